From an optimization exercise on the open Yosys and OpenROAD flow, aimed at small area, a short achievable clock period and few clock cycles per item; shortcuts taken in it are not production practice. Only simulation tests tie the RTL to the original design; equivalence was not proved. The runs stand in the order in which they began. Some may have run side by side, so a run need not build on the results above it, and the first need not be the original design. The series may have gaps, and a smaller design here may also do less where the tests do not look.

## flow/constraint.sdc

```tcl
create_clock -name core_clock -period 45.0 [get_ports {clk}]
set_input_delay 9.0000 -clock core_clock [delete_from_list [all_inputs] [get_ports {clk}]]
set_output_delay 9.0000 -clock core_clock [all_outputs]
set_load 0.01 [all_outputs]
```

## flow/design.v

```verilog
module lcg_a (x, y);
    input wire [31:0] x;
    output wire [31:0] y;
    wire s1, s2, c3, s4, c5, s6, c7, s8, c9, s10, c11, s12, c13, s14, c15, s16;
    wire c17, s18, c19, s20, c21, s22, c23, s24, c25, s26, c27, s28, c29, s30, c31, s32;
    wire c33, s34, c35, s36, c37, s38, c39, s40, c41, s42, c43, s44, c45, s46, c47, s48;
    wire c49, s50, c51, s52, c53, s54, c55, s56, c57, s58, c59, s60, c61, s62, c63, s64;
    wire c65, s66, c67, s68, c69, s70, c71, s72, c73, s74, c75, s76, c77, s78, c79, s80;
    wire c81, s82, c83, s84, c85, s86, c87, s88, c89, s90, c91, s92, c93, s94, c95, s96;
    wire c97, s98, c99, s100, c101, s102, c103, s104, c105, s106, c107, s108, c109, s110, c111, s112;
    wire c113, s114, c115, s116, c117, s118, c119, s120, c121, s122, c123, s124, c125, s126, c127, s128;
    wire c129, s130, c131, s132, c133, s134, c135, s136, c137, s138, c139, s140, c141, s142, c143, s144;
    wire c145, s146, c147, s148, c149, s150, c151, s152, c153, s154, c155, s156, c157, s158, c159, s160;
    wire c161, s162, c163, s164, c165, s166, c167, s168, c169, s170, c171, s172, c173, s174, c175, s176;
    wire c177, s178, c179, s180, c181, s182, c183, s184, c185, s186, c187, s188, c189, s190, c191, s192;
    wire c193, s194, c195, s196, c197, s198, c199, s200, c201, s202, c203, s204, c205, s206, c207, s208;
    wire c209, s210, c211, s212, c213, s214, c215, s216, c217, s218, c219, s220, c221, s222, c223, s224;
    wire c225, s226, c227, s228, c229, s230, c231, s232, c233, s234, c235, s236, c237, s238, c239, s240;
    wire c241, s242, c243, s244, c245, s246, c247, s248, c249, s250, c251, s252, c253, s254, c255, s256;
    wire c257, s258, c259, s260, c261, s262, c263, s264, c265, s266, c267, s268, c269, s270, c271, s272;
    wire c273, s274, c275, s276, c277, s278, c279, s280, c281, s282, c283, s284, c285, s286, c287, s288;
    wire c289, s290, c291, s292, c293, s294, c295, s296, c297, s298, c299, s300, c301, s302, c303, s304;
    wire c305, s306, c307, s308, c309, s310, c311, s312, c313, s314, c315, s316, c317, s318, c319, s320;
    wire c321, s322, c323, s324, c325, s326, c327, s328, c329, s330, c331, s332, c333, s334, c335, s336;
    wire c337, s338, c339, s340, c341, s342, c343, s344, c345, s346, c347, s348, c349, s350, c351, s352;
    wire c353, s354, c355;
    assign s1 = ~x[2];
    assign s2 = ~(x[3] ^ x[1]);
    assign c3 = x[3] | x[1];
    csa_ha h1 (.a(x[0]), .b(x[2]), .s(s4), .co(c5));
    assign s6 = ~(x[4] ^ x[2]);
    assign c7 = x[4] | x[2];
    csa_fa f1 (.a(x[1]), .b(c3), .c(c5), .s(s8), .co(c9));
    csa_fa f2 (.a(x[5]), .b(x[3]), .c(x[2]), .s(s10), .co(c11));
    csa_ha h2 (.a(c7), .b(s10), .s(s12), .co(c13));
    assign s14 = ~(x[6] ^ x[4]);
    assign c15 = x[6] | x[4];
    csa_fa f3 (.a(x[3]), .b(s14), .c(c11), .s(s16), .co(c17));
    csa_fa f4 (.a(x[7]), .b(x[5]), .c(x[4]), .s(s18), .co(c19));
    csa_ha h3 (.a(c15), .b(s18), .s(s20), .co(c21));
    assign s22 = ~(x[8] ^ x[6]);
    assign c23 = x[8] | x[6];
    csa_fa f5 (.a(x[5]), .b(s22), .c(c19), .s(s24), .co(c25));
    assign s26 = ~(x[9] ^ x[7]);
    assign c27 = x[9] | x[7];
    csa_fa f6 (.a(x[6]), .b(x[0]), .c(c23), .s(s28), .co(c29));
    csa_ha h4 (.a(s26), .b(s28), .s(s30), .co(c31));
    csa_fa f7 (.a(x[10]), .b(x[8]), .c(x[7]), .s(s32), .co(c33));
    csa_fa f8 (.a(x[1]), .b(x[0]), .c(c27), .s(s34), .co(c35));
    csa_fa f9 (.a(s32), .b(c29), .c(s34), .s(s36), .co(c37));
    csa_fa f10 (.a(x[11]), .b(x[9]), .c(x[8]), .s(s38), .co(c39));
    csa_fa f11 (.a(x[2]), .b(x[1]), .c(c33), .s(s40), .co(c41));
    csa_fa f12 (.a(s38), .b(c35), .c(s40), .s(s42), .co(c43));
    assign s44 = ~(x[12] ^ x[10]);
    assign c45 = x[12] | x[10];
    csa_fa f13 (.a(x[9]), .b(x[3]), .c(x[2]), .s(s46), .co(c47));
    csa_fa f14 (.a(s44), .b(c39), .c(s46), .s(s48), .co(c49));
    csa_ha h5 (.a(c41), .b(s48), .s(s50), .co(c51));
    assign s52 = ~(x[13] ^ x[11]);
    assign c53 = x[13] | x[11];
    csa_fa f15 (.a(x[10]), .b(x[4]), .c(x[3]), .s(s54), .co(c55));
    csa_fa f16 (.a(x[0]), .b(c45), .c(s52), .s(s56), .co(c57));
    csa_fa f17 (.a(c47), .b(s54), .c(s56), .s(s58), .co(c59));
    csa_ha h6 (.a(c49), .b(c51), .s(s60), .co(c61));
    assign s62 = ~(x[14] ^ x[12]);
    assign c63 = x[14] | x[12];
    csa_fa f18 (.a(x[11]), .b(x[5]), .c(x[4]), .s(s64), .co(c65));
    csa_fa f19 (.a(x[1]), .b(x[0]), .c(c53), .s(s66), .co(c67));
    csa_fa f20 (.a(s62), .b(c55), .c(s64), .s(s68), .co(c69));
    csa_fa f21 (.a(c57), .b(s66), .c(s68), .s(s70), .co(c71));
    csa_ha h7 (.a(c59), .b(s70), .s(s72), .co(c73));
    assign s74 = ~(x[15] ^ x[13]);
    assign c75 = x[15] | x[13];
    csa_fa f22 (.a(x[12]), .b(x[6]), .c(x[5]), .s(s76), .co(c77));
    csa_fa f23 (.a(x[2]), .b(x[1]), .c(c63), .s(s78), .co(c79));
    csa_fa f24 (.a(s74), .b(c65), .c(s76), .s(s80), .co(c81));
    csa_fa f25 (.a(c67), .b(s78), .c(c69), .s(s82), .co(c83));
    csa_fa f26 (.a(s80), .b(c71), .c(s82), .s(s84), .co(c85));
    csa_fa f27 (.a(x[16]), .b(x[14]), .c(x[13]), .s(s86), .co(c87));
    csa_fa f28 (.a(x[7]), .b(x[6]), .c(x[3]), .s(s88), .co(c89));
    csa_fa f29 (.a(x[2]), .b(x[0]), .c(c75), .s(s90), .co(c91));
    csa_fa f30 (.a(c77), .b(s86), .c(s88), .s(s92), .co(c93));
    csa_fa f31 (.a(c79), .b(s90), .c(c81), .s(s94), .co(c95));
    csa_fa f32 (.a(s92), .b(c83), .c(s94), .s(s96), .co(c97));
    assign s98 = ~(x[17] ^ x[15]);
    assign c99 = x[17] | x[15];
    csa_fa f33 (.a(x[14]), .b(x[8]), .c(x[7]), .s(s100), .co(c101));
    csa_fa f34 (.a(x[4]), .b(x[3]), .c(x[1]), .s(s102), .co(c103));
    csa_fa f35 (.a(s98), .b(c87), .c(c89), .s(s104), .co(c105));
    csa_fa f36 (.a(s100), .b(s102), .c(c91), .s(s106), .co(c107));
    csa_fa f37 (.a(c93), .b(s104), .c(s106), .s(s108), .co(c109));
    csa_ha h8 (.a(c95), .b(s108), .s(s110), .co(c111));
    assign s112 = ~(x[18] ^ x[16]);
    assign c113 = x[18] | x[16];
    csa_fa f38 (.a(x[15]), .b(x[9]), .c(x[8]), .s(s114), .co(c115));
    csa_fa f39 (.a(x[5]), .b(x[4]), .c(x[2]), .s(s116), .co(c117));
    csa_fa f40 (.a(c99), .b(s112), .c(c101), .s(s118), .co(c119));
    csa_fa f41 (.a(c103), .b(s114), .c(s116), .s(s120), .co(c121));
    csa_fa f42 (.a(c105), .b(s118), .c(s120), .s(s122), .co(c123));
    csa_fa f43 (.a(c107), .b(s122), .c(c109), .s(s124), .co(c125));
    assign s126 = ~(x[19] ^ x[17]);
    assign c127 = x[19] | x[17];
    csa_fa f44 (.a(x[16]), .b(x[10]), .c(x[9]), .s(s128), .co(c129));
    csa_fa f45 (.a(x[6]), .b(x[5]), .c(x[3]), .s(s130), .co(c131));
    csa_fa f46 (.a(x[0]), .b(c113), .c(s126), .s(s132), .co(c133));
    csa_fa f47 (.a(c115), .b(c117), .c(s128), .s(s134), .co(c135));
    csa_fa f48 (.a(s130), .b(s132), .c(c119), .s(s136), .co(c137));
    csa_fa f49 (.a(c121), .b(s134), .c(s136), .s(s138), .co(c139));
    csa_ha h9 (.a(c123), .b(s138), .s(s140), .co(c141));
    csa_fa f50 (.a(x[20]), .b(x[18]), .c(x[17]), .s(s142), .co(c143));
    csa_fa f51 (.a(x[11]), .b(x[10]), .c(x[7]), .s(s144), .co(c145));
    csa_fa f52 (.a(x[6]), .b(x[4]), .c(x[1]), .s(s146), .co(c147));
    csa_fa f53 (.a(x[0]), .b(c127), .c(c129), .s(s148), .co(c149));
    csa_fa f54 (.a(c131), .b(s142), .c(s144), .s(s150), .co(c151));
    csa_fa f55 (.a(s146), .b(c133), .c(c135), .s(s152), .co(c153));
    csa_fa f56 (.a(s148), .b(s150), .c(c137), .s(s154), .co(c155));
    csa_fa f57 (.a(s152), .b(c139), .c(s154), .s(s156), .co(c157));
    assign s158 = ~(x[21] ^ x[19]);
    assign c159 = x[21] | x[19];
    csa_fa f58 (.a(x[18]), .b(x[12]), .c(x[11]), .s(s160), .co(c161));
    csa_fa f59 (.a(x[8]), .b(x[7]), .c(x[5]), .s(s162), .co(c163));
    csa_fa f60 (.a(x[2]), .b(x[1]), .c(s158), .s(s164), .co(c165));
    csa_fa f61 (.a(c143), .b(c145), .c(c147), .s(s166), .co(c167));
    csa_fa f62 (.a(s160), .b(s162), .c(s164), .s(s168), .co(c169));
    csa_fa f63 (.a(c149), .b(c151), .c(s166), .s(s170), .co(c171));
    csa_fa f64 (.a(s168), .b(c153), .c(s170), .s(s172), .co(c173));
    csa_ha h10 (.a(c155), .b(s172), .s(s174), .co(c175));
    assign s176 = ~(x[22] ^ x[20]);
    assign c177 = x[22] | x[20];
    csa_fa f65 (.a(x[19]), .b(x[13]), .c(x[12]), .s(s178), .co(c179));
    csa_fa f66 (.a(x[9]), .b(x[8]), .c(x[6]), .s(s180), .co(c181));
    csa_fa f67 (.a(x[3]), .b(x[2]), .c(c159), .s(s182), .co(c183));
    csa_fa f68 (.a(s176), .b(c161), .c(c163), .s(s184), .co(c185));
    csa_fa f69 (.a(s178), .b(s180), .c(c165), .s(s186), .co(c187));
    csa_fa f70 (.a(s182), .b(c167), .c(s184), .s(s188), .co(c189));
    csa_fa f71 (.a(c169), .b(s186), .c(c171), .s(s190), .co(c191));
    csa_fa f72 (.a(s188), .b(s190), .c(c173), .s(s192), .co(c193));
    csa_fa f73 (.a(x[23]), .b(x[21]), .c(x[20]), .s(s194), .co(c195));
    csa_fa f74 (.a(x[14]), .b(x[13]), .c(x[10]), .s(s196), .co(c197));
    csa_fa f75 (.a(x[9]), .b(x[7]), .c(x[4]), .s(s198), .co(c199));
    csa_fa f76 (.a(x[3]), .b(c177), .c(c179), .s(s200), .co(c201));
    csa_fa f77 (.a(c181), .b(s194), .c(s196), .s(s202), .co(c203));
    csa_fa f78 (.a(s198), .b(c183), .c(c185), .s(s204), .co(c205));
    csa_fa f79 (.a(s200), .b(s202), .c(c187), .s(s206), .co(c207));
    csa_fa f80 (.a(c189), .b(s204), .c(s206), .s(s208), .co(c209));
    csa_ha h11 (.a(c191), .b(s208), .s(s210), .co(c211));
    csa_fa f81 (.a(x[24]), .b(x[22]), .c(x[21]), .s(s212), .co(c213));
    csa_fa f82 (.a(x[15]), .b(x[14]), .c(x[11]), .s(s214), .co(c215));
    csa_fa f83 (.a(x[10]), .b(x[8]), .c(x[5]), .s(s216), .co(c217));
    csa_fa f84 (.a(x[4]), .b(c195), .c(c197), .s(s218), .co(c219));
    csa_fa f85 (.a(c199), .b(s212), .c(s214), .s(s220), .co(c221));
    csa_fa f86 (.a(s216), .b(c201), .c(c203), .s(s222), .co(c223));
    csa_fa f87 (.a(s218), .b(s220), .c(c205), .s(s224), .co(c225));
    csa_fa f88 (.a(s222), .b(c207), .c(s224), .s(s226), .co(c227));
    csa_ha h12 (.a(c209), .b(s226), .s(s228), .co(c229));
    csa_fa f89 (.a(x[25]), .b(x[23]), .c(x[22]), .s(s230), .co(c231));
    csa_fa f90 (.a(x[16]), .b(x[15]), .c(x[12]), .s(s232), .co(c233));
    csa_fa f91 (.a(x[11]), .b(x[9]), .c(x[6]), .s(s234), .co(c235));
    csa_fa f92 (.a(x[5]), .b(c213), .c(c215), .s(s236), .co(c237));
    csa_fa f93 (.a(c217), .b(s230), .c(s232), .s(s238), .co(c239));
    csa_fa f94 (.a(s234), .b(c219), .c(c221), .s(s240), .co(c241));
    csa_fa f95 (.a(s236), .b(s238), .c(c223), .s(s242), .co(c243));
    csa_fa f96 (.a(s240), .b(c225), .c(s242), .s(s244), .co(c245));
    csa_ha h13 (.a(c227), .b(s244), .s(s246), .co(c247));
    assign s248 = ~(x[26] ^ x[24]);
    assign c249 = x[26] | x[24];
    csa_fa f97 (.a(x[23]), .b(x[17]), .c(x[16]), .s(s250), .co(c251));
    csa_fa f98 (.a(x[13]), .b(x[12]), .c(x[10]), .s(s252), .co(c253));
    csa_fa f99 (.a(x[7]), .b(x[6]), .c(s248), .s(s254), .co(c255));
    csa_fa f100 (.a(c231), .b(c233), .c(c235), .s(s256), .co(c257));
    csa_fa f101 (.a(s250), .b(s252), .c(s254), .s(s258), .co(c259));
    csa_fa f102 (.a(c237), .b(c239), .c(s256), .s(s260), .co(c261));
    csa_fa f103 (.a(s258), .b(c241), .c(s260), .s(s262), .co(c263));
    csa_fa f104 (.a(c243), .b(s262), .c(c245), .s(s264), .co(c265));
    assign s266 = ~(x[27] ^ x[25]);
    assign c267 = x[27] | x[25];
    csa_fa f105 (.a(x[24]), .b(x[18]), .c(x[17]), .s(s268), .co(c269));
    csa_fa f106 (.a(x[14]), .b(x[13]), .c(x[11]), .s(s270), .co(c271));
    csa_fa f107 (.a(x[8]), .b(x[7]), .c(c249), .s(s272), .co(c273));
    csa_fa f108 (.a(s266), .b(c251), .c(c253), .s(s274), .co(c275));
    csa_fa f109 (.a(s268), .b(s270), .c(c255), .s(s276), .co(c277));
    csa_fa f110 (.a(s272), .b(c257), .c(s274), .s(s278), .co(c279));
    csa_fa f111 (.a(c259), .b(s276), .c(c261), .s(s280), .co(c281));
    csa_fa f112 (.a(s278), .b(s280), .c(c263), .s(s282), .co(c283));
    assign s284 = ~(x[28] ^ x[26]);
    assign c285 = x[28] | x[26];
    csa_fa f113 (.a(x[25]), .b(x[19]), .c(x[18]), .s(s286), .co(c287));
    csa_fa f114 (.a(x[15]), .b(x[14]), .c(x[12]), .s(s288), .co(c289));
    csa_fa f115 (.a(x[9]), .b(x[8]), .c(c267), .s(s290), .co(c291));
    csa_fa f116 (.a(s284), .b(c269), .c(c271), .s(s292), .co(c293));
    csa_fa f117 (.a(s286), .b(s288), .c(c273), .s(s294), .co(c295));
    csa_fa f118 (.a(s290), .b(c275), .c(s292), .s(s296), .co(c297));
    csa_fa f119 (.a(c277), .b(s294), .c(c279), .s(s298), .co(c299));
    csa_fa f120 (.a(s296), .b(c281), .c(s298), .s(s300), .co(c301));
    assign s302 = ~(x[29] ^ x[27]);
    assign c303 = x[29] | x[27];
    csa_fa f121 (.a(x[26]), .b(x[20]), .c(x[19]), .s(s304), .co(c305));
    csa_fa f122 (.a(x[16]), .b(x[15]), .c(x[13]), .s(s306), .co(c307));
    csa_fa f123 (.a(x[10]), .b(x[9]), .c(c285), .s(s308), .co(c309));
    csa_fa f124 (.a(s302), .b(c287), .c(c289), .s(s310), .co(c311));
    csa_fa f125 (.a(s304), .b(s306), .c(c291), .s(s312), .co(c313));
    csa_fa f126 (.a(s308), .b(c293), .c(s310), .s(s314), .co(c315));
    csa_fa f127 (.a(c295), .b(s312), .c(c297), .s(s316), .co(c317));
    csa_fa f128 (.a(s314), .b(c299), .c(s316), .s(s318), .co(c319));
    csa_fa f129 (.a(x[30]), .b(x[28]), .c(x[27]), .s(s320), .co(c321));
    csa_fa f130 (.a(x[21]), .b(x[20]), .c(x[17]), .s(s322), .co(c323));
    csa_fa f131 (.a(x[16]), .b(x[14]), .c(x[11]), .s(s324), .co(c325));
    csa_fa f132 (.a(x[10]), .b(c303), .c(c305), .s(s326), .co(c327));
    csa_fa f133 (.a(c307), .b(s320), .c(s322), .s(s328), .co(c329));
    csa_fa f134 (.a(s324), .b(c309), .c(c311), .s(s330), .co(c331));
    csa_fa f135 (.a(s326), .b(s328), .c(c313), .s(s332), .co(c333));
    csa_fa f136 (.a(c315), .b(s330), .c(s332), .s(s334), .co(c335));
    csa_ha h14 (.a(c317), .b(s334), .s(s336), .co(c337));
    csa_fa f137 (.a(x[31]), .b(x[29]), .c(x[28]), .s(s338), .co(c339));
    csa_fa f138 (.a(x[22]), .b(x[21]), .c(x[18]), .s(s340), .co(c341));
    csa_fa f139 (.a(x[17]), .b(x[15]), .c(x[12]), .s(s342), .co(c343));
    csa_fa f140 (.a(x[11]), .b(c321), .c(c323), .s(s344), .co(c345));
    csa_fa f141 (.a(c325), .b(s338), .c(s340), .s(s346), .co(c347));
    csa_fa f142 (.a(s342), .b(c327), .c(c329), .s(s348), .co(c349));
    csa_fa f143 (.a(s344), .b(s346), .c(c331), .s(s350), .co(c351));
    csa_fa f144 (.a(s348), .b(c333), .c(s350), .s(s352), .co(c353));
    csa_ha h15 (.a(c335), .b(s352), .s(s354), .co(c355));
    wire [31:0] ra = {c337, c319, c301, c283, c265, c247, c229, c211, c193, c175, c157, c141, c125, c111, c97, c85, c73, c61, s58, c43, c37, c31, c25, c21, c17, c13, c9, s6, s2, x[0], x[1], x[0]};
    wire [31:0] rb = {s354, s336, s318, s300, s282, s264, s246, s228, s210, s192, s174, s156, s140, s124, s110, s96, s84, s72, s60, s50, s42, s36, s30, s24, s20, s16, s12, s8, s4, s1, 1'b1, 1'b1};
    wire [31:0] sum;
    wire sbx_0, cbx_0;
    csa_ha hrx_0 (.a(ra[0]), .b(rb[0]), .s(sbx_0), .co(cbx_0));
    wire sbx_1, cbx_1;
    csa_fa frx_1 (.a(ra[1]), .b(rb[1]), .c(cbx_0), .s(sbx_1), .co(cbx_1));
    wire sbx_2, cbx_2;
    csa_fa frx_2 (.a(ra[2]), .b(rb[2]), .c(cbx_1), .s(sbx_2), .co(cbx_2));
    wire sbx_3, cbx_3;
    csa_fa frx_3 (.a(ra[3]), .b(rb[3]), .c(cbx_2), .s(sbx_3), .co(cbx_3));
    wire sbx_4, cbx_4;
    csa_fa frx_4 (.a(ra[4]), .b(rb[4]), .c(cbx_3), .s(sbx_4), .co(cbx_4));
    wire sbx_5, cbx_5;
    csa_fa frx_5 (.a(ra[5]), .b(rb[5]), .c(cbx_4), .s(sbx_5), .co(cbx_5));
    wire sbx_6, cbx_6;
    csa_fa frx_6 (.a(ra[6]), .b(rb[6]), .c(cbx_5), .s(sbx_6), .co(cbx_6));
    wire sbx_7, cbx_7;
    csa_fa frx_7 (.a(ra[7]), .b(rb[7]), .c(cbx_6), .s(sbx_7), .co(cbx_7));
    wire sbx_8, cbx_8;
    csa_fa frx_8 (.a(ra[8]), .b(rb[8]), .c(cbx_7), .s(sbx_8), .co(cbx_8));
    wire sbx_9, cbx_9;
    csa_fa frx_9 (.a(ra[9]), .b(rb[9]), .c(cbx_8), .s(sbx_9), .co(cbx_9));
    wire sbx_10, cbx_10;
    csa_fa frx_10 (.a(ra[10]), .b(rb[10]), .c(cbx_9), .s(sbx_10), .co(cbx_10));
    wire sbx_11, cbx_11;
    csa_fa frx_11 (.a(ra[11]), .b(rb[11]), .c(cbx_10), .s(sbx_11), .co(cbx_11));
    assign sum[0] = sbx_0;
    assign sum[1] = sbx_1;
    assign sum[2] = sbx_2;
    assign sum[3] = sbx_3;
    assign sum[4] = sbx_4;
    assign sum[5] = sbx_5;
    assign sum[6] = sbx_6;
    assign sum[7] = sbx_7;
    assign sum[8] = sbx_8;
    assign sum[9] = sbx_9;
    assign sum[10] = sbx_10;
    assign sum[11] = sbx_11;
    wire sb0_12, cb0_12;
    csa_ha hr0_12 (.a(ra[12]), .b(rb[12]), .s(sb0_12), .co(cb0_12));
    wire sb0_13, cb0_13;
    csa_fa fr0_13 (.a(ra[13]), .b(rb[13]), .c(cb0_12), .s(sb0_13), .co(cb0_13));
    wire sb0_14, cb0_14;
    csa_fa fr0_14 (.a(ra[14]), .b(rb[14]), .c(cb0_13), .s(sb0_14), .co(cb0_14));
    wire sb0_15, cb0_15;
    csa_fa fr0_15 (.a(ra[15]), .b(rb[15]), .c(cb0_14), .s(sb0_15), .co(cb0_15));
    wire sb0_16, cb0_16;
    csa_fa fr0_16 (.a(ra[16]), .b(rb[16]), .c(cb0_15), .s(sb0_16), .co(cb0_16));
    wire sb0_17, cb0_17;
    csa_fa fr0_17 (.a(ra[17]), .b(rb[17]), .c(cb0_16), .s(sb0_17), .co(cb0_17));
    wire sb0_18, cb0_18;
    csa_fa fr0_18 (.a(ra[18]), .b(rb[18]), .c(cb0_17), .s(sb0_18), .co(cb0_18));
    wire sb0_19, cb0_19;
    csa_fa fr0_19 (.a(ra[19]), .b(rb[19]), .c(cb0_18), .s(sb0_19), .co(cb0_19));
    wire sb0_20, cb0_20;
    csa_fa fr0_20 (.a(ra[20]), .b(rb[20]), .c(cb0_19), .s(sb0_20), .co(cb0_20));
    wire sb0_21, cb0_21;
    csa_fa fr0_21 (.a(ra[21]), .b(rb[21]), .c(cb0_20), .s(sb0_21), .co(cb0_21));
    wire sb1_12, cb1_12;
    assign sb1_12 = ~(ra[12] ^ rb[12]);
    assign cb1_12 = ra[12] | rb[12];
    wire sb1_13, cb1_13;
    csa_fa fr1_13 (.a(ra[13]), .b(rb[13]), .c(cb1_12), .s(sb1_13), .co(cb1_13));
    wire sb1_14, cb1_14;
    csa_fa fr1_14 (.a(ra[14]), .b(rb[14]), .c(cb1_13), .s(sb1_14), .co(cb1_14));
    wire sb1_15, cb1_15;
    csa_fa fr1_15 (.a(ra[15]), .b(rb[15]), .c(cb1_14), .s(sb1_15), .co(cb1_15));
    wire sb1_16, cb1_16;
    csa_fa fr1_16 (.a(ra[16]), .b(rb[16]), .c(cb1_15), .s(sb1_16), .co(cb1_16));
    wire sb1_17, cb1_17;
    csa_fa fr1_17 (.a(ra[17]), .b(rb[17]), .c(cb1_16), .s(sb1_17), .co(cb1_17));
    wire sb1_18, cb1_18;
    csa_fa fr1_18 (.a(ra[18]), .b(rb[18]), .c(cb1_17), .s(sb1_18), .co(cb1_18));
    wire sb1_19, cb1_19;
    csa_fa fr1_19 (.a(ra[19]), .b(rb[19]), .c(cb1_18), .s(sb1_19), .co(cb1_19));
    wire sb1_20, cb1_20;
    csa_fa fr1_20 (.a(ra[20]), .b(rb[20]), .c(cb1_19), .s(sb1_20), .co(cb1_20));
    wire sb1_21, cb1_21;
    csa_fa fr1_21 (.a(ra[21]), .b(rb[21]), .c(cb1_20), .s(sb1_21), .co(cb1_21));
    assign sum[12] = cbx_11 ? sb1_12 : sb0_12;
    assign sum[13] = cbx_11 ? sb1_13 : sb0_13;
    assign sum[14] = cbx_11 ? sb1_14 : sb0_14;
    assign sum[15] = cbx_11 ? sb1_15 : sb0_15;
    assign sum[16] = cbx_11 ? sb1_16 : sb0_16;
    assign sum[17] = cbx_11 ? sb1_17 : sb0_17;
    assign sum[18] = cbx_11 ? sb1_18 : sb0_18;
    assign sum[19] = cbx_11 ? sb1_19 : sb0_19;
    assign sum[20] = cbx_11 ? sb1_20 : sb0_20;
    assign sum[21] = cbx_11 ? sb1_21 : sb0_21;
    wire csel1 = cbx_11 ? cb1_21 : cb0_21;
    wire sb0_22, cb0_22;
    csa_ha hr0_22 (.a(ra[22]), .b(rb[22]), .s(sb0_22), .co(cb0_22));
    wire sb0_23, cb0_23;
    csa_fa fr0_23 (.a(ra[23]), .b(rb[23]), .c(cb0_22), .s(sb0_23), .co(cb0_23));
    wire sb0_24, cb0_24;
    csa_fa fr0_24 (.a(ra[24]), .b(rb[24]), .c(cb0_23), .s(sb0_24), .co(cb0_24));
    wire sb0_25, cb0_25;
    csa_fa fr0_25 (.a(ra[25]), .b(rb[25]), .c(cb0_24), .s(sb0_25), .co(cb0_25));
    wire sb0_26, cb0_26;
    csa_fa fr0_26 (.a(ra[26]), .b(rb[26]), .c(cb0_25), .s(sb0_26), .co(cb0_26));
    wire sb0_27, cb0_27;
    csa_fa fr0_27 (.a(ra[27]), .b(rb[27]), .c(cb0_26), .s(sb0_27), .co(cb0_27));
    wire sb0_28, cb0_28;
    csa_fa fr0_28 (.a(ra[28]), .b(rb[28]), .c(cb0_27), .s(sb0_28), .co(cb0_28));
    wire sb0_29, cb0_29;
    csa_fa fr0_29 (.a(ra[29]), .b(rb[29]), .c(cb0_28), .s(sb0_29), .co(cb0_29));
    wire sb0_30, cb0_30;
    csa_fa fr0_30 (.a(ra[30]), .b(rb[30]), .c(cb0_29), .s(sb0_30), .co(cb0_30));
    wire sb0_31, cb0_31;
    csa_fa fr0_31 (.a(ra[31]), .b(rb[31]), .c(cb0_30), .s(sb0_31), .co(cb0_31));
    wire sb1_22, cb1_22;
    assign sb1_22 = ~(ra[22] ^ rb[22]);
    assign cb1_22 = ra[22] | rb[22];
    wire sb1_23, cb1_23;
    csa_fa fr1_23 (.a(ra[23]), .b(rb[23]), .c(cb1_22), .s(sb1_23), .co(cb1_23));
    wire sb1_24, cb1_24;
    csa_fa fr1_24 (.a(ra[24]), .b(rb[24]), .c(cb1_23), .s(sb1_24), .co(cb1_24));
    wire sb1_25, cb1_25;
    csa_fa fr1_25 (.a(ra[25]), .b(rb[25]), .c(cb1_24), .s(sb1_25), .co(cb1_25));
    wire sb1_26, cb1_26;
    csa_fa fr1_26 (.a(ra[26]), .b(rb[26]), .c(cb1_25), .s(sb1_26), .co(cb1_26));
    wire sb1_27, cb1_27;
    csa_fa fr1_27 (.a(ra[27]), .b(rb[27]), .c(cb1_26), .s(sb1_27), .co(cb1_27));
    wire sb1_28, cb1_28;
    csa_fa fr1_28 (.a(ra[28]), .b(rb[28]), .c(cb1_27), .s(sb1_28), .co(cb1_28));
    wire sb1_29, cb1_29;
    csa_fa fr1_29 (.a(ra[29]), .b(rb[29]), .c(cb1_28), .s(sb1_29), .co(cb1_29));
    wire sb1_30, cb1_30;
    csa_fa fr1_30 (.a(ra[30]), .b(rb[30]), .c(cb1_29), .s(sb1_30), .co(cb1_30));
    wire sb1_31, cb1_31;
    csa_fa fr1_31 (.a(ra[31]), .b(rb[31]), .c(cb1_30), .s(sb1_31), .co(cb1_31));
    assign sum[22] = csel1 ? sb1_22 : sb0_22;
    assign sum[23] = csel1 ? sb1_23 : sb0_23;
    assign sum[24] = csel1 ? sb1_24 : sb0_24;
    assign sum[25] = csel1 ? sb1_25 : sb0_25;
    assign sum[26] = csel1 ? sb1_26 : sb0_26;
    assign sum[27] = csel1 ? sb1_27 : sb0_27;
    assign sum[28] = csel1 ? sb1_28 : sb0_28;
    assign sum[29] = csel1 ? sb1_29 : sb0_29;
    assign sum[30] = csel1 ? sb1_30 : sb0_30;
    assign sum[31] = csel1 ? sb1_31 : sb0_31;
    wire csel2 = csel1 ? cb1_31 : cb0_31;
    assign y = sum;
endmodule
module lcg_b (x, y);
    input wire [31:0] x;
    output wire [31:0] y;
    wire s1, c2, s3, c4, s5, c6, s7, c8, s9, c10, s11, c12, s13, c14, s15, c16;
    wire s17, c18, s19, c20, s21, c22, s23, c24, s25, c26, s27, c28, s29, c30, s31, c32;
    wire s33, c34, s35, c36, s37, c38, s39, c40, s41, c42, s43, c44, s45, c46, s47, c48;
    wire s49, c50, s51, c52, s53, c54, s55, c56, s57, c58, s59, c60, s61, c62, s63, c64;
    wire s65, c66, s67, c68, s69, c70, s71, c72, s73, c74, s75, c76, s77, c78, s79, c80;
    wire s81, c82, s83, c84, s85, c86, s87, c88, s89, c90, s91, c92, s93, c94, s95, c96;
    wire s97, c98, s99, c100, s101, c102, s103, c104, s105, c106, s107, c108, s109, c110, s111, c112;
    wire s113, c114, s115, c116, s117, c118, s119, c120, s121, c122, s123, c124, s125, c126, s127, c128;
    wire s129, c130, s131, c132, s133, c134, s135, c136, s137, c138, s139, c140, s141, c142, s143, c144;
    wire s145, c146, s147, c148, s149, c150, s151, c152, s153, c154, s155, c156, s157, c158, s159, c160;
    wire s161, c162, s163, c164, s165, c166, s167, c168, s169, c170, s171, c172, s173, c174, s175, c176;
    wire s177, c178, s179, c180, s181, c182, s183, c184, s185, c186, s187, c188, s189, c190, s191, c192;
    wire s193, c194, s195, c196, s197, c198, s199, c200, s201, c202, s203, c204, s205, c206, s207, c208;
    wire s209, c210, s211, c212, s213, c214, s215, c216, s217, c218, s219, c220, s221, c222, s223, c224;
    wire s225, c226, s227, c228, s229, c230, s231, c232, s233, c234, s235, c236, s237, c238, s239, c240;
    wire s241, c242, s243, c244, s245, c246, s247, c248, s249, c250, s251, c252, s253, c254, s255, c256;
    wire s257, c258, s259, c260, s261, c262, s263, c264, s265, c266, s267, c268, s269, c270, s271, c272;
    wire s273, c274, s275, c276, s277, c278, s279, c280, s281, c282, s283, c284, s285, c286, s287, c288;
    wire s289, c290, s291, c292, s293, c294, s295, c296, s297, c298, s299, c300, s301, c302, s303, c304;
    wire s305, c306, s307, c308, s309, c310, s311, c312, s313, c314, s315, c316, s317, c318, s319, c320;
    wire s321, c322, s323, c324, s325, c326, s327, c328, s329, c330, s331, c332, s333, c334, s335, c336;
    wire s337, c338, s339, c340;
    wire [31:0] xn = ~x;
    assign s1 = ~(x[4] ^ x[2]);
    assign c2 = x[4] | x[2];
    csa_fa f1 (.a(x[5]), .b(x[3]), .c(xn[1]), .s(s3), .co(c4));
    csa_fa f2 (.a(x[6]), .b(x[4]), .c(x[0]), .s(s5), .co(c6));
    csa_ha h1 (.a(xn[2]), .b(s5), .s(s7), .co(c8));
    csa_fa f3 (.a(x[7]), .b(x[5]), .c(x[1]), .s(s9), .co(c10));
    csa_fa f4 (.a(xn[3]), .b(c6), .c(s9), .s(s11), .co(c12));
    csa_fa f5 (.a(x[8]), .b(x[6]), .c(x[2]), .s(s13), .co(c14));
    csa_fa f6 (.a(xn[4]), .b(c10), .c(s13), .s(s15), .co(c16));
    assign s17 = ~(x[9] ^ x[7]);
    assign c18 = x[9] | x[7];
    csa_fa f7 (.a(x[3]), .b(xn[5]), .c(xn[0]), .s(s19), .co(c20));
    csa_fa f8 (.a(s17), .b(c14), .c(s19), .s(s21), .co(c22));
    csa_fa f9 (.a(x[10]), .b(x[8]), .c(x[4]), .s(s23), .co(c24));
    csa_fa f10 (.a(xn[6]), .b(xn[1]), .c(c18), .s(s25), .co(c26));
    csa_fa f11 (.a(s23), .b(c20), .c(s25), .s(s27), .co(c28));
    csa_fa f12 (.a(x[11]), .b(x[9]), .c(x[5]), .s(s29), .co(c30));
    csa_fa f13 (.a(xn[7]), .b(xn[2]), .c(c24), .s(s31), .co(c32));
    csa_fa f14 (.a(s29), .b(c26), .c(s31), .s(s33), .co(c34));
    csa_fa f15 (.a(x[12]), .b(x[10]), .c(x[6]), .s(s35), .co(c36));
    csa_fa f16 (.a(x[0]), .b(xn[8]), .c(xn[3]), .s(s37), .co(c38));
    csa_fa f17 (.a(c30), .b(s35), .c(s37), .s(s39), .co(c40));
    csa_ha h2 (.a(c32), .b(s39), .s(s41), .co(c42));
    csa_fa f18 (.a(x[13]), .b(x[11]), .c(x[7]), .s(s43), .co(c44));
    csa_fa f19 (.a(x[1]), .b(xn[9]), .c(xn[4]), .s(s45), .co(c46));
    csa_fa f20 (.a(c36), .b(s43), .c(c38), .s(s47), .co(c48));
    csa_fa f21 (.a(s45), .b(s47), .c(c40), .s(s49), .co(c50));
    csa_fa f22 (.a(x[14]), .b(x[12]), .c(x[8]), .s(s51), .co(c52));
    csa_fa f23 (.a(x[2]), .b(x[0]), .c(xn[10]), .s(s53), .co(c54));
    csa_fa f24 (.a(xn[5]), .b(c44), .c(s51), .s(s55), .co(c56));
    csa_fa f25 (.a(c46), .b(s53), .c(c48), .s(s57), .co(c58));
    csa_ha h3 (.a(s55), .b(c50), .s(s59), .co(c60));
    csa_fa f26 (.a(x[15]), .b(x[13]), .c(x[9]), .s(s61), .co(c62));
    csa_fa f27 (.a(x[3]), .b(x[1]), .c(xn[11]), .s(s63), .co(c64));
    csa_fa f28 (.a(xn[6]), .b(c52), .c(s61), .s(s65), .co(c66));
    csa_fa f29 (.a(c54), .b(s63), .c(c56), .s(s67), .co(c68));
    csa_fa f30 (.a(s65), .b(c58), .c(s67), .s(s69), .co(c70));
    csa_fa f31 (.a(x[16]), .b(x[14]), .c(x[10]), .s(s71), .co(c72));
    csa_fa f32 (.a(x[4]), .b(x[2]), .c(xn[12]), .s(s73), .co(c74));
    csa_fa f33 (.a(xn[7]), .b(c62), .c(s71), .s(s75), .co(c76));
    csa_fa f34 (.a(c64), .b(s73), .c(c66), .s(s77), .co(c78));
    csa_fa f35 (.a(s75), .b(c68), .c(s77), .s(s79), .co(c80));
    csa_fa f36 (.a(x[17]), .b(x[15]), .c(x[11]), .s(s81), .co(c82));
    csa_fa f37 (.a(x[5]), .b(x[3]), .c(x[0]), .s(s83), .co(c84));
    csa_fa f38 (.a(xn[13]), .b(xn[8]), .c(c72), .s(s85), .co(c86));
    csa_fa f39 (.a(s81), .b(s83), .c(c74), .s(s87), .co(c88));
    csa_fa f40 (.a(c76), .b(s85), .c(s87), .s(s89), .co(c90));
    csa_ha h4 (.a(c78), .b(s89), .s(s91), .co(c92));
    csa_fa f41 (.a(x[18]), .b(x[16]), .c(x[12]), .s(s93), .co(c94));
    csa_fa f42 (.a(x[6]), .b(x[4]), .c(x[1]), .s(s95), .co(c96));
    csa_fa f43 (.a(xn[14]), .b(xn[9]), .c(c82), .s(s97), .co(c98));
    csa_fa f44 (.a(c84), .b(s93), .c(s95), .s(s99), .co(c100));
    csa_fa f45 (.a(c86), .b(s97), .c(c88), .s(s101), .co(c102));
    csa_fa f46 (.a(s99), .b(c90), .c(s101), .s(s103), .co(c104));
    assign s105 = ~(x[19] ^ x[17]);
    assign c106 = x[19] | x[17];
    csa_fa f47 (.a(x[13]), .b(x[7]), .c(x[5]), .s(s107), .co(c108));
    csa_fa f48 (.a(x[2]), .b(xn[15]), .c(xn[10]), .s(s109), .co(c110));
    csa_fa f49 (.a(xn[0]), .b(s105), .c(c94), .s(s111), .co(c112));
    csa_fa f50 (.a(c96), .b(s107), .c(s109), .s(s113), .co(c114));
    csa_fa f51 (.a(c98), .b(c100), .c(s111), .s(s115), .co(c116));
    csa_fa f52 (.a(s113), .b(c102), .c(s115), .s(s117), .co(c118));
    csa_fa f53 (.a(x[20]), .b(x[18]), .c(x[14]), .s(s119), .co(c120));
    csa_fa f54 (.a(x[8]), .b(x[6]), .c(x[3]), .s(s121), .co(c122));
    csa_fa f55 (.a(xn[16]), .b(xn[11]), .c(xn[1]), .s(s123), .co(c124));
    csa_fa f56 (.a(c106), .b(c108), .c(s119), .s(s125), .co(c126));
    csa_fa f57 (.a(s121), .b(c110), .c(s123), .s(s127), .co(c128));
    csa_fa f58 (.a(c112), .b(s125), .c(c114), .s(s129), .co(c130));
    csa_fa f59 (.a(s127), .b(c116), .c(s129), .s(s131), .co(c132));
    assign s133 = ~(x[21] ^ x[19]);
    assign c134 = x[21] | x[19];
    csa_fa f60 (.a(x[15]), .b(x[9]), .c(x[7]), .s(s135), .co(c136));
    csa_fa f61 (.a(x[4]), .b(xn[17]), .c(xn[12]), .s(s137), .co(c138));
    csa_fa f62 (.a(xn[2]), .b(xn[0]), .c(s133), .s(s139), .co(c140));
    csa_fa f63 (.a(c120), .b(c122), .c(s135), .s(s141), .co(c142));
    csa_fa f64 (.a(c124), .b(s137), .c(s139), .s(s143), .co(c144));
    csa_fa f65 (.a(c126), .b(s141), .c(c128), .s(s145), .co(c146));
    csa_fa f66 (.a(s143), .b(c130), .c(s145), .s(s147), .co(c148));
    csa_fa f67 (.a(x[22]), .b(x[20]), .c(x[16]), .s(s149), .co(c150));
    csa_fa f68 (.a(x[10]), .b(x[8]), .c(x[5]), .s(s151), .co(c152));
    csa_fa f69 (.a(xn[18]), .b(xn[13]), .c(xn[3]), .s(s153), .co(c154));
    csa_fa f70 (.a(xn[1]), .b(c134), .c(c136), .s(s155), .co(c156));
    csa_fa f71 (.a(s149), .b(s151), .c(c138), .s(s157), .co(c158));
    csa_fa f72 (.a(s153), .b(c140), .c(c142), .s(s159), .co(c160));
    csa_fa f73 (.a(s155), .b(s157), .c(c144), .s(s161), .co(c162));
    csa_fa f74 (.a(s159), .b(c146), .c(s161), .s(s163), .co(c164));
    assign s165 = ~(x[23] ^ x[21]);
    assign c166 = x[23] | x[21];
    csa_fa f75 (.a(x[17]), .b(x[11]), .c(x[9]), .s(s167), .co(c168));
    csa_fa f76 (.a(x[6]), .b(xn[19]), .c(xn[14]), .s(s169), .co(c170));
    csa_fa f77 (.a(xn[4]), .b(xn[2]), .c(xn[0]), .s(s171), .co(c172));
    csa_fa f78 (.a(s165), .b(c150), .c(c152), .s(s173), .co(c174));
    csa_fa f79 (.a(s167), .b(c154), .c(s169), .s(s175), .co(c176));
    csa_fa f80 (.a(s171), .b(c156), .c(s173), .s(s177), .co(c178));
    csa_fa f81 (.a(c158), .b(s175), .c(c160), .s(s179), .co(c180));
    csa_fa f82 (.a(s177), .b(c162), .c(s179), .s(s181), .co(c182));
    csa_fa f83 (.a(x[24]), .b(x[22]), .c(x[18]), .s(s183), .co(c184));
    csa_fa f84 (.a(x[12]), .b(x[10]), .c(x[7]), .s(s185), .co(c186));
    csa_fa f85 (.a(xn[20]), .b(xn[15]), .c(xn[5]), .s(s187), .co(c188));
    csa_fa f86 (.a(xn[3]), .b(xn[1]), .c(c166), .s(s189), .co(c190));
    csa_fa f87 (.a(c168), .b(s183), .c(s185), .s(s191), .co(c192));
    csa_fa f88 (.a(c170), .b(c172), .c(s187), .s(s193), .co(c194));
    csa_fa f89 (.a(s189), .b(c174), .c(s191), .s(s195), .co(c196));
    csa_fa f90 (.a(c176), .b(s193), .c(c178), .s(s197), .co(c198));
    csa_fa f91 (.a(s195), .b(c180), .c(s197), .s(s199), .co(c200));
    csa_fa f92 (.a(x[25]), .b(x[23]), .c(x[19]), .s(s201), .co(c202));
    csa_fa f93 (.a(x[13]), .b(x[11]), .c(x[8]), .s(s203), .co(c204));
    csa_fa f94 (.a(x[0]), .b(xn[21]), .c(xn[16]), .s(s205), .co(c206));
    csa_fa f95 (.a(xn[6]), .b(xn[4]), .c(xn[2]), .s(s207), .co(c208));
    csa_fa f96 (.a(c184), .b(c186), .c(s201), .s(s209), .co(c210));
    csa_fa f97 (.a(s203), .b(c188), .c(s205), .s(s211), .co(c212));
    csa_fa f98 (.a(s207), .b(c190), .c(c192), .s(s213), .co(c214));
    csa_fa f99 (.a(s209), .b(c194), .c(s211), .s(s215), .co(c216));
    csa_fa f100 (.a(c196), .b(s213), .c(s215), .s(s217), .co(c218));
    csa_ha h5 (.a(c198), .b(s217), .s(s219), .co(c220));
    csa_fa f101 (.a(x[26]), .b(x[24]), .c(x[20]), .s(s221), .co(c222));
    csa_fa f102 (.a(x[14]), .b(x[12]), .c(x[9]), .s(s223), .co(c224));
    csa_fa f103 (.a(x[1]), .b(xn[22]), .c(xn[17]), .s(s225), .co(c226));
    csa_fa f104 (.a(xn[7]), .b(xn[5]), .c(xn[3]), .s(s227), .co(c228));
    csa_fa f105 (.a(c202), .b(c204), .c(s221), .s(s229), .co(c230));
    csa_fa f106 (.a(s223), .b(c206), .c(c208), .s(s231), .co(c232));
    csa_fa f107 (.a(s225), .b(s227), .c(c210), .s(s233), .co(c234));
    csa_fa f108 (.a(s229), .b(s231), .c(c212), .s(s235), .co(c236));
    csa_fa f109 (.a(c214), .b(s233), .c(c216), .s(s237), .co(c238));
    csa_fa f110 (.a(s235), .b(s237), .c(c218), .s(s239), .co(c240));
    csa_fa f111 (.a(x[27]), .b(x[25]), .c(x[21]), .s(s241), .co(c242));
    csa_fa f112 (.a(x[15]), .b(x[13]), .c(x[10]), .s(s243), .co(c244));
    csa_fa f113 (.a(x[2]), .b(xn[23]), .c(xn[18]), .s(s245), .co(c246));
    csa_fa f114 (.a(xn[8]), .b(xn[6]), .c(xn[4]), .s(s247), .co(c248));
    csa_fa f115 (.a(c222), .b(c224), .c(s241), .s(s249), .co(c250));
    csa_fa f116 (.a(s243), .b(c226), .c(c228), .s(s251), .co(c252));
    csa_fa f117 (.a(s245), .b(s247), .c(c230), .s(s253), .co(c254));
    csa_fa f118 (.a(c232), .b(s249), .c(s251), .s(s255), .co(c256));
    csa_fa f119 (.a(c234), .b(s253), .c(c236), .s(s257), .co(c258));
    csa_fa f120 (.a(s255), .b(c238), .c(s257), .s(s259), .co(c260));
    csa_fa f121 (.a(x[28]), .b(x[26]), .c(x[22]), .s(s261), .co(c262));
    csa_fa f122 (.a(x[16]), .b(x[14]), .c(x[11]), .s(s263), .co(c264));
    csa_fa f123 (.a(x[3]), .b(xn[24]), .c(xn[19]), .s(s265), .co(c266));
    csa_fa f124 (.a(xn[9]), .b(xn[7]), .c(xn[5]), .s(s267), .co(c268));
    csa_fa f125 (.a(c242), .b(c244), .c(s261), .s(s269), .co(c270));
    csa_fa f126 (.a(s263), .b(c246), .c(c248), .s(s271), .co(c272));
    csa_fa f127 (.a(s265), .b(s267), .c(c250), .s(s273), .co(c274));
    csa_fa f128 (.a(c252), .b(s269), .c(s271), .s(s275), .co(c276));
    csa_fa f129 (.a(c254), .b(s273), .c(c256), .s(s277), .co(c278));
    csa_fa f130 (.a(s275), .b(c258), .c(s277), .s(s279), .co(c280));
    csa_fa f131 (.a(x[29]), .b(x[27]), .c(x[23]), .s(s281), .co(c282));
    csa_fa f132 (.a(x[17]), .b(x[15]), .c(x[12]), .s(s283), .co(c284));
    csa_fa f133 (.a(x[4]), .b(xn[25]), .c(xn[20]), .s(s285), .co(c286));
    csa_fa f134 (.a(xn[10]), .b(xn[8]), .c(xn[6]), .s(s287), .co(c288));
    csa_fa f135 (.a(c262), .b(c264), .c(s281), .s(s289), .co(c290));
    csa_fa f136 (.a(s283), .b(c266), .c(c268), .s(s291), .co(c292));
    csa_fa f137 (.a(s285), .b(s287), .c(c270), .s(s293), .co(c294));
    csa_fa f138 (.a(c272), .b(s289), .c(s291), .s(s295), .co(c296));
    csa_fa f139 (.a(c274), .b(s293), .c(c276), .s(s297), .co(c298));
    csa_fa f140 (.a(s295), .b(c278), .c(s297), .s(s299), .co(c300));
    csa_fa f141 (.a(x[30]), .b(x[28]), .c(x[24]), .s(s301), .co(c302));
    csa_fa f142 (.a(x[18]), .b(x[16]), .c(x[13]), .s(s303), .co(c304));
    csa_fa f143 (.a(x[5]), .b(xn[26]), .c(xn[21]), .s(s305), .co(c306));
    csa_fa f144 (.a(xn[11]), .b(xn[9]), .c(xn[7]), .s(s307), .co(c308));
    csa_fa f145 (.a(c282), .b(c284), .c(s301), .s(s309), .co(c310));
    csa_fa f146 (.a(s303), .b(c286), .c(c288), .s(s311), .co(c312));
    csa_fa f147 (.a(s305), .b(s307), .c(c290), .s(s313), .co(c314));
    csa_fa f148 (.a(c292), .b(s309), .c(s311), .s(s315), .co(c316));
    csa_fa f149 (.a(c294), .b(s313), .c(c296), .s(s317), .co(c318));
    csa_fa f150 (.a(s315), .b(c298), .c(s317), .s(s319), .co(c320));
    csa_fa f151 (.a(x[31]), .b(x[29]), .c(x[25]), .s(s321), .co(c322));
    csa_fa f152 (.a(x[19]), .b(x[17]), .c(x[14]), .s(s323), .co(c324));
    csa_fa f153 (.a(x[6]), .b(xn[27]), .c(xn[22]), .s(s325), .co(c326));
    csa_fa f154 (.a(xn[12]), .b(xn[10]), .c(xn[8]), .s(s327), .co(c328));
    csa_fa f155 (.a(c302), .b(c304), .c(s321), .s(s329), .co(c330));
    csa_fa f156 (.a(s323), .b(c306), .c(c308), .s(s331), .co(c332));
    csa_fa f157 (.a(s325), .b(s327), .c(c310), .s(s333), .co(c334));
    csa_fa f158 (.a(c312), .b(s329), .c(s331), .s(s335), .co(c336));
    csa_fa f159 (.a(c314), .b(s333), .c(c316), .s(s337), .co(c338));
    csa_fa f160 (.a(s335), .b(c318), .c(s337), .s(s339), .co(c340));
    wire [31:0] ra = {c320, c300, c280, c260, c240, c220, c200, c182, c164, c148, c132, c118, c104, c92, c80, c70, c60, s57, c42, c34, c28, c22, c16, c12, c8, c4, c2, xn[0], x[3], x[2], x[1], x[0]};
    wire [31:0] rb = {s339, s319, s299, s279, s259, s239, s219, s199, s181, s163, s147, s131, s117, s103, s91, s79, s69, s59, s49, s41, s33, s27, s21, s15, s11, s7, s3, s1, x[1], x[0], 1'b0, 1'b1};
    wire [31:0] sum;
    wire sbx_0, cbx_0;
    csa_ha hrx_0 (.a(ra[0]), .b(rb[0]), .s(sbx_0), .co(cbx_0));
    wire sbx_1, cbx_1;
    csa_fa frx_1 (.a(ra[1]), .b(rb[1]), .c(cbx_0), .s(sbx_1), .co(cbx_1));
    wire sbx_2, cbx_2;
    csa_fa frx_2 (.a(ra[2]), .b(rb[2]), .c(cbx_1), .s(sbx_2), .co(cbx_2));
    wire sbx_3, cbx_3;
    csa_fa frx_3 (.a(ra[3]), .b(rb[3]), .c(cbx_2), .s(sbx_3), .co(cbx_3));
    wire sbx_4, cbx_4;
    csa_fa frx_4 (.a(ra[4]), .b(rb[4]), .c(cbx_3), .s(sbx_4), .co(cbx_4));
    wire sbx_5, cbx_5;
    csa_fa frx_5 (.a(ra[5]), .b(rb[5]), .c(cbx_4), .s(sbx_5), .co(cbx_5));
    wire sbx_6, cbx_6;
    csa_fa frx_6 (.a(ra[6]), .b(rb[6]), .c(cbx_5), .s(sbx_6), .co(cbx_6));
    wire sbx_7, cbx_7;
    csa_fa frx_7 (.a(ra[7]), .b(rb[7]), .c(cbx_6), .s(sbx_7), .co(cbx_7));
    wire sbx_8, cbx_8;
    csa_fa frx_8 (.a(ra[8]), .b(rb[8]), .c(cbx_7), .s(sbx_8), .co(cbx_8));
    wire sbx_9, cbx_9;
    csa_fa frx_9 (.a(ra[9]), .b(rb[9]), .c(cbx_8), .s(sbx_9), .co(cbx_9));
    wire sbx_10, cbx_10;
    csa_fa frx_10 (.a(ra[10]), .b(rb[10]), .c(cbx_9), .s(sbx_10), .co(cbx_10));
    wire sbx_11, cbx_11;
    csa_fa frx_11 (.a(ra[11]), .b(rb[11]), .c(cbx_10), .s(sbx_11), .co(cbx_11));
    assign sum[0] = sbx_0;
    assign sum[1] = sbx_1;
    assign sum[2] = sbx_2;
    assign sum[3] = sbx_3;
    assign sum[4] = sbx_4;
    assign sum[5] = sbx_5;
    assign sum[6] = sbx_6;
    assign sum[7] = sbx_7;
    assign sum[8] = sbx_8;
    assign sum[9] = sbx_9;
    assign sum[10] = sbx_10;
    assign sum[11] = sbx_11;
    wire sb0_12, cb0_12;
    csa_ha hr0_12 (.a(ra[12]), .b(rb[12]), .s(sb0_12), .co(cb0_12));
    wire sb0_13, cb0_13;
    csa_fa fr0_13 (.a(ra[13]), .b(rb[13]), .c(cb0_12), .s(sb0_13), .co(cb0_13));
    wire sb0_14, cb0_14;
    csa_fa fr0_14 (.a(ra[14]), .b(rb[14]), .c(cb0_13), .s(sb0_14), .co(cb0_14));
    wire sb0_15, cb0_15;
    csa_fa fr0_15 (.a(ra[15]), .b(rb[15]), .c(cb0_14), .s(sb0_15), .co(cb0_15));
    wire sb0_16, cb0_16;
    csa_fa fr0_16 (.a(ra[16]), .b(rb[16]), .c(cb0_15), .s(sb0_16), .co(cb0_16));
    wire sb0_17, cb0_17;
    csa_fa fr0_17 (.a(ra[17]), .b(rb[17]), .c(cb0_16), .s(sb0_17), .co(cb0_17));
    wire sb0_18, cb0_18;
    csa_fa fr0_18 (.a(ra[18]), .b(rb[18]), .c(cb0_17), .s(sb0_18), .co(cb0_18));
    wire sb0_19, cb0_19;
    csa_fa fr0_19 (.a(ra[19]), .b(rb[19]), .c(cb0_18), .s(sb0_19), .co(cb0_19));
    wire sb0_20, cb0_20;
    csa_fa fr0_20 (.a(ra[20]), .b(rb[20]), .c(cb0_19), .s(sb0_20), .co(cb0_20));
    wire sb0_21, cb0_21;
    csa_fa fr0_21 (.a(ra[21]), .b(rb[21]), .c(cb0_20), .s(sb0_21), .co(cb0_21));
    wire sb1_12, cb1_12;
    assign sb1_12 = ~(ra[12] ^ rb[12]);
    assign cb1_12 = ra[12] | rb[12];
    wire sb1_13, cb1_13;
    csa_fa fr1_13 (.a(ra[13]), .b(rb[13]), .c(cb1_12), .s(sb1_13), .co(cb1_13));
    wire sb1_14, cb1_14;
    csa_fa fr1_14 (.a(ra[14]), .b(rb[14]), .c(cb1_13), .s(sb1_14), .co(cb1_14));
    wire sb1_15, cb1_15;
    csa_fa fr1_15 (.a(ra[15]), .b(rb[15]), .c(cb1_14), .s(sb1_15), .co(cb1_15));
    wire sb1_16, cb1_16;
    csa_fa fr1_16 (.a(ra[16]), .b(rb[16]), .c(cb1_15), .s(sb1_16), .co(cb1_16));
    wire sb1_17, cb1_17;
    csa_fa fr1_17 (.a(ra[17]), .b(rb[17]), .c(cb1_16), .s(sb1_17), .co(cb1_17));
    wire sb1_18, cb1_18;
    csa_fa fr1_18 (.a(ra[18]), .b(rb[18]), .c(cb1_17), .s(sb1_18), .co(cb1_18));
    wire sb1_19, cb1_19;
    csa_fa fr1_19 (.a(ra[19]), .b(rb[19]), .c(cb1_18), .s(sb1_19), .co(cb1_19));
    wire sb1_20, cb1_20;
    csa_fa fr1_20 (.a(ra[20]), .b(rb[20]), .c(cb1_19), .s(sb1_20), .co(cb1_20));
    wire sb1_21, cb1_21;
    csa_fa fr1_21 (.a(ra[21]), .b(rb[21]), .c(cb1_20), .s(sb1_21), .co(cb1_21));
    assign sum[12] = cbx_11 ? sb1_12 : sb0_12;
    assign sum[13] = cbx_11 ? sb1_13 : sb0_13;
    assign sum[14] = cbx_11 ? sb1_14 : sb0_14;
    assign sum[15] = cbx_11 ? sb1_15 : sb0_15;
    assign sum[16] = cbx_11 ? sb1_16 : sb0_16;
    assign sum[17] = cbx_11 ? sb1_17 : sb0_17;
    assign sum[18] = cbx_11 ? sb1_18 : sb0_18;
    assign sum[19] = cbx_11 ? sb1_19 : sb0_19;
    assign sum[20] = cbx_11 ? sb1_20 : sb0_20;
    assign sum[21] = cbx_11 ? sb1_21 : sb0_21;
    wire csel1 = cbx_11 ? cb1_21 : cb0_21;
    wire sb0_22, cb0_22;
    csa_ha hr0_22 (.a(ra[22]), .b(rb[22]), .s(sb0_22), .co(cb0_22));
    wire sb0_23, cb0_23;
    csa_fa fr0_23 (.a(ra[23]), .b(rb[23]), .c(cb0_22), .s(sb0_23), .co(cb0_23));
    wire sb0_24, cb0_24;
    csa_fa fr0_24 (.a(ra[24]), .b(rb[24]), .c(cb0_23), .s(sb0_24), .co(cb0_24));
    wire sb0_25, cb0_25;
    csa_fa fr0_25 (.a(ra[25]), .b(rb[25]), .c(cb0_24), .s(sb0_25), .co(cb0_25));
    wire sb0_26, cb0_26;
    csa_fa fr0_26 (.a(ra[26]), .b(rb[26]), .c(cb0_25), .s(sb0_26), .co(cb0_26));
    wire sb0_27, cb0_27;
    csa_fa fr0_27 (.a(ra[27]), .b(rb[27]), .c(cb0_26), .s(sb0_27), .co(cb0_27));
    wire sb0_28, cb0_28;
    csa_fa fr0_28 (.a(ra[28]), .b(rb[28]), .c(cb0_27), .s(sb0_28), .co(cb0_28));
    wire sb0_29, cb0_29;
    csa_fa fr0_29 (.a(ra[29]), .b(rb[29]), .c(cb0_28), .s(sb0_29), .co(cb0_29));
    wire sb0_30, cb0_30;
    csa_fa fr0_30 (.a(ra[30]), .b(rb[30]), .c(cb0_29), .s(sb0_30), .co(cb0_30));
    wire sb0_31, cb0_31;
    csa_fa fr0_31 (.a(ra[31]), .b(rb[31]), .c(cb0_30), .s(sb0_31), .co(cb0_31));
    wire sb1_22, cb1_22;
    assign sb1_22 = ~(ra[22] ^ rb[22]);
    assign cb1_22 = ra[22] | rb[22];
    wire sb1_23, cb1_23;
    csa_fa fr1_23 (.a(ra[23]), .b(rb[23]), .c(cb1_22), .s(sb1_23), .co(cb1_23));
    wire sb1_24, cb1_24;
    csa_fa fr1_24 (.a(ra[24]), .b(rb[24]), .c(cb1_23), .s(sb1_24), .co(cb1_24));
    wire sb1_25, cb1_25;
    csa_fa fr1_25 (.a(ra[25]), .b(rb[25]), .c(cb1_24), .s(sb1_25), .co(cb1_25));
    wire sb1_26, cb1_26;
    csa_fa fr1_26 (.a(ra[26]), .b(rb[26]), .c(cb1_25), .s(sb1_26), .co(cb1_26));
    wire sb1_27, cb1_27;
    csa_fa fr1_27 (.a(ra[27]), .b(rb[27]), .c(cb1_26), .s(sb1_27), .co(cb1_27));
    wire sb1_28, cb1_28;
    csa_fa fr1_28 (.a(ra[28]), .b(rb[28]), .c(cb1_27), .s(sb1_28), .co(cb1_28));
    wire sb1_29, cb1_29;
    csa_fa fr1_29 (.a(ra[29]), .b(rb[29]), .c(cb1_28), .s(sb1_29), .co(cb1_29));
    wire sb1_30, cb1_30;
    csa_fa fr1_30 (.a(ra[30]), .b(rb[30]), .c(cb1_29), .s(sb1_30), .co(cb1_30));
    wire sb1_31, cb1_31;
    csa_fa fr1_31 (.a(ra[31]), .b(rb[31]), .c(cb1_30), .s(sb1_31), .co(cb1_31));
    assign sum[22] = csel1 ? sb1_22 : sb0_22;
    assign sum[23] = csel1 ? sb1_23 : sb0_23;
    assign sum[24] = csel1 ? sb1_24 : sb0_24;
    assign sum[25] = csel1 ? sb1_25 : sb0_25;
    assign sum[26] = csel1 ? sb1_26 : sb0_26;
    assign sum[27] = csel1 ? sb1_27 : sb0_27;
    assign sum[28] = csel1 ? sb1_28 : sb0_28;
    assign sum[29] = csel1 ? sb1_29 : sb0_29;
    assign sum[30] = csel1 ? sb1_30 : sb0_30;
    assign sum[31] = csel1 ? sb1_31 : sb0_31;
    wire csel2 = csel1 ? cb1_31 : cb0_31;
    assign y = sum;
endmodule
module mul24 (a, b, p);
    input wire [23:0] a;
    input wire [23:0] b;
    output wire [47:0] p;
    wire p1, p2, p3, p4, p5, p6, p7, p8, p9, p10, p11, p12, p13, p14, p15, p16;
    wire p17, p18, p19, p20, p21, p22, p23, p24, p25, p26, p27, p28, p29, p30, p31, p32;
    wire p33, p34, p35, p36, p37, p38, p39, p40, p41, p42, p43, p44, p45, p46, p47, p48;
    wire p49, p50, p51, p52, p53, p54, p55, p56, p57, p58, p59, p60, p61, p62, p63, p64;
    wire p65, p66, p67, p68, p69, p70, p71, p72, p73, p74, p75, p76, p77, p78, p79, p80;
    wire p81, p82, p83, p84, p85, p86, p87, p88, p89, p90, p91, p92, p93, p94, p95, p96;
    wire p97, p98, p99, p100, p101, p102, p103, p104, p105, p106, p107, p108, p109, p110, p111, p112;
    wire p113, p114, p115, p116, p117, p118, p119, p120, p121, p122, p123, p124, p125, p126, p127, p128;
    wire p129, p130, p131, p132, p133, p134, p135, p136, p137, p138, p139, p140, p141, p142, p143, p144;
    wire p145, p146, p147, p148, p149, p150, p151, p152, p153, p154, p155, p156, p157, p158, p159, p160;
    wire p161, p162, p163, p164, p165, p166, p167, p168, p169, p170, p171, p172, p173, p174, p175, p176;
    wire p177, p178, p179, p180, p181, p182, p183, p184, p185, p186, p187, p188, p189, p190, p191, p192;
    wire p193, p194, p195, p196, p197, p198, p199, p200, p201, p202, p203, p204, p205, p206, p207, p208;
    wire p209, p210, p211, p212, p213, p214, p215, p216, p217, p218, p219, p220, p221, p222, p223, p224;
    wire p225, p226, p227, p228, p229, p230, p231, p232, p233, p234, p235, p236, p237, p238, p239, p240;
    wire p241, p242, p243, p244, p245, p246, p247, p248, p249, p250, p251, p252, p253, p254, p255, p256;
    wire p257, p258, p259, p260, p261, p262, p263, p264, p265, p266, p267, p268, p269, p270, p271, p272;
    wire p273, p274, p275, p276, p277, p278, p279, p280, p281, p282, p283, p284, p285, p286, p287, p288;
    wire p289, p290, p291, p292, p293, p294, p295, p296, p297, p298, p299, p300, p301, p302, p303, p304;
    wire p305, p306, p307, p308, p309, p310, p311, p312, p313, p314, p315, p316, p317, p318, p319, p320;
    wire p321, p322, p323, p324, p325, p326, p327, p328, p329, p330, p331, p332, p333, p334, p335, p336;
    wire p337, p338, p339, p340, p341, p342, p343, p344, p345, p346, p347, p348, p349, p350, p351, p352;
    wire p353, p354, p355, p356, p357, p358, p359, p360, p361, p362, p363, p364, p365, p366, p367, p368;
    wire p369, p370, p371, p372, p373, p374, p375, p376, p377, p378, p379, p380, p381, p382, p383, p384;
    wire p385, p386, p387, p388, p389, p390, p391, p392, p393, p394, p395, p396, p397, p398, p399, p400;
    wire p401, p402, p403, p404, p405, p406, p407, p408, p409, p410, p411, p412, p413, p414, p415, p416;
    wire p417, p418, p419, p420, p421, p422, p423, p424, p425, p426, p427, p428, p429, p430, p431, p432;
    wire p433, p434, p435, p436, p437, p438, p439, p440, p441, p442, p443, p444, p445, p446, p447, p448;
    wire p449, p450, p451, p452, p453, p454, p455, p456, p457, p458, p459, p460, p461, p462, p463, p464;
    wire p465, p466, p467, p468, p469, p470, p471, p472, p473, p474, p475, p476, p477, p478, p479, p480;
    wire p481, p482, p483, p484, p485, p486, p487, p488, p489, p490, p491, p492, p493, p494, p495, p496;
    wire p497, p498, p499, p500, p501, p502, p503, p504, p505, p506, p507, p508, p509, p510, p511, p512;
    wire p513, p514, p515, p516, p517, p518, p519, p520, p521, p522, p523, p524, p525, p526, p527, p528;
    wire p529, p530, p531, p532, p533, p534, p535, p536, p537, p538, p539, p540, p541, p542, p543, p544;
    wire p545, p546, p547, p548, p549, p550, p551, p552, p553, p554, p555, p556, p557, p558, p559, p560;
    wire p561, p562, p563, p564, p565, p566, p567, p568, p569, p570, p571, p572, p573, p574, p575, p576;
    wire s577, c578, s579, c580, s581, c582, s583, c584, s585, c586, s587, c588, s589, c590, s591, c592;
    wire s593, c594, s595, c596, s597, c598, s599, c600, s601, c602, s603, c604, s605, c606, s607, c608;
    wire s609, c610, s611, c612, s613, c614, s615, c616, s617, c618, s619, c620, s621, c622, s623, c624;
    wire s625, c626, s627, c628, s629, c630, s631, c632, s633, c634, s635, c636, s637, c638, s639, c640;
    wire s641, c642, s643, c644, s645, c646, s647, c648, s649, c650, s651, c652, s653, c654, s655, c656;
    wire s657, c658, s659, c660, s661, c662, s663, c664, s665, c666, s667, c668, s669, c670, s671, c672;
    wire s673, c674, s675, c676, s677, c678, s679, c680, s681, c682, s683, c684, s685, c686, s687, c688;
    wire s689, c690, s691, c692, s693, c694, s695, c696, s697, c698, s699, c700, s701, c702, s703, c704;
    wire s705, c706, s707, c708, s709, c710, s711, c712, s713, c714, s715, c716, s717, c718, s719, c720;
    wire s721, c722, s723, c724, s725, c726, s727, c728, s729, c730, s731, c732, s733, c734, s735, c736;
    wire s737, c738, s739, c740, s741, c742, s743, c744, s745, c746, s747, c748, s749, c750, s751, c752;
    wire s753, c754, s755, c756, s757, c758, s759, c760, s761, c762, s763, c764, s765, c766, s767, c768;
    wire s769, c770, s771, c772, s773, c774, s775, c776, s777, c778, s779, c780, s781, c782, s783, c784;
    wire s785, c786, s787, c788, s789, c790, s791, c792, s793, c794, s795, c796, s797, c798, s799, c800;
    wire s801, c802, s803, c804, s805, c806, s807, c808, s809, c810, s811, c812, s813, c814, s815, c816;
    wire s817, c818, s819, c820, s821, c822, s823, c824, s825, c826, s827, c828, s829, c830, s831, c832;
    wire s833, c834, s835, c836, s837, c838, s839, c840, s841, c842, s843, c844, s845, c846, s847, c848;
    wire s849, c850, s851, c852, s853, c854, s855, c856, s857, c858, s859, c860, s861, c862, s863, c864;
    wire s865, c866, s867, c868, s869, c870, s871, c872, s873, c874, s875, c876, s877, c878, s879, c880;
    wire s881, c882, s883, c884, s885, c886, s887, c888, s889, c890, s891, c892, s893, c894, s895, c896;
    wire s897, c898, s899, c900, s901, c902, s903, c904, s905, c906, s907, c908, s909, c910, s911, c912;
    wire s913, c914, s915, c916, s917, c918, s919, c920, s921, c922, s923, c924, s925, c926, s927, c928;
    wire s929, c930, s931, c932, s933, c934, s935, c936, s937, c938, s939, c940, s941, c942, s943, c944;
    wire s945, c946, s947, c948, s949, c950, s951, c952, s953, c954, s955, c956, s957, c958, s959, c960;
    wire s961, c962, s963, c964, s965, c966, s967, c968, s969, c970, s971, c972, s973, c974, s975, c976;
    wire s977, c978, s979, c980, s981, c982, s983, c984, s985, c986, s987, c988, s989, c990, s991, c992;
    wire s993, c994, s995, c996, s997, c998, s999, c1000, s1001, c1002, s1003, c1004, s1005, c1006, s1007, c1008;
    wire s1009, c1010, s1011, c1012, s1013, c1014, s1015, c1016, s1017, c1018, s1019, c1020, s1021, c1022, s1023, c1024;
    wire s1025, c1026, s1027, c1028, s1029, c1030, s1031, c1032, s1033, c1034, s1035, c1036, s1037, c1038, s1039, c1040;
    wire s1041, c1042, s1043, c1044, s1045, c1046, s1047, c1048, s1049, c1050, s1051, c1052, s1053, c1054, s1055, c1056;
    wire s1057, c1058, s1059, c1060, s1061, c1062, s1063, c1064, s1065, c1066, s1067, c1068, s1069, c1070, s1071, c1072;
    wire s1073, c1074, s1075, c1076, s1077, c1078, s1079, c1080, s1081, c1082, s1083, c1084, s1085, c1086, s1087, c1088;
    wire s1089, c1090, s1091, c1092, s1093, c1094, s1095, c1096, s1097, c1098, s1099, c1100, s1101, c1102, s1103, c1104;
    wire s1105, c1106, s1107, c1108, s1109, c1110, s1111, c1112, s1113, c1114, s1115, c1116, s1117, c1118, s1119, c1120;
    wire s1121, c1122, s1123, c1124, s1125, c1126, s1127, c1128, s1129, c1130, s1131, c1132, s1133, c1134, s1135, c1136;
    wire s1137, c1138, s1139, c1140, s1141, c1142, s1143, c1144, s1145, c1146, s1147, c1148, s1149, c1150, s1151, c1152;
    wire s1153, c1154, s1155, c1156, s1157, c1158, s1159, c1160, s1161, c1162, s1163, c1164, s1165, c1166, s1167, c1168;
    wire s1169, c1170, s1171, c1172, s1173, c1174, s1175, c1176, s1177, c1178, s1179, c1180, s1181, c1182, s1183, c1184;
    wire s1185, c1186, s1187, c1188, s1189, c1190, s1191, c1192, s1193, c1194, s1195, c1196, s1197, c1198, s1199, c1200;
    wire s1201, c1202, s1203, c1204, s1205, c1206, s1207, c1208, s1209, c1210, s1211, c1212, s1213, c1214, s1215, c1216;
    wire s1217, c1218, s1219, c1220, s1221, c1222, s1223, c1224, s1225, c1226, s1227, c1228, s1229, c1230, s1231, c1232;
    wire s1233, c1234, s1235, c1236, s1237, c1238, s1239, c1240, s1241, c1242, s1243, c1244, s1245, c1246, s1247, c1248;
    wire s1249, c1250, s1251, c1252, s1253, c1254, s1255, c1256, s1257, c1258, s1259, c1260, s1261, c1262, s1263, c1264;
    wire s1265, c1266, s1267, c1268, s1269, c1270, s1271, c1272, s1273, c1274, s1275, c1276, s1277, c1278, s1279, c1280;
    wire s1281, c1282, s1283, c1284, s1285, c1286, s1287, c1288, s1289, c1290, s1291, c1292, s1293, c1294, s1295, c1296;
    wire s1297, c1298, s1299, c1300, s1301, c1302, s1303, c1304, s1305, c1306, s1307, c1308, s1309, c1310, s1311, c1312;
    wire s1313, c1314, s1315, c1316, s1317, c1318, s1319, c1320, s1321, c1322, s1323, c1324, s1325, c1326, s1327, c1328;
    wire s1329, c1330, s1331, c1332, s1333, c1334, s1335, c1336, s1337, c1338, s1339, c1340, s1341, c1342, s1343, c1344;
    wire s1345, c1346, s1347, c1348, s1349, c1350, s1351, c1352, s1353, c1354, s1355, c1356, s1357, c1358, s1359, c1360;
    wire s1361, c1362, s1363, c1364, s1365, c1366, s1367, c1368, s1369, c1370, s1371, c1372, s1373, c1374, s1375, c1376;
    wire s1377, c1378, s1379, c1380, s1381, c1382, s1383, c1384, s1385, c1386, s1387, c1388, s1389, c1390, s1391, c1392;
    wire s1393, c1394, s1395, c1396, s1397, c1398, s1399, c1400, s1401, c1402, s1403, c1404, s1405, c1406, s1407, c1408;
    wire s1409, c1410, s1411, c1412, s1413, c1414, s1415, c1416, s1417, c1418, s1419, c1420, s1421, c1422, s1423, c1424;
    wire s1425, c1426, s1427, c1428, s1429, c1430, s1431, c1432, s1433, c1434, s1435, c1436, s1437, c1438, s1439, c1440;
    wire s1441, c1442, s1443, c1444, s1445, c1446, s1447, c1448, s1449, c1450, s1451, c1452, s1453, c1454, s1455, c1456;
    wire s1457, c1458, s1459, c1460, s1461, c1462, s1463, c1464, s1465, c1466, s1467, c1468, s1469, c1470, s1471, c1472;
    wire s1473, c1474, s1475, c1476, s1477, c1478, s1479, c1480, s1481, c1482, s1483, c1484, s1485, c1486, s1487, c1488;
    wire s1489, c1490, s1491, c1492, s1493, c1494, s1495, c1496, s1497, c1498, s1499, c1500, s1501, c1502, s1503, c1504;
    wire s1505, c1506, s1507, c1508, s1509, c1510, s1511, c1512, s1513, c1514, s1515, c1516, s1517, c1518, s1519, c1520;
    wire s1521, c1522, s1523, c1524, s1525, c1526, s1527, c1528, s1529, c1530, s1531, c1532, s1533, c1534, s1535, c1536;
    wire s1537, c1538, s1539, c1540, s1541, c1542, s1543, c1544, s1545, c1546, s1547, c1548, s1549, c1550, s1551, c1552;
    wire s1553, c1554, s1555, c1556, s1557, c1558, s1559, c1560, s1561, c1562, s1563, c1564, s1565, c1566, s1567, c1568;
    wire s1569, c1570, s1571, c1572, s1573, c1574, s1575, c1576, s1577, c1578, s1579, c1580, s1581, c1582, s1583, c1584;
    wire s1585, c1586, s1587, c1588;
    assign p1 = ~(a[0] & b[0]);
    assign p2 = ~(a[0] & b[1]);
    assign p3 = ~(a[0] & b[2]);
    assign p4 = ~(a[0] & b[3]);
    assign p5 = ~(a[0] & b[4]);
    assign p6 = ~(a[0] & b[5]);
    assign p7 = ~(a[0] & b[6]);
    assign p8 = ~(a[0] & b[7]);
    assign p9 = ~(a[0] & b[8]);
    assign p10 = ~(a[0] & b[9]);
    assign p11 = ~(a[0] & b[10]);
    assign p12 = ~(a[0] & b[11]);
    assign p13 = ~(a[0] & b[12]);
    assign p14 = ~(a[0] & b[13]);
    assign p15 = ~(a[0] & b[14]);
    assign p16 = ~(a[0] & b[15]);
    assign p17 = ~(a[0] & b[16]);
    assign p18 = ~(a[0] & b[17]);
    assign p19 = ~(a[0] & b[18]);
    assign p20 = ~(a[0] & b[19]);
    assign p21 = ~(a[0] & b[20]);
    assign p22 = ~(a[0] & b[21]);
    assign p23 = ~(a[0] & b[22]);
    assign p24 = ~(a[0] & b[23]);
    assign p25 = ~(a[1] & b[0]);
    assign p26 = ~(a[1] & b[1]);
    assign p27 = ~(a[1] & b[2]);
    assign p28 = ~(a[1] & b[3]);
    assign p29 = ~(a[1] & b[4]);
    assign p30 = ~(a[1] & b[5]);
    assign p31 = ~(a[1] & b[6]);
    assign p32 = ~(a[1] & b[7]);
    assign p33 = ~(a[1] & b[8]);
    assign p34 = ~(a[1] & b[9]);
    assign p35 = ~(a[1] & b[10]);
    assign p36 = ~(a[1] & b[11]);
    assign p37 = ~(a[1] & b[12]);
    assign p38 = ~(a[1] & b[13]);
    assign p39 = ~(a[1] & b[14]);
    assign p40 = ~(a[1] & b[15]);
    assign p41 = ~(a[1] & b[16]);
    assign p42 = ~(a[1] & b[17]);
    assign p43 = ~(a[1] & b[18]);
    assign p44 = ~(a[1] & b[19]);
    assign p45 = ~(a[1] & b[20]);
    assign p46 = ~(a[1] & b[21]);
    assign p47 = ~(a[1] & b[22]);
    assign p48 = ~(a[1] & b[23]);
    assign p49 = ~(a[2] & b[0]);
    assign p50 = ~(a[2] & b[1]);
    assign p51 = ~(a[2] & b[2]);
    assign p52 = ~(a[2] & b[3]);
    assign p53 = ~(a[2] & b[4]);
    assign p54 = ~(a[2] & b[5]);
    assign p55 = ~(a[2] & b[6]);
    assign p56 = ~(a[2] & b[7]);
    assign p57 = ~(a[2] & b[8]);
    assign p58 = ~(a[2] & b[9]);
    assign p59 = ~(a[2] & b[10]);
    assign p60 = ~(a[2] & b[11]);
    assign p61 = ~(a[2] & b[12]);
    assign p62 = ~(a[2] & b[13]);
    assign p63 = ~(a[2] & b[14]);
    assign p64 = ~(a[2] & b[15]);
    assign p65 = ~(a[2] & b[16]);
    assign p66 = ~(a[2] & b[17]);
    assign p67 = ~(a[2] & b[18]);
    assign p68 = ~(a[2] & b[19]);
    assign p69 = ~(a[2] & b[20]);
    assign p70 = ~(a[2] & b[21]);
    assign p71 = ~(a[2] & b[22]);
    assign p72 = ~(a[2] & b[23]);
    assign p73 = ~(a[3] & b[0]);
    assign p74 = ~(a[3] & b[1]);
    assign p75 = ~(a[3] & b[2]);
    assign p76 = ~(a[3] & b[3]);
    assign p77 = ~(a[3] & b[4]);
    assign p78 = ~(a[3] & b[5]);
    assign p79 = ~(a[3] & b[6]);
    assign p80 = ~(a[3] & b[7]);
    assign p81 = ~(a[3] & b[8]);
    assign p82 = ~(a[3] & b[9]);
    assign p83 = ~(a[3] & b[10]);
    assign p84 = ~(a[3] & b[11]);
    assign p85 = ~(a[3] & b[12]);
    assign p86 = ~(a[3] & b[13]);
    assign p87 = ~(a[3] & b[14]);
    assign p88 = ~(a[3] & b[15]);
    assign p89 = ~(a[3] & b[16]);
    assign p90 = ~(a[3] & b[17]);
    assign p91 = ~(a[3] & b[18]);
    assign p92 = ~(a[3] & b[19]);
    assign p93 = ~(a[3] & b[20]);
    assign p94 = ~(a[3] & b[21]);
    assign p95 = ~(a[3] & b[22]);
    assign p96 = ~(a[3] & b[23]);
    assign p97 = ~(a[4] & b[0]);
    assign p98 = ~(a[4] & b[1]);
    assign p99 = ~(a[4] & b[2]);
    assign p100 = ~(a[4] & b[3]);
    assign p101 = ~(a[4] & b[4]);
    assign p102 = ~(a[4] & b[5]);
    assign p103 = ~(a[4] & b[6]);
    assign p104 = ~(a[4] & b[7]);
    assign p105 = ~(a[4] & b[8]);
    assign p106 = ~(a[4] & b[9]);
    assign p107 = ~(a[4] & b[10]);
    assign p108 = ~(a[4] & b[11]);
    assign p109 = ~(a[4] & b[12]);
    assign p110 = ~(a[4] & b[13]);
    assign p111 = ~(a[4] & b[14]);
    assign p112 = ~(a[4] & b[15]);
    assign p113 = ~(a[4] & b[16]);
    assign p114 = ~(a[4] & b[17]);
    assign p115 = ~(a[4] & b[18]);
    assign p116 = ~(a[4] & b[19]);
    assign p117 = ~(a[4] & b[20]);
    assign p118 = ~(a[4] & b[21]);
    assign p119 = ~(a[4] & b[22]);
    assign p120 = ~(a[4] & b[23]);
    assign p121 = ~(a[5] & b[0]);
    assign p122 = ~(a[5] & b[1]);
    assign p123 = ~(a[5] & b[2]);
    assign p124 = ~(a[5] & b[3]);
    assign p125 = ~(a[5] & b[4]);
    assign p126 = ~(a[5] & b[5]);
    assign p127 = ~(a[5] & b[6]);
    assign p128 = ~(a[5] & b[7]);
    assign p129 = ~(a[5] & b[8]);
    assign p130 = ~(a[5] & b[9]);
    assign p131 = ~(a[5] & b[10]);
    assign p132 = ~(a[5] & b[11]);
    assign p133 = ~(a[5] & b[12]);
    assign p134 = ~(a[5] & b[13]);
    assign p135 = ~(a[5] & b[14]);
    assign p136 = ~(a[5] & b[15]);
    assign p137 = ~(a[5] & b[16]);
    assign p138 = ~(a[5] & b[17]);
    assign p139 = ~(a[5] & b[18]);
    assign p140 = ~(a[5] & b[19]);
    assign p141 = ~(a[5] & b[20]);
    assign p142 = ~(a[5] & b[21]);
    assign p143 = ~(a[5] & b[22]);
    assign p144 = ~(a[5] & b[23]);
    assign p145 = ~(a[6] & b[0]);
    assign p146 = ~(a[6] & b[1]);
    assign p147 = ~(a[6] & b[2]);
    assign p148 = ~(a[6] & b[3]);
    assign p149 = ~(a[6] & b[4]);
    assign p150 = ~(a[6] & b[5]);
    assign p151 = ~(a[6] & b[6]);
    assign p152 = ~(a[6] & b[7]);
    assign p153 = ~(a[6] & b[8]);
    assign p154 = ~(a[6] & b[9]);
    assign p155 = ~(a[6] & b[10]);
    assign p156 = ~(a[6] & b[11]);
    assign p157 = ~(a[6] & b[12]);
    assign p158 = ~(a[6] & b[13]);
    assign p159 = ~(a[6] & b[14]);
    assign p160 = ~(a[6] & b[15]);
    assign p161 = ~(a[6] & b[16]);
    assign p162 = ~(a[6] & b[17]);
    assign p163 = ~(a[6] & b[18]);
    assign p164 = ~(a[6] & b[19]);
    assign p165 = ~(a[6] & b[20]);
    assign p166 = ~(a[6] & b[21]);
    assign p167 = ~(a[6] & b[22]);
    assign p168 = ~(a[6] & b[23]);
    assign p169 = ~(a[7] & b[0]);
    assign p170 = ~(a[7] & b[1]);
    assign p171 = ~(a[7] & b[2]);
    assign p172 = ~(a[7] & b[3]);
    assign p173 = ~(a[7] & b[4]);
    assign p174 = ~(a[7] & b[5]);
    assign p175 = ~(a[7] & b[6]);
    assign p176 = ~(a[7] & b[7]);
    assign p177 = ~(a[7] & b[8]);
    assign p178 = ~(a[7] & b[9]);
    assign p179 = ~(a[7] & b[10]);
    assign p180 = ~(a[7] & b[11]);
    assign p181 = ~(a[7] & b[12]);
    assign p182 = ~(a[7] & b[13]);
    assign p183 = ~(a[7] & b[14]);
    assign p184 = ~(a[7] & b[15]);
    assign p185 = ~(a[7] & b[16]);
    assign p186 = ~(a[7] & b[17]);
    assign p187 = ~(a[7] & b[18]);
    assign p188 = ~(a[7] & b[19]);
    assign p189 = ~(a[7] & b[20]);
    assign p190 = ~(a[7] & b[21]);
    assign p191 = ~(a[7] & b[22]);
    assign p192 = ~(a[7] & b[23]);
    assign p193 = ~(a[8] & b[0]);
    assign p194 = ~(a[8] & b[1]);
    assign p195 = ~(a[8] & b[2]);
    assign p196 = ~(a[8] & b[3]);
    assign p197 = ~(a[8] & b[4]);
    assign p198 = ~(a[8] & b[5]);
    assign p199 = ~(a[8] & b[6]);
    assign p200 = ~(a[8] & b[7]);
    assign p201 = ~(a[8] & b[8]);
    assign p202 = ~(a[8] & b[9]);
    assign p203 = ~(a[8] & b[10]);
    assign p204 = ~(a[8] & b[11]);
    assign p205 = ~(a[8] & b[12]);
    assign p206 = ~(a[8] & b[13]);
    assign p207 = ~(a[8] & b[14]);
    assign p208 = ~(a[8] & b[15]);
    assign p209 = ~(a[8] & b[16]);
    assign p210 = ~(a[8] & b[17]);
    assign p211 = ~(a[8] & b[18]);
    assign p212 = ~(a[8] & b[19]);
    assign p213 = ~(a[8] & b[20]);
    assign p214 = ~(a[8] & b[21]);
    assign p215 = ~(a[8] & b[22]);
    assign p216 = ~(a[8] & b[23]);
    assign p217 = ~(a[9] & b[0]);
    assign p218 = ~(a[9] & b[1]);
    assign p219 = ~(a[9] & b[2]);
    assign p220 = ~(a[9] & b[3]);
    assign p221 = ~(a[9] & b[4]);
    assign p222 = ~(a[9] & b[5]);
    assign p223 = ~(a[9] & b[6]);
    assign p224 = ~(a[9] & b[7]);
    assign p225 = ~(a[9] & b[8]);
    assign p226 = ~(a[9] & b[9]);
    assign p227 = ~(a[9] & b[10]);
    assign p228 = ~(a[9] & b[11]);
    assign p229 = ~(a[9] & b[12]);
    assign p230 = ~(a[9] & b[13]);
    assign p231 = ~(a[9] & b[14]);
    assign p232 = ~(a[9] & b[15]);
    assign p233 = ~(a[9] & b[16]);
    assign p234 = ~(a[9] & b[17]);
    assign p235 = ~(a[9] & b[18]);
    assign p236 = ~(a[9] & b[19]);
    assign p237 = ~(a[9] & b[20]);
    assign p238 = ~(a[9] & b[21]);
    assign p239 = ~(a[9] & b[22]);
    assign p240 = ~(a[9] & b[23]);
    assign p241 = ~(a[10] & b[0]);
    assign p242 = ~(a[10] & b[1]);
    assign p243 = ~(a[10] & b[2]);
    assign p244 = ~(a[10] & b[3]);
    assign p245 = ~(a[10] & b[4]);
    assign p246 = ~(a[10] & b[5]);
    assign p247 = ~(a[10] & b[6]);
    assign p248 = ~(a[10] & b[7]);
    assign p249 = ~(a[10] & b[8]);
    assign p250 = ~(a[10] & b[9]);
    assign p251 = ~(a[10] & b[10]);
    assign p252 = ~(a[10] & b[11]);
    assign p253 = ~(a[10] & b[12]);
    assign p254 = ~(a[10] & b[13]);
    assign p255 = ~(a[10] & b[14]);
    assign p256 = ~(a[10] & b[15]);
    assign p257 = ~(a[10] & b[16]);
    assign p258 = ~(a[10] & b[17]);
    assign p259 = ~(a[10] & b[18]);
    assign p260 = ~(a[10] & b[19]);
    assign p261 = ~(a[10] & b[20]);
    assign p262 = ~(a[10] & b[21]);
    assign p263 = ~(a[10] & b[22]);
    assign p264 = ~(a[10] & b[23]);
    assign p265 = ~(a[11] & b[0]);
    assign p266 = ~(a[11] & b[1]);
    assign p267 = ~(a[11] & b[2]);
    assign p268 = ~(a[11] & b[3]);
    assign p269 = ~(a[11] & b[4]);
    assign p270 = ~(a[11] & b[5]);
    assign p271 = ~(a[11] & b[6]);
    assign p272 = ~(a[11] & b[7]);
    assign p273 = ~(a[11] & b[8]);
    assign p274 = ~(a[11] & b[9]);
    assign p275 = ~(a[11] & b[10]);
    assign p276 = ~(a[11] & b[11]);
    assign p277 = ~(a[11] & b[12]);
    assign p278 = ~(a[11] & b[13]);
    assign p279 = ~(a[11] & b[14]);
    assign p280 = ~(a[11] & b[15]);
    assign p281 = ~(a[11] & b[16]);
    assign p282 = ~(a[11] & b[17]);
    assign p283 = ~(a[11] & b[18]);
    assign p284 = ~(a[11] & b[19]);
    assign p285 = ~(a[11] & b[20]);
    assign p286 = ~(a[11] & b[21]);
    assign p287 = ~(a[11] & b[22]);
    assign p288 = ~(a[11] & b[23]);
    assign p289 = ~(a[12] & b[0]);
    assign p290 = ~(a[12] & b[1]);
    assign p291 = ~(a[12] & b[2]);
    assign p292 = ~(a[12] & b[3]);
    assign p293 = ~(a[12] & b[4]);
    assign p294 = ~(a[12] & b[5]);
    assign p295 = ~(a[12] & b[6]);
    assign p296 = ~(a[12] & b[7]);
    assign p297 = ~(a[12] & b[8]);
    assign p298 = ~(a[12] & b[9]);
    assign p299 = ~(a[12] & b[10]);
    assign p300 = ~(a[12] & b[11]);
    assign p301 = ~(a[12] & b[12]);
    assign p302 = ~(a[12] & b[13]);
    assign p303 = ~(a[12] & b[14]);
    assign p304 = ~(a[12] & b[15]);
    assign p305 = ~(a[12] & b[16]);
    assign p306 = ~(a[12] & b[17]);
    assign p307 = ~(a[12] & b[18]);
    assign p308 = ~(a[12] & b[19]);
    assign p309 = ~(a[12] & b[20]);
    assign p310 = ~(a[12] & b[21]);
    assign p311 = ~(a[12] & b[22]);
    assign p312 = ~(a[12] & b[23]);
    assign p313 = ~(a[13] & b[0]);
    assign p314 = ~(a[13] & b[1]);
    assign p315 = ~(a[13] & b[2]);
    assign p316 = ~(a[13] & b[3]);
    assign p317 = ~(a[13] & b[4]);
    assign p318 = ~(a[13] & b[5]);
    assign p319 = ~(a[13] & b[6]);
    assign p320 = ~(a[13] & b[7]);
    assign p321 = ~(a[13] & b[8]);
    assign p322 = ~(a[13] & b[9]);
    assign p323 = ~(a[13] & b[10]);
    assign p324 = ~(a[13] & b[11]);
    assign p325 = ~(a[13] & b[12]);
    assign p326 = ~(a[13] & b[13]);
    assign p327 = ~(a[13] & b[14]);
    assign p328 = ~(a[13] & b[15]);
    assign p329 = ~(a[13] & b[16]);
    assign p330 = ~(a[13] & b[17]);
    assign p331 = ~(a[13] & b[18]);
    assign p332 = ~(a[13] & b[19]);
    assign p333 = ~(a[13] & b[20]);
    assign p334 = ~(a[13] & b[21]);
    assign p335 = ~(a[13] & b[22]);
    assign p336 = ~(a[13] & b[23]);
    assign p337 = ~(a[14] & b[0]);
    assign p338 = ~(a[14] & b[1]);
    assign p339 = ~(a[14] & b[2]);
    assign p340 = ~(a[14] & b[3]);
    assign p341 = ~(a[14] & b[4]);
    assign p342 = ~(a[14] & b[5]);
    assign p343 = ~(a[14] & b[6]);
    assign p344 = ~(a[14] & b[7]);
    assign p345 = ~(a[14] & b[8]);
    assign p346 = ~(a[14] & b[9]);
    assign p347 = ~(a[14] & b[10]);
    assign p348 = ~(a[14] & b[11]);
    assign p349 = ~(a[14] & b[12]);
    assign p350 = ~(a[14] & b[13]);
    assign p351 = ~(a[14] & b[14]);
    assign p352 = ~(a[14] & b[15]);
    assign p353 = ~(a[14] & b[16]);
    assign p354 = ~(a[14] & b[17]);
    assign p355 = ~(a[14] & b[18]);
    assign p356 = ~(a[14] & b[19]);
    assign p357 = ~(a[14] & b[20]);
    assign p358 = ~(a[14] & b[21]);
    assign p359 = ~(a[14] & b[22]);
    assign p360 = ~(a[14] & b[23]);
    assign p361 = ~(a[15] & b[0]);
    assign p362 = ~(a[15] & b[1]);
    assign p363 = ~(a[15] & b[2]);
    assign p364 = ~(a[15] & b[3]);
    assign p365 = ~(a[15] & b[4]);
    assign p366 = ~(a[15] & b[5]);
    assign p367 = ~(a[15] & b[6]);
    assign p368 = ~(a[15] & b[7]);
    assign p369 = ~(a[15] & b[8]);
    assign p370 = ~(a[15] & b[9]);
    assign p371 = ~(a[15] & b[10]);
    assign p372 = ~(a[15] & b[11]);
    assign p373 = ~(a[15] & b[12]);
    assign p374 = ~(a[15] & b[13]);
    assign p375 = ~(a[15] & b[14]);
    assign p376 = ~(a[15] & b[15]);
    assign p377 = ~(a[15] & b[16]);
    assign p378 = ~(a[15] & b[17]);
    assign p379 = ~(a[15] & b[18]);
    assign p380 = ~(a[15] & b[19]);
    assign p381 = ~(a[15] & b[20]);
    assign p382 = ~(a[15] & b[21]);
    assign p383 = ~(a[15] & b[22]);
    assign p384 = ~(a[15] & b[23]);
    assign p385 = ~(a[16] & b[0]);
    assign p386 = ~(a[16] & b[1]);
    assign p387 = ~(a[16] & b[2]);
    assign p388 = ~(a[16] & b[3]);
    assign p389 = ~(a[16] & b[4]);
    assign p390 = ~(a[16] & b[5]);
    assign p391 = ~(a[16] & b[6]);
    assign p392 = ~(a[16] & b[7]);
    assign p393 = ~(a[16] & b[8]);
    assign p394 = ~(a[16] & b[9]);
    assign p395 = ~(a[16] & b[10]);
    assign p396 = ~(a[16] & b[11]);
    assign p397 = ~(a[16] & b[12]);
    assign p398 = ~(a[16] & b[13]);
    assign p399 = ~(a[16] & b[14]);
    assign p400 = ~(a[16] & b[15]);
    assign p401 = ~(a[16] & b[16]);
    assign p402 = ~(a[16] & b[17]);
    assign p403 = ~(a[16] & b[18]);
    assign p404 = ~(a[16] & b[19]);
    assign p405 = ~(a[16] & b[20]);
    assign p406 = ~(a[16] & b[21]);
    assign p407 = ~(a[16] & b[22]);
    assign p408 = ~(a[16] & b[23]);
    assign p409 = ~(a[17] & b[0]);
    assign p410 = ~(a[17] & b[1]);
    assign p411 = ~(a[17] & b[2]);
    assign p412 = ~(a[17] & b[3]);
    assign p413 = ~(a[17] & b[4]);
    assign p414 = ~(a[17] & b[5]);
    assign p415 = ~(a[17] & b[6]);
    assign p416 = ~(a[17] & b[7]);
    assign p417 = ~(a[17] & b[8]);
    assign p418 = ~(a[17] & b[9]);
    assign p419 = ~(a[17] & b[10]);
    assign p420 = ~(a[17] & b[11]);
    assign p421 = ~(a[17] & b[12]);
    assign p422 = ~(a[17] & b[13]);
    assign p423 = ~(a[17] & b[14]);
    assign p424 = ~(a[17] & b[15]);
    assign p425 = ~(a[17] & b[16]);
    assign p426 = ~(a[17] & b[17]);
    assign p427 = ~(a[17] & b[18]);
    assign p428 = ~(a[17] & b[19]);
    assign p429 = ~(a[17] & b[20]);
    assign p430 = ~(a[17] & b[21]);
    assign p431 = ~(a[17] & b[22]);
    assign p432 = ~(a[17] & b[23]);
    assign p433 = ~(a[18] & b[0]);
    assign p434 = ~(a[18] & b[1]);
    assign p435 = ~(a[18] & b[2]);
    assign p436 = ~(a[18] & b[3]);
    assign p437 = ~(a[18] & b[4]);
    assign p438 = ~(a[18] & b[5]);
    assign p439 = ~(a[18] & b[6]);
    assign p440 = ~(a[18] & b[7]);
    assign p441 = ~(a[18] & b[8]);
    assign p442 = ~(a[18] & b[9]);
    assign p443 = ~(a[18] & b[10]);
    assign p444 = ~(a[18] & b[11]);
    assign p445 = ~(a[18] & b[12]);
    assign p446 = ~(a[18] & b[13]);
    assign p447 = ~(a[18] & b[14]);
    assign p448 = ~(a[18] & b[15]);
    assign p449 = ~(a[18] & b[16]);
    assign p450 = ~(a[18] & b[17]);
    assign p451 = ~(a[18] & b[18]);
    assign p452 = ~(a[18] & b[19]);
    assign p453 = ~(a[18] & b[20]);
    assign p454 = ~(a[18] & b[21]);
    assign p455 = ~(a[18] & b[22]);
    assign p456 = ~(a[18] & b[23]);
    assign p457 = ~(a[19] & b[0]);
    assign p458 = ~(a[19] & b[1]);
    assign p459 = ~(a[19] & b[2]);
    assign p460 = ~(a[19] & b[3]);
    assign p461 = ~(a[19] & b[4]);
    assign p462 = ~(a[19] & b[5]);
    assign p463 = ~(a[19] & b[6]);
    assign p464 = ~(a[19] & b[7]);
    assign p465 = ~(a[19] & b[8]);
    assign p466 = ~(a[19] & b[9]);
    assign p467 = ~(a[19] & b[10]);
    assign p468 = ~(a[19] & b[11]);
    assign p469 = ~(a[19] & b[12]);
    assign p470 = ~(a[19] & b[13]);
    assign p471 = ~(a[19] & b[14]);
    assign p472 = ~(a[19] & b[15]);
    assign p473 = ~(a[19] & b[16]);
    assign p474 = ~(a[19] & b[17]);
    assign p475 = ~(a[19] & b[18]);
    assign p476 = ~(a[19] & b[19]);
    assign p477 = ~(a[19] & b[20]);
    assign p478 = ~(a[19] & b[21]);
    assign p479 = ~(a[19] & b[22]);
    assign p480 = ~(a[19] & b[23]);
    assign p481 = ~(a[20] & b[0]);
    assign p482 = ~(a[20] & b[1]);
    assign p483 = ~(a[20] & b[2]);
    assign p484 = ~(a[20] & b[3]);
    assign p485 = ~(a[20] & b[4]);
    assign p486 = ~(a[20] & b[5]);
    assign p487 = ~(a[20] & b[6]);
    assign p488 = ~(a[20] & b[7]);
    assign p489 = ~(a[20] & b[8]);
    assign p490 = ~(a[20] & b[9]);
    assign p491 = ~(a[20] & b[10]);
    assign p492 = ~(a[20] & b[11]);
    assign p493 = ~(a[20] & b[12]);
    assign p494 = ~(a[20] & b[13]);
    assign p495 = ~(a[20] & b[14]);
    assign p496 = ~(a[20] & b[15]);
    assign p497 = ~(a[20] & b[16]);
    assign p498 = ~(a[20] & b[17]);
    assign p499 = ~(a[20] & b[18]);
    assign p500 = ~(a[20] & b[19]);
    assign p501 = ~(a[20] & b[20]);
    assign p502 = ~(a[20] & b[21]);
    assign p503 = ~(a[20] & b[22]);
    assign p504 = ~(a[20] & b[23]);
    assign p505 = ~(a[21] & b[0]);
    assign p506 = ~(a[21] & b[1]);
    assign p507 = ~(a[21] & b[2]);
    assign p508 = ~(a[21] & b[3]);
    assign p509 = ~(a[21] & b[4]);
    assign p510 = ~(a[21] & b[5]);
    assign p511 = ~(a[21] & b[6]);
    assign p512 = ~(a[21] & b[7]);
    assign p513 = ~(a[21] & b[8]);
    assign p514 = ~(a[21] & b[9]);
    assign p515 = ~(a[21] & b[10]);
    assign p516 = ~(a[21] & b[11]);
    assign p517 = ~(a[21] & b[12]);
    assign p518 = ~(a[21] & b[13]);
    assign p519 = ~(a[21] & b[14]);
    assign p520 = ~(a[21] & b[15]);
    assign p521 = ~(a[21] & b[16]);
    assign p522 = ~(a[21] & b[17]);
    assign p523 = ~(a[21] & b[18]);
    assign p524 = ~(a[21] & b[19]);
    assign p525 = ~(a[21] & b[20]);
    assign p526 = ~(a[21] & b[21]);
    assign p527 = ~(a[21] & b[22]);
    assign p528 = ~(a[21] & b[23]);
    assign p529 = ~(a[22] & b[0]);
    assign p530 = ~(a[22] & b[1]);
    assign p531 = ~(a[22] & b[2]);
    assign p532 = ~(a[22] & b[3]);
    assign p533 = ~(a[22] & b[4]);
    assign p534 = ~(a[22] & b[5]);
    assign p535 = ~(a[22] & b[6]);
    assign p536 = ~(a[22] & b[7]);
    assign p537 = ~(a[22] & b[8]);
    assign p538 = ~(a[22] & b[9]);
    assign p539 = ~(a[22] & b[10]);
    assign p540 = ~(a[22] & b[11]);
    assign p541 = ~(a[22] & b[12]);
    assign p542 = ~(a[22] & b[13]);
    assign p543 = ~(a[22] & b[14]);
    assign p544 = ~(a[22] & b[15]);
    assign p545 = ~(a[22] & b[16]);
    assign p546 = ~(a[22] & b[17]);
    assign p547 = ~(a[22] & b[18]);
    assign p548 = ~(a[22] & b[19]);
    assign p549 = ~(a[22] & b[20]);
    assign p550 = ~(a[22] & b[21]);
    assign p551 = ~(a[22] & b[22]);
    assign p552 = ~(a[22] & b[23]);
    assign p553 = ~(a[23] & b[0]);
    assign p554 = ~(a[23] & b[1]);
    assign p555 = ~(a[23] & b[2]);
    assign p556 = ~(a[23] & b[3]);
    assign p557 = ~(a[23] & b[4]);
    assign p558 = ~(a[23] & b[5]);
    assign p559 = ~(a[23] & b[6]);
    assign p560 = ~(a[23] & b[7]);
    assign p561 = ~(a[23] & b[8]);
    assign p562 = ~(a[23] & b[9]);
    assign p563 = ~(a[23] & b[10]);
    assign p564 = ~(a[23] & b[11]);
    assign p565 = ~(a[23] & b[12]);
    assign p566 = ~(a[23] & b[13]);
    assign p567 = ~(a[23] & b[14]);
    assign p568 = ~(a[23] & b[15]);
    assign p569 = ~(a[23] & b[16]);
    assign p570 = ~(a[23] & b[17]);
    assign p571 = ~(a[23] & b[18]);
    assign p572 = ~(a[23] & b[19]);
    assign p573 = ~(a[23] & b[20]);
    assign p574 = ~(a[23] & b[21]);
    assign p575 = ~(a[23] & b[22]);
    assign p576 = ~(a[23] & b[23]);
    cell_xnor x1 (.a(p20), .b(p43), .y(s577));
    cell_or o1 (.a(p20), .b(p43), .y(c578));
    csa_fa f1 (.a(p21), .b(p44), .c(p67), .s(s579), .co(c580));
    cell_xnor x2 (.a(p90), .b(p113), .y(s581));
    cell_or o2 (.a(p90), .b(p113), .y(c582));
    csa_fa f2 (.a(p22), .b(p45), .c(p68), .s(s583), .co(c584));
    csa_fa f3 (.a(p91), .b(p114), .c(p137), .s(s585), .co(c586));
    cell_xnor x3 (.a(p160), .b(p183), .y(s587));
    cell_or o3 (.a(p160), .b(p183), .y(c588));
    csa_fa f4 (.a(p23), .b(p46), .c(p69), .s(s589), .co(c590));
    csa_fa f5 (.a(p92), .b(p115), .c(p138), .s(s591), .co(c592));
    csa_fa f6 (.a(p161), .b(p184), .c(p207), .s(s593), .co(c594));
    cell_xnor x4 (.a(p230), .b(p253), .y(s595));
    cell_or o4 (.a(p230), .b(p253), .y(c596));
    csa_fa f7 (.a(p24), .b(p47), .c(p70), .s(s597), .co(c598));
    csa_fa f8 (.a(p93), .b(p116), .c(p139), .s(s599), .co(c600));
    csa_fa f9 (.a(p162), .b(p185), .c(p208), .s(s601), .co(c602));
    csa_fa f10 (.a(p231), .b(p254), .c(p277), .s(s603), .co(c604));
    cell_xnor x5 (.a(p300), .b(p323), .y(s605));
    cell_or o5 (.a(p300), .b(p323), .y(c606));
    csa_fa f11 (.a(p48), .b(p71), .c(p94), .s(s607), .co(c608));
    csa_fa f12 (.a(p117), .b(p140), .c(p163), .s(s609), .co(c610));
    csa_fa f13 (.a(p186), .b(p209), .c(p232), .s(s611), .co(c612));
    csa_fa f14 (.a(p255), .b(p278), .c(p301), .s(s613), .co(c614));
    cell_xnor x6 (.a(p324), .b(p347), .y(s615));
    cell_or o6 (.a(p324), .b(p347), .y(c616));
    csa_fa f15 (.a(p72), .b(p95), .c(p118), .s(s617), .co(c618));
    csa_fa f16 (.a(p141), .b(p164), .c(p187), .s(s619), .co(c620));
    csa_fa f17 (.a(p210), .b(p233), .c(p256), .s(s621), .co(c622));
    csa_fa f18 (.a(p279), .b(p302), .c(p325), .s(s623), .co(c624));
    csa_fa f19 (.a(p96), .b(p119), .c(p142), .s(s625), .co(c626));
    csa_fa f20 (.a(p165), .b(p188), .c(p211), .s(s627), .co(c628));
    csa_fa f21 (.a(p234), .b(p257), .c(p280), .s(s629), .co(c630));
    csa_fa f22 (.a(p120), .b(p143), .c(p166), .s(s631), .co(c632));
    csa_fa f23 (.a(p189), .b(p212), .c(p235), .s(s633), .co(c634));
    csa_fa f24 (.a(p144), .b(p167), .c(p190), .s(s635), .co(c636));
    cell_xnor x7 (.a(p14), .b(p37), .y(s637));
    cell_or o7 (.a(p14), .b(p37), .y(c638));
    csa_fa f25 (.a(p15), .b(p38), .c(p61), .s(s639), .co(c640));
    cell_xnor x8 (.a(p84), .b(p107), .y(s641));
    cell_or o8 (.a(p84), .b(p107), .y(c642));
    csa_fa f26 (.a(p16), .b(p39), .c(p62), .s(s643), .co(c644));
    csa_fa f27 (.a(p85), .b(p108), .c(p131), .s(s645), .co(c646));
    cell_xnor x9 (.a(p154), .b(p177), .y(s647));
    cell_or o9 (.a(p154), .b(p177), .y(c648));
    csa_fa f28 (.a(p17), .b(p40), .c(p63), .s(s649), .co(c650));
    csa_fa f29 (.a(p86), .b(p109), .c(p132), .s(s651), .co(c652));
    csa_fa f30 (.a(p155), .b(p178), .c(p201), .s(s653), .co(c654));
    cell_xnor x10 (.a(p224), .b(p247), .y(s655));
    cell_or o10 (.a(p224), .b(p247), .y(c656));
    csa_fa f31 (.a(p18), .b(p41), .c(p64), .s(s657), .co(c658));
    csa_fa f32 (.a(p87), .b(p110), .c(p133), .s(s659), .co(c660));
    csa_fa f33 (.a(p156), .b(p179), .c(p202), .s(s661), .co(c662));
    csa_fa f34 (.a(p225), .b(p248), .c(p271), .s(s663), .co(c664));
    cell_xnor x11 (.a(p294), .b(p317), .y(s665));
    cell_or o11 (.a(p294), .b(p317), .y(c666));
    csa_fa f35 (.a(p19), .b(p42), .c(p65), .s(s667), .co(c668));
    csa_fa f36 (.a(p88), .b(p111), .c(p134), .s(s669), .co(c670));
    csa_fa f37 (.a(p157), .b(p180), .c(p203), .s(s671), .co(c672));
    csa_fa f38 (.a(p226), .b(p249), .c(p272), .s(s673), .co(c674));
    csa_fa f39 (.a(p295), .b(p318), .c(p341), .s(s675), .co(c676));
    cell_xnor x12 (.a(p364), .b(p387), .y(s677));
    cell_or o12 (.a(p364), .b(p387), .y(c678));
    csa_fa f40 (.a(p66), .b(p89), .c(p112), .s(s679), .co(c680));
    csa_fa f41 (.a(p135), .b(p158), .c(p181), .s(s681), .co(c682));
    csa_fa f42 (.a(p204), .b(p227), .c(p250), .s(s683), .co(c684));
    csa_fa f43 (.a(p273), .b(p296), .c(p319), .s(s685), .co(c686));
    csa_fa f44 (.a(p342), .b(p365), .c(p388), .s(s687), .co(c688));
    csa_fa f45 (.a(p411), .b(p434), .c(p457), .s(s689), .co(c690));
    csa_fa f46 (.a(p136), .b(p159), .c(p182), .s(s691), .co(c692));
    csa_fa f47 (.a(p205), .b(p228), .c(p251), .s(s693), .co(c694));
    csa_fa f48 (.a(p274), .b(p297), .c(p320), .s(s695), .co(c696));
    csa_fa f49 (.a(p343), .b(p366), .c(p389), .s(s697), .co(c698));
    csa_fa f50 (.a(p412), .b(p435), .c(p458), .s(s699), .co(c700));
    csa_fa f51 (.a(p481), .b(c578), .c(s581), .s(s701), .co(c702));
    csa_fa f52 (.a(p206), .b(p229), .c(p252), .s(s703), .co(c704));
    csa_fa f53 (.a(p275), .b(p298), .c(p321), .s(s705), .co(c706));
    csa_fa f54 (.a(p344), .b(p367), .c(p390), .s(s707), .co(c708));
    csa_fa f55 (.a(p413), .b(p436), .c(p459), .s(s709), .co(c710));
    csa_fa f56 (.a(p482), .b(p505), .c(c582), .s(s711), .co(c712));
    csa_fa f57 (.a(s587), .b(c580), .c(s583), .s(s713), .co(c714));
    csa_fa f58 (.a(p276), .b(p299), .c(p322), .s(s715), .co(c716));
    csa_fa f59 (.a(p345), .b(p368), .c(p391), .s(s717), .co(c718));
    csa_fa f60 (.a(p414), .b(p437), .c(p460), .s(s719), .co(c720));
    csa_fa f61 (.a(p483), .b(p506), .c(p529), .s(s721), .co(c722));
    csa_fa f62 (.a(c588), .b(s595), .c(c584), .s(s723), .co(c724));
    csa_fa f63 (.a(c586), .b(s589), .c(s591), .s(s725), .co(c726));
    csa_fa f64 (.a(p346), .b(p369), .c(p392), .s(s727), .co(c728));
    csa_fa f65 (.a(p415), .b(p438), .c(p461), .s(s729), .co(c730));
    csa_fa f66 (.a(p484), .b(p507), .c(p530), .s(s731), .co(c732));
    csa_fa f67 (.a(p553), .b(c596), .c(s605), .s(s733), .co(c734));
    csa_fa f68 (.a(c590), .b(c592), .c(c594), .s(s735), .co(c736));
    csa_fa f69 (.a(s597), .b(s599), .c(s601), .s(s737), .co(c738));
    csa_fa f70 (.a(p370), .b(p393), .c(p416), .s(s739), .co(c740));
    csa_fa f71 (.a(p439), .b(p462), .c(p485), .s(s741), .co(c742));
    csa_fa f72 (.a(p508), .b(p531), .c(p554), .s(s743), .co(c744));
    csa_fa f73 (.a(c606), .b(s615), .c(c598), .s(s745), .co(c746));
    csa_fa f74 (.a(c600), .b(c602), .c(c604), .s(s747), .co(c748));
    csa_fa f75 (.a(s607), .b(s609), .c(s611), .s(s749), .co(c750));
    csa_fa f76 (.a(p348), .b(p371), .c(p394), .s(s751), .co(c752));
    csa_fa f77 (.a(p417), .b(p440), .c(p463), .s(s753), .co(c754));
    csa_fa f78 (.a(p486), .b(p509), .c(p532), .s(s755), .co(c756));
    csa_fa f79 (.a(p555), .b(c616), .c(c608), .s(s757), .co(c758));
    csa_fa f80 (.a(c610), .b(c612), .c(c614), .s(s759), .co(c760));
    csa_fa f81 (.a(s617), .b(s619), .c(s621), .s(s761), .co(c762));
    csa_fa f82 (.a(p303), .b(p326), .c(p349), .s(s763), .co(c764));
    csa_fa f83 (.a(p372), .b(p395), .c(p418), .s(s765), .co(c766));
    csa_fa f84 (.a(p441), .b(p464), .c(p487), .s(s767), .co(c768));
    csa_fa f85 (.a(p510), .b(p533), .c(p556), .s(s769), .co(c770));
    csa_fa f86 (.a(c618), .b(c620), .c(c622), .s(s771), .co(c772));
    csa_fa f87 (.a(c624), .b(s625), .c(s627), .s(s773), .co(c774));
    csa_fa f88 (.a(p258), .b(p281), .c(p304), .s(s775), .co(c776));
    csa_fa f89 (.a(p327), .b(p350), .c(p373), .s(s777), .co(c778));
    csa_fa f90 (.a(p396), .b(p419), .c(p442), .s(s779), .co(c780));
    csa_fa f91 (.a(p465), .b(p488), .c(p511), .s(s781), .co(c782));
    csa_fa f92 (.a(p534), .b(p557), .c(c626), .s(s783), .co(c784));
    csa_fa f93 (.a(c628), .b(c630), .c(s631), .s(s785), .co(c786));
    csa_fa f94 (.a(p213), .b(p236), .c(p259), .s(s787), .co(c788));
    csa_fa f95 (.a(p282), .b(p305), .c(p328), .s(s789), .co(c790));
    csa_fa f96 (.a(p351), .b(p374), .c(p397), .s(s791), .co(c792));
    csa_fa f97 (.a(p420), .b(p443), .c(p466), .s(s793), .co(c794));
    csa_fa f98 (.a(p489), .b(p512), .c(p535), .s(s795), .co(c796));
    csa_fa f99 (.a(p558), .b(c632), .c(c634), .s(s797), .co(c798));
    csa_fa f100 (.a(p168), .b(p191), .c(p214), .s(s799), .co(c800));
    csa_fa f101 (.a(p237), .b(p260), .c(p283), .s(s801), .co(c802));
    csa_fa f102 (.a(p306), .b(p329), .c(p352), .s(s803), .co(c804));
    csa_fa f103 (.a(p375), .b(p398), .c(p421), .s(s805), .co(c806));
    csa_fa f104 (.a(p444), .b(p467), .c(p490), .s(s807), .co(c808));
    csa_fa f105 (.a(p513), .b(p536), .c(p559), .s(s809), .co(c810));
    csa_fa f106 (.a(p192), .b(p215), .c(p238), .s(s811), .co(c812));
    csa_fa f107 (.a(p261), .b(p284), .c(p307), .s(s813), .co(c814));
    csa_fa f108 (.a(p330), .b(p353), .c(p376), .s(s815), .co(c816));
    csa_fa f109 (.a(p399), .b(p422), .c(p445), .s(s817), .co(c818));
    csa_fa f110 (.a(p468), .b(p491), .c(p514), .s(s819), .co(c820));
    csa_fa f111 (.a(p216), .b(p239), .c(p262), .s(s821), .co(c822));
    csa_fa f112 (.a(p285), .b(p308), .c(p331), .s(s823), .co(c824));
    csa_fa f113 (.a(p354), .b(p377), .c(p400), .s(s825), .co(c826));
    csa_fa f114 (.a(p423), .b(p446), .c(p469), .s(s827), .co(c828));
    csa_fa f115 (.a(p240), .b(p263), .c(p286), .s(s829), .co(c830));
    csa_fa f116 (.a(p309), .b(p332), .c(p355), .s(s831), .co(c832));
    csa_fa f117 (.a(p378), .b(p401), .c(p424), .s(s833), .co(c834));
    csa_fa f118 (.a(p264), .b(p287), .c(p310), .s(s835), .co(c836));
    csa_fa f119 (.a(p333), .b(p356), .c(p379), .s(s837), .co(c838));
    csa_fa f120 (.a(p288), .b(p311), .c(p334), .s(s839), .co(c840));
    cell_xnor x13 (.a(p10), .b(p33), .y(s841));
    cell_or o13 (.a(p10), .b(p33), .y(c842));
    csa_fa f121 (.a(p11), .b(p34), .c(p57), .s(s843), .co(c844));
    cell_xnor x14 (.a(p80), .b(p103), .y(s845));
    cell_or o14 (.a(p80), .b(p103), .y(c846));
    csa_fa f122 (.a(p12), .b(p35), .c(p58), .s(s847), .co(c848));
    csa_fa f123 (.a(p81), .b(p104), .c(p127), .s(s849), .co(c850));
    cell_xnor x15 (.a(p150), .b(p173), .y(s851));
    cell_or o15 (.a(p150), .b(p173), .y(c852));
    csa_fa f124 (.a(p13), .b(p36), .c(p59), .s(s853), .co(c854));
    csa_fa f125 (.a(p82), .b(p105), .c(p128), .s(s855), .co(c856));
    csa_fa f126 (.a(p151), .b(p174), .c(p197), .s(s857), .co(c858));
    cell_xnor x16 (.a(p220), .b(p243), .y(s859));
    cell_or o16 (.a(p220), .b(p243), .y(c860));
    csa_fa f127 (.a(p60), .b(p83), .c(p106), .s(s861), .co(c862));
    csa_fa f128 (.a(p129), .b(p152), .c(p175), .s(s863), .co(c864));
    csa_fa f129 (.a(p198), .b(p221), .c(p244), .s(s865), .co(c866));
    csa_fa f130 (.a(p267), .b(p290), .c(p313), .s(s867), .co(c868));
    csa_fa f131 (.a(p130), .b(p153), .c(p176), .s(s869), .co(c870));
    csa_fa f132 (.a(p199), .b(p222), .c(p245), .s(s871), .co(c872));
    csa_fa f133 (.a(p268), .b(p291), .c(p314), .s(s873), .co(c874));
    csa_fa f134 (.a(p337), .b(c638), .c(s641), .s(s875), .co(c876));
    csa_fa f135 (.a(p200), .b(p223), .c(p246), .s(s877), .co(c878));
    csa_fa f136 (.a(p269), .b(p292), .c(p315), .s(s879), .co(c880));
    csa_fa f137 (.a(p338), .b(p361), .c(c642), .s(s881), .co(c882));
    csa_fa f138 (.a(s647), .b(c640), .c(s643), .s(s883), .co(c884));
    csa_fa f139 (.a(p270), .b(p293), .c(p316), .s(s885), .co(c886));
    csa_fa f140 (.a(p339), .b(p362), .c(p385), .s(s887), .co(c888));
    csa_fa f141 (.a(c648), .b(s655), .c(c644), .s(s889), .co(c890));
    csa_fa f142 (.a(c646), .b(s649), .c(s651), .s(s891), .co(c892));
    csa_fa f143 (.a(p340), .b(p363), .c(p386), .s(s893), .co(c894));
    csa_fa f144 (.a(p409), .b(c656), .c(s665), .s(s895), .co(c896));
    csa_fa f145 (.a(c650), .b(c652), .c(c654), .s(s897), .co(c898));
    csa_fa f146 (.a(s657), .b(s659), .c(s661), .s(s899), .co(c900));
    csa_fa f147 (.a(p410), .b(p433), .c(c666), .s(s901), .co(c902));
    csa_fa f148 (.a(s677), .b(c658), .c(c660), .s(s903), .co(c904));
    csa_fa f149 (.a(c662), .b(c664), .c(s667), .s(s905), .co(c906));
    csa_fa f150 (.a(s669), .b(s671), .c(s673), .s(s907), .co(c908));
    csa_fa f151 (.a(c678), .b(s577), .c(c668), .s(s909), .co(c910));
    csa_fa f152 (.a(c670), .b(c672), .c(c674), .s(s911), .co(c912));
    csa_fa f153 (.a(c676), .b(s679), .c(s681), .s(s913), .co(c914));
    csa_fa f154 (.a(s683), .b(s685), .c(s687), .s(s915), .co(c916));
    csa_fa f155 (.a(c680), .b(c682), .c(c684), .s(s917), .co(c918));
    csa_fa f156 (.a(c686), .b(c688), .c(c690), .s(s919), .co(c920));
    csa_fa f157 (.a(s691), .b(s693), .c(s695), .s(s921), .co(c922));
    csa_fa f158 (.a(s697), .b(s699), .c(s579), .s(s923), .co(c924));
    csa_fa f159 (.a(c692), .b(c694), .c(c696), .s(s925), .co(c926));
    csa_fa f160 (.a(c698), .b(c700), .c(s703), .s(s927), .co(c928));
    csa_fa f161 (.a(s705), .b(s707), .c(s709), .s(s929), .co(c930));
    csa_fa f162 (.a(s585), .b(s711), .c(c702), .s(s931), .co(c932));
    csa_fa f163 (.a(c704), .b(c706), .c(c708), .s(s933), .co(c934));
    csa_fa f164 (.a(c710), .b(s715), .c(s717), .s(s935), .co(c936));
    csa_fa f165 (.a(s719), .b(s721), .c(s593), .s(s937), .co(c938));
    csa_fa f166 (.a(c712), .b(s723), .c(c714), .s(s939), .co(c940));
    csa_fa f167 (.a(c716), .b(c718), .c(c720), .s(s941), .co(c942));
    csa_fa f168 (.a(c722), .b(s727), .c(s729), .s(s943), .co(c944));
    csa_fa f169 (.a(s731), .b(s603), .c(s733), .s(s945), .co(c946));
    csa_fa f170 (.a(c724), .b(s735), .c(c726), .s(s947), .co(c948));
    csa_fa f171 (.a(c728), .b(c730), .c(c732), .s(s949), .co(c950));
    csa_fa f172 (.a(s739), .b(s741), .c(s743), .s(s951), .co(c952));
    csa_fa f173 (.a(s613), .b(c734), .c(c736), .s(s953), .co(c954));
    csa_fa f174 (.a(s745), .b(s747), .c(c738), .s(s955), .co(c956));
    csa_fa f175 (.a(c740), .b(c742), .c(c744), .s(s957), .co(c958));
    csa_fa f176 (.a(s751), .b(s753), .c(s755), .s(s959), .co(c960));
    csa_fa f177 (.a(s623), .b(c746), .c(c748), .s(s961), .co(c962));
    csa_fa f178 (.a(s757), .b(s759), .c(c750), .s(s963), .co(c964));
    csa_fa f179 (.a(c752), .b(c754), .c(c756), .s(s965), .co(c966));
    csa_fa f180 (.a(s763), .b(s765), .c(s767), .s(s967), .co(c968));
    csa_fa f181 (.a(s769), .b(s629), .c(c758), .s(s969), .co(c970));
    csa_fa f182 (.a(c760), .b(s771), .c(c762), .s(s971), .co(c972));
    csa_fa f183 (.a(c764), .b(c766), .c(c768), .s(s973), .co(c974));
    csa_fa f184 (.a(c770), .b(s775), .c(s777), .s(s975), .co(c976));
    csa_fa f185 (.a(s779), .b(s781), .c(s633), .s(s977), .co(c978));
    csa_fa f186 (.a(c772), .b(s783), .c(c774), .s(s979), .co(c980));
    csa_fa f187 (.a(c776), .b(c778), .c(c780), .s(s981), .co(c982));
    csa_fa f188 (.a(c782), .b(s787), .c(s789), .s(s983), .co(c984));
    csa_fa f189 (.a(s791), .b(s793), .c(s795), .s(s985), .co(c986));
    csa_fa f190 (.a(s635), .b(c784), .c(s797), .s(s987), .co(c988));
    csa_fa f191 (.a(c636), .b(c788), .c(c790), .s(s989), .co(c990));
    csa_fa f192 (.a(c792), .b(c794), .c(c796), .s(s991), .co(c992));
    csa_fa f193 (.a(s799), .b(s801), .c(s803), .s(s993), .co(c994));
    csa_fa f194 (.a(s805), .b(s807), .c(s809), .s(s995), .co(c996));
    csa_fa f195 (.a(p537), .b(p560), .c(c800), .s(s997), .co(c998));
    csa_fa f196 (.a(c802), .b(c804), .c(c806), .s(s999), .co(c1000));
    csa_fa f197 (.a(c808), .b(c810), .c(s811), .s(s1001), .co(c1002));
    csa_fa f198 (.a(s813), .b(s815), .c(s817), .s(s1003), .co(c1004));
    csa_fa f199 (.a(p492), .b(p515), .c(p538), .s(s1005), .co(c1006));
    csa_fa f200 (.a(p561), .b(c812), .c(c814), .s(s1007), .co(c1008));
    csa_fa f201 (.a(c816), .b(c818), .c(c820), .s(s1009), .co(c1010));
    csa_fa f202 (.a(s821), .b(s823), .c(s825), .s(s1011), .co(c1012));
    csa_fa f203 (.a(p447), .b(p470), .c(p493), .s(s1013), .co(c1014));
    csa_fa f204 (.a(p516), .b(p539), .c(p562), .s(s1015), .co(c1016));
    csa_fa f205 (.a(c822), .b(c824), .c(c826), .s(s1017), .co(c1018));
    csa_fa f206 (.a(c828), .b(s829), .c(s831), .s(s1019), .co(c1020));
    csa_fa f207 (.a(p402), .b(p425), .c(p448), .s(s1021), .co(c1022));
    csa_fa f208 (.a(p471), .b(p494), .c(p517), .s(s1023), .co(c1024));
    csa_fa f209 (.a(p540), .b(p563), .c(c830), .s(s1025), .co(c1026));
    csa_fa f210 (.a(c832), .b(c834), .c(s835), .s(s1027), .co(c1028));
    csa_fa f211 (.a(p357), .b(p380), .c(p403), .s(s1029), .co(c1030));
    csa_fa f212 (.a(p426), .b(p449), .c(p472), .s(s1031), .co(c1032));
    csa_fa f213 (.a(p495), .b(p518), .c(p541), .s(s1033), .co(c1034));
    csa_fa f214 (.a(p564), .b(c836), .c(c838), .s(s1035), .co(c1036));
    csa_fa f215 (.a(p312), .b(p335), .c(p358), .s(s1037), .co(c1038));
    csa_fa f216 (.a(p381), .b(p404), .c(p427), .s(s1039), .co(c1040));
    csa_fa f217 (.a(p450), .b(p473), .c(p496), .s(s1041), .co(c1042));
    csa_fa f218 (.a(p519), .b(p542), .c(p565), .s(s1043), .co(c1044));
    csa_fa f219 (.a(p336), .b(p359), .c(p382), .s(s1045), .co(c1046));
    csa_fa f220 (.a(p405), .b(p428), .c(p451), .s(s1047), .co(c1048));
    csa_fa f221 (.a(p474), .b(p497), .c(p520), .s(s1049), .co(c1050));
    csa_fa f222 (.a(p360), .b(p383), .c(p406), .s(s1051), .co(c1052));
    csa_fa f223 (.a(p429), .b(p452), .c(p475), .s(s1053), .co(c1054));
    csa_fa f224 (.a(p384), .b(p407), .c(p430), .s(s1055), .co(c1056));
    cell_xnor x17 (.a(p7), .b(p30), .y(s1057));
    cell_or o17 (.a(p7), .b(p30), .y(c1058));
    csa_fa f225 (.a(p8), .b(p31), .c(p54), .s(s1059), .co(c1060));
    cell_xnor x18 (.a(p77), .b(p100), .y(s1061));
    cell_or o18 (.a(p77), .b(p100), .y(c1062));
    csa_fa f226 (.a(p9), .b(p32), .c(p55), .s(s1063), .co(c1064));
    csa_fa f227 (.a(p78), .b(p101), .c(p124), .s(s1065), .co(c1066));
    cell_xnor x19 (.a(p147), .b(p170), .y(s1067));
    cell_or o19 (.a(p147), .b(p170), .y(c1068));
    csa_fa f228 (.a(p56), .b(p79), .c(p102), .s(s1069), .co(c1070));
    csa_fa f229 (.a(p125), .b(p148), .c(p171), .s(s1071), .co(c1072));
    csa_fa f230 (.a(p194), .b(p217), .c(s841), .s(s1073), .co(c1074));
    csa_fa f231 (.a(p126), .b(p149), .c(p172), .s(s1075), .co(c1076));
    csa_fa f232 (.a(p195), .b(p218), .c(p241), .s(s1077), .co(c1078));
    csa_fa f233 (.a(c842), .b(s845), .c(s843), .s(s1079), .co(c1080));
    csa_fa f234 (.a(p196), .b(p219), .c(p242), .s(s1081), .co(c1082));
    csa_fa f235 (.a(p265), .b(c846), .c(s851), .s(s1083), .co(c1084));
    csa_fa f236 (.a(c844), .b(s847), .c(s849), .s(s1085), .co(c1086));
    csa_fa f237 (.a(p266), .b(p289), .c(c852), .s(s1087), .co(c1088));
    csa_fa f238 (.a(s859), .b(c848), .c(c850), .s(s1089), .co(c1090));
    csa_fa f239 (.a(s853), .b(s855), .c(s857), .s(s1091), .co(c1092));
    csa_fa f240 (.a(c860), .b(s637), .c(c854), .s(s1093), .co(c1094));
    csa_fa f241 (.a(c856), .b(c858), .c(s861), .s(s1095), .co(c1096));
    csa_fa f242 (.a(s863), .b(s865), .c(s867), .s(s1097), .co(c1098));
    csa_fa f243 (.a(c862), .b(c864), .c(c866), .s(s1099), .co(c1100));
    csa_fa f244 (.a(c868), .b(s869), .c(s871), .s(s1101), .co(c1102));
    csa_fa f245 (.a(s873), .b(s639), .c(s875), .s(s1103), .co(c1104));
    csa_fa f246 (.a(c870), .b(c872), .c(c874), .s(s1105), .co(c1106));
    csa_fa f247 (.a(s877), .b(s879), .c(s645), .s(s1107), .co(c1108));
    csa_fa f248 (.a(s881), .b(c876), .c(s883), .s(s1109), .co(c1110));
    csa_fa f249 (.a(c878), .b(c880), .c(s885), .s(s1111), .co(c1112));
    csa_fa f250 (.a(s887), .b(s653), .c(c882), .s(s1113), .co(c1114));
    csa_fa f251 (.a(s889), .b(c884), .c(s891), .s(s1115), .co(c1116));
    csa_fa f252 (.a(c886), .b(c888), .c(s893), .s(s1117), .co(c1118));
    csa_fa f253 (.a(s663), .b(s895), .c(c890), .s(s1119), .co(c1120));
    csa_fa f254 (.a(s897), .b(c892), .c(s899), .s(s1121), .co(c1122));
    csa_fa f255 (.a(c894), .b(s675), .c(s901), .s(s1123), .co(c1124));
    csa_fa f256 (.a(c896), .b(c898), .c(s903), .s(s1125), .co(c1126));
    csa_fa f257 (.a(c900), .b(s905), .c(s907), .s(s1127), .co(c1128));
    csa_fa f258 (.a(s689), .b(c902), .c(c904), .s(s1129), .co(c1130));
    csa_fa f259 (.a(s909), .b(s911), .c(c906), .s(s1131), .co(c1132));
    csa_fa f260 (.a(c908), .b(s913), .c(s915), .s(s1133), .co(c1134));
    csa_fa f261 (.a(s701), .b(c910), .c(c912), .s(s1135), .co(c1136));
    csa_fa f262 (.a(s917), .b(s919), .c(c914), .s(s1137), .co(c1138));
    csa_fa f263 (.a(c916), .b(s921), .c(s923), .s(s1139), .co(c1140));
    csa_fa f264 (.a(c918), .b(c920), .c(s925), .s(s1141), .co(c1142));
    csa_fa f265 (.a(c922), .b(c924), .c(s927), .s(s1143), .co(c1144));
    csa_fa f266 (.a(s929), .b(s713), .c(s931), .s(s1145), .co(c1146));
    csa_fa f267 (.a(c926), .b(s933), .c(c928), .s(s1147), .co(c1148));
    csa_fa f268 (.a(c930), .b(s935), .c(s937), .s(s1149), .co(c1150));
    csa_fa f269 (.a(s725), .b(c932), .c(s939), .s(s1151), .co(c1152));
    csa_fa f270 (.a(c934), .b(s941), .c(c936), .s(s1153), .co(c1154));
    csa_fa f271 (.a(c938), .b(s943), .c(s737), .s(s1155), .co(c1156));
    csa_fa f272 (.a(s945), .b(c940), .c(s947), .s(s1157), .co(c1158));
    csa_fa f273 (.a(c942), .b(s949), .c(c944), .s(s1159), .co(c1160));
    csa_fa f274 (.a(s951), .b(s749), .c(c946), .s(s1161), .co(c1162));
    csa_fa f275 (.a(s953), .b(c948), .c(s955), .s(s1163), .co(c1164));
    csa_fa f276 (.a(c950), .b(s957), .c(c952), .s(s1165), .co(c1166));
    csa_fa f277 (.a(s959), .b(s761), .c(c954), .s(s1167), .co(c1168));
    csa_fa f278 (.a(s961), .b(c956), .c(s963), .s(s1169), .co(c1170));
    csa_fa f279 (.a(c958), .b(s965), .c(c960), .s(s1171), .co(c1172));
    csa_fa f280 (.a(s967), .b(s773), .c(c962), .s(s1173), .co(c1174));
    csa_fa f281 (.a(s969), .b(c964), .c(s971), .s(s1175), .co(c1176));
    csa_fa f282 (.a(c966), .b(s973), .c(c968), .s(s1177), .co(c1178));
    csa_fa f283 (.a(s975), .b(s977), .c(s785), .s(s1179), .co(c1180));
    csa_fa f284 (.a(c970), .b(c972), .c(s979), .s(s1181), .co(c1182));
    csa_fa f285 (.a(c974), .b(s981), .c(c786), .s(s1183), .co(c1184));
    csa_fa f286 (.a(c976), .b(c978), .c(s983), .s(s1185), .co(c1186));
    csa_fa f287 (.a(s985), .b(c980), .c(s987), .s(s1187), .co(c1188));
    csa_fa f288 (.a(c798), .b(c982), .c(s989), .s(s1189), .co(c1190));
    csa_fa f289 (.a(s991), .b(c984), .c(c986), .s(s1191), .co(c1192));
    csa_fa f290 (.a(s993), .b(s995), .c(c988), .s(s1193), .co(c1194));
    csa_fa f291 (.a(s819), .b(c990), .c(c992), .s(s1195), .co(c1196));
    csa_fa f292 (.a(s997), .b(s999), .c(c994), .s(s1197), .co(c1198));
    csa_fa f293 (.a(c996), .b(s1001), .c(s1003), .s(s1199), .co(c1200));
    csa_fa f294 (.a(s1005), .b(s827), .c(c998), .s(s1201), .co(c1202));
    csa_fa f295 (.a(c1000), .b(s1007), .c(s1009), .s(s1203), .co(c1204));
    csa_fa f296 (.a(c1002), .b(c1004), .c(s1011), .s(s1205), .co(c1206));
    csa_fa f297 (.a(c1006), .b(s1013), .c(s1015), .s(s1207), .co(c1208));
    csa_fa f298 (.a(s833), .b(c1008), .c(c1010), .s(s1209), .co(c1210));
    csa_fa f299 (.a(s1017), .b(c1012), .c(s1019), .s(s1211), .co(c1212));
    csa_fa f300 (.a(c1014), .b(c1016), .c(s1021), .s(s1213), .co(c1214));
    csa_fa f301 (.a(s1023), .b(s837), .c(c1018), .s(s1215), .co(c1216));
    csa_fa f302 (.a(s1025), .b(c1020), .c(s1027), .s(s1217), .co(c1218));
    csa_fa f303 (.a(c1022), .b(c1024), .c(s1029), .s(s1219), .co(c1220));
    csa_fa f304 (.a(s1031), .b(s1033), .c(s839), .s(s1221), .co(c1222));
    csa_fa f305 (.a(c1026), .b(s1035), .c(c1028), .s(s1223), .co(c1224));
    csa_fa f306 (.a(c840), .b(c1030), .c(c1032), .s(s1225), .co(c1226));
    csa_fa f307 (.a(c1034), .b(s1037), .c(s1039), .s(s1227), .co(c1228));
    csa_fa f308 (.a(s1041), .b(s1043), .c(c1036), .s(s1229), .co(c1230));
    csa_fa f309 (.a(p543), .b(p566), .c(c1038), .s(s1231), .co(c1232));
    csa_fa f310 (.a(c1040), .b(c1042), .c(c1044), .s(s1233), .co(c1234));
    csa_fa f311 (.a(s1045), .b(s1047), .c(s1049), .s(s1235), .co(c1236));
    csa_fa f312 (.a(p498), .b(p521), .c(p544), .s(s1237), .co(c1238));
    csa_fa f313 (.a(p567), .b(c1046), .c(c1048), .s(s1239), .co(c1240));
    csa_fa f314 (.a(c1050), .b(s1051), .c(s1053), .s(s1241), .co(c1242));
    csa_fa f315 (.a(p453), .b(p476), .c(p499), .s(s1243), .co(c1244));
    csa_fa f316 (.a(p522), .b(p545), .c(p568), .s(s1245), .co(c1246));
    csa_fa f317 (.a(c1052), .b(c1054), .c(s1055), .s(s1247), .co(c1248));
    csa_fa f318 (.a(p408), .b(p431), .c(p454), .s(s1249), .co(c1250));
    csa_fa f319 (.a(p477), .b(p500), .c(p523), .s(s1251), .co(c1252));
    csa_fa f320 (.a(p546), .b(p569), .c(c1056), .s(s1253), .co(c1254));
    csa_fa f321 (.a(p432), .b(p455), .c(p478), .s(s1255), .co(c1256));
    csa_fa f322 (.a(p501), .b(p524), .c(p547), .s(s1257), .co(c1258));
    csa_fa f323 (.a(p456), .b(p479), .c(p502), .s(s1259), .co(c1260));
    cell_xnor x20 (.a(p5), .b(p28), .y(s1261));
    cell_or o20 (.a(p5), .b(p28), .y(c1262));
    csa_fa f324 (.a(p6), .b(p29), .c(p52), .s(s1263), .co(c1264));
    cell_xnor x21 (.a(p75), .b(p98), .y(s1265));
    cell_or o21 (.a(p75), .b(p98), .y(c1266));
    csa_fa f325 (.a(p53), .b(p76), .c(p99), .s(s1267), .co(c1268));
    csa_fa f326 (.a(p122), .b(p145), .c(s1057), .s(s1269), .co(c1270));
    csa_fa f327 (.a(p123), .b(p146), .c(p169), .s(s1271), .co(c1272));
    csa_fa f328 (.a(c1058), .b(s1061), .c(s1059), .s(s1273), .co(c1274));
    csa_fa f329 (.a(p193), .b(c1062), .c(s1067), .s(s1275), .co(c1276));
    csa_fa f330 (.a(c1060), .b(s1063), .c(s1065), .s(s1277), .co(c1278));
    csa_fa f331 (.a(c1068), .b(c1064), .c(c1066), .s(s1279), .co(c1280));
    csa_fa f332 (.a(s1069), .b(s1071), .c(s1073), .s(s1281), .co(c1282));
    csa_fa f333 (.a(c1070), .b(c1072), .c(s1075), .s(s1283), .co(c1284));
    csa_fa f334 (.a(s1077), .b(c1074), .c(s1079), .s(s1285), .co(c1286));
    csa_fa f335 (.a(c1076), .b(c1078), .c(s1081), .s(s1287), .co(c1288));
    csa_fa f336 (.a(s1083), .b(c1080), .c(s1085), .s(s1289), .co(c1290));
    csa_fa f337 (.a(c1082), .b(s1087), .c(c1084), .s(s1291), .co(c1292));
    csa_fa f338 (.a(s1089), .b(c1086), .c(s1091), .s(s1293), .co(c1294));
    csa_fa f339 (.a(c1088), .b(c1090), .c(s1093), .s(s1295), .co(c1296));
    csa_fa f340 (.a(c1092), .b(s1095), .c(s1097), .s(s1297), .co(c1298));
    csa_fa f341 (.a(c1094), .b(s1099), .c(c1096), .s(s1299), .co(c1300));
    csa_fa f342 (.a(c1098), .b(s1101), .c(s1103), .s(s1301), .co(c1302));
    csa_fa f343 (.a(c1100), .b(s1105), .c(c1102), .s(s1303), .co(c1304));
    csa_fa f344 (.a(s1107), .b(c1104), .c(s1109), .s(s1305), .co(c1306));
    csa_fa f345 (.a(c1106), .b(c1108), .c(s1111), .s(s1307), .co(c1308));
    csa_fa f346 (.a(s1113), .b(c1110), .c(s1115), .s(s1309), .co(c1310));
    csa_fa f347 (.a(c1112), .b(s1117), .c(c1114), .s(s1311), .co(c1312));
    csa_fa f348 (.a(s1119), .b(c1116), .c(s1121), .s(s1313), .co(c1314));
    csa_fa f349 (.a(c1118), .b(s1123), .c(c1120), .s(s1315), .co(c1316));
    csa_fa f350 (.a(s1125), .b(c1122), .c(s1127), .s(s1317), .co(c1318));
    csa_fa f351 (.a(c1124), .b(s1129), .c(c1126), .s(s1319), .co(c1320));
    csa_fa f352 (.a(c1128), .b(s1131), .c(s1133), .s(s1321), .co(c1322));
    csa_fa f353 (.a(c1130), .b(s1135), .c(c1132), .s(s1323), .co(c1324));
    csa_fa f354 (.a(c1134), .b(s1137), .c(s1139), .s(s1325), .co(c1326));
    csa_fa f355 (.a(c1136), .b(c1138), .c(s1141), .s(s1327), .co(c1328));
    csa_fa f356 (.a(c1140), .b(s1143), .c(s1145), .s(s1329), .co(c1330));
    csa_fa f357 (.a(c1142), .b(c1144), .c(s1147), .s(s1331), .co(c1332));
    csa_fa f358 (.a(s1149), .b(c1146), .c(s1151), .s(s1333), .co(c1334));
    csa_fa f359 (.a(c1148), .b(c1150), .c(s1153), .s(s1335), .co(c1336));
    csa_fa f360 (.a(s1155), .b(c1152), .c(s1157), .s(s1337), .co(c1338));
    csa_fa f361 (.a(c1154), .b(c1156), .c(s1159), .s(s1339), .co(c1340));
    csa_fa f362 (.a(s1161), .b(c1158), .c(s1163), .s(s1341), .co(c1342));
    csa_fa f363 (.a(c1160), .b(s1165), .c(c1162), .s(s1343), .co(c1344));
    csa_fa f364 (.a(s1167), .b(c1164), .c(s1169), .s(s1345), .co(c1346));
    csa_fa f365 (.a(c1166), .b(s1171), .c(c1168), .s(s1347), .co(c1348));
    csa_fa f366 (.a(s1173), .b(c1170), .c(s1175), .s(s1349), .co(c1350));
    csa_fa f367 (.a(c1172), .b(s1177), .c(s1179), .s(s1351), .co(c1352));
    csa_fa f368 (.a(c1174), .b(c1176), .c(s1181), .s(s1353), .co(c1354));
    csa_fa f369 (.a(c1178), .b(c1180), .c(s1183), .s(s1355), .co(c1356));
    csa_fa f370 (.a(s1185), .b(c1182), .c(s1187), .s(s1357), .co(c1358));
    csa_fa f371 (.a(c1184), .b(s1189), .c(c1186), .s(s1359), .co(c1360));
    csa_fa f372 (.a(s1191), .b(c1188), .c(s1193), .s(s1361), .co(c1362));
    csa_fa f373 (.a(s1195), .b(c1190), .c(c1192), .s(s1363), .co(c1364));
    csa_fa f374 (.a(s1197), .b(s1199), .c(c1194), .s(s1365), .co(c1366));
    csa_fa f375 (.a(c1196), .b(s1201), .c(c1198), .s(s1367), .co(c1368));
    csa_fa f376 (.a(s1203), .b(c1200), .c(s1205), .s(s1369), .co(c1370));
    csa_fa f377 (.a(s1207), .b(c1202), .c(s1209), .s(s1371), .co(c1372));
    csa_fa f378 (.a(c1204), .b(c1206), .c(s1211), .s(s1373), .co(c1374));
    csa_fa f379 (.a(c1208), .b(s1213), .c(c1210), .s(s1375), .co(c1376));
    csa_fa f380 (.a(s1215), .b(c1212), .c(s1217), .s(s1377), .co(c1378));
    csa_fa f381 (.a(c1214), .b(s1219), .c(s1221), .s(s1379), .co(c1380));
    csa_fa f382 (.a(c1216), .b(c1218), .c(s1223), .s(s1381), .co(c1382));
    csa_fa f383 (.a(s1225), .b(c1220), .c(c1222), .s(s1383), .co(c1384));
    csa_fa f384 (.a(s1227), .b(s1229), .c(c1224), .s(s1385), .co(c1386));
    csa_fa f385 (.a(c1226), .b(s1231), .c(s1233), .s(s1387), .co(c1388));
    csa_fa f386 (.a(c1228), .b(s1235), .c(c1230), .s(s1389), .co(c1390));
    csa_fa f387 (.a(s1237), .b(c1232), .c(c1234), .s(s1391), .co(c1392));
    csa_fa f388 (.a(s1239), .b(c1236), .c(s1241), .s(s1393), .co(c1394));
    csa_fa f389 (.a(c1238), .b(s1243), .c(s1245), .s(s1395), .co(c1396));
    csa_fa f390 (.a(c1240), .b(c1242), .c(s1247), .s(s1397), .co(c1398));
    csa_fa f391 (.a(c1244), .b(c1246), .c(s1249), .s(s1399), .co(c1400));
    csa_fa f392 (.a(s1251), .b(s1253), .c(c1248), .s(s1401), .co(c1402));
    csa_fa f393 (.a(p570), .b(c1250), .c(c1252), .s(s1403), .co(c1404));
    csa_fa f394 (.a(s1255), .b(s1257), .c(c1254), .s(s1405), .co(c1406));
    csa_fa f395 (.a(p525), .b(p548), .c(p571), .s(s1407), .co(c1408));
    csa_fa f396 (.a(c1256), .b(c1258), .c(s1259), .s(s1409), .co(c1410));
    csa_fa f397 (.a(p480), .b(p503), .c(p526), .s(s1411), .co(c1412));
    csa_fa f398 (.a(p549), .b(p572), .c(c1260), .s(s1413), .co(c1414));
    csa_fa f399 (.a(p504), .b(p527), .c(p550), .s(s1415), .co(c1416));
    cell_xnor x22 (.a(p4), .b(p27), .y(s1417));
    cell_or o22 (.a(p4), .b(p27), .y(c1418));
    csa_fa f400 (.a(p51), .b(p74), .c(p97), .s(s1419), .co(c1420));
    csa_fa f401 (.a(p121), .b(c1262), .c(s1265), .s(s1421), .co(c1422));
    csa_fa f402 (.a(c1266), .b(c1264), .c(s1267), .s(s1423), .co(c1424));
    csa_fa f403 (.a(c1268), .b(s1271), .c(c1270), .s(s1425), .co(c1426));
    csa_fa f404 (.a(c1272), .b(s1275), .c(c1274), .s(s1427), .co(c1428));
    csa_fa f405 (.a(c1276), .b(s1279), .c(c1278), .s(s1429), .co(c1430));
    csa_fa f406 (.a(c1280), .b(s1283), .c(c1282), .s(s1431), .co(c1432));
    csa_fa f407 (.a(c1284), .b(s1287), .c(c1286), .s(s1433), .co(c1434));
    csa_fa f408 (.a(c1288), .b(s1291), .c(c1290), .s(s1435), .co(c1436));
    csa_fa f409 (.a(c1292), .b(s1295), .c(c1294), .s(s1437), .co(c1438));
    csa_fa f410 (.a(c1296), .b(c1298), .c(s1299), .s(s1439), .co(c1440));
    csa_fa f411 (.a(c1300), .b(s1303), .c(c1302), .s(s1441), .co(c1442));
    csa_fa f412 (.a(c1304), .b(s1307), .c(c1306), .s(s1443), .co(c1444));
    csa_fa f413 (.a(c1308), .b(s1311), .c(c1310), .s(s1445), .co(c1446));
    csa_fa f414 (.a(c1312), .b(s1315), .c(c1314), .s(s1447), .co(c1448));
    csa_fa f415 (.a(c1316), .b(s1319), .c(c1318), .s(s1449), .co(c1450));
    csa_fa f416 (.a(c1320), .b(s1323), .c(c1322), .s(s1451), .co(c1452));
    csa_fa f417 (.a(c1324), .b(s1327), .c(c1326), .s(s1453), .co(c1454));
    csa_fa f418 (.a(c1328), .b(s1331), .c(c1330), .s(s1455), .co(c1456));
    csa_fa f419 (.a(c1332), .b(s1335), .c(c1334), .s(s1457), .co(c1458));
    csa_fa f420 (.a(c1336), .b(s1339), .c(c1338), .s(s1459), .co(c1460));
    csa_fa f421 (.a(c1340), .b(s1343), .c(c1342), .s(s1461), .co(c1462));
    csa_fa f422 (.a(c1344), .b(s1347), .c(c1346), .s(s1463), .co(c1464));
    csa_fa f423 (.a(s1351), .b(c1348), .c(c1350), .s(s1465), .co(c1466));
    csa_fa f424 (.a(s1355), .b(c1352), .c(c1354), .s(s1467), .co(c1468));
    csa_fa f425 (.a(c1356), .b(s1359), .c(s1361), .s(s1469), .co(c1470));
    csa_fa f426 (.a(c1360), .b(s1363), .c(s1365), .s(s1471), .co(c1472));
    csa_fa f427 (.a(c1364), .b(s1367), .c(s1369), .s(s1473), .co(c1474));
    csa_fa f428 (.a(c1368), .b(s1371), .c(c1370), .s(s1475), .co(c1476));
    csa_fa f429 (.a(s1375), .b(c1372), .c(c1374), .s(s1477), .co(c1478));
    csa_fa f430 (.a(s1379), .b(c1376), .c(s1381), .s(s1479), .co(c1480));
    csa_fa f431 (.a(c1380), .b(s1383), .c(s1385), .s(s1481), .co(c1482));
    csa_fa f432 (.a(c1384), .b(s1387), .c(s1389), .s(s1483), .co(c1484));
    csa_fa f433 (.a(s1391), .b(c1388), .c(s1393), .s(s1485), .co(c1486));
    csa_fa f434 (.a(s1395), .b(c1392), .c(c1394), .s(s1487), .co(c1488));
    csa_fa f435 (.a(c1396), .b(s1399), .c(c1398), .s(s1489), .co(c1490));
    csa_fa f436 (.a(s1403), .b(c1400), .c(s1405), .s(s1491), .co(c1492));
    csa_fa f437 (.a(s1407), .b(c1404), .c(s1409), .s(s1493), .co(c1494));
    csa_fa f438 (.a(c1408), .b(s1411), .c(s1413), .s(s1495), .co(c1496));
    csa_fa f439 (.a(p573), .b(c1412), .c(s1415), .s(s1497), .co(c1498));
    csa_fa f440 (.a(p528), .b(p551), .c(p574), .s(s1499), .co(c1500));
    cell_xnor x23 (.a(p3), .b(p26), .y(s1501));
    cell_or o23 (.a(p3), .b(p26), .y(c1502));
    csa_fa f441 (.a(p50), .b(p73), .c(s1417), .s(s1503), .co(c1504));
    csa_fa f442 (.a(c1418), .b(s1261), .c(s1419), .s(s1505), .co(c1506));
    csa_fa f443 (.a(c1420), .b(s1263), .c(s1421), .s(s1507), .co(c1508));
    csa_fa f444 (.a(c1422), .b(s1269), .c(s1423), .s(s1509), .co(c1510));
    csa_fa f445 (.a(c1424), .b(s1273), .c(s1425), .s(s1511), .co(c1512));
    csa_fa f446 (.a(s1277), .b(c1426), .c(s1427), .s(s1513), .co(c1514));
    csa_fa f447 (.a(s1281), .b(c1428), .c(s1429), .s(s1515), .co(c1516));
    csa_fa f448 (.a(c1430), .b(s1285), .c(s1431), .s(s1517), .co(c1518));
    csa_fa f449 (.a(s1289), .b(c1432), .c(s1433), .s(s1519), .co(c1520));
    csa_fa f450 (.a(s1293), .b(c1434), .c(s1435), .s(s1521), .co(c1522));
    csa_fa f451 (.a(s1297), .b(c1436), .c(s1437), .s(s1523), .co(c1524));
    csa_fa f452 (.a(s1301), .b(c1438), .c(s1439), .s(s1525), .co(c1526));
    csa_fa f453 (.a(c1440), .b(s1305), .c(s1441), .s(s1527), .co(c1528));
    csa_fa f454 (.a(s1309), .b(c1442), .c(s1443), .s(s1529), .co(c1530));
    csa_fa f455 (.a(s1313), .b(c1444), .c(s1445), .s(s1531), .co(c1532));
    csa_fa f456 (.a(s1317), .b(c1446), .c(s1447), .s(s1533), .co(c1534));
    csa_fa f457 (.a(s1321), .b(c1448), .c(s1449), .s(s1535), .co(c1536));
    csa_fa f458 (.a(s1325), .b(c1450), .c(s1451), .s(s1537), .co(c1538));
    csa_fa f459 (.a(s1329), .b(c1452), .c(s1453), .s(s1539), .co(c1540));
    csa_fa f460 (.a(c1454), .b(s1333), .c(s1455), .s(s1541), .co(c1542));
    csa_fa f461 (.a(s1337), .b(c1456), .c(s1457), .s(s1543), .co(c1544));
    csa_fa f462 (.a(s1341), .b(c1458), .c(s1459), .s(s1545), .co(c1546));
    csa_fa f463 (.a(s1345), .b(c1460), .c(s1461), .s(s1547), .co(c1548));
    csa_fa f464 (.a(s1349), .b(c1462), .c(s1463), .s(s1549), .co(c1550));
    csa_fa f465 (.a(s1353), .b(c1464), .c(s1465), .s(s1551), .co(c1552));
    csa_fa f466 (.a(s1357), .b(c1466), .c(s1467), .s(s1553), .co(c1554));
    csa_fa f467 (.a(c1358), .b(c1468), .c(s1469), .s(s1555), .co(c1556));
    csa_fa f468 (.a(c1362), .b(c1470), .c(s1471), .s(s1557), .co(c1558));
    csa_fa f469 (.a(c1366), .b(s1473), .c(c1472), .s(s1559), .co(c1560));
    csa_fa f470 (.a(s1373), .b(c1474), .c(s1475), .s(s1561), .co(c1562));
    csa_fa f471 (.a(s1377), .b(c1476), .c(s1477), .s(s1563), .co(c1564));
    csa_fa f472 (.a(c1378), .b(c1478), .c(s1479), .s(s1565), .co(c1566));
    csa_fa f473 (.a(c1382), .b(s1481), .c(c1480), .s(s1567), .co(c1568));
    csa_fa f474 (.a(c1386), .b(s1483), .c(c1482), .s(s1569), .co(c1570));
    csa_fa f475 (.a(c1390), .b(s1485), .c(c1484), .s(s1571), .co(c1572));
    csa_fa f476 (.a(s1397), .b(s1487), .c(c1486), .s(s1573), .co(c1574));
    csa_fa f477 (.a(s1401), .b(c1488), .c(s1489), .s(s1575), .co(c1576));
    csa_fa f478 (.a(c1402), .b(c1490), .c(s1491), .s(s1577), .co(c1578));
    csa_fa f479 (.a(c1406), .b(s1493), .c(c1492), .s(s1579), .co(c1580));
    csa_fa f480 (.a(c1410), .b(s1495), .c(c1494), .s(s1581), .co(c1582));
    csa_fa f481 (.a(c1414), .b(s1497), .c(c1496), .s(s1583), .co(c1584));
    csa_fa f482 (.a(c1416), .b(s1499), .c(c1498), .s(s1585), .co(c1586));
    csa_fa f483 (.a(p552), .b(p575), .c(c1500), .s(s1587), .co(c1588));
    wire bkg0_0, bkp0_0;
    csa_ha hb0 (.a(p1), .b(1'b1), .s(bkp0_0), .co(bkg0_0));
    wire bkg1_0, bkp1_0;
    csa_ha hb1 (.a(p2), .b(p25), .s(bkp1_0), .co(bkg1_0));
    wire bkg2_0, bkp2_0;
    csa_ha hb2 (.a(s1501), .b(p49), .s(bkp2_0), .co(bkg2_0));
    wire bkg3_0, bkp3_0;
    csa_ha hb3 (.a(s1503), .b(c1502), .s(bkp3_0), .co(bkg3_0));
    wire bkg4_0, bkp4_0;
    csa_ha hb4 (.a(s1505), .b(c1504), .s(bkp4_0), .co(bkg4_0));
    wire bkg5_0, bkp5_0;
    csa_ha hb5 (.a(s1507), .b(c1506), .s(bkp5_0), .co(bkg5_0));
    wire bkg6_0, bkp6_0;
    csa_ha hb6 (.a(s1509), .b(c1508), .s(bkp6_0), .co(bkg6_0));
    wire bkg7_0, bkp7_0;
    csa_ha hb7 (.a(s1511), .b(c1510), .s(bkp7_0), .co(bkg7_0));
    wire bkg8_0, bkp8_0;
    csa_ha hb8 (.a(s1513), .b(c1512), .s(bkp8_0), .co(bkg8_0));
    wire bkg9_0, bkp9_0;
    csa_ha hb9 (.a(s1515), .b(c1514), .s(bkp9_0), .co(bkg9_0));
    wire bkg10_0, bkp10_0;
    csa_ha hb10 (.a(s1517), .b(c1516), .s(bkp10_0), .co(bkg10_0));
    wire bkg11_0, bkp11_0;
    csa_ha hb11 (.a(s1519), .b(c1518), .s(bkp11_0), .co(bkg11_0));
    wire bkg12_0, bkp12_0;
    csa_ha hb12 (.a(s1521), .b(c1520), .s(bkp12_0), .co(bkg12_0));
    wire bkg13_0, bkp13_0;
    csa_ha hb13 (.a(s1523), .b(c1522), .s(bkp13_0), .co(bkg13_0));
    wire bkg14_0, bkp14_0;
    csa_ha hb14 (.a(s1525), .b(c1524), .s(bkp14_0), .co(bkg14_0));
    wire bkg15_0, bkp15_0;
    csa_ha hb15 (.a(s1527), .b(c1526), .s(bkp15_0), .co(bkg15_0));
    wire bkg16_0, bkp16_0;
    csa_ha hb16 (.a(s1529), .b(c1528), .s(bkp16_0), .co(bkg16_0));
    wire bkg17_0, bkp17_0;
    csa_ha hb17 (.a(s1531), .b(c1530), .s(bkp17_0), .co(bkg17_0));
    wire bkg18_0, bkp18_0;
    csa_ha hb18 (.a(s1533), .b(c1532), .s(bkp18_0), .co(bkg18_0));
    wire bkg19_0, bkp19_0;
    csa_ha hb19 (.a(s1535), .b(c1534), .s(bkp19_0), .co(bkg19_0));
    wire bkg20_0, bkp20_0;
    csa_ha hb20 (.a(s1537), .b(c1536), .s(bkp20_0), .co(bkg20_0));
    wire bkg21_0, bkp21_0;
    csa_ha hb21 (.a(s1539), .b(c1538), .s(bkp21_0), .co(bkg21_0));
    wire bkg22_0, bkp22_0;
    csa_ha hb22 (.a(s1541), .b(c1540), .s(bkp22_0), .co(bkg22_0));
    wire bkg23_0, bkp23_0;
    csa_ha hb23 (.a(s1543), .b(c1542), .s(bkp23_0), .co(bkg23_0));
    wire bkg24_0, bkp24_0;
    csa_ha hb24 (.a(s1545), .b(c1544), .s(bkp24_0), .co(bkg24_0));
    wire bkg25_0, bkp25_0;
    csa_ha hb25 (.a(s1547), .b(c1546), .s(bkp25_0), .co(bkg25_0));
    wire bkg26_0, bkp26_0;
    csa_ha hb26 (.a(s1549), .b(c1548), .s(bkp26_0), .co(bkg26_0));
    wire bkg27_0, bkp27_0;
    csa_ha hb27 (.a(s1551), .b(c1550), .s(bkp27_0), .co(bkg27_0));
    wire bkg28_0, bkp28_0;
    csa_ha hb28 (.a(s1553), .b(c1552), .s(bkp28_0), .co(bkg28_0));
    wire bkg29_0, bkp29_0;
    csa_ha hb29 (.a(s1555), .b(c1554), .s(bkp29_0), .co(bkg29_0));
    wire bkg30_0, bkp30_0;
    csa_ha hb30 (.a(s1557), .b(c1556), .s(bkp30_0), .co(bkg30_0));
    wire bkg31_0, bkp31_0;
    csa_ha hb31 (.a(s1559), .b(c1558), .s(bkp31_0), .co(bkg31_0));
    wire bkg32_0, bkp32_0;
    csa_ha hb32 (.a(s1561), .b(c1560), .s(bkp32_0), .co(bkg32_0));
    wire bkg33_0, bkp33_0;
    csa_ha hb33 (.a(s1563), .b(c1562), .s(bkp33_0), .co(bkg33_0));
    wire bkg34_0, bkp34_0;
    csa_ha hb34 (.a(s1565), .b(c1564), .s(bkp34_0), .co(bkg34_0));
    wire bkg35_0, bkp35_0;
    csa_ha hb35 (.a(s1567), .b(c1566), .s(bkp35_0), .co(bkg35_0));
    wire bkg36_0, bkp36_0;
    csa_ha hb36 (.a(s1569), .b(c1568), .s(bkp36_0), .co(bkg36_0));
    wire bkg37_0, bkp37_0;
    csa_ha hb37 (.a(s1571), .b(c1570), .s(bkp37_0), .co(bkg37_0));
    wire bkg38_0, bkp38_0;
    csa_ha hb38 (.a(s1573), .b(c1572), .s(bkp38_0), .co(bkg38_0));
    wire bkg39_0, bkp39_0;
    csa_ha hb39 (.a(s1575), .b(c1574), .s(bkp39_0), .co(bkg39_0));
    wire bkg40_0, bkp40_0;
    csa_ha hb40 (.a(s1577), .b(c1576), .s(bkp40_0), .co(bkg40_0));
    wire bkg41_0, bkp41_0;
    csa_ha hb41 (.a(s1579), .b(c1578), .s(bkp41_0), .co(bkg41_0));
    wire bkg42_0, bkp42_0;
    csa_ha hb42 (.a(s1581), .b(c1580), .s(bkp42_0), .co(bkg42_0));
    wire bkg43_0, bkp43_0;
    csa_ha hb43 (.a(s1583), .b(c1582), .s(bkp43_0), .co(bkg43_0));
    wire bkg44_0, bkp44_0;
    csa_ha hb44 (.a(s1585), .b(c1584), .s(bkp44_0), .co(bkg44_0));
    wire bkg45_0, bkp45_0;
    csa_ha hb45 (.a(s1587), .b(c1586), .s(bkp45_0), .co(bkg45_0));
    wire bkg46_0, bkp46_0;
    csa_ha hb46 (.a(p576), .b(c1588), .s(bkp46_0), .co(bkg46_0));
    wire bkg47_0, bkp47_0;
    csa_ha hb47 (.a(1'b1), .b(1'b1), .s(bkp47_0), .co(bkg47_0));
    wire bkg0c = bkg0_0 | (bkp0_0 & 1'b1);
    wire bkG1 = bkg1_0 | (bkp1_0 & bkg0c);
    wire bkP1 = bkp1_0 & bkp0_0;
    wire bkG2 = bkg3_0 | (bkp3_0 & bkg2_0);
    wire bkP2 = bkp3_0 & bkp2_0;
    wire bkG3 = bkg5_0 | (bkp5_0 & bkg4_0);
    wire bkP3 = bkp5_0 & bkp4_0;
    wire bkG4 = bkg7_0 | (bkp7_0 & bkg6_0);
    wire bkP4 = bkp7_0 & bkp6_0;
    wire bkG5 = bkg9_0 | (bkp9_0 & bkg8_0);
    wire bkP5 = bkp9_0 & bkp8_0;
    wire bkG6 = bkg11_0 | (bkp11_0 & bkg10_0);
    wire bkP6 = bkp11_0 & bkp10_0;
    wire bkG7 = bkg13_0 | (bkp13_0 & bkg12_0);
    wire bkP7 = bkp13_0 & bkp12_0;
    wire bkG8 = bkg15_0 | (bkp15_0 & bkg14_0);
    wire bkP8 = bkp15_0 & bkp14_0;
    wire bkG9 = bkg17_0 | (bkp17_0 & bkg16_0);
    wire bkP9 = bkp17_0 & bkp16_0;
    wire bkG10 = bkg19_0 | (bkp19_0 & bkg18_0);
    wire bkP10 = bkp19_0 & bkp18_0;
    wire bkG11 = bkg21_0 | (bkp21_0 & bkg20_0);
    wire bkP11 = bkp21_0 & bkp20_0;
    wire bkG12 = bkg23_0 | (bkp23_0 & bkg22_0);
    wire bkP12 = bkp23_0 & bkp22_0;
    wire bkG13 = bkg25_0 | (bkp25_0 & bkg24_0);
    wire bkP13 = bkp25_0 & bkp24_0;
    wire bkG14 = bkg27_0 | (bkp27_0 & bkg26_0);
    wire bkP14 = bkp27_0 & bkp26_0;
    wire bkG15 = bkg29_0 | (bkp29_0 & bkg28_0);
    wire bkP15 = bkp29_0 & bkp28_0;
    wire bkG16 = bkg31_0 | (bkp31_0 & bkg30_0);
    wire bkP16 = bkp31_0 & bkp30_0;
    wire bkG17 = bkg33_0 | (bkp33_0 & bkg32_0);
    wire bkP17 = bkp33_0 & bkp32_0;
    wire bkG18 = bkg35_0 | (bkp35_0 & bkg34_0);
    wire bkP18 = bkp35_0 & bkp34_0;
    wire bkG19 = bkg37_0 | (bkp37_0 & bkg36_0);
    wire bkP19 = bkp37_0 & bkp36_0;
    wire bkG20 = bkg39_0 | (bkp39_0 & bkg38_0);
    wire bkP20 = bkp39_0 & bkp38_0;
    wire bkG21 = bkg41_0 | (bkp41_0 & bkg40_0);
    wire bkP21 = bkp41_0 & bkp40_0;
    wire bkG22 = bkg43_0 | (bkp43_0 & bkg42_0);
    wire bkP22 = bkp43_0 & bkp42_0;
    wire bkG23 = bkg45_0 | (bkp45_0 & bkg44_0);
    wire bkP23 = bkp45_0 & bkp44_0;
    wire bkG24 = bkg47_0 | (bkp47_0 & bkg46_0);
    wire bkP24 = bkp47_0 & bkp46_0;
    wire bkG25 = bkG2 | (bkP2 & bkG1);
    wire bkP25 = bkP2 & bkP1;
    wire bkG26 = bkG4 | (bkP4 & bkG3);
    wire bkP26 = bkP4 & bkP3;
    wire bkG27 = bkG6 | (bkP6 & bkG5);
    wire bkP27 = bkP6 & bkP5;
    wire bkG28 = bkG8 | (bkP8 & bkG7);
    wire bkP28 = bkP8 & bkP7;
    wire bkG29 = bkG10 | (bkP10 & bkG9);
    wire bkP29 = bkP10 & bkP9;
    wire bkG30 = bkG12 | (bkP12 & bkG11);
    wire bkP30 = bkP12 & bkP11;
    wire bkG31 = bkG14 | (bkP14 & bkG13);
    wire bkP31 = bkP14 & bkP13;
    wire bkG32 = bkG16 | (bkP16 & bkG15);
    wire bkP32 = bkP16 & bkP15;
    wire bkG33 = bkG18 | (bkP18 & bkG17);
    wire bkP33 = bkP18 & bkP17;
    wire bkG34 = bkG20 | (bkP20 & bkG19);
    wire bkP34 = bkP20 & bkP19;
    wire bkG35 = bkG22 | (bkP22 & bkG21);
    wire bkP35 = bkP22 & bkP21;
    wire bkG36 = bkG24 | (bkP24 & bkG23);
    wire bkP36 = bkP24 & bkP23;
    wire bkG37 = bkG26 | (bkP26 & bkG25);
    wire bkP37 = bkP26 & bkP25;
    wire bkG38 = bkG28 | (bkP28 & bkG27);
    wire bkP38 = bkP28 & bkP27;
    wire bkG39 = bkG30 | (bkP30 & bkG29);
    wire bkP39 = bkP30 & bkP29;
    wire bkG40 = bkG32 | (bkP32 & bkG31);
    wire bkP40 = bkP32 & bkP31;
    wire bkG41 = bkG34 | (bkP34 & bkG33);
    wire bkP41 = bkP34 & bkP33;
    wire bkG42 = bkG36 | (bkP36 & bkG35);
    wire bkP42 = bkP36 & bkP35;
    wire bkG43 = bkG38 | (bkP38 & bkG37);
    wire bkP43 = bkP38 & bkP37;
    wire bkG44 = bkG40 | (bkP40 & bkG39);
    wire bkP44 = bkP40 & bkP39;
    wire bkG45 = bkG42 | (bkP42 & bkG41);
    wire bkP45 = bkP42 & bkP41;
    wire bkG46 = bkG44 | (bkP44 & bkG43);
    wire bkP46 = bkP44 & bkP43;
    wire bkG47 = bkG45 | (bkP45 & bkG46);
    wire bkP47 = bkP45 & bkP46;
    wire bkG48 = bkG39 | (bkP39 & bkG43);
    wire bkP48 = bkP39 & bkP43;
    wire bkG49 = bkG41 | (bkP41 & bkG46);
    wire bkP49 = bkP41 & bkP46;
    wire bkG50 = bkG27 | (bkP27 & bkG37);
    wire bkP50 = bkP27 & bkP37;
    wire bkG51 = bkG29 | (bkP29 & bkG43);
    wire bkP51 = bkP29 & bkP43;
    wire bkG52 = bkG31 | (bkP31 & bkG48);
    wire bkP52 = bkP31 & bkP48;
    wire bkG53 = bkG33 | (bkP33 & bkG46);
    wire bkP53 = bkP33 & bkP46;
    wire bkG54 = bkG35 | (bkP35 & bkG49);
    wire bkP54 = bkP35 & bkP49;
    wire bkG55 = bkG3 | (bkP3 & bkG25);
    wire bkP55 = bkP3 & bkP25;
    wire bkG56 = bkG5 | (bkP5 & bkG37);
    wire bkP56 = bkP5 & bkP37;
    wire bkG57 = bkG7 | (bkP7 & bkG50);
    wire bkP57 = bkP7 & bkP50;
    wire bkG58 = bkG9 | (bkP9 & bkG43);
    wire bkP58 = bkP9 & bkP43;
    wire bkG59 = bkG11 | (bkP11 & bkG51);
    wire bkP59 = bkP11 & bkP51;
    wire bkG60 = bkG13 | (bkP13 & bkG48);
    wire bkP60 = bkP13 & bkP48;
    wire bkG61 = bkG15 | (bkP15 & bkG52);
    wire bkP61 = bkP15 & bkP52;
    wire bkG62 = bkG17 | (bkP17 & bkG46);
    wire bkP62 = bkP17 & bkP46;
    wire bkG63 = bkG19 | (bkP19 & bkG53);
    wire bkP63 = bkP19 & bkP53;
    wire bkG64 = bkG21 | (bkP21 & bkG49);
    wire bkP64 = bkP21 & bkP49;
    wire bkG65 = bkG23 | (bkP23 & bkG54);
    wire bkP65 = bkP23 & bkP54;
    wire bkG66 = bkg2_0 | (bkp2_0 & bkG1);
    wire bkP66 = bkp2_0 & bkP1;
    wire bkG67 = bkg4_0 | (bkp4_0 & bkG25);
    wire bkP67 = bkp4_0 & bkP25;
    wire bkG68 = bkg6_0 | (bkp6_0 & bkG55);
    wire bkP68 = bkp6_0 & bkP55;
    wire bkG69 = bkg8_0 | (bkp8_0 & bkG37);
    wire bkP69 = bkp8_0 & bkP37;
    wire bkG70 = bkg10_0 | (bkp10_0 & bkG56);
    wire bkP70 = bkp10_0 & bkP56;
    wire bkG71 = bkg12_0 | (bkp12_0 & bkG50);
    wire bkP71 = bkp12_0 & bkP50;
    wire bkG72 = bkg14_0 | (bkp14_0 & bkG57);
    wire bkP72 = bkp14_0 & bkP57;
    wire bkG73 = bkg16_0 | (bkp16_0 & bkG43);
    wire bkP73 = bkp16_0 & bkP43;
    wire bkG74 = bkg18_0 | (bkp18_0 & bkG58);
    wire bkP74 = bkp18_0 & bkP58;
    wire bkG75 = bkg20_0 | (bkp20_0 & bkG51);
    wire bkP75 = bkp20_0 & bkP51;
    wire bkG76 = bkg22_0 | (bkp22_0 & bkG59);
    wire bkP76 = bkp22_0 & bkP59;
    wire bkG77 = bkg24_0 | (bkp24_0 & bkG48);
    wire bkP77 = bkp24_0 & bkP48;
    wire bkG78 = bkg26_0 | (bkp26_0 & bkG60);
    wire bkP78 = bkp26_0 & bkP60;
    wire bkG79 = bkg28_0 | (bkp28_0 & bkG52);
    wire bkP79 = bkp28_0 & bkP52;
    wire bkG80 = bkg30_0 | (bkp30_0 & bkG61);
    wire bkP80 = bkp30_0 & bkP61;
    wire bkG81 = bkg32_0 | (bkp32_0 & bkG46);
    wire bkP81 = bkp32_0 & bkP46;
    wire bkG82 = bkg34_0 | (bkp34_0 & bkG62);
    wire bkP82 = bkp34_0 & bkP62;
    wire bkG83 = bkg36_0 | (bkp36_0 & bkG53);
    wire bkP83 = bkp36_0 & bkP53;
    wire bkG84 = bkg38_0 | (bkp38_0 & bkG63);
    wire bkP84 = bkp38_0 & bkP63;
    wire bkG85 = bkg40_0 | (bkp40_0 & bkG49);
    wire bkP85 = bkp40_0 & bkP49;
    wire bkG86 = bkg42_0 | (bkp42_0 & bkG64);
    wire bkP86 = bkp42_0 & bkP64;
    wire bkG87 = bkg44_0 | (bkp44_0 & bkG54);
    wire bkP87 = bkp44_0 & bkP54;
    wire bkG88 = bkg46_0 | (bkp46_0 & bkG65);
    wire bkP88 = bkp46_0 & bkP65;
    wire bks0 = ~bkp0_0;
    wire bks1 = bkp1_0 ^ bkg0c;
    wire bks2 = bkp2_0 ^ bkG1;
    wire bks3 = bkp3_0 ^ bkG66;
    wire bks4 = bkp4_0 ^ bkG25;
    wire bks5 = bkp5_0 ^ bkG67;
    wire bks6 = bkp6_0 ^ bkG55;
    wire bks7 = bkp7_0 ^ bkG68;
    wire bks8 = bkp8_0 ^ bkG37;
    wire bks9 = bkp9_0 ^ bkG69;
    wire bks10 = bkp10_0 ^ bkG56;
    wire bks11 = bkp11_0 ^ bkG70;
    wire bks12 = bkp12_0 ^ bkG50;
    wire bks13 = bkp13_0 ^ bkG71;
    wire bks14 = bkp14_0 ^ bkG57;
    wire bks15 = bkp15_0 ^ bkG72;
    wire bks16 = bkp16_0 ^ bkG43;
    wire bks17 = bkp17_0 ^ bkG73;
    wire bks18 = bkp18_0 ^ bkG58;
    wire bks19 = bkp19_0 ^ bkG74;
    wire bks20 = bkp20_0 ^ bkG51;
    wire bks21 = bkp21_0 ^ bkG75;
    wire bks22 = bkp22_0 ^ bkG59;
    wire bks23 = bkp23_0 ^ bkG76;
    wire bks24 = bkp24_0 ^ bkG48;
    wire bks25 = bkp25_0 ^ bkG77;
    wire bks26 = bkp26_0 ^ bkG60;
    wire bks27 = bkp27_0 ^ bkG78;
    wire bks28 = bkp28_0 ^ bkG52;
    wire bks29 = bkp29_0 ^ bkG79;
    wire bks30 = bkp30_0 ^ bkG61;
    wire bks31 = bkp31_0 ^ bkG80;
    wire bks32 = bkp32_0 ^ bkG46;
    wire bks33 = bkp33_0 ^ bkG81;
    wire bks34 = bkp34_0 ^ bkG62;
    wire bks35 = bkp35_0 ^ bkG82;
    wire bks36 = bkp36_0 ^ bkG53;
    wire bks37 = bkp37_0 ^ bkG83;
    wire bks38 = bkp38_0 ^ bkG63;
    wire bks39 = bkp39_0 ^ bkG84;
    wire bks40 = bkp40_0 ^ bkG49;
    wire bks41 = bkp41_0 ^ bkG85;
    wire bks42 = bkp42_0 ^ bkG64;
    wire bks43 = bkp43_0 ^ bkG86;
    wire bks44 = bkp44_0 ^ bkG54;
    wire bks45 = bkp45_0 ^ bkG87;
    wire bks46 = bkp46_0 ^ bkG65;
    wire bks47 = bkp47_0 ^ bkG88;
    assign p = ~{bks47, bks46, bks45, bks44, bks43, bks42, bks41, bks40, bks39, bks38, bks37, bks36, bks35, bks34, bks33, bks32, bks31, bks30, bks29, bks28, bks27, bks26, bks25, bks24, bks23, bks22, bks21, bks20, bks19, bks18, bks17, bks16, bks15, bks14, bks13, bks12, bks11, bks10, bks9, bks8, bks7, bks6, bks5, bks4, bks3, bks2, bks1, bks0};
endmodule
module carry24 (a, b, ci, co);
    input wire [23:0] a;
    input wire [23:0] b;
    input wire ci;
    output wire co;
    wire bkg0_0, bkp0_0;
    csa_ha hb0 (.a(a[0]), .b(b[0]), .s(bkp0_0), .co(bkg0_0));
    wire bkg1_0, bkp1_0;
    csa_ha hb1 (.a(a[1]), .b(b[1]), .s(bkp1_0), .co(bkg1_0));
    wire bkg2_0, bkp2_0;
    csa_ha hb2 (.a(a[2]), .b(b[2]), .s(bkp2_0), .co(bkg2_0));
    wire bkg3_0, bkp3_0;
    csa_ha hb3 (.a(a[3]), .b(b[3]), .s(bkp3_0), .co(bkg3_0));
    wire bkg4_0, bkp4_0;
    csa_ha hb4 (.a(a[4]), .b(b[4]), .s(bkp4_0), .co(bkg4_0));
    wire bkg5_0, bkp5_0;
    csa_ha hb5 (.a(a[5]), .b(b[5]), .s(bkp5_0), .co(bkg5_0));
    wire bkg6_0, bkp6_0;
    csa_ha hb6 (.a(a[6]), .b(b[6]), .s(bkp6_0), .co(bkg6_0));
    wire bkg7_0, bkp7_0;
    csa_ha hb7 (.a(a[7]), .b(b[7]), .s(bkp7_0), .co(bkg7_0));
    wire bkg8_0, bkp8_0;
    csa_ha hb8 (.a(a[8]), .b(b[8]), .s(bkp8_0), .co(bkg8_0));
    wire bkg9_0, bkp9_0;
    csa_ha hb9 (.a(a[9]), .b(b[9]), .s(bkp9_0), .co(bkg9_0));
    wire bkg10_0, bkp10_0;
    csa_ha hb10 (.a(a[10]), .b(b[10]), .s(bkp10_0), .co(bkg10_0));
    wire bkg11_0, bkp11_0;
    csa_ha hb11 (.a(a[11]), .b(b[11]), .s(bkp11_0), .co(bkg11_0));
    wire bkg12_0, bkp12_0;
    csa_ha hb12 (.a(a[12]), .b(b[12]), .s(bkp12_0), .co(bkg12_0));
    wire bkg13_0, bkp13_0;
    csa_ha hb13 (.a(a[13]), .b(b[13]), .s(bkp13_0), .co(bkg13_0));
    wire bkg14_0, bkp14_0;
    csa_ha hb14 (.a(a[14]), .b(b[14]), .s(bkp14_0), .co(bkg14_0));
    wire bkg15_0, bkp15_0;
    csa_ha hb15 (.a(a[15]), .b(b[15]), .s(bkp15_0), .co(bkg15_0));
    wire bkg16_0, bkp16_0;
    csa_ha hb16 (.a(a[16]), .b(b[16]), .s(bkp16_0), .co(bkg16_0));
    wire bkg17_0, bkp17_0;
    csa_ha hb17 (.a(a[17]), .b(b[17]), .s(bkp17_0), .co(bkg17_0));
    wire bkg18_0, bkp18_0;
    csa_ha hb18 (.a(a[18]), .b(b[18]), .s(bkp18_0), .co(bkg18_0));
    wire bkg19_0, bkp19_0;
    csa_ha hb19 (.a(a[19]), .b(b[19]), .s(bkp19_0), .co(bkg19_0));
    wire bkg20_0, bkp20_0;
    csa_ha hb20 (.a(a[20]), .b(b[20]), .s(bkp20_0), .co(bkg20_0));
    wire bkg21_0, bkp21_0;
    csa_ha hb21 (.a(a[21]), .b(b[21]), .s(bkp21_0), .co(bkg21_0));
    wire bkg22_0, bkp22_0;
    csa_ha hb22 (.a(a[22]), .b(b[22]), .s(bkp22_0), .co(bkg22_0));
    wire bkg23_0, bkp23_0;
    csa_ha hb23 (.a(a[23]), .b(b[23]), .s(bkp23_0), .co(bkg23_0));
    wire bkg24_0, bkp24_0;
    csa_ha hb24 (.a(1'b0), .b(1'b0), .s(bkp24_0), .co(bkg24_0));
    wire bkg0c = bkg0_0 | (bkp0_0 & ci);
    wire bkG1 = bkg1_0 | (bkp1_0 & bkg0c);
    wire bkP1 = bkp1_0 & bkp0_0;
    wire bkG2 = bkg3_0 | (bkp3_0 & bkg2_0);
    wire bkP2 = bkp3_0 & bkp2_0;
    wire bkG3 = bkg5_0 | (bkp5_0 & bkg4_0);
    wire bkP3 = bkp5_0 & bkp4_0;
    wire bkG4 = bkg7_0 | (bkp7_0 & bkg6_0);
    wire bkP4 = bkp7_0 & bkp6_0;
    wire bkG5 = bkg9_0 | (bkp9_0 & bkg8_0);
    wire bkP5 = bkp9_0 & bkp8_0;
    wire bkG6 = bkg11_0 | (bkp11_0 & bkg10_0);
    wire bkP6 = bkp11_0 & bkp10_0;
    wire bkG7 = bkg13_0 | (bkp13_0 & bkg12_0);
    wire bkP7 = bkp13_0 & bkp12_0;
    wire bkG8 = bkg15_0 | (bkp15_0 & bkg14_0);
    wire bkP8 = bkp15_0 & bkp14_0;
    wire bkG9 = bkg17_0 | (bkp17_0 & bkg16_0);
    wire bkP9 = bkp17_0 & bkp16_0;
    wire bkG10 = bkg19_0 | (bkp19_0 & bkg18_0);
    wire bkP10 = bkp19_0 & bkp18_0;
    wire bkG11 = bkg21_0 | (bkp21_0 & bkg20_0);
    wire bkP11 = bkp21_0 & bkp20_0;
    wire bkG12 = bkg23_0 | (bkp23_0 & bkg22_0);
    wire bkP12 = bkp23_0 & bkp22_0;
    wire bkG13 = bkG2 | (bkP2 & bkG1);
    wire bkP13 = bkP2 & bkP1;
    wire bkG14 = bkG4 | (bkP4 & bkG3);
    wire bkP14 = bkP4 & bkP3;
    wire bkG15 = bkG6 | (bkP6 & bkG5);
    wire bkP15 = bkP6 & bkP5;
    wire bkG16 = bkG8 | (bkP8 & bkG7);
    wire bkP16 = bkP8 & bkP7;
    wire bkG17 = bkG10 | (bkP10 & bkG9);
    wire bkP17 = bkP10 & bkP9;
    wire bkG18 = bkG12 | (bkP12 & bkG11);
    wire bkP18 = bkP12 & bkP11;
    wire bkG19 = bkG14 | (bkP14 & bkG13);
    wire bkP19 = bkP14 & bkP13;
    wire bkG20 = bkG16 | (bkP16 & bkG15);
    wire bkP20 = bkP16 & bkP15;
    wire bkG21 = bkG18 | (bkP18 & bkG17);
    wire bkP21 = bkP18 & bkP17;
    wire bkG22 = bkG20 | (bkP20 & bkG19);
    wire bkP22 = bkP20 & bkP19;
    wire bkG23 = bkG21 | (bkP21 & bkG22);
    wire bkP23 = bkP21 & bkP22;
    wire bkG24 = bkG15 | (bkP15 & bkG19);
    wire bkP24 = bkP15 & bkP19;
    wire bkG25 = bkG17 | (bkP17 & bkG22);
    wire bkP25 = bkP17 & bkP22;
    wire bkG26 = bkG3 | (bkP3 & bkG13);
    wire bkP26 = bkP3 & bkP13;
    wire bkG27 = bkG5 | (bkP5 & bkG19);
    wire bkP27 = bkP5 & bkP19;
    wire bkG28 = bkG7 | (bkP7 & bkG24);
    wire bkP28 = bkP7 & bkP24;
    wire bkG29 = bkG9 | (bkP9 & bkG22);
    wire bkP29 = bkP9 & bkP22;
    wire bkG30 = bkG11 | (bkP11 & bkG25);
    wire bkP30 = bkP11 & bkP25;
    wire bkG31 = bkg2_0 | (bkp2_0 & bkG1);
    wire bkP31 = bkp2_0 & bkP1;
    wire bkG32 = bkg4_0 | (bkp4_0 & bkG13);
    wire bkP32 = bkp4_0 & bkP13;
    wire bkG33 = bkg6_0 | (bkp6_0 & bkG26);
    wire bkP33 = bkp6_0 & bkP26;
    wire bkG34 = bkg8_0 | (bkp8_0 & bkG19);
    wire bkP34 = bkp8_0 & bkP19;
    wire bkG35 = bkg10_0 | (bkp10_0 & bkG27);
    wire bkP35 = bkp10_0 & bkP27;
    wire bkG36 = bkg12_0 | (bkp12_0 & bkG24);
    wire bkP36 = bkp12_0 & bkP24;
    wire bkG37 = bkg14_0 | (bkp14_0 & bkG28);
    wire bkP37 = bkp14_0 & bkP28;
    wire bkG38 = bkg16_0 | (bkp16_0 & bkG22);
    wire bkP38 = bkp16_0 & bkP22;
    wire bkG39 = bkg18_0 | (bkp18_0 & bkG29);
    wire bkP39 = bkp18_0 & bkP29;
    wire bkG40 = bkg20_0 | (bkp20_0 & bkG25);
    wire bkP40 = bkp20_0 & bkP25;
    wire bkG41 = bkg22_0 | (bkp22_0 & bkG30);
    wire bkP41 = bkp22_0 & bkP30;
    wire bkG42 = bkg24_0 | (bkp24_0 & bkG23);
    wire bkP42 = bkp24_0 & bkP23;
    wire bks0 = bkp0_0 ^ ci;
    wire bks1 = bkp1_0 ^ bkg0c;
    wire bks2 = bkp2_0 ^ bkG1;
    wire bks3 = bkp3_0 ^ bkG31;
    wire bks4 = bkp4_0 ^ bkG13;
    wire bks5 = bkp5_0 ^ bkG32;
    wire bks6 = bkp6_0 ^ bkG26;
    wire bks7 = bkp7_0 ^ bkG33;
    wire bks8 = bkp8_0 ^ bkG19;
    wire bks9 = bkp9_0 ^ bkG34;
    wire bks10 = bkp10_0 ^ bkG27;
    wire bks11 = bkp11_0 ^ bkG35;
    wire bks12 = bkp12_0 ^ bkG24;
    wire bks13 = bkp13_0 ^ bkG36;
    wire bks14 = bkp14_0 ^ bkG28;
    wire bks15 = bkp15_0 ^ bkG37;
    wire bks16 = bkp16_0 ^ bkG22;
    wire bks17 = bkp17_0 ^ bkG38;
    wire bks18 = bkp18_0 ^ bkG29;
    wire bks19 = bkp19_0 ^ bkG39;
    wire bks20 = bkp20_0 ^ bkG25;
    wire bks21 = bkp21_0 ^ bkG40;
    wire bks22 = bkp22_0 ^ bkG30;
    wire bks23 = bkp23_0 ^ bkG41;
    wire bks24 = bkp24_0 ^ bkG23;
    assign co = bks24;
endmodule
module csa_fa (input wire a, input wire b, input wire c, output wire s, output wire co);
    assign s  = a ^ b ^ c;
    assign co = (a & b) | (a & c) | (b & c);
endmodule
module booth_ao (input wire one, input wire two, input wire a0, input wire a1, output wire y);
    assign y = ~((one & a0) | (two & a1));
endmodule
module cell_xnor (input wire a, input wire b, output wire y);
    assign y = ~(a ^ b);
endmodule
module cell_or (input wire a, input wire b, output wire y);
    assign y = a | b;
endmodule
module csa_ha (input wire a, input wire b, output wire s, output wire co);
    assign s  = a ^ b;
    assign co = a & b;
endmodule
module out_stage (
    input  wire        clk,
    input  wire        rst,           
    input  wire        cfg_we,
    input  wire [31:0] cfg_gain,      
    input  wire [1:0]  cfg_bits,      
    input  wire        cfg_rate_ok,   
    input  wire        sreset,
    input  wire        in_valid,
    output wire        in_ready,
    input  wire [31:0] in_data,
    output reg         out_valid,
    output reg  [31:0] out_data
);
    localparam [31:0] SEED_A = 32'd12345;
    localparam [31:0] SEED_B = 32'd67890;
    reg [1:0]  obits;
    reg        rate_ok;
    reg [31:0] sa, sb;
    function [4:0] tzc24;
        input [23:0] x;
        integer i;
        begin
            tzc24 = 5'd0;
            for (i = 23; i >= 0; i = i - 1)
                if (x[i]) tzc24 = i[4:0];
        end
    endfunction
    reg        v0;
    reg        as0;
    reg [8:0]  ae0;                 
    reg [23:0] am0;
    reg        gs;
    reg [8:0]  ge;
    reg [23:0] gm;
    reg        na, ng;              
    reg        rdy;
    wire       stall = v0 & (na | ng);
    wire       go    = v0 & ~stall;
    assign in_ready = rdy;
    wire       v0_n  = ~rst & (stall | in_valid);
    wire       na_n  = stall ? (na & ~am0[22])
                             : ((in_data[30:23] == 8'd0) & (in_data[22:0] != 23'd0));
    wire       ng_n  = rst ? 1'b0
                     : cfg_we ? ((cfg_gain[30:23] == 8'd0) & (cfg_gain[22:0] != 23'd0))
                     : (ng & ~gm[22]);
    always @(posedge clk) begin
        v0  <= v0_n;
        na  <= na_n;
        ng  <= ng_n;
        rdy <= ~(v0_n & (na_n | ng_n));
        if (~stall) begin
            as0 <= in_data[31];
            ae0 <= (in_data[30:23] == 8'd0) ? 9'd1 : {1'b0, in_data[30:23]};
            am0 <= {(in_data[30:23] != 8'd0), in_data[22:0]};
        end else if (na) begin
            ae0 <= ae0 - 9'd1;
            am0 <= {am0[22:0], 1'b0};
        end
    end
    wire        sg1 = as0 ^ gs;
    wire        zf1 = (am0 == 24'd0) | (gm == 24'd0);
    wire [5:0]  tzs = {1'b0, tzc24(am0)} + {1'b0, tzc24(gm)};
    wire [47:0] p1;
    mul24 u_mul (.a(am0), .b(gm), .p(p1));
    wire [9:0]  ex1 = {ae0[8], ae0} + {ge[8], ge} - 10'd126;
    reg        v1, sg2, zf2, st23, st22;
    reg [25:0] pw2;
    reg [9:0]  ex2;
    always @(posedge clk) begin
        v1   <= go & ~rst;
        sg2  <= sg1;
        zf2  <= zf1;
        pw2  <= p1[47:22];
        ex2  <= ex1;
        st23 <= (tzs < 6'd23);    
        st22 <= (tzs < 6'd22);    
    end
    wire        top  = pw2[25];
    wire [23:0] mant = top ? pw2[25:2] : pw2[24:1];
    wire        gbit = top ? pw2[1] : pw2[0];
    wire        st   = top ? st23 : st22;
    wire signed [10:0] e1 = $signed({ex2[9], ex2}) - $signed({10'd0, ~top});
    wire        rnd  = gbit & (st | mant[0]);
    wire [24:0] m25  = {1'b0, mant} + {24'd0, rnd};
    wire        rovf = m25[24];
    wire [23:0] mr   = rovf ? 24'h800000 : m25[23:0];
    wire        nz   = ~zf2 & ((e1 > -11'sd23) ||
                               ((e1 == -11'sd23) && ((mant[22:0] != 23'd0) || gbit || st)));
    wire        big  = ~zf2 & ((e1 > 11'sd127) ||
                               ((e1 == 11'sd127) && ((mant[22:0] != 23'd0) || rnd)));
    wire [23:0] mc   = big ? 24'h800000 : mr;
    wire [4:0]  bm1  = (obits == 2'd0) ? 5'd15 : (obits == 2'd1) ? 5'd19 : 5'd23;
    wire signed [10:0] sr = e1 - 11'sd126 + $signed({6'd0, bm1});
    wire signed [10:0] s  = big ? $signed({6'd0, bm1}) + 11'sd1 : sr + $signed({10'd0, rovf});
    wire        lowr = zf2 | (s < -11'sd23);      
    wire [25:0] dp   = {2'b00, sa[31:8]} - {2'b00, sb[31:8]} + 26'd8388608;
    wire [25:0] f2   = (dp ^ {26{sg2}}) + {1'b0, sg2, 24'd0};
    reg        v2, sg3, lowr3, lrg3, cz3;
    reg [25:0] f;
    reg [23:0] mc3;
    reg [5:0]  r3;
    always @(posedge clk) begin
        v2    <= v1 & ~rst;
        sg3   <= sg2;
        lowr3 <= lowr;
        lrg3  <= ~lowr & (s > 11'sd0);
        cz3   <= sg2 & nz;              
        mc3   <= mc;
        r3    <= 6'd24 - s[5:0];        
        f     <= f2;
    end
    wire [47:0] wide = {mc3, 24'd0} >> r3;
    wire [23:0] lo   = lowr3 ? 24'd0 : wide[23:0];
    wire [4:0]  n    = lrg3 ? r3[4:0] : (r3[4:0] - 5'd24);    
    wire [23:0] tm   = ~(24'hFFFFFF << n);
    wire        stlo = ~lrg3 & ((mc3 & tm) != 24'd0);
    wire        cin  = lowr3 ? cz3 : (sg3 & stlo);
    wire        c24;
    carry24 u_t (.a(lo), .b(f[23:0]), .ci(cin), .co(c24));
    wire [2:0]  t    = {f[25], f[25:24]} + {2'd0, c24};    
    wire        tneg = t[2];
    wire        t1   = (t == 3'd1);
    wire        t2   = (t == 3'd2);
    wire [23:0] mh   = mc3 & ~tm;
    wire [24:0] oh   = {tm, 1'b1} & ~{1'b0, tm};    
    wire [25:0] add  = tneg ? {2'b11, ~tm} : t2 ? {oh, 1'b0} : t1 ? {1'b0, oh} : 26'd0;
    wire [25:0] mq   = {2'b00, mh} + add;
    wire        dup  = mq[24];
    wire        ddn  = ~mq[24] & ~mq[23];
    wire [22:0] qf   = dup ? mq[23:1] : ddn ? {mq[21:0], 1'b0} : mq[22:0];
    wire [4:0]  bm3  = (obits == 2'd0) ? 5'd15 : (obits == 2'd1) ? 5'd19 : 5'd23;
    wire [7:0]  ec3  = 8'd150 - {3'd0, bm3} - {2'd0, r3};
    wire [7:0]  ecp  = 8'd151 - {3'd0, bm3} - {2'd0, r3};
    wire [7:0]  ecm  = 8'd149 - {3'd0, bm3} - {2'd0, r3};
    wire [7:0]  qe   = dup ? ecp : ddn ? ecm : ec3;
    wire        kz   = (mq[24:22] == 3'd0);
    wire [31:0] ql   = kz ? 32'd0 : {sg3, qe, qf};
    wire [7:0]  es   = 8'd127 - {3'd0, bm3} + {7'd0, t2};
    wire [31:0] qs   = (t == 3'd0) ? 32'd0 : {sg3 ^ tneg, es, 23'd0};
    wire [31:0] q    = lrg3 ? ql : qs;
    wire [31:0] y    = rate_ok ? q : {q[31], 31'd0};
    always @(posedge clk) begin
        out_valid <= v2 & ~rst;
        out_data  <= y;
    end
    wire [31:0] sa_n, sb_n;
    lcg_a u_lcg_a (.x(sa), .y(sa_n));
    lcg_b u_lcg_b (.x(sb), .y(sb_n));
    always @(posedge clk) begin
        if (rst) begin
            gs      <= 1'b0;            
            ge      <= 9'd127;
            gm      <= 24'hFF64C1;
            obits   <= 2'd0;            
            rate_ok <= 1'b0;            
        end else if (cfg_we) begin
            gs      <= cfg_gain[31];
            ge      <= (cfg_gain[30:23] == 8'd0) ? 9'd1 : {1'b0, cfg_gain[30:23]};
            gm      <= {(cfg_gain[30:23] != 8'd0), cfg_gain[22:0]};
            obits   <= cfg_bits;
            rate_ok <= cfg_rate_ok;
        end else if (ng) begin
            ge      <= ge - 9'd1;
            gm      <= {gm[22:0], 1'b0};
        end
        if (rst | sreset) begin
            sa <= SEED_A;
            sb <= SEED_B;
        end else if (go) begin
            sa <= sa_n;
            sb <= sb_n;
        end
    end
endmodule
```

## flow/run.sh

```bash
#!/bin/bash
# synth_recipe.tcl (not shown) runs the flow's synth.tcl, then flattens the netlist and writes it again
# the make line also repeats each setting of config.mk as NAME=value (left out here)
make -C /OpenROAD-flow-scripts/flow DESIGN_CONFIG=/design/flow/config.mk WORK_HOME=/design/flow/orfs CLKGATE_MAP_FILE= SYNTH_SCRIPT=/design/flow/synth_recipe.tcl finish
```

## flow/config.mk

```make
export PLATFORM = sky130hd
export DESIGN_NAME = out_stage
export DESIGN_NICKNAME = out_stage
export VERILOG_FILES = /design/flow/design.v
export SDC_FILE = /design/flow/constraint.sdc
export NUM_CORES = 4
export LEC_CHECK = 0
export CAP_MARGIN = 20
export CORE_MARGIN = 2
export CORE_UTILIZATION = 35
export CTS_CLUSTER_DIAMETER = 100
export CTS_CLUSTER_SIZE = 20
export PLACE_DENSITY = 0.6
export SETUP_SLACK_MARGIN = 1.5
export SLEW_MARGIN = 20
export SYNTH_HIERARCHICAL = 1
export SYNTH_MINIMUM_KEEP_SIZE = 0
```

==> qor.yml, run 1 <==
die_x_um: 355
drtIter0Drc: 2821
cts_hold_buf: 0
skew_ns: 0.0296
finish.instance_area_sq_um: 46500
grt_pass1_vias: 34200
pin_count: 106
crit_buf_inv: 1
crit_path_end_kind: "output pin"
dpl-instance-area_sq_um: 45700
antenna_left: 0
cts_root_buffer: "clkbuf_16"
cts_tree: "done"
initial_utilization: 0.353
numCtsBuffers: 25
final.setup.tns_ns: 0
finalSetupViolCount: 0
grt_pass1_wl_um: 197000
path_class: "reg -> out"
htree_levels: 1
max_stage_delay_ns: 0.61
ctsLongestPathBuffers: 3
port-buffer-count: 105
netlist_area_sq_um: 43100
drc: 0
hold_violations: 0
wirelength_um: 125000
clock_sinks: 274
grt_usage: 0.199
post-dp-hpwl_um: 90200
cts_setup_buffers: 0
clk_pin_slew_ns: 0.09
start_kind: "register"
avgViaCountPerCell: 5.43
synthCells: 4434
drive_gt1_frac: 0.0589
n_fill_cell: 12100
dieArea_sq_um: 126000
grt_max_degree: 67
crit_slowest_cell: "clkdlybuf4s50_1"
num_rows: 128
period_minus_slack_ns: 10.56
syn_avg_cell_area_sq_um: 9.72
clk_latency_ns: 0.64
arrival_ns: 1.56
wire_per_inst_um: 20.8
gp_congestion: 0.913
die_y_um: 355
outcome: "timing/DRC/antenna clean"
period_share: 0.235
final_nets: 5600
crit_required_ns: 36.00
drv_cap: 0
antenna_found_initial: 2
hold_class: "reg -> reg"
cp_top_family: "buffers and inverters"
syn2layout_area_growth_pct: 7.95
vias: 32700
slew_violations: 0
ys.warnings.count: 7
cts_resized: 0
grt_overflow_total: 0
worst_slew_pin_slew_ns: 1.14
fmax_ghz: 0.0947
cp_max_fo: 1
max_slew_margin: 0.238
core_sq_um: 122000
rsz0062_at_grt: "false"
first_pass_iters: 8
worstPathCellList: "clkdlybuf4s50_1"
## cell type report
cell class / count / area [sq um] / share of cell area
tap: 1625 / 2030 / 0.0437
inverter: 248 / 931 / 0.0200
clock inverter: 16 / 223 / 0.00479
sequential: 274 / 5840 / 0.126
multi-input combinational: 3664 / 35300 / 0.759
timing repair buffer: 172 / 1540 / 0.0332
antenna: 1 / 2.50 / 0.0000538
clock buffer: 27 / 633 / 0.0136
## placed cells by master, fill, tap and decap left out, types with 25 or more instances in the layout
cell               n
nor2_1           239
mux2i_1           71
ha_1             256
nand2_1          907
xor2_1            65
nor3_1            50
xnor2_1          112
fa_1             887
nand3_1           63
clkbuf_16         25
a211oi_1          45
inv_1            246
nor4_1            34
o21ai_0          115
dfxtp_1          229
a21oi_1          231
buf_4             67
nor2b_1           31
a21o_1            44
mux2_2            75
nand2b_1          43
and3_1            29
edfxtp_1          34
clkdlybuf4s50_1  103
## worst paths after layout
kind	slack (ns)	cells after the start	from	to
max	34.44	1	rdy$_DFF_P_	in_ready
min	0.45	1	v1$_DFF_P_	v2$_DFF_P_
max reg2reg	34.53	32	r3[1]$_DFF_P_	out_data[26]$_SDFF_PN0_
min reg2reg	0.45	1	v1$_DFF_P_	v2$_DFF_P_
## state kept, by name, indices dropped and copies added, names as in the netlist, 2 cells and up
register,count
mc3,24
sb,32
r3,6
ex2,10
obits,2
out_data,32
gm,24
pw2,26
ge,9
f,26
ae0,9
am0,24
sa,32
## per-layer routing
metal  GRT usage  vias up  part of all wire
met2       0.320     1378              0.46
met1       0.272    16600              0.43
li1            -    14500                 -
met5           0        -          0.000056
met3      0.0413      261             0.083
met4      0.0504        2             0.027
## stage by stage
step | worst slack, ns | instances | utilization | hold slack [ns]
6_report | 34.44 | 6027 | 0.381 | 0.451
5_1_grt | 34.05 | 6026 | 0.381 | 0.464
4_1_cts | 34.42 | 6025 | 0.381 | 0.456
3_5_place_dp | 33.98 | 5982 | 0.374 | 0.441
3_3_place_gp | 34.00 | 5982 | 0.374 | 0.424
2_1_floorplan | 34.81 | 4438 | - | 0.354
Testbench counts, summed over its fixed seeds: cycles 33,024, items 32,768.
Power of run 1 is not shown: default switching activity piles up to over one toggle a cycle in this logic, so the estimate is an artifact.
==> run 2, diff against run 1 <==
--- a/flow/design.v
+++ b/flow/design.v
@@ -2520,4 +2520,5 @@
                                ((e1 == 11'sd127) && ((mant[22:0] != 23'd0) || rnd)));
     wire [23:0] mc   = big ? 24'h800000 : mr;
+    wire [7:0]  ec   = big ? 8'd127 : (e1[7:0] + {7'd0, rovf});
     wire [4:0]  bm1  = (obits == 2'd0) ? 5'd15 : (obits == 2'd1) ? 5'd19 : 5'd23;
     wire signed [10:0] sr = e1 - 11'sd126 + $signed({6'd0, bm1});
@@ -2529,4 +2530,5 @@
     reg [25:0] f;
     reg [23:0] mc3;
+    reg [7:0]  ec3;
     reg [5:0]  r3;
     always @(posedge clk) begin
@@ -2537,4 +2539,5 @@
         cz3   <= sg2 & nz;              
         mc3   <= mc;
+        ec3   <= ec;
         r3    <= 6'd24 - s[5:0];        
         f     <= f2;
@@ -2560,7 +2563,6 @@
     wire [22:0] qf   = dup ? mq[23:1] : ddn ? {mq[21:0], 1'b0} : mq[22:0];
     wire [4:0]  bm3  = (obits == 2'd0) ? 5'd15 : (obits == 2'd1) ? 5'd19 : 5'd23;
-    wire [7:0]  ec3  = 8'd150 - {3'd0, bm3} - {2'd0, r3};
-    wire [7:0]  ecp  = 8'd151 - {3'd0, bm3} - {2'd0, r3};
-    wire [7:0]  ecm  = 8'd149 - {3'd0, bm3} - {2'd0, r3};
+    wire [7:0]  ecp  = ec3 + 8'd1;
+    wire [7:0]  ecm  = ec3 - 8'd1;
     wire [7:0]  qe   = dup ? ecp : ddn ? ecm : ec3;
     wire        kz   = (mq[24:22] == 3'd0);
==> run 2 against run 1 <==
Effect of this change:
- area after synthesis down 0.76%
- critical path depth unchanged
- global-route usage down 0.55 points
- largest cell class unchanged
- cell count down 0.86%
- hold slack worse by 0.012 ns
- clock skew up 0.010 ns
==> qor.yml, run 2 <==
outcome: "timing/DRC/antenna clean"
finalSetupViolCount: 0
gp_congestion: 0.927
drive_gt1_frac: 0.0570
grt_usage: 0.193
final_nets: 5536
final_util: 0.379
antenna_cells: 0
timing.rr.end: "out_data[23]$_SDFF_PN0_"
die_y_um: 354
first_pass_iters: 5
grt_max_degree: 67
avgViaCountPerCell: 5.35
synthCells: 4381
grt_pass1_wl_um: 192000
period_minus_slack_ns: 10.53
clk_latency_ns: 0.58
period_share: 0.234
slew_violations: 0
cts_setup_buffers: 0
max_slew_margin: 0.341
core_sq_um: 122000
clk_pin_slew_ns: 0.08
netlist_area_sq_um: 42800
wirelength_um: 120000
grt_overflow_total: 0
initial_utilization: 0.352
worstPathCellList: "clkdlybuf4s50_1"
start_kind: "register"
final.setup.tns_ns: 0
cp_max_fo: 1
place_inst: 5937
drc: 0
ff2ff_path_depth: 33
final_common_cell: "fa_1"
crit_slowest_cell: "clkdlybuf4s50_1"
r2r-start: "r3[2]$_DFF_P_"
reg_top3: "out_data: 32 flops, sa: 32 flops, sb: 32 flops"
fmax_ghz: 0.0950
cts_hold_buf: 0
cts_tree: "done"
crit_required_ns: 36.00
port-buffer-count: 105
layoutNonFillerInstCount: 5975
dieArea_sq_um: 125000
post-dp-hpwl_um: 88300
grt_pass1_vias: 34100
layout_common_cells: "fa_1, nand2_1, inv_1"
vias: 31900
syn_avg_cell_area_sq_um: 9.76
drtIter0Drc: 2207
min_to: "v2$_DFF_P_"
worst_slew_pin_slew_ns: 0.985
ctsLongestPathBuffers: 3
dpl-instance-area_sq_um: 45400
cts_resized: 0
path_class: "reg -> out"
pin_count: 106
skew_ns: 0.0397
hold_violations: 0
wire_per_inst_um: 20.1
clock_sinks: 282
ys.warnings.count: 7
antenna_left: 0
drv_cap: 0
hold_class: "reg -> reg"
syn2layout_area_growth_pct: 7.83
cp_top_family: "buffers and inverters"
arrival_ns: 1.53
reg2reg_slack_ns: 35.37
crit_buf_inv: 1
antenna_found_initial: 0
die_x_um: 354
worstHoldStart: "v1$_DFF_P_"
numCtsBuffers: 22
whs_path_depth: 1
finish.instance_area_sq_um: 46100
rsz0062_at_grt: "false"
htree_levels: 1
cts_root_buffer: "clkbuf_16"
num_rows: 128
crit_path_end_kind: "output pin"
max_stage_delay_ns: 0.57
run 2: cell count changes in the layout (fill, tap and decap cells not counted), moves of 6 or more:
cell      delta
mux4_2       -9
a21o_1       -9
ha_1        -13
xnor2_1     +17
dfxtp_1      +9
or3_1        -6
nor3_1       +8
mux2i_1     +14
a21boi_0     -6
nand2_1     -37
a21oi_1     -12
mux2_2      +11
run 2: layer usage:
metal	share of wire	track usage	vias up
li1	-	-	14200
met1	0.42	0.254	16300
met2	0.49	0.333	1167
met3	0.064	0.0236	222
met4	0.027	0.0557	0
met5	0	0	-
run 2: area by class of cell:
class,count,area (sq um)
Clock inverter,9,134
Fill cell,12000,75400
Tap cell,1625,2030
Multi-Input combinational cell,3604,34800
Clock buffer,29,608
Inverter,250,938
Timing Repair Buffer,176,1570
Sequential cell,282,6000
run 2: per-stage QoR:
stage / worst slack (ns) / hold slack (ns)
CTS: 34.44 / 0.449
detailed placement: 34.24 / 0.424
global placement: 34.06 / 0.418
finish: 34.47 / 0.440
floorplan: 34.81 / 0.354
global route: 34.43 / 0.465
run 2: how the worst max path moves through the flow:
stage / from / endpoint / slack [ns] / depth (start not counted)
2_1_floorplan: cfg_we / gm[0]$_SDFFE_PP1P_ / 34.81 / 4
3_3_place_gp: rst / sa[9]$_SDFFE_PP0P_ / 34.06 / 4
3_5_place_dp: cfg_gain[28] / rdy$_DFF_P_ / 34.24 / 6
4_1_cts: out_valid$_DFF_P_ / out_valid / 34.44 / 1
5_1_grt: out_valid$_DFF_P_ / out_valid / 34.43 / 1
6_report: out_valid$_DFF_P_ / out_valid / 34.47 / 1
Testbench counts for the RTL of run 2, summed over its fixed seeds: cycles 33,024, items 32,768.
Power of run 2 is left out for the same reason.
==> run 3, diff against run 2 <==
--- a/flow/config.mk
+++ b/flow/config.mk
@@ -11,4 +11,5 @@
 export CTS_CLUSTER_DIAMETER = 100
 export CTS_CLUSTER_SIZE = 20
+export GPL_TIMING_DRIVEN = 0
 export PLACE_DENSITY = 0.6
 export SETUP_SLACK_MARGIN = 1.5
==> run 3 against run 2 <==
Effect of this change:
- routed wire length increased by 4.4%
- hold slack about the same
- fmax decreased by 1.4%
- still clean
- utilization increased by 0.36 points
- sequential cell count unchanged
- via count increased by 2.0%
- area after synthesis unchanged
- critical path depth unchanged
- clock skew increased by 0.0098 ns
- largest cell class unchanged
- count of clock-buffer cells in the layout decreased by 3
- cell count increased by 3.0%
==> qor.yml, run 3 <==
outcome: "timing/DRC/antenna clean"
worstHoldStart: "v2$_DFF_P_"
antenna_left: 0
worstPathCellList: "clkdlybuf4s50_1"
numCtsBuffers: 22
drive_gt1_frac: 0.0449
cts_hold_buf: 0
syn2layout_area_growth_pct: 8.86
wirelength_um: 125000
skew_ns: 0.0495
min_to: "out_valid$_DFF_P_"
dieArea_sq_um: 125000
hold_class: "reg -> reg"
hold_violations: 0
final.setup.tns_ns: 0
fmax_ghz: 0.0936
cts_tree: "done"
crit_path_end_kind: "output pin"
drv_cap: 0
synthCells: 4381
reg2reg_slack_ns: 35.18
first_pass_iters: 6
core_sq_um: 122000
r2r-start: "r3[0]$_DFF_P_"
cts_setup_buffers: 0
wire_per_inst_um: 20.4
crit_buf_inv: 1
rsz0062_at_grt: "false"
drc: 0
grt_pass1_wl_um: 201000
clock_sinks: 282
final_common_cell: "fa_1"
worst_slew_pin_slew_ns: 1.06
grt_max_degree: 34
die_x_um: 354
cp_top_family: "buffers and inverters"
cts_root_buffer: "clkbuf_16"
grt_overflow_total: 0
layout_common_cells: "fa_1, nand2_1, inv_1, dfxtp_1, ha_1"
num_rows: 128
grt_usage: 0.202
start_kind: "register"
drtIter0Drc: 2472
htree_levels: 1
path_class: "reg -> out"
whs_path_depth: 1
arrival_ns: 1.68
crit_required_ns: 36.00
antenna_found_initial: 1
clk_pin_slew_ns: 0.08
avgViaCountPerCell: 5.30
netlist_area_sq_um: 42800
die_y_um: 354
max_stage_delay_ns: 0.61
layoutNonFillerInstCount: 6152
crit_slowest_cell: "clkdlybuf4s50_1"
slew_violations: 0
ys.warnings.count: 7
ctsLongestPathBuffers: 3
cts_resized: 0
syn_avg_cell_area_sq_um: 9.76
timing.rr.end: "out_data[25]$_SDFF_PN0_"
vias: 32600
clk_latency_ns: 0.60
grt_pass1_vias: 34700
reg_top3: "out_data: 32 flops, sa: 32 flops, sb: 32 flops"
finalSetupViolCount: 0
final_nets: 5712
ff2ff_path_depth: 34
gp_congestion: 0.932
period_share: 0.237
initial_utilization: 0.352
post-dp-hpwl_um: 102000
finalHoldWorstSlack_ns: 0.440
pin_count: 106
period_minus_slack_ns: 10.68
cp_max_fo: 1
place_inst: 6113
max_slew_margin: 0.296
port-buffer-count: 103
[run 3: cell count changes in the layout (fill, tap and decap cells not counted), moves of 10 or more]
cell and delta:
dfxtp_1 +10, clkbuf_1 +182, buf_2 +13, buf_1 +24, buf_4 -47, dfxtp_2 -10
[run 3: worst max path at each step]
stage	startpoint	end	slack [ns]	depth (start not counted)
2_1_floorplan	cfg_we	gm[0]$_SDFFE_PP1P_	34.81	4
3_3_place_gp	rst	sb[22]$_SDFFE_PP0P_	33.91	5
3_5_place_dp	rst	sb[25]$_SDFFE_PP0P_	33.84	5
4_1_cts	out_valid$_DFF_P_	out_valid	34.27	1
5_1_grt	out_valid$_DFF_P_	out_valid	34.27	1
6_report	out_valid$_DFF_P_	out_valid	34.32	1
[run 3: layout make-up]
| type | instances | area, sq um |
|---|---|---|
| fillers | 12100 | 75000 |
| multi-input cells | 3604 | 34800 |
| flip-flops and latches | 282 | 5990 |
| well taps | 1625 | 2030 |
| plain buffers | 249 | 1060 |
| repair buffers | 103 | 1030 |
| inverters | 250 | 938 |
| clock buffers | 26 | 566 |
| clock inverters | 12 | 143 |
| diodes | 1 | 2.50 |
[run 3: metal layers]
| metal | part of all wire | vias to the layer above | wire, um | GRT usage |
|---|---|---|---|---|
| met5 | 0.00010 | - | 13 | 0 |
| met4 | 0.026 | 2 | 3220 | 0.0527 |
| li1 | - | 14600 | - | - |
| met3 | 0.061 | 171 | 7690 | 0.0259 |
| met2 | 0.48 | 1149 | 59900 | 0.337 |
| met1 | 0.43 | 16600 | 54500 | 0.278 |
[run 3: per-stage QoR]
stage	utilization	worst slack, ns	instance area (sq um)
after floorplan	-	34.81	42800
after global placement	0.377	33.91	45800
after detailed placement	0.377	33.84	45800
after CTS	0.383	34.27	46600
after global routing	0.383	34.27	46600
final	0.383	34.32	46600
Power of run 3 is left out for the same reason.
==> run 4, diff against run 3 <==
--- a/flow/design.v
+++ b/flow/design.v
@@ -2528,5 +2528,6 @@
     wire [25:0] f2   = (dp ^ {26{sg2}}) + {1'b0, sg2, 24'd0};
     reg        v2, sg3, lowr3, lrg3, cz3;
-    reg [25:0] f;
+    reg [23:0] f;
+    reg        fm1, f0, f1;      
     reg [23:0] mc3;
     reg [7:0]  ec3;
@@ -2541,5 +2542,8 @@
         ec3   <= ec;
         r3    <= 6'd24 - s[5:0];        
-        f     <= f2;
+        f     <= f2[23:0];
+        fm1   <= f2[25];
+        f0    <= (f2[25:24] == 2'b00);
+        f1    <= (f2[25:24] == 2'b01);
     end
     wire [47:0] wide = {mc3, 24'd0} >> r3;
@@ -2550,9 +2554,9 @@
     wire        cin  = lowr3 ? cz3 : (sg3 & stlo);
     wire        c24;
-    carry24 u_t (.a(lo), .b(f[23:0]), .ci(cin), .co(c24));
-    wire [2:0]  t    = {f[25], f[25:24]} + {2'd0, c24};    
-    wire        tneg = t[2];
-    wire        t1   = (t == 3'd1);
-    wire        t2   = (t == 3'd2);
+    carry24 u_t (.a(lo), .b(f), .ci(cin), .co(c24));
+    wire        tneg = fm1 & ~c24;
+    wire        t0   = (fm1 & c24) | (f0 & ~c24);
+    wire        t1   = (f0 & c24) | (f1 & ~c24);
+    wire        t2   = f1 & c24;
     wire [23:0] mh   = mc3 & ~tm;
     wire [24:0] oh   = {tm, 1'b1} & ~{1'b0, tm};    
@@ -2569,5 +2573,5 @@
     wire [31:0] ql   = kz ? 32'd0 : {sg3, qe, qf};
     wire [7:0]  es   = 8'd127 - {3'd0, bm3} + {7'd0, t2};
-    wire [31:0] qs   = (t == 3'd0) ? 32'd0 : {sg3 ^ tneg, es, 23'd0};
+    wire [31:0] qs   = t0 ? 32'd0 : {sg3 ^ tneg, es, 23'd0};
     wire [31:0] q    = lrg3 ? ql : qs;
     wire [31:0] y    = rate_ok ? q : {q[31], 31'd0};
--- a/flow/config.mk
+++ b/flow/config.mk
@@ -11,5 +11,4 @@
 export CTS_CLUSTER_DIAMETER = 100
 export CTS_CLUSTER_SIZE = 20
-export GPL_TIMING_DRIVEN = 0
 export PLACE_DENSITY = 0.6
 export SETUP_SLACK_MARGIN = 1.5
==> run 4 against run 3 <==
Effect of this change:
- sequential share of layout area rose by 0.28 points
- worst setup slack better by 0.22 ns
- fmax is 2.1% higher
- cell count decreased by 3.9%
- critical path depth unchanged
- non-clock buffer count fell by 177
- global-route usage decreased by 0.55 points
- area after synthesis shrank 1.1%
- clock skew increased by 0.0018 ns
- routed wire length shrank 4.4%
- hold slack improved by 0.0070 ns
- largest cell class unchanged
==> qor.yml, run 4 <==
outcome: "timing/DRC/antenna clean"
drv_cap: 0
skew_ns: 0.0513
dieArea_sq_um: 124000
fmax_ghz: 0.0955
slew_violations: 0
cp_top_family: "buffers and inverters"
antenna_cells: 0
max_stage_delay_ns: 0.55
cp_max_fo: 1
reg2reg_slack_ns: 36.04
r2r-start: "r3[3]$_DFF_P_"
finalHoldWorstSlack_ns: 0.447
crit_buf_inv: 1
avgViaCountPerCell: 5.32
crit_slowest_cell: "clkdlybuf4s50_1"
syn2layout_area_growth_pct: 8.28
final.setup.tns_ns: 0
antenna_found_initial: 0
cts_root_buffer: "clkbuf_16"
cts_tree: "done"
start_kind: "register"
pin_count: 106
layout_common_cells: "nand2_1, fa_1, nor2_1"
grt.busiest_layer: "met2"
die_y_um: 352
cts_setup_buffers: 0
numCtsBuffers: 24
multi_input_area_sq_um: 34500
whs_path_depth: 1
crit_path_end_kind: "output pin"
crit_required_ns: 36.00
ctsLongestPathBuffers: 3
final_common_cell: "nand2_1"
core_sq_um: 120000
place_inst: 5869
wirelength_um: 120000
worst_slew_pin_slew_ns: 1.05
period_share: 0.233
period_minus_slack_ns: 10.47
worstHoldStart: "v1$_DFF_P_"
num_rows: 127
rsz0062_at_grt: "false"
finalSetupViolCount: 0
met3_usage: 0.0245
max_slew_margin: 0.297
port-buffer-count: 105
die_x_um: 352
final_nets: 5481
initial_utilization: 0.353
wire_per_inst_um: 20.3
antenna_left: 0
drtIter0Drc: 2452
min_to: "v2$_DFF_P_"
grt_overflow_total: 0
drc: 0
layoutNonFillerInstCount: 5912
synthCells: 4312
syn_avg_cell_area_sq_um: 9.81
cts_hold_buf: 0
vias: 31400
grt_pass1_wl_um: 191000
reg_top3: "out_data: 32 flops, sa: 32 flops, sb: 32 flops"
grt_pass1_vias: 33600
seq_area_sq_um: 6020
grt_use_met2: 0.337
ff2ff_path_depth: 28
grt_max_degree: 67
gp_congestion: 0.920
final_util: 0.382
arrival_ns: 1.47
clk_latency_ns: 0.59
post-dp-hpwl_um: 87700
timing.rr.end: "out_data[28]$_SDFF_PN0_"
grt_usage: 0.197
hold_violations: 0
worstPathCellList: "clkdlybuf4s50_1"
htree_levels: 1
clk_pin_slew_ns: 0.09
ys.warnings.count: 7
path_class: "reg -> out"
n_fill_cell: 11900
first_pass_iters: 7
hold_class: "reg -> reg"
grt_use_met1: 0.263
clock_sinks: 283
netlist_area_sq_um: 42300
cts_resized: 0
drive_gt1_frac: 0.0547
==> run 4: how the worst max path moves through the flow <==
stage	start	to	slack, ns	depth (start not counted)
2_1_floorplan	cfg_we	gm[0]$_SDFFE_PP1P_	34.81	4
3_3_place_gp	rst	sa[7]$_SDFFE_PP0P_	34.11	5
3_5_place_dp	rst	sb[29]$_SDFFE_PP0P_	34.10	5
4_1_cts	rdy$_DFF_P_	in_ready	34.49	1
5_1_grt	out_valid$_DFF_P_	out_valid	34.47	1
6_report	rdy$_DFF_P_	in_ready	34.53	1
==> run 4: metal layers <==
layer / vias to the layer above / part of all wire
li1: 14100 / -
met1: 16000 / 0.43
met2: 1168 / 0.48
met3: 219 / 0.061
met4: 0 / 0.026
met5: - / 0
==> run 4: cell type report <==
class	count	share of cell area
Clock inverter	11	0.00426
Tap cell	1612	0.0440
Inverter	232	0.0190
Timing Repair Buffer	175	0.0342
Sequential cell	283	0.131
Clock buffer	32	0.0144
Multi-Input combinational cell	3567	0.753
==> run 4: through the flow <==
stage / setup WS [ns] / area (sq um)
6_report: 34.53 / 45800
5_1_grt: 34.47 / 45800
4_1_cts: 34.49 / 45800
3_5_place_dp: 34.10 / 44900
3_3_place_gp: 34.11 / 44900
2_1_floorplan: 34.81 / 42300
Testbench counts for the RTL of run 4, summed over its fixed seeds: cycles 33,024, items 32,768.
Power of run 4 is left out for the same reason.
==> run 5, diff against run 4 <==
==> flow/flow/run.sh (new file) <==
#!/bin/bash
# The standard layout, with the port buffers that buffer_ports inserts on
# every input and output made sky130_fd_sc_hd__buf_2 cells instead of its
# default choice (a delay buffer). Everything else is standard.sh unchanged.
set -euo pipefail
export BUFFER_PORTS_ARGS="-buffer_cell sky130_fd_sc_hd__buf_2"
bash standard.sh finish > standard_flow.log 2>&1
==> flow/standard.sh (new file) <==
#!/bin/bash
# synth_recipe.tcl (not shown) runs the flow's synth.tcl, then flattens the netlist and writes it again
# the make line also repeats each setting of config.mk as NAME=value (left out here)
make -C /OpenROAD-flow-scripts/flow DESIGN_CONFIG=/design/flow/config.mk WORK_HOME=/design/flow/orfs CLKGATE_MAP_FILE= SYNTH_SCRIPT=/design/flow/synth_recipe.tcl "${@:-finish}"
removed: flow/run.sh
==> run 5 against run 4 <==
Effect of this change:
- clock skew is 0.029 ns lower
- non-clock buffer count is 2 lower
- first-iteration DRC count is 2.3% higher
- routed wire length is 1.0% lower
- utilization is 0.55 points lower
- count of clock-buffer cells in the layout is 3 lower
- still clean on timing, DRC and antenna
- area after synthesis stayed put
- cell count hardly changed
==> qor.yml, run 5 <==
crit_required_ns: 45.43
htree_levels: 1
grt_max_degree: 67
finalHoldWorstSlack_ns: 0.457
hold_violations: 0
pre_cts_ws_ns: 33.96
antenna_left: 0
max_slew_margin: 0.272
antenna_found_initial: 1
arrival_ns: 10.90
rsz0062_at_grt: "false"
cts_resized: 0
drv_cap: 0
drive_gt1_frac: 0.0778
avgViaCountPerCell: 5.32
crit_slowest_cell: "buf_2"
grt_pass1_vias: 33700
wire_per_inst_um: 20.1
grt_overflow_total: 0
dieArea_sq_um: 124000
ctsLongestPathBuffers: 3
syn2layout_area_growth_pct: 6.73
cts_setup_buffers: 0
layout_common_cells: "nand2_1, fa_1, nor2_1"
synthCells: 4312
cts_root_buffer: "clkbuf_16"
wirelength_um: 119000
clk_pin_slew_ns: 0.09
vias: 31400
crit_path_end_kind: "register"
period_minus_slack_ns: 10.48
die_y_um: 352
cp_top_family: "buffers and inverters"
pin_count: 106
gp_congestion: 0.923
slew_violations: 0
grt_pass1_wl_um: 190000
reg_top3: "out_data: 32 flops, sa: 32 flops, sb: 32 flops"
netlist_area_sq_um: 42300
crit_buf_inv: 2
core_sq_um: 120000
path_class: "in -> reg"
num_rows: 127
drc: 0
numCtsBuffers: 23
worst_slew_pin_slew_ns: 1.09
final_nets: 5478
worstPathCellList: "buf_2 -> or2_2 -> buf_4 -> a21oi_1"
antenna_cells: 0
n_fill_cell: 11900
hold_class: "reg -> reg"
first_pass_iters: 5
ys.warnings.count: 7
cts_tree: "done"
port-buffer-count: 105
period_share: 0.233
max_stage_delay_ns: 0.70
clk_latency_ns: 0.57
skew_ns: 0.0223
final_common_cell: "nand2_1"
die_x_um: 352
fin_ws_ns: 34.52
final.setup.tns_ns: 0
grt_usage: 0.196
cp_max_fo: 44
outcome: "timing/DRC/antenna clean"
post-dp-hpwl_um: 86300
start_kind: "input port"
finalSetupViolCount: 0
initial_utilization: 0.353
fmax_ghz: 0.0954
syn_avg_cell_area_sq_um: 9.81
drtIter0Drc: 2509
cts_hold_buf: 0
clock_sinks: 283
-- run 5: metrics by stage --
| stage | utilization | area (sq um) | std cells |
|---|---|---|---|
| after global routing | 0.376 | 45100 | 5907 |
| after CTS | 0.376 | 45100 | 5907 |
| after detailed placement | 0.370 | 44400 | 5867 |
| after floorplan | - | 42300 | 4316 |
| final | 0.376 | 45100 | 5907 |
| after global placement | 0.370 | 44400 | 5867 |
-- run 5: final timing paths --
check / cells after the start / from / to / slack, ns
max: 4 / rst / sa[29]$_SDFFE_PP0P_ / 34.52
min: 1 / v1$_DFF_P_ / v2$_DFF_P_ / 0.46
max reg2reg: 28 / r3[3]$_DFF_P_ / out_data[23]$_SDFF_PN0_ / 35.90
min reg2reg: 1 / v1$_DFF_P_ / v2$_DFF_P_ / 0.46
-- run 5: area by class of cell --
class	count	area, sq um	share of cell area
Multi-Input combinational cell	3567	34500	0.764
Timing Repair Buffer	173	1040	0.0229
Clock buffer	29	598	0.0132
Inverter	232	871	0.0193
Sequential cell	283	6020	0.133
Clock inverter	11	136	0.00302
Tap cell	1612	2020	0.0447
-- run 5: worst register-to-register path: cells and delay by family (launching register included) --
kind	cells	cell delay, ns
compound gates	17	4.37
xor+xnor	1	0.71
fa+ha+maj	1	0.30
buf+inv	2	0.56
flops	1	0.31
mux	1	0.79
simple gates	6	1.94
-- run 5: layer usage --
layer	vias up	routed length, um	GRT usage
met5	-	13	0
met4	2	3210	0.0529
met3	222	7110	0.0236
met2	1167	57300	0.334
met1	16000	50900	0.261
li1	14100	-	-
Power of run 5 is left out for the same reason.
==> run 6, diff against run 5 <==
--- a/flow/design.v
+++ b/flow/design.v
@@ -221,148 +221,215 @@
     csa_fa f144 (.a(s348), .b(c333), .c(s350), .s(s352), .co(c353));
     csa_ha h15 (.a(c335), .b(s352), .s(s354), .co(c355));
-    wire [31:0] ra = {c337, c319, c301, c283, c265, c247, c229, c211, c193, c175, c157, c141, c125, c111, c97, c85, c73, c61, s58, c43, c37, c31, c25, c21, c17, c13, c9, s6, s2, x[0], x[1], x[0]};
-    wire [31:0] rb = {s354, s336, s318, s300, s282, s264, s246, s228, s210, s192, s174, s156, s140, s124, s110, s96, s84, s72, s60, s50, s42, s36, s30, s24, s20, s16, s12, s8, s4, s1, 1'b1, 1'b1};
-    wire [31:0] sum;
-    wire sbx_0, cbx_0;
-    csa_ha hrx_0 (.a(ra[0]), .b(rb[0]), .s(sbx_0), .co(cbx_0));
-    wire sbx_1, cbx_1;
-    csa_fa frx_1 (.a(ra[1]), .b(rb[1]), .c(cbx_0), .s(sbx_1), .co(cbx_1));
-    wire sbx_2, cbx_2;
-    csa_fa frx_2 (.a(ra[2]), .b(rb[2]), .c(cbx_1), .s(sbx_2), .co(cbx_2));
-    wire sbx_3, cbx_3;
-    csa_fa frx_3 (.a(ra[3]), .b(rb[3]), .c(cbx_2), .s(sbx_3), .co(cbx_3));
-    wire sbx_4, cbx_4;
-    csa_fa frx_4 (.a(ra[4]), .b(rb[4]), .c(cbx_3), .s(sbx_4), .co(cbx_4));
-    wire sbx_5, cbx_5;
-    csa_fa frx_5 (.a(ra[5]), .b(rb[5]), .c(cbx_4), .s(sbx_5), .co(cbx_5));
-    wire sbx_6, cbx_6;
-    csa_fa frx_6 (.a(ra[6]), .b(rb[6]), .c(cbx_5), .s(sbx_6), .co(cbx_6));
-    wire sbx_7, cbx_7;
-    csa_fa frx_7 (.a(ra[7]), .b(rb[7]), .c(cbx_6), .s(sbx_7), .co(cbx_7));
-    wire sbx_8, cbx_8;
-    csa_fa frx_8 (.a(ra[8]), .b(rb[8]), .c(cbx_7), .s(sbx_8), .co(cbx_8));
-    wire sbx_9, cbx_9;
-    csa_fa frx_9 (.a(ra[9]), .b(rb[9]), .c(cbx_8), .s(sbx_9), .co(cbx_9));
-    wire sbx_10, cbx_10;
-    csa_fa frx_10 (.a(ra[10]), .b(rb[10]), .c(cbx_9), .s(sbx_10), .co(cbx_10));
-    wire sbx_11, cbx_11;
-    csa_fa frx_11 (.a(ra[11]), .b(rb[11]), .c(cbx_10), .s(sbx_11), .co(cbx_11));
-    assign sum[0] = sbx_0;
-    assign sum[1] = sbx_1;
-    assign sum[2] = sbx_2;
-    assign sum[3] = sbx_3;
-    assign sum[4] = sbx_4;
-    assign sum[5] = sbx_5;
-    assign sum[6] = sbx_6;
-    assign sum[7] = sbx_7;
-    assign sum[8] = sbx_8;
-    assign sum[9] = sbx_9;
-    assign sum[10] = sbx_10;
-    assign sum[11] = sbx_11;
-    wire sb0_12, cb0_12;
-    csa_ha hr0_12 (.a(ra[12]), .b(rb[12]), .s(sb0_12), .co(cb0_12));
-    wire sb0_13, cb0_13;
-    csa_fa fr0_13 (.a(ra[13]), .b(rb[13]), .c(cb0_12), .s(sb0_13), .co(cb0_13));
-    wire sb0_14, cb0_14;
-    csa_fa fr0_14 (.a(ra[14]), .b(rb[14]), .c(cb0_13), .s(sb0_14), .co(cb0_14));
-    wire sb0_15, cb0_15;
-    csa_fa fr0_15 (.a(ra[15]), .b(rb[15]), .c(cb0_14), .s(sb0_15), .co(cb0_15));
-    wire sb0_16, cb0_16;
-    csa_fa fr0_16 (.a(ra[16]), .b(rb[16]), .c(cb0_15), .s(sb0_16), .co(cb0_16));
-    wire sb0_17, cb0_17;
-    csa_fa fr0_17 (.a(ra[17]), .b(rb[17]), .c(cb0_16), .s(sb0_17), .co(cb0_17));
-    wire sb0_18, cb0_18;
-    csa_fa fr0_18 (.a(ra[18]), .b(rb[18]), .c(cb0_17), .s(sb0_18), .co(cb0_18));
-    wire sb0_19, cb0_19;
-    csa_fa fr0_19 (.a(ra[19]), .b(rb[19]), .c(cb0_18), .s(sb0_19), .co(cb0_19));
-    wire sb0_20, cb0_20;
-    csa_fa fr0_20 (.a(ra[20]), .b(rb[20]), .c(cb0_19), .s(sb0_20), .co(cb0_20));
-    wire sb0_21, cb0_21;
-    csa_fa fr0_21 (.a(ra[21]), .b(rb[21]), .c(cb0_20), .s(sb0_21), .co(cb0_21));
-    wire sb1_12, cb1_12;
-    assign sb1_12 = ~(ra[12] ^ rb[12]);
-    assign cb1_12 = ra[12] | rb[12];
-    wire sb1_13, cb1_13;
-    csa_fa fr1_13 (.a(ra[13]), .b(rb[13]), .c(cb1_12), .s(sb1_13), .co(cb1_13));
-    wire sb1_14, cb1_14;
-    csa_fa fr1_14 (.a(ra[14]), .b(rb[14]), .c(cb1_13), .s(sb1_14), .co(cb1_14));
-    wire sb1_15, cb1_15;
-    csa_fa fr1_15 (.a(ra[15]), .b(rb[15]), .c(cb1_14), .s(sb1_15), .co(cb1_15));
-    wire sb1_16, cb1_16;
-    csa_fa fr1_16 (.a(ra[16]), .b(rb[16]), .c(cb1_15), .s(sb1_16), .co(cb1_16));
-    wire sb1_17, cb1_17;
-    csa_fa fr1_17 (.a(ra[17]), .b(rb[17]), .c(cb1_16), .s(sb1_17), .co(cb1_17));
-    wire sb1_18, cb1_18;
-    csa_fa fr1_18 (.a(ra[18]), .b(rb[18]), .c(cb1_17), .s(sb1_18), .co(cb1_18));
-    wire sb1_19, cb1_19;
-    csa_fa fr1_19 (.a(ra[19]), .b(rb[19]), .c(cb1_18), .s(sb1_19), .co(cb1_19));
-    wire sb1_20, cb1_20;
-    csa_fa fr1_20 (.a(ra[20]), .b(rb[20]), .c(cb1_19), .s(sb1_20), .co(cb1_20));
-    wire sb1_21, cb1_21;
-    csa_fa fr1_21 (.a(ra[21]), .b(rb[21]), .c(cb1_20), .s(sb1_21), .co(cb1_21));
-    assign sum[12] = cbx_11 ? sb1_12 : sb0_12;
-    assign sum[13] = cbx_11 ? sb1_13 : sb0_13;
-    assign sum[14] = cbx_11 ? sb1_14 : sb0_14;
-    assign sum[15] = cbx_11 ? sb1_15 : sb0_15;
-    assign sum[16] = cbx_11 ? sb1_16 : sb0_16;
-    assign sum[17] = cbx_11 ? sb1_17 : sb0_17;
-    assign sum[18] = cbx_11 ? sb1_18 : sb0_18;
-    assign sum[19] = cbx_11 ? sb1_19 : sb0_19;
-    assign sum[20] = cbx_11 ? sb1_20 : sb0_20;
-    assign sum[21] = cbx_11 ? sb1_21 : sb0_21;
-    wire csel1 = cbx_11 ? cb1_21 : cb0_21;
-    wire sb0_22, cb0_22;
-    csa_ha hr0_22 (.a(ra[22]), .b(rb[22]), .s(sb0_22), .co(cb0_22));
-    wire sb0_23, cb0_23;
-    csa_fa fr0_23 (.a(ra[23]), .b(rb[23]), .c(cb0_22), .s(sb0_23), .co(cb0_23));
-    wire sb0_24, cb0_24;
-    csa_fa fr0_24 (.a(ra[24]), .b(rb[24]), .c(cb0_23), .s(sb0_24), .co(cb0_24));
-    wire sb0_25, cb0_25;
-    csa_fa fr0_25 (.a(ra[25]), .b(rb[25]), .c(cb0_24), .s(sb0_25), .co(cb0_25));
-    wire sb0_26, cb0_26;
-    csa_fa fr0_26 (.a(ra[26]), .b(rb[26]), .c(cb0_25), .s(sb0_26), .co(cb0_26));
-    wire sb0_27, cb0_27;
-    csa_fa fr0_27 (.a(ra[27]), .b(rb[27]), .c(cb0_26), .s(sb0_27), .co(cb0_27));
-    wire sb0_28, cb0_28;
-    csa_fa fr0_28 (.a(ra[28]), .b(rb[28]), .c(cb0_27), .s(sb0_28), .co(cb0_28));
-    wire sb0_29, cb0_29;
-    csa_fa fr0_29 (.a(ra[29]), .b(rb[29]), .c(cb0_28), .s(sb0_29), .co(cb0_29));
-    wire sb0_30, cb0_30;
-    csa_fa fr0_30 (.a(ra[30]), .b(rb[30]), .c(cb0_29), .s(sb0_30), .co(cb0_30));
-    wire sb0_31, cb0_31;
-    csa_fa fr0_31 (.a(ra[31]), .b(rb[31]), .c(cb0_30), .s(sb0_31), .co(cb0_31));
-    wire sb1_22, cb1_22;
-    assign sb1_22 = ~(ra[22] ^ rb[22]);
-    assign cb1_22 = ra[22] | rb[22];
-    wire sb1_23, cb1_23;
-    csa_fa fr1_23 (.a(ra[23]), .b(rb[23]), .c(cb1_22), .s(sb1_23), .co(cb1_23));
-    wire sb1_24, cb1_24;
-    csa_fa fr1_24 (.a(ra[24]), .b(rb[24]), .c(cb1_23), .s(sb1_24), .co(cb1_24));
-    wire sb1_25, cb1_25;
-    csa_fa fr1_25 (.a(ra[25]), .b(rb[25]), .c(cb1_24), .s(sb1_25), .co(cb1_25));
-    wire sb1_26, cb1_26;
-    csa_fa fr1_26 (.a(ra[26]), .b(rb[26]), .c(cb1_25), .s(sb1_26), .co(cb1_26));
-    wire sb1_27, cb1_27;
-    csa_fa fr1_27 (.a(ra[27]), .b(rb[27]), .c(cb1_26), .s(sb1_27), .co(cb1_27));
-    wire sb1_28, cb1_28;
-    csa_fa fr1_28 (.a(ra[28]), .b(rb[28]), .c(cb1_27), .s(sb1_28), .co(cb1_28));
-    wire sb1_29, cb1_29;
-    csa_fa fr1_29 (.a(ra[29]), .b(rb[29]), .c(cb1_28), .s(sb1_29), .co(cb1_29));
-    wire sb1_30, cb1_30;
-    csa_fa fr1_30 (.a(ra[30]), .b(rb[30]), .c(cb1_29), .s(sb1_30), .co(cb1_30));
-    wire sb1_31, cb1_31;
-    csa_fa fr1_31 (.a(ra[31]), .b(rb[31]), .c(cb1_30), .s(sb1_31), .co(cb1_31));
-    assign sum[22] = csel1 ? sb1_22 : sb0_22;
-    assign sum[23] = csel1 ? sb1_23 : sb0_23;
-    assign sum[24] = csel1 ? sb1_24 : sb0_24;
-    assign sum[25] = csel1 ? sb1_25 : sb0_25;
-    assign sum[26] = csel1 ? sb1_26 : sb0_26;
-    assign sum[27] = csel1 ? sb1_27 : sb0_27;
-    assign sum[28] = csel1 ? sb1_28 : sb0_28;
-    assign sum[29] = csel1 ? sb1_29 : sb0_29;
-    assign sum[30] = csel1 ? sb1_30 : sb0_30;
-    assign sum[31] = csel1 ? sb1_31 : sb0_31;
-    wire csel2 = csel1 ? cb1_31 : cb0_31;
-    assign y = sum;
+    wire bkg0_0, bkp0_0;
+    csa_ha hb0 (.a(x[0]), .b(1'b1), .s(bkp0_0), .co(bkg0_0));
+    wire bkg1_0, bkp1_0;
+    csa_ha hb1 (.a(x[1]), .b(1'b1), .s(bkp1_0), .co(bkg1_0));
+    wire bkg2_0, bkp2_0;
+    csa_ha hb2 (.a(x[0]), .b(s1), .s(bkp2_0), .co(bkg2_0));
+    wire bkg3_0, bkp3_0;
+    csa_ha hb3 (.a(s2), .b(s4), .s(bkp3_0), .co(bkg3_0));
+    wire bkg4_0, bkp4_0;
+    csa_ha hb4 (.a(s6), .b(s8), .s(bkp4_0), .co(bkg4_0));
+    wire bkg5_0, bkp5_0;
+    csa_ha hb5 (.a(c9), .b(s12), .s(bkp5_0), .co(bkg5_0));
+    wire bkg6_0, bkp6_0;
+    csa_ha hb6 (.a(c13), .b(s16), .s(bkp6_0), .co(bkg6_0));
+    wire bkg7_0, bkp7_0;
+    csa_ha hb7 (.a(c17), .b(s20), .s(bkp7_0), .co(bkg7_0));
+    wire bkg8_0, bkp8_0;
+    csa_ha hb8 (.a(c21), .b(s24), .s(bkp8_0), .co(bkg8_0));
+    wire bkg9_0, bkp9_0;
+    csa_ha hb9 (.a(c25), .b(s30), .s(bkp9_0), .co(bkg9_0));
+    wire bkg10_0, bkp10_0;
+    csa_ha hb10 (.a(c31), .b(s36), .s(bkp10_0), .co(bkg10_0));
+    wire bkg11_0, bkp11_0;
+    csa_ha hb11 (.a(c37), .b(s42), .s(bkp11_0), .co(bkg11_0));
+    wire bkg12_0, bkp12_0;
+    csa_ha hb12 (.a(c43), .b(s50), .s(bkp12_0), .co(bkg12_0));
+    wire bkg13_0, bkp13_0;
+    csa_ha hb13 (.a(s58), .b(s60), .s(bkp13_0), .co(bkg13_0));
+    wire bkg14_0, bkp14_0;
+    csa_ha hb14 (.a(c61), .b(s72), .s(bkp14_0), .co(bkg14_0));
+    wire bkg15_0, bkp15_0;
+    csa_ha hb15 (.a(c73), .b(s84), .s(bkp15_0), .co(bkg15_0));
+    wire bkg16_0, bkp16_0;
+    csa_ha hb16 (.a(c85), .b(s96), .s(bkp16_0), .co(bkg16_0));
+    wire bkg17_0, bkp17_0;
+    csa_ha hb17 (.a(c97), .b(s110), .s(bkp17_0), .co(bkg17_0));
+    wire bkg18_0, bkp18_0;
+    csa_ha hb18 (.a(c111), .b(s124), .s(bkp18_0), .co(bkg18_0));
+    wire bkg19_0, bkp19_0;
+    csa_ha hb19 (.a(c125), .b(s140), .s(bkp19_0), .co(bkg19_0));
+    wire bkg20_0, bkp20_0;
+    csa_ha hb20 (.a(c141), .b(s156), .s(bkp20_0), .co(bkg20_0));
+    wire bkg21_0, bkp21_0;
+    csa_ha hb21 (.a(c157), .b(s174), .s(bkp21_0), .co(bkg21_0));
+    wire bkg22_0, bkp22_0;
+    csa_ha hb22 (.a(c175), .b(s192), .s(bkp22_0), .co(bkg22_0));
+    wire bkg23_0, bkp23_0;
+    csa_ha hb23 (.a(c193), .b(s210), .s(bkp23_0), .co(bkg23_0));
+    wire bkg24_0, bkp24_0;
+    csa_ha hb24 (.a(c211), .b(s228), .s(bkp24_0), .co(bkg24_0));
+    wire bkg25_0, bkp25_0;
+    csa_ha hb25 (.a(c229), .b(s246), .s(bkp25_0), .co(bkg25_0));
+    wire bkg26_0, bkp26_0;
+    csa_ha hb26 (.a(c247), .b(s264), .s(bkp26_0), .co(bkg26_0));
+    wire bkg27_0, bkp27_0;
+    csa_ha hb27 (.a(c265), .b(s282), .s(bkp27_0), .co(bkg27_0));
+    wire bkg28_0, bkp28_0;
+    csa_ha hb28 (.a(c283), .b(s300), .s(bkp28_0), .co(bkg28_0));
+    wire bkg29_0, bkp29_0;
+    csa_ha hb29 (.a(c301), .b(s318), .s(bkp29_0), .co(bkg29_0));
+    wire bkg30_0, bkp30_0;
+    csa_ha hb30 (.a(c319), .b(s336), .s(bkp30_0), .co(bkg30_0));
+    wire bkg31_0, bkp31_0;
+    csa_ha hb31 (.a(c337), .b(s354), .s(bkp31_0), .co(bkg31_0));
+    wire bkG1 = bkg1_0 | (bkp1_0 & bkg0_0);
+    wire bkP1 = bkp1_0 & bkp0_0;
+    wire bkG2 = bkg3_0 | (bkp3_0 & bkg2_0);
+    wire bkP2 = bkp3_0 & bkp2_0;
+    wire bkG3 = bkg5_0 | (bkp5_0 & bkg4_0);
+    wire bkP3 = bkp5_0 & bkp4_0;
+    wire bkG4 = bkg7_0 | (bkp7_0 & bkg6_0);
+    wire bkP4 = bkp7_0 & bkp6_0;
+    wire bkG5 = bkg9_0 | (bkp9_0 & bkg8_0);
+    wire bkP5 = bkp9_0 & bkp8_0;
+    wire bkG6 = bkg11_0 | (bkp11_0 & bkg10_0);
+    wire bkP6 = bkp11_0 & bkp10_0;
+    wire bkG7 = bkg13_0 | (bkp13_0 & bkg12_0);
+    wire bkP7 = bkp13_0 & bkp12_0;
+    wire bkG8 = bkg15_0 | (bkp15_0 & bkg14_0);
+    wire bkP8 = bkp15_0 & bkp14_0;
+    wire bkG9 = bkg17_0 | (bkp17_0 & bkg16_0);
+    wire bkP9 = bkp17_0 & bkp16_0;
+    wire bkG10 = bkg19_0 | (bkp19_0 & bkg18_0);
+    wire bkP10 = bkp19_0 & bkp18_0;
+    wire bkG11 = bkg21_0 | (bkp21_0 & bkg20_0);
+    wire bkP11 = bkp21_0 & bkp20_0;
+    wire bkG12 = bkg23_0 | (bkp23_0 & bkg22_0);
+    wire bkP12 = bkp23_0 & bkp22_0;
+    wire bkG13 = bkg25_0 | (bkp25_0 & bkg24_0);
+    wire bkP13 = bkp25_0 & bkp24_0;
+    wire bkG14 = bkg27_0 | (bkp27_0 & bkg26_0);
+    wire bkP14 = bkp27_0 & bkp26_0;
+    wire bkG15 = bkg29_0 | (bkp29_0 & bkg28_0);
+    wire bkP15 = bkp29_0 & bkp28_0;
+    wire bkG16 = bkg31_0 | (bkp31_0 & bkg30_0);
+    wire bkP16 = bkp31_0 & bkp30_0;
+    wire bkG17 = bkG2 | (bkP2 & bkG1);
+    wire bkP17 = bkP2 & bkP1;
+    wire bkG18 = bkG4 | (bkP4 & bkG3);
+    wire bkP18 = bkP4 & bkP3;
+    wire bkG19 = bkG6 | (bkP6 & bkG5);
+    wire bkP19 = bkP6 & bkP5;
+    wire bkG20 = bkG8 | (bkP8 & bkG7);
+    wire bkP20 = bkP8 & bkP7;
+    wire bkG21 = bkG10 | (bkP10 & bkG9);
+    wire bkP21 = bkP10 & bkP9;
+    wire bkG22 = bkG12 | (bkP12 & bkG11);
+    wire bkP22 = bkP12 & bkP11;
+    wire bkG23 = bkG14 | (bkP14 & bkG13);
+    wire bkP23 = bkP14 & bkP13;
+    wire bkG24 = bkG16 | (bkP16 & bkG15);
+    wire bkP24 = bkP16 & bkP15;
+    wire bkG25 = bkG18 | (bkP18 & bkG17);
+    wire bkP25 = bkP18 & bkP17;
+    wire bkG26 = bkG20 | (bkP20 & bkG19);
+    wire bkP26 = bkP20 & bkP19;
+    wire bkG27 = bkG22 | (bkP22 & bkG21);
+    wire bkP27 = bkP22 & bkP21;
+    wire bkG28 = bkG24 | (bkP24 & bkG23);
+    wire bkP28 = bkP24 & bkP23;
+    wire bkG29 = bkG26 | (bkP26 & bkG25);
+    wire bkP29 = bkP26 & bkP25;
+    wire bkG30 = bkG28 | (bkP28 & bkG27);
+    wire bkP30 = bkP28 & bkP27;
+    wire bkG31 = bkG30 | (bkP30 & bkG29);
+    wire bkP31 = bkP30 & bkP29;
+    wire bkG32 = bkG27 | (bkP27 & bkG29);
+    wire bkP32 = bkP27 & bkP29;
+    wire bkG33 = bkG19 | (bkP19 & bkG25);
+    wire bkP33 = bkP19 & bkP25;
+    wire bkG34 = bkG21 | (bkP21 & bkG29);
+    wire bkP34 = bkP21 & bkP29;
+    wire bkG35 = bkG23 | (bkP23 & bkG32);
+    wire bkP35 = bkP23 & bkP32;
+    wire bkG36 = bkG3 | (bkP3 & bkG17);
+    wire bkP36 = bkP3 & bkP17;
+    wire bkG37 = bkG5 | (bkP5 & bkG25);
+    wire bkP37 = bkP5 & bkP25;
+    wire bkG38 = bkG7 | (bkP7 & bkG33);
+    wire bkP38 = bkP7 & bkP33;
+    wire bkG39 = bkG9 | (bkP9 & bkG29);
+    wire bkP39 = bkP9 & bkP29;
+    wire bkG40 = bkG11 | (bkP11 & bkG34);
+    wire bkP40 = bkP11 & bkP34;
+    wire bkG41 = bkG13 | (bkP13 & bkG32);
+    wire bkP41 = bkP13 & bkP32;
+    wire bkG42 = bkG15 | (bkP15 & bkG35);
+    wire bkP42 = bkP15 & bkP35;
+    wire bkG43 = bkg2_0 | (bkp2_0 & bkG1);
+    wire bkP43 = bkp2_0 & bkP1;
+    wire bkG44 = bkg4_0 | (bkp4_0 & bkG17);
+    wire bkP44 = bkp4_0 & bkP17;
+    wire bkG45 = bkg6_0 | (bkp6_0 & bkG36);
+    wire bkP45 = bkp6_0 & bkP36;
+    wire bkG46 = bkg8_0 | (bkp8_0 & bkG25);
+    wire bkP46 = bkp8_0 & bkP25;
+    wire bkG47 = bkg10_0 | (bkp10_0 & bkG37);
+    wire bkP47 = bkp10_0 & bkP37;
+    wire bkG48 = bkg12_0 | (bkp12_0 & bkG33);
+    wire bkP48 = bkp12_0 & bkP33;
+    wire bkG49 = bkg14_0 | (bkp14_0 & bkG38);
+    wire bkP49 = bkp14_0 & bkP38;
+    wire bkG50 = bkg16_0 | (bkp16_0 & bkG29);
+    wire bkP50 = bkp16_0 & bkP29;
+    wire bkG51 = bkg18_0 | (bkp18_0 & bkG39);
+    wire bkP51 = bkp18_0 & bkP39;
+    wire bkG52 = bkg20_0 | (bkp20_0 & bkG34);
+    wire bkP52 = bkp20_0 & bkP34;
+    wire bkG53 = bkg22_0 | (bkp22_0 & bkG40);
+    wire bkP53 = bkp22_0 & bkP40;
+    wire bkG54 = bkg24_0 | (bkp24_0 & bkG32);
+    wire bkP54 = bkp24_0 & bkP32;
+    wire bkG55 = bkg26_0 | (bkp26_0 & bkG41);
+    wire bkP55 = bkp26_0 & bkP41;
+    wire bkG56 = bkg28_0 | (bkp28_0 & bkG35);
+    wire bkP56 = bkp28_0 & bkP35;
+    wire bkG57 = bkg30_0 | (bkp30_0 & bkG42);
+    wire bkP57 = bkp30_0 & bkP42;
+    wire bks0 = bkp0_0;
+    wire bks1 = bkp1_0 ^ bkg0_0;
+    wire bks2 = bkp2_0 ^ bkG1;
+    wire bks3 = bkp3_0 ^ bkG43;
+    wire bks4 = bkp4_0 ^ bkG17;
+    wire bks5 = bkp5_0 ^ bkG44;
+    wire bks6 = bkp6_0 ^ bkG36;
+    wire bks7 = bkp7_0 ^ bkG45;
+    wire bks8 = bkp8_0 ^ bkG25;
+    wire bks9 = bkp9_0 ^ bkG46;
+    wire bks10 = bkp10_0 ^ bkG37;
+    wire bks11 = bkp11_0 ^ bkG47;
+    wire bks12 = bkp12_0 ^ bkG33;
+    wire bks13 = bkp13_0 ^ bkG48;
+    wire bks14 = bkp14_0 ^ bkG38;
+    wire bks15 = bkp15_0 ^ bkG49;
+    wire bks16 = bkp16_0 ^ bkG29;
+    wire bks17 = bkp17_0 ^ bkG50;
+    wire bks18 = bkp18_0 ^ bkG39;
+    wire bks19 = bkp19_0 ^ bkG51;
+    wire bks20 = bkp20_0 ^ bkG34;
+    wire bks21 = bkp21_0 ^ bkG52;
+    wire bks22 = bkp22_0 ^ bkG40;
+    wire bks23 = bkp23_0 ^ bkG53;
+    wire bks24 = bkp24_0 ^ bkG32;
+    wire bks25 = bkp25_0 ^ bkG54;
+    wire bks26 = bkp26_0 ^ bkG41;
+    wire bks27 = bkp27_0 ^ bkG55;
+    wire bks28 = bkp28_0 ^ bkG35;
+    wire bks29 = bkp29_0 ^ bkG56;
+    wire bks30 = bkp30_0 ^ bkG42;
+    wire bks31 = bkp31_0 ^ bkG57;
+    assign y = {bks31, bks30, bks29, bks28, bks27, bks26, bks25, bks24, bks23, bks22, bks21, bks20, bks19, bks18, bks17, bks16, bks15, bks14, bks13, bks12, bks11, bks10, bks9, bks8, bks7, bks6, bks5, bks4, bks3, bks2, bks1, bks0};
 endmodule
 module lcg_b (x, y);
@@ -567,148 +634,215 @@
     csa_fa f159 (.a(c314), .b(s333), .c(c316), .s(s337), .co(c338));
     csa_fa f160 (.a(s335), .b(c318), .c(s337), .s(s339), .co(c340));
-    wire [31:0] ra = {c320, c300, c280, c260, c240, c220, c200, c182, c164, c148, c132, c118, c104, c92, c80, c70, c60, s57, c42, c34, c28, c22, c16, c12, c8, c4, c2, xn[0], x[3], x[2], x[1], x[0]};
-    wire [31:0] rb = {s339, s319, s299, s279, s259, s239, s219, s199, s181, s163, s147, s131, s117, s103, s91, s79, s69, s59, s49, s41, s33, s27, s21, s15, s11, s7, s3, s1, x[1], x[0], 1'b0, 1'b1};
-    wire [31:0] sum;
-    wire sbx_0, cbx_0;
-    csa_ha hrx_0 (.a(ra[0]), .b(rb[0]), .s(sbx_0), .co(cbx_0));
-    wire sbx_1, cbx_1;
-    csa_fa frx_1 (.a(ra[1]), .b(rb[1]), .c(cbx_0), .s(sbx_1), .co(cbx_1));
-    wire sbx_2, cbx_2;
-    csa_fa frx_2 (.a(ra[2]), .b(rb[2]), .c(cbx_1), .s(sbx_2), .co(cbx_2));
-    wire sbx_3, cbx_3;
-    csa_fa frx_3 (.a(ra[3]), .b(rb[3]), .c(cbx_2), .s(sbx_3), .co(cbx_3));
-    wire sbx_4, cbx_4;
-    csa_fa frx_4 (.a(ra[4]), .b(rb[4]), .c(cbx_3), .s(sbx_4), .co(cbx_4));
-    wire sbx_5, cbx_5;
-    csa_fa frx_5 (.a(ra[5]), .b(rb[5]), .c(cbx_4), .s(sbx_5), .co(cbx_5));
-    wire sbx_6, cbx_6;
-    csa_fa frx_6 (.a(ra[6]), .b(rb[6]), .c(cbx_5), .s(sbx_6), .co(cbx_6));
-    wire sbx_7, cbx_7;
-    csa_fa frx_7 (.a(ra[7]), .b(rb[7]), .c(cbx_6), .s(sbx_7), .co(cbx_7));
-    wire sbx_8, cbx_8;
-    csa_fa frx_8 (.a(ra[8]), .b(rb[8]), .c(cbx_7), .s(sbx_8), .co(cbx_8));
-    wire sbx_9, cbx_9;
-    csa_fa frx_9 (.a(ra[9]), .b(rb[9]), .c(cbx_8), .s(sbx_9), .co(cbx_9));
-    wire sbx_10, cbx_10;
-    csa_fa frx_10 (.a(ra[10]), .b(rb[10]), .c(cbx_9), .s(sbx_10), .co(cbx_10));
-    wire sbx_11, cbx_11;
-    csa_fa frx_11 (.a(ra[11]), .b(rb[11]), .c(cbx_10), .s(sbx_11), .co(cbx_11));
-    assign sum[0] = sbx_0;
-    assign sum[1] = sbx_1;
-    assign sum[2] = sbx_2;
-    assign sum[3] = sbx_3;
-    assign sum[4] = sbx_4;
-    assign sum[5] = sbx_5;
-    assign sum[6] = sbx_6;
-    assign sum[7] = sbx_7;
-    assign sum[8] = sbx_8;
-    assign sum[9] = sbx_9;
-    assign sum[10] = sbx_10;
-    assign sum[11] = sbx_11;
-    wire sb0_12, cb0_12;
-    csa_ha hr0_12 (.a(ra[12]), .b(rb[12]), .s(sb0_12), .co(cb0_12));
-    wire sb0_13, cb0_13;
-    csa_fa fr0_13 (.a(ra[13]), .b(rb[13]), .c(cb0_12), .s(sb0_13), .co(cb0_13));
-    wire sb0_14, cb0_14;
-    csa_fa fr0_14 (.a(ra[14]), .b(rb[14]), .c(cb0_13), .s(sb0_14), .co(cb0_14));
-    wire sb0_15, cb0_15;
-    csa_fa fr0_15 (.a(ra[15]), .b(rb[15]), .c(cb0_14), .s(sb0_15), .co(cb0_15));
-    wire sb0_16, cb0_16;
-    csa_fa fr0_16 (.a(ra[16]), .b(rb[16]), .c(cb0_15), .s(sb0_16), .co(cb0_16));
-    wire sb0_17, cb0_17;
-    csa_fa fr0_17 (.a(ra[17]), .b(rb[17]), .c(cb0_16), .s(sb0_17), .co(cb0_17));
-    wire sb0_18, cb0_18;
-    csa_fa fr0_18 (.a(ra[18]), .b(rb[18]), .c(cb0_17), .s(sb0_18), .co(cb0_18));
-    wire sb0_19, cb0_19;
-    csa_fa fr0_19 (.a(ra[19]), .b(rb[19]), .c(cb0_18), .s(sb0_19), .co(cb0_19));
-    wire sb0_20, cb0_20;
-    csa_fa fr0_20 (.a(ra[20]), .b(rb[20]), .c(cb0_19), .s(sb0_20), .co(cb0_20));
-    wire sb0_21, cb0_21;
-    csa_fa fr0_21 (.a(ra[21]), .b(rb[21]), .c(cb0_20), .s(sb0_21), .co(cb0_21));
-    wire sb1_12, cb1_12;
-    assign sb1_12 = ~(ra[12] ^ rb[12]);
-    assign cb1_12 = ra[12] | rb[12];
-    wire sb1_13, cb1_13;
-    csa_fa fr1_13 (.a(ra[13]), .b(rb[13]), .c(cb1_12), .s(sb1_13), .co(cb1_13));
-    wire sb1_14, cb1_14;
-    csa_fa fr1_14 (.a(ra[14]), .b(rb[14]), .c(cb1_13), .s(sb1_14), .co(cb1_14));
-    wire sb1_15, cb1_15;
-    csa_fa fr1_15 (.a(ra[15]), .b(rb[15]), .c(cb1_14), .s(sb1_15), .co(cb1_15));
-    wire sb1_16, cb1_16;
-    csa_fa fr1_16 (.a(ra[16]), .b(rb[16]), .c(cb1_15), .s(sb1_16), .co(cb1_16));
-    wire sb1_17, cb1_17;
-    csa_fa fr1_17 (.a(ra[17]), .b(rb[17]), .c(cb1_16), .s(sb1_17), .co(cb1_17));
-    wire sb1_18, cb1_18;
-    csa_fa fr1_18 (.a(ra[18]), .b(rb[18]), .c(cb1_17), .s(sb1_18), .co(cb1_18));
-    wire sb1_19, cb1_19;
-    csa_fa fr1_19 (.a(ra[19]), .b(rb[19]), .c(cb1_18), .s(sb1_19), .co(cb1_19));
-    wire sb1_20, cb1_20;
-    csa_fa fr1_20 (.a(ra[20]), .b(rb[20]), .c(cb1_19), .s(sb1_20), .co(cb1_20));
-    wire sb1_21, cb1_21;
-    csa_fa fr1_21 (.a(ra[21]), .b(rb[21]), .c(cb1_20), .s(sb1_21), .co(cb1_21));
-    assign sum[12] = cbx_11 ? sb1_12 : sb0_12;
-    assign sum[13] = cbx_11 ? sb1_13 : sb0_13;
-    assign sum[14] = cbx_11 ? sb1_14 : sb0_14;
-    assign sum[15] = cbx_11 ? sb1_15 : sb0_15;
-    assign sum[16] = cbx_11 ? sb1_16 : sb0_16;
-    assign sum[17] = cbx_11 ? sb1_17 : sb0_17;
-    assign sum[18] = cbx_11 ? sb1_18 : sb0_18;
-    assign sum[19] = cbx_11 ? sb1_19 : sb0_19;
-    assign sum[20] = cbx_11 ? sb1_20 : sb0_20;
-    assign sum[21] = cbx_11 ? sb1_21 : sb0_21;
-    wire csel1 = cbx_11 ? cb1_21 : cb0_21;
-    wire sb0_22, cb0_22;
-    csa_ha hr0_22 (.a(ra[22]), .b(rb[22]), .s(sb0_22), .co(cb0_22));
-    wire sb0_23, cb0_23;
-    csa_fa fr0_23 (.a(ra[23]), .b(rb[23]), .c(cb0_22), .s(sb0_23), .co(cb0_23));
-    wire sb0_24, cb0_24;
-    csa_fa fr0_24 (.a(ra[24]), .b(rb[24]), .c(cb0_23), .s(sb0_24), .co(cb0_24));
-    wire sb0_25, cb0_25;
-    csa_fa fr0_25 (.a(ra[25]), .b(rb[25]), .c(cb0_24), .s(sb0_25), .co(cb0_25));
-    wire sb0_26, cb0_26;
-    csa_fa fr0_26 (.a(ra[26]), .b(rb[26]), .c(cb0_25), .s(sb0_26), .co(cb0_26));
-    wire sb0_27, cb0_27;
-    csa_fa fr0_27 (.a(ra[27]), .b(rb[27]), .c(cb0_26), .s(sb0_27), .co(cb0_27));
-    wire sb0_28, cb0_28;
-    csa_fa fr0_28 (.a(ra[28]), .b(rb[28]), .c(cb0_27), .s(sb0_28), .co(cb0_28));
-    wire sb0_29, cb0_29;
-    csa_fa fr0_29 (.a(ra[29]), .b(rb[29]), .c(cb0_28), .s(sb0_29), .co(cb0_29));
-    wire sb0_30, cb0_30;
-    csa_fa fr0_30 (.a(ra[30]), .b(rb[30]), .c(cb0_29), .s(sb0_30), .co(cb0_30));
-    wire sb0_31, cb0_31;
-    csa_fa fr0_31 (.a(ra[31]), .b(rb[31]), .c(cb0_30), .s(sb0_31), .co(cb0_31));
-    wire sb1_22, cb1_22;
-    assign sb1_22 = ~(ra[22] ^ rb[22]);
-    assign cb1_22 = ra[22] | rb[22];
-    wire sb1_23, cb1_23;
-    csa_fa fr1_23 (.a(ra[23]), .b(rb[23]), .c(cb1_22), .s(sb1_23), .co(cb1_23));
-    wire sb1_24, cb1_24;
-    csa_fa fr1_24 (.a(ra[24]), .b(rb[24]), .c(cb1_23), .s(sb1_24), .co(cb1_24));
-    wire sb1_25, cb1_25;
-    csa_fa fr1_25 (.a(ra[25]), .b(rb[25]), .c(cb1_24), .s(sb1_25), .co(cb1_25));
-    wire sb1_26, cb1_26;
-    csa_fa fr1_26 (.a(ra[26]), .b(rb[26]), .c(cb1_25), .s(sb1_26), .co(cb1_26));
-    wire sb1_27, cb1_27;
-    csa_fa fr1_27 (.a(ra[27]), .b(rb[27]), .c(cb1_26), .s(sb1_27), .co(cb1_27));
-    wire sb1_28, cb1_28;
-    csa_fa fr1_28 (.a(ra[28]), .b(rb[28]), .c(cb1_27), .s(sb1_28), .co(cb1_28));
-    wire sb1_29, cb1_29;
-    csa_fa fr1_29 (.a(ra[29]), .b(rb[29]), .c(cb1_28), .s(sb1_29), .co(cb1_29));
-    wire sb1_30, cb1_30;
-    csa_fa fr1_30 (.a(ra[30]), .b(rb[30]), .c(cb1_29), .s(sb1_30), .co(cb1_30));
-    wire sb1_31, cb1_31;
-    csa_fa fr1_31 (.a(ra[31]), .b(rb[31]), .c(cb1_30), .s(sb1_31), .co(cb1_31));
-    assign sum[22] = csel1 ? sb1_22 : sb0_22;
-    assign sum[23] = csel1 ? sb1_23 : sb0_23;
-    assign sum[24] = csel1 ? sb1_24 : sb0_24;
-    assign sum[25] = csel1 ? sb1_25 : sb0_25;
-    assign sum[26] = csel1 ? sb1_26 : sb0_26;
-    assign sum[27] = csel1 ? sb1_27 : sb0_27;
-    assign sum[28] = csel1 ? sb1_28 : sb0_28;
-    assign sum[29] = csel1 ? sb1_29 : sb0_29;
-    assign sum[30] = csel1 ? sb1_30 : sb0_30;
-    assign sum[31] = csel1 ? sb1_31 : sb0_31;
-    wire csel2 = csel1 ? cb1_31 : cb0_31;
-    assign y = sum;
+    wire bkg0_0, bkp0_0;
+    csa_ha hb0 (.a(x[0]), .b(1'b1), .s(bkp0_0), .co(bkg0_0));
+    wire bkg1_0, bkp1_0;
+    csa_ha hb1 (.a(x[1]), .b(1'b0), .s(bkp1_0), .co(bkg1_0));
+    wire bkg2_0, bkp2_0;
+    csa_ha hb2 (.a(x[2]), .b(x[0]), .s(bkp2_0), .co(bkg2_0));
+    wire bkg3_0, bkp3_0;
+    csa_ha hb3 (.a(x[3]), .b(x[1]), .s(bkp3_0), .co(bkg3_0));
+    wire bkg4_0, bkp4_0;
+    csa_ha hb4 (.a(xn[0]), .b(s1), .s(bkp4_0), .co(bkg4_0));
+    wire bkg5_0, bkp5_0;
+    csa_ha hb5 (.a(c2), .b(s3), .s(bkp5_0), .co(bkg5_0));
+    wire bkg6_0, bkp6_0;
+    csa_ha hb6 (.a(c4), .b(s7), .s(bkp6_0), .co(bkg6_0));
+    wire bkg7_0, bkp7_0;
+    csa_ha hb7 (.a(c8), .b(s11), .s(bkp7_0), .co(bkg7_0));
+    wire bkg8_0, bkp8_0;
+    csa_ha hb8 (.a(c12), .b(s15), .s(bkp8_0), .co(bkg8_0));
+    wire bkg9_0, bkp9_0;
+    csa_ha hb9 (.a(c16), .b(s21), .s(bkp9_0), .co(bkg9_0));
+    wire bkg10_0, bkp10_0;
+    csa_ha hb10 (.a(c22), .b(s27), .s(bkp10_0), .co(bkg10_0));
+    wire bkg11_0, bkp11_0;
+    csa_ha hb11 (.a(c28), .b(s33), .s(bkp11_0), .co(bkg11_0));
+    wire bkg12_0, bkp12_0;
+    csa_ha hb12 (.a(c34), .b(s41), .s(bkp12_0), .co(bkg12_0));
+    wire bkg13_0, bkp13_0;
+    csa_ha hb13 (.a(c42), .b(s49), .s(bkp13_0), .co(bkg13_0));
+    wire bkg14_0, bkp14_0;
+    csa_ha hb14 (.a(s57), .b(s59), .s(bkp14_0), .co(bkg14_0));
+    wire bkg15_0, bkp15_0;
+    csa_ha hb15 (.a(c60), .b(s69), .s(bkp15_0), .co(bkg15_0));
+    wire bkg16_0, bkp16_0;
+    csa_ha hb16 (.a(c70), .b(s79), .s(bkp16_0), .co(bkg16_0));
+    wire bkg17_0, bkp17_0;
+    csa_ha hb17 (.a(c80), .b(s91), .s(bkp17_0), .co(bkg17_0));
+    wire bkg18_0, bkp18_0;
+    csa_ha hb18 (.a(c92), .b(s103), .s(bkp18_0), .co(bkg18_0));
+    wire bkg19_0, bkp19_0;
+    csa_ha hb19 (.a(c104), .b(s117), .s(bkp19_0), .co(bkg19_0));
+    wire bkg20_0, bkp20_0;
+    csa_ha hb20 (.a(c118), .b(s131), .s(bkp20_0), .co(bkg20_0));
+    wire bkg21_0, bkp21_0;
+    csa_ha hb21 (.a(c132), .b(s147), .s(bkp21_0), .co(bkg21_0));
+    wire bkg22_0, bkp22_0;
+    csa_ha hb22 (.a(c148), .b(s163), .s(bkp22_0), .co(bkg22_0));
+    wire bkg23_0, bkp23_0;
+    csa_ha hb23 (.a(c164), .b(s181), .s(bkp23_0), .co(bkg23_0));
+    wire bkg24_0, bkp24_0;
+    csa_ha hb24 (.a(c182), .b(s199), .s(bkp24_0), .co(bkg24_0));
+    wire bkg25_0, bkp25_0;
+    csa_ha hb25 (.a(c200), .b(s219), .s(bkp25_0), .co(bkg25_0));
+    wire bkg26_0, bkp26_0;
+    csa_ha hb26 (.a(c220), .b(s239), .s(bkp26_0), .co(bkg26_0));
+    wire bkg27_0, bkp27_0;
+    csa_ha hb27 (.a(c240), .b(s259), .s(bkp27_0), .co(bkg27_0));
+    wire bkg28_0, bkp28_0;
+    csa_ha hb28 (.a(c260), .b(s279), .s(bkp28_0), .co(bkg28_0));
+    wire bkg29_0, bkp29_0;
+    csa_ha hb29 (.a(c280), .b(s299), .s(bkp29_0), .co(bkg29_0));
+    wire bkg30_0, bkp30_0;
+    csa_ha hb30 (.a(c300), .b(s319), .s(bkp30_0), .co(bkg30_0));
+    wire bkg31_0, bkp31_0;
+    csa_ha hb31 (.a(c320), .b(s339), .s(bkp31_0), .co(bkg31_0));
+    wire bkG1 = bkg1_0 | (bkp1_0 & bkg0_0);
+    wire bkP1 = bkp1_0 & bkp0_0;
+    wire bkG2 = bkg3_0 | (bkp3_0 & bkg2_0);
+    wire bkP2 = bkp3_0 & bkp2_0;
+    wire bkG3 = bkg5_0 | (bkp5_0 & bkg4_0);
+    wire bkP3 = bkp5_0 & bkp4_0;
+    wire bkG4 = bkg7_0 | (bkp7_0 & bkg6_0);
+    wire bkP4 = bkp7_0 & bkp6_0;
+    wire bkG5 = bkg9_0 | (bkp9_0 & bkg8_0);
+    wire bkP5 = bkp9_0 & bkp8_0;
+    wire bkG6 = bkg11_0 | (bkp11_0 & bkg10_0);
+    wire bkP6 = bkp11_0 & bkp10_0;
+    wire bkG7 = bkg13_0 | (bkp13_0 & bkg12_0);
+    wire bkP7 = bkp13_0 & bkp12_0;
+    wire bkG8 = bkg15_0 | (bkp15_0 & bkg14_0);
+    wire bkP8 = bkp15_0 & bkp14_0;
+    wire bkG9 = bkg17_0 | (bkp17_0 & bkg16_0);
+    wire bkP9 = bkp17_0 & bkp16_0;
+    wire bkG10 = bkg19_0 | (bkp19_0 & bkg18_0);
+    wire bkP10 = bkp19_0 & bkp18_0;
+    wire bkG11 = bkg21_0 | (bkp21_0 & bkg20_0);
+    wire bkP11 = bkp21_0 & bkp20_0;
+    wire bkG12 = bkg23_0 | (bkp23_0 & bkg22_0);
+    wire bkP12 = bkp23_0 & bkp22_0;
+    wire bkG13 = bkg25_0 | (bkp25_0 & bkg24_0);
+    wire bkP13 = bkp25_0 & bkp24_0;
+    wire bkG14 = bkg27_0 | (bkp27_0 & bkg26_0);
+    wire bkP14 = bkp27_0 & bkp26_0;
+    wire bkG15 = bkg29_0 | (bkp29_0 & bkg28_0);
+    wire bkP15 = bkp29_0 & bkp28_0;
+    wire bkG16 = bkg31_0 | (bkp31_0 & bkg30_0);
+    wire bkP16 = bkp31_0 & bkp30_0;
+    wire bkG17 = bkG2 | (bkP2 & bkG1);
+    wire bkP17 = bkP2 & bkP1;
+    wire bkG18 = bkG4 | (bkP4 & bkG3);
+    wire bkP18 = bkP4 & bkP3;
+    wire bkG19 = bkG6 | (bkP6 & bkG5);
+    wire bkP19 = bkP6 & bkP5;
+    wire bkG20 = bkG8 | (bkP8 & bkG7);
+    wire bkP20 = bkP8 & bkP7;
+    wire bkG21 = bkG10 | (bkP10 & bkG9);
+    wire bkP21 = bkP10 & bkP9;
+    wire bkG22 = bkG12 | (bkP12 & bkG11);
+    wire bkP22 = bkP12 & bkP11;
+    wire bkG23 = bkG14 | (bkP14 & bkG13);
+    wire bkP23 = bkP14 & bkP13;
+    wire bkG24 = bkG16 | (bkP16 & bkG15);
+    wire bkP24 = bkP16 & bkP15;
+    wire bkG25 = bkG18 | (bkP18 & bkG17);
+    wire bkP25 = bkP18 & bkP17;
+    wire bkG26 = bkG20 | (bkP20 & bkG19);
+    wire bkP26 = bkP20 & bkP19;
+    wire bkG27 = bkG22 | (bkP22 & bkG21);
+    wire bkP27 = bkP22 & bkP21;
+    wire bkG28 = bkG24 | (bkP24 & bkG23);
+    wire bkP28 = bkP24 & bkP23;
+    wire bkG29 = bkG26 | (bkP26 & bkG25);
+    wire bkP29 = bkP26 & bkP25;
+    wire bkG30 = bkG28 | (bkP28 & bkG27);
+    wire bkP30 = bkP28 & bkP27;
+    wire bkG31 = bkG30 | (bkP30 & bkG29);
+    wire bkP31 = bkP30 & bkP29;
+    wire bkG32 = bkG27 | (bkP27 & bkG29);
+    wire bkP32 = bkP27 & bkP29;
+    wire bkG33 = bkG19 | (bkP19 & bkG25);
+    wire bkP33 = bkP19 & bkP25;
+    wire bkG34 = bkG21 | (bkP21 & bkG29);
+    wire bkP34 = bkP21 & bkP29;
+    wire bkG35 = bkG23 | (bkP23 & bkG32);
+    wire bkP35 = bkP23 & bkP32;
+    wire bkG36 = bkG3 | (bkP3 & bkG17);
+    wire bkP36 = bkP3 & bkP17;
+    wire bkG37 = bkG5 | (bkP5 & bkG25);
+    wire bkP37 = bkP5 & bkP25;
+    wire bkG38 = bkG7 | (bkP7 & bkG33);
+    wire bkP38 = bkP7 & bkP33;
+    wire bkG39 = bkG9 | (bkP9 & bkG29);
+    wire bkP39 = bkP9 & bkP29;
+    wire bkG40 = bkG11 | (bkP11 & bkG34);
+    wire bkP40 = bkP11 & bkP34;
+    wire bkG41 = bkG13 | (bkP13 & bkG32);
+    wire bkP41 = bkP13 & bkP32;
+    wire bkG42 = bkG15 | (bkP15 & bkG35);
+    wire bkP42 = bkP15 & bkP35;
+    wire bkG43 = bkg2_0 | (bkp2_0 & bkG1);
+    wire bkP43 = bkp2_0 & bkP1;
+    wire bkG44 = bkg4_0 | (bkp4_0 & bkG17);
+    wire bkP44 = bkp4_0 & bkP17;
+    wire bkG45 = bkg6_0 | (bkp6_0 & bkG36);
+    wire bkP45 = bkp6_0 & bkP36;
+    wire bkG46 = bkg8_0 | (bkp8_0 & bkG25);
+    wire bkP46 = bkp8_0 & bkP25;
+    wire bkG47 = bkg10_0 | (bkp10_0 & bkG37);
+    wire bkP47 = bkp10_0 & bkP37;
+    wire bkG48 = bkg12_0 | (bkp12_0 & bkG33);
+    wire bkP48 = bkp12_0 & bkP33;
+    wire bkG49 = bkg14_0 | (bkp14_0 & bkG38);
+    wire bkP49 = bkp14_0 & bkP38;
+    wire bkG50 = bkg16_0 | (bkp16_0 & bkG29);
+    wire bkP50 = bkp16_0 & bkP29;
+    wire bkG51 = bkg18_0 | (bkp18_0 & bkG39);
+    wire bkP51 = bkp18_0 & bkP39;
+    wire bkG52 = bkg20_0 | (bkp20_0 & bkG34);
+    wire bkP52 = bkp20_0 & bkP34;
+    wire bkG53 = bkg22_0 | (bkp22_0 & bkG40);
+    wire bkP53 = bkp22_0 & bkP40;
+    wire bkG54 = bkg24_0 | (bkp24_0 & bkG32);
+    wire bkP54 = bkp24_0 & bkP32;
+    wire bkG55 = bkg26_0 | (bkp26_0 & bkG41);
+    wire bkP55 = bkp26_0 & bkP41;
+    wire bkG56 = bkg28_0 | (bkp28_0 & bkG35);
+    wire bkP56 = bkp28_0 & bkP35;
+    wire bkG57 = bkg30_0 | (bkp30_0 & bkG42);
+    wire bkP57 = bkp30_0 & bkP42;
+    wire bks0 = bkp0_0;
+    wire bks1 = bkp1_0 ^ bkg0_0;
+    wire bks2 = bkp2_0 ^ bkG1;
+    wire bks3 = bkp3_0 ^ bkG43;
+    wire bks4 = bkp4_0 ^ bkG17;
+    wire bks5 = bkp5_0 ^ bkG44;
+    wire bks6 = bkp6_0 ^ bkG36;
+    wire bks7 = bkp7_0 ^ bkG45;
+    wire bks8 = bkp8_0 ^ bkG25;
+    wire bks9 = bkp9_0 ^ bkG46;
+    wire bks10 = bkp10_0 ^ bkG37;
+    wire bks11 = bkp11_0 ^ bkG47;
+    wire bks12 = bkp12_0 ^ bkG33;
+    wire bks13 = bkp13_0 ^ bkG48;
+    wire bks14 = bkp14_0 ^ bkG38;
+    wire bks15 = bkp15_0 ^ bkG49;
+    wire bks16 = bkp16_0 ^ bkG29;
+    wire bks17 = bkp17_0 ^ bkG50;
+    wire bks18 = bkp18_0 ^ bkG39;
+    wire bks19 = bkp19_0 ^ bkG51;
+    wire bks20 = bkp20_0 ^ bkG34;
+    wire bks21 = bkp21_0 ^ bkG52;
+    wire bks22 = bkp22_0 ^ bkG40;
+    wire bks23 = bkp23_0 ^ bkG53;
+    wire bks24 = bkp24_0 ^ bkG32;
+    wire bks25 = bkp25_0 ^ bkG54;
+    wire bks26 = bkp26_0 ^ bkG41;
+    wire bks27 = bkp27_0 ^ bkG55;
+    wire bks28 = bkp28_0 ^ bkG35;
+    wire bks29 = bkp29_0 ^ bkG56;
+    wire bks30 = bkp30_0 ^ bkG42;
+    wire bks31 = bkp31_0 ^ bkG57;
+    assign y = {bks31, bks30, bks29, bks28, bks27, bks26, bks25, bks24, bks23, bks22, bks21, bks20, bks19, bks18, bks17, bks16, bks15, bks14, bks13, bks12, bks11, bks10, bks9, bks8, bks7, bks6, bks5, bks4, bks3, bks2, bks1, bks0};
 endmodule
 module mul24 (a, b, p);
--- a/flow/config.mk
+++ b/flow/config.mk
@@ -9,6 +9,6 @@
 export CORE_MARGIN = 2
 export CORE_UTILIZATION = 35
-export CTS_CLUSTER_DIAMETER = 100
-export CTS_CLUSTER_SIZE = 20
+export CTS_CLUSTER_DIAMETER = 120
+export CTS_CLUSTER_SIZE = 26
 export PLACE_DENSITY = 0.6
 export SETUP_SLACK_MARGIN = 1.5
==> run 6 against run 5 <==
Effect of this change:
- synthesized cell count grew 3.5%
- global-route usage shrank 0.38 points
- non-clock buffer count grew 2
- sequential share of layout area is essentially flat
- largest cell class unchanged
- die area grew 0.77%
- register-to-register slack lost 0.67 ns
- routed wire length grew 0.69%
==> qor.yml, run 6 <==
antenna_found_initial: 4
outcome: "timing/DRC/antenna clean"
timing.rr.end: "out_data[28]$_SDFF_PN0_"
synthCells: 4463
fmax_ghz: 0.0988
crit_required_ns: 45.45
final_common_cell: "nand2_1"
period_minus_slack_ns: 10.12
cts_hold_buf: 0
skew_ns: 0.0402
drc: 0
die_y_um: 353
finish.instance_area_sq_um: 45100
r2r-start: "r3[0]$_DFF_P_"
grt.busiest_layer: "met2"
final_util: 0.371
start_kind: "input port"
initial_utilization: 0.351
ff2ff_path_depth: 29
netlist_area_sq_um: 42600
ys.warnings.count: 7
hold_class: "reg -> reg"
grt_overflow_total: 0
vias: 32300
rsz0062_at_grt: "false"
dieArea_sq_um: 125000
place_inst: 5991
path_class: "in -> reg"
die_x_um: 353
gp_congestion: 0.925
finalSetupViolCount: 0
wirelength_um: 119000
final.setup.tns_ns: 0
grt_max_degree: 67
reg2reg_slack_ns: 35.23
worst_slew_pin_slew_ns: 1.09
first_pass_iters: 9
cts_tree: "done"
grt_use_met2: 0.323
multi_input_area_sq_um: 34500
hold_violations: 0
clock_sinks: 283
avgViaCountPerCell: 5.37
n_fill_cell: 12300
critPathLaunch: "cfg_gain[28]"
met3_usage: 0.0261
antenna_left: 0
cts_root_buffer: "clkbuf_16"
max_slew_margin: 0.272
arrival_ns: 10.58
drive_gt1_frac: 0.0730
ctsLongestPathBuffers: 3
pin_count: 106
numCtsBuffers: 18
post-dp-hpwl_um: 87400
grt_pass1_vias: 34000
slew_violations: 0
seq_area_sq_um: 6020
final_nets: 5577
endpoint: "rdy$_DFF_P_"
cp_max_fo: 3
htree_levels: 1
crit_path_end_kind: "register"
num_rows: 128
grt_pass1_wl_um: 192000
clk_latency_ns: 0.56
period_share: 0.225
wire_per_inst_um: 19.8
layoutNonFillerInstCount: 6023
layout_common_cells: "nand2_1, fa_1, ha_1"
drtIter0Drc: 2655
grt_usage: 0.192
syn_avg_cell_area_sq_um: 9.55
syn2layout_area_growth_pct: 5.75
core_sq_um: 121000
cts_setup_buffers: 0
worstHoldStart: "as0$_DFFE_PN_"
dpl-instance-area_sq_um: 44400
reg_top3: "out_data: 32 flops, sa: 32 flops, sb: 32 flops"
grt_use_met1: 0.258
port-buffer-count: 105
clk_pin_slew_ns: 0.11
drv_cap: 0
cts_resized: 0
[run 6: layout make-up]
| class | instances | share of cell area |
|---|---|---|
| antenna | 2 | 0.000111 |
| timing repair buffer | 175 | 0.0235 |
| sequential | 283 | 0.134 |
| multi-input combinational | 3680 | 0.765 |
| clock inverter | 8 | 0.00339 |
| clock buffer | 21 | 0.0102 |
| inverter | 229 | 0.0191 |
| tap | 1625 | 0.0451 |
[run 6: worst min-delay path by stage]
stage	to	depth (start not counted)	slack (ns)
CTS	out_valid$_DFF_P_	1	0.45
finish	sg2$_DFF_P_	1	0.45
floorplan	sg3$_DFF_P_	0	0.35
detailed placement	out_valid$_DFF_P_	1	0.43
global route	sg2$_DFF_P_	1	0.46
global placement	v2$_DFF_P_	1	0.42
[run 6: routing by layer]
layer,up-vias,wire length [um]
met5,-,26
met4,4,3360
met3,216,8180
met2,1177,57100
met1,16300,50800
li1,14600,-
[run 6: critical path, cell delays in order]
cell and delay (ns):
buf_2 0.10, or4_1 0.52, o21ai_0 0.43, nor4b_1 0.40, o21ai_0 0.13
[run 6: through the flow]
stage / hold WS (ns) / setup WS, ns
CTS: 0.448 / 34.91
global route: 0.462 / 34.39
global placement: 0.417 / 34.38
floorplan: 0.354 / 34.77
finish: 0.446 / 34.88
detailed placement: 0.426 / 34.35
Testbench counts for the RTL of run 6, summed over its fixed seeds: cycles 33,024, items 32,768.
Power of run 6 is left out for the same reason.
==> run 7, diff against run 6 <==
--- a/flow/config.mk
+++ b/flow/config.mk
@@ -9,6 +9,6 @@
 export CORE_MARGIN = 2
 export CORE_UTILIZATION = 35
-export CTS_CLUSTER_DIAMETER = 120
-export CTS_CLUSTER_SIZE = 26
+export CTS_CLUSTER_DIAMETER = 100
+export CTS_CLUSTER_SIZE = 20
 export PLACE_DENSITY = 0.6
 export SETUP_SLACK_MARGIN = 1.5
==> run 7 against run 6 <==
Effect of this change:
- still clean on timing, DRC and antenna
- first-iteration DRC count fell by 2.4%
- register-to-register slack about the same
- sequential cell count is the same
- highest routed layer unchanged
==> qor.yml, run 7 <==
outcome: "timing/DRC/antenna clean"
synthCells: 4463
ctsLongestPathBuffers: 3
rsz0062_at_grt: "false"
drtIter0Drc: 2592
whs_path_depth: 1
max_stage_delay_ns: 0.52
dieArea_sq_um: 125000
grt_pass1_wl_um: 192000
cts_root_buffer: "clkbuf_16"
cts_tree: "done"
wirelength_um: 120000
final.setup.tns_ns: 0
numCtsBuffers: 22
worstHoldStart: "v1$_DFF_P_"
start_kind: "input port"
ys.warnings.count: 7
crit_top_cell: "o21ai_0"
cts_setup_buffers: 0
grt_overflow_total: 0
timing.rr.end: "out_data[28]$_SDFF_PN0_"
hold_class: "reg -> reg"
crit_buf_inv: 1
wire_per_inst_um: 19.8
max_slew_margin: 0.266
crit_slowest_cell: "or4_1"
port-buffer-count: 105
avgViaCountPerCell: 5.36
grt_max_degree: 67
finalSetupViolCount: 0
arrival_ns: 10.54
grt_usage: 0.192
initial_utilization: 0.351
cts_hold_buf: 0
gp_congestion: 0.925
cts_resized: 0
final_common_cell: "nand2_1"
clk_pin_slew_ns: 0.08
cp_max_fo: 3
antenna_found_initial: 4
drv_cap: 0
critPathLaunch: "cfg_gain[28]"
syn_avg_cell_area_sq_um: 9.55
fmax_ghz: 0.0989
min_to: "v2$_DFF_P_"
reg2reg_slack_ns: 35.23
pin_count: 106
n_fill_cell: 12300
final_nets: 5581
ff2ff_path_depth: 30
grt_pass1_vias: 34000
worstPathCellList: "buf_2 -> or4_1 -> o21ai_0 -> nor4b_1 -> o21ai_0"
reg_top3: "out_data: 32 flops, sa: 32 flops, sb: 32 flops"
period_share: 0.225
skew_ns: 0.0386
drive_gt1_frac: 0.0747
worst_slew_pin_slew_ns: 1.10
clk_latency_ns: 0.56
crit_required_ns: 45.43
r2r-start: "r3[3]$_DFF_P_"
post-dp-hpwl_um: 87400
netlist_area_sq_um: 42600
layout_common_cells: "nand2_1, fa_1, ha_1"
drc: 0
die_y_um: 353
htree_levels: 1
vias: 32300
clock_sinks: 283
slew_violations: 0
path_class: "in -> reg"
die_x_um: 353
cp_top_family: "simple AND/OR/NAND/NOR gates"
core_sq_um: 121000
first_pass_iters: 6
hold_violations: 0
antenna_left: 0
period_minus_slack_ns: 10.11
crit_path_end_kind: "register"
syn2layout_area_growth_pct: 6.01
num_rows: 128
run 7: how the worst max path moves through the flow:
| stage | endpoint | cells past startpoint | slack (ns) |
|---|---|---|---|
| 2_1_floorplan | rdy$_DFF_P_ | 4 | 34.77 |
| 3_3_place_gp | rdy$_DFF_P_ | 5 | 34.38 |
| 3_5_place_dp | rdy$_DFF_P_ | 5 | 34.35 |
| 4_1_cts | out_valid | 1 | 34.90 |
| 5_1_grt | out_data[28]$_SDFF_PN0_ | 29 | 34.42 |
| 6_report | rdy$_DFF_P_ | 5 | 34.89 |
run 7: routing by layer:
metal | up-vias | GRT usage | routed length [um]
li1 | 14600 | - | -
met1 | 16400 | 0.258 | 51400
met2 | 1124 | 0.324 | 57200
met3 | 210 | 0.0265 | 7740
met4 | 6 | 0.0517 | 3230
met5 | - | 0 | 40
run 7: layout make-up:
type                    instances  area [sq um]  area share
multi-input cells            3680         34500       0.763
flip-flops and latches        283          6020       0.133
well taps                    1625          2030      0.0450
repair buffers                175          1060      0.0234
inverters                     229           860      0.0190
clock buffers                  29           618      0.0137
clock inverters                 9           109     0.00241
diodes                          2          5.00    0.000111
run 7: worst reg2reg max path, delay by kind of cell, from the launching register on:
kind / cells / cell delay (ns)
simple gates: 11 / 3.90
compound gates: 15 / 3.43
xor+xnor: 1 / 0.77
mux: 1 / 0.44
fa+ha+maj: 1 / 0.37
buf+inv: 1 / 0.35
flops: 1 / 0.31
run 7: stage by stage:
step                setup slack [ns]  std cells  hold WS [ns]  area, sq um   util
floorplan                      34.77       4467         0.354        42600      -
global route                   34.42       6030         0.439        45200  0.372
detailed placement             34.35       5991         0.426        44400  0.366
finish                         34.89       6032         0.427        45200  0.372
global placement               34.38       5991         0.417        44400  0.366
CTS                            34.90       6029         0.431        45200  0.372
Power of run 7 is left out for the same reason.
==> run 8, diff against run 7 <==
--- a/flow/design.v
+++ b/flow/design.v
@@ -2581,13 +2581,4 @@
     reg        rate_ok;
     reg [31:0] sa, sb;
-    function [4:0] tzc24;
-        input [23:0] x;
-        integer i;
-        begin
-            tzc24 = 5'd0;
-            for (i = 23; i >= 0; i = i - 1)
-                if (x[i]) tzc24 = i[4:0];
-        end
-    endfunction
     reg        v0;
     reg        as0;
@@ -2624,5 +2615,4 @@
     wire        sg1 = as0 ^ gs;
     wire        zf1 = (am0 == 24'd0) | (gm == 24'd0);
-    wire [5:0]  tzs = {1'b0, tzc24(am0)} + {1'b0, tzc24(gm)};
     wire [47:0] p1;
     mul24 u_mul (.a(am0), .b(gm), .p(p1));
@@ -2637,6 +2627,6 @@
         pw2  <= p1[47:22];
         ex2  <= ex1;
-        st23 <= (tzs < 6'd23);    
-        st22 <= (tzs < 6'd22);    
+        st23 <= |p1[22:0];        
+        st22 <= |p1[21:0];        
     end
     wire        top  = pw2[25];
==> run 8 against run 7 <==
Effect of this change:
- utilization is 0.085 points higher
- still clean
- global-route usage is 0.097 points lower
- register-to-register slack better by 0.51 ns
==> qor.yml, run 8 <==
outcome: "timing/DRC/antenna clean"
ctsLongestPathBuffers: 3
first_pass_iters: 6
crit_required_ns: 36.00
synthCells: 4459
netlist_area_sq_um: 42700
antenna_found_initial: 6
crit_path_end_kind: "output pin"
max_stage_delay_ns: 0.44
place_inst: 5990
synth_most_common_cell: "nand2_1"
seq_area_sq_um: 6010
htree_levels: 1
cts_tree: "done"
synth_edf_count: 34
dpl-instance-area_sq_um: 44500
grt_pass1_vias: 33700
clk_pin_slew_ns: 0.08
crit_buf_inv: 1
reg2reg_slack_ns: 35.74
finalHoldWorstSlack_ns: 0.434
cp_top_family: "flip-flops"
grt_usage: 0.191
path_class: "reg -> out"
ys_seq_elements: 283
ys.warnings.count: 7
cts_resized: 0
hold_violations: 0
drtIter0Drc: 2679
layoutNonFillerInstCount: 6031
vias: 32200
start_kind: "register"
yosys.area.top_type_share: 0.371
layout_common_cells: "nand2_1, fa_1, ha_1"
cts_hold_buf: 0
wirelength_um: 119000
wire_per_inst_um: 19.8
final.setup.tns_ns: 0
cp_max_fo: 1
finish.instance_area_sq_um: 45300
core_sq_um: 121000
grt_pass1_wl_um: 191000
final_common_cell: "nand2_1"
arrival_ns: 1.19
post-dp-hpwl_um: 88900
die_y_um: 353
numCtsBuffers: 22
worstPathCellList: "buf_2"
num_rows: 128
skew_ns: 0.0265
gp_congestion: 0.944
worst_slew_pin_slew_ns: 1.08
cts_root_buffer: "clkbuf_16"
period_minus_slack_ns: 10.19
syn_avg_cell_area_sq_um: 9.57
dieArea_sq_um: 125000
ys_top_cells_by_count: "nand2_1, fa_1, ha_1, nor2_1, dfxtp_1"
port-buffer-count: 105
ys_types: 104
n_fill_cell: 12200
clock_sinks: 283
syn2layout_area_growth_pct: 6.13
ys_seq_area_frac: 0.141
grt_overflow_total: 0
drc: 0
cts_setup_buffers: 0
antenna_left: 0
final_nets: 5582
reg_top3: "out_data: 32 flops, sa: 32 flops, sb: 32 flops"
rsz0062_at_grt: "false"
yosys.area.top_type: "fa_1"
avgViaCountPerCell: 5.35
slew_violations: 0
pin_count: 106
initial_utilization: 0.352
ys_top_cells_by_area: "fa_1, dfxtp_1, ha_1"
crit_slowest_cell: "dfxtp_1"
drv_cap: 0
period_share: 0.226
max_slew_margin: 0.278
clk_latency_ns: 0.57
hold_class: "reg -> reg"
die_x_um: 353
grt_max_degree: 67
multi_input_area_sq_um: 34500
finalSetupViolCount: 0
synthFlopType: "dfxtp_1"
ys_async_sr_fraction: 0
drive_gt1_frac: 0.0752
fmax_ghz: 0.0982
==> run 8: cell type report <==
| type | count | area share |
|---|---|---|
| inverter | 241 | 0.0200 |
| sequential | 283 | 0.133 |
| tap | 1625 | 0.0449 |
| clock buffer | 27 | 0.0133 |
| multi-input combinational | 3664 | 0.762 |
| timing repair buffer | 177 | 0.0235 |
| antenna | 3 | 0.000166 |
| clock inverter | 11 | 0.00370 |
==> run 8: modules after synthesis (local to each module, per instance) <==
module,flip-flops and latches,cells inside,times used,cell area [sq um]
cell_xnor,0,1,23,8.76
lcg_b,0,181,1,1200
lcg_a,0,212,1,1460
out_stage,283,2156,1,17900
csa_ha,0,1,157,12.5
carry24,0,44,1,240
cell_or,0,1,23,6.26
csa_fa,0,1,787,20.0
mul24,0,876,1,3860
==> run 8: final timing paths <==
path	start	endpoint	cells past startpoint
worst min-delay path	v1$_DFF_P_	v2$_DFF_P_	1
worst max register to register	r3[2]$_DFF_P_	out_data[28]$_SDFF_PN0_	31
worst max-delay path	out_valid$_DFF_P_	out_valid	1
worst min register to register	v1$_DFF_P_	v2$_DFF_P_	1
==> run 8: worst reg2reg max path, delay by kind of cell, from the launching register on <==
| family | cells | cell delay, ns |
|---|---|---|
| flip-flops | 1 | 0.31 |
| adder cells (fa/ha/maj) | 1 | 0.26 |
| AO/OA/AOI/OAI | 14 | 3.55 |
| AND/OR/NAND/NOR | 14 | 3.89 |
| buffers and inverters | 2 | 1.08 |
==> run 8: per-layer routing <==
layer	part of all wire	track usage	vias up
li1	-	-	14600
met3	0.072	0.0349	203
met5	0.00010	0.000377	-
met2	0.48	0.321	1162
met4	0.024	0.0422	2
met1	0.43	0.256	16300
==> run 8: cell families (layout without fill, tap and decap cells) <==
logic type / after synthesis / in the layout / synth area share
AO/OA/AOI/OAI: 632 / 632 / 0.0964
XOR/XNOR: 222 / 222 / 0.0471
adder cells (fa/ha/maj): 1121 / 1121 / 0.468
buffers and inverters: 516 / 456 / 0.0522
flip-flops: 283 / 283 / 0.141
multiplexers: 144 / 144 / 0.0385
other: 5 / 12 / 0.000440
AND/OR/NAND/NOR: 1536 / 1536 / 0.157
==> run 8: metrics by stage <==
step / utilization / worst slack, ns
finish: 0.373 / 34.81
global route: 0.373 / 34.78
CTS: 0.373 / 34.78
detailed placement: 0.367 / 34.17
global placement: 0.367 / 34.31
floorplan: - / 34.77
Testbench counts for the RTL of run 8, summed over its fixed seeds: cycles 33,024, items 32,768.
Power of run 8 is left out for the same reason.
==> run 9, diff against run 8 <==
--- a/flow/config.mk
+++ b/flow/config.mk
@@ -9,6 +9,6 @@
 export CORE_MARGIN = 2
 export CORE_UTILIZATION = 35
-export CTS_CLUSTER_DIAMETER = 100
-export CTS_CLUSTER_SIZE = 20
+export CTS_CLUSTER_DIAMETER = 120
+export CTS_CLUSTER_SIZE = 26
 export PLACE_DENSITY = 0.6
 export SETUP_SLACK_MARGIN = 1.5
==> run 9 against run 8 <==
Effect of this change:
- utilization decreased by 0.17 points
- clock skew rose by 0.011 ns
- cell area is 0.47% lower
- hold slack lost 0.00067 ns
- area after synthesis is the same
- critical path type unchanged
- sequential share of layout area grew 0.062 points
- die area is the same
==> qor.yml, run 9 <==
first_pass_iters: 6
worstPathCellList: "buf_2"
num_rows: 128
start_kind: "register"
timing.rr.end: "out_data[28]$_SDFF_PN0_"
ys.warnings.count: 7
die_x_um: 353
numCtsBuffers: 17
period_share: 0.226
antenna_found_initial: 5
final.setup.tns_ns: 0
crit_required_ns: 36.00
seq_area_sq_um: 6010
max_slew_margin: 0.282
finalSetupViolCount: 0
ys_types: 104
crit_cells: 1
cts_root_buffer: "clkbuf_16"
cts_setup_buffers: 0
skew_ns: 0.0371
drc: 0
period_minus_slack_ns: 10.18
yosys.area.top_type: "fa_1"
place_inst: 5990
ys_seq_area_frac: 0.141
worst_slew_pin_slew_ns: 1.08
layoutNonFillerInstCount: 6021
cp_max_fo: 1
layout_common_cells: "nand2_1, fa_1, ha_1"
clock_sinks: 283
wire_per_inst_um: 19.8
core_sq_um: 121000
ff2ff_path_depth: 31
path_class: "reg -> out"
synthFlopType: "dfxtp_1"
arrival_ns: 1.18
grt_max_degree: 67
hold_class: "reg -> reg"
port-buffer-count: 105
slew_violations: 0
outcome: "timing/DRC/antenna clean"
crit_path_end_kind: "output pin"
drtIter0Drc: 2704
gp_congestion: 0.944
yosys.area.top_type_share: 0.371
dieArea_sq_um: 125000
grt_pass1_vias: 33600
reg_top3: "out_data: 32 flops, sa: 32 flops, sb: 32 flops"
critPathLaunch: "out_valid$_DFF_P_"
hold_violations: 0
ys_seq_elements: 283
final_util: 0.371
wirelength_um: 119000
ctsLongestPathBuffers: 3
grt_usage: 0.191
crit_buf_inv: 1
multi_input_area_sq_um: 34500
grt_pass1_wl_um: 190000
synth_most_common_cell: "nand2_1"
netlist_area_sq_um: 42700
clk_latency_ns: 0.55
ys_top_cells_by_area: "fa_1, dfxtp_1, ha_1"
post-dp-hpwl_um: 88900
antenna_left: 0
cts_tree: "done"
final_nets: 5577
pin_count: 106
endpoint: "out_valid"
syn_avg_cell_area_sq_um: 9.57
fmax_ghz: 0.0982
cp_top_family: "flip-flops"
cts_hold_buf: 0
ys_async_sr_fraction: 0
crit_slowest_cell: "dfxtp_1"
grt_overflow_total: 0
drive_gt1_frac: 0.0722
n_fill_cell: 12300
initial_utilization: 0.352
synth_edf_count: 34
rsz0062_at_grt: "false"
r2r-start: "r3[2]$_DFF_P_"
cts_resized: 0
reg2reg_slack_ns: 35.47
drv_cap: 0
vias: 32100
syn2layout_area_growth_pct: 5.63
ys_top_cells_by_count: "nand2_1, fa_1, ha_1, nor2_1, dfxtp_1"
final_common_cell: "nand2_1"
die_y_um: 353
clk_pin_slew_ns: 0.09
htree_levels: 1
avgViaCountPerCell: 5.34
synthCells: 4459
max_stage_delay_ns: 0.45
run 9: layout make-up:
class                      instances  share of cell area
sequential                       283               0.133
multi-input combinational       3664               0.765
inverter                         241              0.0201
timing repair buffer             177              0.0236
tap                             1625              0.0451
clock buffer                      22             0.00985
clock inverter                     5             0.00258
antenna                            4            0.000222
run 9: Yosys stat by module, one instance, submodules excluded:
module,copies in the design,cells,cell area (sq um)
mul24,1,876,3860
csa_fa,787,1,20.0
cell_xnor,23,1,8.76
lcg_b,1,181,1200
cell_or,23,1,6.26
carry24,1,44,240
out_stage,1,2156,17900
csa_ha,157,1,12.5
lcg_a,1,212,1460
run 9: layer usage:
metal,GRT usage,part of all wire
met4,0.0408,0.021
met2,0.322,0.48
met5,0.000377,0.00010
met1,0.255,0.43
met3,0.0347,0.069
run 9: worst min-delay path by stage:
stage,from,to,slack [ns],depth (start not counted)
3_5_place_dp,v1$_DFF_P_,v2$_DFF_P_,0.42,1
3_3_place_gp,v1$_DFF_P_,v2$_DFF_P_,0.42,1
5_1_grt,v1$_DFF_P_,v2$_DFF_P_,0.46,1
2_1_floorplan,sg2$_DFF_P_,sg3$_DFF_P_,0.35,0
6_report,v1$_DFF_P_,v2$_DFF_P_,0.43,1
4_1_cts,v1$_DFF_P_,v2$_DFF_P_,0.44,1
run 9: kinds of logic after synthesis:
logic type,after synthesis,share of synthesized area
AOI/OAI and AO/OA,632,0.0964
xor gates and xnor gates,222,0.0471
adders and majority gates,1121,0.468
buffers and inverters,516,0.0522
DFF,283,0.141
muxes,144,0.0385
other,5,0.000440
and+or+nand+nor,1536,0.157
run 9: per-stage QoR:
step / cell area, sq um / worst slack (ns) / hold WS (ns)
detailed placement: 44500 / 34.17 / 0.424
global placement: 44500 / 34.31 / 0.416
CTS: 45100 / 34.81 / 0.441
floorplan: 42700 / 34.77 / 0.354
global route: 45100 / 34.43 / 0.460
finish: 45100 / 34.82 / 0.433
Power of run 9 is left out for the same reason.

==> separate check: timing with driven ports <==
Ports are ideal in the flow. The routed layouts listed here were re-timed in OpenROAD. Step 1 sets driving cells, clkbuf_16 on the clock port and buf_2 on the other inputs (assumed; they add their load-dependent delay and slew). Step 2 adds t to the input delays and takes it off the output delays; t is the mean of the earliest and latest rising clock arrival at the registers after step 1. Input paths then give back, and output paths get back, about the clock's delay inside the block. Three values: ideal, step 1, step 2; two values: the first two.
run	shift t [ns]	setup WS [ns]	worst setup path at the end	latest minus earliest clock arrival (ns)	slew at the worst register clock pin (ns)
run 1	0.704	34.439 / 34.362 / 33.965	input to register	0.031 / 0.031	0.09 / 0.09
run 2	0.624	34.468 / 34.403 / 34.262	input to register	0.046 / 0.046	0.09 / 0.09
run 3	0.641	34.316 / 34.246 / 33.798	input to register	0.051 / 0.051	0.10 / 0.10
run 4	0.639	34.532 / 34.463 / 34.095	input to register	0.053 / 0.052	0.09 / 0.09
run 5	0.617	34.521 / 34.498 / 33.882	input to register	0.023 / 0.023	0.09 / 0.09
run 6	0.615	34.875 / 34.858 / 34.310	input to register	0.041 / 0.041	0.11 / 0.11
run 7	0.617	34.889 / 34.843 / 34.323	input to register	0.040 / 0.039	0.09 / 0.09
run 8	0.613	34.815 / 34.755 / 34.423	input to register	0.026 / 0.027	0.09 / 0.09
run 9	0.587	34.817 / 34.759 / 34.438	input to register	0.041 / 0.041	0.11 / 0.11
After both steps setup and hold are still met in every run listed. For run 5, which loses most, drivers alone change the setup slack by -0.023 ns; drivers and shift together by -0.639 ns.
